From an optimization exercise on the open Yosys and OpenROAD flow, aimed at small area, a short achievable clock period and few clock cycles; shortcuts taken in it are not production practice. Where RTL was checked, it was by simulation tests only, not by an equivalence proof against the original. The runs stand in the order in which they began. Some may have run side by side, so a run need not build on the results above it, and the first need not be the original design. The series may have gaps, and a smaller design here may also do less where the tests do not look. Only the layout flow was run in runs 2, 3, 8 to 10, 13, 17 and 19; the RTL was not checked for function there.

===== config.mk =====
export PLATFORM = sky130hd
export DESIGN_NAME = pcf8583_rtc
export DESIGN_NICKNAME = pcf8583_rtc
export VERILOG_FILES = /design/flow/design.v
export SDC_FILE = /design/flow/constraint.sdc
export NUM_CORES = 4
export LEC_CHECK = 0
export CAP_MARGIN = 20
export CORE_MARGIN = 2
export CORE_UTILIZATION = 30
export SLEW_MARGIN = 20

===== constraint.sdc =====
create_clock -name core_clock -period 20.0 [get_ports {clk}]
set_input_delay 4.0000 -clock core_clock [delete_from_list [all_inputs] [get_ports {clk}]]
set_output_delay 4.0000 -clock core_clock [all_outputs]
set_load 0.01 [all_outputs]

===== design.v =====
module pcf8583_divu (
    input  wire        clk,
    input  wire        rst,
    input  wire        start,
    input  wire [40:0] a,
    input  wire [17:0] b,
    input  wire [5:0]  n,
    output wire [40:0] quo,
    output wire [17:0] rem,
    output reg         done
);
    reg [40:0] q;
    reg [18:0] r;
    reg [17:0] d;
    reg [5:0]  cnt;
    reg        run;
    wire [19:0] trial = {r, q[40]} - {2'b00, d};
    always @(posedge clk) begin
        if (rst) begin
            run  <= 1'b0;
            done <= 1'b0;
            cnt  <= 6'd0;
            q    <= 41'd0;
            d    <= 18'd0;
            r    <= 19'd0;
        end else begin
            done <= 1'b0;
            if (start) begin
                q   <= a << (6'd41 - n);
                r   <= 19'd0;
                d   <= b;
                cnt <= n;
                run <= 1'b1;
            end else if (run) begin
                if (!trial[19]) begin
                    r <= trial[18:0];
                    q <= {q[39:0], 1'b1};
                end else begin
                    r <= {r[17:0], q[40]};
                    q <= {q[39:0], 1'b0};
                end
                cnt <= cnt - 6'd1;
                if (cnt == 6'd1) begin
                    run  <= 1'b0;
                    done <= 1'b1;
                end
            end
        end
    end
    assign quo = q;
    assign rem = r[17:0];
endmodule
module pcf8583_rtc (
    input  wire        clk,
    input  wire        rst,
    input  wire        scl_i,
    input  wire        sda_i,
    input  wire [39:0] host_now,
    input  wire [6:0]  host_cs,
    output wire        sda_o,
    output wire        busy
);
    localparam integer RAM_SIZE = 240;
    localparam [43:0] BIAS      = 44'd555402355200;    
    localparam [43:0] SEC_DAY   = 44'd86400;
    localparam [3:0] S_IDLE       = 4'd0;
    localparam [3:0] S_START_WAIT = 4'd1;
    localparam [3:0] S_GET_ADDR   = 4'd2;
    localparam [3:0] S_AW_ACK     = 4'd3;
    localparam [3:0] S_AR_ACK     = 4'd4;
    localparam [3:0] S_GET_REG    = 4'd5;
    localparam [3:0] S_REG_ACK    = 4'd6;
    localparam [3:0] S_READ       = 4'd7;
    localparam [3:0] S_READ_ACK   = 4'd8;
    localparam [3:0] S_WRITE      = 4'd9;
    localparam [3:0] S_WRITE_ACK  = 4'd10;
    localparam [2:0] M_SNAP = 3'd0;
    localparam [2:0] M_SEC  = 3'd1;
    localparam [2:0] M_MIN  = 3'd2;
    localparam [2:0] M_HOUR = 3'd3;
    localparam [2:0] M_DAY  = 3'd4;    
    localparam [2:0] M_MON  = 3'd5;    
    localparam [4:0] E_IDLE  = 5'd0;
    localparam [4:0] E_DAYS  = 5'd1;    
    localparam [4:0] E_WDAY  = 5'd2;    
    localparam [4:0] E_ERA   = 5'd3;    
    localparam [4:0] E_A1    = 5'd4;    
    localparam [4:0] E_A2    = 5'd5;    
    localparam [4:0] E_A3    = 5'd6;    
    localparam [4:0] E_YOE   = 5'd7;    
    localparam [4:0] E_C1    = 5'd8;    
    localparam [4:0] E_MP    = 5'd9;    
    localparam [4:0] E_DD    = 5'd10;   
    localparam [4:0] E_HR    = 5'd11;   
    localparam [4:0] E_MI    = 5'd12;   
    localparam [4:0] E_APPLY = 5'd13;
    localparam [4:0] E_R_ERA = 5'd14;   
    localparam [4:0] E_R_C   = 5'd15;   
    localparam [4:0] E_R_X   = 5'd16;   
    function [7:0] bcd;
        input [6:0] v;
        begin
            bcd = (v / 7'd10) * 8'd16 + {1'b0, v % 7'd10};
        end
    endfunction
    function [7:0] unbcd;
        input [7:0] v;
        begin
            unbcd = v[7:4] * 8'd10 + {4'd0, v[3:0]};
        end
    endfunction
    reg        scl_q, sda_q;
    reg [3:0]  pstate;
    reg [3:0]  bit_cnt;
    reg [7:0]  shreg;
    reg [7:0]  ptr;
    reg [7:0]  ctrl;
    reg [7:0]  alarm [0:7];
    reg [7:0]  ram   [0:RAM_SIZE-1];
    reg [7:0]  snap  [0:15];
    reg [39:0] offset;
    reg [39:0] halt_latch;
    reg        halted;
    reg        am_pm;
    reg [4:0]  est;
    reg        issued;
    reg [2:0]  mode;
    reg        phase;
    reg [7:0]  wval;
    reg [43:0] t0;        
    reg [43:0] tcur;      
    reg [24:0] days;
    reg [16:0] sod;
    reg [2:0]  wd;
    reg [7:0]  era;
    reg [17:0] doe;
    reg [6:0]  a1;
    reg [2:0]  a2;
    reg        a3;
    reg [8:0]  yoe;
    reg [1:0]  c1;
    reg [3:0]  mp;
    reg [4:0]  dom;
    reg [3:0]  mon;
    reg [16:0] year;
    reg [4:0]  hr;
    reg [11:0] sec_of_hr;
    reg [5:0]  mi;
    reg [5:0]  sc;
    reg [16:0] r_y1;
    reg [3:0]  r_mp;
    reg [4:0]  r_dom;
    reg [16:0] r_sod;
    reg [7:0]  r_era;
    reg [8:0]  r_yoe;
    reg [1:0]  r_c;
    reg         dv_start;
    reg  [40:0] dv_a;
    reg  [17:0] dv_b;
    reg  [5:0]  dv_n;
    wire [40:0] dv_q;
    wire [17:0] dv_r;
    wire        dv_done;
    pcf8583_divu u_div (
        .clk(clk), .rst(rst), .start(dv_start),
        .a(dv_a), .b(dv_b), .n(dv_n),
        .quo(dv_q), .rem(dv_r), .done(dv_done)
    );
    wire [8:0] doy = doe - (yoe * 9'd365 + {2'b00, yoe[8:2]} - {7'd0, c1});
    always @(*) begin
        dv_start = 1'b0;
        dv_a     = 41'd0;
        dv_b     = 18'd1;
        dv_n     = 6'd1;
        if (!issued) begin
            case (est)
                E_DAYS:  begin dv_start = 1'b1; dv_a = tcur[40:0];                 dv_b = 18'd86400;  dv_n = 6'd41; end
                E_WDAY:  begin dv_start = 1'b1; dv_a = {16'd0, days} + 41'd4;      dv_b = 18'd7;      dv_n = 6'd25; end
                E_ERA:   begin dv_start = 1'b1; dv_a = {16'd0, days} + 41'd719468; dv_b = 18'd146097; dv_n = 6'd25; end
                E_A1:    begin dv_start = 1'b1; dv_a = {23'd0, doe};               dv_b = 18'd1460;   dv_n = 6'd18; end
                E_A2:    begin dv_start = 1'b1; dv_a = {23'd0, doe};               dv_b = 18'd36524;  dv_n = 6'd18; end
                E_A3:    begin dv_start = 1'b1; dv_a = {23'd0, doe};               dv_b = 18'd146096; dv_n = 6'd18; end
                E_YOE:   begin dv_start = 1'b1;
                               dv_a = {23'd0, doe} - {34'd0, a1} + {38'd0, a2} - {40'd0, a3};
                               dv_b = 18'd365; dv_n = 6'd18; end
                E_C1:    begin dv_start = 1'b1; dv_a = {32'd0, yoe};               dv_b = 18'd100;    dv_n = 6'd9;  end
                E_MP:    begin dv_start = 1'b1; dv_a = {32'd0, doy} * 41'd5 + 41'd2; dv_b = 18'd153;  dv_n = 6'd12; end
                E_DD:    begin dv_start = 1'b1; dv_a = {37'd0, mp} * 41'd153 + 41'd2; dv_b = 18'd5;   dv_n = 6'd11; end
                E_HR:    begin dv_start = 1'b1; dv_a = {24'd0, sod};               dv_b = 18'd3600;   dv_n = 6'd17; end
                E_MI:    begin dv_start = 1'b1; dv_a = {29'd0, sec_of_hr};         dv_b = 18'd60;     dv_n = 6'd12; end
                E_R_ERA: begin dv_start = 1'b1; dv_a = {24'd0, r_y1};              dv_b = 18'd400;    dv_n = 6'd17; end
                E_R_C:   begin dv_start = 1'b1; dv_a = {32'd0, r_yoe};             dv_b = 18'd100;    dv_n = 6'd9;  end
                E_R_X:   begin dv_start = 1'b1; dv_a = {37'd0, r_mp} * 41'd153 + 41'd2; dv_b = 18'd5; dv_n = 6'd11; end
                default: ;
            endcase
        end
    end
    wire [6:0] h12     = (hr == 5'd0) ? 7'd12 : (hr > 5'd12) ? {2'b00, hr - 5'd12} : {2'b00, hr};
    wire       pm      = (hr >= 5'd12);
    wire [7:0] hour_rd = am_pm ? (8'h80 | bcd(h12) | {1'b0, pm, 6'd0}) : bcd({2'b00, hr});
    wire [7:0] v_sec   = unbcd(wval);
    wire [7:0] v_dom   = unbcd({2'b00, wval[5:0]});
    wire [7:0] v_m5    = unbcd({3'b000, wval[4:0]});
    wire [7:0] v_hour  = wval[7] ? ((v_m5 % 8'd12) + (wval[6] ? 8'd12 : 8'd0))
                                 : unbcd({2'b00, wval[5:0]});
    wire [2:0] v_wday  = (wval[7:5] == 3'd0) ? 3'd6 : wval[7:5] - 3'd1;
    wire signed [43:0] d_sec  = $signed({36'd0, v_sec}) - $signed({38'd0, sc});
    wire signed [43:0] d_min  = ($signed({36'd0, v_sec}) - $signed({38'd0, mi})) * 44'sd60;
    wire signed [43:0] d_hour = ($signed({36'd0, v_hour}) - $signed({39'd0, hr})) * 44'sd3600;
    wire signed [43:0] d_dom  = ($signed({36'd0, v_dom}) - $signed({39'd0, dom})) * 44'sd86400;
    wire signed [43:0] d_wday = ($signed({41'd0, v_wday}) - $signed({41'd0, wd})) * 44'sd86400;
    task start_recompose;
        input [16:0] yp;
        input [7:0]  mp_in;
        reg   [16:0] yn;
        reg   [3:0]  mn;
        begin
            if (mp_in == 8'd0) begin
                yn = yp - 17'd1; mn = 4'd12;
            end else if (mp_in <= 8'd12) begin
                yn = yp;          mn = mp_in[3:0];
            end else if (mp_in <= 8'd24) begin
                yn = yp + 17'd1; mn = mp_in[3:0] - 4'd12;
            end else begin
                yn = yp + 17'd2; mn = mp_in[3:0] - 4'd8;    
            end
            r_y1  <= (mn <= 4'd2) ? yn - 17'd1 : yn;
            r_mp  <= (mn >= 4'd3) ? mn - 4'd3 : mn + 4'd9;
            r_dom <= dom;
            r_sod <= sod;
            est   <= E_R_ERA;
        end
    endtask
    wire [17:0] r_doe  = r_yoe * 18'd365 + {11'd0, r_yoe[8:2]} - {16'd0, r_c} + dv_q[17:0];
    wire [43:0] r_days = {36'd0, r_era} * 44'd146097 + {26'd0, r_doe} - 44'd719468;
    wire [43:0] r_time = (r_days + {39'd0, r_dom} - 44'd1) * SEC_DAY + {27'd0, r_sod};
    task commit;
        input [43:0] tnew;
        begin
            if (halted)
                halt_latch <= tnew[39:0] - BIAS[39:0];
            else
                offset <= offset + tnew[39:0] - t0[39:0];
            est <= E_IDLE;
        end
    endtask
    assign busy = (est != E_IDLE);
    wire clk_edge  = (scl_i != scl_q);
    wire data_edge = (sda_i != sda_q);
    wire [7:0] shifted = {shreg[6:0], sda_q};
    wire       byte_done = (bit_cnt == 4'd7);
    function [7:0] mem_read;
        input [7:0] a;
        begin
            if (a < 8'd16)
                mem_read = snap[a[3:0]];
            else
                mem_read = ram[a - 8'd16];
        end
    endfunction
    wire [7:0]  ptr_inc  = ptr + 8'd1;
    wire [39:0] run_time = host_now + offset;
    wire [39:0] vnow     = halted ? halt_latch : run_time;
    wire [43:0] vnow_b   = {{4{vnow[39]}}, vnow} + BIAS;
    assign sda_o = (pstate == S_READ) ? shreg[3'd7 - bit_cnt[2:0]] :
                   (pstate == S_AW_ACK || pstate == S_AR_ACK || pstate == S_REG_ACK ||
                    pstate == S_WRITE_ACK || pstate == S_READ_ACK) ? 1'b0 : 1'b1;
    integer i;
    always @(posedge clk) begin
        if (rst) begin
            scl_q      <= 1'b1;
            sda_q      <= 1'b1;
            pstate     <= S_IDLE;
            bit_cnt    <= 4'd0;
            shreg      <= 8'd0;
            ptr        <= 8'd0;
            ctrl       <= 8'd0;
            offset     <= 40'd0;
            halt_latch <= 40'd0;
            halted     <= 1'b0;
            am_pm      <= 1'b0;
            for (i = 0; i < 8; i = i + 1)        alarm[i] <= 8'd0;
            for (i = 0; i < RAM_SIZE; i = i + 1) ram[i]   <= 8'd0;
            for (i = 0; i < 16; i = i + 1)       snap[i]  <= 8'd0;
            est    <= E_IDLE;
            issued <= 1'b0;
            mode   <= M_SNAP;
            phase  <= 1'b0;
            wval   <= 8'd0;
            t0     <= 44'd0;
            tcur   <= 44'd0;
            days <= 25'd0; sod <= 17'd0; wd <= 3'd0; era <= 8'd0; doe <= 18'd0;
            a1 <= 7'd0; a2 <= 3'd0; a3 <= 1'b0; yoe <= 9'd0; c1 <= 2'd0; mp <= 4'd0;
            dom <= 5'd0; mon <= 4'd0; year <= 17'd0; hr <= 5'd0; sec_of_hr <= 12'd0;
            mi <= 6'd0; sc <= 6'd0;
            r_y1 <= 17'd0; r_mp <= 4'd0; r_dom <= 5'd0; r_sod <= 17'd0;
            r_era <= 8'd0; r_yoe <= 9'd0; r_c <= 2'd0;
        end else if (est == E_IDLE) begin
            if (clk_edge) begin
                scl_q <= scl_i;
                if (!scl_i) begin
                    case (pstate)
                        S_START_WAIT: pstate <= S_GET_ADDR;
                        S_GET_ADDR: begin
                            shreg   <= shifted;
                            bit_cnt <= bit_cnt + 4'd1;
                            if (byte_done) begin
                                if (shifted == 8'hA0)      pstate <= S_AW_ACK;
                                else if (shifted == 8'hA1) pstate <= S_AR_ACK;
                                else                       pstate <= S_IDLE;
                            end
                        end
                        S_AW_ACK: begin
                            bit_cnt <= 4'd0;
                            shreg   <= 8'd0;
                            pstate  <= S_GET_REG;
                        end
                        S_GET_REG: begin
                            shreg   <= shifted;
                            bit_cnt <= bit_cnt + 4'd1;
                            if (byte_done) begin
                                ptr    <= shifted;
                                pstate <= S_REG_ACK;
                            end
                        end
                        S_REG_ACK, S_WRITE_ACK: begin
                            bit_cnt <= 4'd0;
                            shreg   <= 8'd0;
                            pstate  <= S_WRITE;
                        end
                        S_WRITE: begin
                            shreg   <= shifted;
                            bit_cnt <= bit_cnt + 4'd1;
                            if (byte_done) begin
                                ptr    <= ptr_inc;
                                pstate <= S_WRITE_ACK;
                                if (ptr == 8'd0) begin
                                    ctrl <= shifted;
                                    if (shifted[7] && !halted) begin
                                        halt_latch <= run_time;
                                        halted     <= 1'b1;
                                    end else if (!shifted[7] && halted) begin
                                        offset <= halt_latch - host_now;
                                        halted <= 1'b0;
                                    end
                                end else if (ptr >= 8'd2 && ptr <= 8'd6) begin
                                    wval  <= shifted;
                                    t0    <= vnow_b;
                                    tcur  <= vnow_b;
                                    phase <= 1'b0;
                                    est   <= E_DAYS;
                                    case (ptr[2:0])
                                        3'd2: mode <= M_SEC;
                                        3'd3: mode <= M_MIN;
                                        3'd4: begin mode <= M_HOUR; am_pm <= shifted[7]; end
                                        3'd5: mode <= M_DAY;
                                        default: mode <= M_MON;
                                    endcase
                                end else if (ptr >= 8'd8 && ptr <= 8'd15) begin
                                    alarm[ptr[2:0]] <= shifted;
                                end else if (ptr >= 8'd16) begin
                                    ram[ptr - 8'd16] <= shifted;
                                end
                            end
                        end
                        S_AR_ACK: begin
                            shreg   <= mem_read(ptr);
                            bit_cnt <= 4'd0;
                            pstate  <= S_READ;
                        end
                        S_READ: begin
                            bit_cnt <= bit_cnt + 4'd1;
                            if (byte_done) pstate <= S_READ_ACK;
                        end
                        S_READ_ACK: begin
                            if (!sda_q) begin
                                ptr     <= ptr_inc;
                                shreg   <= mem_read(ptr_inc);
                                bit_cnt <= 4'd0;
                                pstate  <= S_READ;
                            end else begin
                                pstate <= S_IDLE;
                            end
                        end
                        default: ;
                    endcase
                end
            end else if (data_edge) begin
                sda_q <= sda_i;
                if (scl_q) begin
                    if (!sda_i) begin
                        bit_cnt <= 4'd0;
                        shreg   <= 8'd0;
                        pstate  <= S_START_WAIT;
                        snap[0] <= ctrl;
                        snap[1] <= bcd(host_cs);
                        snap[7] <= 8'd0;
                        for (i = 0; i < 8; i = i + 1) snap[8 + i] <= alarm[i];
                        mode  <= M_SNAP;
                        phase <= 1'b0;
                        t0    <= vnow_b;
                        tcur  <= vnow_b;
                        est   <= E_DAYS;
                    end else begin
                        pstate <= S_IDLE;
                    end
                end
            end
        end else begin
            if (est == E_APPLY) begin
                case (mode)
                    M_SNAP: begin
                        snap[2] <= bcd({1'b0, sc});
                        snap[3] <= bcd({1'b0, mi});
                        snap[4] <= hour_rd;
                        snap[5] <= bcd({2'b00, dom}) | {year[1:0], 6'd0};
                        snap[6] <= bcd({3'b000, mon}) | {wd + 3'd1, 5'd0};
                        est     <= E_IDLE;
                    end
                    M_SEC:  commit(tcur + d_sec);
                    M_MIN:  commit(tcur + d_min);
                    M_HOUR: commit(tcur + d_hour);
                    M_DAY: begin
                        if (!phase) begin
                            tcur  <= tcur + d_dom;
                            phase <= 1'b1;
                            est   <= E_DAYS;
                        end else begin
                            start_recompose(year - {15'd0, year[1:0]} + {15'd0, wval[7:6]}, {4'd0, mon});
                        end
                    end
                    default: begin  
                        if (!phase)
                            start_recompose(year, v_m5);
                        else
                            commit(tcur + d_wday);
                    end
                endcase
            end else if (!issued) begin
                issued <= 1'b1;
            end else if (dv_done) begin
                issued <= 1'b0;
                case (est)
                    E_DAYS: begin days <= dv_q[24:0]; sod <= dv_r[16:0]; est <= E_WDAY; end
                    E_WDAY: begin wd <= dv_r[2:0]; est <= E_ERA; end
                    E_ERA:  begin era <= dv_q[7:0]; doe <= dv_r; est <= E_A1; end
                    E_A1:   begin a1 <= dv_q[6:0]; est <= E_A2; end
                    E_A2:   begin a2 <= dv_q[2:0]; est <= E_A3; end
                    E_A3:   begin a3 <= dv_q[0]; est <= E_YOE; end
                    E_YOE:  begin yoe <= dv_q[8:0]; est <= E_C1; end
                    E_C1:   begin c1 <= dv_q[1:0]; est <= E_MP; end
                    E_MP:   begin mp <= dv_q[3:0]; est <= E_DD; end
                    E_DD: begin
                        dom  <= doy[4:0] - dv_q[4:0] + 5'd1;
                        mon  <= (mp < 4'd10) ? mp + 4'd3 : mp - 4'd9;
                        year <= {8'd0, yoe} + {era, 9'd0} - {2'b00, era, 7'd0} + {5'd0, era, 4'd0}
                                + ((mp >= 4'd10) ? 17'd1 : 17'd0);
                        est  <= E_HR;
                    end
                    E_HR:   begin hr <= dv_q[4:0]; sec_of_hr <= dv_r[11:0]; est <= E_MI; end
                    E_MI:   begin mi <= dv_q[5:0]; sc <= dv_r[5:0]; est <= E_APPLY; end
                    E_R_ERA: begin r_era <= dv_q[7:0]; r_yoe <= dv_r[8:0]; est <= E_R_C; end
                    E_R_C:   begin r_c <= dv_q[1:0]; est <= E_R_X; end
                    E_R_X: begin
                        if (mode == M_DAY) begin
                            commit(r_time);
                        end else begin
                            tcur  <= r_time;
                            phase <= 1'b1;
                            est   <= E_DAYS;
                        end
                    end
                    default: est <= E_IDLE;
                endcase
            end
        end
    end
endmodule

===== run.sh =====
#!/bin/bash
# synth_recipe.tcl (not shown) runs the flow's synth.tcl, then flattens the netlist and writes it again
# the make line also repeats each setting of config.mk as NAME=value (left out here)
make -C /OpenROAD-flow-scripts/flow DESIGN_CONFIG=/design/flow/config.mk WORK_HOME=/design/flow/orfs CLKGATE_MAP_FILE= SYNTH_SCRIPT=/design/flow/synth_recipe.tcl finish

==> impl.org, run 1 <==
** GRT
- Total GRT Usage :: 21.14%
- Summed over all layers, the global routing overflow is 0.
- The number of global-route vias before repair is 154.4k.
- Entering global routing, the biggest net connects 213 pins.
- First-pass GRT wire length :: 1,070,000 um
- Antenna violations before repair :: 43

** Synth
- Predominant post-synthesis flop cell :: edfxtp_1
- Of the post-synthesis cell area, the dominant cell type holds 31.73%.
- Top area cells in the synthesized netlist :: edfxtp_1, mux4_2, ha_1
- The synthesized netlist contains 117 unique library cells.
- In the synthesized netlist the async set-or-reset flop fraction comes to 0%.
- Leading post-synthesis cells by instance count :: nor2_1, edfxtp_1, nand2_1
- Post-Syn Area :: 199,900 sq um
- The largest total area in the synthesized netlist belongs to edfxtp_1.
- Sequential cell area fraction in the yosys report :: 38.06%
- Most common cell in the synthesized netlist :: nor2_1
- Mean Syn Cell Area :: 10.22 sq um
- Flop and latch count out of synthesis :: 2,744
- Synthesis produced a netlist whose cell count is 19.55k.
- Synthesis Warnings :: 3
- Counting flops with a built-in enable in the synthesized netlist gives 2,112.

** STA
- Based on the critical path, the design can be clocked at up to 55.07 MHz.
- The worst path uses 90.79% of the clock period.
- Hold violation count in the final report :: 0
- Transition at the pin with the smallest max-transition slack :: 1.316 ns
- In this run the tightest slew margin relative to its limit is 12.29%.
- Crit path setup slack, layout :: 1.841 ns
- The number of pins exceeding their max-slew limit in the final report came to 0.
- Final setup vio count :: 0
- Across the routed clock network, the largest skew measured is 0.06726 ns.
- RSZ-0062 raised after global routing :: false
- Post-route minimum period :: 18.16 ns
- Final total negative setup slack :: 0 ns

** Critical path
- At the worst endpoint, the arrival time is 18.94 ns.
- Most used cell, CP :: inv_1
- Crit start category :: flop
- The slowest stage of the critical path is the xor2_1 cell.
- CP Capture Type :: flop
- Startpoint-to-endpoint class of the critical path :: reg -> reg
- Critical path's largest stage delay :: 0.75 ns
- Required time at the worst-slack endpoint :: 20.78 ns
- Along the worst path, the maximum fanout reaches 10.

** Clock network
- Source-to-sink clock delay at the later pin of the worst-skew pair :: 0.98 ns
- Clock tree from TritonCTS :: done
- Once the clock tree was built, the setup fixing pass inserted 0 buffers.
- Number of resized instances in the post-cts repair step :: 0
- Buffer levels on the longest clock path :: 4
- Buffers inserted to repair hold after CTS numbered 0.
- Root buffer selected by CTS :: clkbuf_16
- CTS buffer count :: 312
- Clock-pin slew was measured on the worst setup and hold paths at 0.06 ns.
- Clock tree synthesis found a total of 2,744 sinks.
- CTS H-tree lvls :: 5

** Drt
- In this run the top signal layer used is met5.
- DRT met1 WL :: 294,100 um
- Per-cell via count in the routed design :: 5.754
- Post-Route WL :: 740,700 um
- Length of routed met2 wiring :: 330,400 um
- Final ANT Viol Nets :: 0
- The routed layout has 162.4k vias.
- In this run, the number of DRC markers left after iteration 0 of detailed routing was 20.27k.
- Remaining routing DRC violations :: 0
- After detailed routing, the average wire length per cell comes to 26.25 um.
- The first detailed-routing pass took 8 iterations.
- Detailed routing placed a total of 77,230 um of wire on met3.

** Die
- Effective utilization at floorplan :: 30.13%
- Die Span Y :: 820.2 um
- DIE WIDTH :: 820.2 um
- During I/O placement, the number of pins put on the boundary was 53.
- Area inside the core boundary :: 663,300 sq um
- Overall die area :: 672,800 sq um
- Placement row count :: 299

** Final layout
- The count of cells in the finished layout, fillers not included, comes to 28.22k.
- ram holds more flip-flops than any other register.
- Summing all non-filler instances in the final layout gives an area of 221,200 sq um.
- After the last flow step, the layout net total stands at 20.80k.
- In the final layout, the registers with the most flip-flops are ram x2048, snap x120, alarm x64.
- In the final layout, the share of cells above drive strength 1 is 12.02%.
- The register with the most flip-flops in the layout has 2,048 of them.
- Relative area change from synthesis to final layout :: 10.68%

** Worst hold path
- The worst hold path belongs to the class reg -> reg.

** Placement
- Detailed placement finished with a half-perimeter wire length of 532,400 um.
- Setup WS pre-CTS :: 1.962 ns
- Port Buffer Count :: 52
- Routability Congestion :: 1.011
- After detailed placement, the design holds a cell count of 27.64k.
- Area post-placement :: 211,000 sq um

** Job
- Total of max-cap violations :: 0

** Run status
- The run finished with no timing, DRC or antenna violations.
cells by family (layout without fill, tap and decap cells):
logic type                 after synthesis  count (layout)  synth area share [%]
DFF                                   2744            2744                 38.06
muxes                                 1534            1534                 14.74
other                                    0              15                     0
and+or+nand+nor                       6054            6054                 12.97
xor gates and xnor gates               882             882                 3.893
AOI/OAI and AO/OA                     4216            4216                 13.54
adders and majority gates             1679            1679                 12.18
buffers and inverters                 2442            2217                 4.621
final timing paths:
path                 start    endpoint  slack, ns  cells past startpoint
setup reg to reg  r_yoe[2]  offset[38]       1.84                     65
hold reg to reg     t0[21]      t0[21]       0.45                      2
setup / recovery  r_yoe[2]  offset[38]       1.84                     65
hold / removal      t0[21]      t0[21]       0.45                      2
cells in the final DEF, fill, tap and decap left out, types with 60 or more instances in the layout:
cell type / n
a211oi_1: 222
a21o_1: 287
a21oi_1: 1256
a221oi_1: 79
a22oi_1: 115
a311oi_1: 107
a31oi_1: 127
and2_1: 118
and3_1: 177
buf_4: 449
clkbuf_1: 76
clkbuf_16: 315
dfxtp_1: 615
edfxtp_1: 2112
fa_1: 445
ha_1: 1226
inv_1: 1114
mux2i_1: 361
mux4_2: 1123
nand2_1: 1749
nand2b_1: 146
nand3_1: 303
nand4_1: 60
nor2_1: 2846
nor2b_1: 97
nor3_1: 208
o211ai_1: 165
o21a_1: 113
o21ai_0: 862
o21ai_1: 79
o21bai_1: 124
o22ai_1: 101
or3_1: 67
xnor2_1: 537
xor2_1: 325
through the flow:
stage / hold slack (ns) / utilization (%)
floorplan: 0.4261 / -
global placement: 0.4388 / 31.80
detailed placement: 0.4446 / 31.81
CTS: 0.4502 / 33.34
global route: 0.4622 / 33.35
finish: 0.4532 / 33.35
cell type report:
cell class / count / area [sq um]
antenna: 15 / 37.54
clock buffer: 405 / 8361
clock inverter: 162 / 1812
fill: 66650 / 442100
inverter: 1123 / 4225
multi-input combinational: 14370 / 115100
sequential: 2744 / 76130
tap: 8879 / 11110
timing repair buffer: 527 / 4402
layer usage:
metal	up-vias	global-route usage [%]
met5	-	0
met4	14	9.245
met3	1509	4.412
met2	8803	33.08
met1	81420	28.28
li1	70620	-
worst max-delay path, delay by kind of cell, from the launching register on:
family	cells	cell delay [ns]
xor gates and xnor gates	5	1.68
DFF	1	0.68
adders and majority gates	20	7.93
buffers and inverters	12	1.00
and+or+nand+nor	8	1.75
AOI/OAI and AO/OA	20	4.92
Testbench counts, summed over its fixed seeds: cycles 457,855.
Power of run 1 is left out: the tool's default activity adds up to more than one toggle a clock period on the data nets, which glitch-free logic cannot reach.
==> inputs of run 2 (changes only) <==
==> design.v (replaced) <==
module pcf8583_divu (
    input  wire        clk,
    input  wire        rst,
    input  wire        start,
    input  wire [40:0] a,
    input  wire [17:0] b,
    input  wire [5:0]  n,
    output wire [40:0] quo,
    output wire [17:0] rem,
    output reg         done
);
    reg [40:0] q;
    reg [18:0] r;
    reg [17:0] d;
    reg [5:0]  cnt;
    reg        run;
    wire [19:0] trial = {r, q[40]} - {2'b00, d};
    always @(posedge clk) begin
        if (rst) begin
            run  <= 1'b0;
            done <= 1'b0;
            cnt  <= 6'd0;
            q    <= 41'd0;
            d    <= 18'd0;
            r    <= 19'd0;
        end else begin
            done <= 1'b0;
            if (start) begin
                q   <= a << (6'd41 - n);
                r   <= 19'd0;
                d   <= b;
                cnt <= n;
                run <= 1'b1;
            end else if (run) begin
                if (!trial[19]) begin
                    r <= trial[18:0];
                    q <= {q[39:0], 1'b1};
                end else begin
                    r <= {r[17:0], q[40]};
                    q <= {q[39:0], 1'b0};
                end
                cnt <= cnt - 6'd1;
                if (cnt == 6'd1) begin
                    run  <= 1'b0;
                    done <= 1'b1;
                end
            end
        end
    end
    assign quo = q;
    assign rem = r[17:0];
endmodule
module pcf8583_rtc (
    input  wire        clk,
    input  wire        rst,
    input  wire        scl_i,
    input  wire        sda_i,
    input  wire [39:0] host_now,
    input  wire [6:0]  host_cs,
    output wire        sda_o,
    output wire        busy
);
    localparam [40:0] KOFF = 41'd617564390400;    
    localparam [3:0] S_IDLE       = 4'd0;
    localparam [3:0] S_START_WAIT = 4'd1;
    localparam [3:0] S_GET_ADDR   = 4'd2;
    localparam [3:0] S_AW_ACK     = 4'd3;
    localparam [3:0] S_AR_ACK     = 4'd4;
    localparam [3:0] S_GET_REG    = 4'd5;
    localparam [3:0] S_REG_ACK    = 4'd6;
    localparam [3:0] S_READ       = 4'd7;
    localparam [3:0] S_READ_ACK   = 4'd8;
    localparam [3:0] S_WRITE      = 4'd9;
    localparam [3:0] S_WRITE_ACK  = 4'd10;
    localparam [3:0] E_IDLE   = 4'd0;
    localparam [3:0] E_MAIN   = 4'd1;
    localparam [3:0] E_F1     = 4'd2;
    localparam [3:0] E_F2     = 4'd3;
    localparam [3:0] E_F3     = 4'd4;
    localparam [3:0] E_F4     = 4'd5;
    localparam [3:0] E_DELTA  = 4'd6;
    localparam [3:0] E_MUL    = 4'd7;
    localparam [3:0] E_COMMIT = 4'd8;
    localparam [3:0] E_PSTART = 4'd9;
    function [7:0] bcd7;
        input [6:0] v;
        begin
            bcd7 = (v / 7'd10) * 8'd16 + {1'b0, v % 7'd10};
        end
    endfunction
    function [10:0] st675;
        input [9:0] r; input b;
        reg [10:0] t;
        reg [10:0] tm;
        begin
            t = {r, b};
            tm = t - 11'd675;
            st675 = (t >= 11'd675) ? {1'b1, tm[9:0]} : {1'b0, t[9:0]};
        end
    endfunction
    function [18:0] st146097;
        input [17:0] r; input b;
        reg [18:0] t;
        reg [18:0] tm;
        begin
            t = {r, b};
            tm = t - 19'd146097;
            st146097 = (t >= 19'd146097) ? {1'b1, tm[17:0]} : {1'b0, t[17:0]};
        end
    endfunction
    function [2:0] st7;
        input [2:0] r; input b;
        reg [3:0] t;
        begin
            t = {r, b};
            st7 = (t >= 4'd7) ? t - 4'd7 : t[2:0];
        end
    endfunction
    function [11:0] st1461;
        input [10:0] r; input b;
        reg [11:0] t;
        reg [11:0] tm;
        begin
            t = {r, b};
            tm = t - 12'd1461;
            st1461 = (t >= 12'd1461) ? {1'b1, tm[10:0]} : {1'b0, t[10:0]};
        end
    endfunction
    function [8:0] st225;
        input [7:0] r; input b;
        reg [8:0] t;
        reg [8:0] tm;
        begin
            t = {r, b};
            tm = t - 9'd225;
            st225 = (t >= 9'd225) ? {1'b1, tm[7:0]} : {1'b0, t[7:0]};
        end
    endfunction
    function [4:0] st15;
        input [3:0] r; input b;
        reg [4:0] t;
        reg [4:0] tm;
        begin
            t = {r, b};
            tm = t - 5'd15;
            st15 = (t >= 5'd15) ? {1'b1, tm[3:0]} : {1'b0, t[3:0]};
        end
    endfunction
    function isleapv;
        input [7:0] v; input [1:0] c4;
        begin
            if (v[1:0] != 2'd0)      isleapv = 1'b0;
            else if (v == 8'd0)      isleapv = (c4 == 2'd0);
            else if (v == 8'd100)    isleapv = (c4 == 2'd3);
            else                     isleapv = 1'b1;
        end
    endfunction
    function [4:0] mlen;
        input [3:0] m; input lp;
        begin
            if (m == 4'd2) mlen = lp ? 5'd29 : 5'd28;
            else if (m == 4'd4 || m == 4'd6 || m == 4'd9 || m == 4'd11) mlen = 5'd30;
            else mlen = 5'd31;
        end
    endfunction
    function [8:0] cumd;
        input [3:0] m; input lp;
        reg [8:0] c;
        begin
            case (m)
                4'd1:  c = 9'd0;   4'd2:  c = 9'd31;  4'd3:  c = 9'd59;
                4'd4:  c = 9'd90;  4'd5:  c = 9'd120; 4'd6:  c = 9'd151;
                4'd7:  c = 9'd181; 4'd8:  c = 9'd212; 4'd9:  c = 9'd243;
                4'd10: c = 9'd273; 4'd11: c = 9'd304; default: c = 9'd334;
            endcase
            cumd = c + ((m >= 4'd3 && lp) ? 9'd1 : 9'd0);
        end
    endfunction
    reg        scl_r, sda_r;
    reg [39:0] hn_r;
    reg [6:0]  cs_r;
    always @(posedge clk) begin
        scl_r <= scl_i;
        sda_r <= sda_i;
        hn_r  <= host_now;
        cs_r  <= host_cs;
    end
    reg        scl_q, sda_q;
    reg [3:0]  ps;
    reg [2:0]  bc;
    reg [7:0]  sh;
    reg [7:0]  ptr;
    reg [7:0]  ctrl;
    reg        halted, am_pm;
    reg        sda_cur, a_reg, busy_reg;
    reg [6:0]  cs_snap;
    reg [7:0]  nb;
    reg [7:0]  nb_tag;
    reg        nb_rdy;
    wire clk_edge = scl_r ^ scl_q;
    wire fall     = clk_edge & ~scl_r;
    wire dedge    = ~clk_edge & (sda_r ^ sda_q);
    wire start_op = dedge & scl_q & ~sda_r;
    wire stop_op  = dedge & scl_q & sda_r;
    wire [7:0] shifted = {sh[6:0], sda_q};
    wire bdone    = (bc == 3'd7);
    assign sda_o = (scl_q & ~scl_r) ? a_reg : (sda_cur | (scl_q & (sda_q ^ sda_r)));
    assign busy  = busy_reg;
    reg        scl_n, sda_n;
    reg [3:0]  ps_n;
    reg [2:0]  bc_n;
    reg [7:0]  sh_n, ptr_n;
    reg        wr_ev;
    always @(*) begin
        scl_n = clk_edge ? scl_r : scl_q;
        sda_n = clk_edge ? sda_q : sda_r;
        ps_n  = ps;
        bc_n  = bc;
        sh_n  = sh;
        ptr_n = ptr;
        wr_ev = 1'b0;
        if (fall) begin
            case (ps)
                S_START_WAIT: ps_n = S_GET_ADDR;
                S_GET_ADDR: begin
                    sh_n = shifted;
                    bc_n = bc + 3'd1;
                    if (bdone) begin
                        if (shifted == 8'hA0)      ps_n = S_AW_ACK;
                        else if (shifted == 8'hA1) ps_n = S_AR_ACK;
                        else                       ps_n = S_IDLE;
                    end
                end
                S_AW_ACK: begin
                    bc_n = 3'd0;
                    ps_n = S_GET_REG;
                end
                S_GET_REG: begin
                    sh_n = shifted;
                    bc_n = bc + 3'd1;
                    if (bdone) begin
                        ptr_n = shifted;
                        ps_n  = S_REG_ACK;
                    end
                end
                S_REG_ACK, S_WRITE_ACK: begin
                    bc_n = 3'd0;
                    ps_n = S_WRITE;
                end
                S_WRITE: begin
                    sh_n = shifted;
                    bc_n = bc + 3'd1;
                    if (bdone) begin
                        ptr_n = ptr + 8'd1;
                        ps_n  = S_WRITE_ACK;
                        wr_ev = 1'b1;
                    end
                end
                S_AR_ACK: begin
                    sh_n = nb;
                    bc_n = 3'd0;
                    ps_n = S_READ;
                end
                S_READ: begin
                    bc_n = bc + 3'd1;
                    sh_n = {sh[6:0], 1'b0};
                    if (bdone) ps_n = S_READ_ACK;
                end
                S_READ_ACK: begin
                    if (!sda_q) begin
                        ptr_n = ptr + 8'd1;
                        sh_n  = nb;
                        bc_n  = 3'd0;
                        ps_n  = S_READ;
                    end else begin
                        ps_n = S_IDLE;
                    end
                end
                default: ;
            endcase
        end else if (start_op) begin
            bc_n = 3'd0;
            ps_n = S_START_WAIT;
        end else if (stop_op) begin
            ps_n = S_IDLE;
        end
    end
    reg a_n;
    always @(*) begin
        case (ps_n)
            S_GET_ADDR: a_n = (bc_n == 3'd7) ? (sh_n[6:0] != 7'b1010000) : 1'b1;
            S_GET_REG, S_WRITE: a_n = (bc_n != 3'd7);
            S_AR_ACK:   a_n = nb[7];
            S_READ:     a_n = (bc_n == 3'd7) ? 1'b0 : sh_n[6];
            S_READ_ACK: a_n = sda_n | nb[7];
            default:    a_n = 1'b1;
        endcase
    end
    wire wr_time = wr_ev && (ptr >= 8'd2) && (ptr <= 8'd6);
    wire wr_ctrl = wr_ev && (ptr == 8'd0);
    wire wr_ring = wr_ev && (ptr >= 8'd8);
    wire halt_go = wr_ctrl && shifted[7] && !halted;
    wire res_go  = wr_ctrl && !shifted[7] && halted;
    reg [1983:0] ring;
    reg [7:0]    rc;
    reg [4:0]    clr_cnt;
    wire         clr = (clr_cnt != 5'd0);
    reg          pw_valid;
    reg [7:0]    pw_idx;
    reg [7:0]    pw_data;
    wire [8:0] ws_sum = {1'b0, pw_idx} + {1'b0, rc};
    wire [8:0] ws_m   = ws_sum - 9'd248;
    wire [7:0] ws     = ws_m[8] ? ws_sum[7:0] : ws_m[7:0];
    wire       wfire  = pw_valid && (ws[3:0] == 4'd0);
    wire [127:0] tap_src;
    genvar gk, gi;
    generate
        for (gk = 0; gk < 16; gk = gk + 1) begin : g_tap
            localparam integer SRC = (gk == 0) ? 247 : 16 * gk - 1;
            assign tap_src[8*gk +: 8] = ring[8*SRC +: 8];
        end
        for (gi = 0; gi < 248; gi = gi + 1) begin : g_ring
            if (gi % 16 == 0) begin : g_t
                always @(posedge clk)
                    ring[8*gi +: 8] <= clr ? 8'd0 :
                                       (wfire && ws[7:4] == (gi / 16)) ? pw_data :
                                       tap_src[8*(gi/16) +: 8];
            end else begin : g_s
                always @(posedge clk)
                    ring[8*gi +: 8] <= ring[8*(gi-1) +: 8];
            end
        end
    endgenerate
    reg [3:0]  eph;
    reg        ejob_w;        
    reg [2:0]  emode;
    reg [7:0]  wval;
    reg [4:0]  ecnt;
    reg        pend, pend_add;
    reg        snap_valid;
    reg [27:0] eq;            
    reg [9:0]  r1;
    reg [17:0] r2;
    reg [6:0]  low7;
    reg [2:0]  w7;
    reg [5:0]  f_sc, f_mi;
    reg [4:0]  f_hr, f_dom;
    reg [3:0]  f_mon;
    reg [6:0]  f_w;           
    reg [1:0]  f_c4;          
    reg [2:0]  f_wd;
    reg [40:0] offK, latchK;
    wire [7:0] tgt   = (ps == S_READ || ps == S_READ_ACK) ? ptr + 8'd1 : ptr;
    wire       tring = (tgt[7:3] != 5'd0);
    wire [7:0] tidx  = tgt - 8'd8;
    wire [8:0] ts_sum = {1'b0, tidx} + {1'b0, rc};
    wire [8:0] ts_m   = ts_sum - 9'd248;
    wire [7:0] ts     = ts_m[8] ? ts_sum[7:0] : ts_m[7:0];
    wire       thit   = (ts[3:0] == 4'd0);
    wire [7:0] tapv   = tap_src[8*ts[7:4] +: 8];
    wire       pconf  = pw_valid && (pw_idx == tidx);
    wire [4:0] h12 = (f_hr == 5'd0) ? 5'd12 : (f_hr > 5'd12) ? f_hr - 5'd12 : f_hr;
    wire       pm  = (f_hr >= 5'd12);
    reg  [6:0] raw7;
    reg  [7:0] ext8;
    always @(*) begin
        raw7 = 7'd0;
        ext8 = 8'd0;
        case (tgt[2:0])
            3'd1: raw7 = cs_snap;
            3'd2: raw7 = {1'b0, f_sc};
            3'd3: raw7 = {1'b0, f_mi};
            3'd4: begin
                raw7 = {2'b00, am_pm ? h12 : f_hr};
                ext8 = am_pm ? {1'b1, pm, 6'd0} : 8'd0;
            end
            3'd5: begin raw7 = {2'b00, f_dom}; ext8 = {f_w[1:0], 6'd0}; end
            3'd6: begin raw7 = {3'b000, f_mon}; ext8 = {f_wd + 3'd1, 5'd0}; end
            default: ;
        endcase
    end
    wire [7:0] regbyte = (tgt[2:0] == 3'd0) ? ctrl :
                         (tgt[2:0] == 3'd7) ? 8'd0 : (bcd7(raw7) | ext8);
    wire       tsnap   = (tgt[2:0] >= 3'd2) && (tgt[2:0] <= 3'd6);
    wire ld_ok = nb_rdy && (nb_tag == tgt) && !(tring && pconf);
    wire wpre = ejob_w && (eph != E_IDLE) && (eph != E_PSTART);
    wire proc_add = halt_go | res_go | start_op | wr_time;
    wire do_commit = (eph == E_COMMIT) && !proc_add;
    wire do_pstart = (eph == E_PSTART) && !proc_add;
    reg        add_lat;       
    reg [1:0]  add_bs;        
    always @(*) begin
        add_lat = 1'b0;
        add_bs  = 2'd0;
        if (halt_go) begin
            add_lat = 1'b0; add_bs = 2'd1;
        end else if (res_go) begin
            add_lat = 1'b1; add_bs = 2'd2;
        end else if (start_op || wr_time) begin
            add_lat = halted;
            add_bs  = halted ? 2'd0 : 2'd1;
        end else if (eph == E_COMMIT) begin
            add_lat = halted; add_bs = 2'd3;
        end else begin
            add_lat = 1'b1;
            add_bs  = pend_add ? 2'd3 : 2'd0;
        end
    end
    wire [40:0] hn_x  = {hn_r[39], hn_r};
    wire [40:0] add_a = add_lat ? latchK : offK;
    wire [40:0] add_b = (add_bs == 2'd1) ? hn_x :
                        (add_bs == 2'd2) ? ~hn_x :
                        (add_bs == 2'd3) ? {{13{eq[27]}}, eq} : 41'd0;
    wire [40:0] sum   = add_a + add_b + {40'd0, (add_bs == 2'd2)};
    wire start_direct = start_op && !wpre;
    wire div_load = start_direct || wr_time || do_pstart;
    reg [9:0]  m_r1;
    reg [17:0] m_r2;
    reg [2:0]  m_w7;
    reg [27:0] m_eq;
    reg [10:0] s1;
    reg [18:0] s2;
    integer j;
    always @(*) begin
        m_r1 = r1; m_r2 = r2; m_w7 = w7; m_eq = eq;
        for (j = 0; j < 3; j = j + 1) begin
            s1   = st675(m_r1, m_eq[26]);
            m_eq = {m_eq[26:0], 1'b0};
            m_r1 = s1[9:0];
            s2   = st146097(m_r2, s1[10]);
            m_r2 = s2[17:0];
            m_w7 = st7(m_w7, s1[10]);
        end
    end
    wire [18:0] f1a = st146097(r2, 1'b1);
    wire [18:0] f1b = st146097(f1a[17:0], 1'b1);
    wire [17:0] xz  = {f1b[17:2], 2'b11};           
    reg  [7:0]  h_r;
    reg  [4:0]  h_q;
    reg  [8:0]  s3;
    wire [16:0] sod = {r1, low7};
    always @(*) begin
        h_r = sod[16:9];
        h_q = 5'd0;
        for (j = 0; j < 5; j = j + 1) begin
            s3  = st225(h_r, sod[8 - j]);
            h_r = s3[7:0];
            h_q = {h_q[3:0], s3[8]};
        end
    end
    reg  [3:0]  mn_r;
    reg  [5:0]  mn_q;
    reg  [4:0]  s4;
    wire [5:0]  mbits = {r1[3:0], low7[3:2]};
    always @(*) begin
        mn_r = r1[7:4];
        mn_q = 6'd0;
        for (j = 0; j < 6; j = j + 1) begin
            s4   = st15(mn_r, mbits[5 - j]);
            mn_r = s4[3:0];
            mn_q = {mn_q[4:0], s4[4]};
        end
    end
    reg  [10:0] z_r;
    reg  [27:0] z_eq;
    reg  [11:0] s5;
    always @(*) begin
        z_r  = r2[10:0];
        z_eq = eq;
        for (j = 0; j < 4; j = j + 1) begin
            if (eph == E_F3 && j == 3) begin
            end else begin
                s5   = st1461(z_r, z_eq[6]);
                z_r  = s5[10:0];
                z_eq = {z_eq[27:7], z_eq[5:0], s5[11]};
            end
        end
    end
    wire [8:0] ny = r2[10:2];
    reg  [3:0] mp;
    reg  [8:0] mstart;
    always @(*) begin
        if      (ny >= 9'd337) begin mp = 4'd11; mstart = 9'd337; end
        else if (ny >= 9'd306) begin mp = 4'd10; mstart = 9'd306; end
        else if (ny >= 9'd275) begin mp = 4'd9;  mstart = 9'd275; end
        else if (ny >= 9'd245) begin mp = 4'd8;  mstart = 9'd245; end
        else if (ny >= 9'd214) begin mp = 4'd7;  mstart = 9'd214; end
        else if (ny >= 9'd184) begin mp = 4'd6;  mstart = 9'd184; end
        else if (ny >= 9'd153) begin mp = 4'd5;  mstart = 9'd153; end
        else if (ny >= 9'd122) begin mp = 4'd4;  mstart = 9'd122; end
        else if (ny >= 9'd92)  begin mp = 4'd3;  mstart = 9'd92;  end
        else if (ny >= 9'd61)  begin mp = 4'd2;  mstart = 9'd61;  end
        else if (ny >= 9'd31)  begin mp = 4'd1;  mstart = 9'd31;  end
        else                   begin mp = 4'd0;  mstart = 9'd0;   end
    end
    wire [8:0] dom9 = ny - mstart + 9'd1;
    wire       jan  = (mp >= 4'd10);
    wire [3:0] mon4 = jan ? mp - 4'd9 : mp + 4'd3;
    wire [6:0] zq   = eq[6:0];
    wire [3:0] wd4  = {1'b0, w7} + 4'd3;
    wire [2:0] wdn  = (wd4 >= 4'd7) ? wd4[2:0] - 3'd7 : wd4[2:0];
    wire [7:0] v_sec  = wval[7:4] * 8'd10 + {4'd0, wval[3:0]};
    wire [5:0] v_dom  = wval[5:4] * 6'd10 + {2'd0, wval[3:0]};
    wire [4:0] v_m5   = (wval[4] ? 5'd10 : 5'd0) + {1'b0, wval[3:0]};
    wire [4:0] v_m12  = (v_m5 >= 5'd24) ? v_m5 - 5'd24 : (v_m5 >= 5'd12) ? v_m5 - 5'd12 : v_m5;
    wire [5:0] v_hour = wval[7] ? ({1'b0, v_m12} + (wval[6] ? 6'd12 : 6'd0)) : v_dom;
    wire [2:0] v_wday = (wval[7:5] == 3'd0) ? 3'd6 : wval[7:5] - 3'd1;
    wire [1:0] y4  = f_w[1:0];
    wire lp_y   = isleapv({1'b0, f_w}, f_c4);
    wire lp_ym1 = isleapv({1'b0, f_w} - 8'd1, f_c4);
    wire lp_yp1 = isleapv({1'b0, f_w} + 8'd1, f_c4);
    wire lp_b   = isleapv({1'b0, f_w[6:2], 2'b00}, f_c4);
    reg  [3:0]  m1;
    reg  signed [2:0] rel;
    reg  [1:0]  y1m4;
    reg         l1;
    reg  signed [11:0] g_day;
    wire [4:0]  lm = mlen(f_mon, lp_y);
    always @(*) begin
        if (v_dom == 6'd0) begin
            m1  = (f_mon == 4'd1) ? 4'd12 : f_mon - 4'd1;
            rel = (f_mon == 4'd1) ? -3'sd1 : 3'sd0;
        end else if (v_dom <= {1'b0, lm}) begin
            m1  = f_mon;
            rel = 3'sd0;
        end else begin
            m1  = (f_mon == 4'd12) ? 4'd1 : f_mon + 4'd1;
            rel = (f_mon == 4'd12) ? 3'sd1 : 3'sd0;
        end
        y1m4 = y4 + rel[1:0];
        l1   = (rel == 3'sd1 && y4 == 2'd3) ? lp_yp1 : lp_b;
        g_day = $signed({1'b0, wval[7:6]}) * 12'sd365 - $signed({1'b0, y1m4}) * 12'sd365;
        if (m1 <= 4'd2 && l1)
            g_day = g_day + $signed({11'd0, wval[7:6] != 2'd0}) - $signed({11'd0, y1m4 != 2'd0});
    end
    wire signed [11:0] dd_day = $signed({6'd0, v_dom}) - $signed({7'd0, f_dom}) + g_day;
    reg  signed [11:0] jy;
    reg  [3:0]  mn;
    reg         lpn;
    always @(*) begin
        if (v_m5 == 5'd0) begin
            jy = -12'sd365 - $signed({11'd0, lp_ym1}); mn = 4'd12; lpn = lp_ym1;
        end else if (v_m5 <= 5'd12) begin
            jy = 12'sd0; mn = v_m5[3:0]; lpn = lp_y;
        end else if (v_m5 <= 5'd24) begin
            jy = 12'sd365 + $signed({11'd0, lp_y}); mn = v_m5[3:0] - 4'd12; lpn = lp_yp1;
        end else begin
            jy = 12'sd730 + $signed({11'd0, lp_y}) + $signed({11'd0, lp_yp1}); mn = 4'd1; lpn = 1'b0;
        end
    end
    wire signed [11:0] d1 = jy + $signed({3'd0, cumd(mn, lpn)}) - $signed({3'd0, cumd(f_mon, lp_y)});
    wire [11:0] wsum = d1 + 12'sd371 + $signed({9'd0, f_wd});
    wire [2:0]  wd1  = wsum % 12'd7;
    wire signed [11:0] dd_mon = d1 + $signed({9'd0, v_wday}) - $signed({9'd0, wd1});
    reg signed [11:0] dval;
    always @(*) begin
        case (emode)
            3'd2:    dval = $signed({4'd0, v_sec}) - $signed({6'd0, f_sc});
            3'd3:    dval = $signed({4'd0, v_sec}) - $signed({6'd0, f_mi});
            3'd4:    dval = $signed({6'd0, v_hour}) - $signed({7'd0, f_hr});
            3'd5:    dval = dd_day;
            default: dval = dd_mon;
        endcase
    end
    localparam [16:0] U86400 = 17'd86400;
    localparam [16:0] U3600  = 17'd3600;
    localparam [16:0] U60    = 17'd60;
    reg ubit;
    always @(*) begin
        case (emode)
            3'd3:    ubit = U60[ecnt - 5'd1];
            3'd4:    ubit = U3600[ecnt - 5'd1];
            default: ubit = U86400[ecnt - 5'd1];
        endcase
    end
    wire signed [11:0] dreg = r2[11:0];
    wire [27:0] mul_n = {eq[26:0], 1'b0} + (ubit ? {{16{dreg[11]}}, dreg} : 28'd0);
    always @(posedge clk) begin
        if (rst) begin
            scl_q      <= 1'b1;
            sda_q      <= 1'b1;
            ps         <= S_IDLE;
            ptr        <= 8'd0;
            ctrl       <= 8'd0;
            halted     <= 1'b0;
            am_pm      <= 1'b0;
            sda_cur    <= 1'b1;
            a_reg      <= 1'b1;
            busy_reg   <= 1'b0;
            offK       <= KOFF;
            rc         <= 8'd0;
            clr_cnt    <= 5'd16;
            pw_valid   <= 1'b0;
            nb_rdy     <= 1'b0;
            eph        <= E_IDLE;
            ejob_w     <= 1'b0;
            pend       <= 1'b0;
            snap_valid <= 1'b0;
        end else begin
            scl_q   <= scl_n;
            sda_q   <= sda_n;
            ps      <= ps_n;
            bc      <= bc_n;
            sh      <= sh_n;
            ptr     <= ptr_n;
            sda_cur <= sda_o;
            a_reg   <= a_n;
            busy_reg <= (((ps_n == S_AR_ACK) || (ps_n == S_READ_ACK)) && !ld_ok) ||
                        ((ps_n == S_WRITE) && (bc_n == 3'd7) &&
                         (pw_valid || wr_ring || wr_time || (ejob_w && eph != E_IDLE)));
            if (start_op) cs_snap <= cs_r;
            if (wr_ctrl) begin
                ctrl <= shifted;
                if (halt_go) begin
                    latchK <= sum;
                    halted <= 1'b1;
                end
                if (res_go) begin
                    offK   <= sum;
                    halted <= 1'b0;
                end
            end
            if (wr_time && ptr[2:0] == 3'd4) am_pm <= shifted[7];
            rc <= (rc == 8'd247) ? 8'd0 : rc + 8'd1;
            if (clr) clr_cnt <= clr_cnt - 5'd1;
            if (wr_ring) begin
                pw_valid <= 1'b1;
                pw_idx   <= ptr - 8'd8;
                pw_data  <= shifted;
            end else if (wfire) begin
                pw_valid <= 1'b0;
            end
            if (start_op || wr_ev) begin
                nb_rdy <= 1'b0;
            end else if (!tring) begin
                nb     <= regbyte;
                nb_tag <= tgt;
                nb_rdy <= !tsnap || snap_valid;
            end else if (pconf) begin
                nb_rdy <= 1'b0;
            end else if (thit) begin
                nb     <= tapv;
                nb_tag <= tgt;
                nb_rdy <= !clr;
            end
            if (start_op) begin
                snap_valid <= 1'b0;
                if (wpre) begin
                    pend     <= 1'b1;
                    pend_add <= !halted;
                    if (!halted) latchK <= sum;
                end else begin
                    pend <= 1'b0;
                end
            end
            if (wr_time) begin
                snap_valid <= 1'b0;
                wval  <= shifted;
                emode <= ptr[2:0];
            end
            if (div_load) begin
                ejob_w <= wr_time;
                eph    <= E_MAIN;
                ecnt   <= 5'd0;
                r1     <= {3'd0, sum[40:34]};
                eq     <= {1'b0, sum[33:7]};
                low7   <= sum[6:0];
                r2     <= 18'd0;
                w7     <= 3'd0;
                if (do_pstart) pend <= 1'b0;
            end else begin
                case (eph)
                    E_MAIN: begin
                        r1 <= m_r1; r2 <= m_r2; w7 <= m_w7; eq <= m_eq;
                        ecnt <= ecnt + 5'd1;
                        if (ecnt == 5'd8) eph <= E_F1;
                    end
                    E_F1: begin
                        f_c4 <= {f1a[18], f1b[18]};
                        r2   <= {7'd0, xz[17:7]};
                        eq   <= {21'd0, xz[6:0]};
                        f_hr <= h_q;
                        r1   <= {2'b00, h_r};
                        eph  <= E_F2;
                    end
                    E_F2: begin
                        f_mi <= mn_q;
                        f_sc <= {mn_r, low7[1:0]};
                        r2   <= {7'd0, z_r};
                        eq   <= z_eq;
                        eph  <= E_F3;
                    end
                    E_F3: begin
                        r2  <= {7'd0, z_r};
                        eq  <= z_eq;
                        eph <= E_F4;
                    end
                    E_F4: begin
                        f_dom <= dom9[4:0];
                        f_mon <= mon4;
                        f_w   <= zq + {6'd0, jan};
                        f_wd  <= wdn;
                        if (ejob_w) begin
                            eph <= E_DELTA;
                        end else begin
                            eph        <= E_IDLE;
                            snap_valid <= 1'b1;
                        end
                    end
                    E_DELTA: begin
                        r2 <= {6'd0, dval};
                        eq <= {{16{dval[11]}}, dval};
                        case (emode)
                            3'd2:    begin ecnt <= 5'd0;  eph <= E_COMMIT; end
                            3'd3:    begin ecnt <= 5'd5;  eph <= E_MUL; end
                            3'd4:    begin ecnt <= 5'd11; eph <= E_MUL; end
                            default: begin ecnt <= 5'd16; eph <= E_MUL; end
                        endcase
                    end
                    E_MUL: begin
                        eq   <= mul_n;
                        ecnt <= ecnt - 5'd1;
                        if (ecnt == 5'd1) eph <= E_COMMIT;
                    end
                    E_COMMIT: begin
                        if (do_commit) begin
                            if (halted) latchK <= sum;
                            else        offK   <= sum;
                            eph <= (pend || start_op) ? E_PSTART : E_IDLE;
                        end
                    end
                    default: ;
                endcase
            end
        end
    end
endmodule
==> run 2 against run 1 <==
Effect of this change:
- still clean on timing, DRC and antenna
- non-clock buffer count shrank 420
- setup slack improved by 1.1 ns
- register-to-register slack gained 1.1 ns
- die area is 60% lower
- global-route usage shrank 7.6 points
- sequential share of layout area is 19 points higher
- count of clock-buffer cells in the layout down 102
- maximum frequency increased by 6.5%
- critical endpoint is now eq[25]
==> impl.org, run 2 <==
** Run status
- The flow ran to the end and the layout has no timing, DRC or antenna violations.

** Drt
- Post-Route WL :: 188,000 um (-75%)
- Per-cell via count in the routed design :: 4.689 (-19%)
- The routed wirelength normalized by instance count came to 17.64 um (-33%).
- Pre-Repair DR Iteration Count :: 8 (unchanged)
- The detailed-route DRC error count is 0 (unchanged).
- The number of vias after detailed routing was 49.95k (-69%).
- The count of nets left with antenna violations after detail routing came to 0 (unchanged).
- Violation count after the first detailed-route iteration :: 4,024 (-80%)

** Critical path
- The most critical setup path has its endpoint at eq[25].
- STA classifies the critical path endpoint as a flop.
- The worst register-to-register path ends at eq[25].
- The largest individual stage delay along the critical path comes from the cell xor2_1.
- Required time at the worst-slack endpoint :: 20.55 ns (-0.23 ns)
- The worst reg-to-reg path cell count came to 62 (-4.6%).
- Crit path launch :: wval[1]
- Setup slack, reg-to-reg :: 2.95 ns (+1.11 ns)
- Startpoint-to-endpoint class of the critical path :: reg -> reg
- Most used cell, CP :: a21oi_1
- Critical path's largest stage delay :: 0.73 ns (-0.02 ns)
- Reg-to-reg startpoint :: wval[1]
- The arrival time of data at the critical path endpoint came to 17.60 ns (-1.34 ns).
- The biggest fanout along the worst timing path was 15 (+5).
- Crit start category :: flop

** Synth
- The share of the synthesized area in the top cell type is 53.91% (+22 points).
- The number of storage elements in the synthesis netlist was 2,343 (-15%).
- Yosys instantiated no cell more often than dfxtp_1.
- Leading post-synthesis cells by instance count :: dfxtp_1, nor2_1, nand2_1
- The netlist area before placement came to 79,170 sq um (-60%).
- Number of cells produced by synthesis :: 6,869 (-65%)
- Top area cells in the synthesized netlist :: dfxtp_1, edfxtp_1, ha_1
- Number of enable flip-flop cells after synthesis :: 211 (-90%)
- Number of distinct standard cells referenced by the synthesized netlist :: 119 (+1.7%)
- Summed over all instances, the cell type with the most area after synthesis is dfxtp_1.
- The post-synthesis area per instance came to 11.53 sq um (+13%).
- The share of flip-flops with an asynchronous set or reset was 0% (unchanged).
- Predominant post-synthesis flop cell :: dfxtp_1
- The register area share after synthesis came to 61.91% (+24 points).
- The count of warnings emitted by yosys is 1 (-2).

** Clock network
- Number of resized instances in the post-cts repair step :: 0 (unchanged)
- The maximum clock path buffer count was 4 (unchanged).
- Source-to-sink clock delay at the later pin of the worst-skew pair :: 0.91 ns (-0.07 ns)
- CTS buffer count :: 219 (-30%)
- CTS H-tree lvls :: 4 (-1)
- Clk slew on worst S/H paths :: 0.08 ns (+0.02 ns)
- Post-CTS Setup Bufs :: 0 (unchanged)
- Hold Buf Count CTS :: 0 (unchanged)
- The clock sink count was 2,343 (-15%).
- Root buffer selected by CTS :: clkbuf_16
- TritonCTS built the clock tree.

** Die
- Placement row count :: 188 (-37%)
- The area inside the core boundary is 262,500 sq um (-60%).
- The starting density of the core is 30.16% (about the same).
- Die Span Y :: 517.7 um (-37%)
- The horizontal die dimension is 517.7 um (-37%).
- I/O Pins :: 53 (unchanged)
- Overall die area :: 268,000 sq um (-60%)

** STA
- Transition at the pin with the smallest max-transition slack :: 1.170 ns (-0.1453 ns)
- The minimum clock period after layout came to 17.05 ns (-1.109 ns).
- Final setup vio count :: 0 (unchanged)
- The relative slew slack was 21.97% (+9.7 points).
- Maximum achievable frequency :: 58.65 MHz (+6.5%)
- Final total negative setup slack :: 0 ns (unchanged)
- The number of pins exceeding their max-slew limit in the final report came to 0 (unchanged).
- Post-route clock period utilization :: 85.25% (-5.5 points)
- The final hold violation count came to 0 (unchanged).
- Setup repair after global routing left no endpoint under its margin.
- Setup Skew :: 0.1284 ns (+0.06109 ns)

** GRT
- Largest net degree at the start of global routing :: 73 (-66%)
- The number of antenna violations at the first check in global routing came to 3 (-93%).
- Global-route congestion overflow total :: 0 (unchanged)
- First-pass GRT wire length :: 290,100 um (-73%)
- The overall global routing resource usage was 13.58% (-7.6 points).
- Vias in the first global route :: 49.25k (-68%)

** Placement
- Routability Congestion :: 0.9394 (-7.0%)
- The total of buffers placed on input and output ports came to 52 (unchanged).
- HPWL after detailed placement :: 129,900 um (-76%)

** Final layout
- Leading cell type in the layout, fill and taps excluded :: dfxtp_1
- Most used cells in the layout excluding fill and tap cells :: dfxtp_1, nor2_1, nand2_1
- Largest Register :: ring
- Relative area change from synthesis to final layout :: 15.29%
- The layout cell share with drive strength beyond 1 came to 9.274% (-2.7 points).
- The largest registers in the layout are ring x1984, latchK x41, offK x41.
- Number of flip-flops in the largest register :: 1,984 (-3.1%)
- The final net count is 7,348 (-65%).

** Job
- Total of max-cap violations :: 0 (unchanged)

** Worst hold path
- Class of the most critical hold timing path :: reg -> reg
## run 2: kinds of logic (layout without fill, tap and decap cells)
kind of cell	Yosys count	count (layout)	share of synthesized area (%)
xor gates and xnor gates	429	429	4.828
other	0	1	0
adders and majority gates	333	333	5.566
AOI/OAI and AO/OA	1368	1368	11.41
DFF	2343	2343	61.91
and+or+nand+nor	1567	1567	9.103
muxes	321	321	4.730
buffers and inverters	508	777	2.456
## run 2: area by class of cell
cell class	count	area, sq um
Inverter	278	1044
Clock buffer	303	6332
Sequential cell	2343	49020
Fill cell	25790	171200
Timing Repair Buffer	107	930.9
Tap cell	3515	4398
Antenna cell	1	2.502
Multi-Input combinational cell	4018	28390
Clock inverter	89	1165
## run 2: critical path, delay by kind of cell (launching register included)
| family | cells | cell delay, ns |
|---|---|---|
| compound gates | 30 | 7.78 |
| xor+xnor | 5 | 1.68 |
| fa+ha+maj | 10 | 3.35 |
| buf+inv | 3 | 0.28 |
| flops | 1 | 0.38 |
| simple gates | 14 | 3.21 |
## run 2: per-layer routing
metal	vias to the layer above	wire, um	GRT usage [%]
met5	-	0	0
met2	1336	85000	21.96
met3	300	10300	2.175
li1	24050	-	-
met1	24270	87530	18.57
met4	0	5127	4.070
## run 2: stage by stage
stage / hold slack (ns) / std cells / utilization [%] / worst slack [ns] / instance area, sq um
6_report: 0.2523 / 10650 / 34.77 / 2.951 / 91280
3_3_place_gp: 0.3096 / 10260 / 31.90 / 3.350 / 83740
3_5_place_dp: 0.3121 / 10260 / 31.90 / 3.274 / 83750
4_1_cts: 0.2209 / 10650 / 34.76 / 3.215 / 91240
2_1_floorplan: 0.3096 / 6869 / - / 6.164 / 79170
5_1_grt: 0.2383 / 10650 / 34.77 / 1.566 / 91280
## run 2: worst min-delay path by stage
stage / to / start / cells after the start / slack (ns)
after detailed placement: ring[123] / ring[115] / 0 / 0.31
after CTS: ring[1383] / ring[1375] / 0 / 0.22
after global placement: ring[1827] / ring[1819] / 0 / 0.31
final: ring[1383] / ring[1375] / 0 / 0.25
after global routing: ring[1383] / ring[1375] / 0 / 0.24
after floorplan: ring[1000] / ring[992] / 0 / 0.31
Power of run 2 is not shown: the default activity estimate is doubtful for this run.
==> inputs of run 3 (changes only) <==
==> design.v (replaced) <==
module pcf8583_divu (
    input  wire        clk,
    input  wire        rst,
    input  wire        start,
    input  wire [40:0] a,
    input  wire [17:0] b,
    input  wire [5:0]  n,
    output wire [40:0] quo,
    output wire [17:0] rem,
    output reg         done
);
    reg [40:0] q;
    reg [18:0] r;
    reg [17:0] d;
    reg [5:0]  cnt;
    reg        run;
    wire [19:0] trial = {r, q[40]} - {2'b00, d};
    always @(posedge clk) begin
        if (rst) begin
            run  <= 1'b0;
            done <= 1'b0;
            cnt  <= 6'd0;
            q    <= 41'd0;
            d    <= 18'd0;
            r    <= 19'd0;
        end else begin
            done <= 1'b0;
            if (start) begin
                q   <= a << (6'd41 - n);
                r   <= 19'd0;
                d   <= b;
                cnt <= n;
                run <= 1'b1;
            end else if (run) begin
                if (!trial[19]) begin
                    r <= trial[18:0];
                    q <= {q[39:0], 1'b1};
                end else begin
                    r <= {r[17:0], q[40]};
                    q <= {q[39:0], 1'b0};
                end
                cnt <= cnt - 6'd1;
                if (cnt == 6'd1) begin
                    run  <= 1'b0;
                    done <= 1'b1;
                end
            end
        end
    end
    assign quo = q;
    assign rem = r[17:0];
endmodule
module pcf8583_rtc (
    input  wire        clk,
    input  wire        rst,
    input  wire        scl_i,
    input  wire        sda_i,
    input  wire [39:0] host_now,
    input  wire [6:0]  host_cs,
    output wire        sda_o,
    output wire        busy
);
    localparam [40:0] KOFF = 41'd617564390400;    
    localparam [3:0] S_IDLE       = 4'd0;
    localparam [3:0] S_START_WAIT = 4'd1;
    localparam [3:0] S_GET_ADDR   = 4'd2;
    localparam [3:0] S_AW_ACK     = 4'd3;
    localparam [3:0] S_AR_ACK     = 4'd4;
    localparam [3:0] S_GET_REG    = 4'd5;
    localparam [3:0] S_REG_ACK    = 4'd6;
    localparam [3:0] S_READ       = 4'd7;
    localparam [3:0] S_READ_ACK   = 4'd8;
    localparam [3:0] S_WRITE      = 4'd9;
    localparam [3:0] S_WRITE_ACK  = 4'd10;
    localparam [4:0] E_IDLE   = 5'd0;
    localparam [4:0] E_MAIN   = 5'd1;
    localparam [4:0] E_P0     = 5'd2;
    localparam [4:0] E_P1     = 5'd3;
    localparam [4:0] E_P2     = 5'd4;
    localparam [4:0] E_P3     = 5'd5;
    localparam [4:0] E_P4     = 5'd6;
    localparam [4:0] E_P5     = 5'd7;
    localparam [4:0] E_P6     = 5'd8;
    localparam [4:0] E_P7     = 5'd9;
    localparam [4:0] E_D1     = 5'd10;
    localparam [4:0] E_D2     = 5'd11;
    localparam [4:0] E_MUL    = 5'd12;
    localparam [4:0] E_COMMIT = 5'd13;
    localparam [4:0] E_PSTART = 5'd14;
    localparam [4:0] E_D0     = 5'd15;
    localparam [4:0] E_D1B    = 5'd16;
    function [7:0] bcd7;
        input [6:0] v;
        begin
            bcd7 = (v / 7'd10) * 8'd16 + {1'b0, v % 7'd10};
        end
    endfunction
    function [10:0] st675;
        input [9:0] r; input b;
        reg [10:0] t;
        reg [10:0] tm;
        begin
            t = {r, b};
            tm = t - 11'd675;
            st675 = (t >= 11'd675) ? {1'b1, tm[9:0]} : {1'b0, t[9:0]};
        end
    endfunction
    function [18:0] st146097;
        input [17:0] r; input b;
        reg [18:0] t;
        reg [18:0] tm;
        begin
            t = {r, b};
            tm = t - 19'd146097;
            st146097 = (t >= 19'd146097) ? {1'b1, tm[17:0]} : {1'b0, t[17:0]};
        end
    endfunction
    function [2:0] st7;
        input [2:0] r; input b;
        reg [3:0] t;
        begin
            t = {r, b};
            st7 = (t >= 4'd7) ? t - 4'd7 : t[2:0];
        end
    endfunction
    function [11:0] st1461;
        input [10:0] r; input b;
        reg [11:0] t;
        reg [11:0] tm;
        begin
            t = {r, b};
            tm = t - 12'd1461;
            st1461 = (t >= 12'd1461) ? {1'b1, tm[10:0]} : {1'b0, t[10:0]};
        end
    endfunction
    function [8:0] st225;
        input [7:0] r; input b;
        reg [8:0] t;
        reg [8:0] tm;
        begin
            t = {r, b};
            tm = t - 9'd225;
            st225 = (t >= 9'd225) ? {1'b1, tm[7:0]} : {1'b0, t[7:0]};
        end
    endfunction
    function [4:0] st15;
        input [3:0] r; input b;
        reg [4:0] t;
        reg [4:0] tm;
        begin
            t = {r, b};
            tm = t - 5'd15;
            st15 = (t >= 5'd15) ? {1'b1, tm[3:0]} : {1'b0, t[3:0]};
        end
    endfunction
    function isleapv;
        input [7:0] v; input [1:0] c4;
        begin
            if (v[1:0] != 2'd0)      isleapv = 1'b0;
            else if (v == 8'd0)      isleapv = (c4 == 2'd0);
            else if (v == 8'd100)    isleapv = (c4 == 2'd3);
            else                     isleapv = 1'b1;
        end
    endfunction
    function [4:0] mlen;
        input [3:0] m; input lp;
        begin
            if (m == 4'd2) mlen = lp ? 5'd29 : 5'd28;
            else if (m == 4'd4 || m == 4'd6 || m == 4'd9 || m == 4'd11) mlen = 5'd30;
            else mlen = 5'd31;
        end
    endfunction
    function [8:0] cumd;
        input [3:0] m; input lp;
        reg [8:0] c;
        begin
            case (m)
                4'd1:  c = 9'd0;   4'd2:  c = 9'd31;  4'd3:  c = 9'd59;
                4'd4:  c = 9'd90;  4'd5:  c = 9'd120; 4'd6:  c = 9'd151;
                4'd7:  c = 9'd181; 4'd8:  c = 9'd212; 4'd9:  c = 9'd243;
                4'd10: c = 9'd273; 4'd11: c = 9'd304; default: c = 9'd334;
            endcase
            cumd = c + ((m >= 4'd3 && lp) ? 9'd1 : 9'd0);
        end
    endfunction
    function [2:0] cum7;
        input [3:0] m; input lp;
        reg [2:0] c;
        begin
            case (m)
                4'd1:  c = 3'd0; 4'd2:  c = 3'd3; 4'd3:  c = 3'd3;
                4'd4:  c = 3'd6; 4'd5:  c = 3'd1; 4'd6:  c = 3'd4;
                4'd7:  c = 3'd6; 4'd8:  c = 3'd2; 4'd9:  c = 3'd5;
                4'd10: c = 3'd0; 4'd11: c = 3'd3; default: c = 3'd5;
            endcase
            if (m >= 4'd3 && lp) c = (c == 3'd6) ? 3'd0 : c + 3'd1;
            cum7 = c;
        end
    endfunction
    reg [39:0] hn_r;
    reg [6:0]  cs_r;
    reg        rst_r;
    always @(posedge clk) begin
        hn_r  <= host_now;
        cs_r  <= host_cs;
        rst_r <= rst;
    end
    reg        scl_q, sda_q;
    reg [3:0]  ps;
    reg [2:0]  bc;
    reg [7:0]  sh;
    reg [7:0]  ptr;
    reg        sda_reg, busy_reg;
    reg        ev_start, ev_ring, ev_time, ev_ctrl, ev_halt, ev_res;
    reg [7:0]  ev_ptr, ev_data;
    reg [7:0]  nb;
    reg [7:0]  nb_tag;
    reg        nb_rdy;
    assign sda_o = sda_reg;
    assign busy  = busy_reg;
    wire op_ok    = !busy_reg;
    wire c_fall   = op_ok & scl_q & ~scl_i;
    wire c_edge   = op_ok & (scl_q ^ scl_i);
    wire d_edge   = op_ok & ~(scl_q ^ scl_i) & (sda_q ^ sda_i);
    wire c_start  = d_edge & scl_q & ~sda_i;
    wire c_stop   = d_edge & scl_q & sda_i;
    wire [7:0] shifted = {sh[6:0], sda_q};
    wire       bdone   = (bc == 3'd7);
    wire [7:0] ptr_inc = ptr + 8'd1;
    reg  [3:0] f_ps;
    reg  [2:0] f_bc;
    reg  [7:0] f_sh, f_ptr;
    reg        f_wr, f_sda;
    always @(*) begin
        f_ps  = ps;
        f_bc  = bc;
        f_sh  = sh;
        f_ptr = ptr;
        f_wr  = 1'b0;
        f_sda = 1'b1;
        case (ps)
            S_START_WAIT: f_ps = S_GET_ADDR;
            S_GET_ADDR: begin
                f_sh = shifted;
                f_bc = bc + 3'd1;
                if (bdone) begin
                    if (shifted == 8'hA0)      begin f_ps = S_AW_ACK; f_sda = 1'b0; end
                    else if (shifted == 8'hA1) begin f_ps = S_AR_ACK; f_sda = 1'b0; end
                    else                       f_ps = S_IDLE;
                end
            end
            S_AW_ACK: begin
                f_bc = 3'd0;
                f_ps = S_GET_REG;
            end
            S_GET_REG: begin
                f_sh = shifted;
                f_bc = bc + 3'd1;
                if (bdone) begin
                    f_ptr = shifted;
                    f_ps  = S_REG_ACK;
                    f_sda = 1'b0;
                end
            end
            S_REG_ACK, S_WRITE_ACK: begin
                f_bc = 3'd0;
                f_ps = S_WRITE;
            end
            S_WRITE: begin
                f_sh = shifted;
                f_bc = bc + 3'd1;
                if (bdone) begin
                    f_ptr = ptr_inc;
                    f_ps  = S_WRITE_ACK;
                    f_wr  = 1'b1;
                    f_sda = 1'b0;
                end
            end
            S_AR_ACK: begin
                f_sh  = nb;
                f_bc  = 3'd0;
                f_ps  = S_READ;
                f_sda = nb[7];
            end
            S_READ: begin
                f_bc = bc + 3'd1;
                f_sh = {sh[6:0], 1'b0};
                if (bdone) begin
                    f_ps  = S_READ_ACK;
                    f_sda = 1'b0;
                end else begin
                    f_sda = sh[6];
                end
            end
            S_READ_ACK: begin
                if (!sda_q) begin
                    f_ptr = ptr_inc;
                    f_sh  = nb;
                    f_bc  = 3'd0;
                    f_ps  = S_READ;
                    f_sda = nb[7];
                end else begin
                    f_ps = S_IDLE;
                end
            end
            default: ;
        endcase
    end
    wire w_ring = f_wr && (ptr[7:3] != 5'd0);
    wire w_time = f_wr && (ptr[7:3] == 5'd0) && (ptr[2:0] >= 3'd2) && (ptr[2:0] <= 3'd6);
    wire w_ctrl = f_wr && (ptr == 8'd0);
    reg [1983:0] ring;
    reg [7:0]    rc;
    reg [4:0]    clr_cnt;
    wire         clr = (clr_cnt != 5'd0);
    reg          pw_valid;
    reg [7:0]    pw_idx;
    reg [7:0]    pw_data;
    reg [7:0]    ws_r;        
    wire         wfire = pw_valid && (ws_r[3:0] == 4'd0);
    wire [127:0] tap_src;
    genvar gk, gi;
    generate
        for (gk = 0; gk < 16; gk = gk + 1) begin : g_tap
            localparam integer SRC = (gk == 0) ? 247 : 16 * gk - 1;
            assign tap_src[8*gk +: 8] = ring[8*SRC +: 8];
        end
        for (gi = 0; gi < 248; gi = gi + 1) begin : g_ring
            if (gi % 16 == 0) begin : g_t
                always @(posedge clk)
                    ring[8*gi +: 8] <= clr ? 8'd0 :
                                       (wfire && ws_r[7:4] == (gi / 16)) ? pw_data :
                                       tap_src[8*(gi/16) +: 8];
            end else begin : g_s
                always @(posedge clk)
                    ring[8*gi +: 8] <= ring[8*(gi-1) +: 8];
            end
        end
    endgenerate
    function [7:0] slot_next;
        input [7:0] idx; input [7:0] c;
        reg [8:0] s, m;
        begin
            s = {1'b0, idx} + {1'b0, c} + 9'd1;
            m = s - 9'd248;
            slot_next = m[8] ? s[7:0] : m[7:0];
        end
    endfunction
    reg [4:0]  eph;
    reg        ejob_w;        
    reg [2:0]  emode;
    reg [7:0]  wv;            
    reg [2:0]  wx;            
    reg [3:0]  ecnt;
    reg        pend, pend_add;
    reg        snap_valid;
    reg [6:0]  cs_snap;
    reg [7:0]  ctrl;
    reg        halted, am_pm;
    reg [27:0] eq;            
    reg [9:0]  r1;
    reg [17:0] r2;
    reg [6:0]  low7;
    reg [2:0]  w7;
    reg [1:0]  qb;
    reg [3:0]  mr;
    reg [11:0] dp, dq, dr;    
    reg [5:0]  f_sc, f_mi;
    reg [4:0]  f_hr, f_dom;
    reg [3:0]  f_mon;
    reg [6:0]  f_w;           
    reg [1:0]  f_c4;          
    reg [2:0]  f_wd;
    reg [40:0] offK, latchK;
    wire [7:0] tgt   = (ps == S_READ || ps == S_READ_ACK) ? ptr_inc : ptr;
    wire [7:0] tidx  = {tgt[7:3] - 5'd1, tgt[2:0]};
    reg  [7:0] tgt_r, ts_r;
    wire       tring_r = (tgt_r[7:3] != 5'd0);
    wire       thit  = (ts_r[3:0] == 4'd0);
    wire [7:0] tapv  = tap_src[8*ts_r[7:4] +: 8];
    wire [7:0] tidx_r = {tgt_r[7:3] - 5'd1, tgt_r[2:0]};
    wire       pconf_r = pw_valid && (pw_idx == tidx_r);
    wire       pconf = pw_valid && (pw_idx == tidx);
    wire [4:0] h12 = (f_hr == 5'd0) ? 5'd12 : (f_hr > 5'd12) ? f_hr - 5'd12 : f_hr;
    reg  [4:0] h_disp;
    reg        h_pm;
    reg  [6:0] raw7;
    reg  [7:0] ext8;
    always @(*) begin
        raw7 = 7'd0;
        ext8 = 8'd0;
        case (tgt[2:0])
            3'd1: raw7 = cs_snap;
            3'd2: raw7 = {1'b0, f_sc};
            3'd3: raw7 = {1'b0, f_mi};
            3'd4: begin
                raw7 = {2'b00, h_disp};
                ext8 = am_pm ? {1'b1, h_pm, 6'd0} : 8'd0;
            end
            3'd5: begin raw7 = {2'b00, f_dom}; ext8 = {f_w[1:0], 6'd0}; end
            3'd6: begin raw7 = {3'b000, f_mon}; ext8 = {f_wd + 3'd1, 5'd0}; end
            default: ;
        endcase
    end
    reg  [7:0] pre8;
    reg  [7:0] pre_ext;
    reg        pre_bcd;
    wire [7:0] regbyte = pre_bcd ? (bcd7(pre8[6:0]) | pre_ext) : pre8;
    wire       tsnap_r = (tgt_r[2:0] >= 3'd2) && (tgt_r[2:0] <= 3'd6);
    wire ld_ok = nb_rdy && (nb_tag == tgt) && !((tgt[7:3] != 5'd0) && pconf);
    wire wpre     = ejob_w && (eph != E_IDLE) && (eph != E_PSTART);
    wire proc_add = ev_halt | ev_res | ev_start | ev_time;
    wire do_commit = (eph == E_COMMIT) && !proc_add;
    wire do_pstart = (eph == E_PSTART) && !proc_add;
    reg        add_lat;       
    reg [1:0]  add_bs;        
    always @(*) begin
        if (ev_halt) begin
            add_lat = 1'b0; add_bs = 2'd1;
        end else if (ev_res) begin
            add_lat = 1'b1; add_bs = 2'd2;
        end else if (ev_start || ev_time) begin
            add_lat = halted;
            add_bs  = halted ? 2'd0 : 2'd1;
        end else if (eph == E_COMMIT) begin
            add_lat = halted; add_bs = 2'd3;
        end else begin
            add_lat = 1'b1;
            add_bs  = pend_add ? 2'd3 : 2'd0;
        end
    end
    wire [40:0] hn_x  = {hn_r[39], hn_r};
    wire [40:0] add_a = add_lat ? latchK : offK;
    wire [40:0] add_b = (add_bs == 2'd1) ? hn_x :
                        (add_bs == 2'd2) ? ~hn_x :
                        (add_bs == 2'd3) ? {{13{eq[27]}}, eq} : 41'd0;
    wire [40:0] sum   = add_a + add_b + {40'd0, (add_bs == 2'd2)};
    wire start_direct = ev_start && !wpre;
    wire div_load = start_direct || ev_time || do_pstart;
    integer j;
    reg [9:0]  m_r1;
    reg [27:0] m_eq;
    reg [1:0]  m_q;
    reg [10:0] s1;
    always @(*) begin
        m_r1 = r1; m_eq = eq; m_q = 2'd0;
        for (j = 0; j < 2; j = j + 1) begin
            s1   = st675(m_r1, m_eq[27]);
            m_eq = {m_eq[26:0], 1'b0};
            m_r1 = s1[9:0];
            m_q  = {m_q[0], s1[10]};
        end
    end
    reg [17:0] m_r2;
    reg [2:0]  m_w7;
    reg [1:0]  m_q2;
    reg [18:0] s2;
    always @(*) begin
        m_r2 = r2; m_w7 = w7; m_q2 = 2'd0;
        for (j = 0; j < 2; j = j + 1) begin
            s2   = st146097(m_r2, qb[1 - j]);
            m_r2 = s2[17:0];
            m_q2 = {m_q2[0], s2[18]};
            m_w7 = st7(m_w7, qb[1 - j]);
        end
    end
    wire [8:0]  h1  = st225(r1[9:2], r1[1]);
    wire [8:0]  h2  = st225(h1[7:0], r1[0]);
    wire [7:0]  h_r = (eph == E_P2) ? h1[7:0] : h2[7:0];
    wire [1:0]  h_q = {h1[8], h2[8]};
    wire [17:0] xz  = {m_r2[17:2], 2'b11};           
    reg  [3:0]  mn_r;
    reg  [2:0]  mn_q;
    reg  [4:0]  s4;
    always @(*) begin
        mn_r = mr;
        mn_q = 3'd0;
        for (j = 0; j < 3; j = j + 1) begin
            s4   = st15(mn_r, r1[9 - j]);
            mn_r = s4[3:0];
            mn_q = {mn_q[1:0], s4[4]};
        end
    end
    reg  [10:0] z_r;
    reg  [6:0]  z_eq;
    reg  [11:0] s5;
    always @(*) begin
        z_r  = r2[10:0];
        z_eq = eq[6:0];
        for (j = 0; j < 2; j = j + 1) begin
            if (eph != E_P5 || j == 0) begin
                s5   = st1461(z_r, z_eq[6]);
                z_r  = s5[10:0];
                z_eq = {z_eq[5:0], s5[11]};
            end
        end
    end
    wire [8:0] ny = r2[10:2];
    wire [3:0] mp = (ny >= 9'd337) ? 4'd11 : (ny >= 9'd306) ? 4'd10 : (ny >= 9'd275) ? 4'd9 :
                    (ny >= 9'd245) ? 4'd8  : (ny >= 9'd214) ? 4'd7  : (ny >= 9'd184) ? 4'd6 :
                    (ny >= 9'd153) ? 4'd5  : (ny >= 9'd122) ? 4'd4  : (ny >= 9'd92)  ? 4'd3 :
                    (ny >= 9'd61)  ? 4'd2  : (ny >= 9'd31)  ? 4'd1  : 4'd0;
    reg  [8:0] mstart;
    always @(*) begin
        case (mr)
            4'd0: mstart = 9'd0;   4'd1: mstart = 9'd31;  4'd2: mstart = 9'd61;
            4'd3: mstart = 9'd92;  4'd4: mstart = 9'd122; 4'd5: mstart = 9'd153;
            4'd6: mstart = 9'd184; 4'd7: mstart = 9'd214; 4'd8: mstart = 9'd245;
            4'd9: mstart = 9'd275; 4'd10: mstart = 9'd306; default: mstart = 9'd337;
        endcase
    end
    wire [8:0] dom9 = ny - mstart + 9'd1;
    wire       jan  = (mr >= 4'd10);
    wire [3:0] mon4 = jan ? mr - 4'd9 : mr + 4'd3;
    wire [3:0] wd4  = {1'b0, w7} + 4'd3;
    wire [2:0] wdn  = (wd4 >= 4'd7) ? wd4[2:0] - 3'd7 : wd4[2:0];
    wire [7:0] v_sec  = ev_data[7:4] * 8'd10 + {4'd0, ev_data[3:0]};
    wire [5:0] v_dom  = ev_data[5:4] * 6'd10 + {2'd0, ev_data[3:0]};
    wire [4:0] v_m5   = (ev_data[4] ? 5'd10 : 5'd0) + {1'b0, ev_data[3:0]};
    wire [4:0] v_m12  = (v_m5 >= 5'd24) ? v_m5 - 5'd24 : (v_m5 >= 5'd12) ? v_m5 - 5'd12 : v_m5;
    wire [5:0] v_hour = ev_data[7] ? ({1'b0, v_m12} + (ev_data[6] ? 6'd12 : 6'd0)) : v_dom;
    wire [2:0] v_wday = (ev_data[7:5] == 3'd0) ? 3'd6 : ev_data[7:5] - 3'd1;
    wire [1:0] v_ma   = (v_m5 == 5'd0) ? 2'd0 : (v_m5 <= 5'd12) ? 2'd1 :
                        (v_m5 <= 5'd24) ? 2'd2 : 2'd3;
    wire [3:0] v_mn   = (v_m5 == 5'd0) ? 4'd12 : (v_m5 <= 5'd12) ? v_m5[3:0] :
                        (v_m5 <= 5'd24) ? v_m5[3:0] - 4'd12 : 4'd1;
    reg  [7:0] wv_n;
    reg  [2:0] wx_n;
    always @(*) begin
        wx_n = 3'd0;
        case (ev_ptr[2:0])
            3'd2, 3'd3: wv_n = v_sec;
            3'd4:       wv_n = {2'd0, v_hour};
            3'd5:       begin wv_n = {2'd0, v_dom}; wx_n = {1'b0, ev_data[7:6]}; end
            default:    begin wv_n = {2'd0, v_ma, v_mn}; wx_n = v_wday; end
        endcase
    end
    wire [1:0] y4     = f_w[1:0];
    wire [3:0] lp_n = {isleapv({1'b0, f_w}, f_c4), isleapv({1'b0, f_w} - 8'd1, f_c4),
                       isleapv({1'b0, f_w} + 8'd1, f_c4), isleapv({1'b0, f_w[6:2], 2'b00}, f_c4)};
    wire lp_y   = mr[3];
    wire lp_ym1 = mr[2];
    wire lp_yp1 = mr[1];
    wire lp_b   = mr[0];
    reg  [3:0]  m1;
    reg  [1:0]  rel;          
    reg  [1:0]  y1m4;
    reg         l1;
    reg  [11:0] g_day;
    reg  [4:0]  dom_adj;
    wire [4:0]  lm = mlen(f_mon, lp_y);
    wire [2:0]  kd = {1'b0, wx[1:0]} - {1'b0, y1m4};    
    always @(*) begin
        if (wv[5:0] == 6'd0) begin
            m1  = (f_mon == 4'd1) ? 4'd12 : f_mon - 4'd1;
            rel = (f_mon == 4'd1) ? 2'd3 : 2'd0;
        end else if (wv[5:0] <= {1'b0, lm}) begin
            m1  = f_mon;
            rel = 2'd0;
        end else begin
            m1  = (f_mon == 4'd12) ? 4'd1 : f_mon + 4'd1;
            rel = (f_mon == 4'd12) ? 2'd1 : 2'd0;
        end
        y1m4 = y4 + rel;
        l1   = (rel == 2'd1 && y4 == 2'd3) ? lp_yp1 : lp_b;
        case (kd)
            3'd1:    g_day = 12'd365;
            3'd2:    g_day = 12'd730;
            3'd3:    g_day = 12'd1095;
            3'd7:    g_day = -12'd365;
            3'd6:    g_day = -12'd730;
            3'd5:    g_day = -12'd1095;
            default: g_day = 12'd0;
        endcase
        dom_adj = f_dom;
        if (m1 <= 4'd2 && l1) begin
            if (wx[1:0] != 2'd0 && y1m4 == 2'd0) dom_adj = f_dom - 5'd1;
            if (wx[1:0] == 2'd0 && y1m4 != 2'd0) dom_adj = f_dom + 5'd1;
        end
    end
    wire [1:0]  ma = wv[5:4];
    wire [3:0]  mn = wv[3:0];
    reg  [11:0] jy;
    reg  [2:0]  jy7;
    reg         lpn;
    always @(*) begin
        case (ma)
            2'd0: begin
                jy = lp_ym1 ? -12'd366 : -12'd365; jy7 = lp_ym1 ? 3'd5 : 3'd6; lpn = lp_ym1;
            end
            2'd1: begin jy = 12'd0; jy7 = 3'd0; lpn = lp_y; end
            2'd2: begin
                jy = lp_y ? 12'd366 : 12'd365; jy7 = lp_y ? 3'd2 : 3'd1; lpn = lp_yp1;
            end
            default: begin
                jy = 12'd730 + {11'd0, lp_y} + {11'd0, lp_yp1};
                jy7 = 3'd2 + {2'd0, lp_y} + {2'd0, lp_yp1};
                lpn = 1'b0;
            end
        endcase
    end
    wire [4:0] w7s  = {2'd0, f_wd} + {2'd0, jy7} + {2'd0, cum7(mn, lpn)} +
                      5'd7 - {2'd0, cum7(f_mon, lp_y)};
    wire [2:0] wd1  = dr[4:0] % 5'd7;
    wire [11:0] dval = dp - dq + dr;
    reg  signed [2:0] bdig;
    always @(*) begin
        bdig = 3'sd0;
        case (emode)
            3'd3: case (ecnt)         
                      4'd3: bdig = 3'sd1;  4'd1: bdig = -3'sd1;  default: ;
                  endcase
            3'd4: case (ecnt)         
                      4'd6: bdig = 3'sd1;  4'd4: bdig = -3'sd2;  4'd2: bdig = 3'sd1;
                      default: ;
                  endcase
            default: case (ecnt)      
                      4'd8, 4'd7, 4'd6: bdig = 3'sd1;
                      4'd4: bdig = 3'sd2;  4'd3: bdig = -3'sd2;
                      default: ;
                  endcase
        endcase
    end
    wire [27:0] dx    = {{16{dp[11]}}, dp};
    wire [27:0] bterm = (bdig == 3'sd2 || bdig == -3'sd2) ? {dx[26:0], 1'b0} :
                        (bdig == 3'sd0) ? 28'd0 : dx;
    wire        bneg  = bdig[2];
    wire [27:0] mul_n = {eq[25:0], 2'b00} + (bterm ^ {28{bneg}}) + {27'd0, bneg};
    always @(posedge clk) begin
        if (rst_r) begin
            scl_q    <= 1'b1;
            sda_q    <= 1'b1;
            ps       <= S_IDLE;
            ptr      <= 8'd0;
            sda_reg  <= 1'b1;
            ev_start <= 1'b0;
            ev_ring  <= 1'b0;
            ev_time  <= 1'b0;
            ev_ctrl  <= 1'b0;
            ev_halt  <= 1'b0;
            ev_res   <= 1'b0;
        end else begin
            if (c_edge) scl_q <= scl_i;
            if (d_edge) sda_q <= sda_i;
            if (c_fall) begin
                ps      <= f_ps;
                bc      <= f_bc;
                sh      <= f_sh;
                ptr     <= f_ptr;
                sda_reg <= f_sda;
            end else if (c_start) begin
                ps      <= S_START_WAIT;
                bc      <= 3'd0;
                sda_reg <= 1'b1;
            end else if (c_stop) begin
                ps      <= S_IDLE;
                sda_reg <= 1'b1;
            end
            ev_start <= c_start;
            ev_ring  <= c_fall & w_ring;
            ev_time  <= c_fall & w_time;
            ev_ctrl  <= c_fall & w_ctrl;
            ev_halt  <= c_fall & w_ctrl & shifted[7] & !halted;
            ev_res   <= c_fall & w_ctrl & !shifted[7] & halted;
        end
        ev_ptr  <= ptr;
        ev_data <= shifted;
    end
    always @(posedge clk) begin
        if (rst || rst_r)
            busy_reg <= 1'b1;
        else
            busy_reg <= (((ps == S_AR_ACK) || (ps == S_READ_ACK)) && !ld_ok) ||
                        ((ps == S_WRITE) && (bc == 3'd7) && (pw_valid || ev_ring ||
                         ((ptr[7:3] == 5'd0) && (ptr[2:0] != 3'd1) && (ptr[2:0] != 3'd7) &&
                          ejob_w && (eph != E_IDLE))));
    end
    always @(posedge clk) begin
        rc <= (rc == 8'd247) ? 8'd0 : rc + 8'd1;
        ws_r  <= slot_next(ev_ring ? {ev_ptr[7:3] - 5'd1, ev_ptr[2:0]} : pw_idx, rc);
        tgt_r <= tgt;
        ts_r  <= slot_next(tidx, rc);
        pre8    <= (tgt[2:0] == 3'd0) ? ctrl : {1'b0, raw7};
        pre_ext <= ext8;
        pre_bcd <= (tgt[2:0] != 3'd0) && (tgt[2:0] != 3'd7);
        if (rst_r) begin
            ctrl       <= 8'd0;
            halted     <= 1'b0;
            am_pm      <= 1'b0;
            offK       <= KOFF;
            rc         <= 8'd0;
            clr_cnt    <= 5'd16;
            pw_valid   <= 1'b0;
            nb_rdy     <= 1'b0;
            eph        <= E_IDLE;
            ejob_w     <= 1'b0;
            pend       <= 1'b0;
            snap_valid <= 1'b0;
        end else begin
            if (ev_start) cs_snap <= cs_r;
            if (ev_ctrl) ctrl <= ev_data;
            if (ev_halt) begin
                latchK <= sum;
                halted <= 1'b1;
            end
            if (ev_res) begin
                offK   <= sum;
                halted <= 1'b0;
            end
            if (ev_time && ev_ptr[2:0] == 3'd4) am_pm <= ev_data[7];
            if (clr) clr_cnt <= clr_cnt - 5'd1;
            if (ev_ring) begin
                pw_valid <= 1'b1;
                pw_idx   <= {ev_ptr[7:3] - 5'd1, ev_ptr[2:0]};
                pw_data  <= ev_data;
            end else if (wfire) begin
                pw_valid <= 1'b0;
            end
            if (ev_start || ev_ring || ev_time || ev_ctrl || tgt != tgt_r) begin
                nb_rdy <= 1'b0;
            end else if (!tring_r) begin
                nb     <= regbyte;
                nb_tag <= tgt_r;
                nb_rdy <= !tsnap_r || snap_valid;
            end else if (pconf_r) begin
                nb_rdy <= 1'b0;
            end else if (thit) begin
                nb     <= tapv;
                nb_tag <= tgt_r;
                nb_rdy <= !clr;
            end
            if (ev_start) begin
                snap_valid <= 1'b0;
                if (wpre) begin
                    pend     <= 1'b1;
                    pend_add <= !halted;
                    if (!halted) latchK <= sum;
                end else begin
                    pend <= 1'b0;
                end
            end
            if (ev_time) begin
                snap_valid <= 1'b0;
                wv    <= wv_n;
                wx    <= wx_n;
                emode <= ev_ptr[2:0];
            end
            if (div_load) begin
                ejob_w <= ev_time;
                eph    <= E_MAIN;
                ecnt   <= 4'd0;
                r1     <= {4'd0, sum[40:35]};
                eq     <= sum[34:7];
                low7   <= sum[6:0];
                r2     <= 18'd0;
                w7     <= 3'd0;
                qb     <= 2'd0;
                if (do_pstart) pend <= 1'b0;
            end else begin
                case (eph)
                    E_MAIN: begin
                        r1 <= m_r1; eq <= m_eq; qb <= m_q;
                        r2 <= m_r2; w7 <= m_w7;
                        ecnt <= ecnt + 4'd1;
                        if (ecnt == 4'd13) eph <= E_P0;
                    end
                    E_P0: begin
                        r2   <= m_r2; w7 <= m_w7;
                        qb   <= 2'b11;
                        r1   <= {h_r, low7[6:5]};
                        low7 <= {low7[4:0], 2'b00};
                        f_hr <= {3'd0, h_q};
                        eph  <= E_P1;
                    end
                    E_P1: begin
                        f_c4 <= m_q2;
                        r2   <= {7'd0, xz[17:7]};
                        eq   <= {21'd0, xz[6:0]};
                        r1   <= {h_r, low7[6:5]};
                        low7 <= {low7[4:0], 2'b00};
                        f_hr <= {f_hr[2:0], h_q};
                        eph  <= E_P2;
                    end
                    E_P2: begin
                        r2   <= {7'd0, z_r};
                        eq   <= {21'd0, z_eq};
                        mr   <= h_r[7:4];
                        r1   <= {h_r[3:0], r1[0], low7[6], 4'd0};
                        f_hr <= {f_hr[3:0], h_q[1]};
                        eph  <= E_P3;
                    end
                    E_P3: begin
                        r2   <= {7'd0, z_r};
                        eq   <= {21'd0, z_eq};
                        mr   <= mn_r;
                        r1   <= {r1[6:0], 3'd0};
                        f_mi <= {3'd0, mn_q};
                        h_disp <= am_pm ? h12 : f_hr;
                        h_pm   <= (f_hr >= 5'd12);
                        eph  <= E_P4;
                    end
                    E_P4: begin
                        r2   <= {7'd0, z_r};
                        eq   <= {21'd0, z_eq};
                        f_mi <= {f_mi[2:0], mn_q};
                        f_sc <= {mn_r, low7[5:4]};
                        eph  <= E_P5;
                    end
                    E_P5: begin
                        r2  <= {7'd0, z_r};
                        eq  <= {21'd0, z_eq};
                        eph <= E_P6;
                    end
                    E_P6: begin
                        mr  <= mp;
                        eph <= E_P7;
                    end
                    E_P7: begin
                        f_dom <= dom9[4:0];
                        f_mon <= mon4;
                        f_w   <= eq[6:0] + {6'd0, jan};
                        f_wd  <= wdn;
                        if (ejob_w) begin
                            eph <= E_D0;
                        end else begin
                            eph        <= E_IDLE;
                            snap_valid <= 1'b1;
                        end
                    end
                    E_D0: begin
                        mr  <= lp_n;
                        eph <= E_D1;
                    end
                    E_D1: begin
                        case (emode)
                            3'd2: begin dp <= {4'd0, wv}; dq <= {6'd0, f_sc}; dr <= 12'd0; end
                            3'd3: begin dp <= {4'd0, wv}; dq <= {6'd0, f_mi}; dr <= 12'd0; end
                            3'd4: begin dp <= {4'd0, wv}; dq <= {7'd0, f_hr}; dr <= 12'd0; end
                            3'd5: begin dp <= {4'd0, wv}; dq <= {7'd0, dom_adj}; dr <= g_day; end
                            default: begin
                                dp <= jy + {3'd0, cumd(mn, lpn)};
                                dq <= {3'd0, cumd(f_mon, lp_y)};
                                dr <= {7'd0, w7s};
                            end
                        endcase
                        eph <= E_D1B;
                    end
                    E_D1B: begin
                        if (emode == 3'd6) dr <= {9'd0, wx} - {9'd0, wd1};
                        eph <= E_D2;
                    end
                    E_D2: begin
                        dp <= dval;
                        eq <= {{16{dval[11]}}, dval};
                        case (emode)
                            3'd2:    begin ecnt <= 4'd0; eph <= E_COMMIT; end
                            3'd3:    begin ecnt <= 4'd2; eph <= E_MUL; end
                            3'd4:    begin ecnt <= 4'd5; eph <= E_MUL; end
                            default: begin ecnt <= 4'd7; eph <= E_MUL; end
                        endcase
                    end
                    E_MUL: begin
                        eq   <= mul_n;
                        ecnt <= ecnt - 4'd1;
                        if (ecnt == 4'd0) eph <= E_COMMIT;
                    end
                    E_COMMIT: begin
                        if (do_commit) begin
                            if (halted) latchK <= sum;
                            else        offK   <= sum;
                            eph <= pend ? E_PSTART : E_IDLE;
                        end
                    end
                    default: ;
                endcase
            end
        end
    end
endmodule
==> run 3 against run 2 <==
Effect of this change:
- wire length fell by 8.3%
- via count is 7.7% lower
- still clean on timing, DRC and antenna
- core utilization about the same
- critical endpoint is now latchK[40]
- global-route usage down 0.78 points
- worst hold slack lost 0.0024 ns
- design area shrank 2.5%
- sequential share of layout area up 4.6 points
- critical path type unchanged
- sequential cell count rose by 122
- critical path depth is 42 lower
- setup slack improved by 10 ns
==> impl.org, run 3 <==
** Critical path
- The internal reg-to-reg setup slack was 13.00 ns (+10.04 ns).
- Crit start category :: flop
- Biggest fanout along the worst timing path :: 41 (+26)
- Arrival time worst endpoint :: 7.55 ns (-10.05 ns)
- R2R depth :: 20 (-68%)
- Most used cell, CP :: a21oi_1
- The worst setup path is of the reg -> reg kind.
- Crit path launch :: eph[2]
- Library cell contributing the largest single delay on the critical path :: o311ai_0
- RR Endpoint :: latchK[40]
- CP Capture Type :: flop
- Among cell families on the critical path, the largest total delay comes from compound AO/OA/AOI/OAI gates.
- The startpoint identified for the worst register-to-register timing path is eph[2].
- Capturing instance or port of the critical path :: latchK[40]
- Count of cell instances traversed by the critical path :: 20 (-68%)
- The required time of the critical path came to 20.55 ns (about the same).
- The count of buffer and inverter cells on the critical path was 2 (-1).
- The signal on the critical path passes through nand2_1 > nor2_1 > a31o_2 > buf_4 > mux2_2 > fa_1 > inv_1 > fa_1 > nor2b_1 > o21ai_0 > a21boi_0 > o311ai_0 > o21ai_0 > a221oi_1 > a21oi_1 > nor3_1 > o31ai_1 > a21oi_1 > xnor2_1 > a21oi_1.
- The stage delay of the slowest cell on the critical path came to 0.72 ns (about the same).

** Final layout
- The library cells used most frequently in the layout, excluding fill and tap cells, are dfxtp_1, nand2_1, nor2_1.
- Antenna diode count :: 0 (-1)
- Registers with the most flip-flops :: ring x1984, latchK x41, offK x41
- Leading cell type in the layout, fill and taps excluded :: dfxtp_1
- The layout cell share with drive strength beyond 1 is 8.853% (-0.42 points).
- Number of flip-flops in the largest register :: 1,984 (unchanged)
- Largest Register :: ring
- Relative to the synthesized area, the layout overhead comes to 15.42%.
- Layout filler cell count :: 24.83k (-3.7%)
- The final net count is 6,804 (-7.4%).

** Synth
- By area the synthesized netlist is led by dfxtp_1, edfxtp_1, ha_1.
- Flop and latch count out of synthesis :: 2,465 (+5.2%)
- Yosys top cell area share :: 57.34% (+3.4 points)
- The share of flip-flops with an asynchronous set or reset came to 0% (unchanged).
- The cell count after synthesis is 6,405 (-6.8%).
- Among all cell types in the netlist, the one instantiated most often is dfxtp_1.
- The post-synthesis area per instance was 12.04 sq um (+4.5%).
- Among all flip-flop cells after synthesis, the most frequent one is dfxtp_1.
- Number of distinct standard cells referenced by the synthesized netlist :: 105 (-12%)
- The netlist area before placement is 77,130 sq um (-2.6%).
- The register area share after synthesis is 67.30% (+5.4 points).
- Leading post-synthesis cells by instance count :: dfxtp_1, nand2_1, nor2_1
- The synthesized design spends more area on one cell type than any other, namely dfxtp_1.
- The number of enable-type register cells in the synthesized netlist was 256 (+21%).
- The count of warnings emitted by yosys came to 1 (unchanged).

** Job
- The count of maximum capacitance violations came to 0 (unchanged).

** Die
- I/O Pins :: 53 (unchanged)
- Placement row count :: 186 (-1.1%)
- The area of the die came to 261,200 sq um (-2.6%).
- DIE WIDTH :: 511.0 um (-1.3%)
- The area inside the core boundary was 256,200 sq um (-2.4%).
- The starting density of the core came to 30.10% (-0.058 points).
- The die boundary height was 511.0 um (-1.3%).

** Clock network
- Number of resized instances in the post-cts repair step :: 0 (unchanged)
- The later-pin clock latency in the skew report was 0.86 ns (-0.05 ns).
- Clk slew on worst S/H paths :: 0.06 ns (-0.02 ns)
- The maximum level of the CTS H-tree was 4 (unchanged).
- The clock sink count is 2,465 (+5.2%).
- TritonCTS built the clock tree.
- The number of CTS-inserted buffers is 225 (+2.7%).
- Hold Buf Count CTS :: 0 (unchanged)
- Root buffer selected by CTS :: clkbuf_16
- Buffer levels on the longest clock path :: 4 (unchanged)
- The number of buffers added for setup after CTS is 0 (unchanged).

** STA
- The post-layout worst setup margin is 13.00 ns (+10.04 ns).
- Setup repair after global routing left no endpoint under its margin.
- Post-route minimum period :: 7.005 ns (-10.04 ns)
- Transition at the pin with the smallest max-transition slack :: 1.150 ns (-0.02029 ns)
- The setup total negative slack was 0 ns (unchanged).
- Final slew viol count :: 0 (unchanged)
- Setup Skew :: 0.1114 ns (-0.01700 ns)
- Max-Slew Margin vs Limit :: 23.24% (+1.3 points)
- Maximum achievable frequency :: 142.8 MHz (+140%)
- Hold violation count in the final report :: 0 (unchanged)
- Post-route clock period utilization :: 35.02% (-50 points)
- Final setup vio count :: 0 (unchanged)

** GRT
- Global-route congestion overflow total :: 0 (unchanged)
- Total GRT Usage :: 12.80% (-0.78 points)
- Vias in the first global route :: 45.18k (-8.2%)
- First-pass GRT wire length :: 265,000 um (-8.7%)
- The number of antenna violations at the first check in global routing came to 3 (unchanged).
- The pin count of the biggest net entering global routing is 78 (+6.8%).

** Placement
- The total of buffers placed on input and output ports is 52 (unchanged).
- HPWL after detailed placement :: 116,700 um (-10%)
- Routability Congestion :: 0.8627 (-8.2%)
- The worst slack after detailed placement is 13.11 ns (+9.831 ns).

** Drt
- Pre-Repair DR Iteration Count :: 6 (-2)
- Via Count :: 46.10k (-7.7%)
- The routed wirelength normalized by instance count was 17.13 um (-2.9%).
- The count of nets left with antenna violations after detail routing came to 0 (unchanged).
- The average vias per placed instance was 4.583 (-2.3%).
- Post-Route WL :: 172,300 um (-8.3%)
- The number of DRC violations after detailed-routing iteration 0 was 3,319 (-18%).
- Remaining routing DRC violations :: 0 (unchanged)

** Run status
- The flow ran to the end and the layout has no timing, DRC or antenna violations.

** Worst hold path
- Class of the most critical hold timing path :: reg -> reg
==> run 3: cell count changes in the layout (fill, tap and decap cells not counted), sizes merged, moves of 28 or more <==
cell    change
xnor2      -79
o21bai     -28
edfxtp     +45
nand2      +96
xor2       -53
nor2       -98
mux2       -30
o211ai     -42
dfxtp      +77
inv        -41
ha         -67
o21ai      -56
mux2i      -75
==> run 3: cell type report <==
| class | count | area (sq um) | area share [%] |
|---|---|---|---|
| clock buffer | 307 | 6467 | 7.265 |
| tap | 3384 | 4234 | 4.756 |
| multi-input combinational | 3472 | 23520 | 26.42 |
| inverter | 233 | 877.1 | 0.9852 |
| sequential | 2465 | 51920 | 58.32 |
| timing repair buffer | 99 | 873.3 | 0.9810 |
| clock inverter | 100 | 1136 | 1.276 |
==> run 3: worst reg2reg max path: stages (launching register included) <==
cell and delay, ns:
dfxtp_1 0.69, nand2_1 0.25, nor2_1 0.44, a31o_2 0.23, buf_4 0.57, mux2_2 0.44
fa_1 0.41, inv_1 0.08, fa_1 0.21, nor2b_1 0.06, o21ai_0 0.20, a21boi_0 0.21
o311ai_0 0.72, o21ai_0 0.34, a221oi_1 0.72, a21oi_1 0.21, nor3_1 0.33, o31ai_1 0.12
a21oi_1 0.19, xnor2_1 0.20, a21oi_1 0.11
==> run 3: per-layer routing <==
| metal | vias to the layer above | part of all wire [%] | track usage, % | wire length (um) |
|---|---|---|---|---|
| li1 | 22240 | - | - | - |
| met1 | 22260 | 46 | 17.49 | 79730 |
| met2 | 1295 | 45 | 20.65 | 78130 |
| met3 | 307 | 5.8 | 2.174 | 9913 |
| met4 | 0 | 2.7 | 3.848 | 4575 |
| met5 | - | 0 | 0 | 0 |
==> run 3: how the worst min path moves through the flow <==
| stage | start | endpoint | slack (ns) | depth (start not counted) |
|---|---|---|---|---|
| 2_1_floorplan | ring[992] | ring[1000] | 0.31 | 0 |
| 3_3_place_gp | ring[1745] | ring[1753] | 0.31 | 0 |
| 3_5_place_dp | ring[1114] | ring[1122] | 0.31 | 0 |
| 4_1_cts | ring[500] | ring[508] | 0.24 | 0 |
| 5_1_grt | ring[500] | ring[508] | 0.25 | 0 |
| 6_report | ring[395] | ring[403] | 0.25 | 0 |
==> run 3: kinds of logic after synthesis <==
| family | after synthesis | synth area share [%] |
|---|---|---|
| fa+ha+maj | 258 | 4.445 |
| simple gates | 1503 | 8.809 |
| compound gates | 1185 | 9.975 |
| other cells | 2 | 0.009737 |
| xor+xnor | 295 | 3.350 |
| flops | 2465 | 67.30 |
| mux | 227 | 3.754 |
| buf+inv | 470 | 2.355 |
==> run 3: per-stage QoR <==
step                      std cells  instance area (sq um)  utilization (%)  hold slack [ns]
after global routing          10060                  89020            34.74           0.2517
after floorplan                6407                  77140                -           0.3096
final                         10060                  89020            34.74           0.2498
after global placement         9653                  81400            31.77           0.3096
after detailed placement       9653                  81400            31.77           0.3121
after CTS                     10060                  89010            34.74           0.2408
Power of run 3 is not shown: the default activity estimate is doubtful for this run.
==> inputs of run 4 (changes only) <==
--- a/design.v
+++ b/design.v
@@ -198,11 +198,9 @@
         end
     endfunction
     reg [39:0] hn_r;
-    reg [6:0]  cs_r;
     reg        rst_r;
     always @(posedge clk) begin
         hn_r  <= host_now;
-        cs_r  <= host_cs;
         rst_r <= rst;
     end
     reg        scl_q, sda_q;
@@ -212,9 +210,9 @@
     reg [7:0]  ptr;
     reg        sda_reg, busy_reg;
     reg        ev_start, ev_ring, ev_time, ev_ctrl, ev_halt, ev_res;
-    reg [7:0]  ev_ptr, ev_data;
+    reg [7:0]  ev_data;
+    wire [7:0] ev_ptr = ptr - 8'd1;      
     reg [7:0]  nb;
-    reg [7:0]  nb_tag;
     reg        nb_rdy;
     assign sda_o = sda_reg;
     assign busy  = busy_reg;
@@ -318,6 +316,7 @@
     reg [7:0]    pw_data;
     reg [7:0]    ws_r;        
     wire         wfire = pw_valid && (ws_r[3:0] == 4'd0);
+    wire [7:0]   pw_wd = clr ? 8'd0 : pw_data;
     wire [127:0] tap_src;
     genvar gk, gi;
     generate
@@ -328,8 +327,7 @@
         for (gi = 0; gi < 248; gi = gi + 1) begin : g_ring
             if (gi % 16 == 0) begin : g_t
                 always @(posedge clk)
-                    ring[8*gi +: 8] <= clr ? 8'd0 :
-                                       (wfire && ws_r[7:4] == (gi / 16)) ? pw_data :
+                    ring[8*gi +: 8] <= (clr || (wfire && ws_r[7:4] == (gi / 16))) ? pw_wd :
                                        tap_src[8*(gi/16) +: 8];
             end else begin : g_s
                 always @(posedge clk)
@@ -364,7 +362,9 @@
     reg [2:0]  w7;
     reg [1:0]  qb;
     reg [3:0]  mr;
-    reg [11:0] dp, dq, dr;    
+    wire [11:0] dp = r2[11:0];
+    wire [8:0]  dq = r1[8:0];
+    wire [11:0] dr = eq[11:0];
     reg [5:0]  f_sc, f_mi;
     reg [4:0]  f_hr, f_dom;
     reg [3:0]  f_mon;
@@ -382,8 +382,6 @@
     wire       pconf_r = pw_valid && (pw_idx == tidx_r);
     wire       pconf = pw_valid && (pw_idx == tidx);
     wire [4:0] h12 = (f_hr == 5'd0) ? 5'd12 : (f_hr > 5'd12) ? f_hr - 5'd12 : f_hr;
-    reg  [4:0] h_disp;
-    reg        h_pm;
     reg  [6:0] raw7;
     reg  [7:0] ext8;
     always @(*) begin
@@ -394,8 +392,8 @@
             3'd2: raw7 = {1'b0, f_sc};
             3'd3: raw7 = {1'b0, f_mi};
             3'd4: begin
-                raw7 = {2'b00, h_disp};
-                ext8 = am_pm ? {1'b1, h_pm, 6'd0} : 8'd0;
+                raw7 = {2'b00, am_pm ? h12 : f_hr};
+                ext8 = am_pm ? {1'b1, (f_hr >= 5'd12), 6'd0} : 8'd0;
             end
             3'd5: begin raw7 = {2'b00, f_dom}; ext8 = {f_w[1:0], 6'd0}; end
             3'd6: begin raw7 = {3'b000, f_mon}; ext8 = {f_wd + 3'd1, 5'd0}; end
@@ -407,7 +405,7 @@
     reg        pre_bcd;
     wire [7:0] regbyte = pre_bcd ? (bcd7(pre8[6:0]) | pre_ext) : pre8;
     wire       tsnap_r = (tgt_r[2:0] >= 3'd2) && (tgt_r[2:0] <= 3'd6);
-    wire ld_ok = nb_rdy && (nb_tag == tgt) && !((tgt[7:3] != 5'd0) && pconf);
+    wire ld_ok = nb_rdy && (tgt == tgt_r) && !((tgt[7:3] != 5'd0) && pconf);
     wire wpre     = ejob_w && (eph != E_IDLE) && (eph != E_PSTART);
     wire proc_add = ev_halt | ev_res | ev_start | ev_time;
     wire do_commit = (eph == E_COMMIT) && !proc_add;
@@ -602,7 +600,7 @@
     wire [4:0] w7s  = {2'd0, f_wd} + {2'd0, jy7} + {2'd0, cum7(mn, lpn)} +
                       5'd7 - {2'd0, cum7(f_mon, lp_y)};
     wire [2:0] wd1  = dr[4:0] % 5'd7;
-    wire [11:0] dval = dp - dq + dr;
+    wire [11:0] dval = dp - {3'd0, dq} + dr;
     reg  signed [2:0] bdig;
     always @(*) begin
         bdig = 3'sd0;
@@ -657,13 +655,13 @@
                 sda_reg <= 1'b1;
             end
             ev_start <= c_start;
+            if (c_start) cs_snap <= host_cs;
             ev_ring  <= c_fall & w_ring;
             ev_time  <= c_fall & w_time;
             ev_ctrl  <= c_fall & w_ctrl;
             ev_halt  <= c_fall & w_ctrl & shifted[7] & !halted;
             ev_res   <= c_fall & w_ctrl & !shifted[7] & halted;
         end
-        ev_ptr  <= ptr;
         ev_data <= shifted;
     end
     always @(posedge clk) begin
@@ -697,7 +695,6 @@
             pend       <= 1'b0;
             snap_valid <= 1'b0;
         end else begin
-            if (ev_start) cs_snap <= cs_r;
             if (ev_ctrl) ctrl <= ev_data;
             if (ev_halt) begin
                 latchK <= sum;
@@ -720,13 +717,11 @@
                 nb_rdy <= 1'b0;
             end else if (!tring_r) begin
                 nb     <= regbyte;
-                nb_tag <= tgt_r;
                 nb_rdy <= !tsnap_r || snap_valid;
             end else if (pconf_r) begin
                 nb_rdy <= 1'b0;
             end else if (thit) begin
                 nb     <= tapv;
-                nb_tag <= tgt_r;
                 nb_rdy <= !clr;
             end
             if (ev_start) begin
@@ -795,8 +790,6 @@
                         mr   <= mn_r;
                         r1   <= {r1[6:0], 3'd0};
                         f_mi <= {3'd0, mn_q};
-                        h_disp <= am_pm ? h12 : f_hr;
-                        h_pm   <= (f_hr >= 5'd12);
                         eph  <= E_P4;
                     end
                     E_P4: begin
@@ -833,24 +826,24 @@
                     end
                     E_D1: begin
                         case (emode)
-                            3'd2: begin dp <= {4'd0, wv}; dq <= {6'd0, f_sc}; dr <= 12'd0; end
-                            3'd3: begin dp <= {4'd0, wv}; dq <= {6'd0, f_mi}; dr <= 12'd0; end
-                            3'd4: begin dp <= {4'd0, wv}; dq <= {7'd0, f_hr}; dr <= 12'd0; end
-                            3'd5: begin dp <= {4'd0, wv}; dq <= {7'd0, dom_adj}; dr <= g_day; end
+                            3'd2: begin r2 <= {10'd0, wv}; r1 <= {4'd0, f_sc}; eq <= 28'd0; end
+                            3'd3: begin r2 <= {10'd0, wv}; r1 <= {4'd0, f_mi}; eq <= 28'd0; end
+                            3'd4: begin r2 <= {10'd0, wv}; r1 <= {5'd0, f_hr}; eq <= 28'd0; end
+                            3'd5: begin r2 <= {10'd0, wv}; r1 <= {5'd0, dom_adj}; eq <= {16'd0, g_day}; end
                             default: begin
-                                dp <= jy + {3'd0, cumd(mn, lpn)};
-                                dq <= {3'd0, cumd(f_mon, lp_y)};
-                                dr <= {7'd0, w7s};
+                                r2 <= {6'd0, jy + {3'd0, cumd(mn, lpn)}};
+                                r1 <= {1'b0, cumd(f_mon, lp_y)};
+                                eq <= {23'd0, w7s};
                             end
                         endcase
                         eph <= E_D1B;
                     end
                     E_D1B: begin
-                        if (emode == 3'd6) dr <= {9'd0, wx} - {9'd0, wd1};
+                        if (emode == 3'd6) eq <= {16'd0, {9'd0, wx} - {9'd0, wd1}};
                         eph <= E_D2;
                     end
                     E_D2: begin
-                        dp <= dval;
+                        r2 <= {6'd0, dval};
                         eq <= {{16{dval[11]}}, dval};
                         case (emode)
                             3'd2:    begin ecnt <= 4'd0; eph <= E_COMMIT; end
==> flow/run.sh (new file) <==
#!/bin/bash
# The standard layout (standard.sh, unchanged synthesis, floorplan,
# placement, clock tree and routing), with the timing repair steps asked to
# leave a setup margin, so that the design is optimised toward a clock
# period shorter than the constraint's. The constraint file is not changed.
set -euo pipefail
export SETUP_SLACK_MARGIN=14.2
bash standard.sh > standard.log 2>&1
==> standard.sh (new file) <==
#!/bin/bash
# synth_recipe.tcl (not shown) runs the flow's synth.tcl, then flattens the netlist and writes it again
# the make line also repeats each setting of config.mk as NAME=value (left out here)
make -C /OpenROAD-flow-scripts/flow DESIGN_CONFIG=/design/flow/config.mk WORK_HOME=/design/flow/orfs CLKGATE_MAP_FILE= SYNTH_SCRIPT=/design/flow/synth_recipe.tcl "${@:-finish}"
removed: run.sh
==> run 4 against run 3 <==
Effect of this change:
- still clean
- setup slack gained 1.3 ns
- area after synthesis shrank 2.6%
- maximum frequency increased by 23%
- worst hold slack improved by 0.021 ns
- clock skew up 0.037 ns
- critical path depth is 19 lower
- register-to-register slack improved by 1.5 ns
- global-route usage up 0.65 points
- highest routed layer unchanged
==> impl.org, run 4 <==
** Final layout
- Leaving out fill and tap cells, the most frequent cells in the layout are dfxtp_1, nand2_1, nor2_1.
- The final net count was 6,665 (-2.0%).
- The number of flip-flops under the largest register name came to 1,984 (unchanged).
- Relative area change from synthesis to final layout :: 16.21%
- Post-route non-filler standard cell count :: 9,881 (-1.8%)
- Largest Register :: ring
- The largest registers in the layout are ring x1984, latchK x41, offK x41.
- The library cell used most frequently in the layout, excluding fill and tap cells, is dfxtp_1.
- Share of final-layout standard cells stronger than drive strength 1 :: 9.925% (+1.1 points)

** Die
- The horizontal die dimension was 504.3 um (-1.3%).
- I/O Pins :: 53 (unchanged)
- Effective utilization at floorplan :: 30.20% (+0.096 points)
- The die boundary height was 504.3 um (-1.3%).
- The area inside the core boundary came to 248,700 sq um (-3.0%).
- The area of the die is 254,300 sq um (-2.6%).
- Placement row count :: 183 (-1.6%)

** Drt
- The detailed-route DRC error count came to 0 (unchanged).
- The routed wirelength normalized by instance count came to 17.84 um (+4.1%).
- The number of iterations in the first detailed-routing pass came to 5 (-1).
- Post-Route WL :: 176,300 um (+2.3%)
- The number of DRC violations after detailed-routing iteration 0 is 3,545 (+6.8%).
- The number of vias after detailed routing came to 45.27k (-1.8%).
- Per-cell via count in the routed design :: 4.582 (about the same)
- Final ANT Viol Nets :: 0 (unchanged)

** Critical path
- The biggest fanout along the worst timing path came to 5 (-88%).
- RR Endpoint :: r2[7]
- Sequence of cells on the critical path :: dlygate4sd2_1
- The setup path with the least slack is of type reg -> out.
- The most critical setup path has its endpoint at busy.
- The worst reg-to-reg path cell count is 17 (-15%).
- Reg-to-reg startpoint :: r2[6]
- Setup slack, reg-to-reg :: 14.48 ns (+1.48 ns)
- Buffers and inverters on the worst path :: 1 (-1)
- Required time at the worst-slack endpoint :: 16.00 ns (-4.55 ns)
- Library cell contributing the largest single delay on the critical path :: dlygate4sd2_1
- Critical path's largest stage delay :: 0.52 ns (-0.20 ns)
- Top Family by Delay on Critical Path :: buffers and inverters
- Count of cell instances traversed by the critical path :: 1 (-95%)
- Arrival time worst endpoint :: 1.70 ns (-5.85 ns)
- CP Capture Type :: primary output
- The most critical setup path has its startpoint at busy_reg.
- Crit start category :: flop

** Job
- The count of maximum capacitance violations came to 0 (unchanged).

** GRT
- The overall global routing resource usage is 13.45% (+0.65 points).
- The overall overflow remaining after global route came to 0 (unchanged).
- The wire length of the first global-routing pass came to 268,800 um (+1.4%).
- The pin count of the biggest net entering global routing came to 67 (-14%).
- Vias in the first global route :: 44.51k (-1.5%)
- Antenna violations before repair :: 5 (+2)

** Synth
- The cell count after synthesis came to 6,241 (-2.6%).
- Async set-or-reset flop fraction in the synthesized netlist :: 0% (unchanged)
- The share of the synthesized area in the top cell type is 58.49% (+1.2 points).
- Number of enable flip-flop cells after synthesis :: 211 (-18%)
- The count of unique library cells instantiated by Yosys is 95 (-9.5%).
- By area the synthesized netlist is led by dfxtp_1, edfxtp_1, ha_1.
- Post-Syn Area :: 75,090 sq um (-2.6%)
- Most common cell in the synthesized netlist :: dfxtp_1
- Sequential cell area fraction in the yosys report :: 66.93% (-0.37 points)
- Leading post-synthesis cells by instance count :: dfxtp_1, nand2_1, nor2_1
- Synthesis Warnings :: 1 (unchanged)
- Among all flip-flop cells after synthesis, the most frequent one is dfxtp_1.
- Flop and latch count out of synthesis :: 2,405 (-2.4%)
- The post-synthesis area per instance was 12.03 sq um (about the same).
- Summed over all instances, the cell type with the most area after synthesis is dfxtp_1.

** STA
- Post-route clock period utilization :: 28.52% (-6.5 points)
- Setup Skew :: 0.1483 ns (+0.03698 ns)
- The measured slew at the worst slew-check pin is 1.133 ns (-0.01716 ns).
- The final hold violation count was 0 (unchanged).
- The number of pins exceeding their max-slew limit in the final report came to 0 (unchanged).
- Final total negative setup slack :: 0 ns (unchanged)
- Maximum achievable frequency :: 175.3 MHz (+23%)
- Setup repair after global routing left no endpoint under its margin.
- The relative slew slack came to 24.21% (+0.97 points).
- The minimum clock period after layout is 5.704 ns (-1.300 ns).
- Final setup vio count :: 0 (unchanged)

** Placement
- The number of instances in the placed design is 9,456 (-2.0%).
- The final RePlAce weighted congestion is 0.9312 (+7.9%).
- Port Buffer Count :: 52 (unchanged)
- HPWL after detailed placement :: 120,900 um (+3.6%)

** Clock network
- The maximum level of the CTS H-tree came to 4 (unchanged).
- The number of CTS-inserted buffers is 212 (-5.8%).
- The tree is rooted in a clkbuf_16.
- The clock sink count is 2,405 (-2.4%).
- The maximum clock path buffer count came to 3 (-1).
- The number of buffers inserted for hold repair after clock tree synthesis was 0 (unchanged).
- Clock tree from TritonCTS :: done
- The later-pin clock latency in the skew report is 0.88 ns (+0.02 ns).
- The clock transition at the register clock pins on the worst setup and hold paths after CTS is 0.06 ns (about the same).

** Worst hold path
- Class of the most critical hold timing path :: reg -> reg

** Run status
- The run finished with no timing, DRC or antenna violations.
-- run 4: layout make-up --
cell class                 count  area (sq um)
fill                       24280        161400
sequential                  2405         50270
multi-input combinational   3392         23310
clock buffer                 284          6011
tap                         3330          4167
clock inverter               118          1560
timing repair buffer         130          1112
inverter                     220         829.5
antenna                        2         5.005
-- run 4: cell families (layout without fill, tap and decap cells) --
group                    count (synthesis)  after routing  synth area share [%]
AND/OR/NAND/NOR                       1438           1438                 8.601
flip-flops                            2405           2405                 66.93
XOR/XNOR                               282            282                 3.309
multiplexers                           278            278                 4.551
adder cells (fa/ha/maj)                253            253                 4.486
AO/OA/AOI/OAI                         1136           1137                 9.843
other                                    2              6               0.01000
buffers and inverters                  447            752                 2.271
-- run 4: worst register-to-register path: cells and delay by family, from the launching register on --
kind / cells / cell delay, ns
compound gates: 9 / 2.13
simple gates: 4 / 1.44
flops: 1 / 0.79
xor+xnor: 2 / 0.38
fa+ha+maj: 1 / 0.29
buf+inv: 1 / 0.23
-- run 4: worst min-delay path by stage --
stage               startpoint          to  slack, ns  depth (start not counted)
floorplan            ring[992]  ring[1000]       0.31                          0
global placement    ring[1512]  ring[1520]       0.31                          0
detailed placement  ring[1045]  ring[1053]       0.31                          0
CTS                  ring[205]   ring[213]       0.26                          0
global route         ring[184]   ring[192]       0.25                          0
finish               ring[315]   ring[323]       0.27                          0
-- run 4: routing by layer --
layer | routed length, um | vias to the layer above | track usage (%)
met2 | 79920 | 1325 | 21.65
li1 | - | 21750 | -
met1 | 81680 | 21870 | 18.38
met4 | 5006 | 0 | 4.334
met5 | 0 | - | 0
met3 | 9652 | 331 | 2.180
-- run 4: per-stage QoR --
step	setup WS, ns	area, sq um	util [%]	hold WS, ns
floorplan	14.62	75100	-	0.3096
global placement	13.57	79420	31.94	0.3095
detailed placement	13.51	79430	31.94	0.3121
CTS	14.20	87020	35.00	0.2588
global route	14.17	87260	35.09	0.2548
finish	14.30	87260	35.09	0.2707
-- run 4: repair_timing --
action,in CTS,in global routing
endpoints found under the setup margin,25,33
pin swaps,0,3
setup buffers,0,20
endpoints found under the hold margin,0,0
resized for setup,9,17
cloned,0,1
Testbench counts for the RTL of run 4, summed over its fixed seeds: cycles 118,453.
Power of run 4 is not shown: the default activity estimate is doubtful for this run.
==> inputs of run 5 (changes only) <==
==> run.sh (new file) <==
#!/bin/bash
# synth_recipe.tcl (not shown) runs the flow's synth.tcl, then flattens the netlist and writes it again
# the make line also repeats each setting of config.mk as NAME=value (left out here)
make -C /OpenROAD-flow-scripts/flow DESIGN_CONFIG=/design/flow/config.mk WORK_HOME=/design/flow/orfs CLKGATE_MAP_FILE= SYNTH_SCRIPT=/design/flow/synth_recipe.tcl finish
removed: flow/run.sh
removed: standard.sh
==> run 5 against run 4 <==
Effect of this change:
- critical path depth is 15 higher
- count of clock-buffer cells in the layout stayed put
- setup slack got worse by 0.77 ns
- worst hold slack got worse by 0.0016 ns
- critical endpoint is now latchK[39]
==> impl.org, run 5 <==
** Final layout
- Share of final-layout standard cells stronger than drive strength 1 :: 9.344% (-0.58 points)
- Leaving out fill and tap cells, the most frequent cell in the layout is dfxtp_1.
- The number of flip-flops under the largest register name was 1,984 (unchanged).
- In the final layout, the registers with the most flip-flops are ring x1984, latchK x41, offK x41.
- Most used cells in the layout excluding fill and tap cells :: dfxtp_1, nand2_1, nor2_1
- The area occupied by registers came to 50,260 sq um (about the same).
- Relative to the synthesized area, the layout overhead comes to 15.89%.
- Area taken by multi-input logic gates :: 23,230 sq um (-0.35%)
- Layout filler cell count :: 24.29k (+0.037%)
- Largest Register :: ring
- Total number of nets in the final design :: 6,644 (-0.32%)

** Synth
- The register area share after synthesis is 66.93% (unchanged).
- Leading post-synthesis cells by instance count :: dfxtp_1, nand2_1, nor2_1
- dfxtp_1 takes more of the synthesized area than any other cell.
- Number of cells produced by synthesis :: 6,241 (unchanged)
- After synthesis, the cell types taking the most area are dfxtp_1, edfxtp_1, ha_1.
- For this run, the leading register cell type out of synthesis is dfxtp_1.
- The number of storage elements in the synthesis netlist is 2,405 (unchanged).
- Synthesis Warnings :: 1 (unchanged)
- The share of the synthesized area in the top cell type is 58.49% (unchanged).
- The number of enable-type register cells in the synthesized netlist came to 211 (unchanged).
- Mean Syn Cell Area :: 12.03 sq um (unchanged)
- Async set-or-reset flop fraction in the synthesized netlist :: 0% (unchanged)
- Most common cell in the synthesized netlist :: dfxtp_1
- Number of distinct standard cells referenced by the synthesized netlist :: 95 (unchanged)
- The netlist area before placement came to 75,090 sq um (unchanged).

** Critical path
- Required time at the worst-slack endpoint :: 20.56 ns (+4.56 ns)
- Biggest fanout along the worst timing path :: 23 (+18)
- The internal reg-to-reg setup slack came to 13.53 ns (-0.95 ns).
- The arrival time of data at the critical path endpoint came to 7.04 ns (+5.34 ns).
- Crit path launch :: eph[2]
- STA classifies the critical path startpoint as a flop.
- R2R depth :: 16 (-1)
- Startpoint-to-endpoint class of the critical path :: reg -> reg
- In this run the critical register-to-register path is captured at latchK[39].
- STA classifies the critical path endpoint as a flop.
- In this run the critical register-to-register path is launched from eph[2].
- The most critical setup path has its endpoint at latchK[39].

** Clock network
- The maximum level of the CTS H-tree was 4 (unchanged).
- Root buffer selected by CTS :: clkbuf_16
- Clock tree from TritonCTS :: done
- The clock sink count is 2,405 (unchanged).
- CTS buffer count :: 212 (unchanged)
- The count of instances resized after the clock tree is built came to 0 (-9).
- Post-CTS Setup Bufs :: 0 (unchanged)
- Clk slew on worst S/H paths :: 0.06 ns (about the same)
- The number of buffers inserted for hold repair after clock tree synthesis was 0 (unchanged).
- Buffer levels on the longest clock path :: 3 (unchanged)
- The later-pin clock latency in the skew report is 0.88 ns (about the same).

** Die
- Die Span Y :: 504.3 um (unchanged)
- Overall die area :: 254,300 sq um (unchanged)
- Area inside the core boundary :: 248,700 sq um (unchanged)
- Effective utilization at floorplan :: 30.20% (unchanged)
- The horizontal die dimension came to 504.3 um (unchanged).
- The cell row count is 183 (unchanged).
- I/O Pins :: 53 (unchanged)

** STA
- Max-Slew Margin vs Limit :: 25.73% (+1.5 points)
- Transition at the pin with the smallest max-transition slack :: 1.110 ns (-0.02270 ns)
- Hold violation count in the final report :: 0 (unchanged)
- The minimum clock period after layout was 6.474 ns (+0.7697 ns).
- Post-route clock period utilization :: 32.37% (+3.8 points)
- The total of endpoints with negative setup slack in the final report came to 0 (unchanged).
- The maximum clock skew at final layout is 0.1469 ns (-0.001428 ns).
- Final slew viol count :: 0 (unchanged)
- Final total negative setup slack :: 0 ns (unchanged)
- Setup repair after global routing left no endpoint under its margin.
- Maximum achievable frequency :: 154.5 MHz (-12%)

** Drt
- Violation count after the first detailed-route iteration :: 3,483 (-1.7%)
- Via Count :: 45.18k (-0.20%)
- The average vias per placed instance is 4.583 (about the same).
- The number of iterations in the first detailed-routing pass came to 9 (+4).
- The count of nets left with antenna violations after detail routing is 0 (unchanged).
- Post-Route WL :: 175,500 um (-0.42%)
- The detailed-route DRC error count was 0 (unchanged).
- The routed wirelength normalized by instance count was 17.80 um (-0.19%).

** GRT
- Antenna violations before repair :: 6 (+1)
- The overall overflow remaining after global route came to 0 (unchanged).
- Largest net degree at the start of global routing :: 67 (unchanged)
- Vias in the first global route :: 44.51k (-0.0045%)
- The wire length of the first global-routing pass is 268,700 um (about the same).
- Total GRT Usage :: 13.45% (about the same)

** Job
- The count of maximum capacitance violations is 0 (unchanged).

** Run status
- Outcome :: timing/DRC/antenna clean

** Worst hold path
- Class of the most critical hold timing path :: reg -> reg

** Placement
- The final RePlAce weighted congestion came to 0.9312 (unchanged).
- HPWL after detailed placement :: 120,900 um (unchanged)
- The total of buffers placed on input and output ports is 52 (unchanged).
run 5: cell counts after synthesis:
Identical to the previous run, type by type.
run 5: final cells by class:
cell class	instances	area share, %
diodes	1	0.002876
clock inverters	118	1.793
inverters	220	0.9490
repair buffers	110	1.107
flip-flops and latches	2405	57.76
multi-input cells	3391	26.69
clock buffers	284	6.907
well taps	3330	4.788
run 5: logic make-up (layout without fill, tap and decap cells):
logic type | count (synthesis) | count (layout) | share of synthesized area, %
flip-flops | 2405 | 2405 | 66.93
buffers and inverters | 447 | 732 | 2.271
adder cells (fa/ha/maj) | 253 | 253 | 4.486
other | 2 | 5 | 0.01000
multiplexers | 278 | 278 | 4.551
XOR/XNOR | 282 | 282 | 3.309
AND/OR/NAND/NOR | 1438 | 1438 | 8.601
AO/OA/AOI/OAI | 1136 | 1136 | 9.843
run 5: per-layer routing:
layer | global-route usage, % | vias to the layer above | share of wire, % | wire [um]
met5 | 0 | - | 0.0074 | 13
met4 | 4.325 | 2 | 2.8 | 4979
met3 | 2.233 | 331 | 5.2 | 9149
met2 | 21.64 | 1289 | 45 | 79550
met1 | 18.34 | 21860 | 47 | 81820
li1 | - | 21700 | - | -
run 5: critical path, cell delays in order (launching register included):
cell	delay [ns]
dfxtp_1	0.81
nand2b_1	0.25
nor2_1	0.57
a21o_2	0.67
mux2_2	0.42
fa_1	0.42
a21o_1	0.18
a21oi_1	0.28
o21ai_0	0.19
a21oi_1	0.45
a211o_1	0.31
a21oi_1	0.13
o41ai_1	0.61
o31ai_1	0.24
o41ai_1	0.35
xor2_1	0.25
o21ai_0	0.12
run 5: how the worst min path moves through the flow:
| stage | start | endpoint | slack, ns | cells past startpoint |
|---|---|---|---|---|
| final | ring[205] | ring[213] | 0.27 | 0 |
| after global routing | ring[184] | ring[192] | 0.26 | 0 |
| after CTS | ring[205] | ring[213] | 0.26 | 0 |
| after detailed placement | ring[1045] | ring[1053] | 0.31 | 0 |
| after global placement | ring[1512] | ring[1520] | 0.31 | 0 |
| after floorplan | ring[992] | ring[1000] | 0.31 | 0 |
run 5: metrics by stage:
step	std cells	instance area, sq um	utilization, %	setup slack (ns)	hold slack, ns
floorplan	6243	75100	-	14.62	0.3096
global placement	9455	79420	31.94	13.57	0.3095
detailed placement	9456	79430	31.94	13.51	0.3121
CTS	9858	87000	34.99	13.60	0.2588
global route	9858	87020	34.99	12.95	0.2550
finish	9859	87020	35.00	13.53	0.2691
Power of run 5 is not shown: the default activity estimate is doubtful for this run.
==> inputs of run 6 (changes only) <==
--- a/design.v
+++ b/design.v
@@ -797,7 +797,7 @@
                         eq   <= {21'd0, z_eq};
                         f_mi <= {f_mi[2:0], mn_q};
                         f_sc <= {mn_r, low7[5:4]};
-                        eph  <= E_P5;
+                        eph  <= (ejob_w && emode <= 3'd4) ? E_D1 : E_P5;
                     end
                     E_P5: begin
                         r2  <= {7'd0, z_r};
@@ -836,7 +836,7 @@
                                 eq <= {23'd0, w7s};
                             end
                         endcase
-                        eph <= E_D1B;
+                        eph <= (emode == 3'd6) ? E_D1B : E_D2;
                     end
                     E_D1B: begin
                         if (emode == 3'd6) eq <= {16'd0, {9'd0, wx} - {9'd0, wd1}};
==> flow/run.sh (new file) <==
#!/bin/bash
# The standard layout (standard.sh, unchanged synthesis, floorplan,
# placement, clock tree and routing), with the timing repair steps asked to
# leave a setup margin, so that the design is optimised toward a clock
# period shorter than the constraint's. The constraint file is not changed.
set -euo pipefail
export SETUP_SLACK_MARGIN=14.2
bash standard.sh > standard.log 2>&1
==> standard.sh (new file) <==
#!/bin/bash
# synth_recipe.tcl (not shown) runs the flow's synth.tcl, then flattens the netlist and writes it again
# the make line also repeats each setting of config.mk as NAME=value (left out here)
make -C /OpenROAD-flow-scripts/flow DESIGN_CONFIG=/design/flow/config.mk WORK_HOME=/design/flow/orfs CLKGATE_MAP_FILE= SYNTH_SCRIPT=/design/flow/synth_recipe.tcl "${@:-finish}"
removed: run.sh
==> run 6 against run 5 <==
Effect of this change:
- still clean on timing, DRC and antenna
- worst hold slack got worse by 0.0088 ns
- synthesized cell count increased by 0.48%
- maximum frequency increased by 16%
- core utilization decreased by 0.16 points
- global-route usage decreased by 0.28 points
- sequential cell count unchanged
- non-clock buffer count decreased by 2
==> impl.org, run 6 <==
** Critical path
- STA classifies the critical path startpoint as a flop.
- The cell depth of the worst setup path was 19 (+3).
- In this run the critical register-to-register path is launched from ecnt[0].
- The required time of the critical path came to 20.59 ns (+0.03 ns).
- Sequence of cells on the critical path :: inv_1 > ha_1 > nor2_1 > o22ai_1 > or3_1 > nand3_1 > o221ai_1 > ha_1 > a21o_1 > a21o_1 > a21oi_1 > nand2b_1 > a2111oi_1 > a211oi_2 > o311ai_4 > a31oi_1 > o41ai_1 > xnor2_1 > o21bai_1
- CP Capture Type :: flop
- Top Family by Delay on Critical Path :: compound AO/OA/AOI/OAI gates
- RR Endpoint :: eq[27]
- The setup path with the least slack is of type reg -> reg.
- Biggest fanout along the worst timing path :: 13 (-43%)
- Critical path's largest stage delay :: 0.58 ns (-0.23 ns)
- Arrival time worst endpoint :: 6.15 ns (-0.89 ns)
- The worst reg-to-reg path cell count came to 19 (+3).
- The slowest stage of the critical path is the a2111oi_1 cell.
- Buffers and inverters on the worst path :: 1 (+1)
- Setup slack, reg-to-reg :: 14.43 ns (+0.91 ns)

** Drt
- The average vias per placed instance is 4.619 (+0.79%).
- The detailed-route DRC error count was 0 (unchanged).
- The number of iterations in the first detailed-routing pass was 7 (-2).
- Violation count after the first detailed-route iteration :: 3,493 (+0.29%)
- Final ANT Viol Nets :: 0 (unchanged)
- The routed wire length was 174,100 um (-0.79%).
- Via Count :: 45.65k (+1.0%)
- The routed wirelength normalized by instance count came to 17.62 um (-1.0%).

** Synth
- After synthesis, the largest family of logic cells by area is compound AO/OA/AOI/OAI gates.
- Predominant post-synthesis flop cell :: dfxtp_1
- The count of unique library cells instantiated by Yosys is 102 (+7.4%).
- Sequential cell area fraction in the yosys report :: 66.31% (-0.62 points)
- dfxtp_1 takes more of the synthesized area than any other cell.
- In the post-synthesis netlist, the cell with the most instances is dfxtp_1.
- The adder-cell share of the synthesized area was 4.477% (-0.0088 points).
- Synthesized-area fraction occupied by xor and xnor cells :: 3.384% (+0.075 points)
- Top area cells in the synthesized netlist :: dfxtp_1, edfxtp_1, ha_1
- Compound-gate portion of the synthesized area :: 10.20% (+0.36 points)
- The count of warnings emitted by yosys was 1 (unchanged).
- Share of cell area taken by muxes after synthesis :: 4.916% (+0.37 points)
- The number of storage elements in the synthesis netlist is 2,405 (unchanged).
- The basic-gate share of the synthesized area counting and, or, nand and nor cells was 8.420% (-0.18 points).
- Yosys top cell area share :: 57.95% (-0.55 points)
- Leading post-synthesis cells by instance count :: dfxtp_1, nor2_1, nand2_1
- The share of flip-flops with an asynchronous set or reset was 0% (unchanged).
- The post-synthesis area per instance was 12.09 sq um (+0.46%).
- Number of enable flip-flop cells after synthesis :: 211 (unchanged)
- Number of cells produced by synthesis :: 6,271 (+0.48%)
- Post-Syn Area :: 75,800 sq um (+0.94%)

** Final layout
- Ranked by flip-flop count, first place goes to ring.
- The layout cell share with drive strength beyond 1 is 9.444% (+0.10 points).
- Most used cells in the layout excluding fill and tap cells :: dfxtp_1, nor2_1, nand2_1
- Total number of nets in the final design :: 6,656 (+0.18%)
- Relative area change from synthesis to final layout :: 15.55%
- Leaving out fill and tap cells, the most frequent cell in the layout is dfxtp_1.
- Number of flip-flops in the largest register :: 1,984 (unchanged)
- In the final layout, the registers with the most flip-flops are ring x1984, latchK x41, offK x41.

** STA
- Crit path setup slack, layout :: 14.43 ns (+0.9076 ns)
- Final setup vio count :: 0 (unchanged)
- The final cycle utilization of the critical path was 27.83% (-4.5 points).
- The minimum clock period after layout is 5.566 ns (-0.9076 ns).
- The maximum clock frequency came to 179.7 MHz (+16%).
- Max-Slew Margin vs Limit :: 27.18% (+1.4 points)
- The maximum clock skew at final layout is 0.09481 ns (-0.05210 ns).
- The measured slew at the worst slew-check pin came to 1.091 ns (-0.01913 ns).
- RSZ-0062 raised after global routing :: false
- Final total negative setup slack :: 0 ns (unchanged)
- Final slew viol count :: 0 (unchanged)
- Hold violation count in the final report :: 0 (unchanged)

** Run status
- The flow ran to the end and the layout has no timing, DRC or antenna violations.

** Placement
- Setup WS pre-CTS :: 13.61 ns (+0.09690 ns)
- HPWL after detailed placement :: 119,000 um (-1.6%)
- Port Buffer Count :: 52 (unchanged)
- The final RePlAce weighted congestion came to 0.9008 (-3.3%).

** Clock network
- The clock transition at the register clock pins on the worst setup and hold paths after CTS came to 0.07 ns (about the same).
- The number of CTS-inserted buffers was 208 (-1.9%).
- The maximum clock path buffer count was 3 (unchanged).
- Source-to-sink clock delay at the later pin of the worst-skew pair :: 0.86 ns (-0.02 ns)
- Root buffer selected by CTS :: clkbuf_16
- Clock tree from TritonCTS :: done
- Hold Buf Count CTS :: 0 (unchanged)
- Number of sinks driven by the clock tree :: 2,405 (unchanged)
- The maximum level of the CTS H-tree is 4 (unchanged).

** Die
- I/O Pins :: 53 (unchanged)
- DIE WIDTH :: 506.7 um (+0.47%)
- Area inside the core boundary :: 251,400 sq um (+1.1%)
- The cell row count was 184 (+0.55%).
- The die boundary height came to 506.7 um (+0.47%).
- The area of the die is 256,700 sq um (+0.93%).
- Effective utilization at floorplan :: 30.15% (-0.048 points)

** GRT
- The number of global-route vias before repair was 44.41k (-0.22%).
- The wire length of the first global-routing pass was 266,200 um (-0.94%).
- The overall overflow remaining after global route is 0 (unchanged).
- The overall global routing resource usage was 13.17% (-0.28 points).
- Largest net degree at the start of global routing :: 75 (+12%)
- Antenna violations before repair :: 1 (-5)

** Job
- Total of max-cap violations :: 0 (unchanged)

** Worst hold path
- Worst Min Path Start :: ring[520]
- For hold timing, the worst endpoint is ring[528].
- The tightest min-delay check is of the reg -> reg type.
- The count of cells along the worst hold path was 0 (unchanged).
## run 6: changes by cell type after synthesis, sizes merged, moves of 18 or more
cell and delta:
a21oi -52, mux2i +32, nand2 -84, nor2 +20
nor3 +22, o21bai -18
## run 6: final cells by class
class                   count  area, sq um
multi-input cells        3412        24010
diodes                      1        2.502
fillers                 24540       163800
flip-flops and latches   2405        50270
inverters                 215        813.3
clock buffers             298         6043
well taps                3348         4189
clock inverters            95         1290
repair buffers            108        965.9
## run 6: metrics by stage
| step | utilization (%) | hold WS [ns] | instance area [sq um] | std cells |
|---|---|---|---|---|
| floorplan | - | 0.3096 | 75810 | 6273 |
| global placement | 31.85 | 0.3097 | 80080 | 9481 |
| detailed placement | 31.86 | 0.3121 | 80090 | 9482 |
| CTS | 34.79 | 0.2484 | 87460 | 9875 |
| global route | 34.84 | 0.2595 | 87590 | 9882 |
| finish | 34.84 | 0.2604 | 87590 | 9882 |
## run 6: worst max path at each step
stage / start / endpoint / slack [ns]
after floorplan: scl_i / ptr[1] / 14.55
after global placement: ps[3] / ts_r[4] / 13.80
after detailed placement: ps[3] / ts_r[4] / 13.61
after CTS: emode[0] / eq[27] / 14.23
after global routing: eph[4] / offK[37] / 14.22
final: ecnt[0] / eq[27] / 14.43
## run 6: logic make-up after synthesis
group | after synthesis
fa+ha+maj | 255
simple gates | 1404
compound gates | 1146
mux | 311
xor+xnor | 292
flops | 2405
buf+inv | 456
other cells | 2
## run 6: timing repair
action                                  in CTS  in global routing
endpoints found under the setup margin      46                 41
resized for setup                           12                 20
pin swaps                                    0                  0
setup buffers                                0                  5
## run 6: layer usage
layer	wire length, um	vias to the layer above	global-route usage, %
met4	5368	0	4.216
met3	8629	293	2.136
met5	0	-	0
met1	82070	22140	18.18
li1	-	21940	-
met2	78060	1276	21.00
Testbench counts for the RTL of run 6, summed over its fixed seeds: cycles 117,868.
Power of run 6 is not shown: the default activity estimate is doubtful for this run.
==> inputs of run 7 (changes only) <==
--- a/flow/run.sh
+++ b/flow/run.sh
@@ -4,5 +4,5 @@
 # leave a setup margin, so that the design is optimised toward a clock
 # period shorter than the constraint's. The constraint file is not changed.
 set -euo pipefail
-export SETUP_SLACK_MARGIN=14.2
+export SETUP_SLACK_MARGIN=14.7
 bash standard.sh > standard.log 2>&1
==> run 7 against run 6 <==
Effect of this change:
- synthesized cell count stayed put
- largest cell class unchanged
- still clean
- maximum frequency is 5.8% higher
- non-clock buffer count is 40 higher
==> impl.org, run 7 <==
** GRT
- The number of antenna violations at the first check in global routing is 9 (+8).
- The pin count of the biggest net entering global routing came to 82 (+9.3%).
- The overall overflow remaining after global route is 0 (unchanged).
- First-pass GRT wire length :: 266,300 um (about the same)
- Total GRT Usage :: 13.15% (-0.016 points)
- The number of global-route vias before repair came to 44.87k (+1.0%).

** STA
- Maximum achievable frequency :: 190.1 MHz (+5.8%)
- The post-layout worst setup margin came to 14.74 ns (+0.3051 ns).
- The final hold violation count is 0 (unchanged).
- The total of endpoints with negative setup slack in the final report is 0 (unchanged).
- The setup total negative slack was 0 ns (unchanged).
- The number of pins exceeding their max-slew limit in the final report is 0 (unchanged).
- Setup repair after global routing could not meet its margin everywhere.
- Transition at the pin with the smallest max-transition slack :: 1.083 ns (-0.008336 ns)
- The final cycle utilization of the critical path came to 26.31% (-1.5 points).
- The minimum clock period after layout is 5.261 ns (-0.3051 ns).
- Max-Slew Margin vs Limit :: 27.81% (+0.63 points)
- Setup Skew :: 0.1609 ns (+0.06609 ns)

** Critical path
- The count of buffer and inverter cells on the critical path is 1 (unchanged).
- The worst register-to-register path ends at eq[16].
- The internal reg-to-reg setup slack was 14.86 ns (+0.43 ns).
- The biggest fanout along the worst timing path was 2 (-11).
- The setup path with the least slack is of type reg -> out.
- Count of cell instances traversed by the critical path :: 1 (-18)
- Reg-to-reg startpoint :: ecnt[0]
- CP Capture Type :: primary output
- Crit start category :: flop
- The required time of the critical path was 16.00 ns (-4.59 ns).
- Library cell contributing the largest single delay on the critical path :: dfxtp_4
- Capturing instance or port of the critical path :: busy
- On the critical path the largest part of the delay comes from flip-flops.
- Walking the worst path, the cells encountered are buf_8.
- The worst reg-to-reg path cell count came to 19 (unchanged).
- The stage delay of the slowest cell on the critical path was 0.35 ns (-0.23 ns).
- The arrival time of data at the critical path endpoint was 1.26 ns (-4.89 ns).
- Tracing the worst setup path back leads to its startpoint at busy_reg.

** Die
- The horizontal die dimension was 506.7 um (unchanged).
- Placement row count :: 184 (unchanged)
- Overall die area :: 256,700 sq um (unchanged)
- The die boundary height is 506.7 um (unchanged).
- Effective utilization at floorplan :: 30.15% (unchanged)
- I/O Pins :: 53 (unchanged)
- Area inside the core boundary :: 251,400 sq um (unchanged)

** Synth
- The count of unique library cells instantiated by Yosys came to 102 (unchanged).
- Number of enable flip-flop cells after synthesis :: 211 (unchanged)
- The mux share of post-synthesis cell area is 4.916% (unchanged).
- The number of storage elements in the synthesis netlist came to 2,405 (unchanged).
- The share of flip-flops with an asynchronous set or reset was 0% (unchanged).
- dfxtp_1 takes more of the synthesized area than any other cell.
- The area fraction in compound gates after synthesis came to 10.20% (unchanged).
- Synthesis Warnings :: 1 (unchanged)
- The basic-gate share of the synthesized area counting and, or, nand and nor cells came to 8.420% (unchanged).
- Number of cells produced by synthesis :: 6,271 (unchanged)
- Adder-cell share of the synthesized area :: 4.477% (unchanged)
- The register area share after synthesis came to 66.31% (unchanged).
- Synthesized-area fraction occupied by xor and xnor cells :: 3.384% (unchanged)
- The most used flip-flop cell after synthesis is dfxtp_1.
- The share of the synthesized area in the top cell type came to 57.95% (unchanged).
- Most common cell in the synthesized netlist :: dfxtp_1
- Mean Syn Cell Area :: 12.09 sq um (unchanged)
- Main combinational cell family by area after synthesis :: compound AO/OA/AOI/OAI gates
- The commonest cells after synthesis are dfxtp_1, nor2_1, nand2_1.
- Top area cells in the synthesized netlist :: dfxtp_1, edfxtp_1, ha_1
- Post-Syn Area :: 75,800 sq um (unchanged)

** Clock network
- The clock sink count came to 2,405 (unchanged).
- The later-pin clock latency in the skew report came to 0.91 ns (+0.05 ns).
- The maximum clock path buffer count came to 3 (unchanged).
- The number of CTS-inserted buffers was 207 (-0.48%).
- Root buffer selected by CTS :: clkbuf_16
- The clock transition at the register clock pins on the worst setup and hold paths after CTS is 0.07 ns (about the same).
- Clock tree from TritonCTS :: done
- The maximum level of the CTS H-tree is 4 (unchanged).

** Drt
- The number of DRC violations after detailed-routing iteration 0 is 3,632 (+4.0%).
- Remaining routing DRC violations :: 0 (unchanged)
- The number of vias after detailed routing is 45.80k (+0.33%).
- The count of nets left with antenna violations after detail routing came to 0 (unchanged).
- The number of iterations in the first detailed-routing pass came to 8 (+1).
- Per-cell via count in the routed design :: 4.617 (about the same)
- The routed wirelength normalized by instance count is 17.49 um (-0.72%).
- Post-Route WL :: 173,500 um (-0.34%)

** Final layout
- Final design utilization :: 35.06% (+0.23 points)
- The number of flip-flops under the largest register name came to 1,984 (unchanged).
- Counting flops per register, the top entry is ring.
- Total number of nets in the final design :: 6,697 (+0.62%)
- The layout filler cell count came to 24.44k (-0.43%).
- Most used cells in the layout excluding fill and tap cells :: dfxtp_1, nor2_1, nand2_1
- Share of final-layout standard cells stronger than drive strength 1 :: 10.63% (+1.2 points)
- The library cell used most frequently in the layout, excluding fill and tap cells, is dfxtp_1.
- The number of standard cells in the layout, taps in and fillers out came to 9,920 (+0.38%).
- Registers with the most flip-flops :: ring x1984, latchK x41, offK x41
- Relative area change from synthesis to final layout :: 16.30%

** Placement
- Setup WS pre-CTS :: 13.62 ns (+0.01510 ns)
- HPWL after detailed placement :: 117,900 um (-0.94%)
- Port Buffer Count :: 52 (unchanged)
- The final RePlAce weighted congestion is 0.8962 (-0.51%).
- DP Cell Count :: 9,483 (+0.011%)

** Job
- The count of maximum capacitance violations is 0 (unchanged).

** Run status
- Outcome :: timing/DRC/antenna clean

** Worst hold path
- The worst hold path belongs to the class reg -> reg.
run 7: cell type report:
type / count / area (sq um) / area share [%]
diodes: 3 / 7.507 / 0.008516
repair buffers: 148 / 1285 / 1.458
well taps: 3348 / 4189 / 4.752
clock inverters: 88 / 1167 / 1.324
inverters: 215 / 820.8 / 0.9311
multi-input cells: 3414 / 24370 / 27.64
clock buffers: 299 / 6025 / 6.834
flip-flops and latches: 2405 / 50290 / 57.05
run 7: timing repair:
| action | in CTS | in global routing |
|---|---|---|
| cloned | 1 | 1 |
| setup buffers | 12 | 33 |
| hold buffers | 0 | 0 |
| setup endpoints to repair | 108 | 95 |
| resized for setup | 58 | 59 |
| pin swaps | 3 | 9 |
run 7: per-layer routing:
metal | routed length, um | track usage, % | vias up
li1 | - | - | 22050
met1 | 81020 | 18.18 | 22100
met2 | 76900 | 20.62 | 1327
met3 | 10500 | 2.433 | 315
met4 | 5100 | 4.395 | 4
met5 | 26 | 0 | -
run 7: metrics by stage:
stage	area [sq um]	hold WS, ns
6_report	88150	0.2222
5_1_grt	88150	0.2340
4_1_cts	87600	0.2352
3_5_place_dp	80110	0.3121
3_3_place_gp	80100	0.3096
2_1_floorplan	75810	0.3096
run 7: cells by family (layout without fill, tap and decap cells):
family / count (synthesis) / count (layout)
flip-flops: 2405 / 2405
AND/OR/NAND/NOR: 1404 / 1404
AO/OA/AOI/OAI: 1146 / 1148
buffers and inverters: 456 / 750
multiplexers: 311 / 311
XOR/XNOR: 292 / 292
adder cells (fa/ha/maj): 255 / 255
other: 2 / 7
run 7: how the worst min path moves through the flow:
stage / from / to / slack [ns] / depth (start not counted)
detailed placement: ring[1888] / ring[1896] / 0.31 / 0
finish: ring[155] / ring[163] / 0.22 / 0
global placement: ring[1122] / ring[1130] / 0.31 / 0
floorplan: ring[992] / ring[1000] / 0.31 / 0
global route: ring[155] / ring[163] / 0.23 / 0
CTS: ring[155] / ring[163] / 0.24 / 0
Power of run 7 is not shown: the default activity estimate is doubtful for this run.
==> inputs of run 8 (changes only) <==
--- a/design.v
+++ b/design.v
@@ -97,22 +97,28 @@
     endfunction
     function [10:0] st675;
         input [9:0] r; input b;
-        reg [10:0] t;
-        reg [10:0] tm;
+        reg ge;
+        reg [9:0] ra, rb;
         begin
-            t = {r, b};
-            tm = t - 11'd675;
-            st675 = (t >= 11'd675) ? {1'b1, tm[9:0]} : {1'b0, t[9:0]};
+            ge = (r > 10'd337) || ((r == 10'd337) && b);
+            ra = r - 10'd337;          
+            rb = r - 10'd338;        
+            if (!ge)   st675 = {1'b0, r[8:0], b};
+            else if (b) st675 = {1'b1, ra[8:0], 1'b0};
+            else        st675 = {1'b1, rb[8:0], 1'b1};
         end
     endfunction
     function [18:0] st146097;
         input [17:0] r; input b;
-        reg [18:0] t;
-        reg [18:0] tm;
+        reg ge;
+        reg [17:0] ra, rb;
         begin
-            t = {r, b};
-            tm = t - 19'd146097;
-            st146097 = (t >= 19'd146097) ? {1'b1, tm[17:0]} : {1'b0, t[17:0]};
+            ge = (r > 18'd73048) || ((r == 18'd73048) && b);
+            ra = r - 18'd73048;          
+            rb = r - 18'd73049;        
+            if (!ge)   st146097 = {1'b0, r[16:0], b};
+            else if (b) st146097 = {1'b1, ra[16:0], 1'b0};
+            else        st146097 = {1'b1, rb[16:0], 1'b1};
         end
     endfunction
     function [2:0] st7;
@@ -125,32 +131,41 @@
     endfunction
     function [11:0] st1461;
         input [10:0] r; input b;
-        reg [11:0] t;
-        reg [11:0] tm;
+        reg ge;
+        reg [10:0] ra, rb;
         begin
-            t = {r, b};
-            tm = t - 12'd1461;
-            st1461 = (t >= 12'd1461) ? {1'b1, tm[10:0]} : {1'b0, t[10:0]};
+            ge = (r > 11'd730) || ((r == 11'd730) && b);
+            ra = r - 11'd730;          
+            rb = r - 11'd731;        
+            if (!ge)   st1461 = {1'b0, r[9:0], b};
+            else if (b) st1461 = {1'b1, ra[9:0], 1'b0};
+            else        st1461 = {1'b1, rb[9:0], 1'b1};
         end
     endfunction
     function [8:0] st225;
         input [7:0] r; input b;
-        reg [8:0] t;
-        reg [8:0] tm;
+        reg ge;
+        reg [7:0] ra, rb;
         begin
-            t = {r, b};
-            tm = t - 9'd225;
-            st225 = (t >= 9'd225) ? {1'b1, tm[7:0]} : {1'b0, t[7:0]};
+            ge = (r > 8'd112) || ((r == 8'd112) && b);
+            ra = r - 8'd112;          
+            rb = r - 8'd113;        
+            if (!ge)   st225 = {1'b0, r[6:0], b};
+            else if (b) st225 = {1'b1, ra[6:0], 1'b0};
+            else        st225 = {1'b1, rb[6:0], 1'b1};
         end
     endfunction
     function [4:0] st15;
         input [3:0] r; input b;
-        reg [4:0] t;
-        reg [4:0] tm;
+        reg ge;
+        reg [3:0] ra, rb;
         begin
-            t = {r, b};
-            tm = t - 5'd15;
-            st15 = (t >= 5'd15) ? {1'b1, tm[3:0]} : {1'b0, t[3:0]};
+            ge = (r > 4'd7) || ((r == 4'd7) && b);
+            ra = r - 4'd7;          
+            rb = r - 4'd8;        
+            if (!ge)   st15 = {1'b0, r[2:0], b};
+            else if (b) st15 = {1'b1, ra[2:0], 1'b0};
+            else        st15 = {1'b1, rb[2:0], 1'b1};
         end
     endfunction
     function isleapv;
@@ -464,7 +479,7 @@
     end
     wire [8:0]  h1  = st225(r1[9:2], r1[1]);
     wire [8:0]  h2  = st225(h1[7:0], r1[0]);
-    wire [7:0]  h_r = (eph == E_P2) ? h1[7:0] : h2[7:0];
+    wire [7:0]  h_r = h2[7:0];
     wire [1:0]  h_q = {h1[8], h2[8]};
     wire [17:0] xz  = {m_r2[17:2], 2'b11};           
     reg  [3:0]  mn_r;
@@ -601,18 +616,21 @@
                       5'd7 - {2'd0, cum7(f_mon, lp_y)};
     wire [2:0] wd1  = dr[4:0] % 5'd7;
     wire [11:0] dval = dp - {3'd0, dq} + dr;
-    reg  signed [2:0] bdig;
+    reg  signed [2:0] bdig;       
+    reg  signed [2:0] bd_r;       
+    wire [3:0] ecnt_n = (eph == E_D2) ? ((emode == 3'd3) ? 4'd2 : (emode == 3'd4) ? 4'd5 : 4'd7)
+                                      : ecnt - 4'd1;
     always @(*) begin
         bdig = 3'sd0;
         case (emode)
-            3'd3: case (ecnt)         
+            3'd3: case (ecnt_n)       
                       4'd3: bdig = 3'sd1;  4'd1: bdig = -3'sd1;  default: ;
                   endcase
-            3'd4: case (ecnt)         
+            3'd4: case (ecnt_n)       
                       4'd6: bdig = 3'sd1;  4'd4: bdig = -3'sd2;  4'd2: bdig = 3'sd1;
                       default: ;
                   endcase
-            default: case (ecnt)      
+            default: case (ecnt_n)    
                       4'd8, 4'd7, 4'd6: bdig = 3'sd1;
                       4'd4: bdig = 3'sd2;  4'd3: bdig = -3'sd2;
                       default: ;
@@ -620,9 +638,9 @@
         endcase
     end
     wire [27:0] dx    = {{16{dp[11]}}, dp};
-    wire [27:0] bterm = (bdig == 3'sd2 || bdig == -3'sd2) ? {dx[26:0], 1'b0} :
-                        (bdig == 3'sd0) ? 28'd0 : dx;
-    wire        bneg  = bdig[2];
+    wire [27:0] bterm = (bd_r == 3'sd2 || bd_r == -3'sd2) ? {dx[26:0], 1'b0} :
+                        (bd_r == 3'sd0) ? 28'd0 : dx;
+    wire        bneg  = bd_r[2];
     wire [27:0] mul_n = {eq[25:0], 2'b00} + (bterm ^ {28{bneg}}) + {27'd0, bneg};
     always @(posedge clk) begin
         if (rst_r) begin
@@ -779,9 +797,9 @@
                     E_P2: begin
                         r2   <= {7'd0, z_r};
                         eq   <= {21'd0, z_eq};
-                        mr   <= h_r[7:4];
-                        r1   <= {h_r[3:0], r1[0], low7[6], 4'd0};
-                        f_hr <= {f_hr[3:0], h_q[1]};
+                        mr   <= h1[7:4];
+                        r1   <= {h1[3:0], r1[0], low7[6], 4'd0};
+                        f_hr <= {f_hr[3:0], h1[8]};
                         eph  <= E_P3;
                     end
                     E_P3: begin
@@ -845,6 +863,7 @@
                     E_D2: begin
                         r2 <= {6'd0, dval};
                         eq <= {{16{dval[11]}}, dval};
+                        bd_r <= bdig;
                         case (emode)
                             3'd2:    begin ecnt <= 4'd0; eph <= E_COMMIT; end
                             3'd3:    begin ecnt <= 4'd2; eph <= E_MUL; end
@@ -854,6 +873,7 @@
                     end
                     E_MUL: begin
                         eq   <= mul_n;
+                        bd_r <= bdig;
                         ecnt <= ecnt - 4'd1;
                         if (ecnt == 4'd0) eph <= E_COMMIT;
                     end
==> flow/run.sh (replaced) <==
#!/bin/bash
# The standard layout (standard.sh: unchanged synthesis, floorplan,
# placement, clock tree and routing) with two changes to how it is made:
#  - the port buffers are buf_2 cells (every port still gets its own buffer);
#  - the timing repair steps are asked to leave a setup margin, so that the
#    design is optimised toward a clock period shorter than the
#    constraint's. The constraint file itself is not changed.
set -euo pipefail
export BUFFER_PORTS_ARGS="-buffer_cell sky130_fd_sc_hd__buf_2"
export SETUP_SLACK_MARGIN=14.8
bash standard.sh > standard.log 2>&1
==> run 8 against run 7 <==
Effect of this change:
- synthesized cell count grew 1.1%
- core utilization grew 0.17 points
- clock skew shrank 0.061 ns
- first-iteration DRC count grew 9.7%
- area after synthesis grew 0.13%
- non-clock buffer count grew 11
- wire length grew 4.1%
- count of clock-buffer cells in the layout shrank 9
- setup slack lost 0.20 ns
- worst hold slack gained 0.033 ns
- critical path type unchanged
- largest cell class unchanged
==> impl.org, run 8 <==
** Run status
- The flow ran to the end and the layout has no timing, DRC or antenna violations.

** Synth
- Among all flip-flop cells after synthesis, the most frequent one is dfxtp_1.
- Post-Syn Area :: 75,900 sq um (+0.13%)
- Counting instances in the post-synthesis netlist gives the leading cell types as dfxtp_1, nand2_1, nor2_1.
- The share of flip-flops with an asynchronous set or reset was 0% (unchanged).
- Flop and latch count out of synthesis :: 2,408 (+0.12%)
- Number of cells produced by synthesis :: 6,337 (+1.1%)
- dfxtp_1 takes more of the synthesized area than any other cell.
- Synthesis Warnings :: 1 (unchanged)
- Number of enable flip-flop cells after synthesis :: 214 (+1.4%)
- Ranked by total cell area, the synthesized netlist is headed by dfxtp_1, edfxtp_1, ha_1.
- The share of the synthesized area in the top cell type was 57.87% (-0.075 points).
- The count of unique library cells instantiated by Yosys was 105 (+2.9%).
- dfxtp_1 is the most common cell in the netlist.
- The post-synthesis area per instance was 11.98 sq um (-0.91%).
- Sequential cell area fraction in the yosys report :: 66.34% (about the same)

** STA
- Setup Skew :: 0.09969 ns (-0.06120 ns)
- Post-route minimum period :: 5.461 ns (+0.2003 ns)
- Transition at the pin with the smallest max-transition slack :: 1.150 ns (+0.06717 ns)
- Final total negative setup slack :: 0 ns (unchanged)
- Post-route clock period utilization :: 27.31% (+1.0 points)
- Setup repair after global routing could not meet its margin everywhere.
- The relative slew slack came to 23.34% (-4.5 points).
- Hold violation count in the final report :: 0 (unchanged)
- Maximum achievable frequency :: 183.1 MHz (-3.7%)
- The total of endpoints with negative setup slack in the final report was 0 (unchanged).
- The number of pins exceeding their max-slew limit in the final report is 0 (unchanged).
- The worst hold slack across all endpoints came to 0.2551 ns (+0.03283 ns).

** Drt
- The routed wirelength normalized by instance count is 18.00 um (+2.9%).
- The detailed-route DRC error count came to 0 (unchanged).
- Violation count after the first detailed-route iteration :: 3,983 (+9.7%)
- The count of nets left with antenna violations after detail routing came to 0 (unchanged).
- Pre-Repair DR Iteration Count :: 9 (+1)
- The number of vias after detailed routing is 46.80k (+2.2%).
- Post-Route WL :: 180,600 um (+4.1%)
- The average vias per placed instance came to 4.665 (+1.1%).

** Placement
- Port Buffer Count :: 52 (unchanged)
- The post-DP HPWL came to 123,800 um (+5.0%).
- The final RePlAce weighted congestion was 0.9134 (+1.9%).
- Area post-placement :: 80,000 sq um (-0.13%)

** Critical path
- Biggest fanout along the worst timing path :: 2 (unchanged)
- The count of buffer and inverter cells on the critical path is 1 (unchanged).
- R2R depth :: 18 (-1)
- Count of cell instances traversed by the critical path :: 1 (unchanged)
- The worst setup path is launched from a flop.
- The worst setup path is of the reg -> out kind.
- The largest individual stage delay along the critical path comes from the cell dfxtp_4.
- Top Family by Delay on Critical Path :: flip-flops
- The stage delay of the slowest cell on the critical path came to 0.41 ns (+0.06 ns).
- The critical path goes through buf_8.
- The worst setup path is captured at a primary output.
- The required time of the critical path came to 16.00 ns (about the same).
- The arrival time of data at the critical path endpoint was 1.46 ns (+0.20 ns).

** Die
- Overall die area :: 257,000 sq um (+0.13%)
- I/O Pins :: 53 (unchanged)
- Die Span Y :: 507.0 um (about the same)
- Area inside the core boundary :: 251,400 sq um (unchanged)
- The starting density of the core came to 30.19% (+0.039 points).
- The cell row count was 184 (unchanged).
- The horizontal die dimension was 507.0 um (about the same).

** GRT
- Total GRT Usage :: 13.63% (+0.48 points)
- First-pass GRT wire length :: 273,900 um (+2.8%)
- The number of antenna violations at the first check in global routing is 6 (-3).
- Largest net degree at the start of global routing :: 61 (-26%)
- Global-route congestion overflow total :: 0 (unchanged)
- Vias in the first global route :: 45.30k (+0.97%)

** Clock network
- TritonCTS built the clock tree.
- Clk slew on worst S/H paths :: 0.06 ns (about the same)
- CTS buffer count :: 217 (+4.8%)
- Buffer levels on the longest clock path :: 3 (unchanged)
- The clock sink count was 2,408 (+0.12%).
- The later-pin clock latency in the skew report came to 0.89 ns (-0.02 ns).
- Root buffer selected by CTS :: clkbuf_16
- The maximum level of the CTS H-tree was 4 (unchanged).

** Final layout
- Relative area change from synthesis to final layout :: 16.72%
- Final Cell Area :: 88,590 sq um (+0.49%)
- The library cell used most frequently in the layout, excluding fill and tap cells, is dfxtp_1.
- Total number of nets in the final design :: 6,809 (+1.7%)
- Largest Register :: ring
- Number of flip-flops in the largest register :: 1,984 (unchanged)
- In the layout the commonest cells are dfxtp_1, nand2_1, nor2_1.
- Registers with the most flip-flops :: ring x1984, latchK x41, offK x41
- Share of final-layout standard cells stronger than drive strength 1 :: 12.08% (+1.4 points)

** Worst hold path
- Class of the most critical hold timing path :: reg -> reg
- The count of cells along the worst hold path was 0 (unchanged).

** Job
- The count of maximum capacitance violations is 0 (unchanged).
-- run 8: cell count changes after synthesis, moves of 19 or more --
cell	change
a21oi_1	+56
o21ai_0	+49
mux2i_1	-43
nand2_1	+31
a21o_1	-26
clkbuf_1	-25
xnor2_1	-20
a211oi_1	-19
-- run 8: cell families after synthesis --
| logic type | Yosys count | synth area share [%] |
|---|---|---|
| AO/OA/AOI/OAI | 1201 | 10.24 |
| XOR/XNOR | 267 | 3.119 |
| adder cells (fa/ha/maj) | 267 | 4.669 |
| buffers and inverters | 448 | 2.287 |
| flip-flops | 2408 | 66.34 |
| multiplexers | 285 | 4.580 |
| other | 2 | 0.009895 |
| AND/OR/NAND/NOR | 1459 | 8.761 |
-- run 8: worst reg2reg max path, delay by kind of cell, from the launching register on --
kind	cells	cell delay (ns)
and+or+nand+nor	4	1.19
DFF	1	0.36
buffers and inverters	2	0.34
adders and majority gates	1	0.34
muxes	1	0.29
AOI/OAI and AO/OA	10	2.31
-- run 8: stage by stage --
| stage | utilization, % | cells | worst slack (ns) |
|---|---|---|---|
| final | 35.24 | 10030 | 14.54 |
| after global routing | 35.24 | 10030 | 14.50 |
| after CTS | 34.98 | 9983 | 14.47 |
| after detailed placement | 31.82 | 9569 | 13.84 |
| after global placement | 31.82 | 9569 | 14.04 |
| after floorplan | - | 6339 | 14.78 |
-- run 8: area by class of cell --
| type | count | area, sq um |
|---|---|---|
| tap | 3348 | 4189 |
| inverter | 222 | 858.3 |
| antenna | 1 | 2.502 |
| clock buffer | 290 | 6246 |
| clock inverter | 121 | 1544 |
| timing repair buffer | 159 | 1154 |
| multi-input combinational | 3483 | 24210 |
| fill | 24340 | 162800 |
| sequential | 2408 | 50380 |
-- run 8: what timing repair did --
action / in CTS / in global routing
pin swaps: 1 / 6
hold buffers: 0 / 0
gates cloned: 0 / 2
setup buffers: 3 / 46
resized for setup: 33 / 51
hold endpoints to repair: 0 / 0
endpoints found under the setup margin: 96 / 79
-- run 8: final timing paths --
kind | from | to | slack (ns)
max reg2reg | ev_time | r1[4] | 15.00
min | ring[1924] | ring[1932] | 0.26
max | sda_reg | sda_o | 14.54
min reg2reg | ring[1924] | ring[1932] | 0.26
-- run 8: layer usage --
layer	wire [um]	vias up	GRT usage, %
li1	-	22290	-
met1	86740	22790	19.62
met2	77600	1436	20.53
met3	10670	288	2.193
met4	5583	0	4.925
met5	0	-	0
Power of run 8 is not shown: the default activity estimate is doubtful for this run.
==> inputs of run 9 (changes only) <==
--- a/config.mk
+++ b/config.mk
@@ -7,5 +7,7 @@
 export LEC_CHECK = 0
 export CAP_MARGIN = 20
 export CORE_MARGIN = 2
-export CORE_UTILIZATION = 30
+export CORE_UTILIZATION = 55
+export CTS_CLUSTER_DIAMETER = 100
+export CTS_CLUSTER_SIZE = 26
 export SLEW_MARGIN = 20
==> run 9 against run 8 <==
Effect of this change:
- synthesized cell count unchanged
- final cell count down 18%
- first-iteration DRC count shrank 22%
- sequential cell count did not move
- core utilization up 24 points
- critical path type unchanged
- design area shrank 7.9%
- sequential share of layout area grew 4.8 points
- maximum frequency increased by 4.4%
- critical path depth unchanged
- non-clock buffer count fell by 18
==> impl.org, run 9 <==
** Run status
- The flow ran to the end and the layout has no timing, DRC or antenna violations.

** GRT
- Largest net degree at the start of global routing :: 76 (+25%)
- The number of global-route vias before repair was 42.90k (-5.3%).
- Total GRT Usage :: 24.43% (+11 points)
- Antenna violations before repair :: 10 (+4)
- Global-route congestion overflow total :: 0 (unchanged)
- The wire length of the first global-routing pass was 263,000 um (-4.0%).

** STA
- The maximum clock frequency came to 191.2 MHz (+4.4%).
- Setup Skew :: 0.04960 ns (-0.05009 ns)
- Final slew viol count :: 0 (unchanged)
- Final setup vio count :: 0 (unchanged)
- The measured slew at the worst slew-check pin was 1.101 ns (-0.04941 ns).
- RSZ-0062 raised after global routing :: true
- The final hold violation count came to 0 (unchanged).
- The final cycle utilization of the critical path came to 26.14% (-1.2 points).
- Max-Slew Margin vs Limit :: 26.39% (+3.1 points)
- Post-route minimum period :: 5.229 ns (-0.2325 ns)
- Final total negative setup slack :: 0 ns (unchanged)

** Final layout
- Relative area change from synthesis to final layout :: 7.546%
- Total number of nets in the final design :: 6,679 (-1.9%)
- Leaving out fill and tap cells, the most frequent cell in the layout is dfxtp_1.
- In the layout the commonest cells are dfxtp_1, nand2_1, nor2_1.
- Share of final-layout standard cells stronger than drive strength 1 :: 8.183% (-3.9 points)
- The largest registers in the layout are ring x1984, latchK x41, offK x41.
- Counting flops per register, the top entry is ring.
- Layout filler cell count :: 11.23k (-54%)
- Number of flip-flops in the largest register :: 1,984 (unchanged)

** Critical path
- The critical path is of the reg -> out type.
- The required time of the critical path came to 16.00 ns (about the same).
- Top Family by Delay on Critical Path :: flip-flops
- Crit start category :: flop
- Count of cell instances traversed by the critical path :: 1 (unchanged)
- The biggest fanout along the worst timing path was 2 (unchanged).
- The worst setup path is captured at a primary output.
- Critical path's largest stage delay :: 0.36 ns (-0.05 ns)
- R2R depth :: 19 (+1)
- The arrival time of data at the critical path endpoint is 1.23 ns (-0.23 ns).
- Library cell contributing the largest single delay on the critical path :: dfxtp_4
- Sequence of cells on the critical path :: buf_6
- The count of buffer and inverter cells on the critical path came to 1 (unchanged).

** Worst hold path
- The worst hold path belongs to the class reg -> reg.
- The count of cells along the worst hold path is 0 (unchanged).

** Die
- Effective utilization at floorplan :: 55.34% (+25 points)
- DIE WIDTH :: 375.5 um (-26%)
- Die Span Y :: 375.5 um (-26%)
- Area inside the core boundary :: 137,200 sq um (-45%)
- The I/O pin total came to 53 (unchanged).
- The area of the die was 141,000 sq um (-45%).
- Placement row count :: 136 (-26%)

** Synth
- Ranked by total cell area, the synthesized netlist is headed by dfxtp_1, edfxtp_1, ha_1.
- Mean Syn Cell Area :: 11.98 sq um (unchanged)
- Flop and latch count out of synthesis :: 2,408 (unchanged)
- Predominant post-synthesis flop cell :: dfxtp_1
- The share of the synthesized area in the top cell type was 57.87% (unchanged).
- By instance count, the leading cell after synthesis is dfxtp_1.
- The count of warnings emitted by yosys is 1 (unchanged).
- The share of flip-flops with an asynchronous set or reset was 0% (unchanged).
- Number of distinct standard cells referenced by the synthesized netlist :: 105 (unchanged)
- Summed over all instances, the cell type with the most area after synthesis is dfxtp_1.
- Number of cells produced by synthesis :: 6,337 (unchanged)
- By count the netlist is led by dfxtp_1, nand2_1, nor2_1.
- The netlist area before placement came to 75,900 sq um (unchanged).
- The register area share after synthesis came to 66.34% (unchanged).
- Number of enable flip-flop cells after synthesis :: 214 (unchanged)

** Clock network
- The number of CTS-inserted buffers was 105 (-52%).
- Source-to-sink clock delay at the later pin of the worst-skew pair :: 0.76 ns (-0.13 ns)
- The clock sink count was 2,408 (unchanged).
- The number of buffers inserted for hold repair after clock tree synthesis came to 0 (unchanged).
- TritonCTS built the clock tree.
- The tree is rooted in a clkbuf_16.
- The clock transition at the register clock pins on the worst setup and hold paths after CTS is 0.09 ns (+0.03 ns).
- CTS H-tree lvls :: 3 (-1)
- The maximum clock path buffer count is 3 (unchanged).

** Drt
- The number of DRC violations after detailed-routing iteration 0 came to 3,101 (-22%).
- The number of vias after detailed routing came to 44.89k (-4.1%).
- The average vias per placed instance came to 5.481 (+17%).
- Post-Route WL :: 174,500 um (-3.4%)
- Final ANT Viol Nets :: 0 (unchanged)
- The routed wirelength normalized by instance count was 21.31 um (+18%).
- The detailed-route DRC error count came to 0 (unchanged).
- The number of iterations in the first detailed-routing pass came to 6 (-3).

** Placement
- HPWL after detailed placement :: 124,500 um (+0.56%)
- Routability Congestion :: 0.9315 (+2.0%)
- Port Buffer Count :: 52 (unchanged)

** Job
- Total of max-cap violations :: 0 (unchanged)
==> run 9: cell counts after synthesis <==
No cell type changed its count.
==> run 9: cell type report <==
class,count,area [sq um],area share (%)
sequential,2408,50370,61.72
multi-input combinational,3483,24140,29.58
clock buffer,121,2719,3.331
tap,1794,2245,2.750
timing repair buffer,141,1002,1.228
inverter,222,858.3,1.052
clock inverter,16,271.5,0.3326
antenna,4,10.01,0.01226
==> run 9: stage by stage <==
step                      instances  hold slack [ns]  setup WS (ns)  util [%]  cell area [sq um]
after floorplan                6339           0.3096          14.78         -              75960
after global placement         8020           0.3095          14.11     56.96              78120
after detailed placement       8020           0.3121          13.91     56.96              78120
after CTS                      8165           0.2983          14.71     59.27              81290
after global routing           8186           0.3074          14.71     59.51              81610
final                          8189           0.3018          14.77     59.51              81620
==> run 9: layer usage <==
layer / vias to the layer above / routed length (um) / part of all wire [%] / GRT usage [%]
met2: 1041 / 80360 / 46 / 39.85
met1: 21720 / 80170 / 46 / 33.96
met3: 240 / 8599 / 4.9 / 3.024
met5: - / 31 / 0.018 / 0
li1: 21880 / - / - / -
met4: 6 / 5391 / 3.1 / 7.888
==> run 9: cells by family after synthesis <==
logic type	after synthesis	share of synthesized area, %
muxes	285	4.580
other	2	0.009895
xor gates and xnor gates	267	3.119
adders and majority gates	267	4.669
AOI/OAI and AO/OA	1201	10.24
and+or+nand+nor	1459	8.761
buffers and inverters	448	2.287
DFF	2408	66.34
==> run 9: final timing paths <==
kind	slack, ns	startpoint	endpoint
worst max-delay path	14.77	busy_reg	busy
worst min-delay path	0.30	ring[1938]	ring[1946]
worst max register to register	14.93	ev_time	r1[4]
worst min register to register	0.30	ring[1938]	ring[1946]
==> run 9: timing repair <==
item	4_1_cts	5_1_grt
cloned	1	0
gates resized for setup	26	37
setup buffers	7	20
pin swaps	2	4
endpoints found under the setup margin	78	57
Power of run 9 is not shown: the default activity estimate is doubtful for this run.
==> inputs of run 10 (changes only) <==
--- a/config.mk
+++ b/config.mk
@@ -5,6 +5,7 @@
 export SDC_FILE = /design/flow/constraint.sdc
 export NUM_CORES = 4
 export LEC_CHECK = 0
+export ABC_AREA = 1
 export CAP_MARGIN = 20
 export CORE_MARGIN = 2
 export CORE_UTILIZATION = 55
==> run 10 against run 9 <==
Effect of this change:
- still clean
- area after synthesis grew 1.8%
- die area rose by 1.8%
- synthesized cell count grew 18%
- maximum frequency shrank 2.7%
- count of clock-buffer cells in the layout increased by 1
- core utilization fell by 0.078 points
- design area increased by 1.6%
- final cell count increased by 16%
- wire length up 9.3%
- first-iteration DRC count increased by 58%
- non-clock buffer count is 18 lower
- setup slack got worse by 0.15 ns
- critical endpoint unchanged
- largest cell class unchanged
==> impl.org, run 10 <==
** GRT
- First-pass GRT wire length :: 286,000 um (+8.7%)
- The overall overflow remaining after global route came to 0 (unchanged).
- The pin count of the biggest net entering global routing is 70 (-7.9%).
- Vias in the first global route :: 46.61k (+8.7%)
- Antenna violations before repair :: 9 (-1)
- The overall global routing resource usage came to 26.35% (+1.9 points).

** Clock network
- The clock sink count was 2,408 (unchanged).
- Source-to-sink clock delay at the later pin of the worst-skew pair :: 0.79 ns (+0.03 ns)
- The root buffer cell chosen for the clock tree is clkbuf_16.
- The clock transition at the register clock pins on the worst setup and hold paths after CTS was 0.11 ns (+0.02 ns).
- The maximum level of the CTS H-tree is 3 (unchanged).
- TritonCTS built the clock tree.
- The maximum clock path buffer count came to 3 (unchanged).
- The number of CTS-inserted buffers was 107 (+1.9%).
- The number of buffers inserted for hold repair after clock tree synthesis is 0 (unchanged).

** Final layout
- The number of flip-flops under the largest register name is 1,984 (unchanged).
- The register with the most flip-flops in the final layout is ring.
- Relative area change from synthesis to final layout :: 7.339%
- The layout cell share with drive strength beyond 1 is 6.035% (-2.1 points).
- Most used cells in the layout excluding fill and tap cells :: dfxtp_1, nand2_1, inv_1
- The library cell used most frequently in the layout, excluding fill and tap cells, is dfxtp_1.
- The layout filler cell count came to 11.98k (+6.7%).
- In the final layout, the registers with the most flip-flops are ring x1984, latchK x41, offK x41.
- Total number of nets in the final design :: 7,877 (+18%)
- The share of the core filled with cells was 59.43% (-0.078 points).

** STA
- The final cycle utilization of the critical path is 26.88% (+0.74 points).
- Max-Slew Margin vs Limit :: 23.82% (-2.6 points)
- Maximum achievable frequency :: 186.0 MHz (-2.7%)
- RSZ-0062 raised after global routing :: true
- The maximum clock skew at final layout came to 0.03889 ns (-0.01071 ns).
- The worst hold slack across all endpoints came to 0.3144 ns (+0.01259 ns).
- Final slew viol count :: 0 (unchanged)
- Final total negative setup slack :: 0 ns (unchanged)
- Hold violation count in the final report :: 0 (unchanged)
- Final setup vio count :: 0 (unchanged)
- Transition at the pin with the smallest max-transition slack :: 1.142 ns (+0.04097 ns)
- The minimum clock period after layout was 5.376 ns (+0.1473 ns).

** Critical path
- The critical path is of the reg -> out type.
- Buffers and inverters on the worst path :: 1 (unchanged)
- R2R depth :: 26 (+7)
- STA classifies the critical path startpoint as a flop.
- The worst register-to-register path begins at f_mon[1].
- CP Capture Type :: primary output
- RR Endpoint :: eq[4]
- Biggest fanout along the worst timing path :: 3 (+1)
- Critical path's largest stage delay :: 0.45 ns (+0.09 ns)
- On the critical path, the stage with the largest delay is an instance of dfxtp_4.
- Top Family by Delay on Critical Path :: flip-flops
- Arrival time worst endpoint :: 1.38 ns (+0.15 ns)
- Traced cell by cell, the critical path runs through buf_6.
- Required time at the worst-slack endpoint :: 16.00 ns (about the same)
- Setup slack, reg-to-reg :: 15.13 ns (+0.20 ns)

** Synth
- Most common cell in the synthesized netlist :: dfxtp_1
- The netlist area before placement is 77,260 sq um (+1.8%).
- Number of enable flip-flop cells after synthesis :: 214 (unchanged)
- Sorting the synthesized cells by area gives the leading types as dfxtp_1, edfxtp_1, nand2_1.
- The share of flip-flops with an asynchronous set or reset was 0% (unchanged).
- Mean Syn Cell Area :: 10.29 sq um (-14%)
- Flop and latch count out of synthesis :: 2,408 (unchanged)
- The register area share after synthesis is 65.17% (-1.2 points).
- The count of warnings emitted by yosys is 1 (unchanged).
- Predominant post-synthesis flop cell :: dfxtp_1
- Number of cells produced by synthesis :: 7,508 (+18%)
- dfxtp_1 takes more of the synthesized area than any other cell.
- The share of the synthesized area in the top cell type came to 56.85% (-1.0 points).
- The count of unique library cells instantiated by Yosys came to 80 (-24%).
- By count the netlist is led by dfxtp_1, nand2_1, inv_1.

** Drt
- Remaining routing DRC violations :: 0 (unchanged)
- Per-cell via count in the routed design :: 5.318 (-3.0%)
- The number of iterations in the first detailed-routing pass came to 6 (unchanged).
- The routed wire length was 190,700 um (+9.3%).
- Violation count after the first detailed-route iteration :: 4,895 (+58%)
- Post-DR wirelength/cell :: 20.14 um (-5.5%)
- The number of vias after detailed routing was 50.36k (+12%).
- Final ANT Viol Nets :: 0 (unchanged)

** Die
- I/O Pins :: 53 (unchanged)
- Placement row count :: 137 (+0.74%)
- Effective utilization at floorplan :: 55.37% (about the same)
- Die Span Y :: 378.8 um (+0.89%)
- The area inside the core boundary was 139,500 sq um (+1.7%).
- Overall die area :: 143,500 sq um (+1.8%)
- The horizontal die dimension came to 378.8 um (+0.89%).

** Worst hold path
- Hold EP :: ring[715]
- The startpoint identified for the worst hold timing path is ring[707].
- Cell depth of the worst min-delay path :: 0 (unchanged)
- The path class of the tightest hold or removal check is reg -> reg.

** Placement
- The final RePlAce weighted congestion was 0.9502 (+2.0%).
- Port Buffer Count :: 52 (unchanged)
- The post-DP HPWL came to 139,700 um (+12%).

** Job
- Total of max-cap violations :: 0 (unchanged)

** Run status
- The run finished with no timing, DRC or antenna violations.
[run 10: cell types whose count changed after synthesis, sizes merged, moves of 51 or more]
cell / previous run / this run
o21ai: 286 / 669
a21o: 63 / 12
xor2: 75 / 142
xnor2: 191 / 52
inv: 212 / 728
mux2: 88 / 16
nand3: 99 / 311
nand2b: 55 / 0
mux2i: 156 / 5
nand2: 482 / 1314
[run 10: area by class of cell]
cell class,count,area (sq um),area share [%]
antenna,6,15.01,0.01811
clock buffer,122,2819,3.399
clock inverter,17,292.8,0.3530
inverter,742,2810,3.389
multi-input combinational,4177,23440,28.26
sequential,2408,50360,60.73
tap,1876,2347,2.830
timing repair buffer,123,845.8,1.020
[run 10: worst max path at each step]
stage	cells after the start	endpoint	start	slack, ns
after floorplan	5	cs_snap[0]	scl_i	14.80
after global placement	8	ev_time	scl_i	13.11
after detailed placement	33	latchK[32]	ev_res	13.90
after CTS	1	busy	busy_reg	14.57
after global routing	1	busy	busy_reg	14.58
final	1	busy	busy_reg	14.62
[run 10: cell families after synthesis]
group,synth area share (%)
flops,65.17
simple gates,13.10
compound gates,9.919
buf+inv,4.708
fa+ha+maj,4.586
xor+xnor,2.209
mux,0.2980
other cells,0.009721
[run 10: what timing repair did]
item                       in CTS  in global routing
gates resized for setup        19                 25
cloned                          0                  1
setup endpoints to repair      60                 50
pin swaps                       1                  3
setup buffers                   1                 11
[run 10: worst register-to-register path, cell delays in order (launching register included)]
cell,delay [ns]
edfxtp_1,0.51
inv_1,0.16
ha_1,0.24
o21ai_0,0.15
nand2_1,0.07
a22oi_1,0.20
ha_1,0.19
inv_1,0.05
a21oi_1,0.12
nor2_1,0.05
o21a_1,0.22
nand3b_1,0.16
nand2_1,0.08
ha_1,0.19
xor2_1,0.18
nand3b_1,0.15
nand2_1,0.12
fa_1,0.60
inv_1,0.08
nand2_1,0.08
o21ai_0,0.14
a21oi_1,0.19
a31oi_1,0.09
nor4_2,0.29
nand2_1,0.15
nand3_1,0.09
o21ai_1,0.08
[run 10: metrics by stage]
stage	std cells	setup WS, ns	instance area (sq um)
2_1_floorplan	7510	14.80	77270
3_3_place_gp	9312	13.11	79530
3_5_place_dp	9313	13.90	79540
4_1_cts	9453	14.57	82720
5_1_grt	9467	14.58	82920
6_report	9471	14.62	82930
[run 10: metal layers]
layer	up-vias	part of all wire, %	GRT usage, %
li1	24650	-	-
met1	23850	48	39.04
met2	1551	42	39.87
met3	308	6.4	3.797
met4	4	3.5	8.019
met5	-	0.013	0
Power of run 10 is not shown: the default activity estimate is doubtful for this run.
==> inputs of run 11 (changes only) <==
--- a/design.v
+++ b/design.v
@@ -212,10 +212,9 @@
             cum7 = c;
         end
     endfunction
-    reg [39:0] hn_r;
+    reg [39:0] hn_r;          
     reg        rst_r;
     always @(posedge clk) begin
-        hn_r  <= host_now;
         rst_r <= rst;
     end
     reg        scl_q, sda_q;
@@ -225,7 +224,7 @@
     reg [7:0]  ptr;
     reg        sda_reg, busy_reg;
     reg        ev_start, ev_ring, ev_time, ev_ctrl, ev_halt, ev_res;
-    reg [7:0]  ev_data;
+    wire [7:0] ev_data = sh;             
     wire [7:0] ev_ptr = ptr - 8'd1;      
     reg [7:0]  nb;
     reg        nb_rdy;
@@ -386,7 +385,7 @@
     reg [6:0]  f_w;           
     reg [1:0]  f_c4;          
     reg [2:0]  f_wd;
-    reg [40:0] offK, latchK;
+    reg [40:0] tb;
     wire [7:0] tgt   = (ps == S_READ || ps == S_READ_ACK) ? ptr_inc : ptr;
     wire [7:0] tidx  = {tgt[7:3] - 5'd1, tgt[2:0]};
     reg  [7:0] tgt_r, ts_r;
@@ -425,25 +424,16 @@
     wire proc_add = ev_halt | ev_res | ev_start | ev_time;
     wire do_commit = (eph == E_COMMIT) && !proc_add;
     wire do_pstart = (eph == E_PSTART) && !proc_add;
-    reg        add_lat;       
     reg [1:0]  add_bs;        
     always @(*) begin
-        if (ev_halt) begin
-            add_lat = 1'b0; add_bs = 2'd1;
-        end else if (ev_res) begin
-            add_lat = 1'b1; add_bs = 2'd2;
-        end else if (ev_start || ev_time) begin
-            add_lat = halted;
-            add_bs  = halted ? 2'd0 : 2'd1;
-        end else if (eph == E_COMMIT) begin
-            add_lat = halted; add_bs = 2'd3;
-        end else begin
-            add_lat = 1'b1;
-            add_bs  = pend_add ? 2'd3 : 2'd0;
-        end
+        if (ev_halt)                     add_bs = 2'd1;
+        else if (ev_res)                 add_bs = 2'd2;
+        else if (ev_start || ev_time)    add_bs = halted ? 2'd0 : 2'd1;
+        else if (eph == E_COMMIT)        add_bs = 2'd3;
+        else                             add_bs = pend_add ? 2'd1 : 2'd0;
     end
     wire [40:0] hn_x  = {hn_r[39], hn_r};
-    wire [40:0] add_a = add_lat ? latchK : offK;
+    wire [40:0] add_a = tb;
     wire [40:0] add_b = (add_bs == 2'd1) ? hn_x :
                         (add_bs == 2'd2) ? ~hn_x :
                         (add_bs == 2'd3) ? {{13{eq[27]}}, eq} : 41'd0;
@@ -642,6 +632,9 @@
                         (bd_r == 3'sd0) ? 28'd0 : dx;
     wire        bneg  = bd_r[2];
     wire [27:0] mul_n = {eq[25:0], 2'b00} + (bterm ^ {28{bneg}}) + {27'd0, bneg};
+    wire hn_hold = pend || (ev_start && wpre);
+    always @(posedge clk)
+        if (c_start || !hn_hold) hn_r <= host_now;
     always @(posedge clk) begin
         if (rst_r) begin
             scl_q    <= 1'b1;
@@ -680,7 +673,6 @@
             ev_halt  <= c_fall & w_ctrl & shifted[7] & !halted;
             ev_res   <= c_fall & w_ctrl & !shifted[7] & halted;
         end
-        ev_data <= shifted;
     end
     always @(posedge clk) begin
         if (rst || rst_r)
@@ -703,7 +695,7 @@
             ctrl       <= 8'd0;
             halted     <= 1'b0;
             am_pm      <= 1'b0;
-            offK       <= KOFF;
+            tb         <= KOFF;
             rc         <= 8'd0;
             clr_cnt    <= 5'd16;
             pw_valid   <= 1'b0;
@@ -715,11 +707,11 @@
         end else begin
             if (ev_ctrl) ctrl <= ev_data;
             if (ev_halt) begin
-                latchK <= sum;
+                tb     <= sum;
                 halted <= 1'b1;
             end
             if (ev_res) begin
-                offK   <= sum;
+                tb     <= sum;
                 halted <= 1'b0;
             end
             if (ev_time && ev_ptr[2:0] == 3'd4) am_pm <= ev_data[7];
@@ -747,7 +739,6 @@
                 if (wpre) begin
                     pend     <= 1'b1;
                     pend_add <= !halted;
-                    if (!halted) latchK <= sum;
                 end else begin
                     pend <= 1'b0;
                 end
@@ -879,8 +870,7 @@
                     end
                     E_COMMIT: begin
                         if (do_commit) begin
-                            if (halted) latchK <= sum;
-                            else        offK   <= sum;
+                            tb  <= sum;
                             eph <= pend ? E_PSTART : E_IDLE;
                         end
                     end
--- a/flow/run.sh
+++ b/flow/run.sh
@@ -7,5 +7,5 @@
 #    constraint's. The constraint file itself is not changed.
 set -euo pipefail
 export BUFFER_PORTS_ARGS="-buffer_cell sky130_fd_sc_hd__buf_2"
-export SETUP_SLACK_MARGIN=14.8
+export SETUP_SLACK_MARGIN=14.9
 bash standard.sh > standard.log 2>&1
==> config.mk (replaced) <==
export PLATFORM = sky130hd
export DESIGN_NAME = pcf8583_rtc
export DESIGN_NICKNAME = pcf8583_rtc
export VERILOG_FILES = /design/flow/design.v
export SDC_FILE = /design/flow/constraint.sdc
export NUM_CORES = 4
export LEC_CHECK = 0
export CAP_MARGIN = 20
export CORE_MARGIN = 2
export CORE_UTILIZATION = 70
export CTS_CLUSTER_DIAMETER = 90
export CTS_CLUSTER_SIZE = 24
export SLEW_MARGIN = 20
==> run 11 against run 10 <==
Effect of this change:
- synthesized cell count decreased by 18%
- sequential share of layout area increased by 0.95 points
- sequential cell count decreased by 48
- wire length increased by 1.8%
- maximum frequency increased by 3.3%
- critical path type unchanged
- register-to-register slack got worse by 0.09 ns
- core utilization increased by 17 points
- critical path depth unchanged
==> impl.org, run 11 <==
** Synth
- After synthesis, the most frequently instantiated cells are dfxtp_1, nand2_1, nor2_1.
- The count of unique library cells instantiated by Yosys was 112 (+40%).
- The number of enable-type register cells in the synthesized netlist came to 214 (unchanged).
- Dominant cell type by area after synthesis :: dfxtp_1
- Synthesis Warnings :: 1 (unchanged)
- The post-synthesis area per instance is 12.00 sq um (+17%).
- The netlist area before placement came to 74,300 sq um (-3.8%).
- Async set-or-reset flop fraction in the synthesized netlist :: 0% (unchanged)
- Number of cells produced by synthesis :: 6,192 (-18%)
- In the post-synthesis netlist, the cell with the most instances is dfxtp_1.
- Sequential cell area fraction in the yosys report :: 66.47% (+1.3 points)
- Top area cells in the synthesized netlist :: dfxtp_1, edfxtp_1, ha_1
- The number of storage elements in the synthesis netlist is 2,360 (-2.0%).
- The share of the synthesized area in the top cell type was 57.82% (+0.97 points).
- Predominant post-synthesis flop cell :: dfxtp_1

** Die
- The die boundary height is 329.8 um (-13%).
- Area inside the core boundary :: 105,300 sq um (-25%)
- Overall die area :: 108,800 sq um (-24%)
- The cell row count is 119 (-13%).
- I/O Pins :: 53 (unchanged)
- DIE WIDTH :: 329.8 um (-13%)
- Effective utilization at floorplan :: 70.59% (+15 points)

** Drt
- Via Count :: 47.27k (-6.2%)
- Violation count after the first detailed-route iteration :: 5,414 (+11%)
- The routed wire length is 194,100 um (+1.8%).
- The count of nets left with antenna violations after detail routing came to 0 (unchanged).
- The average vias per placed instance was 6.152 (+16%).
- Remaining routing DRC violations :: 0 (unchanged)
- The routed wirelength normalized by instance count is 25.26 um (+25%).
- The number of iterations in the first detailed-routing pass is 8 (+2).

** Critical path
- The count of buffer and inverter cells on the critical path was 1 (unchanged).
- The internal reg-to-reg setup slack is 15.04 ns (-0.09 ns).
- Required time at the worst-slack endpoint :: 16.00 ns (about the same)
- Sequence of cells on the critical path :: buf_6
- Critical path's largest stage delay :: 0.35 ns (-0.10 ns)
- The largest individual stage delay along the critical path comes from the cell dfxtp_2.
- RR Endpoint :: eq[5]
- Biggest fanout along the worst timing path :: 2 (-1)
- The critical path is of the reg -> out type.
- Crit start category :: flop
- R2R depth :: 20 (-23%)
- The worst register-to-register path begins at eq[4].
- Top Family by Delay on Critical Path :: flip-flops
- Arrival time worst endpoint :: 1.20 ns (-0.18 ns)
- Count of cell instances traversed by the critical path :: 1 (unchanged)
- CP Capture Type :: primary output

** Final layout
- Number of flip-flops in the largest register :: 1,984 (unchanged)
- Registers with the most flip-flops :: ring x1984, tb x41, hn_r x40
- The area growth from synthesis to layout is 7.839%.
- More flip-flops sit in one register than any other, and that register is ring.
- The library cells used most frequently in the layout, excluding fill and tap cells, are dfxtp_1, nand2_1, nor2_1.
- Leaving out fill and tap cells, the most frequent cell in the layout is dfxtp_1.
- The final net count came to 6,576 (-17%).
- Share of final-layout standard cells stronger than drive strength 1 :: 8.604% (+2.6 points)
- The share of the core filled with cells came to 76.12% (+17 points).
- Layout filler cell count :: 6,235 (-48%)

** Clock network
- The maximum level of the CTS H-tree was 3 (unchanged).
- Root buffer selected by CTS :: clkbuf_16
- Clock tree from TritonCTS :: done
- The maximum clock path buffer count is 3 (unchanged).
- Source-to-sink clock delay at the later pin of the worst-skew pair :: 0.78 ns (about the same)
- The number of buffers inserted for hold repair after clock tree synthesis is 0 (unchanged).
- The clock transition at the register clock pins on the worst setup and hold paths after CTS was 0.10 ns (about the same).
- The number of CTS-inserted buffers was 113 (+5.6%).
- The clock sink count is 2,360 (-2.0%).

** GRT
- Antenna violations before repair :: 15 (+6)
- The wire length of the first global-routing pass came to 287,600 um (+0.59%).
- The overall overflow remaining after global route came to 0 (unchanged).
- The overall global routing resource usage was 35.13% (+8.8 points).
- The pin count of the biggest net entering global routing came to 70 (unchanged).
- The number of global-route vias before repair is 46.51k (-0.22%).

** STA
- The minimum clock period after layout was 5.204 ns (-0.1718 ns).
- Transition at the pin with the smallest max-transition slack :: 1.239 ns (+0.09761 ns)
- Setup repair after global routing could not meet its margin everywhere.
- The final cycle utilization of the critical path is 26.02% (-0.86 points).
- The total of endpoints with negative setup slack in the final report was 0 (unchanged).
- Final total negative setup slack :: 0 ns (unchanged)
- The maximum clock frequency came to 192.1 MHz (+3.3%).
- Max-Slew Margin vs Limit :: 16.94% (-6.9 points)
- Setup Skew :: 0.07403 ns (+0.03514 ns)
- Hold violation count in the final report :: 0 (unchanged)
- Final slew viol count :: 0 (unchanged)

** Job
- Total of max-cap violations :: 0 (unchanged)

** Placement
- Port Buffer Count :: 52 (unchanged)
- Routability Congestion :: 0.9844 (+3.6%)
- HPWL after detailed placement :: 122,900 um (-12%)

** Run status
- Outcome :: timing/DRC/antenna clean

** Worst hold path
- The count of cells along the worst hold path was 0 (unchanged).
- Worst Min Path Start :: ring[272]
- Hold EP :: ring[280]
- The tightest min-delay check is of the reg -> reg type.
run 11: cell types whose count changed after synthesis, sizes merged, moves of 46 or more:
cell	before	now
o221ai	60	14
mux2i	5	157
o21ai	669	247
nand2	1314	493
a21o	12	65
xor2	142	83
nand2b	0	46
nand3	311	105
xnor2	52	197
a221oi	8	60
nor2	527	445
dfxtp	2194	2146
inv	728	211
a21oi	311	365
run 11: worst max-delay path by stage:
stage	start	to	slack [ns]
after detailed placement	eph[2]	tb[40]	13.43
final	sda_reg	sda_o	14.80
after CTS	sda_reg	sda_o	14.76
after global routing	sda_reg	sda_o	14.77
after global placement	eph[2]	r1[4]	13.67
after floorplan	sda_i	hn_r[0]	14.85
run 11: area by class of cell:
type / instances / area (sq um) / area share, %
inverter: 218 / 837.1 / 1.045
clock buffer: 130 / 2892 / 3.609
multi-input combinational: 3399 / 23710 / 29.59
antenna: 4 / 10.01 / 0.01249
tap: 1391 / 1740 / 2.172
timing repair buffer: 162 / 1170 / 1.460
sequential: 2360 / 49420 / 61.68
clock inverter: 19 / 347.8 / 0.4341
run 11: cells by family after synthesis:
logic type,share of synthesized area (%)
AOI/OAI and AO/OA,10.27
xor gates and xnor gates,3.343
adders and majority gates,4.836
buffers and inverters,2.278
DFF,66.47
muxes,4.004
other,0.01011
and+or+nand+nor,8.795
run 11: metal layers:
metal,global-route usage [%],vias to the layer above,wire (um)
met2,57.33,2393,90650
li1,-,21390,-
met4,17.68,20,11480
met1,45.37,22800,76030
met3,6.209,662,15760
met5,0,-,140
run 11: repair_timing:
action	in CTS	in global routing
setup buffers	16	45
pin swaps	4	10
gates resized for setup	43	60
endpoints found under the setup margin	63	74
gates cloned	0	1
run 11: per-stage QoR:
step | setup WS (ns) | hold slack, ns | area, sq um | std cells
after floorplan | 14.85 | 0.3096 | 74390 | 6194
after global placement | 13.67 | 0.3095 | 75870 | 7463
after detailed placement | 13.43 | 0.3121 | 75880 | 7463
after CTS | 14.76 | 0.2805 | 79400 | 7628
after global routing | 14.77 | 0.2817 | 80120 | 7679
final | 14.80 | 0.2918 | 80130 | 7683
Testbench counts for the RTL of run 11, summed over its fixed seeds: cycles 117,868.
Power of run 11 is not shown: the default activity estimate is doubtful for this run.
==> inputs of run 12 (changes only) <==
--- a/flow/run.sh
+++ b/flow/run.sh
@@ -7,5 +7,5 @@
 #    constraint's. The constraint file itself is not changed.
 set -euo pipefail
 export BUFFER_PORTS_ARGS="-buffer_cell sky130_fd_sc_hd__buf_2"
-export SETUP_SLACK_MARGIN=14.9
+export SETUP_SLACK_MARGIN=14.8
 bash standard.sh > standard.log 2>&1
--- a/config.mk
+++ b/config.mk
@@ -7,7 +7,7 @@
 export LEC_CHECK = 0
 export CAP_MARGIN = 20
 export CORE_MARGIN = 2
-export CORE_UTILIZATION = 70
-export CTS_CLUSTER_DIAMETER = 90
+export CORE_UTILIZATION = 55
+export CTS_CLUSTER_DIAMETER = 100
 export CTS_CLUSTER_SIZE = 24
 export SLEW_MARGIN = 20
==> run 12 against run 11 <==
Effect of this change:
- sequential cell count unchanged
- count of clock-buffer cells in the layout down 2
- critical endpoint unchanged
- worst hold slack worse by 0.022 ns
- via count down 6.4%
==> impl.org, run 12 <==
** Run status
- Outcome :: timing/DRC/antenna clean

** Die
- The cell row count is 134 (+13%).
- Overall die area :: 138,100 sq um (+27%)
- The starting density of the core is 55.54% (-15 points).
- I/O Pins :: 53 (unchanged)
- The die boundary height is 371.6 um (+13%).
- The area inside the core boundary came to 133,800 sq um (+27%).
- The horizontal die dimension is 371.6 um (+13%).

** Worst hold path
- The tightest min-delay check is of the reg -> reg type.

** Clock network
- CTS H-tree lvls :: 3 (unchanged)
- The clock transition at the register clock pins on the worst setup and hold paths after CTS came to 0.10 ns (about the same).
- The clock sink count is 2,360 (unchanged).
- CTS buffer count :: 110 (-2.7%)
- The maximum clock path buffer count came to 3 (unchanged).
- The tree is rooted in a clkbuf_16.
- The later-pin clock latency in the skew report was 0.79 ns (about the same).
- Clock tree from TritonCTS :: done

** STA
- Setup Skew :: 0.08875 ns (+0.01472 ns)
- RSZ-0062 raised after global routing :: true
- The minimum clock period after layout is 5.230 ns (+0.02500 ns).
- Final total negative setup slack :: 0 ns (unchanged)
- Max-Slew Margin vs Limit :: 26.48% (+9.5 points)
- Worst Hold Slack :: 0.2694 ns (-0.02236 ns)
- Maximum achievable frequency :: 191.2 MHz (-0.48%)
- Final slew viol count :: 0 (unchanged)
- Final setup vio count :: 0 (unchanged)
- The final hold violation count came to 0 (unchanged).
- The final cycle utilization of the critical path came to 26.15% (+0.13 points).
- The measured slew at the worst slew-check pin is 1.103 ns (-0.1364 ns).

** Drt
- Routed wire length on met3 :: 8624 um (-45%)
- The number of iterations in the first detailed-routing pass came to 9 (+1).
- Violation count after the first detailed-route iteration :: 3,489 (-36%)
- The average vias per placed instance was 5.499 (-11%).
- The detailed router used layers up to and including met4.
- The count of nets left with antenna violations after detail routing was 0 (unchanged).
- Remaining routing DRC violations :: 0 (unchanged)
- The routed wirelength normalized by instance count was 21.24 um (-16%).
- DRT met1 WL :: 80,960 um (+6.5%)
- Via Count :: 44.26k (-6.4%)
- Post-Route WL :: 171,000 um (-12%)
- The met2 wire length came to 76,330 um (-16%).

** Critical path
- The required time of the critical path is 16.00 ns (about the same).
- Library cell contributing the largest single delay on the critical path :: dfxtp_2
- CP Capture Type :: primary output
- Arrival time worst endpoint :: 1.23 ns (+0.03 ns)
- Top Family by Delay on Critical Path :: flip-flops
- Buffers and inverters on the worst path :: 1 (unchanged)
- The stage delay of the slowest cell on the critical path was 0.36 ns (about the same).
- Biggest fanout along the worst timing path :: 2 (unchanged)
- Sequence of cells on the critical path :: buf_6
- The worst setup path is launched from a flop.
- By startpoint and endpoint, the worst setup path is classified as reg -> out.

** Final layout
- The register with the most flip-flops in the final layout is ring.
- Most used cells in the layout excluding fill and tap cells :: dfxtp_1, nand2_1, nor2_1
- Registers with the most flip-flops :: ring x1984, tb x41, hn_r x40
- The post-route cell area came to 80,310 sq um (+0.23%).
- Share of final-layout standard cells stronger than drive strength 1 :: 8.393% (-0.21 points)
- The number of flip-flops under the largest register name was 1,984 (unchanged).
- Post-route non-filler standard cell count :: 8,050 (+4.8%)
- Relative to the synthesized area, the layout overhead comes to 8.088%.
- Total number of nets in the final design :: 6,571 (-0.076%)
- The library cell used most frequently in the layout, excluding fill and tap cells, is dfxtp_1.

** Synth
- The commonest cells after synthesis are dfxtp_1, nand2_1, nor2_1.
- Synthesis Warnings :: 1 (unchanged)
- Number of distinct standard cells referenced by the synthesized netlist :: 112 (unchanged)
- Yosys top cell area share :: 57.82% (unchanged)
- For this run, the leading register cell type out of synthesis is dfxtp_1.
- The cell count after synthesis was 6,192 (unchanged).
- In the post-synthesis netlist, the cell with the most instances is dfxtp_1.
- Top area cells in the synthesized netlist :: dfxtp_1, edfxtp_1, ha_1
- The register area share after synthesis was 66.47% (unchanged).
- The number of storage elements in the synthesis netlist is 2,360 (unchanged).
- The post-synthesis area per instance came to 12.00 sq um (unchanged).
- The number of enable-type register cells in the synthesized netlist is 214 (unchanged).
- Async set-or-reset flop fraction in the synthesized netlist :: 0% (unchanged)
- Post-Syn Area :: 74,300 sq um (unchanged)
- Dominant cell type by area after synthesis :: dfxtp_1

** GRT
- The pin count of the biggest net entering global routing was 70 (unchanged).
- Vias in the first global route :: 41.67k (-10%)
- First-pass GRT wire length :: 255,800 um (-11%)
- Antenna violations before repair :: 7 (-8)
- The overall global routing resource usage was 24.44% (-11 points).
- Global-route congestion overflow total :: 0 (unchanged)

** Placement
- The total of buffers placed on input and output ports was 52 (unchanged).
- The post-DP HPWL is 121,300 um (-1.4%).
- Routability Congestion :: 0.9442 (-4.1%)
- The number of instances in the placed design was 7,853 (+5.2%).
- The post-place instance area came to 76,460 sq um (+0.78%).

** Job
- The count of maximum capacitance violations was 0 (unchanged).
[run 12: worst paths after layout]
| check | depth (start not counted) | start | slack (ns) | to |
|---|---|---|---|---|
| worst max-delay path | 1 | sda_reg | 14.77 | sda_o |
| worst min-delay path | 0 | ring[1] | 0.27 | ring[9] |
| worst max register to register | 15 | r2[2] | 14.98 | r2[6] |
| worst min register to register | 0 | ring[1] | 0.27 | ring[9] |
[run 12: per-stage QoR]
stage	setup WS (ns)	util, %
6_report	14.77	60.03
5_1_grt	14.70	60.02
4_1_cts	14.69	59.63
3_5_place_dp	13.19	57.15
3_3_place_gp	13.30	57.14
2_1_floorplan	14.80	-
[run 12: cell type report]
type	count	area [sq um]
inverters	218	838.3
repair buffers	160	1089
well taps	1768	2212
fillers	10960	53480
clock buffers	128	2820
flip-flops and latches	2360	49420
multi-input cells	3399	23640
diodes	3	7.507
clock inverters	14	286.5
[run 12: timing repair]
action                                  CTS  global route
endpoints found under the setup margin   71            59
gates resized for setup                  34            54
hold endpoints to repair                  0             0
cloned                                    0             1
pin swaps                                 3             6
setup buffers                            12            39
hold buffers                              0             0
[run 12: logic make-up after synthesis]
family / Yosys count / share of synthesized area, %
simple gates: 1431 / 8.795
mux: 240 / 4.004
other cells: 2 / 0.01011
buf+inv: 435 / 2.278
flops: 2360 / 66.47
fa+ha+maj: 271 / 4.836
compound gates: 1172 / 10.27
xor+xnor: 281 / 3.343
[run 12: metal layers]
metal | vias up | global-route usage [%]
li1 | 21400 | -
met1 | 21480 | 35.46
met2 | 1148 | 38.44
met3 | 236 | 2.794
met4 | 0 | 7.498
met5 | - | 0
Power of run 12 is not shown: the default activity estimate is doubtful for this run.
==> inputs of run 13 (changes only) <==
--- a/design.v
+++ b/design.v
@@ -97,28 +97,22 @@
     endfunction
     function [10:0] st675;
         input [9:0] r; input b;
-        reg ge;
-        reg [9:0] ra, rb;
+        reg [10:0] t;
+        reg [10:0] tm;
         begin
-            ge = (r > 10'd337) || ((r == 10'd337) && b);
-            ra = r - 10'd337;          
-            rb = r - 10'd338;        
-            if (!ge)   st675 = {1'b0, r[8:0], b};
-            else if (b) st675 = {1'b1, ra[8:0], 1'b0};
-            else        st675 = {1'b1, rb[8:0], 1'b1};
+            t = {r, b};
+            tm = t - 11'd675;
+            st675 = (t >= 11'd675) ? {1'b1, tm[9:0]} : {1'b0, t[9:0]};
         end
     endfunction
     function [18:0] st146097;
         input [17:0] r; input b;
-        reg ge;
-        reg [17:0] ra, rb;
+        reg [18:0] t;
+        reg [18:0] tm;
         begin
-            ge = (r > 18'd73048) || ((r == 18'd73048) && b);
-            ra = r - 18'd73048;          
-            rb = r - 18'd73049;        
-            if (!ge)   st146097 = {1'b0, r[16:0], b};
-            else if (b) st146097 = {1'b1, ra[16:0], 1'b0};
-            else        st146097 = {1'b1, rb[16:0], 1'b1};
+            t = {r, b};
+            tm = t - 19'd146097;
+            st146097 = (t >= 19'd146097) ? {1'b1, tm[17:0]} : {1'b0, t[17:0]};
         end
     endfunction
     function [2:0] st7;
@@ -131,41 +125,32 @@
     endfunction
     function [11:0] st1461;
         input [10:0] r; input b;
-        reg ge;
-        reg [10:0] ra, rb;
+        reg [11:0] t;
+        reg [11:0] tm;
         begin
-            ge = (r > 11'd730) || ((r == 11'd730) && b);
-            ra = r - 11'd730;          
-            rb = r - 11'd731;        
-            if (!ge)   st1461 = {1'b0, r[9:0], b};
-            else if (b) st1461 = {1'b1, ra[9:0], 1'b0};
-            else        st1461 = {1'b1, rb[9:0], 1'b1};
+            t = {r, b};
+            tm = t - 12'd1461;
+            st1461 = (t >= 12'd1461) ? {1'b1, tm[10:0]} : {1'b0, t[10:0]};
         end
     endfunction
     function [8:0] st225;
         input [7:0] r; input b;
-        reg ge;
-        reg [7:0] ra, rb;
+        reg [8:0] t;
+        reg [8:0] tm;
         begin
-            ge = (r > 8'd112) || ((r == 8'd112) && b);
-            ra = r - 8'd112;          
-            rb = r - 8'd113;        
-            if (!ge)   st225 = {1'b0, r[6:0], b};
-            else if (b) st225 = {1'b1, ra[6:0], 1'b0};
-            else        st225 = {1'b1, rb[6:0], 1'b1};
+            t = {r, b};
+            tm = t - 9'd225;
+            st225 = (t >= 9'd225) ? {1'b1, tm[7:0]} : {1'b0, t[7:0]};
         end
     endfunction
     function [4:0] st15;
         input [3:0] r; input b;
-        reg ge;
-        reg [3:0] ra, rb;
+        reg [4:0] t;
+        reg [4:0] tm;
         begin
-            ge = (r > 4'd7) || ((r == 4'd7) && b);
-            ra = r - 4'd7;          
-            rb = r - 4'd8;        
-            if (!ge)   st15 = {1'b0, r[2:0], b};
-            else if (b) st15 = {1'b1, ra[2:0], 1'b0};
-            else        st15 = {1'b1, rb[2:0], 1'b1};
+            t = {r, b};
+            tm = t - 5'd15;
+            st15 = (t >= 5'd15) ? {1'b1, tm[3:0]} : {1'b0, t[3:0]};
         end
     endfunction
     function isleapv;
==> run 13 against run 12 <==
Effect of this change:
- non-clock buffer count increased by 6
- sequential share of layout area up 0.63 points
- wire length is 1.8% lower
- via count is 2.7% lower
- sequential cell count stayed put
- setup slack worse by 0.020 ns
==> impl.org, run 13 <==
** Die
- Placement row count :: 134 (unchanged)
- I/O Pins :: 53 (unchanged)
- DIE WIDTH :: 369.4 um (-0.57%)
- The area of the die came to 136,500 sq um (-1.1%).
- The starting density of the core came to 55.24% (-0.30 points).
- The die boundary height is 369.4 um (-0.57%).
- Area inside the core boundary :: 133,000 sq um (-0.63%)

** Clock network
- Source-to-sink clock delay at the later pin of the worst-skew pair :: 0.76 ns (-0.03 ns)
- The maximum level of the CTS H-tree is 3 (unchanged).
- The number of buffers inserted for hold repair after clock tree synthesis is 0 (unchanged).
- The maximum clock path buffer count is 3 (unchanged).
- The clock transition at the register clock pins on the worst setup and hold paths after CTS came to 0.10 ns (about the same).
- The tree is rooted in a clkbuf_16.
- Number of sinks driven by the clock tree :: 2,360 (unchanged)
- CTS buffer count :: 111 (+0.91%)
- Clock tree from TritonCTS :: done

** STA
- Hold violation count in the final report :: 0 (unchanged)
- Post-route clock period utilization :: 26.25% (+0.10 points)
- The maximum clock skew at final layout was 0.06147 ns (-0.02728 ns).
- Max-Slew Margin vs Limit :: 28.08% (+1.6 points)
- Final total negative setup slack :: 0 ns (unchanged)
- RSZ-0062 raised after global routing :: true
- Transition at the pin with the smallest max-transition slack :: 1.072 ns (-0.03033 ns)
- Post-route minimum period :: 5.249 ns (+0.02000 ns)
- The maximum clock frequency came to 190.5 MHz (-0.38%).
- The total of endpoints with negative setup slack in the final report is 0 (unchanged).
- Final slew viol count :: 0 (unchanged)

** Synth
- Top area cells in the synthesized netlist :: dfxtp_1, edfxtp_1, ha_1
- Dominant cell type by area after synthesis :: dfxtp_1
- The register area share after synthesis was 67.25% (+0.78 points).
- The cell count after synthesis is 6,110 (-1.3%).
- Yosys top cell area share :: 58.50% (+0.68 points)
- Mean Syn Cell Area :: 12.02 sq um (+0.17%)
- Most common cell in the synthesized netlist :: dfxtp_1
- Flop and latch count out of synthesis :: 2,360 (unchanged)
- The number of enable-type register cells in the synthesized netlist came to 214 (unchanged).
- The count of unique library cells instantiated by Yosys came to 96 (-14%).
- Among all flip-flop cells after synthesis, the most frequent one is dfxtp_1.
- The share of flip-flops with an asynchronous set or reset came to 0% (unchanged).
- By count the netlist is led by dfxtp_1, nand2_1, nor2_1.
- The netlist area before placement was 73,440 sq um (-1.2%).
- Synthesis Warnings :: 1 (unchanged)

** Final layout
- From synthesis to final layout, the design area changed by 8.208%.
- The number of standard cells in the layout, taps in and fillers out is 7,956 (-1.2%).
- The number of flip-flops under the largest register name came to 1,984 (unchanged).
- Share of final-layout standard cells stronger than drive strength 1 :: 8.162% (-0.23 points)
- The library cell used most frequently in the layout, excluding fill and tap cells, is dfxtp_1.
- Layout filler cell count :: 10.92k (-0.38%)
- The top cell types in the final layout, fill and taps aside, are dfxtp_1, nand2_1, nor2_1.
- Registers with the most flip-flops :: ring x1984, tb x41, hn_r x40
- ring holds more flip-flops than any other register.
- Total number of nets in the final design :: 6,464 (-1.6%)

** Critical path
- The cell family contributing the most delay on the critical path is flip-flops.
- CP Capture Type :: primary output
- Critical path's largest stage delay :: 0.37 ns (about the same)
- Buffers and inverters on the worst path :: 1 (unchanged)
- The biggest fanout along the worst timing path was 2 (unchanged).
- Reg-to-reg startpoint :: r2[0]
- Arrival time worst endpoint :: 1.25 ns (+0.02 ns)
- In this run the critical register-to-register path is captured at r2[7].
- Crit start category :: flop
- For this design, the slowest cell found on the critical path is dfxtp_4.
- Setup slack, reg-to-reg :: 14.90 ns (-0.08 ns)
- R2R depth :: 17 (+2)
- The worst setup path is of the reg -> out kind.
- Sequence of cells on the critical path :: buf_6
- The required time of the critical path came to 16.00 ns (about the same).

** Placement
- The post-DP HPWL is 119,300 um (-1.6%).
- The total of buffers placed on input and output ports was 52 (unchanged).
- The final RePlAce weighted congestion is 0.9319 (-1.3%).
- The number of instances in the placed design came to 7,757 (-1.2%).

** GRT
- First-pass GRT wire length :: 251,900 um (-1.5%)
- The number of global-route vias before repair was 41.00k (-1.6%).
- The pin count of the biggest net entering global routing came to 85 (+21%).
- Total GRT Usage :: 24.31% (-0.13 points)
- The overall overflow remaining after global route was 0 (unchanged).
- Antenna violations before repair :: 0 (-7)

** Worst hold path
- Cell depth of the worst min-delay path :: 0 (unchanged)
- The min-delay analysis places its worst path in the category reg -> reg.
- The worst hold path begins at ring[619].
- Hold EP :: ring[627]

** Drt
- Remaining routing DRC violations :: 0 (unchanged)
- Violation count after the first detailed-route iteration :: 3,211 (-8.0%)
- The number of vias after detailed routing is 43.05k (-2.7%).
- Post-Route WL :: 167,900 um (-1.8%)
- The average vias per placed instance came to 5.411 (-1.6%).
- Post-DR wirelength/cell :: 21.11 um (-0.64%)
- The count of nets left with antenna violations after detail routing came to 0 (unchanged).
- The number of iterations in the first detailed-routing pass was 6 (-3).

** Job
- Total of max-cap violations :: 0 (unchanged)

** Run status
- The flow ran to the end and the layout has no timing, DRC or antenna violations.
-- run 13: changes by cell type after synthesis, sizes merged, moves of 13 or more --
| cell | before | now |
|---|---|---|
| inv | 211 | 182 |
| nor2 | 445 | 474 |
| clkbuf | 179 | 205 |
| a31oi | 53 | 33 |
| ha | 244 | 228 |
| nor3 | 93 | 78 |
| a221oi | 60 | 47 |
| mux2i | 157 | 144 |
-- run 13: what timing repair did --
item	CTS	global route
setup buffers	6	49
gates cloned	0	1
gates resized for setup	27	53
pin swaps	1	9
endpoints found under the setup margin	54	60
-- run 13: routing by layer --
metal	global-route usage, %	wire, um	vias up
li1	-	-	21000
met1	33.33	76840	20790
met2	40.69	79290	1037
met3	2.390	6905	218
met4	7.622	4901	0
met5	0	0	-
-- run 13: final cells by class --
cell class,count,area [sq um],area share [%]
well taps,1768,2212,2.784
repair buffers,166,1174,1.477
diodes,1,2.502,0.003149
flip-flops and latches,2360,49400,62.16
multi-input cells,3329,22790,28.68
clock inverters,17,319.1,0.4015
inverters,190,735.7,0.9258
clock buffers,125,2830,3.561
-- run 13: metrics by stage --
stage	hold WS (ns)	utilization, %	setup slack [ns]	instance area [sq um]
floorplan	0.3096	-	14.62	73520
global placement	0.3096	56.84	14.16	75570
detailed placement	0.3121	56.85	14.00	75580
CTS	0.2929	59.31	14.69	78860
global route	0.3113	59.77	14.70	79470
finish	0.3086	59.77	14.75	79470
-- run 13: worst max path at each step --
| stage | startpoint | endpoint | cells after the start |
|---|---|---|---|
| after floorplan | scl_i | ptr[7] | 9 |
| final | busy_reg | busy | 1 |
| after detailed placement | eph[4] | r1[5] | 22 |
| after global routing | busy_reg | busy | 1 |
| after CTS | busy_reg | busy | 1 |
| after global placement | eph[4] | r1[5] | 22 |
-- run 13: cell families (layout without fill, tap and decap cells) --
logic type | count (synthesis) | in the layout | share of synthesized area, %
buffers and inverters | 423 | 498 | 2.193
and+or+nand+nor | 1413 | 1413 | 8.615
other | 2 | 5 | 0.01023
AOI/OAI and AO/OA | 1145 | 1145 | 10.07
DFF | 2360 | 2360 | 67.25
adders and majority gates | 256 | 256 | 4.634
xor gates and xnor gates | 295 | 295 | 3.539
muxes | 216 | 216 | 3.695
Power of run 13 is not shown: the default activity estimate is doubtful for this run.
==> inputs of run 14 (changes only) <==
--- a/design.v
+++ b/design.v
@@ -660,8 +660,10 @@
         end
     end
     always @(posedge clk) begin
-        if (rst || rst_r)
+        if (rst)
             busy_reg <= 1'b1;
+        else if (rst_r)
+            busy_reg <= 1'b0;
         else
             busy_reg <= (((ps == S_AR_ACK) || (ps == S_READ_ACK)) && !ld_ok) ||
                         ((ps == S_WRITE) && (bc == 3'd7) && (pw_valid || ev_ring ||
--- a/config.mk
+++ b/config.mk
@@ -8,6 +8,7 @@
 export CAP_MARGIN = 20
 export CORE_MARGIN = 2
 export CORE_UTILIZATION = 55
-export CTS_CLUSTER_DIAMETER = 100
-export CTS_CLUSTER_SIZE = 24
+export CTS_BUF_LIST = sky130_fd_sc_hd__clkbuf_8
+export CTS_CLUSTER_DIAMETER = 60
+export CTS_CLUSTER_SIZE = 16
 export SLEW_MARGIN = 20
==> run 14 against run 13 <==
Effect of this change:
- non-clock buffer count down 18
- sequential cell count did not move
- setup slack worse by 0.17 ns
- critical endpoint is now sda_o
==> impl.org, run 14 <==
** Run status
- The run finished with no timing, DRC or antenna violations.

** STA
- The measured slew at the worst slew-check pin came to 1.101 ns (+0.02816 ns).
- Final setup vio count :: 0 (unchanged)
- The final hold violation count is 0 (unchanged).
- The relative slew slack was 26.06% (-2.0 points).
- The maximum clock skew at final layout is 0.06291 ns (+0.001442 ns).
- The maximum clock frequency came to 184.5 MHz (-3.2%).
- Crit path setup slack, layout :: 14.58 ns (-0.1707 ns)
- RSZ-0062 raised after global routing :: true
- Post-route clock period utilization :: 27.10% (+0.85 points)
- Post-route minimum period :: 5.420 ns (+0.1707 ns)
- Final slew viol count :: 0 (unchanged)
- Worst Hold Slack :: 0.3019 ns (-0.006698 ns)
- Final total negative setup slack :: 0 ns (unchanged)

** Synth
- Number of distinct standard cells referenced by the synthesized netlist :: 103 (+7.3%)
- In the post-synthesis netlist, the biggest area contributors are dfxtp_1, edfxtp_1, ha_1.
- Number of cells produced by synthesis :: 6,141 (+0.51%)
- Synthesis Warnings :: 1 (unchanged)
- Leading post-synthesis cells by instance count :: dfxtp_1, nor2_1, nand2_1
- Async set-or-reset flop fraction in the synthesized netlist :: 0% (unchanged)
- Most common cell in the synthesized netlist :: dfxtp_1
- Of all cell types, the one taking the most synthesized area is dfxtp_1.
- Flop and latch count out of synthesis :: 2,360 (unchanged)
- In the synthesized netlist the dominant register cell turns out to be dfxtp_1.
- The share of the synthesized area in the top cell type was 58.04% (-0.45 points).
- The number of enable-type register cells in the synthesized netlist is 214 (unchanged).
- Post-Syn Area :: 74,020 sq um (+0.78%)
- The post-synthesis area per instance is 12.05 sq um (+0.27%).
- The register area share after synthesis came to 66.73% (-0.52 points).

** Die
- Die Span Y :: 370.8 um (+0.39%)
- DIE WIDTH :: 370.8 um (+0.39%)
- The I/O pin total came to 53 (unchanged).
- The area inside the core boundary came to 133,500 sq um (+0.38%).
- The cell row count came to 134 (unchanged).
- The starting density of the core is 55.46% (+0.22 points).
- Overall die area :: 137,500 sq um (+0.77%)

** Drt
- Remaining routing DRC violations :: 0 (unchanged)
- The routed wire length is 169,400 um (+0.88%).
- Violation count after the first detailed-route iteration :: 3,684 (+15%)
- The count of nets left with antenna violations after detail routing is 0 (unchanged).
- Pre-Repair DR Iteration Count :: 6 (unchanged)
- Per-cell via count in the routed design :: 5.477 (+1.2%)
- Via Count :: 44.25k (+2.8%)
- The routed wirelength normalized by instance count came to 20.97 um (-0.66%).

** Final layout
- The final net count came to 6,554 (+1.4%).
- The layout cell share with drive strength beyond 1 came to 9.414% (+1.3 points).
- The area growth from synthesis to layout is 8.038%.
- Most used cells in the layout excluding fill and tap cells :: dfxtp_1, nor2_1, nand2_1
- Registers with the most flip-flops :: ring x1984, tb x41, hn_r x40
- The library cell used most frequently in the layout, excluding fill and tap cells, is dfxtp_1.
- The number of flip-flops under the largest register name was 1,984 (unchanged).
- Largest Register :: ring
- Final Cell Area :: 79,970 sq um (+0.62%)

** Critical path
- In this run the critical register-to-register path is launched from ev_time.
- The worst setup path is launched from a flop.
- The biggest fanout along the worst timing path came to 2 (unchanged).
- The stage delay of the slowest cell on the critical path was 0.37 ns (about the same).
- Buffers and inverters on the worst path :: 1 (unchanged)
- Top Family by Delay on Critical Path :: flip-flops
- Required time at the worst-slack endpoint :: 16.00 ns (about the same)
- The arrival time of data at the critical path endpoint was 1.42 ns (+0.17 ns).
- Traced cell by cell, the critical path runs through buf_6.
- In this run the worst setup path begins at sda_reg.
- The setup path with the least slack is of type reg -> out.
- For this design, the slowest cell found on the critical path is dfxtp_4.
- STA classifies the critical path endpoint as a primary output.

** GRT
- Largest net degree at the start of global routing :: 63 (-26%)
- The layer flagged by global routing as most heavily used is met2.
- The wire length of the first global-routing pass is 254,300 um (+0.95%).
- Met2 track demand over resource in global routing :: 36.78% (-3.9 points)
- The met1 routing resource usage after global routing came to 35.49% (+2.2 points).
- The number of antenna violations at the first check in global routing came to 7 (+7).
- The overall global routing resource usage was 24.38% (+0.068 points).
- Vias in the first global route :: 41.60k (+1.5%)
- The global-route track usage on met3 was 4.130% (+1.7 points).
- The overall overflow remaining after global route came to 0 (unchanged).

** Clock network
- TritonCTS built the clock tree.
- Clk slew on worst S/H paths :: 0.09 ns (about the same)
- The maximum level of the CTS H-tree was 4 (+1).
- The maximum clock path buffer count is 3 (unchanged).
- Root buffer selected by CTS :: clkbuf_8
- Source-to-sink clock delay at the later pin of the worst-skew pair :: 0.94 ns (+0.18 ns)
- CTS buffer count :: 184 (+66%)
- The clock sink count is 2,360 (unchanged).

** Placement
- The post-DP HPWL came to 119,000 um (-0.26%).
- The worst slack after detailed placement is 13.83 ns (-0.1707 ns).
- Area post-placement :: 76,100 sq um (+0.68%)
- Port Buffer Count :: 52 (unchanged)
- The final RePlAce weighted congestion is 0.9296 (-0.25%).

** Worst hold path
- Class of the most critical hold timing path :: reg -> reg
- Worst Min Path Start :: ring[57]

** Job
- The count of maximum capacitance violations came to 0 (unchanged).
[run 14: cell count changes after synthesis, sizes merged, moves of 15 or more]
cell / change
mux2i: +41
buf: +21
nand3: +19
xnor2: -15
a21oi: -36
nor2: +33
a21o: -21
nand2: -60
clkbuf: -24
[run 14: through the flow]
stage | std cells | utilization [%]
after global routing | 8079 | 59.92
final | 8079 | 59.92
after global placement | 7792 | 57.02
after floorplan | 6143 | -
after detailed placement | 7792 | 57.02
after CTS | 8047 | 59.62
[run 14: layout make-up]
type	instances	area, sq um
multi-input cells	3358	23230
repair buffers	148	1051
inverters	195	743.2
repair inverters	1	5.005
clock inverters	62	747.0
diodes	1	2.502
well taps	1768	2212
fillers	10980	53490
clock buffers	186	2560
flip-flops and latches	2360	49410
[run 14: cells by family (layout without fill, tap and decap cells)]
kind of cell / after synthesis / after routing / synth area share (%)
adders and majority gates: 255 / 255 / 4.584
AOI/OAI and AO/OA: 1126 / 1126 / 9.958
xor gates and xnor gates: 271 / 271 / 3.247
and+or+nand+nor: 1446 / 1446 / 8.939
DFF: 2360 / 2360 / 66.73
buffers and inverters: 425 / 592 / 2.329
other: 2 / 5 / 0.01015
muxes: 256 / 256 / 4.206
[run 14: what timing repair did]
item | 4_1_cts | 5_1_grt
setup buffers | 7 | 28
gates cloned | 0 | 2
hold buffers | 0 | 0
pin swaps | 0 | 11
endpoints found under the hold margin | 0 | 0
setup endpoints to repair | 59 | 65
gates resized for setup | 36 | 35
[run 14: path summary, 6_finish.rpt]
check,slack (ns),endpoint,cells past startpoint
hold reg to reg,0.30,ring[65],0
setup / recovery,14.58,sda_o,1
hold / removal,0.30,ring[65],0
setup reg to reg,15.03,eq[24],21
[run 14: metal layers]
| metal | part of all wire [%] | wire length [um] | vias to the layer above |
|---|---|---|---|
| met5 | 0 | 0 | - |
| met1 | 48 | 80560 | 21290 |
| li1 | - | - | 21360 |
| met2 | 43 | 73290 | 1334 |
| met4 | 3.3 | 5659 | 0 |
| met3 | 5.8 | 9898 | 274 |
[run 14: worst register-to-register path, delay by kind of cell (launching register included)]
kind / cells / cell delay [ns]
mux: 1 / 0.28
compound gates: 8 / 1.67
fa+ha+maj: 1 / 0.40
xor+xnor: 1 / 0.15
simple gates: 8 / 1.52
flops: 1 / 0.37
buf+inv: 2 / 0.36
Testbench counts for the RTL of run 14, summed over its fixed seeds: cycles 117,860.
Power of run 14 is not shown: the default activity estimate is doubtful for this run.
==> inputs of run 15 (changes only) <==
--- a/config.mk
+++ b/config.mk
@@ -9,6 +9,6 @@
 export CORE_MARGIN = 2
 export CORE_UTILIZATION = 55
 export CTS_BUF_LIST = sky130_fd_sc_hd__clkbuf_8
-export CTS_CLUSTER_DIAMETER = 60
-export CTS_CLUSTER_SIZE = 16
+export CTS_CLUSTER_DIAMETER = 50
+export CTS_CLUSTER_SIZE = 20
 export SLEW_MARGIN = 20
==> run 15 against run 14 <==
Effect of this change:
- maximum frequency increased by 0.82%
- critical path type unchanged
- still clean on timing, DRC and antenna
- via count decreased by 0.31%
- largest cell class unchanged
- critical path depth unchanged
- critical endpoint unchanged
- setup slack improved by 0.044 ns
- register-to-register slack improved by 0.03 ns
==> impl.org, run 15 <==
** Run status
- Outcome :: timing/DRC/antenna clean

** Final layout
- The largest registers in the layout are ring x1984, tb x41, hn_r x40.
- Leaving out fill and tap cells, the most frequent cell in the layout is dfxtp_1.
- Share of final-layout standard cells stronger than drive strength 1 :: 9.492% (+0.079 points)
- The final net count came to 6,541 (-0.20%).
- Ranked by flip-flop count, first place goes to ring.
- Number of flip-flops in the largest register :: 1,984 (unchanged)
- The layout-stage area growth over the synthesis result was 8.001% (about the same).
- Final design utilization :: 59.90% (about the same)
- In the layout the commonest cells are dfxtp_1, nor2_1, nand2_1.

** Drt
- Final ANT Viol Nets :: 0 (unchanged)
- The number of vias after detailed routing was 44.12k (-0.31%).
- The detailed-route DRC error count came to 0 (unchanged).
- The wire length on met3 is 9678 um (-2.2%).
- Post-Route WL :: 169,400 um (about the same)
- Post-DR wirelength/cell :: 20.93 um (-0.19%)
- Violation count after the first detailed-route iteration :: 3,761 (+2.1%)
- The length of routed wiring on met1 came to 80,760 um (+0.25%).
- The number of iterations in the first detailed-routing pass was 9 (+3).
- Length of routed met2 wiring :: 73,190 um (-0.13%)
- The average vias per placed instance is 5.450 (-0.50%).
- In this run the top signal layer used is met5.

** Critical path
- Sequence of cells on the critical path :: buf_6
- Startpoint-to-endpoint class of the critical path :: reg -> out
- STA classifies the critical path startpoint as a flop.
- CP Capture Type :: primary output
- The required time of the critical path was 16.00 ns (about the same).
- Arrival time worst endpoint :: 1.38 ns (-0.04 ns)
- The slowest stage of the critical path belongs to the cell dfxtp_4.
- The count of buffer and inverter cells on the critical path came to 1 (unchanged).
- On the critical path the largest part of the delay comes from flip-flops.
- The stage delay of the slowest cell on the critical path came to 0.37 ns (about the same).
- Biggest fanout along the worst timing path :: 2 (unchanged)

** Synth
- Synthesis Warnings :: 1 (unchanged)
- The most used flip-flop cell after synthesis is dfxtp_1.
- Async set-or-reset flop fraction in the synthesized netlist :: 0% (unchanged)
- The post-synthesis area per instance was 12.05 sq um (unchanged).
- Number of enable flip-flop cells after synthesis :: 214 (unchanged)
- The register area share after synthesis was 66.73% (unchanged).
- Top area cells in the synthesized netlist :: dfxtp_1, edfxtp_1, ha_1
- In the synthesized netlist, the cells that appear most often are dfxtp_1, nor2_1, nand2_1.
- Yosys top cell area share :: 58.04% (unchanged)
- The cell count after synthesis came to 6,141 (unchanged).
- Dominant cell type by area after synthesis :: dfxtp_1
- The number of storage elements in the synthesis netlist was 2,360 (unchanged).
- Number of distinct standard cells referenced by the synthesized netlist :: 103 (unchanged)
- dfxtp_1 is the most common cell in the netlist.
- Post-Syn Area :: 74,020 sq um (unchanged)

** Die
- The die boundary height came to 370.8 um (unchanged).
- The starting density of the core is 55.46% (unchanged).
- DIE WIDTH :: 370.8 um (unchanged)
- The area inside the core boundary came to 133,500 sq um (unchanged).
- Placement row count :: 134 (unchanged)
- Overall die area :: 137,500 sq um (unchanged)
- The I/O pin total is 53 (unchanged).

** Clock network
- Hold Buf Count CTS :: 0 (unchanged)
- Root buffer selected by CTS :: clkbuf_8
- Source-to-sink clock delay at the later pin of the worst-skew pair :: 0.90 ns (-0.04 ns)
- TritonCTS built the clock tree.
- The maximum clock path buffer count is 3 (unchanged).
- The clock sink count came to 2,360 (unchanged).
- CTS buffer count :: 169 (-8.2%)
- Clk slew on worst S/H paths :: 0.11 ns (+0.02 ns)
- CTS H-tree lvls :: 4 (unchanged)

** GRT
- The overall global routing resource usage was 24.36% (about the same).
- Global-route congestion overflow total :: 0 (unchanged)
- The pin count of the biggest net entering global routing came to 63 (unchanged).
- First-pass GRT wire length :: 254,000 um (-0.12%)
- The number of global-route vias before repair was 41.42k (-0.42%).
- Antenna violations before repair :: 7 (unchanged)

** STA
- Final total negative setup slack :: 0 ns (unchanged)
- The maximum clock skew at final layout came to 0.07907 ns (+0.01616 ns).
- Max-Slew Margin vs Limit :: 24.95% (-1.1 points)
- Post-route minimum period :: 5.376 ns (-0.04410 ns)
- Setup repair after global routing could not meet its margin everywhere.
- Final slew viol count :: 0 (unchanged)
- The measured slew at the worst slew-check pin came to 1.117 ns (+0.01656 ns).
- The total of endpoints with negative setup slack in the final report was 0 (unchanged).
- The final cycle utilization of the critical path came to 26.88% (-0.22 points).
- Hold violation count in the final report :: 0 (unchanged)
- The maximum clock frequency was 186.0 MHz (+0.82%).

** Worst hold path
- Class of the most critical hold timing path :: reg -> reg

** Placement
- The final RePlAce weighted congestion is 0.9296 (unchanged).
- Port Buffer Count :: 52 (unchanged)
- HPWL after detailed placement :: 119,000 um (unchanged)

** Job
- Total of max-cap violations :: 0 (unchanged)
## run 15: layer usage
layer	vias up	GRT usage (%)
met3	287	4.220
met2	1244	36.67
met1	21220	35.36
li1	21360	-
met5	-	0
met4	2	8.673
## run 15: kinds of logic after synthesis
logic type	synth area share, %
flip-flops	66.73
AND/OR/NAND/NOR	8.939
XOR/XNOR	3.247
adder cells (fa/ha/maj)	4.584
buffers and inverters	2.329
AO/OA/AOI/OAI	9.958
multiplexers	4.206
other	0.01015
## run 15: path summary, 6_finish.rpt
path / start / end / slack (ns) / cells after the start
setup / recovery: sda_reg / sda_o / 14.62 / 1
hold / removal: ring[212] / ring[220] / 0.31 / 0
hold reg to reg: ring[212] / ring[220] / 0.31 / 0
setup reg to reg: eph[2] / tb[40] / 15.06 / 21
## run 15: what timing repair did
| action | in CTS | in global routing |
|---|---|---|
| gates cloned | 0 | 2 |
| setup buffers | 7 | 30 |
| endpoints found under the hold margin | 0 | 0 |
| resized for setup | 36 | 36 |
| setup endpoints to repair | 62 | 58 |
| pin swaps | 1 | 9 |
## run 15: worst reg2reg max path, cell delays in order (launching register included)
cell and delay, ns:
dfxtp_4 0.39, nor2b_4 0.19, nand2_2 0.13, nor3_4 0.25, nor2_1 0.12, nor2_4 0.17
buf_12 0.17, nor2_1 0.07, buf_4 0.19, a21oi_1 0.14, o21ai_0 0.10, ha_1 0.26
a2111o_1 0.39, o211a_1 0.26, a31o_2 0.26, and3b_1 0.20, o21ai_1 0.33, a21oi_2 0.17
a21o_1 0.22, and3_1 0.18, nor4_1 0.29, mux2_2 0.37
## run 15: area by class of cell
| type | count | area, sq um |
|---|---|---|
| fill | 11020 | 53520 |
| multi-input combinational | 3358 | 23240 |
| tap | 1768 | 2212 |
| sequential | 2360 | 49410 |
| timing repair buffer | 150 | 1066 |
| inverter | 195 | 743.2 |
| clock buffer | 177 | 2436 |
| clock inverter | 80 | 809.5 |
| timing repair inverter | 1 | 5.005 |
| antenna | 6 | 15.01 |
## run 15: through the flow
| stage | hold WS [ns] | area (sq um) | setup slack, ns | instances |
|---|---|---|---|---|
| detailed placement | 0.3121 | 76100 | 13.83 | 7792 |
| floorplan | 0.3096 | 74090 | 14.65 | 6143 |
| global route | 0.3097 | 79930 | 14.53 | 8092 |
| global placement | 0.3096 | 76100 | 13.95 | 7792 |
| CTS | 0.3093 | 79500 | 14.51 | 8056 |
| finish | 0.3063 | 79940 | 14.62 | 8095 |
Power of run 15 is not shown: the default activity estimate is doubtful for this run.
==> inputs of run 16 (changes only) <==
--- a/config.mk
+++ b/config.mk
@@ -8,7 +8,6 @@
 export CAP_MARGIN = 20
 export CORE_MARGIN = 2
 export CORE_UTILIZATION = 55
-export CTS_BUF_LIST = sky130_fd_sc_hd__clkbuf_8
-export CTS_CLUSTER_DIAMETER = 50
-export CTS_CLUSTER_SIZE = 20
+export CTS_CLUSTER_DIAMETER = 100
+export CTS_CLUSTER_SIZE = 24
 export SLEW_MARGIN = 20
==> run 16 against run 15 <==
Effect of this change:
- still clean on timing, DRC and antenna
- wire length decreased by 0.41%
- sequential cell count unchanged
- register-to-register slack got worse by 0.05 ns
- core utilization is 0.12 points lower
- critical endpoint unchanged
- largest cell class unchanged
- highest routed layer unchanged
==> impl.org, run 16 <==
** Clock network
- Root buffer selected by CTS :: clkbuf_16
- The number of buffers inserted for hold repair after clock tree synthesis is 0 (unchanged).
- The maximum clock path buffer count was 3 (unchanged).
- The later-pin clock latency in the skew report was 0.78 ns (-0.12 ns).
- Number of sinks driven by the clock tree :: 2,360 (unchanged)
- The number of CTS-inserted buffers was 111 (-34%).
- Clock tree from TritonCTS :: done
- Clk slew on worst S/H paths :: 0.10 ns (about the same)
- The maximum level of the CTS H-tree came to 3 (-1).

** Final layout
- The layout filler cell count is 10.97k (-0.41%).
- The library cells used most frequently in the layout, excluding fill and tap cells, are dfxtp_1, nor2_1, nand2_1.
- Relative area change from synthesis to final layout :: 7.786%
- Registers with the most flip-flops :: ring x1984, tb x41, hn_r x40
- Total number of nets in the final design :: 6,480 (-0.93%)
- Post-route non-filler standard cell count :: 7,977 (-1.5%)
- Share of final-layout standard cells stronger than drive strength 1 :: 7.765% (-1.7 points)
- Number of flip-flops in the largest register :: 1,984 (unchanged)
- The share of the core filled with cells is 59.78% (-0.12 points).
- Counting flops per register, the top entry is ring.
- Leaving out fill and tap cells, the most frequent cell in the layout is dfxtp_1.

** Critical path
- The stage delay of the slowest cell on the critical path came to 0.37 ns (about the same).
- Startpoint-to-endpoint class of the critical path :: reg -> out
- Crit start category :: flop
- The biggest fanout along the worst timing path came to 2 (unchanged).
- Arrival time worst endpoint :: 1.28 ns (-0.10 ns)
- For this design, the slowest cell found on the critical path is dfxtp_4.
- CP Capture Type :: primary output
- Buffers and inverters on the worst path :: 1 (unchanged)
- In this design, the largest share of critical-path delay is due to flip-flops.
- Sequence of cells on the critical path :: buf_6
- Required time at the worst-slack endpoint :: 16.00 ns (about the same)

** Synth
- The netlist area before placement was 74,020 sq um (unchanged).
- Ranked by total cell area, the synthesized netlist is headed by dfxtp_1, edfxtp_1, ha_1.
- The number of enable-type register cells in the synthesized netlist is 214 (unchanged).
- Mean Syn Cell Area :: 12.05 sq um (unchanged)
- The most used flip-flop cell after synthesis is dfxtp_1.
- The share of flip-flops with an asynchronous set or reset came to 0% (unchanged).
- The count of warnings emitted by yosys came to 1 (unchanged).
- Most common cell in the synthesized netlist :: dfxtp_1
- Number of distinct standard cells referenced by the synthesized netlist :: 103 (unchanged)
- Sequential cell area fraction in the yosys report :: 66.73% (unchanged)
- By count the netlist is led by dfxtp_1, nor2_1, nand2_1.
- The cell count after synthesis was 6,141 (unchanged).
- The number of storage elements in the synthesis netlist is 2,360 (unchanged).
- The biggest area contributor in the post-synthesis netlist is dfxtp_1.
- Yosys top cell area share :: 58.04% (unchanged)

** Drt
- The routed wire length was 168,700 um (-0.41%).
- Post-DR wirelength/cell :: 21.15 um (+1.1%)
- Per-cell via count in the routed design :: 5.509 (+1.1%)
- Violation count after the first detailed-route iteration :: 3,752 (-0.24%)
- Final ANT Viol Nets :: 0 (unchanged)
- Remaining routing DRC violations :: 0 (unchanged)
- The number of iterations in the first detailed-routing pass is 7 (-2).
- The number of vias after detailed routing is 43.94k (-0.39%).

** Die
- The area of the die came to 137,500 sq um (unchanged).
- The area inside the core boundary is 133,500 sq um (unchanged).
- Placement row count :: 134 (unchanged)
- DIE WIDTH :: 370.8 um (unchanged)
- The I/O pin total came to 53 (unchanged).
- The die boundary height came to 370.8 um (unchanged).
- Effective utilization at floorplan :: 55.46% (unchanged)

** STA
- The total of endpoints with negative setup slack in the final report is 0 (unchanged).
- The final hold violation count came to 0 (unchanged).
- The worst hold slack across all endpoints is 0.3027 ns (-0.003592 ns).
- Setup repair after global routing could not meet its margin everywhere.
- Post-route clock period utilization :: 26.41% (-0.47 points)
- The setup total negative slack came to 0 ns (unchanged).
- Setup Skew :: 0.05172 ns (-0.02735 ns)
- The maximum clock frequency came to 189.3 MHz (+1.8%).
- The relative slew slack is 20.94% (-4.0 points).
- The minimum clock period after layout is 5.281 ns (-0.09470 ns).
- The measured slew at the worst slew-check pin was 1.186 ns (+0.06874 ns).
- Final slew viol count :: 0 (unchanged)

** Placement
- The total of buffers placed on input and output ports was 52 (unchanged).
- The post-DP HPWL was 119,000 um (unchanged).
- DP Cell Count :: 7,792 (unchanged)
- Routability Congestion :: 0.9296 (unchanged)

** Job
- Total of max-cap violations :: 0 (unchanged)

** Run status
- The run finished with no timing, DRC or antenna violations.

** GRT
- The overall overflow remaining after global route came to 0 (unchanged).
- Largest net degree at the start of global routing :: 63 (unchanged)
- First-pass GRT wire length :: 252,900 um (-0.45%)
- Total GRT Usage :: 24.21% (-0.14 points)
- The number of global-route vias before repair came to 41.09k (-0.81%).
- The number of antenna violations at the first check in global routing came to 7 (unchanged).

** Worst hold path
- Class of the most critical hold timing path :: reg -> reg
## run 16: cell families (layout without fill, tap and decap cells)
family,after synthesis,count (layout),synth area share [%]
buffers and inverters,425,489,2.329
adder cells (fa/ha/maj),255,255,4.584
flip-flops,2360,2360,66.73
XOR/XNOR,271,271,3.247
other,2,6,0.01015
AO/OA/AOI/OAI,1126,1126,9.958
AND/OR/NAND/NOR,1446,1446,8.939
multiplexers,256,256,4.206
## run 16: area by class of cell
type,instances,area [sq um],area share (%)
Inverter,195,747.0,0.9363
Sequential cell,2360,49410,61.94
Clock buffer,132,2899,3.634
Multi-Input combinational cell,3358,23220,29.11
Timing Repair Buffer,147,1023,1.283
Clock inverter,14,247.7,0.3105
Tap cell,1768,2212,2.773
Antenna cell,2,5.005,0.006273
Timing Repair inverter,1,5.005,0.006273
## run 16: repair_timing
action                     in CTS  in global routing
pin swaps                       1                  7
resized for setup              38                 33
gates cloned                    0                  2
setup endpoints to repair      59                 63
setup buffers                   6                 29
## run 16: worst paths after layout
| kind | startpoint | endpoint | slack, ns | cells past startpoint |
|---|---|---|---|---|
| min | ring[1387] | ring[1395] | 0.30 | 0 |
| max reg2reg | wv[5] | r2[7] | 15.01 | 18 |
| max | sda_reg | sda_o | 14.72 | 1 |
| min reg2reg | ring[1387] | ring[1395] | 0.30 | 0 |
## run 16: per-stage QoR
stage / area, sq um / setup WS [ns]
2_1_floorplan: 74090 / 14.65
3_3_place_gp: 76100 / 13.95
3_5_place_dp: 76100 / 13.83
4_1_cts: 79400 / 14.65
5_1_grt: 79770 / 14.65
6_report: 79780 / 14.72
## run 16: per-layer routing
metal	track usage (%)	wire, um	vias to the layer above	share of wire [%]
met5	0	13	-	0.0077
met4	8.393	5991	2	3.6
met3	3.449	9357	271	5.5
met2	36.71	73120	1244	43
met1	35.52	80240	21230	48
li1	-	-	21200	-
Power of run 16 is not shown: the default activity estimate is doubtful for this run.
==> inputs of run 17 (changes only) <==
--- a/design.v
+++ b/design.v
@@ -348,7 +348,7 @@
     reg [2:0]  emode;
     reg [7:0]  wv;            
     reg [2:0]  wx;            
-    reg [3:0]  ecnt;
+    reg [4:0]  ecnt;
     reg        pend, pend_add;
     reg        snap_valid;
     reg [6:0]  cs_snap;
@@ -591,32 +591,18 @@
                       5'd7 - {2'd0, cum7(f_mon, lp_y)};
     wire [2:0] wd1  = dr[4:0] % 5'd7;
     wire [11:0] dval = dp - {3'd0, dq} + dr;
-    reg  signed [2:0] bdig;       
-    reg  signed [2:0] bd_r;       
-    wire [3:0] ecnt_n = (eph == E_D2) ? ((emode == 3'd3) ? 4'd2 : (emode == 3'd4) ? 4'd5 : 4'd7)
-                                      : ecnt - 4'd1;
+    localparam [16:0] U86400 = 17'd86400;
+    localparam [16:0] U3600  = 17'd3600;
+    localparam [16:0] U60    = 17'd60;
+    reg        ubit, ulast;
     always @(*) begin
-        bdig = 3'sd0;
         case (emode)
-            3'd3: case (ecnt_n)       
-                      4'd3: bdig = 3'sd1;  4'd1: bdig = -3'sd1;  default: ;
-                  endcase
-            3'd4: case (ecnt_n)       
-                      4'd6: bdig = 3'sd1;  4'd4: bdig = -3'sd2;  4'd2: bdig = 3'sd1;
-                      default: ;
-                  endcase
-            default: case (ecnt_n)    
-                      4'd8, 4'd7, 4'd6: bdig = 3'sd1;
-                      4'd4: bdig = 3'sd2;  4'd3: bdig = -3'sd2;
-                      default: ;
-                  endcase
+            3'd2:    begin ubit = (ecnt == 5'd0); ulast = (ecnt == 5'd0);  end
+            3'd3:    begin ubit = U60[ecnt];      ulast = (ecnt == 5'd5);  end
+            3'd4:    begin ubit = U3600[ecnt];    ulast = (ecnt == 5'd11); end
+            default: begin ubit = U86400[ecnt];   ulast = (ecnt == 5'd16); end
         endcase
     end
-    wire [27:0] dx    = {{16{dp[11]}}, dp};
-    wire [27:0] bterm = (bd_r == 3'sd2 || bd_r == -3'sd2) ? {dx[26:0], 1'b0} :
-                        (bd_r == 3'sd0) ? 28'd0 : dx;
-    wire        bneg  = bd_r[2];
-    wire [27:0] mul_n = {eq[25:0], 2'b00} + (bterm ^ {28{bneg}}) + {27'd0, bneg};
     wire hn_hold = pend || (ev_start && wpre);
     always @(posedge clk)
         if (c_start || !hn_hold) hn_r <= host_now;
@@ -739,7 +725,7 @@
             if (div_load) begin
                 ejob_w <= ev_time;
                 eph    <= E_MAIN;
-                ecnt   <= 4'd0;
+                ecnt   <= 5'd0;
                 r1     <= {4'd0, sum[40:35]};
                 eq     <= sum[34:7];
                 low7   <= sum[6:0];
@@ -752,8 +738,8 @@
                     E_MAIN: begin
                         r1 <= m_r1; eq <= m_eq; qb <= m_q;
                         r2 <= m_r2; w7 <= m_w7;
-                        ecnt <= ecnt + 4'd1;
-                        if (ecnt == 4'd13) eph <= E_P0;
+                        ecnt <= ecnt + 5'd1;
+                        if (ecnt == 5'd13) eph <= E_P0;
                     end
                     E_P0: begin
                         r2   <= m_r2; w7 <= m_w7;
@@ -839,26 +825,16 @@
                         eph <= E_D2;
                     end
                     E_D2: begin
-                        r2 <= {6'd0, dval};
-                        eq <= {{16{dval[11]}}, dval};
-                        bd_r <= bdig;
-                        case (emode)
-                            3'd2:    begin ecnt <= 4'd0; eph <= E_COMMIT; end
-                            3'd3:    begin ecnt <= 4'd2; eph <= E_MUL; end
-                            3'd4:    begin ecnt <= 4'd5; eph <= E_MUL; end
-                            default: begin ecnt <= 4'd7; eph <= E_MUL; end
-                        endcase
-                    end
-                    E_MUL: begin
-                        eq   <= mul_n;
-                        bd_r <= bdig;
-                        ecnt <= ecnt - 4'd1;
-                        if (ecnt == 4'd0) eph <= E_COMMIT;
+                        eq   <= {{16{dval[11]}}, dval};
+                        ecnt <= 5'd0;
+                        eph  <= E_COMMIT;
                     end
                     E_COMMIT: begin
                         if (do_commit) begin
-                            tb  <= sum;
-                            eph <= pend ? E_PSTART : E_IDLE;
+                            if (ubit) tb <= sum;
+                            eq   <= {eq[26:0], 1'b0};
+                            ecnt <= ecnt + 5'd1;
+                            if (ulast) eph <= pend ? E_PSTART : E_IDLE;
                         end
                     end
                     default: ;
==> run 17 against run 16 <==
Effect of this change:
- area after synthesis fell by 2.4%
- wire length shrank 6.3%
- count of clock-buffer cells in the layout shrank 8
- critical endpoint is now busy
- core utilization rose by 0.28 points
- final cell count fell by 3.8%
- sequential share of layout area rose by 1.3 points
- register-to-register slack is essentially flat
- synthesized cell count decreased by 4.7%
==> impl.org, run 17 <==
** Run status
- The flow ran to the end and the layout has no timing, DRC or antenna violations.

** Final layout
- The register with the most flip-flops in the final layout is ring.
- The number of standard cells in the layout, taps in and fillers out was 7,672 (-3.8%).
- The number of flip-flops under the largest register name is 1,984 (unchanged).
- The area growth from synthesis to layout is 8.097%.
- Antenna diode count :: 0 (-2)
- The final net count was 6,183 (-4.6%).
- Leading cell type in the layout, fill and taps excluded :: dfxtp_1
- Layout filler cell count :: 10.56k (-3.8%)
- In the layout the commonest cells are dfxtp_1, nor2_1, nand2_1.
- Share of final-layout standard cells stronger than drive strength 1 :: 7.841% (+0.076 points)
- Registers with the most flip-flops :: ring x1984, tb x41, hn_r x40

** Critical path
- The signal on the critical path passes through buf_6.
- STA classifies the critical path startpoint as a flop.
- Required time at the worst-slack endpoint :: 16.00 ns (about the same)
- By startpoint and endpoint, the worst setup path is classified as reg -> out.
- The arrival time of data at the critical path endpoint is 1.17 ns (-0.11 ns).
- The count of buffer and inverter cells on the critical path was 1 (unchanged).
- Biggest fanout along the worst timing path :: 2 (unchanged)
- Top Family by Delay on Critical Path :: flip-flops
- Reg-to-reg startpoint :: f_mon[0]
- RR Endpoint :: eq[4]
- CP Capture Type :: primary output
- Library cell contributing the largest single delay on the critical path :: dfxtp_2
- The internal reg-to-reg setup slack came to 15.02 ns (about the same).
- Critical path's largest stage delay :: 0.36 ns (about the same)
- R2R depth :: 19 (+1)

** Drt
- Final ANT Viol Nets :: 0 (unchanged)
- Post-Route WL :: 158,100 um (-6.3%)
- The number of DRC violations after detailed-routing iteration 0 is 3,375 (-10%).
- The number of vias after detailed routing is 41.68k (-5.2%).
- Post-DR wirelength/cell :: 20.61 um (-2.6%)
- The detailed-route DRC error count was 0 (unchanged).
- The average vias per placed instance was 5.432 (-1.4%).
- The number of iterations in the first detailed-routing pass came to 8 (+1).

** Synth
- The share of the synthesized area in the top cell type is 59.49% (+1.5 points).
- The share of flip-flops with an asynchronous set or reset came to 0% (unchanged).
- Synthesis Warnings :: 1 (unchanged)
- Leading post-synthesis cells by instance count :: dfxtp_1, nor2_1, nand2_1
- The number of storage elements in the synthesis netlist was 2,358 (-0.085%).
- Most common cell in the synthesized netlist :: dfxtp_1
- Number of enable flip-flop cells after synthesis :: 212 (-0.93%)
- Of all cell types, the one taking the most synthesized area is dfxtp_1.
- In the synthesized netlist the dominant register cell turns out to be dfxtp_1.
- The cell count after synthesis came to 5,855 (-4.7%).
- Top area cells in the synthesized netlist :: dfxtp_1, edfxtp_1, ha_1
- The netlist area before placement is 72,210 sq um (-2.4%).
- The count of unique library cells instantiated by Yosys was 98 (-4.9%).
- The register area share after synthesis is 68.31% (+1.6 points).
- Mean Syn Cell Area :: 12.33 sq um (+2.3%)

** Die
- Overall die area :: 134,200 sq um (-2.4%)
- The I/O pin total came to 53 (unchanged).
- The area inside the core boundary came to 130,000 sq um (-2.6%).
- The horizontal die dimension was 366.3 um (-1.2%).
- The starting density of the core came to 55.56% (+0.096 points).
- Placement row count :: 132 (-1.5%)
- The die boundary height is 366.3 um (-1.2%).

** STA
- Setup Skew :: 0.07523 ns (+0.02351 ns)
- Final slew viol count :: 0 (unchanged)
- The maximum clock frequency came to 193.5 MHz (+2.2%).
- The measured slew at the worst slew-check pin was 1.196 ns (+0.01007 ns).
- Hold violation count in the final report :: 0 (unchanged)
- The setup total negative slack came to 0 ns (unchanged).
- The minimum clock period after layout is 5.167 ns (-0.1140 ns).
- RSZ-0062 raised after global routing :: true
- The total of endpoints with negative setup slack in the final report is 0 (unchanged).
- The relative slew slack was 19.73% (-1.2 points).
- Post-route clock period utilization :: 25.84% (-0.57 points)

** Clock network
- Number of sinks driven by the clock tree :: 2,358 (-0.085%)
- Root buffer selected by CTS :: clkbuf_16
- The later-pin clock latency in the skew report was 0.77 ns (about the same).
- The number of CTS-inserted buffers was 112 (+0.90%).
- TritonCTS built the clock tree.
- The number of buffers inserted for hold repair after clock tree synthesis is 0 (unchanged).
- The maximum level of the CTS H-tree is 3 (unchanged).
- The clock transition at the register clock pins on the worst setup and hold paths after CTS is 0.11 ns (about the same).
- The maximum clock path buffer count came to 3 (unchanged).

** GRT
- The number of global-route vias before repair is 39.39k (-4.1%).
- The number of antenna violations at the first check in global routing came to 6 (-1).
- Global-route congestion overflow total :: 0 (unchanged)
- The pin count of the biggest net entering global routing was 60 (-4.8%).
- The wire length of the first global-routing pass came to 238,700 um (-5.6%).
- Total GRT Usage :: 23.02% (-1.2 points)

** Worst hold path
- Worst Min Path Start :: ring[1902]
- In this run the worst hold path is classified as reg -> reg.
- The count of cells along the worst hold path is 0 (unchanged).
- For hold timing, the worst endpoint is ring[1910].

** Job
- The count of maximum capacitance violations came to 0 (unchanged).

** Placement
- Routability Congestion :: 0.9196 (-1.1%)
- Port Buffer Count :: 52 (unchanged)
- The number of instances in the placed design was 7,486 (-3.9%).
- HPWL after detailed placement :: 110,300 um (-7.3%)
-- run 17: layout make-up --
| class | count | area [sq um] | share of cell area (%) |
|---|---|---|---|
| tap | 1742 | 2180 | 2.792 |
| timing repair buffer | 144 | 972.2 | 1.245 |
| inverter | 202 | 769.5 | 0.9858 |
| sequential | 2358 | 49350 | 63.22 |
| clock buffer | 124 | 2858 | 3.661 |
| multi-input combinational | 3084 | 21610 | 27.69 |
| clock inverter | 18 | 312.8 | 0.4007 |
-- run 17: timing repair --
| action | CTS | global route |
|---|---|---|
| setup endpoints to repair | 59 | 51 |
| resized for setup | 34 | 30 |
| cloned | 0 | 2 |
| pin swaps | 2 | 6 |
| setup buffers | 4 | 38 |
-- run 17: metrics by stage --
| stage | setup slack [ns] | instance area (sq um) | hold slack (ns) | util, % |
|---|---|---|---|---|
| floorplan | 14.62 | 72300 | 0.3096 | - |
| global placement | 13.77 | 74330 | 0.3096 | 57.18 |
| detailed placement | 13.70 | 74340 | 0.3121 | 57.19 |
| CTS | 14.72 | 77650 | 0.3005 | 59.74 |
| global route | 14.74 | 78060 | 0.3011 | 60.05 |
| finish | 14.83 | 78060 | 0.3051 | 60.05 |
-- run 17: worst max path at each step --
stage	end	slack [ns]	startpoint	cells after the start
finish	busy	14.83	busy_reg	1
global route	eq[4]	14.74	f_mon[1]	19
CTS	r1[5]	14.72	eph[4]	24
detailed placement	r1[5]	13.70	eph[0]	24
global placement	r1[5]	13.77	eph[0]	24
floorplan	ptr[6]	14.62	scl_i	9
-- run 17: cells by family (layout without fill, tap and decap cells) --
family          count (synthesis)  in the layout  synth area share (%)
buf+inv                       416            488                 2.254
compound gates               1064           1064                 9.571
fa+ha+maj                     230            230                 4.266
simple gates                 1262           1263                 7.993
mux                           262            262                 4.430
flops                        2358           2358                 68.31
other cells                     2              4               0.01040
xor+xnor                      261            261                 3.166
-- run 17: metal layers --
| layer | wire [um] | GRT usage [%] | vias to the layer above |
|---|---|---|---|
| met3 | 8079 | 3.277 | 277 |
| met1 | 74270 | 32.69 | 20000 |
| met4 | 5074 | 7.217 | 0 |
| met5 | 0 | 0 | - |
| li1 | - | - | 20210 |
| met2 | 70670 | 36.54 | 1185 |
Power of run 17 is not shown: the default activity estimate is doubtful for this run.
==> inputs of run 18 (changes only) <==
--- a/design.v
+++ b/design.v
@@ -591,16 +591,17 @@
                       5'd7 - {2'd0, cum7(f_mon, lp_y)};
     wire [2:0] wd1  = dr[4:0] % 5'd7;
     wire [11:0] dval = dp - {3'd0, dq} + dr;
-    localparam [16:0] U86400 = 17'd86400;
-    localparam [16:0] U3600  = 17'd3600;
-    localparam [16:0] U60    = 17'd60;
-    reg        ubit, ulast;
+    localparam [17:0] U86400 = 18'd86400;
+    localparam [17:0] U3600  = 18'd3600;
+    localparam [17:0] U60    = 18'd60;
+    reg        ubit, unext, ulast;
+    wire [4:0] ecnt1 = ecnt + 5'd1;
     always @(*) begin
         case (emode)
-            3'd2:    begin ubit = (ecnt == 5'd0); ulast = (ecnt == 5'd0);  end
-            3'd3:    begin ubit = U60[ecnt];      ulast = (ecnt == 5'd5);  end
-            3'd4:    begin ubit = U3600[ecnt];    ulast = (ecnt == 5'd11); end
-            default: begin ubit = U86400[ecnt];   ulast = (ecnt == 5'd16); end
+            3'd2:    begin ubit = (ecnt == 5'd0); unext = 1'b0;          ulast = (ecnt == 5'd0);  end
+            3'd3:    begin ubit = U60[ecnt];      unext = U60[ecnt1];    ulast = (ecnt == 5'd5);  end
+            3'd4:    begin ubit = U3600[ecnt];    unext = U3600[ecnt1];  ulast = (ecnt == 5'd11); end
+            default: begin ubit = U86400[ecnt];   unext = U86400[ecnt1]; ulast = (ecnt == 5'd16); end
         endcase
     end
     wire hn_hold = pend || (ev_start && wpre);
@@ -832,8 +833,13 @@
                     E_COMMIT: begin
                         if (do_commit) begin
                             if (ubit) tb <= sum;
-                            eq   <= {eq[26:0], 1'b0};
-                            ecnt <= ecnt + 5'd1;
+                            if (unext) begin
+                                eq   <= {eq[26:0], 1'b0};
+                                ecnt <= ecnt1;
+                            end else begin
+                                eq   <= {eq[25:0], 2'b00};
+                                ecnt <= ecnt + 5'd2;
+                            end
                             if (ulast) eph <= pend ? E_PSTART : E_IDLE;
                         end
                     end
==> run 18 against run 17 <==
Effect of this change:
- design area rose by 0.84%
- non-clock buffer count rose by 14
- still clean on timing, DRC and antenna
- register-to-register slack got worse by 0.06 ns
- first-iteration DRC count rose by 2.8%
- core utilization fell by 0.11 points
- sequential share of layout area fell by 0.51 points
- setup slack got worse by 0.0089 ns
- final cell count rose by 1.4%
- clock skew fell by 0.0067 ns
- critical endpoint is now sda_o
- via count rose by 1.9%
- maximum frequency fell by 0.17%
- count of clock-buffer cells in the layout rose by 6
==> impl.org, run 18 <==
** Critical path
- The required time of the critical path was 16.00 ns (about the same).
- The worst setup path is launched from a flop.
- Buffers and inverters on the worst path :: 1 (unchanged)
- For this design, the slowest cell found on the critical path is dfxtp_2.
- In this run the worst setup path begins at sda_reg.
- Arrival time worst endpoint :: 1.18 ns (about the same)
- Setup slack, reg-to-reg :: 14.96 ns (-0.06 ns)
- Critical path's largest stage delay :: 0.34 ns (-0.02 ns)
- Startpoint-to-endpoint class of the critical path :: reg -> out
- Reg-to-reg startpoint :: r2[3]
- Top Family by Delay on Critical Path :: flip-flops
- The worst setup path is captured at a primary output.
- Sequence of cells on the critical path :: buf_6
- Biggest fanout along the worst timing path :: 2 (unchanged)

** Worst hold path
- The worst hold path belongs to the class reg -> reg.
- In this run the most critical hold path is launched from ring[1379].

** Drt
- The number of DRC violations after detailed-routing iteration 0 came to 3,471 (+2.8%).
- Remaining routing DRC violations :: 0 (unchanged)
- Per-cell via count in the routed design :: 5.459 (+0.48%)
- The routed wirelength normalized by instance count is 21.00 um (+1.9%).
- Pre-Repair DR Iteration Count :: 6 (-2)
- The count of nets left with antenna violations after detail routing came to 0 (unchanged).
- Via Count :: 42.46k (+1.9%)
- The routed wire length came to 163,400 um (+3.3%).

** STA
- Post-route clock period utilization :: 25.88% (+0.044 points)
- The maximum clock skew at final layout is 0.06850 ns (-0.006727 ns).
- Final slew viol count :: 0 (unchanged)
- Post-route minimum period :: 5.176 ns (+0.008900 ns)
- Hold violation count in the final report :: 0 (unchanged)
- Setup repair after global routing could not meet its margin everywhere.
- Transition at the pin with the smallest max-transition slack :: 1.173 ns (-0.02271 ns)
- The maximum clock frequency is 193.2 MHz (-0.17%).
- The post-layout worst setup margin came to 14.82 ns (-0.008900 ns).
- Max-Slew Margin vs Limit :: 21.79% (+2.1 points)
- The total of endpoints with negative setup slack in the final report came to 0 (unchanged).
- The setup total negative slack is 0 ns (unchanged).

** Final layout
- Leaving out fill and tap cells, the most frequent cell in the layout is dfxtp_1.
- The final net count was 6,276 (+1.5%).
- In the layout the commonest cells are dfxtp_1, nand2_1, nor2_1.
- Registers with the most flip-flops :: ring x1984, tb x41, hn_r x40
- Storage element area :: 49,360 sq um (about the same)
- Relative area change from synthesis to final layout :: 8.285%
- Ranked by flip-flop count, first place goes to ring.
- The number of flip-flops under the largest register name was 1,984 (unchanged).
- Area taken by multi-input logic gates :: 22,060 sq um (+2.1%)
- The layout filler cell count is 10.67k (+1.0%).
- The layout cell share with drive strength beyond 1 is 8.335% (+0.49 points).
- The share of the core filled with cells was 59.95% (-0.11 points).

** Die
- The die boundary height was 367.5 um (+0.33%).
- Area inside the core boundary :: 131,300 sq um (+1.0%)
- The I/O pin total was 53 (unchanged).
- Overall die area :: 135,100 sq um (+0.65%)
- The cell row count is 133 (+0.76%).
- Effective utilization at floorplan :: 55.36% (-0.19 points)
- DIE WIDTH :: 367.5 um (+0.33%)

** Placement
- Routability Congestion :: 0.9280 (+0.91%)
- Port Buffer Count :: 52 (unchanged)
- The post-DP HPWL came to 115,200 um (+4.5%).
- The worst slack after detailed placement was 13.53 ns (-0.1736 ns).

** Synth
- Dominant cell type by area after synthesis :: dfxtp_1
- Synthesis Warnings :: 1 (unchanged)
- The share of the synthesized area in the top cell type was 59.10% (-0.39 points).
- Flop and latch count out of synthesis :: 2,358 (unchanged)
- Mean Syn Cell Area :: 12.25 sq um (-0.71%)
- Predominant post-synthesis flop cell :: dfxtp_1
- The count of unique library cells instantiated by Yosys came to 114 (+16%).
- Number of enable flip-flop cells after synthesis :: 212 (unchanged)
- Most common cell in the synthesized netlist :: dfxtp_1
- The share of flip-flops with an asynchronous set or reset was 0% (unchanged).
- Number of cells produced by synthesis :: 5,936 (+1.4%)
- By area the synthesized netlist is led by dfxtp_1, edfxtp_1, ha_1.
- The register area share after synthesis came to 67.86% (-0.45 points).
- By count the netlist is led by dfxtp_1, nor2_1, nand2_1.
- Post-Syn Area :: 72,690 sq um (+0.66%)

** Clock network
- The number of CTS-inserted buffers came to 111 (-0.89%).
- The maximum clock path buffer count came to 3 (unchanged).
- Number of sinks driven by the clock tree :: 2,358 (unchanged)
- The later-pin clock latency in the skew report was 0.78 ns (about the same).
- Root buffer selected by CTS :: clkbuf_16
- Hold Buf Count CTS :: 0 (unchanged)
- Clock tree from TritonCTS :: done
- Clk slew on worst S/H paths :: 0.09 ns (-0.02 ns)
- The maximum level of the CTS H-tree was 3 (unchanged).

** GRT
- The pin count of the biggest net entering global routing came to 75 (+25%).
- First-pass GRT wire length :: 247,000 um (+3.5%)
- The overall overflow remaining after global route came to 0 (unchanged).
- The number of global-route vias before repair was 40.52k (+2.8%).
- Total GRT Usage :: 23.85% (+0.83 points)
- The number of antenna violations at the first check in global routing was 5 (-1).

** Run status
- Outcome :: timing/DRC/antenna clean

** Job
- The count of maximum capacitance violations is 0 (unchanged).
run 18: area by class of cell:
class | count | share of cell area [%]
Multi-Input combinational cell | 3156 | 28.03
Tap cell | 1755 | 2.790
Inverter | 207 | 1.008
Sequential cell | 2358 | 62.72
Timing Repair Buffer | 158 | 1.421
Antenna cell | 1 | 0.003179
Clock buffer | 130 | 3.686
Clock inverter | 14 | 0.3513
run 18: logic make-up after synthesis:
logic type | Yosys count | synth area share [%]
compound gates | 1066 | 9.744
xor+xnor | 262 | 3.233
fa+ha+maj | 233 | 4.290
buf+inv | 424 | 2.243
flops | 2358 | 67.86
mux | 235 | 3.990
other cells | 2 | 0.01033
simple gates | 1356 | 8.629
run 18: path summary, 6_finish.rpt:
path                                   end  cells past startpoint
worst min-delay path            ring[1387]                      0
worst max register to register       r2[5]                     14
worst min register to register  ring[1387]                      0
worst max-delay path                 sda_o                      1
run 18: worst register-to-register path, cell delays in order (launching register included):
cell and delay (ns):
edfxtp_1 0.75, nand4b_4 0.26, o41a_1 0.58, o211ai_4 0.22, nand2_4 0.21, inv_4 0.23
xnor2_1 0.21, ha_1 0.24, o211ai_1 0.13, a221oi_1 0.33, nand4_1 0.33, o211a_4 0.32
or4_4 0.55, xnor2_2 0.28, a211oi_1 0.11
run 18: stage by stage:
step	area (sq um)	std cells	hold WS, ns
global route	78710	7778	0.2967
floorplan	72770	5938	0.3096
finish	78710	7779	0.2950
CTS	78170	7731	0.2832
global placement	74850	7582	0.3095
detailed placement	74850	7582	0.3121
run 18: per-layer routing:
| metal | up-vias | track usage [%] | wire (um) | part of all wire [%] |
|---|---|---|---|---|
| met1 | 20610 | 34.20 | 76430 | 47 |
| met3 | 266 | 2.809 | 8278 | 5.1 |
| met2 | 1144 | 37.52 | 72990 | 45 |
| li1 | 20450 | - | - | - |
| met5 | - | 0 | 0 | 0 |
| met4 | 0 | 8.205 | 5688 | 3.5 |
run 18: what timing repair did:
action                     4_1_cts  5_1_grt
pin swaps                        1        7
resized for setup               34       38
cloned                           0        1
setup endpoints to repair       60       59
setup buffers                    5       46
hold endpoints to repair         0        0
Testbench counts for the RTL of run 18, summed over its fixed seeds: cycles 117,989.
Power of run 18 is not shown: the default activity estimate is doubtful for this run.
==> inputs of run 19 (changes only) <==
--- a/design.v
+++ b/design.v
@@ -386,7 +386,7 @@
     always @(*) begin
         raw7 = 7'd0;
         ext8 = 8'd0;
-        case (tgt[2:0])
+        case (tgt_r[2:0])
             3'd1: raw7 = cs_snap;
             3'd2: raw7 = {1'b0, f_sc};
             3'd3: raw7 = {1'b0, f_mi};
@@ -399,10 +399,8 @@
             default: ;
         endcase
     end
-    reg  [7:0] pre8;
-    reg  [7:0] pre_ext;
-    reg        pre_bcd;
-    wire [7:0] regbyte = pre_bcd ? (bcd7(pre8[6:0]) | pre_ext) : pre8;
+    wire [7:0] regbyte = (tgt_r[2:0] == 3'd0) ? ctrl :
+                         (tgt_r[2:0] == 3'd7) ? 8'd0 : (bcd7(raw7) | ext8);
     wire       tsnap_r = (tgt_r[2:0] >= 3'd2) && (tgt_r[2:0] <= 3'd6);
     wire ld_ok = nb_rdy && (tgt == tgt_r) && !((tgt[7:3] != 5'd0) && pconf);
     wire wpre     = ejob_w && (eph != E_IDLE) && (eph != E_PSTART);
@@ -662,9 +660,6 @@
         ws_r  <= slot_next(ev_ring ? {ev_ptr[7:3] - 5'd1, ev_ptr[2:0]} : pw_idx, rc);
         tgt_r <= tgt;
         ts_r  <= slot_next(tidx, rc);
-        pre8    <= (tgt[2:0] == 3'd0) ? ctrl : {1'b0, raw7};
-        pre_ext <= ext8;
-        pre_bcd <= (tgt[2:0] != 3'd0) && (tgt[2:0] != 3'd7);
         if (rst_r) begin
             ctrl       <= 8'd0;
             halted     <= 1'b0;
==> run 19 against run 18 <==
Effect of this change:
- critical path depth unchanged
- via count shrank 1.2%
- synthesized cell count is 0.66% lower
- highest routed layer is now met5
- worst hold slack gained 0.026 ns
- still clean on timing, DRC and antenna
- wire length fell by 3.7%
- global-route usage down 0.90 points
- setup slack got worse by 0.040 ns
- design area barely moved
- sequential share of layout area down 0.32 points
- final cell count down 0.73%
- first-iteration DRC count fell by 6.6%
- count of clock-buffer cells in the layout decreased by 2
==> impl.org, run 19 <==
** STA
- Final setup vio count :: 0 (unchanged)
- Post-route clock period utilization :: 26.08% (+0.20 points)
- Final total negative setup slack :: 0 ns (unchanged)
- Setup Skew :: 0.04525 ns (-0.02325 ns)
- The measured slew at the worst slew-check pin came to 1.107 ns (-0.06658 ns).
- Hold violation count in the final report :: 0 (unchanged)
- RSZ-0062 raised after global routing :: true
- Max-Slew Margin vs Limit :: 25.29% (+3.5 points)
- Maximum achievable frequency :: 191.7 MHz (-0.76%)
- The post-layout worst setup margin came to 14.78 ns (-0.03960 ns).
- The number of pins exceeding their max-slew limit in the final report is 0 (unchanged).
- The minimum clock period after layout was 5.216 ns (+0.03960 ns).

** Critical path
- The largest individual stage delay along the critical path comes from the cell dfxtp_4.
- The worst register-to-register path begins at f_hr[2].
- Required time at the worst-slack endpoint :: 16.00 ns (about the same)
- The critical path is of the reg -> out type.
- Top Family by Delay on Critical Path :: flip-flops
- The arrival time of data at the critical path endpoint came to 1.22 ns (+0.04 ns).
- Biggest fanout along the worst timing path :: 2 (unchanged)
- In this run the worst setup path begins at sda_reg.
- CP Capture Type :: primary output
- The count of buffer and inverter cells on the critical path was 1 (unchanged).
- The signal on the critical path passes through buf_6.
- Crit start category :: flop
- The stage delay of the slowest cell on the critical path came to 0.37 ns (+0.03 ns).

** Job
- Total of max-cap violations :: 0 (unchanged)

** Clock network
- Number of sinks driven by the clock tree :: 2,346 (-0.51%)
- The number of CTS-inserted buffers is 110 (-0.90%).
- The cell sitting at the root of the clock tree is a clkbuf_16.
- The later-pin clock latency in the skew report came to 0.74 ns (-0.04 ns).
- Buffer levels on the longest clock path :: 3 (unchanged)
- The clock transition at the register clock pins on the worst setup and hold paths after CTS was 0.11 ns (+0.02 ns).
- TritonCTS built the clock tree.
- CTS H-tree lvls :: 3 (unchanged)
- The number of buffers inserted for hold repair after clock tree synthesis is 0 (unchanged).

** Synth
- The XOR/XNOR share of the synthesized area was 3.064% (-0.17 points).
- Async set-or-reset flop fraction in the synthesized netlist :: 0% (unchanged)
- The count of unique library cells instantiated by Yosys came to 111 (-2.6%).
- The number of storage elements in the synthesis netlist is 2,346 (-0.51%).
- Number of cells produced by synthesis :: 5,897 (-0.66%)
- Predominant post-synthesis flop cell :: dfxtp_1
- The count of warnings emitted by yosys came to 1 (unchanged).
- The register area share after synthesis was 67.62% (-0.25 points).
- Share of cell area taken by muxes after synthesis :: 4.848% (+0.86 points)
- dfxtp_1 is the most common cell in the netlist.
- The share of the synthesized area in the top cell type is 58.85% (-0.26 points).
- The adder-cell share of the synthesized area was 4.360% (+0.071 points).
- Yosys attributes the largest share of cell area to dfxtp_1, edfxtp_1, ha_1.
- The area fraction in compound gates after synthesis is 9.777% (+0.033 points).
- Mean Syn Cell Area :: 12.31 sq um (+0.53%)
- Area share of and/or/nand/nor cells after synthesis :: 8.111% (-0.52 points)
- After synthesis, the most frequently instantiated cells are dfxtp_1, nor2_1, nand2_1.
- Dominant cell type by area after synthesis :: dfxtp_1
- Main combinational cell family by area after synthesis :: compound AO/OA/AOI/OAI gates
- Number of enable flip-flop cells after synthesis :: 212 (unchanged)
- The netlist area before placement is 72,600 sq um (-0.13%).

** Final layout
- The layout filler cell count is 10.65k (-0.18%).
- Area taken by multi-input logic gates :: 22,550 sq um (+2.2%)
- The final net count came to 6,224 (-0.83%).
- The largest registers in the layout are ring x1984, tb x41, hn_r x40.
- Leaving out fill and tap cells, the most frequent cell in the layout is dfxtp_1.
- Largest Register :: ring
- Storage element area :: 49,120 sq um (-0.48%)
- The layout cell share with drive strength beyond 1 was 8.884% (+0.55 points).
- Relative to the synthesized area, the layout overhead comes to 8.452%.
- The number of flip-flops under the largest register name came to 1,984 (unchanged).
- The top cell types in the final layout, fill and taps aside, are dfxtp_1, nor2_1, nand2_1.

** Die
- Die Span Y :: 367.3 um (about the same)
- The starting density of the core was 55.29% (-0.070 points).
- The cell row count was 133 (unchanged).
- The area inside the core boundary is 131,300 sq um (unchanged).
- I/O Pins :: 53 (unchanged)
- DIE WIDTH :: 367.3 um (about the same)
- The area of the die came to 134,900 sq um (-0.13%).

** Drt
- Via Count :: 41.97k (-1.2%)
- The count of nets left with antenna violations after detail routing is 0 (unchanged).
- The routed wirelength normalized by instance count is 20.37 um (-3.0%).
- Violation count after the first detailed-route iteration :: 3,241 (-6.6%)
- Pre-Repair DR Iteration Count :: 6 (unchanged)
- Remaining routing DRC violations :: 0 (unchanged)
- Post-Route WL :: 157,300 um (-3.7%)
- Per-cell via count in the routed design :: 5.435 (-0.44%)

** GRT
- First-pass GRT wire length :: 239,900 um (-2.9%)
- Total GRT Usage :: 22.95% (-0.90 points)
- The pin count of the biggest net entering global routing came to 75 (unchanged).
- The number of global-route vias before repair came to 40.08k (-1.1%).
- Global-route congestion overflow total :: 0 (unchanged)
- The number of antenna violations at the first check in global routing came to 4 (-1).

** Placement
- The total of buffers placed on input and output ports came to 52 (unchanged).
- The post-DP HPWL is 110,000 um (-4.5%).
- Routability Congestion :: 0.9451 (+1.8%)
- The worst slack after detailed placement was 13.52 ns (-0.003000 ns).

** Worst hold path
- The worst hold path begins at ring[240].
- Class of the most critical hold timing path :: reg -> reg

** Run status
- Outcome :: timing/DRC/antenna clean
run 19: kinds of logic after synthesis:
logic type / count (synthesis)
DFF: 2346
xor gates and xnor gates: 254
and+or+nand+nor: 1269
buffers and inverters: 424
AOI/OAI and AO/OA: 1072
adders and majority gates: 237
muxes: 295
run 19: repair_timing:
action	4_1_cts	5_1_grt
endpoints found under the setup margin	72	64
resized for setup	46	57
pin swaps	18	14
setup buffers	23	23
cloned	0	2
hold endpoints to repair	0	0
run 19: area by class of cell:
cell class	instances	area share, %
Timing Repair Buffer	142	1.257
Multi-Input combinational cell	3128	28.65
Clock inverter	13	0.2924
Sequential cell	2346	62.39
Clock buffer	128	3.622
Antenna cell	1	0.003178
Tap cell	1755	2.789
Inverter	209	0.9964
run 19: per-stage QoR:
stage / area, sq um / hold WS (ns) / std cells / util, %
4_1_cts: 78290 / 0.3180 / 7696 / 59.63
3_5_place_dp: 74840 / 0.3121 / 7532 / 57.00
2_1_floorplan: 72810 / 0.3096 / 5897 / -
6_report: 78730 / 0.3215 / 7722 / 59.97
3_3_place_gp: 74840 / 0.3095 / 7532 / 57.00
5_1_grt: 78730 / 0.3269 / 7721 / 59.96
run 19: path summary, 6_finish.rpt:
kind | to | slack [ns] | depth (start not counted)
max | sda_o | 14.78 | 1
min reg2reg | ring[248] | 0.32 | 0
max reg2reg | nb[7] | 14.81 | 24
min | ring[248] | 0.32 | 0
run 19: layer usage:
| layer | part of all wire (%) | vias to the layer above | global-route usage [%] | wire length (um) |
|---|---|---|---|---|
| met2 | 45 | 1043 | 36.72 | 71310 |
| li1 | - | 20400 | - | - |
| met3 | 4.6 | 272 | 2.604 | 7237 |
| met5 | 0.0089 | - | 0 | 14 |
| met4 | 3.4 | 2 | 8.078 | 5321 |
| met1 | 47 | 20250 | 32.41 | 73410 |
Power of run 19 is not shown: the default activity estimate is doubtful for this run.
==> inputs of run 20 (changes only) <==
--- a/design.v
+++ b/design.v
@@ -386,7 +386,7 @@
     always @(*) begin
         raw7 = 7'd0;
         ext8 = 8'd0;
-        case (tgt_r[2:0])
+        case (tgt[2:0])
             3'd1: raw7 = cs_snap;
             3'd2: raw7 = {1'b0, f_sc};
             3'd3: raw7 = {1'b0, f_mi};
@@ -399,8 +399,10 @@
             default: ;
         endcase
     end
-    wire [7:0] regbyte = (tgt_r[2:0] == 3'd0) ? ctrl :
-                         (tgt_r[2:0] == 3'd7) ? 8'd0 : (bcd7(raw7) | ext8);
+    reg  [7:0] pre8;
+    reg  [7:0] pre_ext;
+    reg        pre_bcd;
+    wire [7:0] regbyte = pre_bcd ? (bcd7(pre8[6:0]) | pre_ext) : pre8;
     wire       tsnap_r = (tgt_r[2:0] >= 3'd2) && (tgt_r[2:0] <= 3'd6);
     wire ld_ok = nb_rdy && (tgt == tgt_r) && !((tgt[7:3] != 5'd0) && pconf);
     wire wpre     = ejob_w && (eph != E_IDLE) && (eph != E_PSTART);
@@ -660,6 +662,9 @@
         ws_r  <= slot_next(ev_ring ? {ev_ptr[7:3] - 5'd1, ev_ptr[2:0]} : pw_idx, rc);
         tgt_r <= tgt;
         ts_r  <= slot_next(tidx, rc);
+        pre8    <= (tgt[2:0] == 3'd0) ? ctrl : {1'b0, raw7};
+        pre_ext <= ext8;
+        pre_bcd <= (tgt[2:0] != 3'd0) && (tgt[2:0] != 3'd7);
         if (rst_r) begin
             ctrl       <= 8'd0;
             halted     <= 1'b0;
--- a/config.mk
+++ b/config.mk
@@ -8,6 +8,6 @@
 export CAP_MARGIN = 20
 export CORE_MARGIN = 2
 export CORE_UTILIZATION = 55
-export CTS_CLUSTER_DIAMETER = 100
-export CTS_CLUSTER_SIZE = 24
+export CTS_CLUSTER_DIAMETER = 80
+export CTS_CLUSTER_SIZE = 28
 export SLEW_MARGIN = 20
==> run 20 against run 19 <==
Effect of this change:
- still clean
- via count is 1.2% higher
- clock skew is 0.011 ns higher
- non-clock buffer count is 16 higher
- register-to-register slack better by 0.21 ns
- critical endpoint is now busy
==> impl.org, run 20 <==
** Clock network
- The maximum level of the CTS H-tree is 3 (unchanged).
- Root buffer selected by CTS :: clkbuf_16
- Clk slew on worst S/H paths :: 0.10 ns (about the same)
- TritonCTS built the clock tree.
- Source-to-sink clock delay at the later pin of the worst-skew pair :: 0.77 ns (+0.03 ns)
- The number of buffers inserted for hold repair after clock tree synthesis was 0 (unchanged).
- Buffer levels on the longest clock path :: 3 (unchanged)
- CTS buffer count :: 105 (-4.5%)
- The clock sink count came to 2,358 (+0.51%).

** Drt
- Post-DR wirelength/cell :: 21.04 um (+3.3%)
- The number of DRC violations after detailed-routing iteration 0 came to 3,673 (+13%).
- The number of vias after detailed routing came to 42.47k (+1.2%).
- Remaining routing DRC violations :: 0 (unchanged)
- Pre-Repair DR Iteration Count :: 6 (unchanged)
- Per-cell via count in the routed design :: 5.459 (+0.45%)
- Final ANT Viol Nets :: 0 (unchanged)
- Post-Route WL :: 163,700 um (+4.1%)

** Placement
- Routability Congestion :: 0.9280 (-1.8%)
- The post-place instance area is 74,850 sq um (about the same).
- DP Cell Count :: 7,582 (+0.66%)
- Port Buffer Count :: 52 (unchanged)
- HPWL after detailed placement :: 115,200 um (+4.7%)

** STA
- The relative slew slack came to 22.68% (-2.6 points).
- Final setup vio count :: 0 (unchanged)
- Post-route clock period utilization :: 25.90% (-0.18 points)
- The number of pins exceeding their max-slew limit in the final report came to 0 (unchanged).
- The setup total negative slack came to 0 ns (unchanged).
- Transition at the pin with the smallest max-transition slack :: 1.160 ns (+0.05313 ns)
- The maximum clock frequency came to 193.0 MHz (+0.69%).
- Post-route minimum period :: 5.180 ns (-0.03580 ns)
- RSZ-0062 raised after global routing :: true
- The final hold violation count came to 0 (unchanged).
- Setup Skew :: 0.05673 ns (+0.01148 ns)

** GRT
- Antenna violations before repair :: 2 (-2)
- The wire length of the first global-routing pass was 247,200 um (+3.0%).
- The overall global routing resource usage came to 23.84% (+0.89 points).
- Global-route congestion overflow total :: 0 (unchanged)
- The pin count of the biggest net entering global routing came to 75 (unchanged).
- The number of global-route vias before repair came to 40.30k (+0.56%).

** Die
- Overall die area :: 135,100 sq um (+0.13%)
- The starting density of the core is 55.36% (+0.070 points).
- The area inside the core boundary came to 131,300 sq um (unchanged).
- Placement row count :: 133 (unchanged)
- Die Span Y :: 367.5 um (about the same)
- DIE WIDTH :: 367.5 um (about the same)
- The I/O pin total came to 53 (unchanged).

** Final layout
- Relative area change from synthesis to final layout :: 8.338%
- The layout cell share with drive strength beyond 1 was 8.450% (-0.43 points).
- The number of standard cells in the layout, taps in and fillers out is 7,780 (+0.75%).
- The area occupied by registers was 49,360 sq um (+0.49%).
- The final net count was 6,271 (+0.76%).
- Number of flip-flops in the largest register :: 1,984 (unchanged)
- Leaving out fill and tap cells, the most frequent cell in the layout is dfxtp_1.
- The top cell types in the final layout, fill and taps aside, are dfxtp_1, nand2_1, nor2_1.
- In the final layout, the registers with the most flip-flops are ring x1984, tb x41, hn_r x40.
- ring holds more flip-flops than any other register.
- Layout filler cell count :: 10.66k (+0.10%)
- Area taken by multi-input logic gates :: 22,060 sq um (-2.2%)
- The post-route cell area came to 78,750 sq um (about the same).

** Synth
- Most common cell in the synthesized netlist :: dfxtp_1
- The number of enable-type register cells in the synthesized netlist came to 212 (unchanged).
- Top area cells in the synthesized netlist :: dfxtp_1, edfxtp_1, ha_1
- The share of flip-flops with an asynchronous set or reset came to 0% (unchanged).
- The post-synthesis area per instance came to 12.25 sq um (-0.53%).
- Post-Syn Area :: 72,690 sq um (+0.13%)
- The most used flip-flop cell after synthesis is dfxtp_1.
- Synthesis Warnings :: 1 (unchanged)
- Number of distinct standard cells referenced by the synthesized netlist :: 114 (+2.7%)
- Leading post-synthesis cells by instance count :: dfxtp_1, nor2_1, nand2_1
- Sequential cell area fraction in the yosys report :: 67.86% (+0.25 points)
- Dominant cell type by area after synthesis :: dfxtp_1
- Flop and latch count out of synthesis :: 2,358 (+0.51%)
- The share of the synthesized area in the top cell type came to 59.10% (+0.26 points).
- The cell count after synthesis is 5,936 (+0.66%).

** Job
- Total of max-cap violations :: 0 (unchanged)

** Critical path
- Startpoint-to-endpoint class of the critical path :: reg -> out
- The required time of the critical path is 16.00 ns (about the same).
- The slowest stage of the critical path is the dfxtp_4 cell.
- The arrival time of data at the critical path endpoint is 1.18 ns (-0.04 ns).
- The stage delay of the slowest cell on the critical path came to 0.35 ns (-0.02 ns).
- Crit start category :: flop
- Top Family by Delay on Critical Path :: flip-flops
- The worst reg-to-reg path cell count is 15 (-38%).
- Count of cell instances traversed by the critical path :: 1 (unchanged)
- The biggest fanout along the worst timing path came to 2 (unchanged).
- Buffers and inverters on the worst path :: 1 (unchanged)
- Sequence of cells on the critical path :: buf_6
- CP Capture Type :: primary output

** Worst hold path
- Class of the most critical hold timing path :: reg -> reg
- Cell depth of the worst min-delay path :: 0 (unchanged)

** Run status
- Outcome :: timing/DRC/antenna clean
-- run 20: cell count changes after synthesis, moves of 11 or more --
cell,delta
mux2i_1,-38
o21ai_0,-26
o221ai_1,-12
a21oi_1,+44
a221oi_1,-11
a211oi_1,-13
o221a_2,+19
dfxtp_1,+12
mux2_2,-21
nor2_1,-36
nand2_1,+114
-- run 20: kinds of logic (layout without fill, tap and decap cells) --
family	Yosys count	after routing	synth area share, %
xor+xnor	262	262	3.233
flops	2358	2358	67.86
compound gates	1066	1067	9.744
other cells	2	5	0.01033
mux	235	235	3.990
simple gates	1356	1356	8.629
buf+inv	424	509	2.243
fa+ha+maj	233	233	4.290
-- run 20: timing repair --
action / in CTS / in global routing
endpoints found under the setup margin: 54 / 56
pin swaps: 1 / 7
resized for setup: 32 / 38
setup buffers: 13 / 38
cloned: 0 / 2
-- run 20: routing by layer --
layer	up-vias	share of wire, %	global-route usage (%)
met5	-	0	0
met4	0	3.0	7.377
met3	261	4.9	2.919
met2	1168	45	37.69
met1	20590	47	34.29
li1	20450	-	-
-- run 20: worst paths after layout --
path                                start        end  slack (ns)
worst max-delay path             busy_reg       busy       14.82
worst min-delay path            ring[234]  ring[242]        0.29
worst max register to register      qb[1]      r2[8]       15.02
worst min register to register  ring[234]  ring[242]        0.29
-- run 20: final cells by class --
class	instances	share of cell area [%]
timing repair buffer	158	1.416
antenna	1	0.003178
clock buffer	115	3.437
clock inverter	29	0.6498
multi-input combinational	3157	28.01
sequential	2358	62.68
inverter	207	1.007
tap	1755	2.788
-- run 20: per-stage QoR --
stage	hold WS [ns]	worst slack, ns	utilization, %
floorplan	0.3096	14.77	-
global placement	0.3095	13.65	57.01
detailed placement	0.3121	13.53	57.01
CTS	0.2852	14.77	59.61
global route	0.2920	14.78	59.98
finish	0.2912	14.82	59.98
Testbench counts for the RTL of run 20, summed over its fixed seeds: cycles 117,989.
Power of run 20 is not shown: the default activity estimate is doubtful for this run.
==> inputs of run 21 (changes only) <==
--- a/design.v
+++ b/design.v
@@ -535,7 +535,7 @@
     reg  [1:0]  y1m4;
     reg         l1;
     reg  [11:0] g_day;
-    reg  [4:0]  dom_adj;
+    reg  [5:0]  dom_adj;      
     wire [4:0]  lm = mlen(f_mon, lp_y);
     wire [2:0]  kd = {1'b0, wx[1:0]} - {1'b0, y1m4};    
     always @(*) begin
@@ -560,10 +560,10 @@
             3'd5:    g_day = -12'd1095;
             default: g_day = 12'd0;
         endcase
-        dom_adj = f_dom;
+        dom_adj = {1'b0, f_dom};
         if (m1 <= 4'd2 && l1) begin
-            if (wx[1:0] != 2'd0 && y1m4 == 2'd0) dom_adj = f_dom - 5'd1;
-            if (wx[1:0] == 2'd0 && y1m4 != 2'd0) dom_adj = f_dom + 5'd1;
+            if (wx[1:0] != 2'd0 && y1m4 == 2'd0) dom_adj = {1'b0, f_dom} - 6'd1;
+            if (wx[1:0] == 2'd0 && y1m4 != 2'd0) dom_adj = {1'b0, f_dom} + 6'd1;
         end
     end
     wire [1:0]  ma = wv[5:4];
@@ -812,7 +812,7 @@
                             3'd2: begin r2 <= {10'd0, wv}; r1 <= {4'd0, f_sc}; eq <= 28'd0; end
                             3'd3: begin r2 <= {10'd0, wv}; r1 <= {4'd0, f_mi}; eq <= 28'd0; end
                             3'd4: begin r2 <= {10'd0, wv}; r1 <= {5'd0, f_hr}; eq <= 28'd0; end
-                            3'd5: begin r2 <= {10'd0, wv}; r1 <= {5'd0, dom_adj}; eq <= {16'd0, g_day}; end
+                            3'd5: begin r2 <= {10'd0, wv}; r1 <= {4'd0, dom_adj}; eq <= {16'd0, g_day}; end
                             default: begin
                                 r2 <= {6'd0, jy + {3'd0, cumd(mn, lpn)}};
                                 r1 <= {1'b0, cumd(f_mon, lp_y)};
--- a/config.mk
+++ b/config.mk
@@ -8,6 +8,6 @@
 export CAP_MARGIN = 20
 export CORE_MARGIN = 2
 export CORE_UTILIZATION = 55
-export CTS_CLUSTER_DIAMETER = 80
-export CTS_CLUSTER_SIZE = 28
+export CTS_CLUSTER_DIAMETER = 100
+export CTS_CLUSTER_SIZE = 24
 export SLEW_MARGIN = 20
==> run 21 against run 20 <==
Effect of this change:
- sequential cell count did not move
- sequential share of layout area rose by 0.78 points
- global-route usage fell by 0.82 points
- non-clock buffer count fell by 39
==> impl.org, run 21 <==
** STA
- The post-layout worst setup margin was 14.80 ns (-0.01860 ns).
- Transition at the pin with the smallest max-transition slack :: 1.127 ns (-0.03283 ns)
- The final hold violation count is 0 (unchanged).
- The maximum clock frequency was 192.4 MHz (-0.36%).
- The setup total negative slack was 0 ns (unchanged).
- The number of pins exceeding their max-slew limit in the final report is 0 (unchanged).
- RSZ-0062 raised after global routing :: true
- Post-route minimum period :: 5.199 ns (+0.01860 ns)
- Final setup vio count :: 0 (unchanged)
- The relative slew slack is 24.59% (+1.9 points).
- Post-route clock period utilization :: 25.99% (+0.093 points)
- Setup Skew :: 0.07530 ns (+0.01858 ns)

** Synth
- The register area share after synthesis came to 68.37% (+0.51 points).
- Number of cells produced by synthesis :: 5,841 (-1.6%)
- By area, the combinational part of the netlist is dominated by compound AO/OA/AOI/OAI gates.
- Number of enable flip-flop cells after synthesis :: 212 (unchanged)
- For this run, the leading register cell type out of synthesis is dfxtp_1.
- Share of cell area taken by muxes after synthesis :: 4.721% (+0.73 points)
- The basic-gate share of the synthesized area counting and, or, nand and nor cells was 8.316% (-0.31 points).
- Leading post-synthesis cells by instance count :: dfxtp_1, nor2_1, nand2_1
- Synthesized-area fraction occupied by xor and xnor cells :: 3.059% (-0.17 points)
- The area fraction in compound gates after synthesis came to 9.022% (-0.72 points).
- The adder-cell share of the synthesized area was 4.305% (+0.015 points).
- By area the synthesized netlist is led by dfxtp_1, edfxtp_1, ha_1.
- Mean Syn Cell Area :: 12.35 sq um (+0.86%)
- Number of distinct standard cells referenced by the synthesized netlist :: 105 (-7.9%)
- Most common cell in the synthesized netlist :: dfxtp_1
- Dominant cell type by area after synthesis :: dfxtp_1
- The share of the synthesized area in the top cell type is 59.55% (+0.45 points).
- Async set-or-reset flop fraction in the synthesized netlist :: 0% (unchanged)
- Flop and latch count out of synthesis :: 2,358 (unchanged)
- Synthesis Warnings :: 1 (unchanged)
- The netlist area before placement came to 72,140 sq um (-0.75%).

** Drt
- The number of iterations in the first detailed-routing pass came to 8 (+2).
- Post-DR wirelength/cell :: 20.56 um (-2.3%)
- Per-cell via count in the routed design :: 5.376 (-1.5%)
- The count of nets left with antenna violations after detail routing was 0 (unchanged).
- The number of vias after detailed routing came to 41.09k (-3.3%).
- The number of DRC violations after detailed-routing iteration 0 came to 3,251 (-11%).
- The routed wire length is 157,100 um (-4.0%).
- The detailed-route DRC error count is 0 (unchanged).

** GRT
- Global-route congestion overflow total :: 0 (unchanged)
- The pin count of the biggest net entering global routing is 65 (-13%).
- The wire length of the first global-routing pass was 238,000 um (-3.7%).
- The number of global-route vias before repair is 38.93k (-3.4%).
- The number of antenna violations at the first check in global routing came to 4 (+2).
- The overall global routing resource usage came to 23.02% (-0.82 points).

** Final layout
- Compared with the post-synthesis result, the final layout area differs by 7.789%.
- Registers with the most flip-flops :: ring x1984, tb x41, hn_r x40
- Leading cell type in the layout, fill and taps excluded :: dfxtp_1
- The layout cell share with drive strength beyond 1 came to 7.272% (-1.2 points).
- Final design utilization :: 59.90% (-0.075 points)
- Largest Register :: ring
- Total number of nets in the final design :: 6,151 (-1.9%)
- Number of flip-flops in the largest register :: 1,984 (unchanged)
- Most used cells in the layout excluding fill and tap cells :: dfxtp_1, nor2_1, nand2_1
- The layout filler cell count was 10.62k (-0.42%).
- Final Cell Area :: 77,760 sq um (-1.3%)

** Critical path
- The biggest fanout along the worst timing path is 2 (unchanged).
- Critical path's largest stage delay :: 0.37 ns (+0.02 ns)
- Arrival time worst endpoint :: 1.20 ns (+0.02 ns)
- The critical path in this run is classified as reg -> out.
- STA classifies the critical path endpoint as a primary output.
- The required time of the critical path is 16.00 ns (about the same).
- The count of buffer and inverter cells on the critical path came to 1 (unchanged).
- Reg-to-reg startpoint :: r1[9]
- Sequence of cells on the critical path :: buf_6
- The kind of cell with the highest combined delay along the critical path is flip-flops.
- Crit start category :: flop
- Library cell contributing the largest single delay on the critical path :: dfxtp_4
- Crit path launch :: sda_reg

** Worst hold path
- The tightest min-delay check is of the reg -> reg type.
- The worst hold path begins at ring[335].

** Placement
- The worst slack after detailed placement came to 13.65 ns (+0.1285 ns).
- Area post-placement :: 74,250 sq um (-0.80%)
- The total of buffers placed on input and output ports was 52 (unchanged).
- The post-DP HPWL came to 110,700 um (-3.9%).
- The final RePlAce weighted congestion came to 0.9184 (-1.0%).

** Clock network
- TritonCTS built the clock tree.
- The clock transition at the register clock pins on the worst setup and hold paths after CTS is 0.09 ns (about the same).
- Number of sinks driven by the clock tree :: 2,358 (unchanged)
- The number of buffers inserted for hold repair after clock tree synthesis was 0 (unchanged).
- CTS buffer count :: 110 (+4.8%)
- CTS H-tree lvls :: 3 (unchanged)
- Buffer levels on the longest clock path :: 3 (unchanged)
- The tree is rooted in a clkbuf_16.
- Source-to-sink clock delay at the later pin of the worst-skew pair :: 0.78 ns (about the same)

** Job
- The count of maximum capacitance violations was 0 (unchanged).

** Die
- The area inside the core boundary came to 129,800 sq um (-1.1%).
- Placement row count :: 132 (-0.75%)
- I/O Pins :: 53 (unchanged)
- Die Span Y :: 366.2 um (-0.37%)
- The starting density of the core was 55.57% (+0.21 points).
- Overall die area :: 134,100 sq um (-0.74%)
- DIE WIDTH :: 366.2 um (-0.37%)

** Run status
- Outcome :: timing/DRC/antenna clean
[run 21: path summary, 6_finish.rpt]
path	end	cells past startpoint	slack, ns
setup reg to reg	mstart[1]	18	15.03
hold reg to reg	ring[343]	0	0.29
hold / removal	ring[343]	0	0.29
setup / recovery	sda_o	1	14.80
[run 21: cell families (layout without fill, tap and decap cells)]
family / count (synthesis) / after routing
flops: 2358 / 2358
other cells: 2 / 6
simple gates: 1311 / 1311
compound gates: 994 / 994
fa+ha+maj: 232 / 232
buf+inv: 408 / 464
mux: 284 / 284
xor+xnor: 252 / 252
[run 21: metrics by stage]
step | cells | hold slack (ns)
2_1_floorplan | 5843 | 0.3096
3_3_place_gp | 7473 | 0.3095
3_5_place_dp | 7473 | 0.3121
6_report | 7643 | 0.2895
4_1_cts | 7623 | 0.2850
5_1_grt | 7641 | 0.2892
[run 21: repair_timing]
item                                    in CTS  in global routing
setup buffers                                7                 17
pin swaps                                    0                  4
endpoints found under the setup margin      58                 39
resized for setup                           27                 31
[run 21: cell type report]
cell class | instances | area [sq um] | share of cell area [%]
Sequential cell | 2358 | 49350 | 63.47
Multi-Input combinational cell | 3077 | 21570 | 27.74
Clock buffer | 129 | 2824 | 3.632
Tap cell | 1742 | 2180 | 2.803
Timing Repair Buffer | 119 | 797.0 | 1.025
Inverter | 202 | 762.0 | 0.9799
Clock inverter | 14 | 272.8 | 0.3508
Antenna cell | 2 | 5.005 | 0.006436
[run 21: layer usage]
layer  global-route usage [%]  vias to the layer above  share of wire [%]
met1                    33.50                    19790                 48
li1                         -                    20040                  -
met4                    6.149                        0                2.8
met2                    36.25                     1016                 45
met3                    3.046                      247                4.7
met5                        0                        -                  0
Testbench counts for the RTL of run 21, summed over its fixed seeds: cycles 117,989.
Power of run 21 is not shown: the default activity estimate is doubtful for this run.
==> inputs of run 22 (changes only) <==
--- a/design.v
+++ b/design.v
@@ -653,9 +653,9 @@
             busy_reg <= 1'b0;
         else
             busy_reg <= (((ps == S_AR_ACK) || (ps == S_READ_ACK)) && !ld_ok) ||
-                        ((ps == S_WRITE) && (bc == 3'd7) && (pw_valid || ev_ring ||
+                        ((ps == S_WRITE) && (bc == 3'd7) && (scl_q || scl_i) && (pw_valid || ev_ring ||
                          ((ptr[7:3] == 5'd0) && (ptr[2:0] != 3'd1) && (ptr[2:0] != 3'd7) &&
-                          ejob_w && (eph != E_IDLE))));
+                          ejob_w && (eph != E_IDLE) && !(!pend && eph == E_COMMIT && ulast))));
     end
     always @(posedge clk) begin
         rc <= (rc == 8'd247) ? 8'd0 : rc + 8'd1;
==> run 22 against run 21 <==
Effect of this change:
- still clean
- core utilization shrank 0.24 points
- area after synthesis up 0.37%
- maximum frequency fell by 0.58%
- worst hold slack better by 0.0087 ns
- count of clock-buffer cells in the layout stayed put
- global-route usage shrank 0.39 points
==> impl.org, run 22 <==
** Run status
- The flow ran to the end and the layout has no timing, DRC or antenna violations.

** Synth
- Adder-cell share of the synthesized area :: 4.323% (+0.019 points)
- The register area share after synthesis is 68.12% (-0.25 points).
- Number of cells produced by synthesis :: 5,871 (+0.51%)
- The area fraction in compound gates after synthesis was 9.640% (+0.62 points).
- Synthesized-area fraction occupied by xor and xnor cells :: 3.264% (+0.20 points)
- After synthesis, the largest family of logic cells by area is compound AO/OA/AOI/OAI gates.
- Mean Syn Cell Area :: 12.33 sq um (-0.14%)
- Area share of and/or/nand/nor cells after synthesis :: 8.052% (-0.26 points)
- Number of distinct standard cells referenced by the synthesized netlist :: 103 (-1.9%)
- The share of flip-flops with an asynchronous set or reset was 0% (unchanged).
- Post-Syn Area :: 72,410 sq um (+0.37%)
- Of all cell types, the one taking the most synthesized area is dfxtp_1.
- Top area cells in the synthesized netlist :: dfxtp_1, edfxtp_1, ha_1
- Predominant post-synthesis flop cell :: dfxtp_1
- Synthesis Warnings :: 1 (unchanged)
- Most common cell in the synthesized netlist :: dfxtp_1
- Number of enable flip-flop cells after synthesis :: 212 (unchanged)
- Flop and latch count out of synthesis :: 2,358 (unchanged)
- The mux share of post-synthesis cell area is 4.439% (-0.28 points).
- Ranked by instance count, the synthesized netlist is headed by dfxtp_1, nor2_1, nand2_1.
- Yosys top cell area share :: 59.33% (-0.22 points)

** Die
- The area inside the core boundary is 131,100 sq um (+1.0%).
- The starting density of the core was 55.22% (-0.35 points).
- The horizontal die dimension came to 366.8 um (+0.18%).
- The I/O pin total is 53 (unchanged).
- The cell row count is 133 (+0.76%).
- The die boundary height is 366.8 um (+0.18%).
- The area of the die came to 134,600 sq um (+0.37%).

** STA
- The measured slew at the worst slew-check pin is 1.227 ns (+0.09976 ns).
- Post-route minimum period :: 5.229 ns (+0.03060 ns)
- Post-route clock period utilization :: 26.15% (+0.15 points)
- Worst Hold Slack :: 0.2983 ns (+0.008719 ns)
- Maximum achievable frequency :: 191.2 MHz (-0.58%)
- Max-Slew Margin vs Limit :: 17.92% (-6.7 points)
- The number of pins exceeding their max-slew limit in the final report was 0 (unchanged).
- Setup repair after global routing could not meet its margin everywhere.
- Setup Skew :: 0.04558 ns (-0.02972 ns)
- The final hold violation count was 0 (unchanged).
- The total of endpoints with negative setup slack in the final report is 0 (unchanged).
- The setup total negative slack came to 0 ns (unchanged).

** Placement
- The total of buffers placed on input and output ports was 52 (unchanged).
- Routability Congestion :: 0.9138 (-0.50%)
- The post-DP HPWL came to 107,600 um (-2.8%).

** Clock network
- The later-pin clock latency in the skew report was 0.79 ns (about the same).
- The maximum level of the CTS H-tree is 3 (unchanged).
- Root buffer selected by CTS :: clkbuf_16
- Buffer levels on the longest clock path :: 3 (unchanged)
- Number of sinks driven by the clock tree :: 2,358 (unchanged)
- The number of CTS-inserted buffers came to 110 (unchanged).
- The clock transition at the register clock pins on the worst setup and hold paths after CTS came to 0.09 ns (about the same).
- Clock tree from TritonCTS :: done

** Critical path
- Following the worst setup path forward leads to its endpoint at busy.
- Top Family by Delay on Critical Path :: flip-flops
- Required time at the worst-slack endpoint :: 16.00 ns (about the same)
- The internal reg-to-reg setup slack was 15.03 ns (about the same).
- Crit path launch :: busy_reg
- STA classifies the critical path startpoint as a flop.
- RR Endpoint :: eq[4]
- The worst setup path is captured at a primary output.
- The biggest fanout along the worst timing path is 2 (unchanged).
- The worst reg-to-reg path cell count is 23 (+5).
- For this design, the slowest cell found on the critical path is dfxtp_4.
- The count of buffer and inverter cells on the critical path came to 1 (unchanged).
- Critical path's largest stage delay :: 0.36 ns (about the same)
- Count of cell instances traversed by the critical path :: 1 (unchanged)
- Reg-to-reg startpoint :: f_mon[0]
- The signal on the critical path passes through buf_6.
- The critical path is of the reg -> out type.
- Arrival time worst endpoint :: 1.23 ns (+0.03 ns)

** Drt
- The detailed-route DRC error count came to 0 (unchanged).
- Post-DR wirelength/cell :: 20.16 um (-1.9%)
- Violation count after the first detailed-route iteration :: 3,086 (-5.1%)
- Post-Route WL :: 155,000 um (-1.4%)
- The count of nets left with antenna violations after detail routing was 0 (unchanged).
- Via Count :: 41.83k (+1.8%)
- The average vias per placed instance came to 5.443 (+1.2%).
- Pre-Repair DR Iteration Count :: 6 (-2)

** GRT
- The overall overflow remaining after global route is 0 (unchanged).
- Peak-usage layer in the global routing report :: met2
- Largest net degree at the start of global routing :: 72 (+11%)
- The met1 routing resource usage after global routing is 32.65% (-0.84 points).
- First-pass GRT wire length :: 236,200 um (-0.77%)
- The number of global-route vias before repair is 39.35k (+1.1%).
- Met3 capacity usage during global routing :: 3.033% (-0.013 points)
- The number of antenna violations at the first check in global routing came to 4 (unchanged).
- Met2 track demand over resource in global routing :: 35.54% (-0.72 points)
- The overall global routing resource usage was 22.63% (-0.39 points).

** Final layout
- Storage element area :: 49,360 sq um (about the same)
- Registers with the most flip-flops :: ring x1984, tb x41, hn_r x40
- The layout cell share with drive strength beyond 1 was 7.857% (+0.58 points).
- Total number of nets in the final design :: 6,188 (+0.60%)
- The library cells used most frequently in the layout, excluding fill and tap cells, are dfxtp_1, nor2_1, nand2_1.
- The layout filler cell count came to 10.77k (+1.5%).
- The number of flip-flops under the largest register name is 1,984 (unchanged).
- Antenna diode count :: 0 (-2)
- Relative to the synthesized area, the layout overhead comes to 8.045%.
- The combined area of the multi-input logic cells was 21,970 sq um (+1.9%).
- Counting flops per register, the top entry is ring.
- Leading cell type in the layout, fill and taps excluded :: dfxtp_1

** Worst hold path
- The path class of the tightest hold or removal check is reg -> reg.

** Job
- The count of maximum capacitance violations was 0 (unchanged).
==> run 22: changes by cell type after synthesis, sizes merged, moves of 11 or more <==
cell,before,now
nor3,85,105
nor2,498,471
a21oi,263,298
o221a,0,11
xnor2,170,190
a22o,19,4
nand2,345,323
and3,35,22
o21ai,226,246
o211ai,26,49
==> run 22: cell type report <==
| class | count | share of cell area (%) |
|---|---|---|
| Sequential cell | 2358 | 63.09 |
| Multi-Input combinational cell | 3111 | 28.09 |
| Clock buffer | 129 | 3.662 |
| Tap cell | 1755 | 2.807 |
| Timing Repair Buffer | 126 | 1.091 |
| Inverter | 196 | 0.9484 |
| Clock inverter | 11 | 0.3199 |
==> run 22: logic make-up (layout without fill, tap and decap cells) <==
kind of cell | after synthesis | in the layout
buffers and inverters | 405 | 462
adders and majority gates | 234 | 234
xor gates and xnor gates | 269 | 269
and+or+nand+nor | 1266 | 1267
DFF | 2358 | 2358
other | 2 | 4
muxes | 267 | 267
AOI/OAI and AO/OA | 1070 | 1070
==> run 22: stage by stage <==
stage	worst slack (ns)	std cells	cell area, sq um	utilization, %
after floorplan	14.81	5873	72520	-
after global placement	13.70	7513	74570	56.86
after detailed placement	13.41	7513	74580	56.87
after CTS	14.70	7660	77870	59.38
after global routing	14.71	7686	78240	59.66
final	14.77	7686	78240	59.66
==> run 22: routing by layer <==
layer | share of wire, % | wire length (um) | vias up
met5 | 0 | 0 | -
met4 | 2.9 | 4568 | 0
met3 | 5.2 | 7996 | 244
met2 | 45 | 69420 | 1149
met1 | 47 | 72980 | 20170
li1 | - | - | 20270
==> run 22: worst min-delay path by stage <==
stage | start | end | slack (ns) | cells past startpoint
after detailed placement | ring[1061] | ring[1069] | 0.31 | 0
after global placement | ring[1928] | ring[1936] | 0.31 | 0
after global routing | ring[327] | ring[335] | 0.31 | 0
after CTS | ring[901] | ring[909] | 0.30 | 0
final | ring[901] | ring[909] | 0.30 | 0
after floorplan | ring[992] | ring[1000] | 0.31 | 0
==> run 22: repair_timing <==
action	in CTS	in global routing
resized for setup	37	43
setup endpoints to repair	70	46
gates cloned	0	2
setup buffers	7	23
hold buffers	0	0
pin swaps	2	8
Testbench counts for the RTL of run 22, summed over its fixed seeds: cycles 117,733.
Power of run 22 is not shown: the default activity estimate is doubtful for this run.
==> inputs of run 23 (changes only) <==
--- a/design.v
+++ b/design.v
@@ -484,10 +484,11 @@
         end
     end
     wire [8:0] ny = r2[10:2];
-    wire [3:0] mp = (ny >= 9'd337) ? 4'd11 : (ny >= 9'd306) ? 4'd10 : (ny >= 9'd275) ? 4'd9 :
-                    (ny >= 9'd245) ? 4'd8  : (ny >= 9'd214) ? 4'd7  : (ny >= 9'd184) ? 4'd6 :
-                    (ny >= 9'd153) ? 4'd5  : (ny >= 9'd122) ? 4'd4  : (ny >= 9'd92)  ? 4'd3 :
-                    (ny >= 9'd61)  ? 4'd2  : (ny >= 9'd31)  ? 4'd1  : 4'd0;
+    wire [8:0] ny_n = z_r[10:2];
+    wire [3:0] mp = (ny_n >= 9'd337) ? 4'd11 : (ny_n >= 9'd306) ? 4'd10 : (ny_n >= 9'd275) ? 4'd9 :
+                    (ny_n >= 9'd245) ? 4'd8  : (ny_n >= 9'd214) ? 4'd7  : (ny_n >= 9'd184) ? 4'd6 :
+                    (ny_n >= 9'd153) ? 4'd5  : (ny_n >= 9'd122) ? 4'd4  : (ny_n >= 9'd92)  ? 4'd3 :
+                    (ny_n >= 9'd61)  ? 4'd2  : (ny_n >= 9'd31)  ? 4'd1  : 4'd0;
     reg  [8:0] mstart;
     always @(*) begin
         case (mr)
@@ -524,8 +525,9 @@
         endcase
     end
     wire [1:0] y4     = f_w[1:0];
-    wire [3:0] lp_n = {isleapv({1'b0, f_w}, f_c4), isleapv({1'b0, f_w} - 8'd1, f_c4),
-                       isleapv({1'b0, f_w} + 8'd1, f_c4), isleapv({1'b0, f_w[6:2], 2'b00}, f_c4)};
+    wire [6:0] w_n  = eq[6:0] + {6'd0, jan};
+    wire [3:0] lp_n = {isleapv({1'b0, w_n}, f_c4), isleapv({1'b0, w_n} - 8'd1, f_c4),
+                       isleapv({1'b0, w_n} + 8'd1, f_c4), isleapv({1'b0, w_n[6:2], 2'b00}, f_c4)};
     wire lp_y   = mr[3];
     wire lp_ym1 = mr[2];
     wire lp_yp1 = mr[1];
@@ -785,28 +787,22 @@
                     E_P5: begin
                         r2  <= {7'd0, z_r};
                         eq  <= {21'd0, z_eq};
-                        eph <= E_P6;
-                    end
-                    E_P6: begin
                         mr  <= mp;
                         eph <= E_P7;
                     end
                     E_P7: begin
                         f_dom <= dom9[4:0];
                         f_mon <= mon4;
-                        f_w   <= eq[6:0] + {6'd0, jan};
+                        f_w   <= w_n;
                         f_wd  <= wdn;
                         if (ejob_w) begin
-                            eph <= E_D0;
+                            mr  <= lp_n;
+                            eph <= E_D1;
                         end else begin
                             eph        <= E_IDLE;
                             snap_valid <= 1'b1;
                         end
                     end
-                    E_D0: begin
-                        mr  <= lp_n;
-                        eph <= E_D1;
-                    end
                     E_D1: begin
                         case (emode)
                             3'd2: begin r2 <= {10'd0, wv}; r1 <= {4'd0, f_sc}; eq <= 28'd0; end
==> run 23 against run 22 <==
Effect of this change:
- still clean on timing, DRC and antenna
- synthesized cell count up 0.80%
- core utilization up 0.66 points
- setup slack better by 0.038 ns
- design area up 1.1%
- die area about the same
- via count up 1.2%
- critical endpoint unchanged
- largest cell class unchanged
==> impl.org, run 23 <==
** Die
- Effective utilization at floorplan :: 55.21% (about the same)
- The I/O pin total is 53 (unchanged).
- The horizontal die dimension came to 366.8 um (about the same).
- Placement row count :: 133 (unchanged)
- The die boundary height came to 366.8 um (about the same).
- Area inside the core boundary :: 131,100 sq um (unchanged)
- The area of the die came to 134,600 sq um (about the same).

** Synth
- The register area share after synthesis is 67.92% (-0.20 points).
- The post-synthesis area per instance was 12.23 sq um (-0.80%).
- Top area cells in the synthesized netlist :: dfxtp_1, edfxtp_1, ha_1
- The most common cell in the synthesized netlist is dfxtp_1.
- Counting instances in the post-synthesis netlist gives the leading cell types as dfxtp_1, nor2_1, nand2_1.
- The share of the synthesized area in the top cell type is 59.34% (about the same).
- Synthesis Warnings :: 1 (unchanged)
- The count of unique library cells instantiated by Yosys came to 96 (-6.8%).
- Flop and latch count out of synthesis :: 2,353 (-0.21%)
- The number of enable-type register cells in the synthesized netlist came to 207 (-2.4%).
- The share of flip-flops with an asynchronous set or reset came to 0% (unchanged).
- Dominant cell type by area after synthesis :: dfxtp_1
- Number of cells produced by synthesis :: 5,918 (+0.80%)
- Predominant post-synthesis flop cell :: dfxtp_1
- Post-Syn Area :: 72,400 sq um (about the same)

** Placement
- The number of instances in the placed design is 7,569 (+0.75%).
- The final RePlAce weighted congestion came to 0.9170 (+0.35%).
- Port Buffer Count :: 52 (unchanged)
- The post-DP HPWL came to 108,500 um (+0.81%).
- Area post-placement :: 74,650 sq um (about the same)

** GRT
- The met2 global-route usage was 36.01% (+0.48 points).
- The met1 routing resource usage after global routing was 33.16% (+0.50 points).
- The global-route track usage on met3 is 2.813% (-0.22 points).
- met2 is the most crowded layer.
- First-pass GRT wire length :: 239,100 um (+1.2%)
- Largest net degree at the start of global routing :: 69 (-4.2%)
- Global-route congestion overflow total :: 0 (unchanged)
- Antenna violations before repair :: 3 (-1)
- The overall global routing resource usage came to 22.95% (+0.32 points).
- Vias in the first global route :: 39.92k (+1.4%)

** STA
- The setup total negative slack came to 0 ns (unchanged).
- The final cycle utilization of the critical path came to 25.96% (-0.19 points).
- The maximum clock skew at final layout was 0.06337 ns (+0.01779 ns).
- Final setup vio count :: 0 (unchanged)
- The measured slew at the worst slew-check pin was 1.082 ns (-0.1443 ns).
- The minimum clock period after layout came to 5.192 ns (-0.03760 ns).
- The maximum clock frequency was 192.6 MHz (+0.72%).
- The number of pins exceeding their max-slew limit in the final report was 0 (unchanged).
- The final hold violation count is 0 (unchanged).
- Setup repair after global routing could not meet its margin everywhere.
- The worst hold slack across all endpoints came to 0.2825 ns (-0.01571 ns).
- The relative slew slack was 27.76% (+9.8 points).

** Clock network
- Hold Buf Count CTS :: 0 (unchanged)
- Source-to-sink clock delay at the later pin of the worst-skew pair :: 0.78 ns (about the same)
- Root buffer selected by CTS :: clkbuf_16
- The number of CTS-inserted buffers is 110 (unchanged).
- The clock transition at the register clock pins on the worst setup and hold paths after CTS was 0.09 ns (about the same).
- CTS H-tree lvls :: 3 (unchanged)
- The maximum clock path buffer count came to 3 (unchanged).
- TritonCTS built the clock tree.
- Number of sinks driven by the clock tree :: 2,353 (-0.21%)

** Job
- The count of maximum capacitance violations was 0 (unchanged).

** Critical path
- The stage delay of the slowest cell on the critical path came to 0.35 ns (about the same).
- The required time of the critical path was 16.00 ns (about the same).
- Reg-to-reg startpoint :: r2[0]
- The count of buffer and inverter cells on the critical path is 1 (unchanged).
- Sequence of cells on the critical path :: buf_6
- The arrival time of data at the critical path endpoint is 1.19 ns (-0.04 ns).
- Biggest fanout along the worst timing path :: 2 (unchanged)
- Top Family by Delay on Critical Path :: flip-flops
- The worst setup path is launched from a flop.
- Crit path launch :: busy_reg
- The slowest stage of the critical path is the dfxtp_4 cell.
- The worst setup path is captured at a primary output.
- The critical path in this run is classified as reg -> out.

** Final layout
- The final net count came to 6,302 (+1.8%).
- Most used cells in the layout excluding fill and tap cells :: dfxtp_1, nor2_1, nand2_1
- The layout cell share with drive strength beyond 1 was 9.398% (+1.5 points).
- Leading cell type in the layout, fill and taps excluded :: dfxtp_1
- The post-route cell area is 79,100 sq um (+1.1%).
- Registers with the most flip-flops :: ring x1984, tb x41, hn_r x40
- Area taken by multi-input logic gates :: 22,390 sq um (+1.9%)
- Layout filler cell count :: 10.73k (-0.39%)
- Relative area change from synthesis to final layout :: 9.247%
- ring holds more flip-flops than any other register.
- The number of standard cells in the layout, taps in and fillers out is 7,799 (+1.5%).
- The number of flip-flops under the largest register name was 1,984 (unchanged).
- The area occupied by registers is 49,220 sq um (-0.28%).
- The antenna diode instance count came to 0 (unchanged).

** Run status
- Outcome :: timing/DRC/antenna clean

** Worst hold path
- The worst hold path begins at ring[89].
- The tightest min-delay check is of the reg -> reg type.

** Drt
- The count of nets left with antenna violations after detail routing is 0 (unchanged).
- Remaining routing DRC violations :: 0 (unchanged)
- The number of iterations in the first detailed-routing pass is 6 (unchanged).
- The number of vias after detailed routing is 42.34k (+1.2%).
- The number of DRC violations after detailed-routing iteration 0 came to 3,600 (+17%).
- The routed wire length is 157,800 um (+1.8%).
- The average vias per placed instance is 5.429 (-0.25%).
- Post-DR wirelength/cell :: 20.23 um (+0.35%)
## run 23: cell families (layout without fill, tap and decap cells)
kind of cell             Yosys count  after routing  synth area share [%]
AO/OA/AOI/OAI                   1083           1083                 9.657
XOR/XNOR                         267            267                 3.249
adder cells (fa/ha/maj)          235            235                 4.338
buffers and inverters            413            539                 2.174
flip-flops                      2353           2353                 67.92
multiplexers                     273            273                 4.624
AND/OR/NAND/NOR                 1294           1294                 8.037
## run 23: what timing repair did
action	CTS	global route
hold endpoints to repair	0	0
pin swaps	10	34
endpoints found under the setup margin	96	82
setup buffers	33	57
cloned	1	0
resized for setup	58	94
## run 23: layout make-up
class / instances / share of cell area, %
clock buffers: 126 / 3.608
clock inverters: 13 / 0.3448
inverters: 211 / 1.016
multi-input cells: 3152 / 28.31
flip-flops and latches: 2353 / 62.22
well taps: 1755 / 2.776
repair buffers: 189 / 1.723
## run 23: final timing paths
kind | cells past startpoint | end | slack (ns)
min | 0 | ring[97] | 0.28
max reg2reg | 21 | mstart[0] | 14.95
max | 1 | busy | 14.81
min reg2reg | 0 | ring[97] | 0.28
## run 23: per-stage QoR
step           worst slack [ns]  util, %
6_report                  14.81    60.32
5_1_grt                   14.74    60.32
2_1_floorplan             14.71        -
4_1_cts                   14.75    59.68
3_5_place_dp              13.34    56.93
3_3_place_gp              13.37    56.92
## run 23: layer usage
metal | vias to the layer above | wire length (um)
li1 | 20500 | -
met1 | 20410 | 74120
met2 | 1168 | 70630
met3 | 259 | 8001
met4 | 0 | 5043
met5 | - | 0
Testbench counts for the RTL of run 23, summed over its fixed seeds: cycles 117,644.
Power of run 23 is not shown: the default activity estimate is doubtful for this run.
==> inputs of run 24 (changes only) <==
==> design.v: back to that of run 21 <==
--- a/config.mk
+++ b/config.mk
@@ -8,6 +8,6 @@
 export CAP_MARGIN = 20
 export CORE_MARGIN = 2
 export CORE_UTILIZATION = 55
-export CTS_CLUSTER_DIAMETER = 100
-export CTS_CLUSTER_SIZE = 24
+export CTS_CLUSTER_DIAMETER = 50
+export CTS_CLUSTER_SIZE = 40
 export SLEW_MARGIN = 20
==> run 24 against run 23 <==
Effect of this change:
- non-clock buffer count is 65 lower
- setup slack worse by 0.047 ns
- still clean on timing, DRC and antenna
- maximum frequency is 0.90% lower
- critical endpoint is now sda_o
- die area is 0.36% lower
- largest cell class unchanged
- sequential cell count is 5 higher
- first-iteration DRC count is 11% lower
==> impl.org, run 24 <==
** STA
- Final total negative setup slack :: 0 ns (unchanged)
- Setup repair after global routing could not meet its margin everywhere.
- The number of pins exceeding their max-slew limit in the final report was 0 (unchanged).
- Setup Skew :: 0.06566 ns (+0.002296 ns)
- Max-Slew Margin vs Limit :: 22.10% (-5.7 points)
- The final hold violation count came to 0 (unchanged).
- Transition at the pin with the smallest max-transition slack :: 1.164 ns (+0.08176 ns)
- The final cycle utilization of the critical path is 26.19% (+0.24 points).
- Maximum achievable frequency :: 190.9 MHz (-0.90%)
- The minimum clock period after layout came to 5.239 ns (+0.04720 ns).
- The total of endpoints with negative setup slack in the final report is 0 (unchanged).

** Critical path
- CP Capture Type :: primary output
- Arrival time worst endpoint :: 1.24 ns (+0.05 ns)
- The biggest fanout along the worst timing path was 2 (unchanged).
- The worst setup path is of the reg -> out kind.
- On the critical path the largest part of the delay comes from flip-flops.
- On the critical path, the stage with the largest delay is an instance of dfxtp_4.
- The count of buffer and inverter cells on the critical path was 1 (unchanged).
- Sequence of cells on the critical path :: buf_6
- Critical path's largest stage delay :: 0.36 ns (about the same)
- The required time of the critical path came to 16.00 ns (about the same).
- STA classifies the critical path startpoint as a flop.

** Placement
- Routability Congestion :: 0.9184 (+0.15%)
- The total of buffers placed on input and output ports is 52 (unchanged).
- HPWL after detailed placement :: 110,700 um (+2.1%)

** Clock network
- Clk slew on worst S/H paths :: 0.12 ns (+0.03 ns)
- The number of buffers inserted for hold repair after clock tree synthesis was 0 (unchanged).
- Clock tree from TritonCTS :: done
- The maximum clock path buffer count came to 3 (unchanged).
- The tree is rooted in a clkbuf_16.
- CTS buffer count :: 155 (+41%)
- The maximum level of the CTS H-tree was 4 (+1).
- Source-to-sink clock delay at the later pin of the worst-skew pair :: 0.81 ns (+0.03 ns)
- The clock sink count is 2,358 (+0.21%).

** Synth
- The register area share after synthesis came to 68.37% (+0.45 points).
- Synthesis Warnings :: 1 (unchanged)
- Predominant post-synthesis flop cell :: dfxtp_1
- The share of the synthesized area in the top cell type was 59.55% (+0.21 points).
- The netlist area before placement came to 72,140 sq um (-0.36%).
- Counting instances in the post-synthesis netlist gives the leading cell types as dfxtp_1, nor2_1, nand2_1.
- Flop and latch count out of synthesis :: 2,358 (+0.21%)
- Top area cells in the synthesized netlist :: dfxtp_1, edfxtp_1, ha_1
- Number of cells produced by synthesis :: 5,841 (-1.3%)
- Most common cell in the synthesized netlist :: dfxtp_1
- The share of flip-flops with an asynchronous set or reset was 0% (unchanged).
- dfxtp_1 takes more of the synthesized area than any other cell.
- The number of enable-type register cells in the synthesized netlist is 212 (+2.4%).
- The post-synthesis area per instance was 12.35 sq um (+0.95%).
- Number of distinct standard cells referenced by the synthesized netlist :: 105 (+9.4%)

** Drt
- Violation count after the first detailed-route iteration :: 3,216 (-11%)
- Remaining routing DRC violations :: 0 (unchanged)
- Post-Route WL :: 158,200 um (+0.27%)
- Pre-Repair DR Iteration Count :: 5 (-1)
- The routed wirelength normalized by instance count was 20.30 um (+0.32%).
- The count of nets left with antenna violations after detail routing came to 0 (unchanged).
- The average vias per placed instance was 5.329 (-1.9%).
- The number of vias after detailed routing is 41.54k (-1.9%).

** Die
- The cell row count came to 132 (-0.75%).
- I/O Pins :: 53 (unchanged)
- Die Span Y :: 366.2 um (-0.18%)
- Effective utilization at floorplan :: 55.57% (+0.36 points)
- The area inside the core boundary was 129,800 sq um (-1.0%).
- The area of the die came to 134,100 sq um (-0.36%).
- The horizontal die dimension came to 366.2 um (-0.18%).

** GRT
- Largest net degree at the start of global routing :: 65 (-5.8%)
- The wire length of the first global-routing pass was 239,700 um (+0.26%).
- The number of global-route vias before repair was 39.48k (-1.1%).
- The overall overflow remaining after global route came to 0 (unchanged).
- Antenna violations before repair :: 2 (-1)
- Total GRT Usage :: 23.23% (+0.29 points)

** Final layout
- The library cells used most frequently in the layout, excluding fill and tap cells, are dfxtp_1, nor2_1, nand2_1.
- The layout cell share with drive strength beyond 1 came to 9.851% (+0.45 points).
- Relative area change from synthesis to final layout :: 11.79%
- The final net count is 6,201 (-1.6%).
- The number of flip-flops under the largest register name came to 1,984 (unchanged).
- In the final layout, the registers with the most flip-flops are ring x1984, tb x41, hn_r x40.
- Largest Register :: ring
- Leaving out fill and tap cells, the most frequent cell in the layout is dfxtp_1.

** Run status
- The run finished with no timing, DRC or antenna violations.

** Job
- Total of max-cap violations :: 0 (unchanged)

** Worst hold path
- Class of the most critical hold timing path :: reg -> reg
## run 24: cell types whose count changed after synthesis, sizes merged, moves of 12 or more
cell / delta
a21oi: -42
a221oi: +12
a22o: +13
nand2: +31
nand2b: +13
nor2: -41
nor2b: +15
nor3: -20
o211ai: -13
o21ai: -30
## run 24: stage by stage
stage | util [%] | worst slack, ns | hold slack (ns) | instances | area [sq um]
detailed placement | 57.20 | 13.65 | 0.3121 | 7473 | 74250
floorplan | - | 14.77 | 0.3096 | 5843 | 72220
finish | 62.13 | 14.76 | 0.2872 | 7795 | 80650
global route | 62.12 | 14.67 | 0.2777 | 7792 | 80640
CTS | 61.87 | 14.70 | 0.2849 | 7768 | 80320
global placement | 57.19 | 13.72 | 0.3095 | 7473 | 74250
## run 24: path summary, 6_finish.rpt
check	startpoint	cells past startpoint	endpoint	slack, ns
max	sda_reg	1	sda_o	14.76
min	ring[1176]	0	ring[1184]	0.29
max reg2reg	ev_time	17	r1[4]	15.02
min reg2reg	ring[1176]	0	ring[1184]	0.29
## run 24: final cells by class
| cell class | count | area [sq um] |
|---|---|---|
| Fill cell | 10310 | 49170 |
| Inverter | 202 | 762.0 |
| Multi-Input combinational cell | 3077 | 21580 |
| Antenna cell | 3 | 7.507 |
| Tap cell | 1742 | 2180 |
| Sequential cell | 2358 | 49350 |
| Timing Repair Buffer | 124 | 834.6 |
| Clock inverter | 123 | 1928 |
| Clock buffer | 166 | 4004 |
## run 24: kinds of logic (layout without fill, tap and decap cells)
group                    Yosys count  after routing  synth area share (%)
AO/OA/AOI/OAI                    994            994                 9.022
adder cells (fa/ha/maj)          232            232                 4.305
AND/OR/NAND/NOR                 1311           1311                 8.316
other                              2              7               0.01041
flip-flops                      2358           2358                 68.37
multiplexers                     284            284                 4.721
buffers and inverters            408            615                 2.192
XOR/XNOR                         252            252                 3.059
## run 24: layer usage
metal	vias up	wire [um]	global-route usage, %	part of all wire (%)
met3	268	8259	3.726	5.2
met5	-	0	0	0
met1	19920	75160	33.39	48
met4	0	4294	6.869	2.7
li1	20290	-	-	-
met2	1055	70500	36.29	45
## run 24: repair_timing
| item | CTS | global route |
|---|---|---|
| setup buffers | 6 | 23 |
| resized for setup | 26 | 36 |
| pin swaps | 0 | 4 |
| endpoints found under the hold margin | 0 | 0 |
| setup endpoints to repair | 59 | 42 |
Testbench counts for the RTL of run 24, summed over its fixed seeds: cycles 117,989.
Power of run 24 is not shown: the default activity estimate is doubtful for this run.

## afterwards: timing with drivers on the ports
The results above use ideal ports. As a check the final layouts listed here were re-extracted and re-timed, cells and wires unchanged. Step 1: set_driving_cell puts a clkbuf_16 on clk and a buf_2 on each other input, an assumption about the parent block. Step 2 adds t to the input delays and takes it off the output delays; t is the mean of the earliest and latest rising clock arrival at the registers after step 1. Input paths then give back, and output paths get back, about the clock's delay inside the block. Slacks: no drivers / after step 1 / after step 2; pairs: no drivers / after step 1.
run	shift t [ns]	slack for setup (ns)	worst setup path at the end	clock arrival spread, ns	worst slew at a driven data input, ns
run 1	1.083	1.841 / 1.841 / 1.841	register to register	0.082 / 0.082	0.43
run 2	0.926	2.951 / 2.951 / 2.951	register to register	0.131 / 0.131	0.08
run 3	0.893	12.995 / 12.995 / 12.995	register to register	0.117 / 0.117	0.24
run 4	0.889	14.296 / 14.211 / 13.699	input to register	0.153 / 0.153	0.21
run 5	0.891	13.526 / 13.526 / 13.526	register to register	0.152 / 0.151	0.21
run 6	0.891	14.434 / 14.434 / 13.782	input to register	0.095 / 0.096	0.06
run 7	0.903	14.739 / 14.660 / 13.811	input to register	0.167 / 0.167	0.23
run 8	0.935	14.539 / 14.441 / 14.236	input to register	0.104 / 0.104	0.08
run 9	0.821	14.771 / 14.689 / 14.313	input to register	0.052 / 0.052	0.22
run 10	0.843	14.624 / 14.545 / 14.012	input to register	0.048 / 0.048	0.23
run 11	0.818	14.796 / 14.716 / 14.345	input to register	0.092 / 0.092	0.23
run 12	0.811	14.771 / 14.698 / 14.346	input to register	0.093 / 0.093	0.14
run 13	0.815	14.751 / 14.670 / 14.206	input to register	0.067 / 0.067	0.05
run 14	0.974	14.580 / 14.509 / 14.189	input to register	0.063 / 0.064	0.09
run 15	0.941	14.624 / 14.551 / 14.162	input to register	0.089 / 0.089	0.09
run 16	0.835	14.719 / 14.641 / 14.181	input to register	0.052 / 0.052	0.09
run 17	0.812	14.833 / 14.756 / 14.193	input to register	0.076 / 0.076	0.05
run 18	0.822	14.824 / 14.752 / 14.316	input to register	0.075 / 0.075	0.05
run 19	0.790	14.784 / 14.716 / 14.322	input to register	0.046 / 0.045	0.05
run 20	0.818	14.820 / 14.748 / 14.301	input to register	0.071 / 0.071	0.05
run 21	0.820	14.801 / 14.726 / 14.355	input to register	0.078 / 0.078	0.06
run 22	0.826	14.771 / 14.700 / 14.183	input to register	0.071 / 0.071	0.05
run 23	0.825	14.808 / 14.733 / 14.152	input to register	0.071 / 0.071	0.06
run 24	0.863	14.761 / 14.679 / 14.303	input to register	0.073 / 0.073	0.06
After both steps every run listed still meets setup and hold. The setup slack of run 7, which loses most, moves by -0.079 ns with the drivers and by -0.928 ns with both steps.
